What follows belongs to an exercise in optimizing a design on an open flow for small area; a production flow would make more cautious choices.
RTL that was checked went through simulation tests only; none was proved equivalent to the original.
Runs are listed by start time; runs that overlapped did not see each other's results, and the first one shown may already differ from the original design.
The series may have gaps, and a smaller design here may also do less where the tests do not look.
For runs 3 to 5, 10 to 12, 16 to 18, 20, 24, 26, 29, 31 and 36, only the layout was checked, not whether the RTL still works.

==> design/flow/design.v <==
module msop_core (
    input  wire        clk,
    input  wire        rst,
    output wire [7:0]  imem_addr,
    input  wire [63:0] imem_data,
    output wire        dmem_re,
    output wire        dmem_we,
    output wire [7:0]  dmem_addr,
    output wire [31:0] dmem_wdata,
    input  wire [31:0] dmem_rdata,
    output wire        halted,
    output wire        aborted,
    output wire [1:0]  abort_cause,
    input  wire [3:0]  dbg_sel,
    output wire [31:0] dbg_val
);
    localparam OP_MUL  = 5'd0,  OP_ADD  = 5'd1,  OP_SUB  = 5'd2,  OP_DIV  = 5'd3;
    localparam OP_MULL = 5'd4,  OP_ADDL = 5'd5,  OP_SUBL = 5'd6,  OP_DIVL = 5'd7;
    localparam OP_LDI  = 5'd8,  OP_STI  = 5'd9,  OP_LDR  = 5'd10, OP_STR  = 5'd11;
    localparam OP_SET  = 5'd12, OP_BEZ  = 5'd13, OP_BGEZ = 5'd14, OP_BLEZ = 5'd15;
    localparam OP_BGTZ = 5'd16, OP_BLTZ = 5'd17, OP_RET  = 5'd18;
    localparam CAUSE_DIV0 = 2'd1, CAUSE_MEM = 2'd2;
    localparam S_FETCH  = 3'd0;
    localparam S_DECODE = 3'd1;
    localparam S_EXEC   = 3'd2;
    localparam S_LOAD   = 3'd3;
    localparam S_DIV    = 3'd4;
    localparam S_HALT   = 3'd5;
    localparam S_ABORT  = 3'd6;
    reg [2:0]  state;
    reg [7:0]  pc;
    reg [63:0] ir;
    reg [31:0] v1, v2, v3;        
    reg [1:0]  cause;
    reg [31:0] regs [0:15];
    wire [4:0]  op   = ir[63:59];
    wire [3:0]  fa   = ir[57:54];
    wire [3:0]  fb   = ir[52:49];
    wire [3:0]  fc   = ir[47:44];
    wire [31:0] imm  = ir[31:0];
    wire [3:0]  na   = imem_data[57:54];
    wire [3:0]  nb   = imem_data[52:49];
    wire [3:0]  nc   = imem_data[47:44];
    wire        use_reg2 = (op == OP_MULL) || (op == OP_ADDL) || (op == OP_SUBL) ||
                           (op == OP_DIVL) || (op == OP_LDR)  || (op == OP_STR);
    wire [31:0] opnd2 = use_reg2 ? v2 : imm;
    wire [31:0] sum     = v1 + opnd2;
    wire [31:0] diff    = v1 - opnd2;
    wire [31:0] product = v1 * opnd2;
    wire [31:0] ea       = sum;
    wire        ea_bad   = |ea[31:10];
    wire        is_zero = (v1 == 32'd0);
    wire        is_neg  = v1[31];
    reg         taken;
    always @(*) begin
        case (op)
            OP_BEZ:  taken = is_zero;
            OP_BGEZ: taken = !is_neg;
            OP_BLEZ: taken = is_neg || is_zero;
            OP_BGTZ: taken = !is_neg && !is_zero;
            OP_BLTZ: taken = is_neg;
            default: taken = 1'b0;
        endcase
    end
    wire [31:0] imm_biased = imm[31] ? imm + 32'd3 : imm;
    wire [31:0] target     = {{2{imm_biased[31]}}, imm_biased[31:2]};
    reg  [31:0] div_rem;
    reg  [31:0] div_quo;
    reg  [31:0] div_den;
    reg         div_neg;
    reg  [5:0]  div_cnt;
    wire [31:0] v1_mag   = v1[31] ? -v1 : v1;
    wire [31:0] opnd2_mag = opnd2[31] ? -opnd2 : opnd2;
    wire [32:0] div_trial = {div_rem, div_quo[31]} - {1'b0, div_den};
    wire [31:0] div_result = div_neg ? -div_quo : div_quo;
    integer i;
    always @(posedge clk) begin
        if (rst) begin
            state   <= S_FETCH;
            pc      <= 8'd0;
            ir      <= 64'd0;
            v1      <= 32'd0;
            v2      <= 32'd0;
            v3      <= 32'd0;
            cause   <= 2'd0;
            div_rem <= 32'd0;
            div_quo <= 32'd0;
            div_den <= 32'd0;
            div_neg <= 1'b0;
            div_cnt <= 6'd0;
            for (i = 0; i < 16; i = i + 1)
                regs[i] <= 32'd0;
        end else begin
            case (state)
                S_FETCH: begin
                    state <= S_DECODE;
                end
                S_DECODE: begin
                    ir <= imem_data;
                    if (imem_data[63:59] >= OP_BEZ && imem_data[63:59] <= OP_BLTZ)
                        v1 <= regs[na];
                    else
                        v1 <= regs[nb];
                    v2 <= regs[nc];
                    v3 <= regs[na];
                    state <= S_EXEC;
                end
                S_EXEC: begin
                    state <= S_FETCH;
                    pc    <= pc + 8'd1;
                    case (op)
                        OP_ADD, OP_ADDL: regs[fa] <= sum;
                        OP_SUB, OP_SUBL: regs[fa] <= diff;
                        OP_MUL, OP_MULL: regs[fa] <= product;
                        OP_SET:          regs[fa] <= imm;
                        OP_DIV, OP_DIVL: begin
                            if (opnd2 == 32'd0) begin
                                cause <= CAUSE_DIV0;
                                state <= S_ABORT;
                                pc    <= pc;
                            end else begin
                                div_rem <= 32'd0;
                                div_quo <= v1_mag;
                                div_den <= opnd2_mag;
                                div_neg <= v1[31] ^ opnd2[31];
                                div_cnt <= 6'd32;
                                state   <= S_DIV;
                                pc      <= pc;
                            end
                        end
                        OP_LDI, OP_LDR, OP_STI, OP_STR: begin
                            if (ea_bad) begin
                                cause <= CAUSE_MEM;
                                state <= S_ABORT;
                                pc    <= pc;
                            end else if (op == OP_LDI || op == OP_LDR) begin
                                state <= S_LOAD;
                                pc    <= pc;
                            end
                        end
                        OP_BEZ, OP_BGEZ, OP_BLEZ, OP_BGTZ, OP_BLTZ: begin
                            if (taken)
                                pc <= target[7:0];
                        end
                        OP_RET: begin
                            state <= S_HALT;
                            pc    <= pc;
                        end
                        default: ;
                    endcase
                end
                S_LOAD: begin
                    regs[fa] <= dmem_rdata;
                    pc       <= pc + 8'd1;
                    state    <= S_FETCH;
                end
                S_DIV: begin
                    if (div_cnt == 6'd0) begin
                        regs[fa] <= div_result;
                        pc       <= pc + 8'd1;
                        state    <= S_FETCH;
                    end else begin
                        div_cnt <= div_cnt - 6'd1;
                        if (!div_trial[32]) begin
                            div_rem <= div_trial[31:0];
                            div_quo <= {div_quo[30:0], 1'b1};
                        end else begin
                            div_rem <= {div_rem[30:0], div_quo[31]};
                            div_quo <= {div_quo[30:0], 1'b0};
                        end
                    end
                end
                default: ;   
            endcase
        end
    end
    wire in_exec_mem = (state == S_EXEC) && !ea_bad &&
                       (op == OP_LDI || op == OP_LDR || op == OP_STI || op == OP_STR);
    assign imem_addr   = pc;
    assign dmem_re     = in_exec_mem && (op == OP_LDI || op == OP_LDR);
    assign dmem_we     = in_exec_mem && (op == OP_STI || op == OP_STR);
    assign dmem_addr   = ea[9:2];
    assign dmem_wdata  = v3;
    assign halted      = (state == S_HALT);
    assign aborted     = (state == S_ABORT);
    assign abort_cause = cause;
    assign dbg_val     = regs[dbg_sel];
endmodule
==> design/flow/run.sh <==
#!/bin/bash
# synth_recipe.tcl (not shown) runs the flow's synth.tcl, then flattens the netlist and writes it again
# the make line also repeats each setting of config.mk as NAME=value (left out here)
make -C /OpenROAD-flow-scripts/flow DESIGN_CONFIG=/design/flow/config.mk WORK_HOME=/design/flow/orfs CLKGATE_MAP_FILE= SYNTH_SCRIPT=/design/flow/synth_recipe.tcl finish
==> design/flow/config.mk <==
export PLATFORM = sky130hd
export DESIGN_NAME = msop_core
export DESIGN_NICKNAME = msop_core
export VERILOG_FILES = /design/flow/design.v
export SDC_FILE = /design/flow/constraint.sdc
export NUM_CORES = 4
export LEC_CHECK = 0
export CAP_MARGIN = 20
export CORE_MARGIN = 2
export CORE_UTILIZATION = 40
export PLACE_DENSITY = 0.6
export SLEW_MARGIN = 20
==> design/flow/constraint.sdc <==
create_clock -name core_clock -period 13.0 [get_ports {clk}]
set_input_delay 2.6000 -clock core_clock [delete_from_list [all_inputs] [get_ports {clk}]]
set_output_delay 2.6000 -clock core_clock [all_outputs]
set_load 0.01 [all_outputs]
==> notes.md, run 1 <==
- Synth top area share: 0.227
- WL per Instance: slightly below 30 µm
- CP Launch Type: flip-flop
- Cell Area, Synth: a little under 70000 µm²
- Sink Count: roughly 770
- Most frequent CP cell: buf_4
- TritonCTS clock tree: done
- RSZ-0062 raised after global routing: false
- Share of cells above drive strength 1: 0.171
- Max stage delay on crit path: around 0.6 ns
- Aggregate global-route resource usage: 0.288
- First-pass GRT wire length: 364000 µm
- Antenna-violating nets left: 0
- Later-pin clock latency in the skew report: between 0.7 and 0.8 ns
- Post-CTS Setup Repair Bufs: 0
- PortBufs: 172
- Total CTS buffers: just under 90
- Largest net degree at the start of global routing: 125
- Hold Path Depth: 2
- Slew @ Worst Pin: around 1.2 ns
- Hold crit path type: flip-flop to flip-flop
- Reg2Reg Depth: 26
- Most frequent cells in the layout: nor2_1, mux4_2, nand2_1
- CTS Root Cell: clkbuf_16
- CP arrival: a little under 8 ns
- Max-slew violation count: 0
- Final period util: 0.796
- Outcome: no timing/DRC/antenna violations
- Core area: between 150000 and 200000 µm²
- Die Span X: 415 µm
- Hold path endpoint: v3[11]$_SDFFE_PP0P_
- RR Startpoint: ir[60]$_SDFFE_PP0P_
- YS warnings: 1
- Die height: approximately 420 µm
- Initial DRC count: around 6700
- Max-slew headroom: 0.211
- Via density: ~6.2
- Hold buffer count at CTS: 0
- Minimum clock period: slightly above 10 ns
- Initial core utilization: 0.404
- Detailed-route via count: 52848
- Post-synth cell types: about 100
- Hold path startpoint: v3[11]$_SDFFE_PP0P_
- Placer Congestion: slightly below 1
- Final setup fails: 0
- CP Capture Type: output port
- R2R Setup Slk: approximately 3.1 ns
- Rows: 150
- Die area: about 170000 µm²
- Maximum buffer depth of the clock tree: 3
- Post-Syn Nets: about 7000
- Reg clk slew, reported paths: about 0.060 ns
- Routed wire length: ~250000 µm
- Clock skew: approximately 0.065 ns
- Final nets: around 6900
- Max Freq: 0.0966 GHz
- Worst R2R End: regs[13][27]$_SDFFCE_PN0P_
- Top post-synthesis cells by area: edfxtp_1, mux4_2, fa_1
- Fin. Hold Viols: 0
- Setup tns final: 0 ns
- CP max stage cell: clkdlybuf4s50_1
- #FFs+latches synth: 765
- Gate Count Post-Synth: 6274
- Most common cell after layout, fill and taps aside: nor2_1
- Critical path class: flip-flop to output port
- Mean cell area of the mapped netlist: about 11 µm²
- Remaining DRCs: 0
- Drt pass-1 iters: 6
- Grt ovf: 0
- Post-synth EDFFs: between 500 and 600
- Ys async rst share: 0
- Post-cts resize count: 0
- Critical Path RT: around 10 ns
- Area Overhead vs Synth: 10.1%
- CP Cell Sequence: a21oi_1 -> nor3b_4 -> buf_4 -> mux2_2 -> buf_4 -> ha_1 -> inv_1 -> fa_1 -> nand2b_2 -> a21oi_2 -> o21ai_1 -> a31oi_2 -> a211oi_1 -> o41ai_1 -> xor2_1 -> o2111ai_1 -> nor2_1 -> nand4b_1 -> nor3_1 -> clkdlybuf4s50_1
- Sequential share of the synthesized area: 0.302
- Ys flop type: edfxtp_1
- Number of global-route vias before repair: approximately 52000
- H-tree levels: 3
- Initial antenna violation count: 5
- Post-synth top area cell: edfxtp_1
- Max cap viols: 0
- Num ports: roughly 190
- Crit Path Max Fanout: 36
- Detailed placement HPWL: ~160000 µm
[registers in the layout (all words and copies together) (netlist names)]
register and cells:
div_quo 32, v1 32, div_neg 1, div_cnt 6
pc 8, regs 512, ir 41, div_den 32
div_rem 32, v2 32, v3 32, state 3
cause 2
[critical path, delay by kind of cell, from the launching register on]
family | cells | cell delay (ns)
flops | 1 | 0.50
simple gates | 5 | 1.27
buf+inv | 4 | 1.67
fa+ha+maj | 2 | 0.80
mux | 1 | 0.26
compound gates | 7 | 2.18
xor+xnor | 1 | 0.34
[cells in the mapped netlist, drive strengths merged, types with 6 or more instances]
master and n:
a211oi 66, a21o 55, a21oi 307, a221oi 41, a22oi 23, a311oi 12, a31oi 25, and2 258
and3 17, buf 110, clkbuf 392, dfxtp 253, edfxtp 512, fa 411, ha 224, inv 497
mux2 32, mux2i 63, mux4 640, nand2 613, nand2b 43, nand3 47, nand4 13, nand4b 6
nor2 853, nor2b 33, nor3 54, nor3b 10, nor4 22, o211ai 25, o21a 20, o21ai 130
o21bai 23, o22ai 22, o31ai 36, o41ai 15, or2 13, or3 17, or4 12, xnor2 167
xor2 79
[routing by layer]
layer  part of all wire  vias up  track usage  routed length, µm
met2               0.46     3269        0.456             116000
met1               0.37    26768        0.372              92100
li1                   -    22154            -                  -
met5                  0        -            0                  0
met4              0.063        0        0.154              15600
met3               0.11      657       0.0572              26700
[worst max-delay path by stage]
stage	startpoint	endpoint	slack, ns	cells after the start
after floorplan	ir[60]$_SDFFE_PP0P_	regs[1][30]$_SDFFCE_PN0P_	4.24	34
after global placement	ir[60]$_SDFFE_PP0P_	regs[9][21]$_SDFFCE_PN0P_	3.26	26
after detailed placement	ir[60]$_SDFFE_PP0P_	regs[13][27]$_SDFFCE_PN0P_	3.25	28
after CTS	ir[60]$_SDFFE_PP0P_	dmem_re	2.68	20
after global routing	ir[60]$_SDFFE_PP0P_	dmem_we	2.43	20
final	ir[60]$_SDFFE_PP0P_	dmem_re	2.65	20
[per-stage QoR]
stage	worst slack (ns)	utilization	std cells	area, µm²	hold slack [ns]
3_5_place_dp	3.25	0.427	8285	71500	0.447
2_1_floorplan	4.24	-	6274	67600	0.432
3_3_place_gp	3.26	0.426	8285	71500	0.442
5_1_grt	2.43	0.444	8453	74500	0.470
4_1_cts	2.68	0.444	8451	74500	0.455
6_report	2.65	0.444	8456	74500	0.453
[logic make-up after synthesis]
family | after synthesis | synth area share
compound gates | 862 | 0.0823
xor+xnor | 247 | 0.0322
fa+ha+maj | 635 | 0.163
buf+inv | 1002 | 0.0573
flops | 765 | 0.302
mux | 735 | 0.228
simple gates | 2028 | 0.135
[cell type report]
cell class | instances | area, µm²
multi-input cells | 4507 | 43700
well taps | 2204 | 2760
inverters | 500 | 1880
repair buffers | 309 | 2760
clock buffers | 118 | 2470
clock inverters | 48 | 512
fillers | 15589 | 93100
diodes | 5 | 12.5
flip-flops and latches | 765 | 20400
Power of run 1 is not shown: the default activity estimate is doubtful for this run.
==> inputs of run 2 (changes only) <==
==> design/flow/design.v (replaced) <==
module msop_core (
    input  wire        clk,
    input  wire        rst,
    output wire [7:0]  imem_addr,
    input  wire [63:0] imem_data,
    output wire        dmem_re,
    output wire        dmem_we,
    output wire [7:0]  dmem_addr,
    output wire [31:0] dmem_wdata,
    input  wire [31:0] dmem_rdata,
    output wire        halted,
    output wire        aborted,
    output wire [1:0]  abort_cause,
    input  wire [3:0]  dbg_sel,
    output wire [31:0] dbg_val
);
    localparam ST_CLR  = 4'd0;    
    localparam ST_FET  = 4'd1;    
    localparam ST_S1   = 4'd2;    
    localparam ST_S2   = 4'd3;    
    localparam ST_IT   = 4'd4;    
    localparam ST_S3   = 4'd5;    
    localparam ST_LDW  = 4'd6;    
    localparam ST_HALT = 4'd7;
    localparam ST_ABT1 = 4'd8;    
    localparam ST_ABT2 = 4'd9;    
    reg  [3:0]   state;
    reg  [7:0]   pc;
    reg  [3:0]   k;
    reg  [511:0] ring;
    reg  [31:0]  A, B, Y;
    reg  [1:0]   lap;
    reg          qn;
    wire [31:0] R = ring[511:480];
    wire [4:0]  op  = imem_data[63:59];
    wire [3:0]  fa  = imem_data[57:54];
    wire [3:0]  fb  = imem_data[52:49];
    wire [3:0]  fc  = imem_data[47:44];
    wire [31:0] imm = imem_data[31:0];
    wire is_ar   = ~op[4] & ~op[3];               
    wire is_mul  = is_ar & (op[1:0] == 2'd0);
    wire is_div  = is_ar & (op[1:0] == 2'd3);
    wire is_md   = is_mul | is_div;
    wire is_as   = is_ar & (op[1] ^ op[0]);       
    wire is_sub  = is_ar & (op[1:0] == 2'd2);
    wire is_mem  = (op[4:2] == 3'b010);           
    wire is_ld   = is_mem & ~op[0];
    wire is_st   = is_mem & op[0];
    wire is_set  = (op == 5'd12);
    wire is_br   = (op >= 5'd13) && (op <= 5'd17);
    wire is_ret  = (op == 5'd18);
    wire regform = is_mem ? op[1] : op[2];
    wire [3:0] kn = k - 4'd1;
    wire mk_a  = (k == fa);
    wire mk_a1 = (kn == fa);
    wire mk_b  = (k == fb);
    wire mk_c  = (k == fc);
    reg  [1:0] xa_sel;    
    reg        s_in;
    reg        selR, selY, selI, inv, cin;
    reg        gate;
    reg        bload, bshift, yload;
    reg        wen, wrd;
    wire [31:0] XA  = (xa_sel == 2'd1) ? A :
                      (xa_sel == 2'd2) ? {A[30:0], s_in} : 32'd0;
    wire [31:0] XBr = (R & {32{selR}}) | (Y & {32{selY}}) | (imm & {32{selI}});
    wire [31:0] XB  = XBr ^ {32{inv}};
    wire [32:0] sum = {1'b0, XA} + {1'b0, XB} + {32'd0, cin};
    wire [31:0] S   = sum[31:0];
    wire        cout = sum[32];
    wire        s_hz = ~|S[31:10];
    wire        s_z  = s_hz & ~|S[9:0];
    wire        s_n  = S[31];
    wire        m31 = regform ? Y[31] : imm[31];
    reg taken;
    always @(*) begin
        case (op[2:0])
            3'd5: taken = s_z;              
            3'd6: taken = ~s_n;             
            3'd7: taken = s_n | s_z;        
            3'd0: taken = ~s_n & ~s_z;      
            default: taken = s_n;           
        endcase
    end
    wire [7:0] target = imm[31] ? 8'd0 : imm[9:2];
    reg [3:0] nstate;
    reg       pc_adv;
    reg       re, we;
    reg       lap_en;
    always @(*) begin
        xa_sel = 2'd1; s_in = 1'b0;
        selR = 1'b0; selY = 1'b0; selI = 1'b0; inv = 1'b0; cin = 1'b0;
        gate = 1'b0; bload = 1'b0; bshift = 1'b0; yload = 1'b0;
        wen = 1'b0; wrd = 1'b0;
        nstate = state; pc_adv = 1'b0; re = 1'b0; we = 1'b0; lap_en = 1'b0;
        case (state)
            ST_CLR: begin
                xa_sel = 2'd0; wen = 1'b1;
                if (k == 4'd0) nstate = ST_FET;
            end
            ST_FET: nstate = ST_S1;
            ST_S1: begin
                if (is_ret) nstate = ST_HALT;
                else if (mk_b) begin
                    xa_sel = 2'd0; selR = 1'b1;
                    inv = is_div & R[31]; cin = is_div & R[31];
                    gate = ~is_md;
                    bload = is_md; yload = is_mul;
                    nstate = ST_S2;
                end
            end
            ST_S2: begin
                if (mk_c) begin
                    selR = regform; selI = ~regform;
                    if (is_md) begin
                        xa_sel = 2'd0;
                        bload = is_mul & regform;
                        yload = is_div;
                        nstate = (is_div & s_z) ? ST_ABT1 : ST_IT;
                    end else begin
                        inv = is_sub; cin = is_sub;
                        gate = is_as | is_mem;
                        nstate = (is_mem & ~s_hz) ? ST_ABT2 : ST_S3;
                    end
                end
            end
            ST_IT: begin
                xa_sel = 2'd2; bshift = 1'b1; lap_en = 1'b1;
                if (!lap[1]) begin
                    s_in = is_div & B[31];
                    selY = regform; selI = ~regform;
                    inv = is_div & ~m31; cin = is_div & ~m31;
                    gate = is_div ? cout : B[31];
                end else begin
                    s_in = B[31] ^ qn;
                end
                if (mk_c && (lap == 2'd3 || (is_mul && lap == 2'd1)))
                    nstate = ST_S3;
            end
            ST_S3: begin
                if (is_ld) begin
                    if (mk_a1) begin re = 1'b1; nstate = ST_LDW; end
                end else if (mk_a) begin
                    pc_adv = 1'b1; nstate = ST_FET;
                    if (is_st) we = 1'b1;
                    else if (is_br) begin xa_sel = 2'd0; selR = 1'b1; end
                    else if (is_set) begin xa_sel = 2'd0; selI = 1'b1; wen = 1'b1; end
                    else begin cin = is_div & qn; wen = 1'b1; end
                end
            end
            ST_LDW: begin
                wen = 1'b1; wrd = 1'b1; pc_adv = 1'b1; nstate = ST_FET;
            end
            default: ;
        endcase
    end
    wire [31:0] W = wrd ? dmem_rdata : S;
    always @(posedge clk) begin
        ring <= {ring[479:0], wen ? W : R};
        A <= gate ? S : XA;
        if (bload)       B <= S;
        else if (bshift) B <= {B[30:0], gate};
        if (yload) Y <= S;
        if (state == ST_S1 || state == ST_S2) qn <= (state == ST_S1) ? R[31] : qn ^ S[31];
        if (rst) begin
            state <= ST_CLR;
            pc    <= 8'd0;
            k     <= 4'd15;
        end else begin
            state <= nstate;
            k     <= kn;
            if (pc_adv) pc <= (is_br & taken) ? target : pc + 8'd1;
        end
        if (state != ST_IT) lap <= 2'd0;
        else if (lap_en && mk_c) lap <= lap + 2'd1;
    end
    assign imem_addr   = pc;
    assign dmem_re     = re;
    assign dmem_we     = we;
    assign dmem_addr   = A[9:2];
    assign dmem_wdata  = R;
    assign halted      = (state == ST_HALT);
    assign aborted     = (state == ST_ABT1) || (state == ST_ABT2);
    assign abort_cause = {state == ST_ABT2, state == ST_ABT1};
    wire [3:0] pos = dbg_sel + ~k;
    reg  [31:0] dv;
    integer i;
    always @(*) begin
        dv = 32'd0;
        for (i = 0; i < 16; i = i + 1)
            dv = dv | (ring[i*32 +: 32] & {32{pos == i[3:0]}});
    end
    assign dbg_val = dv;
endmodule
==> notes.md, run 2 <==
- Ys flop type: dfxtp_1
- Finished Layout Cells: 2858 (-66%)
- First-pass GRT wire length: 100000 µm (-72%)
- Post-Syn Nets: 2099 (-70%)
- Max-slew headroom: 0.232 (+0.0214)
- Final nets: 2204 (-68%)
- DP Worst Slack: 2.46 ns (-0.791 ns)
- Initial DRC count: 1633 (-76%)
- Maximum buffer depth of the clock tree: 3 (unchanged)
- Final setup fails: 0 (unchanged)
- Final period util: 0.769 (-0.0268)
- Crit Path Max Fanout: 32 (-11%)
- Post-synth EDFFs: 65 (-87%)
- H-tree levels: 2 (-1)
- WL per Instance: 23.4 µm (-21%)
- Reg clk slew, reported paths: 0.07 ns (about the same)
- Post-Place Cells: 2742 (-67%)
- Ys async rst share: 0 (unchanged)
- Rows: 86 (-43%)
- Num ports: 188 (unchanged)
- Top post-synthesis cells by count: dfxtp_1, a22o_1, a221oi_1
- Mux share of post-synthesis cell area: 0.0354 (-0.193)
- Detailed placement HPWL: 43700 µm (-73%)
- Post-synth top area cell: dfxtp_1
- Detailed-route via count: 16252 (-69%)
- Slew @ Worst Pin: 1.14 ns (-0.0470 ns)
- Via density: 5.69 (-9.0%)
- Synth top area share: 0.502 (+0.275)
- Max reg flops: 512 (unchanged)
- CP Capture Type: flip-flop
- Remaining DRCs: 0 (unchanged)
- Critical Path RT: 13.49 ns (+3.09 ns)
- Die Span X: 241 µm (-42%)
- Area Overhead vs Synth: 19.8%
- Post-synthesis compound-gate area fraction: 0.195 (+0.113)
- Setup tns final: 0 ns (unchanged)
- Final core occ: 0.487 (+0.0422)
- Final Worst Setup Slack: 3.00 ns (+0.349 ns)
- Share of cells above drive strength 1: 0.108 (-0.0633)
- Post-CTS Setup Repair Bufs: 0 (unchanged)
- XOR/XNOR share of the synthesized area: 0.0324 (+0.000190)
- Placer Congestion: 0.926 (-5.6%)
- Hold buffer count at CTS: 0 (unchanged)
- RSZ-0062 raised after global routing: false
- Outcome: no timing/DRC/antenna violations
- Sink Count: 627 (-18%)
- Most common cell in the netlist: dfxtp_1
- Grt ovf: 0 (unchanged)
- Biggest register: ring
- Later-pin clock latency in the skew report: 0.64 ns (-0.08 ns)
- Core area: 55200 µm² (-67%)
- Top post-synthesis cells by area: dfxtp_1, edfxtp_1, a22o_1
- #FFs+latches synth: 627 (-18%)
- Die height: 241 µm (-42%)
- Adder-Cell Fraction of Synth Area: 0.0261 (-0.137)
- Total CTS buffers: 60 (-33%)
- CTS Root Cell: clkbuf_16
- Routed wire length: 66800 µm (-73%)
- Sequential share of the synthesized area: 0.589 (+0.287)
- Die area: 58000 µm² (-66%)
- CP arrival: 10.49 ns (+2.74 ns)
- Max cap viols: 0 (unchanged)
- Hold crit path type: flip-flop to flip-flop
- Initial core utilization: 0.406 (+0.00247)
- Clock skew: 0.0420 ns (-0.0225 ns)
- Most frequent cells in the layout: dfxtp_1, clkdlybuf4s50_1, a22o_1
- Largest net degree at the start of global routing: 63 (-50%)
- Most common cell after layout, fill and taps aside: dfxtp_1
- YS warnings: 1 (unchanged)
- Fin. Hold Viols: 0 (unchanged)
- Drt pass-1 iters: 6 (unchanged)
- Max Freq: 0.100 GHz (+3.5%)
- Minimum clock period: 10.00 ns (-0.349 ns)
- Max-slew violation count: 0 (unchanged)
- TritonCTS clock tree: done
- Critical path class: primary input to flip-flop
- CP Launch Type: primary input
- PortBufs: 172 (unchanged)
- Gate Count Post-Synth: 1952 (-69%)
- Aggregate global-route resource usage: 0.228 (-0.0597)
- Post-synth cell types: 84 (-19%)
- Post-cts resize count: 0 (unchanged)
- Largest family of logic cells by synthesized area: compound AO/OA/AOI/OAI gates
- Post-synthesis simple-gate area fraction: 0.0801 (-0.0547)
- Mean cell area of the mapped netlist: 11.5 µm² (+6.5%)
- Antenna-violating nets left: 0 (unchanged)
- Number of global-route vias before repair: 15983 (-70%)
- Cell Area, Synth: 22400 µm² (-67%)
- Initial antenna violation count: 2 (-3)
-- run 2: cell count changes after synthesis, sizes merged, moves of 300 or more --
cell    delta
edfxtp   -447
fa       -408
nand2    -487
nor2     -780
dfxtp    +309
inv      -456
mux4     -640
clkbuf   -300
-- run 2: layer usage --
layer	vias to the layer above	GRT usage	wire, µm
met1	7986	0.310	29600
met5	-	0	0
met4	0	0.0782	2010
met2	612	0.375	31000
met3	121	0.0309	4240
li1	7533	-	-
-- run 2: final timing paths --
path | start | to | slack (ns) | cells past startpoint
worst max-delay path | imem_data[60] | pc[5]$_SDFFE_PP0P_ | 3.00 | 24
worst max register to register | k[2]$_SDFF_PP1_ | pc[5]$_SDFFE_PP0P_ | 5.21 | 22
worst min-delay path | ring[386]$_DFF_P_ | ring[418]$_DFF_P_ | 0.31 | 0
worst min register to register | ring[386]$_DFF_P_ | ring[418]$_DFF_P_ | 0.31 | 0
-- run 2: worst max-delay path, cell delays in order --
cell and delay [ns]:
clkdlybuf4s50_1 0.59, inv_1 0.12, ha_1 0.24, or3_1 0.32, a31oi_1 0.78, nand2_1 0.22
o31ai_4 0.22, buf_4 0.43, a222oi_1 0.21, xnor2_1 0.19, fa_1 0.45, fa_1 0.46
nand2b_1 0.19, a21oi_2 0.25, o21ai_2 0.15, o21ai_0 0.43, a211oi_1 0.17, xnor2_1 0.26
nor4b_1 0.33, and4_1 0.44, a21oi_1 0.17, o31ai_4 0.71, mux2i_1 0.18, a311o_1 0.34
-- run 2: through the flow --
stage                     cell area (µm²)  hold WS, ns
final                               26900        0.314
after global routing                26900        0.329
after floorplan                     22400        0.331
after global placement              24600        0.333
after detailed placement            24600        0.335
after CTS                           26800        0.319
-- run 2: cell type report --
type,instances,area [µm²]
timing repair buffer,201,1950
antenna,2,5.00
sequential,627,13200
multi-input combinational,1126,8400
fill,4911,28300
tap,748,936
clock inverter,27,344
inverter,41,154
clock buffer,86,1860
-- run 2: cells by family (layout without fill, tap and decap cells) --
logic type,after synthesis,count (layout)
fa+ha+maj,45,45
other cells,0,2
mux,74,74
xor+xnor,82,82
compound gates,565,565
buf+inv,199,355
simple gates,360,360
flops,627,627
Power of run 2 is not shown: the default activity estimate is doubtful for this run.
==> inputs of run 3 (changes only) <==
==> design/flow/design.v (replaced) <==
module msop_core (
    input  wire        clk,
    input  wire        rst,
    output wire [7:0]  imem_addr,
    input  wire [63:0] imem_data,
    output wire        dmem_re,
    output wire        dmem_we,
    output wire [7:0]  dmem_addr,
    output wire [31:0] dmem_wdata,
    input  wire [31:0] dmem_rdata,
    output wire        halted,
    output wire        aborted,
    output wire [1:0]  abort_cause,
    input  wire [3:0]  dbg_sel,
    output wire [31:0] dbg_val
);
    localparam ST_CLR  = 4'd0;    
    localparam ST_FET  = 4'd1;    
    localparam ST_PC   = 4'd2;    
    localparam ST_PB   = 4'd3;    
    localparam ST_IT   = 4'd4;    
    localparam ST_MV   = 4'd5;    
    localparam ST_PA   = 4'd6;    
    localparam ST_LDW  = 4'd7;    
    localparam ST_HALT = 4'd8;
    localparam ST_ABT1 = 4'd9;    
    localparam ST_ABT2 = 4'd10;   
    reg  [3:0]   state;
    reg  [7:0]   pc;
    reg  [3:0]   k;
    reg  [511:0] ring;
    reg  [31:0]  A, B, Y;
    reg          lap;
    reg          first;
    reg          qn;
    wire [31:0] R = ring[511:480];
    wire [4:0]  op  = imem_data[63:59];
    wire [3:0]  fa  = imem_data[57:54];
    wire [3:0]  fb  = imem_data[52:49];
    wire [3:0]  fc  = imem_data[47:44];
    wire [31:0] imm = imem_data[31:0];
    wire is_ar   = ~op[4] & ~op[3];               
    wire is_mul  = is_ar & (op[1:0] == 2'd0);
    wire is_div  = is_ar & (op[1:0] == 2'd3);
    wire is_md   = is_mul | is_div;
    wire is_sub  = is_ar & (op[1:0] == 2'd2);
    wire is_mem  = (op[4:2] == 3'b010);           
    wire is_ld   = is_mem & ~op[0];
    wire is_st   = is_mem & op[0];
    wire is_set  = (op == 5'd12);
    wire is_br   = (op >= 5'd13) && (op <= 5'd17);
    wire is_ret  = (op == 5'd18);
    wire is_wr   = is_ar | is_set;                
    wire regform = is_mem ? op[1] : (is_ar & op[2]);
    wire [3:0] kn = k - 4'd1;
    wire mk_a  = (k == fa);
    wire mk_a1 = (kn == fa);
    wire mk_b  = (k == fb);
    wire mk_c  = (k == fc);
    reg        xa1, xa2, s_in;
    reg        selR, selY, selI, inv, cin;
    reg        bload, yload, wen, wrd;
    wire [31:0] XA  = (A & {32{xa1}}) | ({A[30:0], 1'b0} & {32{xa2}}) | {31'd0, s_in};
    wire [31:0] XB  = ((R & {32{selR}}) | (Y & {32{selY}}) | (imm & {32{selI}})) ^ {32{inv}};
    wire [32:0] c;
    wire [31:0] S;
    assign c[0] = cin;
    genvar gi;
    generate
        for (gi = 0; gi < 32; gi = gi + 1) begin : g_add
            assign S[gi]   = XA[gi] ^ XB[gi] ^ c[gi];
            assign c[gi+1] = (XA[gi] & XB[gi]) | (c[gi] & (XA[gi] ^ XB[gi]));
        end
    endgenerate
    wire s_hz = ~|S[31:10];
    wire s_z  = s_hz & ~|S[9:0];
    wire s_n  = S[31];
    reg taken;
    always @(*) begin
        case (op[2:0])
            3'd5: taken = s_z;              
            3'd6: taken = ~s_n;             
            3'd7: taken = s_n | s_z;        
            3'd0: taken = ~s_n & ~s_z;      
            default: taken = s_n;           
        endcase
    end
    wire [7:0] target = imm[31] ? 8'd0 : imm[9:2];
    reg [3:0] nstate;
    reg       pc_adv;
    reg       re, we;
    wire dsub = ~((A[31] & ~first) ^ Y[31]);
    always @(*) begin
        xa1 = 1'b1; xa2 = 1'b0; s_in = 1'b0;
        selR = 1'b0; selY = 1'b0; selI = 1'b0; inv = 1'b0; cin = 1'b0;
        bload = 1'b0; yload = 1'b0; wen = 1'b0; wrd = 1'b0;
        nstate = state; pc_adv = 1'b0; re = 1'b0; we = 1'b0;
        case (state)
            ST_CLR: begin
                xa1 = 1'b0; wen = 1'b1;
                if (k == 4'd0) nstate = ST_FET;
            end
            ST_FET: nstate = ST_PC;
            ST_PC: begin
                if (is_ret) nstate = ST_HALT;
                else if (mk_c) begin
                    xa1 = 1'b0; selR = regform; selI = ~regform;
                    inv = is_sub; cin = is_sub;
                    yload = 1'b1;
                    nstate = (is_div & s_z) ? ST_ABT1 : ST_PB;
                end
            end
            ST_PB: begin
                if (mk_b) begin
                    selR = 1'b1;
                    if (is_md) begin
                        xa1 = 1'b0;
                        inv = is_div & R[31]; cin = is_div & R[31];
                        bload = 1'b1;
                        nstate = ST_IT;
                    end else begin
                        selR = ~(is_set | is_br);
                        nstate = (is_mem & ~s_hz) ? ST_ABT2 : ST_PA;
                    end
                end
            end
            ST_IT: begin
                xa1 = 1'b0; xa2 = ~first;
                if (is_div) begin
                    s_in = B[31];
                    selY = 1'b1; inv = dsub; cin = dsub;
                end else begin
                    selY = B[31];
                end
                if (mk_b && lap) nstate = is_div ? ST_MV : ST_PA;
            end
            ST_MV: begin
                xa1 = 1'b0; xa2 = 1'b1; s_in = B[31] ^ qn;
                if (mk_b && lap) nstate = ST_PA;
            end
            ST_PA: begin
                if (is_ld) begin
                    if (mk_a1) begin re = 1'b1; nstate = ST_LDW; end
                end else if (mk_a) begin
                    pc_adv = 1'b1; nstate = ST_FET;
                    if (is_st) we = 1'b1;
                    if (is_br) begin xa1 = 1'b0; selR = 1'b1; end
                    if (is_wr) begin cin = is_div & qn; wen = 1'b1; end
                end
            end
            ST_LDW: begin
                wen = 1'b1; wrd = 1'b1; pc_adv = 1'b1; nstate = ST_FET;
            end
            default: ;
        endcase
    end
    always @(posedge clk) begin
        ring <= {ring[479:0], wen ? (wrd ? dmem_rdata : S) : R};
        A <= S;
        B <= bload ? S : {B[30:0], ~S[31]};
        if (yload) Y <= S;
        if (state == ST_PC) qn <= S[31];
        else if (state == ST_PB && mk_b) qn <= qn ^ R[31];
        first <= (state == ST_PB);
        if (state != ST_IT && state != ST_MV) lap <= 1'b0;
        else if (mk_b) lap <= ~lap;
        if (rst) begin
            state <= ST_CLR;
            pc    <= 8'd0;
            k     <= 4'd15;
        end else begin
            state <= nstate;
            k     <= kn;
            if (pc_adv) pc <= (is_br & taken) ? target : pc + 8'd1;
        end
    end
    assign imem_addr   = pc;
    assign dmem_re     = re;
    assign dmem_we     = we;
    assign dmem_addr   = A[9:2];
    assign dmem_wdata  = R;
    assign halted      = (state == ST_HALT);
    assign aborted     = (state == ST_ABT1) || (state == ST_ABT2);
    assign abort_cause = {state == ST_ABT2, state == ST_ABT1};
    wire [3:0] pos = dbg_sel + ~k;
    reg  [31:0] dv;
    integer i;
    always @(*) begin
        dv = 32'd0;
        for (i = 0; i < 16; i = i + 1)
            dv = dv | (ring[i*32 +: 32] & {32{pos == i[3:0]}});
    end
    assign dbg_val = dv;
endmodule
==> notes.md, run 3 <==
- Post-synth cell types: 58 (-31%)
- Hold path endpoint: ring[483]$_DFF_P_
- Number of global-route vias before repair: 14888 (-6.9%)
- Max reg flops: 512 (unchanged)
- Fin Hold WS: 0.339 ns (+0.0246 ns)
- # fillers: 4393 (-11%)
- Routed wire length: 61400 µm (-8.2%)
- Remaining DRCs: 0 (unchanged)
- Sequential share of the synthesized area: 0.642 (+0.0526)
- Post-Syn Nets: 1772 (-16%)
- Detailed-route via count: 14530 (-11%)
- TritonCTS clock tree: done
- Hold Path Depth: 0 (unchanged)
- CP Launch Type: primary input
- Minimum clock period: 16.28 ns (+6.28 ns)
- Most frequent cells in the layout: dfxtp_1, clkdlybuf4s50_1, a22o_1
- Hold path startpoint: ring[451]$_DFF_P_
- Crit-path leading delay family: adder cells
- Critical path class: primary input to flip-flop
- Crit Path Max Fanout: 5 (-84%)
- Ys flop type: dfxtp_1
- Post-synth top area cell: dfxtp_1
- Gate Count Post-Synth: 1633 (-16%)
- CP Capture Type: flip-flop
- Initial core utilization: 0.403 (-0.00338)
- Clock skew: 0.0136 ns (-0.0285 ns)
- Most frequent CP cell: fa_2
- Outcome: complete, but fails checks
- Mean cell area of the mapped netlist: 12.3 µm² (+7.1%)
- Core area: 49900 µm² (-9.7%)
- Detailed placement HPWL: 39000 µm (-11%)
- Sink Count: 627 (unchanged)
- Max cap viols: 0 (unchanged)
- Final setup fails: 44 (+44)
- R2R Setup Slk: -1.60 ns (-6.81 ns)
- Critical Path RT: 13.51 ns (+0.02 ns)
- Max stage delay on crit path: 0.53 ns (-0.25 ns)
- SO Viols: negative setup slack
- H-tree levels: 2 (unchanged)
- Most common cell after layout, fill and taps aside: dfxtp_1
- Largest net degree at the start of global routing: 63 (unchanged)
- Hold buffer count at CTS: 0 (unchanged)
- Via density: 5.62 (-1.1%)
- Die height: 228 µm (-5.3%)
- Initial antenna violation count: 7 (+5)
- Area Overhead vs Synth: 26.3%
- Placer Congestion: 0.876 (-5.3%)
- Max-slew violation count: 0 (unchanged)
- Max-slew headroom: 0.358 (+0.126)
- Die Span X: 228 µm (-5.3%)
- Aggregate global-route resource usage: 0.231 (+0.00275)
- CP max stage cell: or4b_4
- CP arrival: 16.80 ns (+6.31 ns)
- Share of cells above drive strength 1: 0.189 (+0.0812)
- Final instance area: 25400 µm² (-5.5%)
- Max Freq: 0.0614 GHz (-39%)
- Die area: 52000 µm² (-10%)
- Top post-synthesis cells by count: dfxtp_1, a22o_1, a221oi_1
- Synth top area share: 0.592 (+0.0903)
- First-pass GRT wire length: 92200 µm (-8.0%)
- WL per Instance: 23.8 µm (+1.6%)
- Placed Area: 23100 µm² (-6.2%)
- Fin. Hold Viols: 0 (unchanged)
- Initial DRC count: 1235 (-24%)
- Most common cell in the netlist: dfxtp_1
- Slew @ Worst Pin: 0.959 ns (-0.178 ns)
- Total CTS buffers: 56 (-6.7%)
- Worst R2R End: pc[4]$_SDFFE_PP0P_
- Final Worst Setup Slack: -3.28 ns (-6.28 ns)
- Maximum buffer depth of the clock tree: 3 (unchanged)
- Antenna-violating nets left: 0 (unchanged)
- Drt pass-1 iters: 8 (+2)
- Reg clk slew, reported paths: 0.07 ns (about the same)
- #FFs+latches synth: 627 (unchanged)
- Hold crit path type: flip-flop to flip-flop
- RSZ-0062 raised after global routing: true
- Post-synth EDFFs: 33 (-49%)
- YS warnings: 1 (unchanged)
- Final nets: 2006 (-9.0%)
- Top post-synthesis cells by area: dfxtp_1, a22o_1, a221oi_1
- WP buf/inv: 6 (+3)
- Later-pin clock latency in the skew report: 0.59 ns (-0.05 ns)
- Grt ovf: 0 (unchanged)
- Cell Area, Synth: 20100 µm² (-10%)
- PortBufs: 172 (unchanged)
- Rows: 82 (-4.7%)
- Biggest register: ring
- Ys async rst share: 0 (unchanged)
- DP Worst Slack: -4.12 ns (-6.58 ns)
- Reg2Reg Depth: 49 (+120%)
- CTS Root Cell: clkbuf_16
- Num ports: 188 (unchanged)
- RR Startpoint: k[3]$_SDFF_PP1_
- Final period util: 1.25 (+0.483)
==> run 3: changes by cell type after synthesis, sizes merged, moves of 14 or more <==
| cell | delta |
|---|---|
| a21oi | -48 |
| mux2i | -29 |
| buf | -15 |
| edfxtp | -32 |
| mux2 | -39 |
| a221o | +28 |
| nand2 | -64 |
| fa | +29 |
| ha | -37 |
| a22o | -27 |
| xnor2 | -14 |
| dfxtp | +32 |
| a22oi | +25 |
| o21ai | -51 |
==> run 3: how the worst max path moves through the flow <==
stage                       start                 end  slack [ns]  cells past startpoint
global route        imem_data[47]  pc[4]$_SDFFE_PP0P_       -3.62                     49
CTS                 imem_data[55]  pc[6]$_SDFFE_PP0P_       -3.08                     49
detailed placement  imem_data[50]  pc[1]$_SDFFE_PP0P_       -4.12                     48
global placement    imem_data[55]  pc[1]$_SDFFE_PP0P_       -4.05                     48
floorplan           imem_data[62]  pc[1]$_SDFFE_PP0P_       -3.28                     50
finish              imem_data[61]  pc[4]$_SDFFE_PP0P_       -3.28                     49
==> run 3: final cells by class <==
cell class | count | area [µm²] | share of cell area
antenna | 1 | 2.50 | 0.0000986
clock buffer | 85 | 1680 | 0.0663
tap | 672 | 841 | 0.0331
sequential | 627 | 12900 | 0.508
multi-input combinational | 817 | 6760 | 0.266
inverter | 46 | 178 | 0.00700
clock inverter | 17 | 123 | 0.00483
timing repair buffer | 319 | 2900 | 0.114
==> run 3: layer usage <==
| layer | GRT usage | vias to the layer above | part of all wire |
|---|---|---|---|
| li1 | - | 6562 | - |
| met1 | 0.311 | 7183 | 0.44 |
| met2 | 0.370 | 652 | 0.45 |
| met3 | 0.0505 | 121 | 0.077 |
| met4 | 0.0725 | 12 | 0.030 |
| met5 | 0 | - | 0.0015 |
==> run 3: logic make-up after synthesis <==
logic type	Yosys count	share of synthesized area
compound gates	445	0.183
xor+xnor	60	0.0269
fa+ha+maj	37	0.0350
buf+inv	189	0.0434
flops	627	0.642
mux	6	0.00318
simple gates	269	0.0671
==> run 3: per-stage QoR <==
stage / util / TNS [ns] / cells
after global routing: 0.509 / -91.31 / 2584
after CTS: 0.505 / -75.75 / 2575
after detailed placement: 0.463 / -119.00 / 2459
final: 0.509 / -79.28 / 2584
after floorplan: - / -79.10 / 1633
after global placement: 0.463 / -116.50 / 2459
==> run 3: timing repair <==
| action | in CTS | in global routing |
|---|---|---|
| endpoints found under the setup margin | 47 | 48 |
| pin swaps | 23 | 21 |
| setup buffers | 17 | 10 |
| gates resized for setup | 85 | 39 |
| endpoints found under the hold margin | 0 | 0 |
Power of run 3 is not shown: the default activity estimate is doubtful for this run.
==> inputs of run 4 (changes only) <==
--- a/design/flow/config.mk
+++ b/design/flow/config.mk
@@ -8,5 +8,7 @@
 export CAP_MARGIN = 20
 export CORE_MARGIN = 2
 export CORE_UTILIZATION = 40
+export CTS_BUF_LIST = sky130_fd_sc_hd__clkbuf_4 sky130_fd_sc_hd__clkbuf_8
+export CTS_CLUSTER_SIZE = 25
 export PLACE_DENSITY = 0.6
 export SLEW_MARGIN = 20
==> notes.md, run 4 <==
- Outcome: complete, but fails checks
- SO Viols: negative setup slack
- Max-slew headroom: 0.362 (+0.00390)
- Final Worst Setup Slack: -3.10 ns (+0.189 ns)
- Max cap viols: 0 (unchanged)
- Initial DRC count: 1280 (+3.6%)
- First-pass GRT wire length: 93200 µm (+1.1%)
- Detailed-route via count: 14715 (+1.3%)
- Max-slew violation count: 0 (unchanged)
- CP Launch Type: primary input
- Top post-synthesis cells by area: dfxtp_1, a22o_1, a221oi_1
- Die height: 228 µm (unchanged)
- Maximum buffer depth of the clock tree: 3 (unchanged)
- Share of cells above drive strength 1: 0.226 (+0.0367)
- Clock skew: 0.0430 ns (+0.0294 ns)
- Gate Count Post-Synth: 1633 (unchanged)
- Reg clk slew, reported paths: 0.07 ns (about the same)
- #FFs+latches synth: 627 (unchanged)
- Initial antenna violation count: 6 (-1)
- YS warnings: 1 (unchanged)
- Ys async rst share: 0 (unchanged)
- Grt ovf: 0 (unchanged)
- Critical Path RT: 13.58 ns (+0.07 ns)
- Final period util: 1.24 (-0.0146)
- Initial core utilization: 0.403 (unchanged)
- Die Span X: 228 µm (unchanged)
- Minimum clock period: 16.10 ns (-0.189 ns)
- Max Freq: 0.0621 GHz (+1.2%)
- Hold path startpoint: ring[358]$_DFF_P_
- Mean cell area of the mapped netlist: 12.3 µm² (unchanged)
- CP max stage cell: or4b_4
- CP Capture Type: flip-flop
- Detailed placement HPWL: 39000 µm (unchanged)
- Total CTS buffers: 93 (+66%)
- Post-synth EDFFs: 33 (unchanged)
- Post-Syn Nets: 1772 (unchanged)
- CTS Root Cell: clkbuf_8
- Via density: 5.55 (-1.4%)
- Max reg flops: 512 (unchanged)
- Post-synthesis simple-gate area fraction: 0.0671 (unchanged)
- ANT cells: 0 (-1)
- Final nets: 2043 (+1.8%)
- DP Worst Slack: -4.12 ns (unchanged)
- Sink Count: 627 (unchanged)
- Worst R2R End: pc[1]$_SDFFE_PP0P_
- Adder-Cell Fraction of Synth Area: 0.0350 (unchanged)
- WP buf/inv: 5 (-1)
- Crit-path leading delay family: adder cells
- Largest net degree at the start of global routing: 63 (unchanged)
- Post-synth top area cell: dfxtp_1
- TritonCTS clock tree: done
- Drt pass-1 iters: 5 (-3)
- Fin. Hold Viols: 0 (unchanged)
- Hold Path Depth: 0 (unchanged)
- Sequential share of the synthesized area: 0.642 (unchanged)
- Core area: 49900 µm² (unchanged)
- Crit Path Max Fanout: 4 (-1)
- Reg2Reg Depth: 48 (-2.0%)
- Final setup fails: 42 (-4.5%)
- Cell Area, Synth: 20100 µm² (unchanged)
- PortBufs: 172 (unchanged)
- H-tree levels: 3 (+1)
- Num ports: 188 (unchanged)
- Most common cell in the netlist: dfxtp_1
- Number of global-route vias before repair: 15187 (+2.0%)
- XOR/XNOR share of the synthesized area: 0.0269 (unchanged)
- Hold path endpoint: ring[390]$_DFF_P_
- Aggregate global-route resource usage: 0.235 (+0.00446)
- R2R Setup Slk: -1.54 ns (+0.06 ns)
- Post-synthesis compound-gate area fraction: 0.183 (unchanged)
- Top post-synthesis cells by count: dfxtp_1, a22o_1, a221oi_1
- Later-pin clock latency in the skew report: 0.70 ns (+0.11 ns)
- Routed wire length: 61900 µm (+0.90%)
- Area Overhead vs Synth: 28.4%
- Remaining DRCs: 0 (unchanged)
- Hold crit path type: flip-flop to flip-flop
- Rows: 82 (unchanged)
- Die area: 52000 µm² (unchanged)
- Largest family of logic cells by synthesized area: compound AO/OA/AOI/OAI gates
- Most frequent CP cell: fa_2
- RR Startpoint: k[3]$_SDFF_PP1_
- Biggest register: ring
- Max stage delay on crit path: 0.53 ns (about the same)
- Slew @ Worst Pin: 0.953 ns (-0.00583 ns)
- Placer Congestion: 0.876 (unchanged)
- Most frequent cells in the layout: dfxtp_1, clkdlybuf4s50_1, a22o_1
- Antenna-violating nets left: 0 (unchanged)
- WL per Instance: 23.3 µm (-1.7%)
- Mux share of post-synthesis cell area: 0.00318 (unchanged)
- Ys flop type: dfxtp_1
- Synth top area share: 0.592 (unchanged)
- Critical path class: primary input to flip-flop
- CP arrival: 16.67 ns (-0.13 ns)
- Most common cell after layout, fill and taps aside: dfxtp_1
- Post-synth cell types: 58 (unchanged)
- RSZ-0062 raised after global routing: true
run 4: cell counts after synthesis:
Identical to the previous run, type by type.
run 4: layout make-up:
| class | instances | area, µm² |
|---|---|---|
| tap | 672 | 841 |
| inverter | 46 | 178 |
| clock inverter | 22 | 358 |
| sequential | 627 | 12900 |
| clock buffer | 150 | 1870 |
| multi-input combinational | 817 | 6760 |
| fill | 4395 | 24100 |
| timing repair buffer | 319 | 2890 |
run 4: worst max-delay path by stage:
stage                       start  slack (ns)  cells after the start                 end
global placement    imem_data[55]       -4.05                     48  pc[1]$_SDFFE_PP0P_
finish              imem_data[60]       -3.10                     48  pc[1]$_SDFFE_PP0P_
CTS                 imem_data[55]       -2.95                     48  pc[6]$_SDFFE_PP0P_
floorplan           imem_data[62]       -3.28                     50  pc[1]$_SDFFE_PP0P_
global route        imem_data[60]       -3.47                     48  pc[1]$_SDFFE_PP0P_
detailed placement  imem_data[50]       -4.12                     48  pc[1]$_SDFFE_PP0P_
run 4: repair_timing:
action | 4_1_cts | 5_1_grt
endpoints found under the setup margin | 45 | 47
setup buffers | 16 | 10
gates resized for setup | 85 | 41
hold buffers | 0 | 0
pin swaps | 31 | 19
run 4: layer usage:
metal / routed length [µm] / up-vias / global-route usage / part of all wire
met4: 1600 / 12 / 0.0866 / 0.026
li1: - / 6648 / - / -
met2: 28300 / 604 / 0.376 / 0.46
met1: 27500 / 7343 / 0.313 / 0.44
met5: 94 / - / 0 / 0.0015
met3: 4380 / 108 / 0.0534 / 0.071
run 4: logic make-up after synthesis:
family | count (synthesis)
flip-flops | 627
multiplexers | 6
XOR/XNOR | 60
AND/OR/NAND/NOR | 269
buffers and inverters | 189
AO/OA/AOI/OAI | 445
adder cells (fa/ha/maj) | 37
run 4: worst reg2reg max path, delay by kind of cell (launching register included):
kind / cells / cell delay, ns
adders and majority gates: 31 / 10.84
DFF: 1 / 0.46
muxes: 1 / 0.17
xor gates and xnor gates: 2 / 0.27
buffers and inverters: 5 / 0.49
and+or+nand+nor: 7 / 1.75
AOI/OAI and AO/OA: 2 / 0.46
run 4: per-stage QoR:
stage,hold slack [ns],cells,area [µm²],util,setup TNS [ns]
after floorplan,0.331,1633,20200,-,-79.10
after global placement,0.333,2459,23100,0.463,-116.50
after detailed placement,0.337,2459,23100,0.463,-119.00
after CTS,0.315,2645,25600,0.514,-70.07
after global routing,0.332,2653,25800,0.517,-84.87
final,0.323,2653,25800,0.517,-72.92
Power of run 4 is not shown: the default activity estimate is doubtful for this run.
==> inputs of run 5 (changes only) <==
--- a/design/flow/design.v
+++ b/design/flow/design.v
@@ -21,7 +21,8 @@
     localparam ST_IT   = 4'd4;    
     localparam ST_MV   = 4'd5;    
     localparam ST_PA   = 4'd6;    
-    localparam ST_LDW  = 4'd7;    
+    localparam ST_LRQ  = 4'd7;    
+    localparam ST_LDD  = 4'd11;   
     localparam ST_HALT = 4'd8;
     localparam ST_ABT1 = 4'd9;    
     localparam ST_ABT2 = 4'd10;   
@@ -50,26 +51,34 @@
     wire is_set  = (op == 5'd12);
     wire is_br   = (op >= 5'd13) && (op <= 5'd17);
     wire is_ret  = (op == 5'd18);
-    wire is_wr   = is_ar | is_set;                
+    wire is_wr   = is_ar | is_set | is_ld;        
     wire regform = is_mem ? op[1] : (is_ar & op[2]);
     wire [3:0] kn = k - 4'd1;
-    wire mk_a  = (k == fa);
-    wire mk_a1 = (kn == fa);
-    wire mk_b  = (k == fb);
-    wire mk_c  = (k == fc);
-    reg        xa1, xa2, s_in;
+    wire [3:0] fsel = (state == ST_PC) ? fc : (state == ST_PB || state == ST_IT || state == ST_MV) ? fb : fa;
+    wire mk = (k == fsel);
+    reg        xa1, xa2, xd, s_in;
     reg        selR, selY, selI, inv, cin;
-    reg        bload, yload, wen, wrd;
-    wire [31:0] XA  = (A & {32{xa1}}) | ({A[30:0], 1'b0} & {32{xa2}}) | {31'd0, s_in};
+    reg        bload, yload, wen;
+    wire [31:0] XA  = (A & {32{xa1}}) | ({A[30:0], 1'b0} & {32{xa2}}) |
+                      (dmem_rdata & {32{xd}}) | {31'd0, s_in};
     wire [31:0] XB  = ((R & {32{selR}}) | (Y & {32{selY}}) | (imm & {32{selI}})) ^ {32{inv}};
-    wire [32:0] c;
+    wire [16:0] cl;
+    wire [16:0] ch;
+    wire [15:0] u;
+    wire [16:0] t;
     wire [31:0] S;
-    assign c[0] = cin;
+    assign cl[0] = cin;
+    assign ch[0] = 1'b0;
+    assign t[0]  = 1'b1;
     genvar gi;
     generate
-        for (gi = 0; gi < 32; gi = gi + 1) begin : g_add
-            assign S[gi]   = XA[gi] ^ XB[gi] ^ c[gi];
-            assign c[gi+1] = (XA[gi] & XB[gi]) | (c[gi] & (XA[gi] ^ XB[gi]));
+        for (gi = 0; gi < 16; gi = gi + 1) begin : g_add
+            assign S[gi]    = XA[gi] ^ XB[gi] ^ cl[gi];
+            assign cl[gi+1] = (XA[gi] & XB[gi]) | (cl[gi] & (XA[gi] ^ XB[gi]));
+            assign u[gi]    = XA[gi+16] ^ XB[gi+16] ^ ch[gi];
+            assign ch[gi+1] = (XA[gi+16] & XB[gi+16]) | (ch[gi] & (XA[gi+16] ^ XB[gi+16]));
+            assign t[gi+1]  = t[gi] & u[gi];
+            assign S[gi+16] = u[gi] ^ (cl[16] & t[gi]);
         end
     endgenerate
     wire s_hz = ~|S[31:10];
@@ -91,9 +100,9 @@
     reg       re, we;
     wire dsub = ~((A[31] & ~first) ^ Y[31]);
     always @(*) begin
-        xa1 = 1'b1; xa2 = 1'b0; s_in = 1'b0;
+        xa1 = 1'b1; xa2 = 1'b0; xd = 1'b0; s_in = 1'b0;
         selR = 1'b0; selY = 1'b0; selI = 1'b0; inv = 1'b0; cin = 1'b0;
-        bload = 1'b0; yload = 1'b0; wen = 1'b0; wrd = 1'b0;
+        bload = 1'b0; yload = 1'b0; wen = 1'b0;
         nstate = state; pc_adv = 1'b0; re = 1'b0; we = 1'b0;
         case (state)
             ST_CLR: begin
@@ -103,7 +112,7 @@
             ST_FET: nstate = ST_PC;
             ST_PC: begin
                 if (is_ret) nstate = ST_HALT;
-                else if (mk_c) begin
+                else if (mk) begin
                     xa1 = 1'b0; selR = regform; selI = ~regform;
                     inv = is_sub; cin = is_sub;
                     yload = 1'b1;
@@ -111,7 +120,7 @@
                 end
             end
             ST_PB: begin
-                if (mk_b) begin
+                if (mk) begin
                     selR = 1'b1;
                     if (is_md) begin
                         xa1 = 1'b0;
@@ -120,7 +129,7 @@
                         nstate = ST_IT;
                     end else begin
                         selR = ~(is_set | is_br);
-                        nstate = (is_mem & ~s_hz) ? ST_ABT2 : ST_PA;
+                        nstate = (is_mem & ~s_hz) ? ST_ABT2 : is_ld ? ST_LRQ : ST_PA;
                     end
                 end
             end
@@ -132,38 +141,39 @@
                 end else begin
                     selY = B[31];
                 end
-                if (mk_b && lap) nstate = is_div ? ST_MV : ST_PA;
+                if (mk && lap) nstate = is_div ? ST_MV : ST_PA;
             end
             ST_MV: begin
                 xa1 = 1'b0; xa2 = 1'b1; s_in = B[31] ^ qn;
-                if (mk_b && lap) nstate = ST_PA;
+                if (mk && lap) nstate = ST_PA;
+            end
+            ST_LRQ: begin
+                re = 1'b1; nstate = ST_LDD;
+            end
+            ST_LDD: begin
+                xa1 = 1'b0; xd = 1'b1; nstate = ST_PA;
             end
             ST_PA: begin
-                if (is_ld) begin
-                    if (mk_a1) begin re = 1'b1; nstate = ST_LDW; end
-                end else if (mk_a) begin
+                if (mk) begin
                     pc_adv = 1'b1; nstate = ST_FET;
                     if (is_st) we = 1'b1;
                     if (is_br) begin xa1 = 1'b0; selR = 1'b1; end
                     if (is_wr) begin cin = is_div & qn; wen = 1'b1; end
                 end
             end
-            ST_LDW: begin
-                wen = 1'b1; wrd = 1'b1; pc_adv = 1'b1; nstate = ST_FET;
-            end
             default: ;
         endcase
     end
     always @(posedge clk) begin
-        ring <= {ring[479:0], wen ? (wrd ? dmem_rdata : S) : R};
+        ring <= {ring[479:0], wen ? S : R};
         A <= S;
         B <= bload ? S : {B[30:0], ~S[31]};
         if (yload) Y <= S;
         if (state == ST_PC) qn <= S[31];
-        else if (state == ST_PB && mk_b) qn <= qn ^ R[31];
+        else if (state == ST_PB && mk) qn <= qn ^ R[31];
         first <= (state == ST_PB);
         if (state != ST_IT && state != ST_MV) lap <= 1'b0;
-        else if (mk_b) lap <= ~lap;
+        else if (mk) lap <= ~lap;
         if (rst) begin
             state <= ST_CLR;
             pc    <= 8'd0;
--- a/design/flow/config.mk
+++ b/design/flow/config.mk
@@ -8,7 +8,5 @@
 export CAP_MARGIN = 20
 export CORE_MARGIN = 2
 export CORE_UTILIZATION = 40
-export CTS_BUF_LIST = sky130_fd_sc_hd__clkbuf_4 sky130_fd_sc_hd__clkbuf_8
-export CTS_CLUSTER_SIZE = 25
 export PLACE_DENSITY = 0.6
 export SLEW_MARGIN = 20
==> notes.md, run 5 <==
- Routed wire length: 63200 µm (+2.0%)
- Later-pin clock latency in the skew report: 0.64 ns (-0.06 ns)
- Ys async rst share: 0 (unchanged)
- Final period util: 0.974 (-0.264)
- Final instance area: 25900 µm² (+0.52%)
- CP Launch Type: primary input
- Initial DRC count: 1460 (+14%)
- YS warnings: 1 (unchanged)
- Top post-synthesis cells by count: dfxtp_1, a22o_1, a221oi_1
- Die height: 232 µm (+1.6%)
- ANT cells: 0 (unchanged)
- Post-synth cell types: 77 (+33%)
- Mean cell area of the mapped netlist: 12.1 µm² (-1.8%)
- Top post-synthesis cells by area: dfxtp_1, a22o_1, a221oi_1
- Max cap viols: 0 (unchanged)
- Max reg flops: 512 (unchanged)
- Remaining DRCs: 0 (unchanged)
- Reg clk slew, reported paths: 0.06 ns (about the same)
- CP arrival: 13.12 ns (-3.55 ns)
- Rows: 83 (+1.2%)
- Grt ovf: 0 (unchanged)
- Cell Area, Synth: 20700 µm² (+3.3%)
- Detailed placement HPWL: 40100 µm (+3.0%)
- Synth top area share: 0.573 (-0.0190)
- Initial antenna violation count: 0 (-6)
- PortBufs: 172 (unchanged)
- Slew @ Worst Pin: 0.996 ns (+0.0428 ns)
- Total CTS buffers: 58 (-38%)
- Sink Count: 627 (unchanged)
- Drt pass-1 iters: 11 (+6)
- CP max stage cell: fa_1
- Final nets: 2069 (+1.3%)
- Placer Congestion: 0.911 (+3.9%)
- Critical Path RT: 13.45 ns (-0.13 ns)
- Ys flop type: dfxtp_1
- # fillers: 4537 (+3.2%)
- CTS Root Cell: clkbuf_16
- Final setup fails: 0 (-100%)
- Number of global-route vias before repair: 15166 (-0.14%)
- Minimum clock period: 12.67 ns (-3.43 ns)
- Area Overhead vs Synth: 24.9%
- Fin. Hold Viols: 0 (unchanged)
- Most frequent cells in the layout: dfxtp_1, clkdlybuf4s50_1, a221oi_1, a22o_1, buf_4
- Num ports: 188 (unchanged)
- Clock skew: 0.0407 ns (-0.00230 ns)
- Placed Area: 23600 µm² (+2.0%)
- Most common cell after layout, fill and taps aside: dfxtp_1
- Post-synth top area cell: dfxtp_1
- Die Span X: 232 µm (+1.6%)
- Largest net degree at the start of global routing: 57 (-9.5%)
- Maximum buffer depth of the clock tree: 3 (unchanged)
- Outcome: no timing/DRC/antenna violations
- First-pass GRT wire length: 94200 µm (+1.1%)
- Max stage delay on crit path: 0.52 ns (about the same)
- Crit Path Max Fanout: 6 (+2)
- Most common cell in the netlist: dfxtp_1
- Share of cells above drive strength 1: 0.171 (-0.0550)
- Via density: 5.69 (+2.6%)
- Critical path class: primary input to flip-flop
- Biggest register: ring
- Antenna-violating nets left: 0 (unchanged)
- Max Freq: 0.0789 GHz (+27%)
- Gate Count Post-Synth: 1719 (+5.3%)
- Aggregate global-route resource usage: 0.231 (-0.00433)
- Initial core utilization: 0.404 (+0.00170)
- Max-slew headroom: 0.336 (-0.0262)
- Hold crit path type: flip-flop to flip-flop
- #FFs+latches synth: 627 (unchanged)
- TritonCTS clock tree: done
- H-tree levels: 2 (-1)
- Sequential share of the synthesized area: 0.621 (-0.0206)
- WL per Instance: 23.8 µm (+2.0%)
- Post-Syn Nets: 1859 (+4.9%)
- Detailed-route via count: 15102 (+2.6%)
- Die area: 53700 µm² (+3.3%)
- Core area: 51300 µm² (+2.9%)
- Max-slew violation count: 0 (unchanged)
- CP Capture Type: flip-flop
- Post-synth EDFFs: 33 (unchanged)
-- run 5: changes by cell type after synthesis, sizes merged, moves of 7 or more --
cell    previous run  this run
a21oi             17        51
a221o             29         0
a222oi            32        62
a22oi             31         1
buf               51        64
clkbuf            92        84
inv               46        57
mux2               3        19
nand3             15        23
o211ai             1         8
xnor2             43        32
xor2              16        24
-- run 5: per-stage QoR --
stage | hold WS (ns) | setup slack [ns] | setup TNS [ns] | std cells | util
2_1_floorplan | 0.331 | 0.0117 | 0 | 1719 | -
3_3_place_gp | 0.333 | -0.915 | -15.02 | 2534 | 0.459
3_5_place_dp | 0.335 | -0.941 | -15.14 | 2534 | 0.459
4_1_cts | 0.330 | 0.00707 | 0 | 2649 | 0.500
5_1_grt | 0.337 | -0.0337 | -0.0686 | 2655 | 0.505
6_report | 0.328 | 0.332 | 0 | 2655 | 0.505
-- run 5: worst max-delay path, delay by kind of cell --
kind            cells  cell delay (ns)
fa+ha+maj          15             6.45
compound gates     10             1.67
simple gates        4             1.22
buf+inv             4             0.84
mux                 1             0.34
-- run 5: final cells by class --
cell class,count,area (µm²),share of cell area
inverters,58,218,0.00840
multi-input cells,888,7330,0.283
repair buffers,296,2730,0.105
well taps,680,851,0.0328
flip-flops and latches,627,12900,0.497
clock buffers,90,1760,0.0678
clock inverters,16,156,0.00603
-- run 5: path summary, 6_finish.rpt --
check | start | to | slack (ns) | cells after the start
worst max-delay path | imem_data[50] | pc[1]$_SDFFE_PP0P_ | 0.33 | 34
worst min-delay path | ring[192]$_DFF_P_ | ring[224]$_DFF_P_ | 0.33 | 0
worst max register to register | state[0]$_SDFFE_PP0P_ | pc[1]$_SDFFE_PP0P_ | 1.26 | 34
worst min register to register | ring[192]$_DFF_P_ | ring[224]$_DFF_P_ | 0.33 | 0
-- run 5: repair_timing --
| item | in CTS | in global routing |
|---|---|---|
| resized for setup | 27 | 42 |
| setup buffers | 7 | 4 |
| gates cloned | 2 | 1 |
| hold buffers | 0 | 0 |
| setup endpoints to repair | 18 | 18 |
| pin swaps | 23 | 15 |
-- run 5: cells by family after synthesis --
| kind of cell | after synthesis | share of synthesized area |
|---|---|---|
| buffers and inverters | 206 | 0.0469 |
| flip-flops | 627 | 0.621 |
| AND/OR/NAND/NOR | 299 | 0.0752 |
| multiplexers | 22 | 0.0118 |
| AO/OA/AOI/OAI | 470 | 0.187 |
| XOR/XNOR | 56 | 0.0240 |
| adder cells (fa/ha/maj) | 39 | 0.0346 |
-- run 5: metal layers --
layer  GRT usage  share of wire  wire length (µm)  vias up
met2       0.371           0.46             29000      628
met3      0.0368          0.069              4330      115
met1       0.314           0.44             27700     7483
li1            -              -                 -     6876
met4      0.0869          0.034              2170        0
met5           0              0                 0        -
Power of run 5 is not shown: the default activity estimate is doubtful for this run.
==> inputs of run 6 (changes only) <==
--- a/design/flow/design.v
+++ b/design/flow/design.v
@@ -21,8 +21,7 @@
     localparam ST_IT   = 4'd4;    
     localparam ST_MV   = 4'd5;    
     localparam ST_PA   = 4'd6;    
-    localparam ST_LRQ  = 4'd7;    
-    localparam ST_LDD  = 4'd11;   
+    localparam ST_LDW  = 4'd7;    
     localparam ST_HALT = 4'd8;
     localparam ST_ABT1 = 4'd9;    
     localparam ST_ABT2 = 4'd10;   
@@ -51,16 +50,17 @@
     wire is_set  = (op == 5'd12);
     wire is_br   = (op >= 5'd13) && (op <= 5'd17);
     wire is_ret  = (op == 5'd18);
-    wire is_wr   = is_ar | is_set | is_ld;        
+    wire is_wr   = is_ar | is_set;                
     wire regform = is_mem ? op[1] : (is_ar & op[2]);
     wire [3:0] kn = k - 4'd1;
-    wire [3:0] fsel = (state == ST_PC) ? fc : (state == ST_PB || state == ST_IT || state == ST_MV) ? fb : fa;
-    wire mk = (k == fsel);
-    reg        xa1, xa2, xd, s_in;
+    wire mk_a  = (k == fa);
+    wire mk_a1 = (kn == fa);
+    wire mk_b  = (k == fb);
+    wire mk_c  = (k == fc);
+    reg        xa1, xa2, s_in;
     reg        selR, selY, selI, inv, cin;
-    reg        bload, yload, wen;
-    wire [31:0] XA  = (A & {32{xa1}}) | ({A[30:0], 1'b0} & {32{xa2}}) |
-                      (dmem_rdata & {32{xd}}) | {31'd0, s_in};
+    reg        bload, yload, wen, wrd;
+    wire [31:0] XA  = (A & {32{xa1}}) | ({A[30:0], 1'b0} & {32{xa2}}) | {31'd0, s_in};
     wire [31:0] XB  = ((R & {32{selR}}) | (Y & {32{selY}}) | (imm & {32{selI}})) ^ {32{inv}};
     wire [16:0] cl;
     wire [16:0] ch;
@@ -100,9 +100,9 @@
     reg       re, we;
     wire dsub = ~((A[31] & ~first) ^ Y[31]);
     always @(*) begin
-        xa1 = 1'b1; xa2 = 1'b0; xd = 1'b0; s_in = 1'b0;
+        xa1 = 1'b1; xa2 = 1'b0; s_in = 1'b0;
         selR = 1'b0; selY = 1'b0; selI = 1'b0; inv = 1'b0; cin = 1'b0;
-        bload = 1'b0; yload = 1'b0; wen = 1'b0;
+        bload = 1'b0; yload = 1'b0; wen = 1'b0; wrd = 1'b0;
         nstate = state; pc_adv = 1'b0; re = 1'b0; we = 1'b0;
         case (state)
             ST_CLR: begin
@@ -112,7 +112,7 @@
             ST_FET: nstate = ST_PC;
             ST_PC: begin
                 if (is_ret) nstate = ST_HALT;
-                else if (mk) begin
+                else if (mk_c) begin
                     xa1 = 1'b0; selR = regform; selI = ~regform;
                     inv = is_sub; cin = is_sub;
                     yload = 1'b1;
@@ -120,7 +120,7 @@
                 end
             end
             ST_PB: begin
-                if (mk) begin
+                if (mk_b) begin
                     selR = 1'b1;
                     if (is_md) begin
                         xa1 = 1'b0;
@@ -129,7 +129,7 @@
                         nstate = ST_IT;
                     end else begin
                         selR = ~(is_set | is_br);
-                        nstate = (is_mem & ~s_hz) ? ST_ABT2 : is_ld ? ST_LRQ : ST_PA;
+                        nstate = (is_mem & ~s_hz) ? ST_ABT2 : ST_PA;
                     end
                 end
             end
@@ -141,39 +141,38 @@
                 end else begin
                     selY = B[31];
                 end
-                if (mk && lap) nstate = is_div ? ST_MV : ST_PA;
+                if (mk_b && lap) nstate = is_div ? ST_MV : ST_PA;
             end
             ST_MV: begin
                 xa1 = 1'b0; xa2 = 1'b1; s_in = B[31] ^ qn;
-                if (mk && lap) nstate = ST_PA;
-            end
-            ST_LRQ: begin
-                re = 1'b1; nstate = ST_LDD;
-            end
-            ST_LDD: begin
-                xa1 = 1'b0; xd = 1'b1; nstate = ST_PA;
+                if (mk_b && lap) nstate = ST_PA;
             end
             ST_PA: begin
-                if (mk) begin
+                if (is_ld) begin
+                    if (mk_a1) begin re = 1'b1; nstate = ST_LDW; end
+                end else if (mk_a) begin
                     pc_adv = 1'b1; nstate = ST_FET;
                     if (is_st) we = 1'b1;
                     if (is_br) begin xa1 = 1'b0; selR = 1'b1; end
                     if (is_wr) begin cin = is_div & qn; wen = 1'b1; end
                 end
             end
+            ST_LDW: begin
+                wen = 1'b1; wrd = 1'b1; pc_adv = 1'b1; nstate = ST_FET;
+            end
             default: ;
         endcase
     end
     always @(posedge clk) begin
-        ring <= {ring[479:0], wen ? S : R};
+        ring <= {ring[479:0], wen ? (wrd ? dmem_rdata : S) : R};
         A <= S;
         B <= bload ? S : {B[30:0], ~S[31]};
         if (yload) Y <= S;
         if (state == ST_PC) qn <= S[31];
-        else if (state == ST_PB && mk) qn <= qn ^ R[31];
+        else if (state == ST_PB && mk_b) qn <= qn ^ R[31];
         first <= (state == ST_PB);
         if (state != ST_IT && state != ST_MV) lap <= 1'b0;
-        else if (mk) lap <= ~lap;
+        else if (mk_b) lap <= ~lap;
         if (rst) begin
             state <= ST_CLR;
             pc    <= 8'd0;
==> notes.md, run 6 <==
- Core area: 51100 µm² (-0.40%)
- Crit-path leading delay family: adder cells
- Grt ovf: 0 (unchanged)
- Worst R2R End: pc[1]$_SDFFE_PP0P_
- Placer Congestion: 0.924 (+1.5%)
- Die height: 231 µm (-0.43%)
- ANT cells: 0 (unchanged)
- Most frequent CP cell: fa_2
- Top post-synthesis cells by count: dfxtp_1, a22o_1, a221oi_1
- Initial core utilization: 0.403 (-0.00186)
- Final instance area: 25900 µm² (about the same)
- Placed Area: 23400 µm² (-0.75%)
- Post-synth EDFFs: 33 (unchanged)
- RR Startpoint: state[0]$_SDFFE_PP0P_
- Later-pin clock latency in the skew report: 0.63 ns (about the same)
- Critical path class: primary input to flip-flop
- Final setup fails: 0 (unchanged)
- Hold path endpoint: ring[307]$_DFF_P_
- Max reg flops: 512 (unchanged)
- Via density: 5.58 (-2.0%)
- Ys flop type: dfxtp_1
- PortBufs: 172 (unchanged)
- Post-synth top area cell: dfxtp_1
- Most common cell after layout, fill and taps aside: dfxtp_1
- Antenna-violating nets left: 0 (unchanged)
- Outcome: no timing/DRC/antenna violations
- Detailed placement HPWL: 39300 µm (-2.1%)
- Remaining DRCs: 0 (unchanged)
- CP max stage cell: clkdlybuf4s50_1
- Initial antenna violation count: 1 (+1)
- Reg clk slew, reported paths: 0.06 ns (about the same)
- Max stage delay on crit path: 0.50 ns (-0.02 ns)
- Crit Path Max Fanout: 7 (+1)
- Final period util: 0.975 (about the same)
- CTS Root Cell: clkbuf_16
- CP arrival: 13.22 ns (+0.10 ns)
- Sequential share of the synthesized area: 0.626 (+0.00540)
- Die area: 53300 µm² (-0.85%)
- Max-slew headroom: 0.196 (-0.140)
- Gr busiest metal: met2
- Aggregate global-route resource usage: 0.227 (-0.00380)
- Rows: 83 (unchanged)
- Synth top area share: 0.578 (+0.00499)
- Num ports: 188 (unchanged)
- Ys async rst share: 0 (unchanged)
- Most common cell in the netlist: dfxtp_1
- Max cap viols: 0 (unchanged)
- Drt pass-1 iters: 5 (-6)
- Sink Count: 627 (unchanged)
- Met2 Use GR: 0.370 (-0.00106)
- Hold Path Depth: 0 (unchanged)
- YS warnings: 1 (unchanged)
- Maximum buffer depth of the clock tree: 3 (unchanged)
- TritonCTS clock tree: done
- Top post-synthesis cells by area: dfxtp_1, a22o_1, a221oi_1
- Share of cells above drive strength 1: 0.155 (-0.0155)
- Fin. Hold Viols: 0 (unchanged)
- Critical Path RT: 13.54 ns (+0.09 ns)
- Routed wire length: 61200 µm (-3.1%)
- Biggest register: ring
- First-pass GRT wire length: 92500 µm (-1.8%)
- Most frequent cells in the layout: dfxtp_1, a22o_1, clkdlybuf4s50_1
- Cell Area, Synth: 20600 µm² (-0.86%)
- Largest net degree at the start of global routing: 59 (+3.5%)
- Detailed-route via count: 14753 (-2.3%)
- Hold buffer count at CTS: 0 (unchanged)
- Met1 usage in global routing: 0.313 (-0.000939)
- Max-slew violation count: 0 (unchanged)
- Max Freq: 0.0789 GHz (about the same)
- Hold crit path type: flip-flop to flip-flop
- Hold path startpoint: ring[275]$_DFF_P_
- Total CTS buffers: 59 (+1.7%)
- Post-Syn Nets: 1850 (-0.48%)
- R2R Setup Slk: 1.79 ns (+0.53 ns)
- #FFs+latches synth: 627 (unchanged)
- Reg2Reg Depth: 38 (+12%)
- Area Overhead vs Synth: 25.9%
- Gate Count Post-Synth: 1710 (-0.52%)
- Clock skew: 0.0160 ns (-0.0246 ns)
- Post-synth cell types: 61 (-21%)
- Mean cell area of the mapped netlist: 12.0 µm² (-0.34%)
- Met3 usage: 0.0366 (-0.000276)
- Slew @ Worst Pin: 1.20 ns (+0.205 ns)
- Initial DRC count: 1029 (-30%)
- Worst Setup SP: imem_data[46]
- H-tree levels: 2 (unchanged)
- WL per Instance: 23.1 µm (-2.8%)
- CP Launch Type: primary input
- Die Span X: 231 µm (-0.43%)
- Minimum clock period: 12.68 ns (+0.00884 ns)
- Number of global-route vias before repair: 15124 (-0.28%)
- CP Capture Type: flip-flop
- Final nets: 2058 (-0.53%)
- WP buf/inv: 5 (+1)
[run 6: routing by layer]
metal	routed length, µm	part of all wire
met5	11	0.00018
met4	1420	0.023
met3	4010	0.065
met2	28500	0.47
met1	27200	0.44
[run 6: repair_timing]
action | 4_1_cts | 5_1_grt
pin swaps | 20 | 37
setup buffers | 14 | 4
resized for setup | 23 | 39
setup endpoints to repair | 11 | 10
gates cloned | 1 | 0
[run 6: metrics by stage]
stage	setup slack, ns	util	setup TNS, ns	hold slack [ns]	cells
finish	0.323	0.507	0	0.343	2646
global route	-0.0249	0.507	-0.0299	0.348	2646
CTS	0.00916	0.503	0	0.345	2642
detailed placement	-0.988	0.458	-11.69	0.337	2518
global placement	-0.964	0.457	-10.17	0.333	2517
floorplan	0.00726	-	0	0.331	1710
[run 6: area by class of cell]
| type | instances | area (µm²) |
|---|---|---|
| repair buffers | 289 | 2710 |
| flip-flops and latches | 627 | 12900 |
| clock inverters | 23 | 289 |
| multi-input cells | 899 | 7230 |
| inverters | 42 | 158 |
| fillers | 4482 | 25200 |
| well taps | 680 | 851 |
| clock buffers | 86 | 1770 |
[run 6: how the worst max path moves through the flow]
stage | end | slack (ns) | depth (start not counted)
floorplan | pc[7]$_SDFFE_PP0P_ | 0.007 | 34
global placement | pc[0]$_SDFFE_PP0P_ | -0.96 | 37
detailed placement | pc[2]$_SDFFE_PP0P_ | -0.99 | 37
CTS | pc[5]$_SDFFE_PP0P_ | 0.009 | 39
global route | pc[1]$_SDFFE_PP0P_ | -0.02 | 40
finish | pc[1]$_SDFFE_PP0P_ | 0.32 | 38
[run 6: kinds of logic after synthesis]
| kind of cell | after synthesis | synth area share |
|---|---|---|
| buffers and inverters | 184 | 0.0417 |
| adder cells (fa/ha/maj) | 38 | 0.0344 |
| AND/OR/NAND/NOR | 302 | 0.0762 |
| multiplexers | 4 | 0.00219 |
| XOR/XNOR | 75 | 0.0319 |
| flip-flops | 627 | 0.626 |
| AO/OA/AOI/OAI | 480 | 0.187 |
[run 6: worst register-to-register path, delay by kind of cell, from the launching register on]
family	cells	cell delay, ns
buf+inv	5	0.60
compound gates	8	1.66
fa+ha+maj	17	6.05
flops	1	0.53
simple gates	8	2.29
Power of run 6 is not shown: the default activity estimate is doubtful for this run.
==> inputs of run 7 (changes only) <==
==> design/flow/flow/run.sh (new file) <==
#!/bin/bash
# Own layout flow: the standard flow (standard.sh: the standard synthesis,
# floorplan, power grid, placement and routing) with two changes:
#  - each port gets the smallest buffer, buf_1, instead of the default one;
#  - the clock tree uses larger sink clusters and no dummy loads.
# The make output goes to flow.log here; ORFS keeps each step's log under orfs/logs.
set -euo pipefail
export BUFFER_PORTS_ARGS="-buffer_cell sky130_fd_sc_hd__buf_1"
export CTS_ARGS="-sink_clustering_enable -repair_clock_nets -dont_use_dummy_load -sink_clustering_size 25 -sink_clustering_max_diameter 100"
bash standard.sh finish > flow.log 2>&1
==> design/flow/standard.sh (new file) <==
#!/bin/bash
# synth_recipe.tcl (not shown) runs the flow's synth.tcl, then flattens the netlist and writes it again
# the make line also repeats each setting of config.mk as NAME=value (left out here)
make -C /OpenROAD-flow-scripts/flow DESIGN_CONFIG=/design/flow/config.mk WORK_HOME=/design/flow/orfs CLKGATE_MAP_FILE= SYNTH_SCRIPT=/design/flow/synth_recipe.tcl "${@:-finish}"
removed: design/flow/run.sh
==> notes.md, run 7 <==
- Outcome: no timing/DRC/antenna violations
- Die height: 231 µm (unchanged)
- PortBufs: 172 (unchanged)
- Clock skew: 0.0483 ns (+0.0322 ns)
- Mean cell area of the mapped netlist: 12.0 µm² (unchanged)
- Largest net degree at the start of global routing: 59 (unchanged)
- Die Span X: 231 µm (unchanged)
- Post-synth top area cell: dfxtp_1
- Max-slew violation count: 0 (unchanged)
- Total CTS buffers: 29 (-51%)
- Maximum buffer depth of the clock tree: 3 (unchanged)
- Initial core utilization: 0.403 (unchanged)
- Final nets: 2024 (-1.7%)
- Worst Setup SP: imem_data[51]
- Initial antenna violation count: 3 (+2)
- Core area: 51100 µm² (unchanged)
- Final core occ: 0.455 (-0.0520)
- Final instance area: 23200 µm² (-10%)
- Post-synth EDFFs: 33 (unchanged)
- Most common cell in the netlist: dfxtp_1
- RR Startpoint: state[1]$_SDFFE_PP0P_
- Aggregate global-route resource usage: 0.220 (-0.00729)
- Placer Congestion: 0.886 (-4.2%)
- Cell Area, Synth: 20600 µm² (unchanged)
- Ys flop type: dfxtp_1
- CP Launch Type: primary input
- Area Overhead vs Synth: 13.0%
- CP arrival: 13.19 ns (-0.03 ns)
- Minimum clock period: 12.68 ns (+0.00729 ns)
- Initial DRC count: 957 (-7.0%)
- #FFs+latches synth: 627 (unchanged)
- Final setup fails: 0 (unchanged)
- Remaining DRCs: 0 (unchanged)
- Sequential share of the synthesized area: 0.626 (unchanged)
- Post-Syn Nets: 1850 (unchanged)
- Worst R2R End: pc[1]$_SDFFE_PP0P_
- Hold crit path type: flip-flop to flip-flop
- Most common cell after layout, fill and taps aside: dfxtp_1
- Fin. Hold Viols: 0 (unchanged)
- Top post-synthesis cells by count: dfxtp_1, a22o_1, a221oi_1
- Max-slew headroom: 0.234 (+0.0378)
- Most frequent cells in the layout: dfxtp_1, a22o_1, buf_1
- Final period util: 0.976 (about the same)
- Via density: 5.65 (+1.3%)
- Antenna-violating nets left: 0 (unchanged)
- Drt pass-1 iters: 7 (+2)
- YS warnings: 1 (unchanged)
- Final Worst Setup Slack: 0.315 ns (-0.00729 ns)
- TritonCTS clock tree: done
- Ys async rst share: 0 (unchanged)
- Max Freq: 0.0788 GHz (about the same)
- Routed wire length: 60100 µm (-1.8%)
- H-tree levels: 1 (-1)
- Num ports: 188 (unchanged)
- CTS Root Cell: clkbuf_16
- Gate Count Post-Synth: 1710 (unchanged)
- Top post-synthesis cells by area: dfxtp_1, a22o_1, a221oi_1
- Sink Count: 627 (unchanged)
- Biggest register: ring
- Rows: 83 (unchanged)
- Detailed-route via count: 14484 (-1.8%)
- Max cap viols: 0 (unchanged)
- Number of global-route vias before repair: 14441 (-4.5%)
- Later-pin clock latency in the skew report: 0.59 ns (-0.04 ns)
- Critical Path RT: 13.51 ns (-0.03 ns)
- Max stage delay on crit path: 0.49 ns (about the same)
- Placed Area: 22300 µm² (-4.6%)
- DP Worst Slack: -0.760 ns (+0.228 ns)
- Setup tns final: 0 ns (unchanged)
- Share of cells above drive strength 1: 0.113 (-0.0420)
- Critical path class: primary input to flip-flop
- Detailed placement HPWL: 39200 µm (-0.27%)
- R2R Setup Slk: 1.58 ns (-0.21 ns)
- Synth top area share: 0.578 (unchanged)
- CP max stage cell: or4_4
- WL per Instance: 23.4 µm (+1.3%)
- Most frequent CP cell: fa_2
- Die area: 53300 µm² (unchanged)
- Reg2Reg Depth: 39 (+2.6%)
- Crit Path Max Fanout: 7 (unchanged)
- Grt ovf: 0 (unchanged)
- # fillers: 4832 (+7.8%)
- CP Capture Type: flip-flop
- Total area of multi-input combinational cells: 7100 µm² (-1.7%)
- Register cell area after layout: 12900 µm² (unchanged)
- Post-synth cell types: 61 (unchanged)
- Slew @ Worst Pin: 1.15 ns (-0.0542 ns)
- Max reg flops: 512 (unchanged)
- Reg clk slew, reported paths: 0.09 ns (+0.03 ns)
- First-pass GRT wire length: 89600 µm (-3.2%)
- Worst setup path end: pc[1]$_SDFFE_PP0P_
run 7: through the flow:
stage | hold slack, ns | instances
2_1_floorplan | 0.331 | 1710
3_3_place_gp | 0.333 | 2522
3_5_place_dp | 0.336 | 2522
4_1_cts | 0.344 | 2555
5_1_grt | 0.357 | 2564
6_report | 0.346 | 2565
run 7: routing by layer:
metal,vias up,wire length (µm),global-route usage
met5,-,0,0
met2,480,28000,0.358
met3,91,3440,0.0273
li1,6628,-,-
met1,7285,27200,0.307
met4,0,1520,0.0637
run 7: worst min path at each step:
stage	from	to	slack [ns]	cells past startpoint
4_1_cts	ring[48]$_DFF_P_	ring[80]$_DFF_P_	0.34	0
6_report	ring[48]$_DFF_P_	ring[80]$_DFF_P_	0.35	0
3_3_place_gp	ring[353]$_DFF_P_	ring[385]$_DFF_P_	0.33	0
5_1_grt	ring[210]$_DFF_P_	ring[242]$_DFF_P_	0.36	0
3_5_place_dp	ring[110]$_DFF_P_	ring[142]$_DFF_P_	0.34	0
2_1_floorplan	ring[70]$_DFF_P_	ring[102]$_DFF_P_	0.33	0
run 7: kinds of logic (layout without fill, tap and decap cells):
group                    after synthesis  count (layout)  synth area share
multiplexers                           4               4           0.00219
AO/OA/AOI/OAI                        480             480             0.187
AND/OR/NAND/NOR                      302             302            0.0762
XOR/XNOR                              75              75            0.0319
buffers and inverters                184             356            0.0417
other                                  0               3                 0
flip-flops                           627             627             0.626
adder cells (fa/ha/maj)               38              38            0.0344
run 7: critical path, delay by kind of cell:
family                   cells  cell delay, ns
adder cells (fa/ha/maj)     17            6.06
AO/OA/AOI/OAI                9            2.00
buffers and inverters        7            0.95
XOR/XNOR                     1            0.17
AND/OR/NAND/NOR              6            1.42
run 7: final cells by class:
cell class                 instances  area share
sequential                       627       0.554
multi-input combinational        899       0.306
timing repair buffer             285      0.0650
tap                              680      0.0366
clock buffer                      29      0.0312
inverter                          42     0.00679
antenna                            3    0.000323
run 7: what timing repair did:
item | in CTS | in global routing
gates resized for setup | 14 | 12
setup endpoints to repair | 8 | 9
setup buffers | 5 | 7
pin swaps | 19 | 27
hold buffers | 0 | 0
Power of run 7 is not shown: the default activity estimate is doubtful for this run.
==> inputs of run 8 (changes only) <==
==> design/flow/flow/run.sh (replaced) <==
#!/bin/bash
# Own layout flow: the standard flow (standard.sh: ORFS with the standard flow's
# synthesis script, floorplan, power grid, placement and routing) with three
# changes, none of which touches the registers or the constraints:
#  - ABC maps the logic with an area-oriented script (flow/abc_map.script)
#    in place of ORFS's delay-oriented one; ORFS's scripts are copied here
#    and only abc_speed.script is replaced;
#  - each port gets the smallest buffer, buf_1, instead of the default one;
#  - the clock tree uses larger sink clusters and no dummy loads.
# The make output goes to flow.log here; ORFS keeps each step's log under orfs/logs.
set -euo pipefail
rm -rf scripts
cp -r "$FLOW_HOME/scripts" scripts
cp flow/abc_map.script scripts/abc_speed.script
export SCRIPTS_DIR="$PWD/scripts"
export BUFFER_PORTS_ARGS="-buffer_cell sky130_fd_sc_hd__buf_1"
export CTS_ARGS="-sink_clustering_enable -repair_clock_nets -dont_use_dummy_load -sink_clustering_size 28 -sink_clustering_max_diameter 100"
bash standard.sh finish > flow.log 2>&1
==> design/flow/flow/abc_map.script (new file) <==
strash
dc2
dch -f
amap
topo
==> notes.md, run 8 <==
- CTS Root Cell: clkbuf_16
- Post-synth EDFFs: 33 (unchanged)
- Fin. Hold Viols: 0 (unchanged)
- Biggest register: ring
- ANT cells: 0 (-3)
- Max Freq: 0.0781 GHz (-0.96%)
- Maximum buffer depth of the clock tree: 3 (unchanged)
- Number of global-route vias before repair: 14407 (-0.24%)
- First-pass GRT wire length: 87200 µm (-2.6%)
- Drt pass-1 iters: 6 (-1)
- Max reg flops: 512 (unchanged)
- TritonCTS clock tree: done
- Post-synthesis compound-gate area fraction: 0.188 (+0.00116)
- #FFs+latches synth: 627 (unchanged)
- Post-synth cell types: 43 (-30%)
- Sequential share of the synthesized area: 0.660 (+0.0339)
- WL per Instance: 23.4 µm (-0.13%)
- Num ports: 188 (unchanged)
- Top post-synthesis cells by area: dfxtp_1, a222oi_1, edfxtp_1
- Max cap viols: 0 (unchanged)
- Max-slew violation count: 0 (unchanged)
- Reg clk slew, reported paths: 0.11 ns (+0.02 ns)
- Clock skew: 0.0512 ns (+0.00291 ns)
- Max-slew headroom: 0.277 (+0.0429)
- Critical path class: primary input to flip-flop
- Setup tns final: 0 ns (unchanged)
- Minimum clock period: 12.81 ns (+0.123 ns)
- Detailed-route via count: 14447 (-0.26%)
- Sink Count: 627 (unchanged)
- Outcome: no timing/DRC/antenna violations
- Die area: 50600 µm² (-5.1%)
- CP Capture Type: flip-flop
- Gate Count Post-Synth: 1638 (-4.2%)
- Ys async rst share: 0 (unchanged)
- Post-Syn Nets: 1778 (-3.9%)
- H-tree levels: 1 (unchanged)
- Remaining DRCs: 0 (unchanged)
- Most frequent cells in the layout: dfxtp_1, buf_1, a222oi_1
- Hold buffer count at CTS: 0 (unchanged)
- Initial DRC count: 1698 (+77%)
- Initial antenna violation count: 0 (-3)
- CP arrival: 13.31 ns (+0.12 ns)
- Placer Congestion: 0.868 (-2.0%)
- Final nets: 2056 (+1.6%)
- Final setup fails: 0 (unchanged)
- Mux share of post-synthesis cell area: 0 (-0.00219)
- Most common cell in the netlist: dfxtp_1
- Area Overhead vs Synth: 17.0%
- Grt ovf: 0 (unchanged)
- Total CTS buffers: 26 (-10%)
- Core area: 47900 µm² (-6.2%)
- Initial core utilization: 0.407 (+0.00438)
- Die Span X: 225 µm (-2.6%)
- Post-synth top area cell: dfxtp_1
- Adder-Cell Fraction of Synth Area: 0.0363 (+0.00187)
- YS warnings: 1 (unchanged)
- Most common cell after layout, fill and taps aside: dfxtp_1
- Crit Path Max Fanout: 8 (+1)
- Max stage delay on crit path: 0.51 ns (+0.02 ns)
- Routed wire length: 59200 µm (-1.5%)
- Aggregate global-route resource usage: 0.227 (+0.00760)
- Cell Area, Synth: 19500 µm² (-5.1%)
- Via density: 5.71 (+1.2%)
- Share of cells above drive strength 1: 0.145 (+0.0315)
- CP max stage cell: or4_4
- Die height: 225 µm (-2.6%)
- Later-pin clock latency in the skew report: 0.60 ns (about the same)
- RSZ-0062 raised after global routing: true
- CP Launch Type: primary input
- PortBufs: 172 (unchanged)
- Final period util: 0.985 (+0.00946)
- Top post-synthesis cells by count: dfxtp_1, nand2_1, a222oi_1
- Antenna-violating nets left: 0 (unchanged)
- Synth top area share: 0.609 (+0.0313)
- Critical Path RT: 13.50 ns (about the same)
- Largest net degree at the start of global routing: 61 (+3.4%)
- Largest family of logic cells by synthesized area: compound AO/OA/AOI/OAI gates
- XOR/XNOR share of the synthesized area: 0 (-0.0319)
- Hold crit path type: flip-flop to flip-flop
- Most frequent CP cell: fa_2
- Slew @ Worst Pin: 1.08 ns (-0.0642 ns)
- Detailed placement HPWL: 38000 µm (-3.1%)
- Ys flop type: dfxtp_1
- Post-synthesis simple-gate area fraction: 0.0764 (+0.000218)
- Mean cell area of the mapped netlist: 11.9 µm² (-0.97%)
- Rows: 80 (-3.6%)
## run 8: cell types whose count changed in the layout (fill, tap and decap cells not counted), moves of 41 or more
cell,delta
nand2_1,+45
inv_1,-41
a22o_1,-142
clkinv_1,+100
a221oi_1,-107
o21ai_0,+49
a222oi_1,+132
## run 8: final timing paths
kind	startpoint	endpoint	slack (ns)	cells after the start
hold / removal	ring[419]$_DFF_P_	ring[451]$_DFF_P_	0.29	0
setup / recovery	imem_data[50]	pc[4]$_SDFFE_PP0P_	0.19	42
hold reg to reg	ring[419]$_DFF_P_	ring[451]$_DFF_P_	0.29	0
setup reg to reg	k[1]$_SDFF_PP1_	pc[4]$_SDFFE_PP0P_	1.56	42
## run 8: per-layer routing
metal	GRT usage	routed length (µm)
met3	0.0320	4720
met2	0.384	28100
met4	0.0598	1230
met5	0	0
met1	0.306	25100
## run 8: logic make-up (layout without fill, tap and decap cells)
logic type | after synthesis | count (layout)
AOI/OAI and AO/OA | 486 | 486
adders and majority gates | 38 | 38
buffers and inverters | 161 | 437
DFF | 627 | 627
and+or+nand+nor | 326 | 326
## run 8: cell type report
class | instances | area (µm²)
Tap cell | 615 | 769
Inverter | 121 | 520
Timing Repair Buffer | 290 | 1620
Fill cell | 4300 | 25100
Multi-Input combinational cell | 850 | 6390
Clock buffer | 26 | 651
Sequential cell | 627 | 12900
## run 8: per-stage QoR
| stage | instance area (µm²) | setup slack, ns | hold slack, ns | utilization | instances |
|---|---|---|---|---|---|
| after global placement | 21900 | -0.625 | 0.332 | 0.457 | 2496 |
| after global routing | 22800 | -0.0748 | 0.290 | 0.476 | 2529 |
| after floorplan | 19800 | -1.66 | 0.324 | - | 1638 |
| after detailed placement | 21900 | -0.661 | 0.335 | 0.457 | 2496 |
| final | 22800 | 0.192 | 0.291 | 0.476 | 2529 |
| after CTS | 22500 | 0.0369 | 0.292 | 0.470 | 2522 |
## run 8: repair_timing
action                                  in CTS  in global routing
setup buffers                                0                  7
resized for setup                            2                 68
endpoints found under the setup margin       8                 11
pin swaps                                    0                 13
cloned                                       0                  1
endpoints found under the hold margin        0                  0
## run 8: worst max-delay path, delay by kind of cell
kind,cells,cell delay (ns)
buf+inv,5,0.51
simple gates,10,2.52
compound gates,10,1.86
fa+ha+maj,17,5.83
Power of run 8 is not shown: the default activity estimate is doubtful for this run.
==> inputs of run 9 (changes only) <==
==> design/flow/flow/run.sh (replaced) <==
#!/bin/bash
# Own layout flow: the standard flow (standard.sh: the standard synthesis,
# floorplan, power grid, placement and routing) with two changes:
#  - each port gets the smallest buffer, buf_1, instead of the default one;
#  - the clock tree uses larger sink clusters and no dummy loads.
# The make output goes to flow.log here; ORFS keeps each step's log under orfs/logs.
set -euo pipefail
export BUFFER_PORTS_ARGS="-buffer_cell sky130_fd_sc_hd__buf_1"
export CTS_ARGS="-sink_clustering_enable -repair_clock_nets -dont_use_dummy_load -sink_clustering_size 28 -sink_clustering_max_diameter 100"
bash standard.sh finish > flow.log 2>&1
removed: design/flow/flow/abc_map.script
==> notes.md, run 9 <==
- Outcome: no timing/DRC/antenna violations
- Final instance area: 23100 µm² (+1.4%)
- Biggest register: ring
- Most frequent cells in the layout: dfxtp_1, a22o_1, buf_1
- Rows: 83 (+3.8%)
- Worst R2R End: pc[5]$_SDFFE_PP0P_
- Die height: 231 µm (+2.6%)
- Hold path startpoint: ring[117]$_DFF_P_
- Ys async rst share: 0 (unchanged)
- Die Span X: 231 µm (+2.6%)
- Num ports: 188 (unchanged)
- Max-slew violation count: 0 (unchanged)
- Critical Path RT: 13.51 ns (about the same)
- Most frequent CP cell: fa_2
- Post-synth top area cell: dfxtp_1
- R2R Setup Slk: 1.60 ns (+0.04 ns)
- Number of global-route vias before repair: 14379 (-0.19%)
- Mean cell area of the mapped netlist: 12.0 µm² (+0.98%)
- Final Worst Setup Slack: 0.306 ns (+0.113 ns)
- Fin. Hold Viols: 0 (unchanged)
- RR Startpoint: state[1]$_SDFFE_PP0P_
- Sink Count: 627 (unchanged)
- Max-slew headroom: 0.253 (-0.0241)
- Aggregate global-route resource usage: 0.219 (-0.00869)
- Reg clk slew, reported paths: 0.11 ns (about the same)
- DP Worst Slack: -0.760 ns (-0.0986 ns)
- Via density: 5.65 (-1.1%)
- Hold path endpoint: ring[149]$_DFF_P_
- Reg2Reg Depth: 39 (-7.1%)
- Initial core utilization: 0.403 (-0.00438)
- Max Freq: 0.0788 GHz (+0.89%)
- Max stage delay on crit path: 0.48 ns (-0.03 ns)
- Post-synth EDFFs: 33 (unchanged)
- Ys flop type: dfxtp_1
- Maximum buffer depth of the clock tree: 3 (unchanged)
- Fin Hold WS: 0.336 ns (+0.0456 ns)
- Critical path class: primary input to flip-flop
- Placer Congestion: 0.886 (+2.0%)
- CP Launch Type: primary input
- Total CTS buffers: 26 (unchanged)
- YS warnings: 1 (unchanged)
- Placed Area: 22300 µm² (+1.9%)
- Initial DRC count: 1018 (-40%)
- Antenna-violating nets left: 0 (unchanged)
- Area Overhead vs Synth: 12.5%
- CP max stage cell: or4_4
- Cell Area, Synth: 20600 µm² (+5.4%)
- Routed wire length: 60000 µm (+1.3%)
- CTS Root Cell: clkbuf_16
- H-tree levels: 1 (unchanged)
- Final period util: 0.976 (-0.00871)
- Gate Count Post-Synth: 1710 (+4.4%)
- CP arrival: 13.20 ns (-0.11 ns)
- Grt ovf: 0 (unchanged)
- Remaining DRCs: 0 (unchanged)
- Slew @ Worst Pin: 1.12 ns (+0.0361 ns)
- RSZ-0062 raised after global routing: false
- Crit Path Max Fanout: 7 (-1)
- Later-pin clock latency in the skew report: 0.58 ns (-0.02 ns)
- Most common cell in the netlist: dfxtp_1
- Top post-synthesis cells by count: dfxtp_1, a22o_1, a221oi_1
- WL per Instance: 23.4 µm (+0.10%)
- Post-Place Cells: 2522 (+1.0%)
- Finished Layout Cells: 2559 (+1.2%)
- Post-synth cell types: 61 (+42%)
- Clock skew: 0.0389 ns (-0.0123 ns)
- Synth top area share: 0.578 (-0.0313)
- Share of cells above drive strength 1: 0.112 (-0.0329)
- PortBufs: 172 (unchanged)
- Hold Path Depth: 0 (unchanged)
- CP Capture Type: flip-flop
- Post-Syn Nets: 1850 (+4.0%)
- Top post-synthesis cells by area: dfxtp_1, a22o_1, a221oi_1
- Drt pass-1 iters: 5 (-1)
- Initial antenna violation count: 2 (+2)
- Largest net degree at the start of global routing: 59 (-3.3%)
- Sequential share of the synthesized area: 0.626 (-0.0339)
- #FFs+latches synth: 627 (unchanged)
- Minimum clock period: 12.69 ns (-0.113 ns)
- Max reg flops: 512 (unchanged)
- Hold crit path type: flip-flop to flip-flop
- Die area: 53300 µm² (+5.3%)
- First-pass GRT wire length: 89300 µm (+2.3%)
- TritonCTS clock tree: done
- Core area: 51100 µm² (+6.6%)
- Most common cell after layout, fill and taps aside: dfxtp_1
- Detailed-route via count: 14456 (+0.062%)
- Final nets: 2020 (-1.8%)
- Final setup fails: 0 (unchanged)
- Detailed placement HPWL: 39200 µm (+3.2%)
- Max cap viols: 0 (unchanged)
==> run 9: cell count changes in the layout (fill, tap and decap cells not counted), moves of 36 or more <==
cell	delta
clkinv_1	-100
nand2_1	-45
xnor2_1	+39
o21ai_0	-49
a222oi_1	-132
a22oi_1	-37
inv_1	+41
xor2_1	+36
a221oi_1	+107
a22o_1	+142
==> run 9: logic make-up (layout without fill, tap and decap cells) <==
group	Yosys count	after routing	synth area share
simple gates	302	302	0.0762
fa+ha+maj	38	38	0.0344
other cells	0	1	0
xor+xnor	75	75	0.0319
flops	627	627	0.626
mux	4	4	0.00219
buf+inv	184	352	0.0417
compound gates	480	480	0.187
==> run 9: repair_timing <==
action	4_1_cts	5_1_grt
pin swaps	18	27
hold buffers	0	0
endpoints found under the setup margin	8	8
setup buffers	6	5
resized for setup	14	13
==> run 9: routing by layer <==
layer  part of all wire  up-vias  global-route usage  routed length [µm]
met4              0.024        2              0.0546                1440
met5            0.00022        -                   0                  13
met1               0.45     7240               0.305               26900
met2               0.47      503               0.359               27900
met3              0.062       91              0.0292                3710
li1                   -     6620                   -                   -
==> run 9: how the worst max path moves through the flow <==
stage	startpoint	end	slack, ns	cells after the start
CTS	imem_data[51]	pc[5]$_SDFFE_PP0P_	0.02	37
finish	imem_data[51]	pc[5]$_SDFFE_PP0P_	0.31	40
detailed placement	imem_data[51]	pc[1]$_SDFFE_PP0P_	-0.76	38
global route	imem_data[51]	pc[3]$_SDFFE_PP0P_	0.008	40
floorplan	imem_data[61]	pc[7]$_SDFFE_PP0P_	0.007	34
global placement	imem_data[51]	pc[0]$_SDFFE_PP0P_	-0.70	38
==> run 9: worst max-delay path, delay by kind of cell <==
family	cells	cell delay, ns
buffers and inverters	7	0.96
xor gates and xnor gates	1	0.17
AOI/OAI and AO/OA	9	2.01
and+or+nand+nor	6	1.41
adders and majority gates	17	6.05
==> run 9: final cells by class <==
cell class	instances	area (µm²)
Multi-Input combinational cell	899	7100
Fill cell	4837	27900
Antenna cell	1	2.50
Timing Repair Buffer	284	1500
Inverter	42	158
Tap cell	680	851
Clock buffer	26	651
Sequential cell	627	12900
==> run 9: metrics by stage <==
step,util,setup TNS (ns)
CTS,0.451,0
floorplan,-,0
detailed placement,0.437,-6.68
global placement,0.437,-5.85
global route,0.453,0
finish,0.453,0
Power of run 9 is not shown: the default activity estimate is doubtful for this run.
==> inputs of run 10 (changes only) <==
--- a/design/flow/design.v
+++ b/design/flow/design.v
@@ -16,15 +16,16 @@
 );
     localparam ST_CLR  = 4'd0;    
     localparam ST_FET  = 4'd1;    
-    localparam ST_PC   = 4'd2;    
-    localparam ST_PB   = 4'd3;    
-    localparam ST_IT   = 4'd4;    
-    localparam ST_MV   = 4'd5;    
-    localparam ST_PA   = 4'd6;    
-    localparam ST_LDW  = 4'd7;    
-    localparam ST_HALT = 4'd8;
-    localparam ST_ABT1 = 4'd9;    
-    localparam ST_ABT2 = 4'd10;   
+    localparam ST_DEC  = 4'd2;    
+    localparam ST_PC   = 4'd3;    
+    localparam ST_PB   = 4'd4;    
+    localparam ST_IT   = 4'd5;    
+    localparam ST_MV   = 4'd6;    
+    localparam ST_PA   = 4'd7;    
+    localparam ST_LDW  = 4'd8;    
+    localparam ST_HALT = 4'd9;
+    localparam ST_ABT1 = 4'd10;   
+    localparam ST_ABT2 = 4'd11;   
     reg  [3:0]   state;
     reg  [7:0]   pc;
     reg  [3:0]   k;
@@ -33,8 +34,9 @@
     reg          lap;
     reg          first;
     reg          qn;
+    reg  [4:0]   op;              
+    reg          mk_a, mk_a1, mk_b, mk_c;    
     wire [31:0] R = ring[511:480];
-    wire [4:0]  op  = imem_data[63:59];
     wire [3:0]  fa  = imem_data[57:54];
     wire [3:0]  fb  = imem_data[52:49];
     wire [3:0]  fc  = imem_data[47:44];
@@ -52,16 +54,14 @@
     wire is_ret  = (op == 5'd18);
     wire is_wr   = is_ar | is_set;                
     wire regform = is_mem ? op[1] : (is_ar & op[2]);
-    wire [3:0] kn = k - 4'd1;
-    wire mk_a  = (k == fa);
-    wire mk_a1 = (kn == fa);
-    wire mk_b  = (k == fb);
-    wire mk_c  = (k == fc);
+    wire [3:0] kn  = k - 4'd1;
+    wire [3:0] knn = k - 4'd2;
     reg        xa1, xa2, s_in;
     reg        selR, selY, selI, inv, cin;
     reg        bload, yload, wen, wrd;
     wire [31:0] XA  = (A & {32{xa1}}) | ({A[30:0], 1'b0} & {32{xa2}}) | {31'd0, s_in};
-    wire [31:0] XB  = ((R & {32{selR}}) | (Y & {32{selY}}) | (imm & {32{selI}})) ^ {32{inv}};
+    wire [31:0] XBr = (R & {32{selR}}) | (Y & {32{selY}}) | (imm & {32{selI}});
+    wire [31:0] XB  = XBr ^ {32{inv}};
     wire [16:0] cl;
     wire [16:0] ch;
     wire [15:0] u;
@@ -109,7 +109,8 @@
                 xa1 = 1'b0; wen = 1'b1;
                 if (k == 4'd0) nstate = ST_FET;
             end
-            ST_FET: nstate = ST_PC;
+            ST_FET: nstate = ST_DEC;
+            ST_DEC: nstate = ST_PC;
             ST_PC: begin
                 if (is_ret) nstate = ST_HALT;
                 else if (mk_c) begin
@@ -152,7 +153,7 @@
                     if (mk_a1) begin re = 1'b1; nstate = ST_LDW; end
                 end else if (mk_a) begin
                     pc_adv = 1'b1; nstate = ST_FET;
-                    if (is_st) we = 1'b1;
+                    if (is_st) begin we = 1'b1; selR = 1'b1; end
                     if (is_br) begin xa1 = 1'b0; selR = 1'b1; end
                     if (is_wr) begin cin = is_div & qn; wen = 1'b1; end
                 end
@@ -173,6 +174,11 @@
         first <= (state == ST_PB);
         if (state != ST_IT && state != ST_MV) lap <= 1'b0;
         else if (mk_b) lap <= ~lap;
+        op    <= imem_data[63:59];
+        mk_a  <= (kn == fa);
+        mk_a1 <= (knn == fa);
+        mk_b  <= (kn == fb);
+        mk_c  <= (kn == fc);
         if (rst) begin
             state <= ST_CLR;
             pc    <= 8'd0;
@@ -186,8 +192,8 @@
     assign imem_addr   = pc;
     assign dmem_re     = re;
     assign dmem_we     = we;
-    assign dmem_addr   = A[9:2];
-    assign dmem_wdata  = R;
+    assign dmem_addr   = XA[9:2];
+    assign dmem_wdata  = XBr;
     assign halted      = (state == ST_HALT);
     assign aborted     = (state == ST_ABT1) || (state == ST_ABT2);
     assign abort_cause = {state == ST_ABT2, state == ST_ABT1};
==> design/flow/flow/run.sh (replaced) <==
#!/bin/bash
# Own layout flow: the standard flow (standard.sh: ORFS with the standard flow's
# synthesis script, floorplan, power grid, placement and routing) with three
# changes, none of which touches the registers or the constraints:
#  - ABC maps the logic with an area-oriented script (flow/abc_map.script)
#    in place of ORFS's delay-oriented one; ORFS's scripts are copied here
#    and only abc_speed.script is replaced;
#  - each port gets the smallest buffer, buf_1, instead of the default one;
#  - the clock tree uses larger sink clusters and no dummy loads.
# The make output goes to flow.log here; ORFS keeps each step's log under orfs/logs.
set -euo pipefail
rm -rf scripts
cp -r "$FLOW_HOME/scripts" scripts
cp flow/abc_map.script scripts/abc_speed.script
export SCRIPTS_DIR="$PWD/scripts"
export BUFFER_PORTS_ARGS="-buffer_cell sky130_fd_sc_hd__buf_1"
export CTS_ARGS="-sink_clustering_enable -repair_clock_nets -dont_use_dummy_load -sink_clustering_size 28 -sink_clustering_max_diameter 100"
bash standard.sh finish > flow.log 2>&1
==> design/flow/flow/abc_map.script (new file) <==
strash
dc2
dch -f
amap
topo
==> notes.md, run 10 <==
- First-pass GRT wire length: 90000 µm (+0.87%)
- CP Capture Type: flip-flop
- Ys async rst share: 0 (unchanged)
- Final Worst Setup Slack: 0.371 ns (+0.0649 ns)
- Max-slew headroom: 0.302 (+0.0490)
- Area Overhead vs Synth: 15.3%
- Routed wire length: 60600 µm (+1.0%)
- CP arrival: 13.13 ns (-0.07 ns)
- CP Launch Type: primary input
- YS warnings: 1 (unchanged)
- Post-synth top area cell: dfxtp_1
- Slew @ Worst Pin: 1.04 ns (-0.0772 ns)
- #FFs+latches synth: 636 (+1.4%)
- Post-synth EDFFs: 33 (unchanged)
- Cell Area, Synth: 19700 µm² (-4.4%)
- H-tree levels: 1 (unchanged)
- R2R Setup Slk: 0.62 ns (-0.98 ns)
- ANT cells: 0 (-1)
- Final setup fails: 0 (unchanged)
- Grt ovf: 0 (unchanged)
- Crit Path Max Fanout: 8 (+1)
- Share of cells above drive strength 1: 0.0897 (-0.0221)
- Via density: 5.67 (+0.42%)
- RR Startpoint: state[2]$_SDFFE_PP0P_
- Max Freq: 0.0792 GHz (+0.51%)
- Num ports: 188 (unchanged)
- Max reg flops: 512 (unchanged)
- Most frequent CP cell: fa_2
- Mean cell area of the mapped netlist: 11.8 µm² (-1.7%)
- Sink Count: 636 (+1.4%)
- Sequential share of the synthesized area: 0.665 (+0.0383)
- Ys flop type: dfxtp_1
- Aggregate global-route resource usage: 0.235 (+0.0161)
- Remaining DRCs: 0 (unchanged)
- Antenna-violating nets left: 0 (unchanged)
- Detailed-route via count: 14772 (+2.2%)
- Post-Place Cells: 2573 (+2.0%)
- Core area: 48700 µm² (-4.6%)
- Critical path class: primary input to flip-flop
- PortBufs: 172 (unchanged)
- Finished Layout Cells: 2604 (+1.8%)
- Rows: 81 (-2.4%)
- Total CTS buffers: 26 (unchanged)
- Placer Congestion: 0.878 (-0.91%)
- Drt pass-1 iters: 8 (+3)
- TritonCTS clock tree: done
- Initial core utilization: 0.403 (+0.000611)
- Most common cell in the netlist: dfxtp_1
- Later-pin clock latency in the skew report: 0.61 ns (+0.03 ns)
- Clock skew: 0.0390 ns (+0.000115 ns)
- CTS Root Cell: clkbuf_16
- RSZ-0062 raised after global routing: false
- Minimum clock period: 12.63 ns (-0.0649 ns)
- Maximum buffer depth of the clock tree: 3 (unchanged)
- Most common cell after layout, fill and taps aside: dfxtp_1
- WL per Instance: 23.3 µm (-0.72%)
- Fin. Hold Viols: 0 (unchanged)
- Largest net degree at the start of global routing: 58 (-1.7%)
- Max cap viols: 0 (unchanged)
- Worst R2R End: pc[2]$_SDFFE_PP0P_
- Post-Syn Nets: 1804 (-2.5%)
- Die Span X: 226 µm (-2.2%)
- CP max stage cell: or4_1
- Worst setup path end: pc[2]$_SDFFE_PP0P_
- Final period util: 0.971 (-0.00499)
- Most frequent cells in the layout: dfxtp_1, clkinv_1, buf_1
- Critical Path RT: 13.50 ns (about the same)
- Final core occ: 0.465 (+0.0118)
- Post-synth cell types: 44 (-28%)
- Hold buffer count at CTS: 0 (unchanged)
- Die area: 50900 µm² (-4.4%)
- Synth top area share: 0.614 (+0.0361)
- Initial DRC count: 1840 (+81%)
- Worst Setup SP: imem_data[0]
- Top post-synthesis cells by area: dfxtp_1, a222oi_1, edfxtp_1
- Number of global-route vias before repair: 14487 (+0.75%)
- Max stage delay on crit path: 0.52 ns (+0.04 ns)
- Outcome: no timing/DRC/antenna violations
- Reg2Reg Depth: 51 (+31%)
- DP Worst Slack: -0.488 ns (+0.271 ns)
- Gate Count Post-Synth: 1662 (-2.8%)
- Reg clk slew, reported paths: 0.11 ns (about the same)
- Final nets: 2084 (+3.2%)
- Top post-synthesis cells by count: dfxtp_1, clkinv_1, nand2_1
- Initial antenna violation count: 0 (-2)
- Biggest register: ring
- Die height: 226 µm (-2.2%)
- Detailed placement HPWL: 38600 µm (-1.6%)
- Max-slew violation count: 0 (unchanged)
- Hold crit path type: flip-flop to flip-flop
## run 10: layer usage
layer / share of wire / vias up / routed length (µm) / global-route usage
met5: 0 / - / 0 / 0
met4: 0.023 / 0 / 1410 / 0.0609
met3: 0.078 / 80 / 4730 / 0.0317
met2: 0.46 / 670 / 27800 / 0.379
met1: 0.44 / 7203 / 26700 / 0.332
li1: - / 6819 / - / -
## run 10: layout make-up
| type | count | area, µm² |
|---|---|---|
| fillers | 4532 | 26100 |
| multi-input cells | 845 | 6160 |
| well taps | 664 | 831 |
| inverters | 181 | 702 |
| flip-flops and latches | 636 | 13100 |
| repair buffers | 252 | 1250 |
| clock buffers | 26 | 651 |
## run 10: cell families (layout without fill, tap and decap cells)
group,after synthesis,in the layout,share of synthesized area
buf+inv,181,459,0.0346
compound gates,478,478,0.188
simple gates,327,327,0.0754
flops,636,636,0.665
fa+ha+maj,40,40,0.0373
## run 10: worst min-delay path by stage
stage / start / to / depth (start not counted)
global route: ring[67]$_DFF_P_ / ring[99]$_DFF_P_ / 0
detailed placement: ring[371]$_DFF_P_ / ring[403]$_DFF_P_ / 0
CTS: ring[67]$_DFF_P_ / ring[99]$_DFF_P_ / 0
floorplan: ring[149]$_DFF_P_ / ring[181]$_DFF_P_ / 0
global placement: ring[149]$_DFF_P_ / ring[181]$_DFF_P_ / 0
finish: ring[3]$_DFF_P_ / ring[35]$_DFF_P_ / 0
## run 10: repair_timing
action / 4_1_cts / 5_1_grt
setup buffers: 0 / 5
gates resized for setup: 0 / 19
endpoints found under the setup margin: 0 / 10
## run 10: worst max-delay path: cells and delay by family
family          cells  cell delay [ns]
compound gates      9             1.65
fa+ha+maj          16             5.75
buf+inv             5             0.45
simple gates       10             2.68
## run 10: stage by stage
step	setup TNS [ns]	hold WS (ns)	cell area (µm²)
after floorplan	0	0.324	19800
after global placement	-3.34	0.327	21900
after detailed placement	-3.46	0.334	21900
after CTS	0	0.331	22600
after global routing	0	0.331	22700
final	0	0.326	22700
Power of run 10 is not shown: the default activity estimate is doubtful for this run.
==> inputs of run 11 (changes only) <==
--- a/design/flow/design.v
+++ b/design/flow/design.v
@@ -20,6 +20,7 @@
     localparam ST_PC   = 4'd3;    
     localparam ST_PB   = 4'd4;    
     localparam ST_IT   = 4'd5;    
+    localparam ST_XF   = 4'd12;   
     localparam ST_MV   = 4'd6;    
     localparam ST_PA   = 4'd7;    
     localparam ST_LDW  = 4'd8;    
@@ -32,7 +33,6 @@
     reg  [511:0] ring;
     reg  [31:0]  A, B, Y;
     reg          lap;
-    reg          first;
     reg          qn;
     reg  [4:0]   op;              
     reg          mk_a, mk_a1, mk_b, mk_c;    
@@ -58,7 +58,7 @@
     wire [3:0] knn = k - 4'd2;
     reg        xa1, xa2, s_in;
     reg        selR, selY, selI, inv, cin;
-    reg        bload, yload, wen, wrd;
+    reg        bsrc, yload, wen, wrd;
     wire [31:0] XA  = (A & {32{xa1}}) | ({A[30:0], 1'b0} & {32{xa2}}) | {31'd0, s_in};
     wire [31:0] XBr = (R & {32{selR}}) | (Y & {32{selY}}) | (imm & {32{selI}});
     wire [31:0] XB  = XBr ^ {32{inv}};
@@ -98,11 +98,11 @@
     reg [3:0] nstate;
     reg       pc_adv;
     reg       re, we;
-    wire dsub = ~((A[31] & ~first) ^ Y[31]);
+    wire dsub = ~(A[31] ^ Y[31]);
     always @(*) begin
         xa1 = 1'b1; xa2 = 1'b0; s_in = 1'b0;
         selR = 1'b0; selY = 1'b0; selI = 1'b0; inv = 1'b0; cin = 1'b0;
-        bload = 1'b0; yload = 1'b0; wen = 1'b0; wrd = 1'b0;
+        bsrc = 1'b0; yload = 1'b0; wen = 1'b0; wrd = 1'b0;
         nstate = state; pc_adv = 1'b0; re = 1'b0; we = 1'b0;
         case (state)
             ST_CLR: begin
@@ -126,16 +126,19 @@
                     if (is_md) begin
                         xa1 = 1'b0;
                         inv = is_div & R[31]; cin = is_div & R[31];
-                        bload = 1'b1;
-                        nstate = ST_IT;
+                        nstate = ST_XF;
                     end else begin
                         selR = ~(is_set | is_br);
                         nstate = (is_mem & ~s_hz) ? ST_ABT2 : ST_PA;
                     end
                 end
             end
+            ST_XF: begin
+                xa1 = 1'b0; xa2 = 1'b1; bsrc = 1'b1;
+                if (mk_b && lap) nstate = ST_IT;
+            end
             ST_IT: begin
-                xa1 = 1'b0; xa2 = ~first;
+                xa1 = 1'b0; xa2 = 1'b1;
                 if (is_div) begin
                     s_in = B[31];
                     selY = 1'b1; inv = dsub; cin = dsub;
@@ -167,12 +170,11 @@
     always @(posedge clk) begin
         ring <= {ring[479:0], wen ? (wrd ? dmem_rdata : S) : R};
         A <= S;
-        B <= bload ? S : {B[30:0], ~S[31]};
+        B <= {B[30:0], bsrc ? A[31] : ~S[31]};
         if (yload) Y <= S;
         if (state == ST_PC) qn <= S[31];
         else if (state == ST_PB && mk_b) qn <= qn ^ R[31];
-        first <= (state == ST_PB);
-        if (state != ST_IT && state != ST_MV) lap <= 1'b0;
+        if (state != ST_XF && state != ST_IT && state != ST_MV) lap <= 1'b0;
         else if (mk_b) lap <= ~lap;
         op    <= imem_data[63:59];
         mk_a  <= (kn == fa);
==> notes.md, run 11 <==
- Outcome: no timing/DRC/antenna violations
- Crit Path Max Fanout: 7 (-1)
- First-pass GRT wire length: 88500 µm (-1.7%)
- Gate Count Post-Synth: 1593 (-4.2%)
- Via density: 5.78 (+2.0%)
- Sequential share of the synthesized area: 0.675 (+0.0101)
- TritonCTS clock tree: done
- Post-Place Cells: 2457 (-4.5%)
- ANT cells: 0 (unchanged)
- #FFs+latches synth: 635 (-0.16%)
- Synth top area share: 0.623 (+0.00926)
- Die Span X: 224 µm (-0.81%)
- Max stage delay on crit path: 0.55 ns (+0.03 ns)
- H-tree levels: 1 (unchanged)
- R2R Setup Slk: 0.68 ns (+0.06 ns)
- WL per Instance: 23.9 µm (+2.7%)
- Top post-synthesis cells by count: dfxtp_1, clkinv_1, a222oi_1
- Final setup fails: 0 (unchanged)
- Post-Syn Nets: 1735 (-3.8%)
- Aggregate global-route resource usage: 0.233 (-0.00201)
- Reg clk slew, reported paths: 0.11 ns (about the same)
- Most frequent cells in the layout: dfxtp_1, buf_1, clkinv_1
- CP max stage cell: or4_4
- Most frequent CP cell: fa_2
- # fillers: 4330 (-4.5%)
- Slew @ Worst Pin: 0.862 ns (-0.179 ns)
- Hold buffer count at CTS: 0 (unchanged)
- Number of global-route vias before repair: 14497 (+0.069%)
- RR Startpoint: state[1]$_SDFFE_PP0P_
- Ys async rst share: 0 (unchanged)
- Area Overhead vs Synth: 15.0%
- CP Launch Type: primary input
- Fin. Hold Viols: 0 (unchanged)
- Top post-synthesis cells by area: dfxtp_1, a222oi_1, edfxtp_1
- Final core occ: 0.466 (+0.000796)
- Clock skew: 0.0283 ns (-0.0106 ns)
- YS warnings: 1 (unchanged)
- Final period util: 0.975 (+0.00351)
- CP Capture Type: flip-flop
- Share of cells above drive strength 1: 0.0860 (-0.00373)
- Remaining DRCs: 0 (unchanged)
- Total CTS buffers: 26 (unchanged)
- Ys flop type: dfxtp_1
- Post-synth EDFFs: 33 (unchanged)
- Critical Path RT: 13.47 ns (-0.03 ns)
- Max-slew violation count: 0 (unchanged)
- Initial DRC count: 1586 (-14%)
- Detailed placement HPWL: 36900 µm (-4.3%)
- Placer Congestion: 0.873 (-0.55%)
- Grt ovf: 0 (unchanged)
- Die height: 224 µm (-0.81%)
- Max cap viols: 0 (unchanged)
- Detailed-route via count: 14392 (-2.6%)
- Core area: 47700 µm² (-2.1%)
- CP arrival: 13.14 ns (about the same)
- Drt pass-1 iters: 8 (unchanged)
- Max reg flops: 512 (unchanged)
- Worst R2R End: pc[3]$_SDFFE_PP0P_
- Cell Area, Synth: 19300 µm² (-1.6%)
- Antenna-violating nets left: 0 (unchanged)
- Most common cell after layout, fill and taps aside: dfxtp_1
- Post-synth top area cell: dfxtp_1
- Minimum clock period: 12.67 ns (+0.0457 ns)
- Hold path startpoint: B[14]$_DFF_P_
- Hold path endpoint: B[15]$_DFF_P_
- Mean cell area of the mapped netlist: 12.1 µm² (+2.6%)
- Hold Path Depth: 0 (unchanged)
- Post-synth cell types: 46 (+4.5%)
- Biggest register: ring
- Most common cell in the netlist: dfxtp_1
- Max-slew headroom: 0.420 (+0.118)
- Max Freq: 0.0789 GHz (-0.36%)
- Reg2Reg Depth: 43 (-16%)
- Die area: 50100 µm² (-1.6%)
- Initial core utilization: 0.405 (+0.00168)
- CTS Root Cell: clkbuf_16
- Routed wire length: 59400 µm (-1.9%)
- Largest net degree at the start of global routing: 36 (-38%)
- Maximum buffer depth of the clock tree: 3 (unchanged)
- Sink Count: 635 (-0.16%)
- Hold crit path type: flip-flop to flip-flop
- Critical path class: primary input to flip-flop
- Num ports: 188 (unchanged)
- Initial antenna violation count: 0 (unchanged)
- Finished Layout Cells: 2488 (-4.5%)
- Later-pin clock latency in the skew report: 0.59 ns (-0.02 ns)
- Rows: 80 (-1.2%)
- PortBufs: 172 (unchanged)
- Final nets: 2017 (-3.2%)
==> run 11: changes by cell type after synthesis, moves of 5 or more <==
cell	before	now
nand2_1	136	115
clkinv_1	181	156
o22ai_1	70	59
a2111oi_0	11	6
a22oi_1	43	63
a22o_1	33	25
o21ai_0	79	52
a222oi_1	135	127
==> run 11: stage by stage <==
stage,hold slack [ns],setup slack [ns],instance area (µm²),TNS (ns)
after floorplan,0.310,0.0401,19400,0
after global placement,0.312,-0.738,21500,-7.00
after detailed placement,0.312,-0.908,21500,-8.71
after CTS,0.320,0.0175,22200,0
after global routing,0.321,-0.0260,22200,-0.0843
final,0.312,0.325,22200,0
==> run 11: area by class of cell <==
type | instances | area [µm²] | share of cell area
multi-input cells | 802 | 5920 | 0.266
inverters | 156 | 587 | 0.0264
clock buffers | 26 | 651 | 0.0293
flip-flops and latches | 635 | 13000 | 0.587
repair buffers | 254 | 1260 | 0.0569
well taps | 615 | 769 | 0.0346
==> run 11: repair_timing <==
action                     CTS  global route
resized for setup           11             9
setup buffers                2             3
setup endpoints to repair    9            11
hold endpoints to repair     0             0
pin swaps                    8            17
==> run 11: worst max-delay path by stage <==
| stage | startpoint | endpoint | slack, ns | cells after the start |
|---|---|---|---|---|
| 3_3_place_gp | imem_data[0] | pc[5]$_SDFFE_PP0P_ | -0.74 | 34 |
| 4_1_cts | imem_data[0] | pc[3]$_SDFFE_PP0P_ | 0.02 | 35 |
| 3_5_place_dp | imem_data[0] | pc[5]$_SDFFE_PP0P_ | -0.91 | 34 |
| 6_report | imem_data[0] | pc[3]$_SDFFE_PP0P_ | 0.33 | 35 |
| 2_1_floorplan | imem_data[0] | pc[0]$_SDFFE_PP0P_ | 0.04 | 34 |
| 5_1_grt | imem_data[0] | pc[4]$_SDFFE_PP0P_ | -0.03 | 35 |
==> run 11: worst max-delay path: cells and delay by family <==
family	cells	cell delay, ns
adders and majority gates	16	5.87
and+or+nand+nor	9	2.87
AOI/OAI and AO/OA	6	1.23
buffers and inverters	4	0.54
==> run 11: layer usage <==
layer	up-vias	GRT usage	wire length [µm]
li1	6578	-	-
met1	7104	0.318	25900
met2	629	0.383	27500
met3	81	0.0393	4630
met4	0	0.0632	1450
met5	-	0	0
==> run 11: cells by family (layout without fill, tap and decap cells) <==
group / after synthesis / in the layout / synth area share
adders and majority gates: 40 / 40 / 0.0379
DFF: 635 / 635 / 0.675
xor gates and xnor gates: 1 / 1 / 0.000453
buffers and inverters: 156 / 436 / 0.0303
and+or+nand+nor: 317 / 317 / 0.0755
AOI/OAI and AO/OA: 444 / 444 / 0.181
Power of run 11 is not shown: the default activity estimate is doubtful for this run.
==> inputs of run 12 (changes only) <==
--- a/design/flow/design.v
+++ b/design/flow/design.v
@@ -16,7 +16,6 @@
 );
     localparam ST_CLR  = 4'd0;    
     localparam ST_FET  = 4'd1;    
-    localparam ST_DEC  = 4'd2;    
     localparam ST_PC   = 4'd3;    
     localparam ST_PB   = 4'd4;    
     localparam ST_IT   = 4'd5;    
@@ -34,9 +33,8 @@
     reg  [31:0]  A, B, Y;
     reg          lap;
     reg          qn;
-    reg  [4:0]   op;              
-    reg          mk_a, mk_a1, mk_b, mk_c;    
     wire [31:0] R = ring[511:480];
+    wire [4:0]  op  = imem_data[63:59];
     wire [3:0]  fa  = imem_data[57:54];
     wire [3:0]  fb  = imem_data[52:49];
     wire [3:0]  fc  = imem_data[47:44];
@@ -55,7 +53,10 @@
     wire is_wr   = is_ar | is_set;                
     wire regform = is_mem ? op[1] : (is_ar & op[2]);
     wire [3:0] kn  = k - 4'd1;
-    wire [3:0] knn = k - 4'd2;
+    wire mk_a  = (k == fa);
+    wire mk_a1 = (kn == fa);
+    wire mk_b  = (k == fb);
+    wire mk_c  = (k == fc);
     reg        xa1, xa2, s_in;
     reg        selR, selY, selI, inv, cin;
     reg        bsrc, yload, wen, wrd;
@@ -81,9 +82,9 @@
             assign S[gi+16] = u[gi] ^ (cl[16] & t[gi]);
         end
     endgenerate
-    wire s_hz = ~|S[31:10];
-    wire s_z  = s_hz & ~|S[9:0];
-    wire s_n  = S[31];
+    wire s_z  = ~|XBr;
+    wire s_n  = XBr[31];
+    wire a_ok = ~|A[31:10];
     reg taken;
     always @(*) begin
         case (op[2:0])
@@ -109,8 +110,7 @@
                 xa1 = 1'b0; wen = 1'b1;
                 if (k == 4'd0) nstate = ST_FET;
             end
-            ST_FET: nstate = ST_DEC;
-            ST_DEC: nstate = ST_PC;
+            ST_FET: nstate = ST_PC;
             ST_PC: begin
                 if (is_ret) nstate = ST_HALT;
                 else if (mk_c) begin
@@ -129,7 +129,7 @@
                         nstate = ST_XF;
                     end else begin
                         selR = ~(is_set | is_br);
-                        nstate = (is_mem & ~s_hz) ? ST_ABT2 : ST_PA;
+                        nstate = ST_PA;
                     end
                 end
             end
@@ -152,7 +152,8 @@
                 if (mk_b && lap) nstate = ST_PA;
             end
             ST_PA: begin
-                if (is_ld) begin
+                if (is_mem & ~a_ok) nstate = ST_ABT2;
+                else if (is_ld) begin
                     if (mk_a1) begin re = 1'b1; nstate = ST_LDW; end
                 end else if (mk_a) begin
                     pc_adv = 1'b1; nstate = ST_FET;
@@ -176,11 +177,6 @@
         else if (state == ST_PB && mk_b) qn <= qn ^ R[31];
         if (state != ST_XF && state != ST_IT && state != ST_MV) lap <= 1'b0;
         else if (mk_b) lap <= ~lap;
-        op    <= imem_data[63:59];
-        mk_a  <= (kn == fa);
-        mk_a1 <= (knn == fa);
-        mk_b  <= (kn == fb);
-        mk_c  <= (kn == fc);
         if (rst) begin
             state <= ST_CLR;
             pc    <= 8'd0;
==> notes.md, run 12 <==
- Outcome: no timing/DRC/antenna violations
- Later-pin clock latency in the skew report: 0.60 ns (about the same)
- Via density: 5.79 (+0.15%)
- Worst R2R End: qn$_DFFE_PP_
- Top post-synthesis cells by area: dfxtp_1, a222oi_1, edfxtp_1
- Grt ovf: 0 (unchanged)
- Final nets: 2010 (-0.35%)
- Cell Area, Synth: 19200 µm² (-0.68%)
- Post-Syn Nets: 1722 (-0.75%)
- Sink Count: 626 (-1.4%)
- Final period util: 0.962 (-0.0134)
- Num ports: 188 (unchanged)
- Most frequent CP cell: fa_2
- WL per Instance: 24.1 µm (+0.85%)
- R2R Setup Slk: 1.44 ns (+0.76 ns)
- CP Launch Type: primary input
- Ys async rst share: 0 (unchanged)
- Hold buffer count at CTS: 0 (unchanged)
- Remaining DRCs: 0 (unchanged)
- Highest routing layer actually used: met4
- YS warnings: 1 (unchanged)
- Die height: 223 µm (-0.34%)
- Most common cell in the netlist: dfxtp_1
- Die area: 49800 µm² (-0.67%)
- First-pass GRT wire length: 88700 µm (+0.26%)
- Total CTS buffers: 26 (unchanged)
- Reg clk slew, reported paths: 0.10 ns (about the same)
- Crit Path Max Fanout: 3 (-4)
- Gate Count Post-Synth: 1582 (-0.69%)
- Critical Path RT: 13.32 ns (-0.15 ns)
- Critical path class: primary input to flip-flop
- Post-synth EDFFs: 33 (unchanged)
- Hold path endpoint: B[21]$_DFF_P_
- Rows: 80 (unchanged)
- CP max stage cell: fa_2
- CP arrival: 12.82 ns (-0.32 ns)
- Ys flop type: dfxtp_1
- Maximum buffer depth of the clock tree: 3 (unchanged)
- Post-synth cell types: 46 (unchanged)
- Max Freq: 0.0800 GHz (+1.4%)
- Final setup fails: 0 (unchanged)
- Hold crit path type: flip-flop to flip-flop
- H-tree levels: 1 (unchanged)
- Drt pass-1 iters: 5 (-3)
- Max cap viols: 0 (unchanged)
- Aggregate global-route resource usage: 0.236 (+0.00264)
- Most frequent cells in the layout: dfxtp_1, buf_1, clkinv_1
- Initial antenna violation count: 1 (+1)
- Setup tns final: 0 ns (unchanged)
- Reg2Reg Depth: 47 (+9.3%)
- Routed wire length: 59800 µm (+0.68%)
- Clock skew: 0.0518 ns (+0.0234 ns)
- WL met1: 26200 µm (+1.2%)
- Met2 WL post-DR: 27000 µm (-1.8%)
- #FFs+latches synth: 626 (-1.4%)
- Top post-synthesis cells by count: dfxtp_1, clkinv_1, a222oi_1
- RR Startpoint: A[24]$_DFF_P_
- Biggest register: ring
- Max reg flops: 512 (unchanged)
- Placer Congestion: 0.926 (+6.1%)
- Max stage delay on crit path: 0.43 ns (-0.12 ns)
- Largest net degree at the start of global routing: 35 (-2.8%)
- Detailed-route via count: 14390 (-0.014%)
- Most common cell after layout, fill and taps aside: dfxtp_1
- Slew @ Worst Pin: 0.951 ns (+0.0890 ns)
- WL met3: 4620 µm (-0.22%)
- Area Overhead vs Synth: 15.4%
- Share of cells above drive strength 1: 0.0873 (+0.00130)
- Mean cell area of the mapped netlist: 12.1 µm² (about the same)
- RSZ-0062 raised after global routing: false
- TritonCTS clock tree: done
- Max-slew headroom: 0.363 (-0.0575)
- PortBufs: 172 (unchanged)
- Die Span X: 223 µm (-0.34%)
- Detailed placement HPWL: 38800 µm (+5.1%)
- Antenna-violating nets left: 0 (unchanged)
- Fin. Hold Viols: 0 (unchanged)
- CTS Root Cell: clkbuf_16
- Initial core utilization: 0.404 (-0.00106)
- Core area: 47500 µm² (-0.42%)
- Post-synth top area cell: dfxtp_1
- Number of global-route vias before repair: 14111 (-2.7%)
- Sequential share of the synthesized area: 0.670 (-0.00477)
- Hold Path Depth: 0 (unchanged)
- Minimum clock period: 12.50 ns (-0.175 ns)
- Synth top area share: 0.618 (-0.00512)
- Initial DRC count: 1819 (+15%)
- Max-slew violation count: 0 (unchanged)
- CP Capture Type: flip-flop
- Hold path startpoint: B[20]$_DFF_P_
[run 12: how the worst max path moves through the flow]
stage	startpoint	to	slack, ns
finish	imem_data[59]	qn$_DFFE_PP_	0.50
global route	imem_data[62]	ring[31]$_DFF_P_	0.03
CTS	imem_data[62]	ring[31]$_DFF_P_	0.18
detailed placement	imem_data[62]	ring[31]$_DFF_P_	-0.37
global placement	imem_data[50]	qn$_DFFE_PP_	-0.24
floorplan	imem_data[59]	ring[31]$_DFF_P_	0.04
[run 12: worst max-delay path, delay by kind of cell]
kind,cells,cell delay [ns]
compound gates,6,1.16
fa+ha+maj,16,5.96
buf+inv,10,0.87
simple gates,16,2.20
[run 12: cell families after synthesis]
logic type               after synthesis  synth area share
adder cells (fa/ha/maj)               38            0.0369
AND/OR/NAND/NOR                      313            0.0769
flip-flops                           626             0.670
buffers and inverters                153            0.0301
AO/OA/AOI/OAI                        452             0.186
[run 12: per-stage QoR]
stage	worst slack, ns	std cells	hold WS (ns)	util	cell area [µm²]
after floorplan	0.0445	1582	0.310	-	19300
after global placement	-0.237	2456	0.310	0.452	21500
after detailed placement	-0.370	2456	0.313	0.452	21500
after CTS	0.183	2482	0.333	0.465	22100
after global routing	0.0258	2484	0.325	0.466	22200
final	0.500	2484	0.326	0.466	22200
[run 12: final cells by class]
type,count,area (µm²)
Inverter,152,583
Sequential cell,626,12900
Timing Repair Buffer,261,1310
Tap cell,615,769
Antenna cell,1,2.50
Clock buffer,26,651
Multi-Input combinational cell,803,5980
Fill cell,4344,25400
[run 12: repair_timing]
item,4_1_cts,5_1_grt
gates resized for setup,0,10
setup endpoints to repair,0,12
setup buffers,0,1
[run 12: metal layers]
metal  track usage  up-vias
met5             0        -
met4        0.0883        0
met3        0.0325       99
met2         0.370      642
met1         0.331     7059
li1              -     6590
Power of run 12 is not shown: the default activity estimate is doubtful for this run.
==> inputs of run 13 (changes only) <==
--- a/design/flow/design.v
+++ b/design/flow/design.v
@@ -16,6 +16,7 @@
 );
     localparam ST_CLR  = 4'd0;    
     localparam ST_FET  = 4'd1;    
+    localparam ST_DEC  = 4'd2;    
     localparam ST_PC   = 4'd3;    
     localparam ST_PB   = 4'd4;    
     localparam ST_IT   = 4'd5;    
@@ -33,8 +34,9 @@
     reg  [31:0]  A, B, Y;
     reg          lap;
     reg          qn;
+    reg  [4:0]   op;              
+    reg          mk_a, mk_a1, mk_b, mk_c;    
     wire [31:0] R = ring[511:480];
-    wire [4:0]  op  = imem_data[63:59];
     wire [3:0]  fa  = imem_data[57:54];
     wire [3:0]  fb  = imem_data[52:49];
     wire [3:0]  fc  = imem_data[47:44];
@@ -53,10 +55,7 @@
     wire is_wr   = is_ar | is_set;                
     wire regform = is_mem ? op[1] : (is_ar & op[2]);
     wire [3:0] kn  = k - 4'd1;
-    wire mk_a  = (k == fa);
-    wire mk_a1 = (kn == fa);
-    wire mk_b  = (k == fb);
-    wire mk_c  = (k == fc);
+    wire [3:0] knn = k - 4'd2;
     reg        xa1, xa2, s_in;
     reg        selR, selY, selI, inv, cin;
     reg        bsrc, yload, wen, wrd;
@@ -110,7 +109,8 @@
                 xa1 = 1'b0; wen = 1'b1;
                 if (k == 4'd0) nstate = ST_FET;
             end
-            ST_FET: nstate = ST_PC;
+            ST_FET: nstate = ST_DEC;
+            ST_DEC: nstate = ST_PC;
             ST_PC: begin
                 if (is_ret) nstate = ST_HALT;
                 else if (mk_c) begin
@@ -177,6 +177,11 @@
         else if (state == ST_PB && mk_b) qn <= qn ^ R[31];
         if (state != ST_XF && state != ST_IT && state != ST_MV) lap <= 1'b0;
         else if (mk_b) lap <= ~lap;
+        op    <= imem_data[63:59];
+        mk_a  <= (kn == fa);
+        mk_a1 <= (knn == fa);
+        mk_b  <= (kn == fb);
+        mk_c  <= (kn == fc);
         if (rst) begin
             state <= ST_CLR;
             pc    <= 8'd0;
--- a/design/flow/config.mk
+++ b/design/flow/config.mk
@@ -8,5 +8,6 @@
 export CAP_MARGIN = 20
 export CORE_MARGIN = 2
 export CORE_UTILIZATION = 40
+export GPL_TIMING_DRIVEN = 0
 export PLACE_DENSITY = 0.6
 export SLEW_MARGIN = 20
==> notes.md, run 13 <==
- Cell Area, Synth: 19400 µm² (+0.96%)
- Post-synth top area cell: dfxtp_1
- Mean cell area of the mapped netlist: 12.2 µm² (+0.26%)
- CTS Root Cell: clkbuf_16
- Max-slew headroom: 0.280 (-0.0821)
- Number of global-route vias before repair: 13929 (-1.3%)
- Largest net degree at the start of global routing: 35 (unchanged)
- Most frequent cells in the layout: dfxtp_1, buf_1, clkinv_1
- Critical Path RT: 13.31 ns (about the same)
- Placer Congestion: 0.920 (-0.72%)
- WL met3: 4690 µm (+1.6%)
- Max stage delay on crit path: 0.57 ns (+0.14 ns)
- Final period util: 0.966 (+0.00428)
- CP max stage cell: or4_4
- Biggest register: ring
- Total CTS buffers: 26 (unchanged)
- Met2 WL post-DR: 27700 µm (+2.7%)
- Synth top area share: 0.622 (+0.00343)
- Die Span X: 224 µm (+0.47%)
- Post-Place Cells: 2418 (-1.5%)
- Most common cell in the netlist: dfxtp_1
- Antenna-violating nets left: 0 (unchanged)
- Post-Syn Nets: 1735 (+0.75%)
- Sequential share of the synthesized area: 0.673 (+0.00294)
- Max cap viols: 0 (unchanged)
- Outcome: no timing/DRC/antenna violations
- #FFs+latches synth: 635 (+1.4%)
- Crit Path Max Fanout: 9 (+6)
- CP Capture Type: flip-flop
- Routed wire length: 60100 µm (+0.48%)
- Highest routing layer actually used: met4
- Max Freq: 0.0796 GHz (-0.44%)
- Rows: 80 (unchanged)
- First-pass GRT wire length: 88400 µm (-0.35%)
- YS warnings: 1 (unchanged)
- Num ports: 188 (unchanged)
- WL per Instance: 24.5 µm (+1.8%)
- Final nets: 1981 (-1.4%)
- Initial DRC count: 1920 (+5.6%)
- Post-synth cell types: 45 (-2.2%)
- Maximum buffer depth of the clock tree: 3 (unchanged)
- Drt pass-1 iters: 6 (+1)
- Top post-synthesis cells by area: dfxtp_1, a222oi_1, edfxtp_1
- Hold crit path type: flip-flop to flip-flop
- Core area: 47700 µm² (+0.42%)
- Max reg flops: 512 (unchanged)
- Reg clk slew, reported paths: 0.11 ns (about the same)
- Initial core utilization: 0.406 (+0.00216)
- Clock skew: 0.0387 ns (-0.0131 ns)
- Final setup fails: 0 (unchanged)
- Remaining DRCs: 0 (unchanged)
- Aggregate global-route resource usage: 0.233 (-0.00210)
- Gate Count Post-Synth: 1593 (+0.70%)
- Later-pin clock latency in the skew report: 0.60 ns (about the same)
- CP arrival: 12.87 ns (+0.05 ns)
- Detailed placement HPWL: 42200 µm (+8.7%)
- Share of cells above drive strength 1: 0.0659 (-0.0214)
- Via density: 5.86 (+1.1%)
- Post-synth EDFFs: 33 (unchanged)
- Most frequent CP cell: fa_1
- Most common cell after layout, fill and taps aside: dfxtp_1
- WL met1: 26100 µm (-0.43%)
- Slew @ Worst Pin: 1.07 ns (+0.122 ns)
- H-tree levels: 1 (unchanged)
- Ys flop type: dfxtp_1
- CP Launch Type: flip-flop
- Critical path class: flip-flop to flip-flop
- TritonCTS clock tree: done
- Ys async rst share: 0 (unchanged)
- Hold buffer count at CTS: 0 (unchanged)
- Top post-synthesis cells by count: dfxtp_1, clkinv_1, a222oi_1
- Grt ovf: 0 (unchanged)
- ANT cells: 0 (-1)
- Detailed-route via count: 14363 (-0.19%)
- Initial antenna violation count: 0 (-1)
- Max-slew violation count: 0 (unchanged)
- Die area: 50200 µm² (+0.94%)
- Setup tns final: 0 ns (unchanged)
- Die height: 224 µm (+0.47%)
- Finished Layout Cells: 2452 (-1.3%)
- Sink Count: 635 (+1.4%)
- Minimum clock period: 12.56 ns (+0.0556 ns)
- Area Overhead vs Synth: 16.7%
- PortBufs: 172 (unchanged)
- Fin. Hold Viols: 0 (unchanged)
## run 13: cell families after synthesis
kind of cell	Yosys count	synth area share
flops	635	0.673
compound gates	448	0.183
simple gates	312	0.0757
buf+inv	158	0.0308
fa+ha+maj	40	0.0378
## run 13: what timing repair did
action	4_1_cts	5_1_grt
resized for setup	9	19
endpoints found under the setup margin	15	12
setup buffers	2	6
pin swaps	1	4
## run 13: through the flow
step,util,cell area [µm²],setup slack (ns),hold WS (ns)
6_report,0.474,22600,0.444,0.332
5_1_grt,0.474,22600,-0.0327,0.340
4_1_cts,0.471,22500,0.0161,0.336
3_5_place_dp,0.457,21800,-0.864,0.312
3_3_place_gp,0.436,20800,-3.09,0.314
2_1_floorplan,-,19400,0.514,0.310
## run 13: cell type report
class                      instances  area [µm²]
timing repair buffer             218        1520
multi-input combinational        800        6020
fill                            4287       25100
inverter                         157         601
tap                              615         769
buffer                             1        7.51
sequential                       635       13000
clock buffer                      26         651
## run 13: worst paths after layout
path	startpoint	endpoint	slack, ns	cells past startpoint
setup / recovery	A[12]$_DFF_P_	qn$_DFFE_PP_	0.44	52
hold / removal	ring[288]$_DFF_P_	ring[320]$_DFF_P_	0.33	0
setup reg to reg	A[12]$_DFF_P_	qn$_DFFE_PP_	0.44	52
hold reg to reg	ring[288]$_DFF_P_	ring[320]$_DFF_P_	0.33	0
## run 13: layer usage
| metal | vias up | GRT usage |
|---|---|---|
| li1 | 6541 | - |
| met1 | 7089 | 0.325 |
| met5 | - | 0 |
| met3 | 89 | 0.0311 |
| met2 | 644 | 0.381 |
| met4 | 0 | 0.0669 |
## run 13: worst max-delay path: cells and delay by family (launching register included)
family | cells | cell delay (ns)
AND/OR/NAND/NOR | 22 | 3.71
adder cells (fa/ha/maj) | 16 | 6.62
buffers and inverters | 10 | 1.06
AO/OA/AOI/OAI | 4 | 0.52
flip-flops | 1 | 0.34
Power of run 13 is not shown: the default activity estimate is doubtful for this run.
==> inputs of run 14 (changes only) <==
--- a/design/flow/config.mk
+++ b/design/flow/config.mk
@@ -8,6 +8,5 @@
 export CAP_MARGIN = 20
 export CORE_MARGIN = 2
 export CORE_UTILIZATION = 40
-export GPL_TIMING_DRIVEN = 0
 export PLACE_DENSITY = 0.6
 export SLEW_MARGIN = 20
==> notes.md, run 14 <==
- Outcome: no timing/DRC/antenna violations
- Max-slew violation count: 0 (unchanged)
- PortBufs: 172 (unchanged)
- Number of global-route vias before repair: 13670 (-1.9%)
- Share of cells above drive strength 1: 0.0503 (-0.0155)
- Max stage delay on crit path: 0.57 ns (about the same)
- RR Startpoint: A[12]$_DFF_P_
- Top post-synthesis cells by area: dfxtp_1, a222oi_1, edfxtp_1
- Detailed-route via count: 14288 (-0.52%)
- Post-synth EDFFs: 33 (unchanged)
- Hold Path Depth: 0 (unchanged)
- CP Launch Type: flip-flop
- R2R Setup Slk: 0.86 ns (+0.41 ns)
- Area Overhead vs Synth: 12.8%
- Mean cell area of the mapped netlist: 12.2 µm² (unchanged)
- Synth top area share: 0.622 (unchanged)
- Initial antenna violation count: 1 (+1)
- Crit Path Max Fanout: 4 (-5)
- Ys flop type: dfxtp_1
- Num ports: 188 (unchanged)
- Fin. Hold Viols: 0 (unchanged)
- Cell Area, Synth: 19400 µm² (unchanged)
- Rows: 80 (unchanged)
- Sequential share of the synthesized area: 0.673 (unchanged)
- WP buf/inv: 8 (-2)
- Biggest register: ring
- Reg2Reg Depth: 51 (-1.9%)
- Largest net degree at the start of global routing: 35 (unchanged)
- First-pass GRT wire length: 86800 µm (-1.8%)
- Maximum buffer depth of the clock tree: 3 (unchanged)
- Total CTS buffers: 26 (unchanged)
- Max reg flops: 512 (unchanged)
- Die height: 224 µm (unchanged)
- #FFs+latches synth: 635 (unchanged)
- Max cap viols: 0 (unchanged)
- Critical path class: flip-flop to flip-flop
- Post-Syn Nets: 1735 (unchanged)
- Critical Path RT: 13.46 ns (+0.15 ns)
- WL per Instance: 24.4 µm (-0.69%)
- Via density: 5.85 (-0.16%)
- YS warnings: 1 (unchanged)
- Die area: 50200 µm² (unchanged)
- CP Capture Type: flip-flop
- Ys async rst share: 0 (unchanged)
- Worst R2R End: ring[31]$_DFF_P_
- Max-slew headroom: 0.374 (+0.0933)
- Later-pin clock latency in the skew report: 0.59 ns (about the same)
- CTS Root Cell: clkbuf_16
- Routed wire length: 59500 µm (-1.1%)
- Die Span X: 224 µm (unchanged)
- Hold crit path type: flip-flop to flip-flop
- Initial core utilization: 0.406 (unchanged)
- Most common cell after layout, fill and taps aside: dfxtp_1
- Clock skew: 0.0289 ns (-0.00972 ns)
- RSZ-0062 raised after global routing: false
- # fillers: 4420 (+3.1%)
- Aggregate global-route resource usage: 0.231 (-0.00288)
- Final setup fails: 0 (unchanged)
- Hold path startpoint: B[30]$_DFF_P_
- Minimum clock period: 12.14 ns (-0.412 ns)
- Crit-path leading delay family: adder cells
- Grt ovf: 0 (unchanged)
- Post-synth cell types: 45 (unchanged)
- Drt pass-1 iters: 6 (unchanged)
- Gate Count Post-Synth: 1593 (unchanged)
- Post-synth top area cell: dfxtp_1
- Most frequent CP cell: fa_1
- Final period util: 0.934 (-0.0317)
- TritonCTS clock tree: done
- Setup tns final: 0 ns (unchanged)
- H-tree levels: 1 (unchanged)
- Detailed placement HPWL: 37400 µm (-11%)
- Hold buffer count at CTS: 0 (unchanged)
- Reg clk slew, reported paths: 0.10 ns (about the same)
- Most common cell in the netlist: dfxtp_1
- Slew @ Worst Pin: 0.916 ns (-0.157 ns)
- Hold path endpoint: B[31]$_DFF_P_
- Antenna-violating nets left: 0 (unchanged)
- ANT cells: 0 (unchanged)
- Core area: 47700 µm² (unchanged)
- CP arrival: 12.61 ns (-0.26 ns)
- Max Freq: 0.0823 GHz (+3.4%)
- CP max stage cell: or4_1
- Placer Congestion: 0.905 (-1.7%)
- Top post-synthesis cells by count: dfxtp_1, clkinv_1, a222oi_1
- Initial DRC count: 1827 (-4.8%)
- Sink Count: 635 (unchanged)
- Most frequent cells in the layout: dfxtp_1, buf_1, clkinv_1
- Final nets: 1972 (-0.45%)
- Remaining DRCs: 0 (unchanged)
run 14: cell counts after synthesis:
No cell type changed its count.
run 14: how the worst max path moves through the flow:
stage / cells after the start / endpoint / startpoint
after CTS: 51 / ring[31]$_DFF_P_ / A[12]$_DFF_P_
final: 51 / ring[31]$_DFF_P_ / A[12]$_DFF_P_
after detailed placement: 41 / ring[31]$_DFF_P_ / imem_data[0]
after global routing: 51 / ring[31]$_DFF_P_ / A[12]$_DFF_P_
after floorplan: 43 / ring[31]$_DFF_P_ / state[0]$_SDFFE_PP0P_
after global placement: 41 / ring[31]$_DFF_P_ / imem_data[0]
run 14: routing by layer:
metal | track usage | up-vias | wire length, µm | part of all wire
met3 | 0.0291 | 77 | 4990 | 0.084
met1 | 0.339 | 7028 | 26900 | 0.45
li1 | - | 6513 | - | -
met5 | 0 | - | 8 | 0.00013
met2 | 0.357 | 668 | 26200 | 0.44
met4 | 0.0637 | 2 | 1400 | 0.024
run 14: timing repair:
item / in CTS / in global routing
gates resized for setup: 0 / 6
setup buffers: 0 / 3
setup endpoints to repair: 0 / 6
run 14: final cells by class:
cell class / count / area [µm²] / share of cell area
sequential: 635 / 13000 / 0.597
tap: 615 / 769 / 0.0352
timing repair buffer: 210 / 931 / 0.0426
multi-input combinational: 800 / 5880 / 0.269
inverter: 157 / 589 / 0.0270
clock buffer: 26 / 651 / 0.0298
run 14: through the flow:
stage	util	hold slack, ns	cells	cell area [µm²]	worst slack (ns)
6_report	0.458	0.327	2443	21900	0.856
5_1_grt	0.458	0.337	2443	21900	0.0581
4_1_cts	0.457	0.331	2440	21800	0.414
3_5_place_dp	0.443	0.312	2414	21200	0.0660
3_3_place_gp	0.443	0.311	2414	21200	0.165
2_1_floorplan	-	0.310	1593	19400	0.514
run 14: logic make-up after synthesis:
logic type               after synthesis  share of synthesized area
AND/OR/NAND/NOR                      312                     0.0757
buffers and inverters                158                     0.0308
adder cells (fa/ha/maj)               40                     0.0378
flip-flops                           635                      0.673
AO/OA/AOI/OAI                        448                      0.183
Power of run 14 is not shown: the default activity estimate is doubtful for this run.
==> inputs of run 15 (changes only) <==
--- a/design/flow/config.mk
+++ b/design/flow/config.mk
@@ -7,6 +7,6 @@
 export LEC_CHECK = 0
 export CAP_MARGIN = 20
 export CORE_MARGIN = 2
-export CORE_UTILIZATION = 40
-export PLACE_DENSITY = 0.6
+export CORE_UTILIZATION = 60
+export PLACE_DENSITY = 0.75
 export SLEW_MARGIN = 20
==> notes.md, run 15 <==
- Placer Congestion: 0.995 (+10%)
- Hold Path Depth: 0 (unchanged)
- Critical path class: primary input to flip-flop
- Via density: 6.59 (+13%)
- Initial antenna violation count: 1 (unchanged)
- Outcome: no timing/DRC/antenna violations
- Grt ovf: 0 (unchanged)
- Die height: 184 µm (-18%)
- Remaining DRCs: 0 (unchanged)
- Number of global-route vias before repair: 14268 (+4.4%)
- Max stage delay on crit path: 0.52 ns (-0.05 ns)
- Mean cell area of the mapped netlist: 12.2 µm² (unchanged)
- CTS Root Cell: clkbuf_16
- CP max stage cell: fa_1
- Area Overhead vs Synth: 11.4%
- Crit Path Max Fanout: 4 (unchanged)
- Max-slew violation count: 0 (unchanged)
- Cell Area, Synth: 19400 µm² (unchanged)
- Gate Count Post-Synth: 1593 (unchanged)
- Max-slew headroom: 0.410 (+0.0366)
- Placed Area: 20900 µm² (-1.2%)
- Most common cell in the netlist: dfxtp_1
- Ys async rst share: 0 (unchanged)
- Post-synth cell types: 45 (unchanged)
- Most frequent cells in the layout: dfxtp_1, buf_1, clkinv_1
- Detailed placement HPWL: 37100 µm (-0.63%)
- Detailed-route via count: 14719 (+3.0%)
- Most common cell after layout, fill and taps aside: dfxtp_1
- Max Freq: 0.0796 GHz (-3.4%)
- Num ports: 188 (unchanged)
- ANT cells: 0 (unchanged)
- Final nets: 1975 (+0.15%)
- Hold crit path type: flip-flop to flip-flop
- Minimum clock period: 12.57 ns (+0.422 ns)
- Core area: 31700 µm² (-34%)
- Total CTS buffers: 26 (unchanged)
- Fin. Hold Viols: 0 (unchanged)
- Synth top area share: 0.622 (unchanged)
- Die area: 33800 µm² (-33%)
- First-pass GRT wire length: 83700 µm (-3.5%)
- TritonCTS clock tree: done
- Clock skew: 0.0532 ns (+0.0243 ns)
- CP Capture Type: flip-flop
- Share of cells above drive strength 1: 0.0502 (-0.0000825)
- H-tree levels: 1 (unchanged)
- Sequential share of the synthesized area: 0.673 (unchanged)
- Drt pass-1 iters: 9 (+3)
- Rows: 65 (-19%)
- Antenna-violating nets left: 0 (unchanged)
- YS warnings: 1 (unchanged)
- Slew @ Worst Pin: 0.884 ns (-0.0322 ns)
- Reg clk slew, reported paths: 0.11 ns (about the same)
- RSZ-0062 raised after global routing: false
- Max cap viols: 0 (unchanged)
- CP arrival: 13.00 ns (+0.39 ns)
- Die Span X: 184 µm (-18%)
- Critical Path RT: 13.44 ns (-0.02 ns)
- #FFs+latches synth: 635 (unchanged)
- Post-Syn Nets: 1735 (unchanged)
- PortBufs: 172 (unchanged)
- Ys flop type: dfxtp_1
- Final instance area: 21600 µm² (-1.2%)
- Most frequent CP cell: fa_1
- Reg2Reg Depth: 50 (-2.0%)
- Initial DRC count: 2290 (+25%)
- Sink Count: 635 (unchanged)
- Max reg flops: 512 (unchanged)
- Initial core utilization: 0.611 (+0.205)
- Post-synth EDFFs: 33 (unchanged)
- Routed wire length: 56300 µm (-5.4%)
- CP Launch Type: primary input
- WL per Instance: 25.2 µm (+3.5%)
- Largest net degree at the start of global routing: 49 (+40%)
- Final setup fails: 0 (unchanged)
- Biggest register: ring
- Maximum buffer depth of the clock tree: 3 (unchanged)
- Post-synth top area cell: dfxtp_1
- Top post-synthesis cells by area: dfxtp_1, a222oi_1, edfxtp_1
- Final period util: 0.967 (+0.0325)
- Top post-synthesis cells by count: dfxtp_1, clkinv_1, a222oi_1
- Aggregate global-route resource usage: 0.327 (+0.0965)
- Later-pin clock latency in the skew report: 0.59 ns (about the same)
-- run 15: worst paths after layout --
| path | startpoint | end | slack [ns] |
|---|---|---|---|
| min reg2reg | ring[158]$_DFF_P_ | ring[190]$_DFF_P_ | 0.32 |
| min | ring[158]$_DFF_P_ | ring[190]$_DFF_P_ | 0.32 |
| max reg2reg | A[12]$_DFF_P_ | ring[31]$_DFF_P_ | 0.58 |
| max | imem_data[0] | ring[31]$_DFF_P_ | 0.43 |
-- run 15: per-layer routing --
| layer | GRT usage | routed length [µm] | share of wire | vias to the layer above |
|---|---|---|---|---|
| met5 | 0 | 13 | 0.00023 | - |
| met4 | 0.103 | 1720 | 0.031 | 2 |
| met3 | 0.0658 | 6160 | 0.11 | 120 |
| met2 | 0.528 | 25900 | 0.46 | 904 |
| met1 | 0.446 | 22400 | 0.40 | 7183 |
| li1 | - | - | - | 6510 |
-- run 15: worst max-delay path: cells and delay by family --
| kind | cells | cell delay (ns) |
|---|---|---|
| simple gates | 13 | 1.78 |
| buf+inv | 7 | 0.60 |
| fa+ha+maj | 16 | 6.89 |
| compound gates | 5 | 1.14 |
-- run 15: layout make-up --
type	instances	area, µm²
fillers	2342	10100
flip-flops and latches	635	13000
clock buffers	26	651
repair buffers	213	953
inverters	157	589
multi-input cells	800	5860
well taps	402	503
-- run 15: kinds of logic (layout without fill, tap and decap cells) --
group                    after synthesis  in the layout  synth area share
AO/OA/AOI/OAI                        448            448             0.183
adder cells (fa/ha/maj)               40             40            0.0378
buffers and inverters                158            396            0.0308
flip-flops                           635            635             0.673
AND/OR/NAND/NOR                      312            312            0.0757
-- run 15: repair_timing --
| item | CTS | global route |
|---|---|---|
| setup endpoints to repair | 0 | 2 |
| resized for setup | 0 | 3 |
| hold buffers | 0 | 0 |
| setup buffers | 0 | 3 |
| hold endpoints to repair | 0 | 0 |
-- run 15: through the flow --
stage / instances / utilization / setup WS [ns] / setup TNS (ns) / hold slack [ns]
floorplan: 1593 / - / 0.514 / 0 / 0.310
global placement: 2204 / 0.659 / 0.0811 / 0 / 0.310
detailed placement: 2204 / 0.659 / -0.165 / -0.207 / 0.312
CTS: 2230 / 0.680 / 0.398 / 0 / 0.320
global route: 2233 / 0.681 / 0.0531 / 0 / 0.335
finish: 2233 / 0.681 / 0.434 / 0 / 0.320
Power of run 15 is not shown: the default activity estimate is doubtful for this run.
==> inputs of run 16 (changes only) <==
--- a/design/flow/design.v
+++ b/design/flow/design.v
@@ -35,7 +35,7 @@
     reg          lap;
     reg          qn;
     reg  [4:0]   op;              
-    reg          mk_a, mk_a1, mk_b, mk_c;    
+    reg          mk;              
     wire [31:0] R = ring[511:480];
     wire [3:0]  fa  = imem_data[57:54];
     wire [3:0]  fb  = imem_data[52:49];
@@ -113,7 +113,7 @@
             ST_DEC: nstate = ST_PC;
             ST_PC: begin
                 if (is_ret) nstate = ST_HALT;
-                else if (mk_c) begin
+                else if (mk) begin
                     xa1 = 1'b0; selR = regform; selI = ~regform;
                     inv = is_sub; cin = is_sub;
                     yload = 1'b1;
@@ -121,7 +121,7 @@
                 end
             end
             ST_PB: begin
-                if (mk_b) begin
+                if (mk) begin
                     selR = 1'b1;
                     if (is_md) begin
                         xa1 = 1'b0;
@@ -135,7 +135,7 @@
             end
             ST_XF: begin
                 xa1 = 1'b0; xa2 = 1'b1; bsrc = 1'b1;
-                if (mk_b && lap) nstate = ST_IT;
+                if (mk && lap) nstate = ST_IT;
             end
             ST_IT: begin
                 xa1 = 1'b0; xa2 = 1'b1;
@@ -145,17 +145,17 @@
                 end else begin
                     selY = B[31];
                 end
-                if (mk_b && lap) nstate = is_div ? ST_MV : ST_PA;
+                if (mk && lap) nstate = is_div ? ST_MV : ST_PA;
             end
             ST_MV: begin
                 xa1 = 1'b0; xa2 = 1'b1; s_in = B[31] ^ qn;
-                if (mk_b && lap) nstate = ST_PA;
+                if (mk && lap) nstate = ST_PA;
             end
             ST_PA: begin
                 if (is_mem & ~a_ok) nstate = ST_ABT2;
                 else if (is_ld) begin
-                    if (mk_a1) begin re = 1'b1; nstate = ST_LDW; end
-                end else if (mk_a) begin
+                    if (mk) begin re = 1'b1; nstate = ST_LDW; end
+                end else if (mk) begin
                     pc_adv = 1'b1; nstate = ST_FET;
                     if (is_st) begin we = 1'b1; selR = 1'b1; end
                     if (is_br) begin xa1 = 1'b0; selR = 1'b1; end
@@ -168,20 +168,19 @@
             default: ;
         endcase
     end
+    wire [3:0] fsel = (nstate == ST_PC) ? fc : (nstate == ST_PA) ? fa : fb;
+    wire [3:0] kcmp = (nstate == ST_PA && is_ld) ? knn : kn;
     always @(posedge clk) begin
         ring <= {ring[479:0], wen ? (wrd ? dmem_rdata : S) : R};
         A <= S;
         B <= {B[30:0], bsrc ? A[31] : ~S[31]};
-        if (yload) Y <= S;
+        if (yload) Y <= XBr;
         if (state == ST_PC) qn <= S[31];
-        else if (state == ST_PB && mk_b) qn <= qn ^ R[31];
+        else if (state == ST_PB && mk) qn <= qn ^ R[31];
         if (state != ST_XF && state != ST_IT && state != ST_MV) lap <= 1'b0;
-        else if (mk_b) lap <= ~lap;
+        else if (mk) lap <= ~lap;
         op    <= imem_data[63:59];
-        mk_a  <= (kn == fa);
-        mk_a1 <= (knn == fa);
-        mk_b  <= (kn == fb);
-        mk_c  <= (kn == fc);
+        mk    <= (kcmp == fsel);
         if (rst) begin
             state <= ST_CLR;
             pc    <= 8'd0;
==> design/flow/flow/abc_map.script (replaced) <==
strash
dc2
dch -f
amap -F 4 -A 10
topo
--- a/design/flow/config.mk
+++ b/design/flow/config.mk
@@ -7,6 +7,6 @@
 export LEC_CHECK = 0
 export CAP_MARGIN = 20
 export CORE_MARGIN = 2
-export CORE_UTILIZATION = 60
-export PLACE_DENSITY = 0.75
+export CORE_UTILIZATION = 40
+export PLACE_DENSITY = 0.6
 export SLEW_MARGIN = 20
==> notes.md, run 16 <==
- Highest routing layer actually used: met4
- Die Span X: 223 µm (+22%)
- Biggest register: ring
- First-pass GRT wire length: 86500 µm (+3.4%)
- Final core occ: 0.456 (-0.225)
- Max cap viols: 0 (unchanged)
- Hold crit path type: flip-flop to flip-flop
- Final setup fails: 0 (unchanged)
- Via density: 5.86 (-11%)
- Post-Syn Nets: 1718 (-0.98%)
- CP max stage cell: fa_1
- Max stage delay on crit path: 0.50 ns (-0.02 ns)
- Initial DRC count: 2154 (-5.9%)
- Die height: 223 µm (+22%)
- Antenna-violating nets left: 0 (unchanged)
- Hold buffer count at CTS: 0 (unchanged)
- WL per Instance: 24.3 µm (-3.7%)
- WL met1: 25900 µm (+16%)
- Max reg flops: 512 (unchanged)
- Post-cts resize count: 0 (unchanged)
- Aggregate global-route resource usage: 0.230 (-0.0967)
- Max Freq: 0.0818 GHz (+2.8%)
- Hold path endpoint: ring[306]$_DFF_P_
- R2R Setup Slk: 0.90 ns (+0.32 ns)
- Post-synth cell types: 43 (-4.4%)
- Initial core utilization: 0.404 (-0.207)
- Final nets: 1947 (-1.4%)
- Crit-path leading delay family: adder cells
- Hold Path Depth: 0 (unchanged)
- Critical Path RT: 13.42 ns (-0.02 ns)
- Max-slew headroom: 0.315 (-0.0955)
- PortBufs: 172 (unchanged)
- Post-synth top area cell: dfxtp_1
- Die area: 49900 µm² (+48%)
- Top post-synthesis cells by count: dfxtp_1, a222oi_1, clkinv_1
- CP Launch Type: primary input
- Most common cell in the netlist: dfxtp_1
- Sequential share of the synthesized area: 0.674 (+0.00138)
- Gate Count Post-Synth: 1576 (-1.1%)
- Critical path class: primary input to flip-flop
- Max-slew violation count: 0 (unchanged)
- Post-CTS Setup Repair Bufs: 0 (unchanged)
- Reg2Reg Depth: 42 (-16%)
- Clock skew: 0.0340 ns (-0.0192 ns)
- Cell Area, Synth: 19300 µm² (-0.66%)
- Setup tns final: 0 ns (unchanged)
- Num ports: 188 (unchanged)
- Worst R2R End: qn$_DFFE_PP_
- Total CTS buffers: 26 (unchanged)
- Post-synth EDFFs: 33 (unchanged)
- Synth top area share: 0.623 (+0.00104)
- Core area: 47600 µm² (+50%)
- Reg clk slew, reported paths: 0.10 ns (about the same)
- Fin Hold WS: 0.318 ns (-0.00183 ns)
- Share of cells above drive strength 1: 0.0449 (-0.00532)
- Most frequent CP cell: fa_1
- Final period util: 0.941 (-0.0260)
- Worst Setup SP: imem_data[0]
- Rows: 80 (+23%)
- Detailed placement HPWL: 37000 µm (-0.25%)
- Fin. Hold Viols: 0 (unchanged)
- Most common cell after layout, fill and taps aside: dfxtp_1
- WL met3: 5540 µm (-10%)
- YS warnings: 1 (unchanged)
- RSZ-0062 raised after global routing: false
- #FFs+latches synth: 632 (-0.47%)
- Top post-synthesis cells by area: dfxtp_1, a222oi_1, edfxtp_1
- Placer Congestion: 0.922 (-7.3%)
- Outcome: no timing/DRC/antenna violations
- Most frequent cells in the layout: dfxtp_1, buf_1, a222oi_1
- Minimum clock period: 12.23 ns (-0.338 ns)
- Drt pass-1 iters: 7 (-2)
- Remaining DRCs: 0 (unchanged)
- Slew @ Worst Pin: 1.03 ns (+0.144 ns)
- Number of global-route vias before repair: 13657 (-4.3%)
- Crit Path Max Fanout: 4 (unchanged)
- Ys async rst share: 0 (unchanged)
- Met2 WL post-DR: 25800 µm (-0.66%)
- Ys flop type: dfxtp_1
- Later-pin clock latency in the skew report: 0.58 ns (about the same)
- CTS Root Cell: clkbuf_16
- Hold path startpoint: ring[274]$_DFF_P_
- TritonCTS clock tree: done
- Largest net degree at the start of global routing: 59 (+20%)
- Grt ovf: 0 (unchanged)
- Maximum buffer depth of the clock tree: 3 (unchanged)
- Initial antenna violation count: 2 (+1)
- CP arrival: 12.65 ns (-0.35 ns)
- RR Startpoint: state[0]$_SDFF_PP0_
- Mean cell area of the mapped netlist: 12.2 µm² (+0.41%)
- Routed wire length: 58700 µm (+4.3%)
- Detailed-route via count: 14171 (-3.7%)
- Area Overhead vs Synth: 12.7%
- H-tree levels: 1 (unchanged)
- Sink Count: 632 (-0.47%)
- CP Capture Type: flip-flop
- WP buf/inv: 2 (-5)
## run 16: per-layer routing
| layer | GRT usage | up-vias |
|---|---|---|
| li1 | - | 6470 |
| met5 | 0 | - |
| met3 | 0.0361 | 82 |
| met2 | 0.356 | 688 |
| met4 | 0.0658 | 0 |
| met1 | 0.335 | 6931 |
## run 16: final cells by class
type                       instances  area [µm²]
clock buffer                      26         651
multi-input combinational        812        5930
inverter                         131         492
sequential                       632       13000
timing repair buffer             202         875
fill                            4428       25900
antenna                            1        2.50
tap                              615         769
## run 16: cell families (layout without fill, tap and decap cells)
family / Yosys count / after routing / synth area share
compound gates: 453 / 453 / 0.184
other cells: 0 / 1 / 0
fa+ha+maj: 40 / 40 / 0.0381
simple gates: 319 / 319 / 0.0776
flops: 632 / 632 / 0.674
buf+inv: 132 / 359 / 0.0259
## run 16: worst max path at each step
| stage | to | slack, ns | depth (start not counted) |
|---|---|---|---|
| 4_1_cts | qn$_DFFE_PP_ | 0.66 | 34 |
| 3_3_place_gp | ring[31]$_DFF_P_ | 0.18 | 34 |
| 2_1_floorplan | ring[31]$_DFF_P_ | 0.49 | 41 |
| 6_report | qn$_DFFE_PP_ | 0.77 | 34 |
| 5_1_grt | ring[31]$_DFF_P_ | 0.04 | 42 |
| 3_5_place_dp | qn$_DFFE_PP_ | 0.11 | 34 |
## run 16: worst register-to-register path: cells and delay by family, from the launching register on
kind	cells	cell delay [ns]
flip-flops	1	0.51
AND/OR/NAND/NOR	16	3.40
buffers and inverters	3	0.43
AO/OA/AOI/OAI	7	0.82
adder cells (fa/ha/maj)	16	6.79
## run 16: per-stage QoR
step / setup slack (ns) / std cells / cell area [µm²]
after detailed placement: 0.108 / 2392 / 21000
after global routing: 0.0376 / 2419 / 21700
after CTS: 0.658 / 2418 / 21700
final: 0.773 / 2419 / 21700
after floorplan: 0.489 / 1576 / 19300
after global placement: 0.181 / 2392 / 21000
Power of run 16 is not shown: the default activity estimate is doubtful for this run.
==> inputs of run 17 (changes only) <==
--- a/design/flow/design.v
+++ b/design/flow/design.v
@@ -30,8 +30,10 @@
     reg  [3:0]   state;
     reg  [7:0]   pc;
     reg  [3:0]   k;
-    reg  [511:0] ring;
-    reg  [31:0]  A, B, Y;
+    reg  [511:0] ringn;
+    wire [511:0] ring = ~ringn;
+    reg  [31:0]  An, B, Y;
+    wire [31:0] A = ~An;
     reg          lap;
     reg          qn;
     reg  [4:0]   op;              
@@ -171,8 +173,8 @@
     wire [3:0] fsel = (nstate == ST_PC) ? fc : (nstate == ST_PA) ? fa : fb;
     wire [3:0] kcmp = (nstate == ST_PA && is_ld) ? knn : kn;
     always @(posedge clk) begin
-        ring <= {ring[479:0], wen ? (wrd ? dmem_rdata : S) : R};
-        A <= S;
+        ringn <= ~{ring[479:0], wen ? (wrd ? dmem_rdata : S) : R};
+        An <= ~S;
         B <= {B[30:0], bsrc ? A[31] : ~S[31]};
         if (yload) Y <= XBr;
         if (state == ST_PC) qn <= S[31];
==> notes.md, run 17 <==
- Outcome: no timing/DRC/antenna violations
- Detailed-route via count: 14546 (+2.6%)
- Biggest register: ringn
- H-tree levels: 1 (unchanged)
- Mean cell area of the mapped netlist: 11.6 µm² (-5.0%)
- Post-synth cell types: 40 (-7.0%)
- Minimum clock period: 12.42 ns (+0.192 ns)
- Sequential share of the synthesized area: 0.679 (+0.00499)
- CP Launch Type: primary input
- Crit-path leading delay family: adder cells
- First-pass GRT wire length: 89500 µm (+3.4%)
- Ys flop type: dfxtp_1
- Setup tns final: 0 ns (unchanged)
- Core area: 47400 µm² (-0.42%)
- Hold crit path type: flip-flop to flip-flop
- Antenna-violating nets left: 0 (unchanged)
- Routed wire length: 60900 µm (+3.8%)
- Placer Congestion: 0.921 (-0.20%)
- Later-pin clock latency in the skew report: 0.61 ns (+0.03 ns)
- PortBufs: 172 (unchanged)
- Crit Path Max Fanout: 4 (unchanged)
- Top post-synthesis cells by area: dfxtp_1, o22ai_1, edfxtp_1
- Max cap viols: 0 (unchanged)
- CP Capture Type: flip-flop
- Hold Path Depth: 0 (unchanged)
- WL per Instance: 24.4 µm (+0.75%)
- Max-slew violation count: 0 (unchanged)
- Top post-synthesis cells by count: dfxtp_1, o22ai_1, clkinv_1
- Maximum buffer depth of the clock tree: 3 (unchanged)
- Via density: 5.83 (-0.40%)
- Hold path endpoint: B[7]$_DFF_P_
- Post-synth top area cell: dfxtp_1
- Cell Area, Synth: 19100 µm² (-0.73%)
- Critical Path RT: 13.50 ns (+0.08 ns)
- Die height: 223 µm (-0.36%)
- Max reg flops: 512 (unchanged)
- Worst R2R End: ringn[29]$_DFF_P_
- Most frequent cells in the layout: dfxtp_1, o22ai_1, buf_1
- Final setup fails: 0 (unchanged)
- Reg2Reg Depth: 53 (+26%)
- Clock skew: 0.0431 ns (+0.00916 ns)
- Total CTS buffers: 27 (+3.8%)
- Grt ovf: 0 (unchanged)
- Sink Count: 632 (unchanged)
- Max stage delay on crit path: 0.48 ns (-0.02 ns)
- Remaining DRCs: 0 (unchanged)
- Final period util: 0.955 (+0.0147)
- Hold buffer count at CTS: 0 (unchanged)
- Largest net degree at the start of global routing: 53 (-10%)
- Detailed placement HPWL: 38600 µm (+4.3%)
- Post-synth EDFFs: 33 (unchanged)
- Number of global-route vias before repair: 14360 (+5.1%)
- Initial core utilization: 0.403 (-0.00127)
- RR Startpoint: An[22]$_DFF_P_
- Rows: 80 (unchanged)
- Fin Hold WS: 0.290 ns (-0.0281 ns)
- Reg clk slew, reported paths: 0.10 ns (about the same)
- CTS Root Cell: clkbuf_16
- CP arrival: 12.91 ns (+0.26 ns)
- Post-Syn Nets: 1788 (+4.1%)
- Aggregate global-route resource usage: 0.239 (+0.00861)
- YS warnings: 1 (unchanged)
- CP max stage cell: fa_1
- Initial antenna violation count: 2 (unchanged)
- TritonCTS clock tree: done
- Drt pass-1 iters: 6 (-1)
- WP buf/inv: 9 (+7)
- Hold path startpoint: B[6]$_DFF_P_
- Area Overhead vs Synth: 12.6%
- Most frequent CP cell: fa_1
- Critical path class: primary input to flip-flop
- Share of cells above drive strength 1: 0.0384 (-0.00657)
- Max Freq: 0.0805 GHz (-1.5%)
- Die area: 49500 µm² (-0.72%)
- Max-slew headroom: 0.301 (-0.0137)
- Die Span X: 223 µm (-0.36%)
- Slew @ Worst Pin: 1.05 ns (+0.0205 ns)
- Initial DRC count: 1360 (-37%)
- Num ports: 188 (unchanged)
- Final nets: 2021 (+3.8%)
- Ys async rst share: 0 (unchanged)
- RSZ-0062 raised after global routing: false
- #FFs+latches synth: 632 (unchanged)
- R2R Setup Slk: 0.79 ns (-0.11 ns)
- Gate Count Post-Synth: 1646 (+4.4%)
- Most common cell in the netlist: dfxtp_1
- Fin. Hold Viols: 0 (unchanged)
- Most common cell after layout, fill and taps aside: dfxtp_1
- Synth top area share: 0.627 (+0.00461)
## run 17: timing repair
action,4_1_cts,5_1_grt
gates resized for setup,0,6
setup endpoints to repair,0,7
endpoints found under the hold margin,0,0
setup buffers,0,0
## run 17: worst max-delay path by stage
stage	from	to	slack (ns)	cells past startpoint
3_5_place_dp	imem_data[0]	ringn[29]$_DFF_P_	-0.07	43
3_3_place_gp	imem_data[0]	ringn[29]$_DFF_P_	0.05	43
5_1_grt	imem_data[0]	ringn[29]$_DFF_P_	0.06	43
4_1_cts	state[2]$_SDFF_PP0_	ringn[29]$_DFF_P_	0.47	51
2_1_floorplan	An[18]$_DFF_P_	ringn[29]$_DFF_P_	0.53	50
6_report	imem_data[0]	ringn[29]$_DFF_P_	0.58	43
## run 17: kinds of logic (layout without fill, tap and decap cells)
group	count (synthesis)	after routing	synth area share
DFF	632	632	0.679
adders and majority gates	40	40	0.0384
buffers and inverters	152	383	0.0300
AOI/OAI and AO/OA	522	522	0.177
other	0	1	0
and+or+nand+nor	300	300	0.0753
## run 17: routing by layer
metal	GRT usage	vias to the layer above	part of all wire
met5	0	-	0
met4	0.0937	0	0.039
met3	0.0450	129	0.086
met2	0.373	647	0.45
met1	0.328	7109	0.43
li1	-	6661	-
## run 17: layout make-up
cell class	instances	area [µm²]
fillers	4450	25900
repair buffers	205	893
inverters	151	567
well taps	615	769
clock buffers	27	676
diodes	1	2.50
flip-flops and latches	632	13000
multi-input cells	862	5620
## run 17: stage by stage
stage               instances  utilization  worst slack (ns)  instance area, µm²
floorplan                1646            -             0.535               19100
global placement         2465        0.439            0.0476               20800
detailed placement       2465        0.439           -0.0695               20800
CTS                      2492        0.453             0.466               21500
global route             2493        0.453            0.0599               21500
finish                   2493        0.453             0.581               21500
Power of run 17 is not shown: the default activity estimate is doubtful for this run.
==> inputs of run 18 (changes only) <==
--- a/design/flow/config.mk
+++ b/design/flow/config.mk
@@ -5,8 +5,8 @@
 export SDC_FILE = /design/flow/constraint.sdc
 export NUM_CORES = 4
 export LEC_CHECK = 0
-export CAP_MARGIN = 20
+export CAP_MARGIN = 5
 export CORE_MARGIN = 2
 export CORE_UTILIZATION = 40
 export PLACE_DENSITY = 0.6
-export SLEW_MARGIN = 20
+export SLEW_MARGIN = 5
==> notes.md, run 18 <==
- Hold path endpoint: B[7]$_DFF_P_
- Area Overhead vs Synth: 12.6% (unchanged)
- Placed Area: 20800 µm² (unchanged)
- Max Freq: 0.0805 GHz (unchanged)
- Rows: 80 (unchanged)
- Final period util: 0.955 (unchanged)
- WL per Instance: 24.4 µm (unchanged)
- Slew @ Worst Pin: 1.05 ns (unchanged)
- Detailed placement HPWL: 38600 µm (unchanged)
- TritonCTS clock tree: done
- Hold crit path type: flip-flop to flip-flop
- Max-slew violation count: 0 (unchanged)
- RSZ-0062 raised after global routing: false
- Via density: 5.83 (unchanged)
- Final setup fails: 0 (unchanged)
- Ys async rst share: 0 (unchanged)
- CP Launch Type: primary input
- H-tree levels: 1 (unchanged)
- CP max stage cell: fa_1
- Most common cell in the netlist: dfxtp_1
- Antenna-violating nets left: 0 (unchanged)
- CTS Root Cell: clkbuf_16
- R2R Setup Slk: 0.79 ns (about the same)
- Post-CTS Setup Repair Bufs: 0 (unchanged)
- Max cap viols: 0 (unchanged)
- Hold path startpoint: B[6]$_DFF_P_
- Share of cells above drive strength 1: 0.0384 (unchanged)
- PortBufs: 172 (unchanged)
- Max-slew headroom: 0.301 (unchanged)
- Placer Congestion: 0.921 (unchanged)
- Die area: 49500 µm² (unchanged)
- Max reg flops: 512 (unchanged)
- Post-synth cell types: 40 (unchanged)
- Biggest register: ringn
- Grt ovf: 0 (unchanged)
- Hold Path Depth: 0 (unchanged)
- Reg clk slew, reported paths: 0.10 ns (about the same)
- First-pass GRT wire length: 89500 µm (unchanged)
- Max stage delay on crit path: 0.48 ns (about the same)
- Num ports: 188 (unchanged)
- Sequential share of the synthesized area: 0.679 (unchanged)
- Later-pin clock latency in the skew report: 0.61 ns (about the same)
- Cell Area, Synth: 19100 µm² (unchanged)
- Initial antenna violation count: 2 (unchanged)
- Finished Layout Cells: 2493 (unchanged)
- CP Capture Type: flip-flop
- Core area: 47400 µm² (unchanged)
- Gate Count Post-Synth: 1646 (unchanged)
- Total CTS buffers: 27 (unchanged)
- Clock skew: 0.0431 ns (unchanged)
- Mean cell area of the mapped netlist: 11.6 µm² (unchanged)
- Post-synth top area cell: dfxtp_1
- Most frequent cells in the layout: dfxtp_1, o22ai_1, buf_1
- Largest net degree at the start of global routing: 53 (unchanged)
- Outcome: no timing/DRC/antenna violations
- #FFs+latches synth: 632 (unchanged)
- YS warnings: 1 (unchanged)
- Crit Path Max Fanout: 4 (unchanged)
- Sink Count: 632 (unchanged)
- Reg2Reg Depth: 53 (unchanged)
- Die Span X: 223 µm (unchanged)
- Ys flop type: dfxtp_1
- Most frequent CP cell: fa_1
- Routed wire length: 60900 µm (unchanged)
- Minimum clock period: 12.42 ns (unchanged)
- Post-Place Cells: 2465 (unchanged)
- Initial DRC count: 1360 (unchanged)
- Maximum buffer depth of the clock tree: 3 (unchanged)
- Remaining DRCs: 0 (unchanged)
- Hold buffer count at CTS: 0 (unchanged)
- Top post-synthesis cells by area: dfxtp_1, o22ai_1, edfxtp_1
- RR Startpoint: An[22]$_DFF_P_
- Aggregate global-route resource usage: 0.239 (unchanged)
- Drt pass-1 iters: 6 (unchanged)
- Critical Path RT: 13.50 ns (about the same)
- Post-synth EDFFs: 33 (unchanged)
- Final nets: 2021 (unchanged)
- Most common cell after layout, fill and taps aside: dfxtp_1
- Worst R2R End: ringn[29]$_DFF_P_
- Detailed-route via count: 14546 (unchanged)
- Initial core utilization: 0.403 (unchanged)
- Fin. Hold Viols: 0 (unchanged)
- Synth top area share: 0.627 (unchanged)
- Number of global-route vias before repair: 14360 (unchanged)
- Critical path class: primary input to flip-flop
- CP arrival: 12.91 ns (about the same)
- Die height: 223 µm (unchanged)
- Final instance area: 21500 µm² (unchanged)
- Post-Syn Nets: 1788 (unchanged)
- Top post-synthesis cells by count: dfxtp_1, o22ai_1, clkinv_1
-- run 18: cell counts after synthesis --
Identical to the previous run, type by type.
-- run 18: cells by family (layout without fill, tap and decap cells) --
| logic type | count (synthesis) | in the layout | synth area share |
|---|---|---|---|
| AOI/OAI and AO/OA | 522 | 522 | 0.177 |
| and+or+nand+nor | 300 | 300 | 0.0753 |
| adders and majority gates | 40 | 40 | 0.0384 |
| DFF | 632 | 632 | 0.679 |
| buffers and inverters | 152 | 383 | 0.0300 |
| other | 0 | 1 | 0 |
-- run 18: worst max path at each step --
stage                   startpoint                end  slack [ns]  depth (start not counted)
2_1_floorplan       An[18]$_DFF_P_  ringn[29]$_DFF_P_        0.53                         50
3_3_place_gp          imem_data[0]  ringn[29]$_DFF_P_        0.05                         43
3_5_place_dp          imem_data[0]  ringn[29]$_DFF_P_       -0.07                         43
4_1_cts        state[2]$_SDFF_PP0_  ringn[29]$_DFF_P_        0.47                         51
5_1_grt               imem_data[0]  ringn[29]$_DFF_P_        0.06                         43
6_report              imem_data[0]  ringn[29]$_DFF_P_        0.58                         43
-- run 18: area by class of cell --
cell class                 count  area, µm²
tap                          615        769
timing repair buffer         205        893
inverter                     151        567
fill                        4450      25900
sequential                   632      13000
multi-input combinational    862       5620
clock buffer                  27        676
antenna                        1       2.50
-- run 18: layer usage --
layer,part of all wire,routed length [µm],track usage
met2,0.45,27200,0.373
met4,0.039,2370,0.0937
met5,0,0,0
met3,0.086,5230,0.0450
met1,0.43,26200,0.328
-- run 18: worst max-delay path: cells and delay by family --
family	cells	cell delay (ns)
compound gates	5	0.99
fa+ha+maj	16	7.19
buf+inv	9	0.76
simple gates	13	1.38
-- run 18: timing repair --
| item | in CTS | in global routing |
|---|---|---|
| resized for setup | 0 | 6 |
| endpoints found under the hold margin | 0 | 0 |
| endpoints found under the setup margin | 0 | 7 |
-- run 18: metrics by stage --
| stage | setup slack [ns] | utilization | hold WS, ns | setup TNS (ns) |
|---|---|---|---|---|
| 5_1_grt | 0.0599 | 0.453 | 0.291 | 0 |
| 2_1_floorplan | 0.535 | - | 0.310 | 0 |
| 3_3_place_gp | 0.0476 | 0.439 | 0.312 | 0 |
| 4_1_cts | 0.466 | 0.453 | 0.295 | 0 |
| 3_5_place_dp | -0.0695 | 0.439 | 0.312 | -0.0695 |
| 6_report | 0.581 | 0.453 | 0.290 | 0 |
Power of run 18 is not shown: the default activity estimate is doubtful for this run.
==> inputs of run 19 (changes only) <==
--- a/design/flow/design.v
+++ b/design/flow/design.v
@@ -64,25 +64,27 @@
     wire [31:0] XA  = (A & {32{xa1}}) | ({A[30:0], 1'b0} & {32{xa2}}) | {31'd0, s_in};
     wire [31:0] XBr = (R & {32{selR}}) | (Y & {32{selY}}) | (imm & {32{selI}});
     wire [31:0] XB  = XBr ^ {32{inv}};
-    wire [16:0] cl;
-    wire [16:0] ch;
-    wire [15:0] u;
-    wire [16:0] t;
+    wire [32:0] c;        
+    wire [31:0] u;        
+    wire [32:0] t;        
     wire [31:0] S;
-    assign cl[0] = cin;
-    assign ch[0] = 1'b0;
-    assign t[0]  = 1'b1;
+    wire        c11, c22;
     genvar gi;
     generate
-        for (gi = 0; gi < 16; gi = gi + 1) begin : g_add
-            assign S[gi]    = XA[gi] ^ XB[gi] ^ cl[gi];
-            assign cl[gi+1] = (XA[gi] & XB[gi]) | (cl[gi] & (XA[gi] ^ XB[gi]));
-            assign u[gi]    = XA[gi+16] ^ XB[gi+16] ^ ch[gi];
-            assign ch[gi+1] = (XA[gi+16] & XB[gi+16]) | (ch[gi] & (XA[gi+16] ^ XB[gi+16]));
-            assign t[gi+1]  = t[gi] & u[gi];
-            assign S[gi+16] = u[gi] ^ (cl[16] & t[gi]);
+        for (gi = 0; gi < 32; gi = gi + 1) begin : g_add
+            wire cin_i = (gi == 0) ? cin : (gi == 11 || gi == 22) ? 1'b0 : c[gi];
+            assign u[gi]   = XA[gi] ^ XB[gi] ^ cin_i;
+            assign c[gi+1] = (XA[gi] & XB[gi]) | (cin_i & (XA[gi] ^ XB[gi]));
+            wire t_i = (gi == 11 || gi == 22) ? 1'b1 : t[gi];
+            assign t[gi+1] = t_i & u[gi];
+            if (gi < 11)      assign S[gi] = u[gi];
+            else if (gi < 22) assign S[gi] = u[gi] ^ (c11 & t_i);
+            else              assign S[gi] = u[gi] ^ (c22 & t_i);
         end
     endgenerate
+    assign t[0]  = 1'b1;
+    assign c11 = c[11];
+    assign c22 = c[22] | (c11 & t[22]);
     wire s_z  = ~|XBr;
     wire s_n  = XBr[31];
     wire a_ok = ~|A[31:10];
@@ -177,7 +179,7 @@
         An <= ~S;
         B <= {B[30:0], bsrc ? A[31] : ~S[31]};
         if (yload) Y <= XBr;
-        if (state == ST_PC) qn <= S[31];
+        if (state == ST_PC) qn <= XBr[31];
         else if (state == ST_PB && mk) qn <= qn ^ R[31];
         if (state != ST_XF && state != ST_IT && state != ST_MV) lap <= 1'b0;
         else if (mk) lap <= ~lap;
--- a/design/flow/config.mk
+++ b/design/flow/config.mk
@@ -5,8 +5,8 @@
 export SDC_FILE = /design/flow/constraint.sdc
 export NUM_CORES = 4
 export LEC_CHECK = 0
-export CAP_MARGIN = 5
+export CAP_MARGIN = 20
 export CORE_MARGIN = 2
 export CORE_UTILIZATION = 40
 export PLACE_DENSITY = 0.6
-export SLEW_MARGIN = 5
+export SLEW_MARGIN = 20
==> notes.md, run 19 <==
- Outcome: no timing/DRC/antenna violations
- WL per Instance: 23.7 µm (-2.8%)
- WP buf/inv: 17 (+8)
- Sequential share of the synthesized area: 0.679 (about the same)
- Routed wire length: 59200 µm (-2.7%)
- Antenna-violating nets left: 0 (unchanged)
- Placed Area: 20800 µm² (+0.12%)
- Post-Place Cells: 2467 (+0.081%)
- Initial core utilization: 0.403 (about the same)
- CP Capture Type: flip-flop
- #FFs+latches synth: 632 (unchanged)
- Max Freq: 0.0858 GHz (+6.6%)
- YS warnings: 1 (unchanged)
- Most frequent cells in the layout: dfxtp_1, o22ai_1, buf_1
- Critical Path RT: 13.52 ns (+0.02 ns)
- Core area: 47400 µm² (unchanged)
- Post-synth cell types: 41 (+2.5%)
- TritonCTS clock tree: done
- Gate Count Post-Synth: 1647 (+0.061%)
- Drt pass-1 iters: 7 (+1)
- Remaining DRCs: 0 (unchanged)
- Placer Congestion: 0.891 (-3.2%)
- Sink Count: 632 (unchanged)
- Critical path class: flip-flop to flip-flop
- Num ports: 188 (unchanged)
- Mean cell area of the mapped netlist: 11.6 µm² (about the same)
- Final period util: 0.896 (-0.0593)
- PortBufs: 172 (unchanged)
- Slew @ Worst Pin: 1.09 ns (+0.0406 ns)
- Max-slew violation count: 0 (unchanged)
- Finished Layout Cells: 2495 (+0.080%)
- Detailed-route via count: 14608 (+0.43%)
- Aggregate global-route resource usage: 0.233 (-0.00583)
- Hold buffer count at CTS: 0 (unchanged)
- Largest net degree at the start of global routing: 40 (-25%)
- CP max stage cell: fa_1
- Max stage delay on crit path: 0.53 ns (+0.05 ns)
- Post-Syn Nets: 1790 (+0.11%)
- Max reg flops: 512 (unchanged)
- Crit Path Max Fanout: 8 (+4)
- Ys flop type: dfxtp_1
- Total area of multi-input combinational cells: 5620 µm² (unchanged)
- Share of cells above drive strength 1: 0.0362 (-0.00217)
- Most common cell in the netlist: dfxtp_1
- Ys async rst share: 0 (unchanged)
- Setup tns final: 0 ns (unchanged)
- Final instance area: 21500 µm² (about the same)
- Register cell area after layout: 13000 µm² (about the same)
- Die area: 49600 µm² (about the same)
- Post-cts resize count: 0 (unchanged)
- Detailed placement HPWL: 39500 µm (+2.2%)
- Die Span X: 223 µm (about the same)
- CP Launch Type: flip-flop
- Most frequent CP cell: clkinv_1
- Post-synth top area cell: dfxtp_1
- # fillers: 4500 (+1.1%)
- Total CTS buffers: 26 (-3.7%)
- Post-CTS Setup Repair Bufs: 0 (unchanged)
- Top post-synthesis cells by count: dfxtp_1, o22ai_1, clkinv_1
- Crit-path leading delay family: adder cells
- Biggest register: ringn
- RSZ-0062 raised after global routing: false
- Max cap viols: 0 (unchanged)
- Minimum clock period: 11.65 ns (-0.770 ns)
- CTS Root Cell: clkbuf_16
- Initial antenna violation count: 1 (-1)
- CP arrival: 12.17 ns (-0.74 ns)
- Number of global-route vias before repair: 14171 (-1.3%)
- Hold crit path type: flip-flop to flip-flop
- Post-synth EDFFs: 33 (unchanged)
- Final setup fails: 0 (unchanged)
- Synth top area share: 0.627 (about the same)
- Top post-synthesis cells by area: dfxtp_1, o22ai_1, edfxtp_1
- H-tree levels: 1 (unchanged)
- Clock skew: 0.0447 ns (+0.00155 ns)
- Die height: 223 µm (about the same)
- Via density: 5.85 (+0.35%)
- Later-pin clock latency in the skew report: 0.61 ns (about the same)
- Cell Area, Synth: 19100 µm² (about the same)
- Initial DRC count: 1701 (+25%)
- Grt ovf: 0 (unchanged)
- Fin. Hold Viols: 0 (unchanged)
- Final nets: 2024 (+0.15%)
- Max-slew headroom: 0.272 (-0.0293)
- Area Overhead vs Synth: 12.5%
- Rows: 80 (unchanged)
- Most common cell after layout, fill and taps aside: dfxtp_1
- Maximum buffer depth of the clock tree: 3 (unchanged)
- Reg clk slew, reported paths: 0.11 ns (about the same)
- First-pass GRT wire length: 87800 µm (-1.9%)
-- run 19: changes by cell type in the layout (fill, tap and decap cells not counted), moves of 5 or more --
cell,change
nand2_1,+11
nor4_1,+5
a31oi_1,+5
a21oi_1,-17
o21ai_0,+13
nor2_1,-15
o21a_1,+9
-- run 19: worst register-to-register path, delay by kind of cell (launching register included) --
family,cells,cell delay [ns]
adder cells (fa/ha/maj),11,5.04
AND/OR/NAND/NOR,20,2.98
AO/OA/AOI/OAI,7,1.30
buffers and inverters,17,1.76
flip-flops,1,0.47
-- run 19: layer usage --
layer / share of wire / routed length [µm] / track usage
met1: 0.44 / 26200 / 0.331
met2: 0.45 / 26700 / 0.369
met3: 0.083 / 4930 / 0.0395
met4: 0.024 / 1420 / 0.0615
met5: 0 / 0 / 0
-- run 19: cell type report --
type                    count  share of cell area
diodes                      1            0.000116
clock buffers              26              0.0302
well taps                 615              0.0358
flip-flops and latches    632               0.603
multi-input cells         863               0.261
repair buffers            207              0.0426
inverters                 151              0.0263
-- run 19: cells by family after synthesis --
| group | after synthesis | share of synthesized area |
|---|---|---|
| flip-flops | 632 | 0.679 |
| buffers and inverters | 152 | 0.0300 |
| AO/OA/AOI/OAI | 522 | 0.177 |
| XOR/XNOR | 1 | 0.000458 |
| adder cells (fa/ha/maj) | 41 | 0.0386 |
| AND/OR/NAND/NOR | 299 | 0.0752 |
-- run 19: per-stage QoR --
stage | hold slack, ns | utilization | setup slack (ns)
detailed placement | 0.312 | 0.439 | 1.00
CTS | 0.315 | 0.453 | 1.47
global route | 0.320 | 0.453 | 0.316
finish | 0.302 | 0.453 | 1.35
global placement | 0.313 | 0.439 | 1.00
floorplan | 0.310 | - | 1.17
-- run 19: path summary, 6_finish.rpt --
check	startpoint	depth (start not counted)	endpoint	slack (ns)
worst max register to register	state[2]$_SDFF_PP0_	55	ringn[29]$_DFF_P_	1.35
worst min register to register	B[6]$_DFF_P_	0	B[7]$_DFF_P_	0.30
worst max-delay path	state[2]$_SDFF_PP0_	55	ringn[29]$_DFF_P_	1.35
worst min-delay path	B[6]$_DFF_P_	0	B[7]$_DFF_P_	0.30
Power of run 19 is not shown: the default activity estimate is doubtful for this run.
==> inputs of run 20 (changes only) <==
--- a/design/flow/design.v
+++ b/design/flow/design.v
@@ -16,7 +16,6 @@
 );
     localparam ST_CLR  = 4'd0;    
     localparam ST_FET  = 4'd1;    
-    localparam ST_DEC  = 4'd2;    
     localparam ST_PC   = 4'd3;    
     localparam ST_PB   = 4'd4;    
     localparam ST_IT   = 4'd5;    
@@ -36,9 +35,8 @@
     wire [31:0] A = ~An;
     reg          lap;
     reg          qn;
-    reg  [4:0]   op;              
-    reg          mk;              
     wire [31:0] R = ring[511:480];
+    wire [4:0]  op  = imem_data[63:59];
     wire [3:0]  fa  = imem_data[57:54];
     wire [3:0]  fb  = imem_data[52:49];
     wire [3:0]  fc  = imem_data[47:44];
@@ -57,7 +55,9 @@
     wire is_wr   = is_ar | is_set;                
     wire regform = is_mem ? op[1] : (is_ar & op[2]);
     wire [3:0] kn  = k - 4'd1;
-    wire [3:0] knn = k - 4'd2;
+    wire [3:0] fsel = (state == ST_PC) ? fc : (state == ST_PA) ? fa : fb;
+    wire [3:0] kcmp = (state == ST_PA && is_ld) ? kn : k;
+    wire       mk   = (kcmp == fsel);
     reg        xa1, xa2, s_in;
     reg        selR, selY, selI, inv, cin;
     reg        bsrc, yload, wen, wrd;
@@ -113,8 +113,7 @@
                 xa1 = 1'b0; wen = 1'b1;
                 if (k == 4'd0) nstate = ST_FET;
             end
-            ST_FET: nstate = ST_DEC;
-            ST_DEC: nstate = ST_PC;
+            ST_FET: nstate = ST_PC;
             ST_PC: begin
                 if (is_ret) nstate = ST_HALT;
                 else if (mk) begin
@@ -172,8 +171,6 @@
             default: ;
         endcase
     end
-    wire [3:0] fsel = (nstate == ST_PC) ? fc : (nstate == ST_PA) ? fa : fb;
-    wire [3:0] kcmp = (nstate == ST_PA && is_ld) ? knn : kn;
     always @(posedge clk) begin
         ringn <= ~{ring[479:0], wen ? (wrd ? dmem_rdata : S) : R};
         An <= ~S;
@@ -183,8 +180,6 @@
         else if (state == ST_PB && mk) qn <= qn ^ R[31];
         if (state != ST_XF && state != ST_IT && state != ST_MV) lap <= 1'b0;
         else if (mk) lap <= ~lap;
-        op    <= imem_data[63:59];
-        mk    <= (kcmp == fsel);
         if (rst) begin
             state <= ST_CLR;
             pc    <= 8'd0;
==> notes.md, run 20 <==
- Most common cell after layout, fill and taps aside: dfxtp_1
- Top post-synthesis cells by area: dfxtp_1, o22ai_1, edfxtp_1
- Die height: 222 µm (-0.49%)
- Final setup fails: 0 (unchanged)
- Num ports: 188 (unchanged)
- Final nets: 2026 (+0.099%)
- Crit Path Max Fanout: 5 (-3)
- Total CTS buffers: 26 (unchanged)
- Fin. Hold Viols: 0 (unchanged)
- PortBufs: 172 (unchanged)
- Final period util: 0.939 (+0.0434)
- Final core occ: 0.464 (+0.0107)
- Routed wire length: 59000 µm (-0.42%)
- Reg clk slew, reported paths: 0.10 ns (about the same)
- YS warnings: 1 (unchanged)
- Die area: 49100 µm² (-0.98%)
- Core area: 46700 µm² (-1.7%)
- Aggregate global-route resource usage: 0.234 (+0.000770)
- Hold buffer count at CTS: 0 (unchanged)
- Initial core utilization: 0.406 (+0.00273)
- Most frequent cells in the layout: dfxtp_1, o22ai_1, buf_1
- Drt pass-1 iters: 22 (+15)
- Maximum buffer depth of the clock tree: 3 (unchanged)
- Mean cell area of the mapped netlist: 11.7 µm² (+0.40%)
- First-pass GRT wire length: 88300 µm (+0.63%)
- Biggest register: ringn
- Initial antenna violation count: 0 (-1)
- Slew @ Worst Pin: 1.01 ns (-0.0835 ns)
- Antenna-violating nets left: 0 (unchanged)
- TritonCTS clock tree: done
- CTS Root Cell: clkbuf_16
- Rows: 79 (-1.3%)
- Max-slew violation count: 0 (unchanged)
- WL per Instance: 23.7 µm (-0.18%)
- Minimum clock period: 12.21 ns (+0.564 ns)
- CP Capture Type: flip-flop
- Max cap viols: 0 (unchanged)
- Detailed placement HPWL: 37200 µm (-5.7%)
- ANT cells: 0 (-1)
- Clock skew: 0.0457 ns (+0.000995 ns)
- Placer Congestion: 0.895 (+0.44%)
- Top post-synthesis cells by count: dfxtp_1, o22ai_1, clkinv_1
- Detailed-route via count: 14440 (-1.2%)
- Die Span X: 222 µm (-0.49%)
- Critical Path RT: 13.52 ns (about the same)
- Most common cell in the netlist: dfxtp_1
- Largest net degree at the start of global routing: 60 (+50%)
- Post-synth EDFFs: 33 (unchanged)
- # fillers: 4387 (-2.5%)
- Ys async rst share: 0 (unchanged)
- Post-synth cell types: 42 (+2.4%)
- Sequential share of the synthesized area: 0.679 (about the same)
- Post-Syn Nets: 1766 (-1.3%)
- CP max stage cell: fa_2
- Initial DRC count: 1545 (-9.2%)
- Placed Area: 20900 µm² (+0.47%)
- Grt ovf: 0 (unchanged)
- Setup tns final: 0 ns (unchanged)
- H-tree levels: 1 (unchanged)
- Sink Count: 626 (-0.95%)
- R2R Setup Slk: 1.72 ns (+0.37 ns)
- Max Freq: 0.0819 GHz (-4.6%)
- CP Launch Type: primary input
- Remaining DRCs: 0 (unchanged)
- Outcome: no timing/DRC/antenna violations
- Synth top area share: 0.627 (about the same)
- RSZ-0062 raised after global routing: false
- Later-pin clock latency in the skew report: 0.58 ns (-0.03 ns)
- Via density: 5.80 (-0.91%)
- Max reg flops: 512 (unchanged)
- Number of global-route vias before repair: 14241 (+0.49%)
- Post-synth top area cell: dfxtp_1
- Gate Count Post-Synth: 1624 (-1.4%)
- #FFs+latches synth: 626 (-0.95%)
- Cell Area, Synth: 18900 µm² (-1.0%)
- Ys flop type: dfxtp_1
- Area Overhead vs Synth: 14.3%
- Final instance area: 21700 µm² (+0.65%)
- CP arrival: 12.73 ns (+0.56 ns)
- Share of cells above drive strength 1: 0.0643 (+0.0281)
- Critical path class: primary input to flip-flop
- Max-slew headroom: 0.324 (+0.0517)
- Max stage delay on crit path: 0.44 ns (-0.09 ns)
- Hold crit path type: flip-flop to flip-flop
## run 20: changes by cell type after synthesis, moves of 5 or more
cell | before | now
a21oi_1 | 44 | 55
a22oi_1 | 0 | 10
o21ai_0 | 51 | 42
clkinv_1 | 151 | 143
nor2_1 | 84 | 76
nand4_1 | 30 | 23
or3_1 | 2 | 9
dfxtp_1 | 599 | 593
o21a_1 | 9 | 3
nor3_1 | 17 | 22
nor4_1 | 66 | 61
## run 20: path summary, 6_finish.rpt
kind | startpoint | endpoint | cells past startpoint
min | B[23]$_DFF_P_ | B[24]$_DFF_P_ | 0
max | imem_data[63] | ringn[29]$_DFF_P_ | 62
min reg2reg | B[23]$_DFF_P_ | B[24]$_DFF_P_ | 0
max reg2reg | state[0]$_SDFFE_PP0P_ | ringn[29]$_DFF_P_ | 58
## run 20: layout make-up
class                   instances  area (µm²)  share of cell area
inverters                     143         539              0.0249
multi-input cells             854        5710               0.264
flip-flops and latches        626       12900               0.594
clock buffers                  26         651              0.0300
well taps                     607         759              0.0351
repair buffers                233        1130              0.0521
## run 20: critical path: cells and delay by family
kind,cells,cell delay [ns]
fa+ha+maj,11,4.29
simple gates,23,2.33
compound gates,9,1.76
buf+inv,19,1.72
## run 20: metrics by stage
stage / instances / setup slack [ns] / hold WS [ns]
2_1_floorplan: 1624 / 0.00494 / 0.310
4_1_cts: 2487 / 0.479 / 0.284
5_1_grt: 2489 / 0.00884 / 0.292
3_5_place_dp: 2461 / -0.153 / 0.312
3_3_place_gp: 2461 / 0.00576 / 0.314
6_report: 2489 / 0.788 / 0.286
## run 20: logic make-up after synthesis
logic type | after synthesis | share of synthesized area
adders and majority gates | 40 | 0.0383
and+or+nand+nor | 290 | 0.0747
DFF | 626 | 0.679
AOI/OAI and AO/OA | 524 | 0.179
buffers and inverters | 144 | 0.0287
## run 20: layer usage
layer / global-route usage / wire, µm / up-vias
met1: 0.325 / 26000 / 7094
met2: 0.370 / 26400 / 606
li1: - / - / 6643
met3: 0.0399 / 4670 / 97
met5: 0 / 0 / -
met4: 0.0791 / 1870 / 0
## run 20: timing repair
action | 4_1_cts | 5_1_grt
gates resized for setup | 0 | 12
setup buffers | 0 | 2
setup endpoints to repair | 0 | 8
Power of run 20 is not shown: the default activity estimate is doubtful for this run.
==> inputs of run 21 (changes only) <==
--- a/design/flow/design.v
+++ b/design/flow/design.v
@@ -16,6 +16,7 @@
 );
     localparam ST_CLR  = 4'd0;    
     localparam ST_FET  = 4'd1;    
+    localparam ST_DEC  = 4'd2;    
     localparam ST_PC   = 4'd3;    
     localparam ST_PB   = 4'd4;    
     localparam ST_IT   = 4'd5;    
@@ -35,8 +36,9 @@
     wire [31:0] A = ~An;
     reg          lap;
     reg          qn;
+    reg  [4:0]   op;              
+    reg          mk;              
     wire [31:0] R = ring[511:480];
-    wire [4:0]  op  = imem_data[63:59];
     wire [3:0]  fa  = imem_data[57:54];
     wire [3:0]  fb  = imem_data[52:49];
     wire [3:0]  fc  = imem_data[47:44];
@@ -55,9 +57,7 @@
     wire is_wr   = is_ar | is_set;                
     wire regform = is_mem ? op[1] : (is_ar & op[2]);
     wire [3:0] kn  = k - 4'd1;
-    wire [3:0] fsel = (state == ST_PC) ? fc : (state == ST_PA) ? fa : fb;
-    wire [3:0] kcmp = (state == ST_PA && is_ld) ? kn : k;
-    wire       mk   = (kcmp == fsel);
+    wire [3:0] knn = k - 4'd2;
     reg        xa1, xa2, s_in;
     reg        selR, selY, selI, inv, cin;
     reg        bsrc, yload, wen, wrd;
@@ -113,7 +113,8 @@
                 xa1 = 1'b0; wen = 1'b1;
                 if (k == 4'd0) nstate = ST_FET;
             end
-            ST_FET: nstate = ST_PC;
+            ST_FET: nstate = ST_DEC;
+            ST_DEC: nstate = ST_PC;
             ST_PC: begin
                 if (is_ret) nstate = ST_HALT;
                 else if (mk) begin
@@ -171,6 +172,8 @@
             default: ;
         endcase
     end
+    wire [3:0] fsel = (nstate == ST_PC) ? fc : (nstate == ST_PA) ? fa : fb;
+    wire [3:0] kcmp = (nstate == ST_PA && is_ld) ? knn : kn;
     always @(posedge clk) begin
         ringn <= ~{ring[479:0], wen ? (wrd ? dmem_rdata : S) : R};
         An <= ~S;
@@ -180,6 +183,8 @@
         else if (state == ST_PB && mk) qn <= qn ^ R[31];
         if (state != ST_XF && state != ST_IT && state != ST_MV) lap <= 1'b0;
         else if (mk) lap <= ~lap;
+        op    <= imem_data[63:59];
+        mk    <= (kcmp == fsel);
         if (rst) begin
             state <= ST_CLR;
             pc    <= 8'd0;
--- a/design/flow/flow/run.sh
+++ b/design/flow/flow/run.sh
@@ -14,5 +14,5 @@
 cp flow/abc_map.script scripts/abc_speed.script
 export SCRIPTS_DIR="$PWD/scripts"
 export BUFFER_PORTS_ARGS="-buffer_cell sky130_fd_sc_hd__buf_1"
-export CTS_ARGS="-sink_clustering_enable -repair_clock_nets -dont_use_dummy_load -sink_clustering_size 28 -sink_clustering_max_diameter 100"
+export CTS_ARGS="-sink_clustering_enable -repair_clock_nets -dont_use_dummy_load -sink_clustering_size 30 -sink_clustering_max_diameter 60"
 bash standard.sh finish > flow.log 2>&1
==> notes.md, run 21 <==
- Post-synth EDFFs: 33 (unchanged)
- # fillers: 4486 (+2.3%)
- RSZ-0062 raised after global routing: false
- Critical path class: flip-flop to flip-flop
- Drt pass-1 iters: 6 (-73%)
- Number of global-route vias before repair: 14281 (+0.28%)
- WL per Instance: 23.9 µm (+0.65%)
- Via density: 5.82 (+0.24%)
- Ys flop type: dfxtp_1
- Mean cell area of the mapped netlist: 11.6 µm² (-0.40%)
- Top post-synthesis cells by count: dfxtp_1, o22ai_1, clkinv_1
- First-pass GRT wire length: 88500 µm (+0.22%)
- Num ports: 188 (unchanged)
- Hold crit path type: flip-flop to flip-flop
- Most common cell in the netlist: dfxtp_1
- Top post-synthesis cells by area: dfxtp_1, o22ai_1, edfxtp_1
- Worst Setup SP: state[2]$_SDFF_PP0_
- Sequential share of the synthesized area: 0.679 (about the same)
- Max reg flops: 512 (unchanged)
- Clock skew: 0.0579 ns (+0.0122 ns)
- Share of cells above drive strength 1: 0.0413 (-0.0230)
- Biggest register: ringn
- Setup tns final: 0 ns (unchanged)
- Final core occ: 0.459 (-0.00539)
- Aggregate global-route resource usage: 0.237 (+0.00282)
- Final nets: 2034 (+0.39%)
- #FFs+latches synth: 632 (+0.96%)
- Sink Count: 632 (+0.96%)
- Most frequent cells in the layout: dfxtp_1, o22ai_1, buf_1
- Total area of multi-input combinational cells: 5620 µm² (-1.5%)
- H-tree levels: 2 (+1)
- WP buf/inv: 16 (-3)
- Worst setup path end: ringn[30]$_DFF_P_
- Post-CTS Setup Repair Bufs: 0 (unchanged)
- Area Overhead vs Synth: 13.8%
- Worst R2R End: ringn[30]$_DFF_P_
- Detailed-route via count: 14568 (+0.89%)
- CTS Root Cell: clkbuf_16
- Die Span X: 223 µm (+0.49%)
- Reg2Reg Depth: 56 (-3.4%)
- Core area: 47400 µm² (+1.7%)
- Post-Syn Nets: 1790 (+1.4%)
- Antenna-violating nets left: 0 (unchanged)
- Post-synth top area cell: dfxtp_1
- Grt ovf: 0 (unchanged)
- Register cell area after layout: 13000 µm² (+0.93%)
- Max-slew headroom: 0.260 (-0.0636)
- Remaining DRCs: 0 (unchanged)
- Total CTS buffers: 36 (+38%)
- Initial core utilization: 0.403 (-0.00273)
- Synth top area share: 0.627 (about the same)
- Most common cell after layout, fill and taps aside: dfxtp_1
- CP arrival: 12.15 ns (-0.58 ns)
- Initial antenna violation count: 1 (+1)
- Slew @ Worst Pin: 1.11 ns (+0.101 ns)
- RR Startpoint: state[2]$_SDFF_PP0_
- Hold buffer count at CTS: 0 (unchanged)
- CP Capture Type: flip-flop
- Max stage delay on crit path: 0.53 ns (+0.09 ns)
- Post-synth cell types: 41 (-2.4%)
- Final period util: 0.898 (-0.0415)
- Ys async rst share: 0 (unchanged)
- Placer Congestion: 0.891 (-0.44%)
- Initial DRC count: 1597 (+3.4%)
- Hold path startpoint: ringn[380]$_DFF_P_
- Die area: 49600 µm² (+0.99%)
- PortBufs: 172 (unchanged)
- Critical path depth: 56 (-9.7%)
- Routed wire length: 59800 µm (+1.3%)
- Die height: 223 µm (+0.49%)
- Most frequent CP cell: clkinv_1
- Critical Path RT: 13.48 ns (-0.04 ns)
- Outcome: no timing/DRC/antenna violations
- Minimum clock period: 11.67 ns (-0.540 ns)
- Crit Path Max Fanout: 8 (+3)
- Maximum buffer depth of the clock tree: 3 (unchanged)
- Post-cts resize count: 0 (unchanged)
- Final setup fails: 0 (unchanged)
- R2R Setup Slk: 1.33 ns (-0.39 ns)
- Later-pin clock latency in the skew report: 0.57 ns (about the same)
- Max Freq: 0.0857 GHz (+4.6%)
- Rows: 80 (+1.3%)
- Gate Count Post-Synth: 1647 (+1.4%)
- Fin. Hold Viols: 0 (unchanged)
- Crit-path leading delay family: adder cells
- Detailed placement HPWL: 39500 µm (+6.1%)
- Reg clk slew, reported paths: 0.11 ns (about the same)
- CP max stage cell: fa_1
- Max cap viols: 0 (unchanged)
- YS warnings: 1 (unchanged)
- Cell Area, Synth: 19100 µm² (+1.0%)
- Max-slew violation count: 0 (unchanged)
- CP Launch Type: flip-flop
- Largest net degree at the start of global routing: 40 (-33%)
- TritonCTS clock tree: done
==> run 21: cells by family (layout without fill, tap and decap cells) <==
logic type                 count (synthesis)  count (layout)  share of synthesized area
AOI/OAI and AO/OA                        522             522                      0.177
xor gates and xnor gates                   1               1                   0.000458
adders and majority gates                 41              41                     0.0386
buffers and inverters                    152             394                     0.0300
DFF                                      632             632                      0.679
other                                      0               1                          0
and+or+nand+nor                          299             299                     0.0752
==> run 21: worst min-delay path by stage <==
stage                         end  slack, ns  cells past startpoint
2_1_floorplan       B[10]$_DFF_P_       0.31                      0
3_3_place_gp        B[27]$_DFF_P_       0.31                      0
3_5_place_dp        B[15]$_DFF_P_       0.31                      0
4_1_cts        ringn[412]$_DFF_P_       0.28                      0
5_1_grt        ringn[412]$_DFF_P_       0.28                      0
6_report       ringn[412]$_DFF_P_       0.28                      0
==> run 21: stage by stage <==
stage,instances,area (µm²),setup slack (ns),hold WS [ns]
finish,2505,21800,1.33,0.279
global route,2505,21800,0.359,0.277
CTS,2503,21700,1.51,0.281
detailed placement,2467,20800,1.00,0.312
global placement,2464,20800,1.00,0.313
floorplan,1647,19100,1.17,0.310
==> run 21: final cells by class <==
cell class	count	area share
Timing Repair Buffer	207	0.0421
Antenna cell	1	0.000115
Inverter	151	0.0260
Tap cell	615	0.0354
Sequential cell	632	0.597
Clock buffer	36	0.0414
Multi-Input combinational cell	863	0.258
==> run 21: worst reg2reg max path: cells and delay by family, from the launching register on <==
| kind | cells | cell delay, ns |
|---|---|---|
| AOI/OAI and AO/OA | 7 | 1.22 |
| and+or+nand+nor | 22 | 3.18 |
| adders and majority gates | 11 | 5.04 |
| DFF | 1 | 0.47 |
| buffers and inverters | 16 | 1.65 |
==> run 21: per-layer routing <==
layer,GRT usage,vias to the layer above,wire length (µm)
li1,-,6692,-
met1,0.330,7096,26400
met2,0.374,679,27000
met3,0.0492,101,5000
met4,0.0634,0,1370
met5,0,-,0
Power of run 21 is not shown: the default activity estimate is doubtful for this run.
==> inputs of run 22 (changes only) <==
--- a/design/flow/flow/run.sh
+++ b/design/flow/flow/run.sh
@@ -14,5 +14,5 @@
 cp flow/abc_map.script scripts/abc_speed.script
 export SCRIPTS_DIR="$PWD/scripts"
 export BUFFER_PORTS_ARGS="-buffer_cell sky130_fd_sc_hd__buf_1"
-export CTS_ARGS="-sink_clustering_enable -repair_clock_nets -dont_use_dummy_load -sink_clustering_size 30 -sink_clustering_max_diameter 60"
+export CTS_ARGS="-sink_clustering_enable -repair_clock_nets -dont_use_dummy_load -sink_clustering_size 28 -sink_clustering_max_diameter 100"
 bash standard.sh finish > flow.log 2>&1
--- a/design/flow/config.mk
+++ b/design/flow/config.mk
@@ -8,5 +8,5 @@
 export CAP_MARGIN = 20
 export CORE_MARGIN = 2
 export CORE_UTILIZATION = 40
-export PLACE_DENSITY = 0.6
+export PLACE_DENSITY = 0.7
 export SLEW_MARGIN = 20
==> notes.md, run 22 <==
- Clock skew: 0.0343 ns (-0.0235 ns)
- Core area: 47400 µm² (unchanged)
- CP Launch Type: flip-flop
- Initial core utilization: 0.403 (unchanged)
- Total CTS buffers: 26 (-28%)
- Post-synth EDFFs: 33 (unchanged)
- Ys flop type: dfxtp_1
- Setup tns final: 0 ns (unchanged)
- Synth top area share: 0.627 (unchanged)
- Mean cell area of the mapped netlist: 11.6 µm² (unchanged)
- CTS Root Cell: clkbuf_16
- RSZ-0062 raised after global routing: false
- Cell Area, Synth: 19100 µm² (unchanged)
- Initial antenna violation count: 0 (-1)
- #FFs+latches synth: 632 (unchanged)
- Die area: 49600 µm² (unchanged)
- Max stage delay on crit path: 0.50 ns (-0.03 ns)
- Ys async rst share: 0 (unchanged)
- Worst R2R End: ringn[30]$_DFF_P_
- PortBufs: 172 (unchanged)
- Most frequent CP cell: clkinv_1
- Detailed placement HPWL: 38900 µm (-1.6%)
- Fin. Hold Viols: 0 (unchanged)
- Max-slew headroom: 0.237 (-0.0226)
- Number of global-route vias before repair: 14268 (-0.091%)
- Sink Count: 632 (unchanged)
- Critical path class: flip-flop to flip-flop
- Max-slew violation count: 0 (unchanged)
- Worst Setup SP: state[2]$_SDFF_PP0_
- Top post-synthesis cells by count: dfxtp_1, o22ai_1, clkinv_1
- Biggest register: ringn
- Reg2Reg Depth: 56 (unchanged)
- Hold crit path type: flip-flop to flip-flop
- CP arrival: 12.04 ns (-0.11 ns)
- Crit Path Max Fanout: 8 (unchanged)
- Slew @ Worst Pin: 1.14 ns (+0.0338 ns)
- Via density: 5.89 (+1.3%)
- CP max stage cell: fa_1
- Worst setup path end: ringn[30]$_DFF_P_
- Drt pass-1 iters: 10 (+4)
- Initial DRC count: 1774 (+11%)
- Post-Syn Nets: 1790 (unchanged)
- Placer Congestion: 0.913 (+2.5%)
- Share of cells above drive strength 1: 0.0346 (-0.00664)
- Critical Path RT: 13.49 ns (about the same)
- Grt ovf: 0 (unchanged)
- Hold buffer count at CTS: 0 (unchanged)
- Area Overhead vs Synth: 12.3%
- Final setup fails: 0 (unchanged)
- # fillers: 4347 (-3.1%)
- Most common cell after layout, fill and taps aside: dfxtp_1
- Die height: 223 µm (unchanged)
- Routed wire length: 58300 µm (-2.4%)
- Antenna-violating nets left: 0 (unchanged)
- Post-synth top area cell: dfxtp_1
- WL per Instance: 23.4 µm (-1.8%)
- Remaining DRCs: 0 (unchanged)
- Sequential share of the synthesized area: 0.679 (unchanged)
- Post-synth cell types: 41 (unchanged)
- Post-cts resize count: 0 (unchanged)
- Reg clk slew, reported paths: 0.10 ns (about the same)
- Max reg flops: 512 (unchanged)
- ANT cells: 0 (-1)
- Num ports: 188 (unchanged)
- Rows: 80 (unchanged)
- H-tree levels: 1 (-1)
- Max cap viols: 0 (unchanged)
- Later-pin clock latency in the skew report: 0.59 ns (+0.02 ns)
- Final nets: 2021 (-0.64%)
- R2R Setup Slk: 1.46 ns (+0.13 ns)
- Final period util: 0.888 (-0.00990)
- Most frequent cells in the layout: dfxtp_1, o22ai_1, buf_1
- Detailed-route via count: 14672 (+0.71%)
- Max Freq: 0.0866 GHz (+1.1%)
- TritonCTS clock tree: done
- Die Span X: 223 µm (unchanged)
- YS warnings: 1 (unchanged)
- Post-CTS Setup Repair Bufs: 0 (unchanged)
- Aggregate global-route resource usage: 0.228 (-0.00836)
- RR Startpoint: state[2]$_SDFF_PP0_
- Top post-synthesis cells by area: dfxtp_1, o22ai_1, edfxtp_1
- Gate Count Post-Synth: 1647 (unchanged)
- Most common cell in the netlist: dfxtp_1
- Largest net degree at the start of global routing: 44 (+10%)
- CP Capture Type: flip-flop
- Outcome: no timing/DRC/antenna violations
- First-pass GRT wire length: 86400 µm (-2.4%)
- Maximum buffer depth of the clock tree: 3 (unchanged)
- Minimum clock period: 11.54 ns (-0.129 ns)
==> run 22: cell counts after synthesis <==
Identical to the previous run, type by type.
==> run 22: cell type report <==
type / count / area (µm²) / share of cell area
inverter: 151 / 568 / 0.0264
timing repair buffer: 204 / 890 / 0.0414
clock buffer: 26 / 651 / 0.0303
sequential: 632 / 13000 / 0.604
multi-input combinational: 863 / 5620 / 0.262
tap: 615 / 769 / 0.0358
==> run 22: stage by stage <==
stage          area, µm²  worst slack (ns)   util  cells  hold WS, ns
2_1_floorplan      19100              1.17      -   1647        0.310
3_3_place_gp       20800              1.13  0.439   2464        0.313
3_5_place_dp       20800              1.17  0.439   2465        0.312
4_1_cts            21500              1.54  0.453   2491        0.314
5_1_grt            21500             0.592  0.453   2491        0.322
6_report           21500              1.46  0.453   2491        0.313
==> run 22: cells by family after synthesis <==
| kind of cell | count (synthesis) | share of synthesized area |
|---|---|---|
| XOR/XNOR | 1 | 0.000458 |
| buffers and inverters | 152 | 0.0300 |
| flip-flops | 632 | 0.679 |
| AO/OA/AOI/OAI | 522 | 0.177 |
| AND/OR/NAND/NOR | 299 | 0.0752 |
| adder cells (fa/ha/maj) | 41 | 0.0386 |
==> run 22: worst min-delay path by stage <==
stage | from | endpoint | slack, ns | depth (start not counted)
finish | ringn[381]$_DFF_P_ | ringn[413]$_DFF_P_ | 0.31 | 0
CTS | ringn[381]$_DFF_P_ | ringn[413]$_DFF_P_ | 0.31 | 0
global route | ringn[275]$_DFF_P_ | ringn[307]$_DFF_P_ | 0.32 | 0
floorplan | B[9]$_DFF_P_ | B[10]$_DFF_P_ | 0.31 | 0
global placement | B[5]$_DFF_P_ | B[6]$_DFF_P_ | 0.31 | 0
detailed placement | B[24]$_DFF_P_ | B[25]$_DFF_P_ | 0.31 | 0
==> run 22: critical path: cells and delay by family, from the launching register on <==
kind,cells,cell delay [ns]
fa+ha+maj,11,5.01
flops,1,0.47
buf+inv,16,1.59
simple gates,22,3.06
compound gates,7,1.29
==> run 22: metal layers <==
metal	routed length, µm	global-route usage	up-vias
met5	0	0	-
met4	2320	0.0890	0
met3	5520	0.0446	127
met2	26000	0.362	770
met1	24500	0.308	7110
li1	-	-	6665
Power of run 22 is not shown: the default activity estimate is doubtful for this run.
==> inputs of run 23 (changes only) <==
==> design/flow/flow/abc_map.script (replaced) <==
strash
dc2
dch -f
amap -F 4 -A 10
strash
dch -f
amap -F 4 -A 10
topo
==> notes.md, run 23 <==
- Outcome: no timing/DRC/antenna violations
- CTS Root Cell: clkbuf_16
- Hold path startpoint: B[18]$_DFF_P_
- Ys flop type: dfxtp_1
- Area Overhead vs Synth: 12.5%
- Post-synth cell types: 39 (-4.9%)
- Num ports: 188 (unchanged)
- Final nets: 2015 (-0.30%)
- PortBufs: 172 (unchanged)
- Post-synth EDFFs: 33 (unchanged)
- Core area: 47300 µm² (-0.21%)
- Most common cell after layout, fill and taps aside: dfxtp_1
- Final instance area: 21400 µm² (-0.18%)
- Die Span X: 222 µm (-0.16%)
- Grt ovf: 0 (unchanged)
- WL per Instance: 22.9 µm (-2.1%)
- CP Launch Type: flip-flop
- First-pass GRT wire length: 84700 µm (-2.0%)
- TritonCTS clock tree: done
- #FFs+latches synth: 632 (unchanged)
- Max cap viols: 0 (unchanged)
- Ys async rst share: 0 (unchanged)
- Worst R2R End: ringn[31]$_DFF_P_
- Post-Syn Nets: 1789 (-0.056%)
- Detailed-route via count: 14585 (-0.59%)
- RR Startpoint: state[0]$_SDFF_PP0_
- Die height: 222 µm (-0.16%)
- Post-synth top area cell: dfxtp_1
- Number of global-route vias before repair: 14390 (+0.86%)
- RSZ-0062 raised after global routing: false
- Biggest register: ringn
- Hold path endpoint: B[19]$_DFF_P_
- Hold Path Depth: 0 (unchanged)
- Share of cells above drive strength 1: 0.0396 (+0.00492)
- Post-cts resize count: 0 (unchanged)
- Initial core utilization: 0.403 (-0.000443)
- Post-CTS Setup Repair Bufs: 0 (unchanged)
- Die area: 49400 µm² (-0.31%)
- Fin. Hold Viols: 0 (unchanged)
- Remaining DRCs: 0 (unchanged)
- Reg2Reg Depth: 57 (+1.8%)
- Max-slew headroom: 0.315 (+0.0778)
- Largest net degree at the start of global routing: 38 (-14%)
- Sink Count: 632 (unchanged)
- CP max stage cell: nor3_4
- Maximum buffer depth of the clock tree: 3 (unchanged)
- Placer Congestion: 0.940 (+2.9%)
- Critical path class: flip-flop to flip-flop
- Top post-synthesis cells by area: dfxtp_1, o22ai_1, edfxtp_1
- Top post-synthesis cells by count: dfxtp_1, o22ai_1, clkinv_1
- Minimum clock period: 10.95 ns (-0.595 ns)
- Crit Path Max Fanout: 31 (+23)
- Cell Area, Synth: 19100 µm² (-0.32%)
- Antenna-violating nets left: 0 (unchanged)
- CP Capture Type: flip-flop
- Initial antenna violation count: 1 (+1)
- Via density: 5.87 (-0.35%)
- Slew @ Worst Pin: 1.02 ns (-0.120 ns)
- Setup tns final: 0 ns (unchanged)
- Placed Area: 20800 µm² (-0.30%)
- Sequential share of the synthesized area: 0.681 (+0.00218)
- Initial DRC count: 1525 (-14%)
- Mean cell area of the mapped netlist: 11.6 µm² (-0.26%)
- Routed wire length: 57000 µm (-2.3%)
- Final period util: 0.842 (-0.0458)
- Most common cell in the netlist: dfxtp_1
- Max reg flops: 512 (unchanged)
- Final setup fails: 0 (unchanged)
- Clock skew: 0.0446 ns (+0.0103 ns)
- Later-pin clock latency in the skew report: 0.60 ns (about the same)
- CP arrival: 11.40 ns (-0.64 ns)
- Hold crit path type: flip-flop to flip-flop
- R2R Setup Slk: 2.05 ns (+0.60 ns)
- Gate Count Post-Synth: 1646 (-0.061%)
- Final Worst Setup Slack: 2.05 ns (+0.595 ns)
- H-tree levels: 1 (unchanged)
- Critical Path RT: 13.45 ns (-0.04 ns)
- YS warnings: 1 (unchanged)
- Synth top area share: 0.629 (+0.00202)
- Reg clk slew, reported paths: 0.10 ns (about the same)
- DP Worst Slack: 2.25 ns (+1.08 ns)
- ANT cells: 0 (unchanged)
- Total CTS buffers: 27 (+3.8%)
- Hold buffer count at CTS: 0 (unchanged)
- Max stage delay on crit path: 0.65 ns (+0.15 ns)
- Max Freq: 0.0913 GHz (+5.4%)
- Final core occ: 0.453 (about the same)
- Max-slew violation count: 0 (unchanged)
- Aggregate global-route resource usage: 0.222 (-0.00601)
- Detailed placement HPWL: 36400 µm (-6.3%)
- Most frequent cells in the layout: dfxtp_1, o22ai_1, buf_1
- Drt pass-1 iters: 8 (-2)
- Rows: 80 (unchanged)
==> run 23: cell type report <==
| class | count | area, µm² |
|---|---|---|
| timing repair buffer | 198 | 841 |
| fill | 4367 | 25900 |
| inverter | 143 | 537 |
| multi-input combinational | 870 | 5640 |
| clock buffer | 27 | 676 |
| sequential | 632 | 13000 |
| tap | 615 | 769 |
==> run 23: kinds of logic after synthesis <==
| family | share of synthesized area |
|---|---|
| DFF | 0.681 |
| AOI/OAI and AO/OA | 0.178 |
| adders and majority gates | 0.0387 |
| and+or+nand+nor | 0.0743 |
| buffers and inverters | 0.0285 |
==> run 23: per-stage QoR <==
| stage | hold slack [ns] | instances |
|---|---|---|
| CTS | 0.277 | 2485 |
| finish | 0.279 | 2485 |
| global route | 0.273 | 2485 |
| global placement | 0.312 | 2458 |
| detailed placement | 0.312 | 2458 |
| floorplan | 0.310 | 1646 |
==> run 23: metal layers <==
layer  routed length [µm]  global-route usage  up-vias  part of all wire
met5                   10                   0        -           0.00018
met4                 2360              0.0959        2             0.041
met3                 4780              0.0358      149             0.084
met2                25400               0.351      777              0.45
met1                24400               0.303     7035              0.43
li1                     -                   -     6622                 -
==> run 23: worst max-delay path: cells and delay by family (launching register included) <==
kind | cells | cell delay, ns
DFF | 1 | 0.44
AOI/OAI and AO/OA | 5 | 0.68
buffers and inverters | 18 | 2.55
and+or+nand+nor | 24 | 3.31
adders and majority gates | 10 | 3.80
==> run 23: worst max path at each step <==
stage,start,slack (ns),endpoint
final,state[0]$_SDFF_PP0_,2.05,ringn[31]$_DFF_P_
after detailed placement,imem_data[0],2.25,ringn[31]$_DFF_P_
after global routing,state[0]$_SDFF_PP0_,1.42,ringn[31]$_DFF_P_
after global placement,imem_data[0],2.28,ringn[31]$_DFF_P_
after floorplan,An[12]$_DFF_P_,0.004,ringn[31]$_DFF_P_
after CTS,state[0]$_SDFF_PP0_,2.28,ringn[31]$_DFF_P_
Power of run 23 is not shown: the default activity estimate is doubtful for this run.
==> inputs of run 24 (changes only) <==
--- a/design/flow/design.v
+++ b/design/flow/design.v
@@ -36,9 +36,9 @@
     wire [31:0] A = ~An;
     reg          lap;
     reg          qn;
-    reg  [4:0]   op;              
     reg          mk;              
     wire [31:0] R = ring[511:480];
+    wire [4:0]  op  = imem_data[63:59];
     wire [3:0]  fa  = imem_data[57:54];
     wire [3:0]  fb  = imem_data[52:49];
     wire [3:0]  fc  = imem_data[47:44];
@@ -183,7 +183,6 @@
         else if (state == ST_PB && mk) qn <= qn ^ R[31];
         if (state != ST_XF && state != ST_IT && state != ST_MV) lap <= 1'b0;
         else if (mk) lap <= ~lap;
-        op    <= imem_data[63:59];
         mk    <= (kcmp == fsel);
         if (rst) begin
             state <= ST_CLR;
==> design/flow/flow/abc_map.script (replaced) <==
strash
dc2
dch -f
amap -F 4 -A 10
topo
--- a/design/flow/config.mk
+++ b/design/flow/config.mk
@@ -8,5 +8,5 @@
 export CAP_MARGIN = 20
 export CORE_MARGIN = 2
 export CORE_UTILIZATION = 40
-export PLACE_DENSITY = 0.7
+export PLACE_DENSITY = 0.6
 export SLEW_MARGIN = 20
==> notes.md, run 24 <==
- Critical Path RT: 13.48 ns (+0.03 ns)
- YS warnings: 1 (unchanged)
- Total CTS buffers: 26 (-3.7%)
- Post-synth top area cell: dfxtp_1
- Detailed placement HPWL: 38200 µm (+4.8%)
- Setup tns final: 0 ns (unchanged)
- Slew @ Worst Pin: 1.08 ns (+0.0625 ns)
- Maximum buffer depth of the clock tree: 3 (unchanged)
- PortBufs: 172 (unchanged)
- Area Overhead vs Synth: 13.1%
- Die area: 49400 µm² (about the same)
- CP Capture Type: flip-flop
- Detailed-route via count: 14538 (-0.32%)
- Core area: 46800 µm² (-1.2%)
- Initial antenna violation count: 1 (unchanged)
- Max stage delay on crit path: 0.45 ns (-0.20 ns)
- Most frequent cells in the layout: dfxtp_1, o22ai_1, buf_1
- Top post-synthesis cells by count: dfxtp_1, o22ai_1, clkinv_1
- Max reg flops: 512 (unchanged)
- Grt ovf: 0 (unchanged)
- Reg clk slew, reported paths: 0.10 ns (about the same)
- Post-synth cell types: 39 (unchanged)
- TritonCTS clock tree: done
- First-pass GRT wire length: 88000 µm (+3.9%)
- Placer Congestion: 0.902 (-4.1%)
- Post-Syn Nets: 1786 (-0.17%)
- Via density: 5.83 (-0.68%)
- Die height: 222 µm (about the same)
- Mean cell area of the mapped netlist: 11.6 µm² (+0.16%)
- Share of cells above drive strength 1: 0.0461 (+0.00653)
- Max-slew violation count: 0 (unchanged)
- H-tree levels: 1 (unchanged)
- Hold crit path type: flip-flop to flip-flop
- Top post-synthesis cells by area: dfxtp_1, o22ai_1, edfxtp_1
- Hold buffer count at CTS: 0 (unchanged)
- Max-slew headroom: 0.270 (-0.0451)
- Final setup fails: 0 (unchanged)
- Fin. Hold Viols: 0 (unchanged)
- Num ports: 188 (unchanged)
- # fillers: 4476 (+2.5%)
- Initial core utilization: 0.408 (+0.00502)
- CTS Root Cell: clkbuf_16
- Max Freq: 0.0825 GHz (-9.6%)
- Synth top area share: 0.624 (-0.00513)
- RSZ-0062 raised after global routing: false
- Ys async rst share: 0 (unchanged)
- Outcome: no timing/DRC/antenna violations
- #FFs+latches synth: 627 (-0.79%)
- Aggregate global-route resource usage: 0.234 (+0.0120)
- Most common cell after layout, fill and taps aside: dfxtp_1
- Sink Count: 627 (-0.79%)
- Antenna-violating nets left: 0 (unchanged)
- Post-Place Cells: 2467 (+0.37%)
- Later-pin clock latency in the skew report: 0.60 ns (about the same)
- Rows: 79 (-1.3%)
- CP arrival: 12.59 ns (+1.19 ns)
- Routed wire length: 59600 µm (+4.6%)
- Gate Count Post-Synth: 1643 (-0.18%)
- Number of global-route vias before repair: 14327 (-0.44%)
- Final nets: 2032 (+0.84%)
- CP Launch Type: primary input
- Die Span X: 222 µm (about the same)
- Drt pass-1 iters: 6 (-2)
- Largest net degree at the start of global routing: 55 (+45%)
- Sequential share of the synthesized area: 0.676 (-0.00512)
- Cell Area, Synth: 19100 µm² (about the same)
- Max cap viols: 0 (unchanged)
- Biggest register: ringn
- WL per Instance: 23.9 µm (+4.2%)
- Ys flop type: dfxtp_1
- Crit Path Max Fanout: 4 (-87%)
- Most common cell in the netlist: dfxtp_1
- Final period util: 0.932 (+0.0897)
- Clock skew: 0.0314 ns (-0.0132 ns)
- Critical path class: primary input to flip-flop
- Minimum clock period: 12.11 ns (+1.17 ns)
- Remaining DRCs: 0 (unchanged)
- Finished Layout Cells: 2494 (+0.36%)
- Post-synth EDFFs: 33 (unchanged)
- Initial DRC count: 1144 (-25%)
- ANT cells: 0 (unchanged)
- CP max stage cell: fa_2
## run 24: metal layers
metal | global-route usage | vias up | wire (µm)
met1 | 0.313 | 7153 | 25900
met2 | 0.380 | 578 | 27400
met3 | 0.0485 | 96 | 4500
met5 | 0 | - | 8
li1 | - | 6709 | -
met4 | 0.0765 | 2 | 1790
## run 24: through the flow
| step | setup WS [ns] | util | hold slack [ns] | area [µm²] |
|---|---|---|---|---|
| finish | 0.885 | 0.461 | 0.302 | 21600 |
| global route | 0.0322 | 0.461 | 0.305 | 21600 |
| CTS | 0.552 | 0.461 | 0.307 | 21500 |
| detailed placement | -0.00753 | 0.447 | 0.312 | 20900 |
| global placement | 0.0507 | 0.447 | 0.312 | 20900 |
| floorplan | 0.0877 | - | 0.310 | 19100 |
## run 24: layout make-up
| cell class | instances | area, µm² | area share |
|---|---|---|---|
| sequential | 627 | 12900 | 0.597 |
| multi-input combinational | 863 | 5700 | 0.264 |
| timing repair buffer | 219 | 998 | 0.0463 |
| tap | 607 | 759 | 0.0352 |
| clock buffer | 26 | 651 | 0.0302 |
| inverter | 152 | 573 | 0.0266 |
## run 24: cell families after synthesis
group | count (synthesis) | synth area share
AO/OA/AOI/OAI | 528 | 0.180
adder cells (fa/ha/maj) | 41 | 0.0387
buffers and inverters | 153 | 0.0303
flip-flops | 627 | 0.676
AND/OR/NAND/NOR | 294 | 0.0754
## run 24: final timing paths
path | slack (ns) | end | from | cells past startpoint
max | 0.89 | ringn[30]$_DFF_P_ | imem_data[61] | 57
min | 0.30 | B[8]$_DFF_P_ | B[7]$_DFF_P_ | 0
max reg2reg | 1.88 | ringn[30]$_DFF_P_ | state[0]$_SDFF_PP0_ | 57
min reg2reg | 0.30 | B[8]$_DFF_P_ | B[7]$_DFF_P_ | 0
## run 24: what timing repair did
action,in CTS,in global routing
resized for setup,0,4
setup buffers,0,1
endpoints found under the setup margin,0,8
## run 24: worst max-delay path, delay by kind of cell
kind / cells / cell delay (ns)
AOI/OAI and AO/OA: 7 / 1.06
adders and majority gates: 11 / 4.77
buffers and inverters: 18 / 1.68
and+or+nand+nor: 21 / 2.43
Power of run 24 is not shown: the default activity estimate is doubtful for this run.
==> inputs of run 25 (changes only) <==
==> design/flow/design.v (replaced) <==
module msop_core (
    input  wire        clk,
    input  wire        rst,
    output wire [7:0]  imem_addr,
    input  wire [63:0] imem_data,
    output wire        dmem_re,
    output wire        dmem_we,
    output wire [7:0]  dmem_addr,
    output wire [31:0] dmem_wdata,
    input  wire [31:0] dmem_rdata,
    output wire        halted,
    output wire        aborted,
    output wire [1:0]  abort_cause,
    input  wire [3:0]  dbg_sel,
    output wire [31:0] dbg_val
);
    localparam ST_CLR  = 4'd0;    
    localparam ST_FET  = 4'd1;    
    localparam ST_DEC  = 4'd2;    
    localparam ST_C1   = 4'd3;    
    localparam ST_C2   = 4'd4;    
    localparam ST_XW   = 4'd5;    
    localparam ST_XF   = 4'd6;    
    localparam ST_IT   = 4'd7;    
    localparam ST_MV   = 4'd8;    
    localparam ST_PA   = 4'd9;    
    localparam ST_LDW  = 4'd10;   
    localparam ST_HALT = 4'd11;
    localparam ST_ABT1 = 4'd12;   
    localparam ST_ABT2 = 4'd13;   
    reg  [3:0]   state;
    reg  [7:0]   pc;
    reg  [3:0]   k;
    reg  [511:0] ringn;
    wire [511:0] ring = ~ringn;
    reg  [31:0]  An, B;
    wire [31:0]  A = ~An;
    reg          lap;
    reg          qn;
    reg  [4:0]   op;              
    reg  [3:0]   rpos;            
    reg          mk;              
    wire [31:0] R = ring[511:480];
    wire [3:0]  fa  = imem_data[57:54];
    wire [3:0]  fb  = imem_data[52:49];
    wire [3:0]  fc  = imem_data[47:44];
    wire [31:0] imm = imem_data[31:0];
    wire is_ar   = ~op[4] & ~op[3];               
    wire is_mul  = is_ar & (op[1:0] == 2'd0);
    wire is_div  = is_ar & (op[1:0] == 2'd3);
    wire is_md   = is_mul | is_div;
    wire is_sub  = is_ar & (op[1:0] == 2'd2);
    wire is_mem  = (op[4:2] == 3'b010);           
    wire is_ld   = is_mem & ~op[0];
    wire is_st   = is_mem & op[0];
    wire is_set  = (op == 5'd12);
    wire is_br   = (op >= 5'd13) && (op <= 5'd17);
    wire is_ret  = (op == 5'd18);
    wire regform = is_mem ? op[1] : (is_ar & op[2]);
    wire [3:0] kn  = k - 4'd1;
    wire [3:0] knn = k - 4'd2;
    wire       k0  = (k == 4'd0);
    wire        stopped = (state == ST_HALT) || (state == ST_ABT1) || (state == ST_ABT2);
    wire [3:0]  pos = stopped ? dbg_sel + ~k : rpos;
    reg  [31:0] D;
    integer i;
    always @(*) begin
        D = 32'd0;
        for (i = 0; i < 16; i = i + 1)
            D = D | (ring[i*32 +: 32] & {32{pos == i[3:0]}});
    end
    reg        xa1, xa2, s_in;
    reg        selD, selI, inv, cin;
    reg        bsrc, wen, wrd;
    wire [31:0] XA  = (A & {32{xa1}}) | ({A[30:0], 1'b0} & {32{xa2}}) | {31'd0, s_in};
    wire [31:0] XBr = (D & {32{selD}}) | (imm & {32{selI}});
    wire [31:0] XB  = XBr ^ {32{inv}};
    wire [32:0] c;        
    wire [31:0] u;        
    wire [32:0] t;        
    wire [31:0] S;
    wire        c11, c22;
    genvar gi;
    generate
        for (gi = 0; gi < 32; gi = gi + 1) begin : g_add
            wire cin_i = (gi == 0) ? cin : (gi == 11 || gi == 22) ? 1'b0 : c[gi];
            assign u[gi]   = XA[gi] ^ XB[gi] ^ cin_i;
            assign c[gi+1] = (XA[gi] & XB[gi]) | (cin_i & (XA[gi] ^ XB[gi]));
            wire t_i = (gi == 11 || gi == 22) ? 1'b1 : t[gi];
            assign t[gi+1] = t_i & u[gi];
            if (gi < 11)      assign S[gi] = u[gi];
            else if (gi < 22) assign S[gi] = u[gi] ^ (c11 & t_i);
            else              assign S[gi] = u[gi] ^ (c22 & t_i);
        end
    endgenerate
    assign t[0]  = 1'b1;
    assign c11 = c[11];
    assign c22 = c[22] | (c11 & t[22]);
    wire s_z  = ~|XBr;
    wire s_n  = XBr[31];
    wire a_ok = ~|A[31:10];
    reg taken;
    always @(*) begin
        case (op[2:0])
            3'd5: taken = s_z;              
            3'd6: taken = ~s_n;             
            3'd7: taken = s_n | s_z;        
            3'd0: taken = ~s_n & ~s_z;      
            default: taken = s_n;           
        endcase
    end
    wire [7:0] target = imm[31] ? 8'd0 : imm[9:2];
    reg [3:0] nstate;
    reg       pc_adv;
    reg       re, we;
    wire dsub = ~(A[31] ^ XBr[31]);
    always @(*) begin
        xa1 = 1'b1; xa2 = 1'b0; s_in = 1'b0;
        selD = 1'b0; selI = 1'b0; inv = 1'b0; cin = 1'b0;
        bsrc = 1'b0; wen = 1'b0; wrd = 1'b0;
        nstate = state; pc_adv = 1'b0; re = 1'b0; we = 1'b0;
        case (state)
            ST_CLR: begin
                xa1 = 1'b0; wen = 1'b1;
                if (k0) nstate = ST_FET;
            end
            ST_FET: nstate = ST_DEC;
            ST_DEC: nstate = ST_C1;
            ST_C1: begin
                xa1 = 1'b0; selD = regform; selI = ~regform;
                inv = is_sub; cin = is_sub;
                if (is_ret) nstate = ST_HALT;
                else if (is_div & s_z) nstate = ST_ABT1;
                else nstate = ST_C2;
            end
            ST_C2: begin
                selD = 1'b1;
                if (is_br) begin
                    xa1 = 1'b0;
                    pc_adv = 1'b1; nstate = ST_FET;
                end else if (is_md) begin
                    xa1 = 1'b0;
                    inv = is_div & D[31]; cin = is_div & D[31];
                    nstate = ST_XW;
                end else begin
                    selD = ~is_set;
                    nstate = ST_PA;
                end
            end
            ST_XW: begin
                if (k0) nstate = ST_XF;
            end
            ST_XF: begin
                xa1 = 1'b0; xa2 = 1'b1; bsrc = 1'b1;
                if (k0 && lap) nstate = ST_IT;
            end
            ST_IT: begin
                xa1 = 1'b0; xa2 = 1'b1;
                if (is_div) begin
                    s_in = B[31];
                    selD = regform; selI = ~regform; inv = dsub; cin = dsub;
                end else begin
                    selD = regform & B[31]; selI = ~regform & B[31];
                end
                if (k0 && lap) nstate = is_div ? ST_MV : ST_PA;
            end
            ST_MV: begin
                xa1 = 1'b0; xa2 = 1'b1; s_in = B[31] ^ qn;
                if (k0 && lap) nstate = ST_PA;
            end
            ST_PA: begin
                if (is_mem & ~a_ok) nstate = ST_ABT2;
                else if (is_st) begin
                    selD = 1'b1; we = 1'b1; pc_adv = 1'b1; nstate = ST_FET;
                end else if (mk) begin
                    if (is_ld) begin
                        re = 1'b1; nstate = ST_LDW;
                    end else begin
                        cin = is_div & qn; wen = 1'b1;
                        pc_adv = 1'b1; nstate = ST_FET;
                    end
                end
            end
            ST_LDW: begin
                wen = 1'b1; wrd = 1'b1; pc_adv = 1'b1; nstate = ST_FET;
            end
            default: ;
        endcase
    end
    wire [3:0] rsel = (nstate == ST_C2) ? (is_br ? fa : fb) :
                      (nstate == ST_PA) ? fa : fc;
    wire [3:0] kcmp = is_ld ? knn : kn;
    always @(posedge clk) begin
        ringn <= ~{ring[479:0], wen ? (wrd ? dmem_rdata : S) : R};
        An <= ~S;
        B <= {B[30:0], bsrc ? A[31] : ~S[31]};
        if (state == ST_C1) qn <= XBr[31];
        else if (state == ST_C2) qn <= qn ^ D[31];
        if (state != ST_XF && state != ST_IT && state != ST_MV) lap <= 1'b0;
        else if (k0) lap <= ~lap;
        op    <= imem_data[63:59];
        rpos  <= rsel + ~kn;
        mk    <= (kcmp == fa);
        if (rst) begin
            state <= ST_CLR;
            pc    <= 8'd0;
            k     <= 4'd15;
        end else begin
            state <= nstate;
            k     <= kn;
            if (pc_adv) pc <= (is_br & taken) ? target : pc + 8'd1;
        end
    end
    assign imem_addr   = pc;
    assign dmem_re     = re;
    assign dmem_we     = we;
    assign dmem_addr   = XA[9:2];
    assign dmem_wdata  = XBr;
    assign halted      = (state == ST_HALT);
    assign aborted     = (state == ST_ABT1) || (state == ST_ABT2);
    assign abort_cause = {state == ST_ABT2, state == ST_ABT1};
    assign dbg_val     = D;
endmodule
==> notes.md, run 25 <==
- Sink Count: 604 (-3.7%)
- Post-synth EDFFs: 1 (-97%)
- Most common cell after layout, fill and taps aside: dfxtp_1
- Max Freq: 0.0811 GHz (-1.7%)
- Most frequent CP cell: fa_1
- Initial core utilization: 0.403 (-0.00434)
- Crit Path Max Fanout: 21 (+17)
- Regs by FF count: ringn (512), An (32), B (32)
- YS warnings: 1 (unchanged)
- Hold buffer count at CTS: 0 (unchanged)
- Slew @ Worst Pin: 0.944 ns (-0.140 ns)
- Die height: 217 µm (-2.3%)
- Post-cts resize count: 0 (unchanged)
- Final core occ: 0.462 (+0.000582)
- Met3 usage: 0.0263 (-0.0223)
- Cell Area, Synth: 18200 µm² (-4.6%)
- Gate Count Post-Synth: 1614 (-1.8%)
- Placer Congestion: 0.866 (-3.9%)
- Hold crit path type: flip-flop to flip-flop
- Core area: 45100 µm² (-3.6%)
- Critical path class: primary input to flip-flop
- Max reg flops: 512 (unchanged)
- Hold path startpoint: ringn[440]$_DFF_P_
- TritonCTS clock tree: done
- Max cap viols: 0 (unchanged)
- Post-CTS Setup Repair Bufs: 0 (unchanged)
- Area Overhead vs Synth: 14.5%
- Post-Syn Nets: 1761 (-1.4%)
- Ys async rst share: 0 (unchanged)
- ANT cells: 0 (unchanged)
- Max stage delay on crit path: 0.52 ns (+0.07 ns)
- Ys flop type: dfxtp_1
- Number of global-route vias before repair: 13564 (-5.3%)
- Reg clk slew, reported paths: 0.10 ns (about the same)
- Later-pin clock latency in the skew report: 0.59 ns (about the same)
- #FFs+latches synth: 604 (-3.7%)
- CP Capture Type: flip-flop
- Remaining DRCs: 0 (unchanged)
- Detailed placement HPWL: 36500 µm (-4.4%)
- Initial antenna violation count: 0 (-1)
- Clock skew: 0.0344 ns (+0.00301 ns)
- Largest net degree at the start of global routing: 43 (-22%)
- Most frequent cells in the layout: dfxtp_1, o22ai_1, buf_1
- R2R Setup Slk: 1.72 ns (-0.16 ns)
- Routed wire length: 55200 µm (-7.4%)
- First-pass GRT wire length: 82100 µm (-6.8%)
- Crit-path leading delay family: adder cells
- Post-synth top area cell: dfxtp_1
- CTS Root Cell: clkbuf_16
- Max-slew violation count: 0 (unchanged)
- Antenna-violating nets left: 0 (unchanged)
- Grt ovf: 0 (unchanged)
- Max-slew headroom: 0.366 (+0.0958)
- Hold path endpoint: ringn[472]$_DFF_P_
- Die area: 47200 µm² (-4.5%)
- Detailed-route via count: 13829 (-4.9%)
- Share of cells above drive strength 1: 0.0738 (+0.0277)
- WP buf/inv: 10 (-8)
- Sequential share of the synthesized area: 0.665 (-0.0104)
- Most common cell in the netlist: dfxtp_1
- Minimum clock period: 12.33 ns (+0.213 ns)
- CP Launch Type: primary input
- Reg2Reg Depth: 51 (-11%)
- CP max stage cell: fa_1
- Post-synth cell types: 42 (+7.7%)
- WL per Instance: 22.5 µm (-6.0%)
- H-tree levels: 1 (unchanged)
- Met1 usage in global routing: 0.319 (+0.00557)
- Final nets: 2006 (-1.3%)
- Initial DRC count: 1103 (-3.6%)
- Fin. Hold Viols: 0 (unchanged)
- Num ports: 188 (unchanged)
- Hold Path Depth: 0 (unchanged)
- Top post-synthesis cells by count: dfxtp_1, o22ai_1, clkinv_1
- Critical Path RT: 13.45 ns (-0.03 ns)
- Final period util: 0.948 (+0.0164)
- PortBufs: 172 (unchanged)
- # fillers: 4247 (-5.1%)
- Synth top area share: 0.664 (+0.0399)
- Drt pass-1 iters: 7 (+1)
- Outcome: no timing/DRC/antenna violations
- Total CTS buffers: 25 (-3.8%)
- Via density: 5.63 (-3.4%)
- Mean cell area of the mapped netlist: 11.3 µm² (-2.9%)
- Maximum buffer depth of the clock tree: 3 (unchanged)
- RR Startpoint: state[3]$_SDFF_PP0_
- CP arrival: 12.77 ns (+0.18 ns)
- Rows: 78 (-1.3%)
- Final setup fails: 0 (unchanged)
- Worst R2R End: ringn[31]$_DFF_P_
- Top post-synthesis cells by area: dfxtp_1, o22ai_1, fa_1
- Aggregate global-route resource usage: 0.228 (-0.00650)
- Met2 Use GR: 0.368 (-0.0114)
- Die Span X: 217 µm (-2.3%)
- Gr busiest metal: met2
- Biggest register: ringn
==> run 25: layout make-up <==
cell class	count	area, µm²	area share
tap	600	751	0.0360
sequential	604	12100	0.581
inverter	143	557	0.0267
timing repair buffer	219	1040	0.0499
multi-input combinational	866	5750	0.276
clock buffer	25	626	0.0300
==> run 25: worst max-delay path by stage <==
stage | depth (start not counted) | from | endpoint | slack, ns
6_report | 50 | dbg_sel[0] | ringn[31]$_DFF_P_ | 0.67
5_1_grt | 67 | dbg_sel[0] | ringn[31]$_DFF_P_ | -0.04
4_1_cts | 68 | dbg_sel[1] | ringn[31]$_DFF_P_ | 0.53
3_5_place_dp | 68 | dbg_sel[1] | ringn[31]$_DFF_P_ | -0.004
3_3_place_gp | 51 | dbg_sel[1] | ringn[31]$_DFF_P_ | 0.20
2_1_floorplan | 63 | dbg_sel[0] | ringn[31]$_DFF_P_ | -0.38
==> run 25: metrics by stage <==
step	instance area, µm²	worst slack (ns)	hold slack [ns]	instances	TNS, ns
floorplan	18300	-0.379	0.310	1614	-0.959
global placement	20200	0.204	0.311	2433	0
detailed placement	20200	-0.00364	0.312	2433	-0.00364
CTS	20800	0.532	0.328	2458	0
global route	20800	-0.0421	0.332	2457	-0.0421
finish	20800	0.672	0.324	2457	0
==> run 25: routing by layer <==
metal	vias up	share of wire
li1	6472	-
met1	6714	0.45
met2	539	0.45
met3	104	0.061
met4	0	0.031
met5	-	0
==> run 25: logic make-up (layout without fill, tap and decap cells) <==
family                   count (synthesis)  after routing  synth area share
buffers and inverters                  144            387            0.0299
XOR/XNOR                                 3              3           0.00144
AND/OR/NAND/NOR                        293            293            0.0783
adder cells (fa/ha/maj)                 45             45            0.0437
AO/OA/AOI/OAI                          525            525             0.181
flip-flops                             604            604             0.665
Power of run 25 is not shown: the default activity estimate is doubtful for this run.
==> inputs of run 26 (changes only) <==
--- a/design/flow/design.v
+++ b/design/flow/design.v
@@ -79,23 +79,24 @@
     wire [31:0] u;        
     wire [32:0] t;        
     wire [31:0] S;
-    wire        c11, c22;
+    wire [3:0]  cb;       
     genvar gi;
     generate
         for (gi = 0; gi < 32; gi = gi + 1) begin : g_add
-            wire cin_i = (gi == 0) ? cin : (gi == 11 || gi == 22) ? 1'b0 : c[gi];
+            wire cin_i = (gi == 0) ? cin : (gi % 8 == 0) ? 1'b0 : c[gi];
             assign u[gi]   = XA[gi] ^ XB[gi] ^ cin_i;
             assign c[gi+1] = (XA[gi] & XB[gi]) | (cin_i & (XA[gi] ^ XB[gi]));
-            wire t_i = (gi == 11 || gi == 22) ? 1'b1 : t[gi];
+            wire t_i = (gi % 8 == 0) ? 1'b1 : t[gi];
             assign t[gi+1] = t_i & u[gi];
-            if (gi < 11)      assign S[gi] = u[gi];
-            else if (gi < 22) assign S[gi] = u[gi] ^ (c11 & t_i);
-            else              assign S[gi] = u[gi] ^ (c22 & t_i);
+            if (gi < 8) assign S[gi] = u[gi];
+            else        assign S[gi] = u[gi] ^ (cb[gi/8] & t_i);
         end
     endgenerate
     assign t[0]  = 1'b1;
-    assign c11 = c[11];
-    assign c22 = c[22] | (c11 & t[22]);
+    assign cb[0] = cin;
+    assign cb[1] = c[8];
+    assign cb[2] = c[16] | (cb[1] & t[16]);
+    assign cb[3] = c[24] | (cb[2] & t[24]);
     wire s_z  = ~|XBr;
     wire s_n  = XBr[31];
     wire a_ok = ~|A[31:10];
==> notes.md, run 26 <==
- Outcome: no timing/DRC/antenna violations
- CP Launch Type: primary input
- Rows: 78 (unchanged)
- Total area of multi-input combinational cells: 5700 µm² (-0.87%)
- Crit Path Max Fanout: 11 (-48%)
- WL per Instance: 22.7 µm (+1.2%)
- Final core occ: 0.458 (-0.00377)
- Number of global-route vias before repair: 13573 (+0.066%)
- Num ports: 188 (unchanged)
- Worst Setup SP: dbg_sel[0]
- Mean cell area of the mapped netlist: 11.2 µm² (-0.26%)
- H-tree levels: 1 (unchanged)
- Most common cell after layout, fill and taps aside: dfxtp_1
- Slew @ Worst Pin: 1.05 ns (+0.107 ns)
- Critical Path RT: 13.43 ns (-0.02 ns)
- Top post-synthesis cells by count: dfxtp_1, o22ai_1, clkinv_1
- PortBufs: 172 (unchanged)
- Final Worst Setup Slack: 0.823 ns (+0.150 ns)
- Total CTS buffers: 25 (unchanged)
- Largest net degree at the start of global routing: 53 (+23%)
- Later-pin clock latency in the skew report: 0.59 ns (about the same)
- Clock skew: 0.0369 ns (+0.00248 ns)
- Max-slew headroom: 0.293 (-0.0728)
- Top post-synthesis cells by area: dfxtp_1, o22ai_1, fa_1
- Regs by FF count: ringn (512), An (32), B (32)
- Biggest register: ringn
- Synth top area share: 0.663 (about the same)
- TritonCTS clock tree: done
- Drt pass-1 iters: 5 (-2)
- Most common cell in the netlist: dfxtp_1
- Aggregate global-route resource usage: 0.231 (+0.00295)
- Detailed placement HPWL: 35900 µm (-1.5%)
- Placer Congestion: 0.909 (+4.9%)
- R2R Setup Slk: 1.68 ns (-0.04 ns)
- Most frequent cells in the layout: dfxtp_1, o22ai_1, buf_1
- Max-slew violation count: 0 (unchanged)
- Fin. Hold Viols: 0 (unchanged)
- Reg clk slew, reported paths: 0.10 ns (about the same)
- Final instance area: 20700 µm² (-0.60%)
- CP Capture Type: flip-flop
- Remaining DRCs: 0 (unchanged)
- Gate Count Post-Synth: 1619 (+0.31%)
- CP max stage cell: fa_2
- Setup tns final: 0 ns (unchanged)
- Most frequent CP cell: nand2_1
- Hold crit path type: flip-flop to flip-flop
- Register cell area after layout: 12100 µm² (unchanged)
- Ys async rst share: 0 (unchanged)
- Initial core utilization: 0.403 (-0.000678)
- Post-synth cell types: 42 (unchanged)
- Maximum buffer depth of the clock tree: 3 (unchanged)
- Hold buffer count at CTS: 0 (unchanged)
- Minimum clock period: 12.18 ns (-0.150 ns)
- Sink Count: 604 (unchanged)
- DP Worst Slack: -0.155 ns (-0.151 ns)
- Reg2Reg Depth: 67 (+31%)
- Ys flop type: dfxtp_1
- First-pass GRT wire length: 83000 µm (+1.1%)
- Post-Syn Nets: 1767 (+0.34%)
- Max stage delay on crit path: 0.41 ns (-0.11 ns)
- CTS Root Cell: clkbuf_16
- Die area: 47200 µm² (about the same)
- Post-synth top area cell: dfxtp_1
- Final setup fails: 0 (unchanged)
- Initial antenna violation count: 1 (+1)
- Die Span X: 217 µm (about the same)
- #FFs+latches synth: 604 (unchanged)
- Detailed-route via count: 13985 (+1.1%)
- Die height: 217 µm (about the same)
- Grt ovf: 0 (unchanged)
- Worst setup path end: ringn[31]$_DFF_P_
- Antenna-violating nets left: 0 (unchanged)
- YS warnings: 1 (unchanged)
- Final nets: 2012 (+0.30%)
- Share of cells above drive strength 1: 0.0553 (-0.0185)
- Max cap viols: 0 (unchanged)
- Area Overhead vs Synth: 13.7%
- RR Startpoint: state[2]$_SDFF_PP0_
- Placed Area: 20000 µm² (-0.86%)
- Core area: 45200 µm² (+0.22%)
- Cell Area, Synth: 18200 µm² (about the same)
- Initial DRC count: 1316 (+19%)
- Routed wire length: 56000 µm (+1.4%)
- Final period util: 0.937 (-0.0116)
- Post-synth EDFFs: 1 (unchanged)
- Max reg flops: 512 (unchanged)
- Max Freq: 0.0821 GHz (+1.2%)
- CP arrival: 12.60 ns (-0.17 ns)
- Sequential share of the synthesized area: 0.665 (about the same)
- Via density: 5.68 (+0.88%)
- # fillers: 4271 (+0.57%)
- Worst R2R End: ringn[31]$_DFF_P_
- Critical path class: primary input to flip-flop
run 26: cell count changes after synthesis, sizes merged, moves of 5 or more:
| cell | delta |
|---|---|
| clkinv | -5 |
| nand2 | +6 |
| or3 | -6 |
| nand4 | +7 |
| nor4 | +6 |
| or4 | -8 |
run 26: logic make-up after synthesis:
logic type | share of synthesized area
adder cells (fa/ha/maj) | 0.0440
AND/OR/NAND/NOR | 0.0793
flip-flops | 0.665
buffers and inverters | 0.0289
AO/OA/AOI/OAI | 0.183
run 26: final cells by class:
cell class,instances,area share
antenna,1,0.000121
clock buffer,25,0.0302
inverter,138,0.0255
multi-input combinational,877,0.275
sequential,604,0.585
tap,600,0.0363
timing repair buffer,218,0.0479
run 26: what timing repair did:
action                                  CTS  global route
endpoints found under the setup margin    0            10
setup buffers                             0             2
resized for setup                         0            14
run 26: routing by layer:
layer  part of all wire  global-route usage
met1               0.46               0.326
met2               0.46               0.378
met3              0.069              0.0316
met4              0.019              0.0473
met5                  0                   0
run 26: critical path: cells and delay by family:
kind                       cells  cell delay (ns)
AOI/OAI and AO/OA             10             1.61
buffers and inverters         20             1.81
adders and majority gates     10             3.64
and+or+nand+nor               28             2.91
run 26: worst min-delay path by stage:
stage	from	end	slack (ns)	cells past startpoint
2_1_floorplan	B[9]$_DFF_P_	B[10]$_DFF_P_	0.31	0
3_3_place_gp	B[21]$_DFF_P_	B[22]$_DFF_P_	0.31	0
3_5_place_dp	B[8]$_DFF_P_	B[9]$_DFF_P_	0.31	0
4_1_cts	ringn[337]$_DFF_P_	ringn[369]$_DFF_P_	0.32	0
5_1_grt	ringn[178]$_DFF_P_	ringn[210]$_DFF_P_	0.32	0
6_report	ringn[178]$_DFF_P_	ringn[210]$_DFF_P_	0.32	0
run 26: per-stage QoR:
step	hold WS (ns)	std cells
after floorplan	0.310	1619
after CTS	0.320	2459
final	0.317	2463
after global routing	0.324	2462
after detailed placement	0.312	2434
after global placement	0.313	2434
Power of run 26 is not shown: the default activity estimate is doubtful for this run.
==> inputs of run 27 (changes only) <==
--- a/design/flow/design.v
+++ b/design/flow/design.v
@@ -28,6 +28,7 @@
     localparam ST_HALT = 4'd11;
     localparam ST_ABT1 = 4'd12;   
     localparam ST_ABT2 = 4'd13;   
+    localparam ST_PW   = 4'd14;   
     reg  [3:0]   state;
     reg  [7:0]   pc;
     reg  [3:0]   k;
@@ -58,7 +59,6 @@
     wire is_ret  = (op == 5'd18);
     wire regform = is_mem ? op[1] : (is_ar & op[2]);
     wire [3:0] kn  = k - 4'd1;
-    wire [3:0] knn = k - 4'd2;
     wire       k0  = (k == 4'd0);
     wire        stopped = (state == ST_HALT) || (state == ST_ABT1) || (state == ST_ABT2);
     wire [3:0]  pos = stopped ? dbg_sel + ~k : rpos;
@@ -71,9 +71,9 @@
     end
     reg        xa1, xa2, s_in;
     reg        selD, selI, inv, cin;
-    reg        bsrc, wen, wrd;
+    reg        bsrc, wen, selM;
     wire [31:0] XA  = (A & {32{xa1}}) | ({A[30:0], 1'b0} & {32{xa2}}) | {31'd0, s_in};
-    wire [31:0] XBr = (D & {32{selD}}) | (imm & {32{selI}});
+    wire [31:0] XBr = (D & {32{selD}}) | (imm & {32{selI}}) | (dmem_rdata & {32{selM}});
     wire [31:0] XB  = XBr ^ {32{inv}};
     wire [32:0] c;        
     wire [31:0] u;        
@@ -118,7 +118,7 @@
     always @(*) begin
         xa1 = 1'b1; xa2 = 1'b0; s_in = 1'b0;
         selD = 1'b0; selI = 1'b0; inv = 1'b0; cin = 1'b0;
-        bsrc = 1'b0; wen = 1'b0; wrd = 1'b0;
+        bsrc = 1'b0; wen = 1'b0; selM = 1'b0;
         nstate = state; pc_adv = 1'b0; re = 1'b0; we = 1'b0;
         case (state)
             ST_CLR: begin
@@ -173,26 +173,28 @@
                 if (is_mem & ~a_ok) nstate = ST_ABT2;
                 else if (is_st) begin
                     selD = 1'b1; we = 1'b1; pc_adv = 1'b1; nstate = ST_FET;
+                end else if (is_ld) begin
+                    re = 1'b1; nstate = ST_LDW;
                 end else if (mk) begin
-                    if (is_ld) begin
-                        re = 1'b1; nstate = ST_LDW;
-                    end else begin
-                        cin = is_div & qn; wen = 1'b1;
-                        pc_adv = 1'b1; nstate = ST_FET;
-                    end
+                    cin = is_div & qn; wen = 1'b1;
+                    pc_adv = 1'b1; nstate = ST_FET;
                 end
             end
             ST_LDW: begin
-                wen = 1'b1; wrd = 1'b1; pc_adv = 1'b1; nstate = ST_FET;
+                xa1 = 1'b0; selM = 1'b1; nstate = ST_PW;
+            end
+            ST_PW: begin
+                if (mk) begin
+                    wen = 1'b1; pc_adv = 1'b1; nstate = ST_FET;
+                end
             end
             default: ;
         endcase
     end
     wire [3:0] rsel = (nstate == ST_C2) ? (is_br ? fa : fb) :
                       (nstate == ST_PA) ? fa : fc;
-    wire [3:0] kcmp = is_ld ? knn : kn;
     always @(posedge clk) begin
-        ringn <= ~{ring[479:0], wen ? (wrd ? dmem_rdata : S) : R};
+        ringn <= ~{ring[479:0], wen ? S : R};
         An <= ~S;
         B <= {B[30:0], bsrc ? A[31] : ~S[31]};
         if (state == ST_C1) qn <= XBr[31];
@@ -201,7 +203,7 @@
         else if (k0) lap <= ~lap;
         op    <= imem_data[63:59];
         rpos  <= rsel + ~kn;
-        mk    <= (kcmp == fa);
+        mk    <= (kn == fa);
         if (rst) begin
             state <= ST_CLR;
             pc    <= 8'd0;
==> notes.md, run 27 <==
- Outcome: no timing/DRC/antenna violations
- Worst Setup SP: dbg_sel[0]
- Fin Hold WS: 0.328 ns (+0.0102 ns)
- Max-slew headroom: 0.340 (+0.0470)
- Largest net degree at the start of global routing: 50 (-5.7%)
- Ys async rst share: 0 (unchanged)
- Detailed-route via count: 13876 (-0.78%)
- Biggest register: ringn
- Total CTS buffers: 25 (unchanged)
- Hold crit path type: flip-flop to flip-flop
- RR Startpoint: state[2]$_SDFF_PP0_
- Later-pin clock latency in the skew report: 0.57 ns (-0.02 ns)
- Gate Count Post-Synth: 1561 (-3.6%)
- Setup tns final: 0 ns (unchanged)
- Critical Path RT: 13.49 ns (+0.06 ns)
- WL met1: 24400 µm (-4.7%)
- # fillers: 4081 (-4.4%)
- PortBufs: 172 (unchanged)
- Most frequent CP cell: nand2_1
- Final period util: 0.936 (about the same)
- Slew @ Worst Pin: 0.990 ns (-0.0609 ns)
- Mean cell area of the mapped netlist: 11.6 µm² (+2.8%)
- Via density: 5.74 (+1.0%)
- Placer Congestion: 0.907 (-0.18%)
- Minimum clock period: 12.17 ns (-0.00573 ns)
- Share of cells above drive strength 1: 0.0635 (+0.00818)
- Sink Count: 604 (unchanged)
- Number of global-route vias before repair: 13853 (+2.1%)
- Antenna-violating nets left: 0 (unchanged)
- Drt pass-1 iters: 6 (+1)
- Num ports: 188 (unchanged)
- CP arrival: 12.66 ns (+0.06 ns)
- CP max stage cell: fa_1
- Max stage delay on crit path: 0.48 ns (+0.07 ns)
- Max-slew violation count: 0 (unchanged)
- Sequential share of the synthesized area: 0.671 (+0.00590)
- DP Worst Slack: 0.00378 ns (+0.158 ns)
- RSZ-0062 raised after global routing: false
- Max Freq: 0.0822 GHz (about the same)
- Critical path class: primary input to flip-flop
- Post-Place Cells: 2392 (-1.7%)
- Maximum buffer depth of the clock tree: 3 (unchanged)
- Grt ovf: 0 (unchanged)
- H-tree levels: 1 (unchanged)
- Met2 WL post-DR: 25100 µm (-1.5%)
- Regs by FF count: ringn (512), An (32), B (32)
- Max reg flops: 512 (unchanged)
- Detailed placement HPWL: 37300 µm (+3.7%)
- CP Launch Type: primary input
- First-pass GRT wire length: 81900 µm (-1.4%)
- Cell Area, Synth: 18000 µm² (-0.88%)
- #FFs+latches synth: 604 (unchanged)
- Area Overhead vs Synth: 14.9%
- Initial DRC count: 1112 (-16%)
- Initial antenna violation count: 0 (-1)
- Worst R2R End: B[0]$_DFF_P_
- Worst setup path end: B[0]$_DFF_P_
- Clock skew: 0.0254 ns (-0.0115 ns)
- Die area: 46800 µm² (-0.86%)
- Final Worst Setup Slack: 0.828 ns (+0.00573 ns)
- ANT cells: 0 (-1)
- Final nets: 1975 (-1.8%)
- Synth top area share: 0.669 (+0.00589)
- Top post-synthesis cells by area: dfxtp_1, o22ai_1, fa_1
- Post-Syn Nets: 1707 (-3.4%)
- Most common cell in the netlist: dfxtp_1
- Core area: 44400 µm² (-1.7%)
- Post-synth EDFFs: 1 (unchanged)
- WL met3: 3130 µm (-19%)
- Final setup fails: 0 (unchanged)
- CP Capture Type: flip-flop
- Die Span X: 216 µm (-0.43%)
- Highest routing layer actually used: met4
- Fin. Hold Viols: 0 (unchanged)
- CTS Root Cell: clkbuf_16
- Reg2Reg Depth: 64 (-4.5%)
- Post-synth cell types: 46 (+9.5%)
- Crit Path Max Fanout: 5 (-6)
- Remaining DRCs: 0 (unchanged)
- WL per Instance: 22.6 µm (-0.78%)
- TritonCTS clock tree: done
- Die height: 216 µm (-0.43%)
- R2R Setup Slk: 1.75 ns (+0.07 ns)
- Reg clk slew, reported paths: 0.10 ns (about the same)
- YS warnings: 1 (unchanged)
- Post-synth top area cell: dfxtp_1
- Ys flop type: dfxtp_1
- Most common cell after layout, fill and taps aside: dfxtp_1
- Aggregate global-route resource usage: 0.227 (-0.00393)
- Most frequent cells in the layout: dfxtp_1, o22ai_1, buf_1
- Top post-synthesis cells by count: dfxtp_1, o22ai_1, clkinv_1
- Initial core utilization: 0.406 (+0.00339)
- Rows: 77 (-1.3%)
- Finished Layout Cells: 2419 (-1.8%)
- Max cap viols: 0 (unchanged)
- Routed wire length: 54600 µm (-2.5%)
-- run 27: changes by cell type after synthesis, moves of 4 or more --
cell	previous run	this run
or3_1	2	9
a221o_1	7	0
o22ai_1	345	337
nand2_1	85	102
a21oi_1	48	30
o21ai_0	65	51
a222oi_1	1	32
clkinv_1	138	118
nor4_1	75	70
a22oi_1	30	1
nor2_1	83	49
nor3_1	10	14
a22o_1	0	16
-- run 27: per-stage QoR --
stage / util / cell area, µm²
finish: 0.467 / 20700
global route: 0.467 / 20700
CTS: 0.466 / 20700
detailed placement: 0.451 / 20100
global placement: 0.451 / 20000
floorplan: - / 18100
-- run 27: layout make-up --
type	instances	area (µm²)	share of cell area
timing repair buffer	242	1210	0.0582
clock buffer	25	626	0.0302
tap	592	741	0.0357
sequential	604	12100	0.584
inverter	118	450	0.0217
multi-input combinational	838	5600	0.270
-- run 27: worst max-delay path: cells and delay by family --
| family | cells | cell delay, ns |
|---|---|---|
| adder cells (fa/ha/maj) | 10 | 4.14 |
| AO/OA/AOI/OAI | 8 | 1.18 |
| AND/OR/NAND/NOR | 26 | 3.04 |
| buffers and inverters | 20 | 1.71 |
-- run 27: logic make-up after synthesis --
kind of cell               share of synthesized area
buffers and inverters                         0.0250
AOI/OAI and AO/OA                              0.182
adders and majority gates                     0.0430
and+or+nand+nor                               0.0794
DFF                                            0.671
-- run 27: metal layers --
metal | GRT usage | vias up
li1 | - | 6445
met1 | 0.308 | 6806
met2 | 0.370 | 504
met3 | 0.0313 | 121
met4 | 0.0817 | 0
met5 | 0 | -
-- run 27: repair_timing --
action	CTS	global route
endpoints found under the setup margin	0	7
setup buffers	0	2
endpoints found under the hold margin	0	0
gates resized for setup	0	10
hold buffers	0	0
-- run 27: how the worst min path moves through the flow --
stage                             startpoint                  to  slack [ns]  depth (start not counted)
after floorplan                 B[9]$_DFF_P_       B[10]$_DFF_P_        0.31                          0
after global placement         B[29]$_DFF_P_       B[30]$_DFF_P_        0.31                          0
after detailed placement       B[10]$_DFF_P_       B[11]$_DFF_P_        0.31                          0
after CTS                 ringn[397]$_DFF_P_  ringn[429]$_DFF_P_        0.34                          0
after global routing            B[6]$_DFF_P_        B[7]$_DFF_P_        0.34                          0
final                     ringn[397]$_DFF_P_  ringn[429]$_DFF_P_        0.33                          0
Power of run 27 is not shown: the default activity estimate is doubtful for this run.
==> inputs of run 28 (changes only) <==
==> design/flow/flow/abc_map.script (replaced) <==
strash
dc2
dch -f
amap -F 4 -A 10
strash
dch -f
amap -F 4 -A 10
topo
==> notes.md, run 28 <==
- Max cap viols: 0 (unchanged)
- Max Freq: 0.0835 GHz (+1.6%)
- Post-Place Cells: 2357 (-1.5%)
- Reg2Reg Depth: 60 (-6.3%)
- Synth top area share: 0.673 (+0.00350)
- Max reg flops: 512 (unchanged)
- Final core occ: 0.470 (+0.00322)
- Crit Path Max Fanout: 8 (+3)
- Post-synthesis simple-gate area fraction: 0.0782 (-0.00126)
- TritonCTS clock tree: done
- Detailed-route via count: 13930 (+0.39%)
- DP Worst Slack: -0.135 ns (-0.139 ns)
- Cell Area, Synth: 17900 µm² (-0.52%)
- Initial core utilization: 0.406 (about the same)
- Post-synth EDFFs: 1 (unchanged)
- YS warnings: 1 (unchanged)
- Drt pass-1 iters: 6 (unchanged)
- Mux share of post-synthesis cell area: 0 (unchanged)
- Max stage delay on crit path: 0.44 ns (-0.04 ns)
- Post-synthesis compound-gate area fraction: 0.179 (-0.00281)
- Post-Syn Nets: 1697 (-0.59%)
- Most common cell after layout, fill and taps aside: dfxtp_1
- Die height: 216 µm (-0.26%)
- Critical path class: primary input to flip-flop
- Minimum clock period: 11.98 ns (-0.193 ns)
- Hold Path Depth: 0 (unchanged)
- Post-synth top area cell: dfxtp_1
- Mean cell area of the mapped netlist: 11.6 µm² (+0.12%)
- PortBufs: 172 (unchanged)
- Initial DRC count: 1345 (+21%)
- CTS Root Cell: clkbuf_16
- Routed wire length: 57100 µm (+4.6%)
- Finished Layout Cells: 2400 (-0.79%)
- First-pass GRT wire length: 81800 µm (about the same)
- Share of cells above drive strength 1: 0.0636 (+0.000114)
- Number of global-route vias before repair: 13493 (-2.6%)
- Critical Path RT: 13.48 ns (about the same)
- Crit-path leading delay family: adder cells
- Most common cell in the netlist: dfxtp_1
- CP max stage cell: fa_2
- Aggregate global-route resource usage: 0.229 (+0.00257)
- Regs by FF count: ringn (512), An (32), B (32)
- Sink Count: 604 (unchanged)
- Sequential share of the synthesized area: 0.674 (+0.00351)
- Final period util: 0.921 (-0.0149)
- Maximum buffer depth of the clock tree: 3 (unchanged)
- Top post-synthesis cells by area: dfxtp_1, o22ai_1, fa_1
- WL per Instance: 23.8 µm (+5.5%)
- Grt ovf: 0 (unchanged)
- XOR/XNOR share of the synthesized area: 0 (unchanged)
- Largest net degree at the start of global routing: 33 (-34%)
- Hold buffer count at CTS: 0 (unchanged)
- Gate Count Post-Synth: 1551 (-0.64%)
- Ys async rst share: 0 (unchanged)
- Antenna-violating nets left: 0 (unchanged)
- Biggest register: ringn
- Remaining DRCs: 0 (unchanged)
- Register cell area after layout: 12100 µm² (unchanged)
- Ys flop type: dfxtp_1
- Max-slew violation count: 0 (unchanged)
- Post-synth cell types: 32 (-30%)
- Largest family of logic cells by synthesized area: compound AO/OA/AOI/OAI gates
- Final setup fails: 0 (unchanged)
- Total area of multi-input combinational cells: 5530 µm² (-1.3%)
- CP Launch Type: primary input
- WP buf/inv: 18 (-10%)
- Final Worst Setup Slack: 1.02 ns (+0.193 ns)
- Outcome: no timing/DRC/antenna violations
- Num ports: 188 (unchanged)
- Critical path depth: 64 (unchanged)
- Setup tns final: 0 ns (unchanged)
- Core area: 44200 µm² (-0.43%)
- CP arrival: 12.46 ns (-0.20 ns)
- Reg clk slew, reported paths: 0.10 ns (about the same)
- Die area: 46600 µm² (-0.51%)
- Max-slew headroom: 0.284 (-0.0560)
- Die Span X: 216 µm (-0.26%)
- ANT cells: 0 (unchanged)
- Slew @ Worst Pin: 1.06 ns (+0.0742 ns)
- Via density: 5.80 (+1.2%)
- Rows: 77 (unchanged)
- Most frequent CP cell: nand2_1
- Top post-synthesis cells by count: dfxtp_1, o22ai_1, clkinv_1
- Clock skew: 0.0708 ns (+0.0453 ns)
- Final nets: 1956 (-0.96%)
- Detailed placement HPWL: 35400 µm (-5.1%)
- Fin. Hold Viols: 0 (unchanged)
- Total CTS buffers: 25 (unchanged)
- # fillers: 4040 (-1.0%)
- CP Capture Type: flip-flop
- Later-pin clock latency in the skew report: 0.60 ns (+0.03 ns)
- Most frequent cells in the layout: dfxtp_1, o22ai_1, buf_1
- Placer Congestion: 0.905 (-0.17%)
- Area Overhead vs Synth: 15.8%
- Initial antenna violation count: 1 (+1)
- #FFs+latches synth: 604 (unchanged)
- Hold crit path type: flip-flop to flip-flop
- Adder-Cell Fraction of Synth Area: 0.0432 (+0.000225)
- H-tree levels: 1 (unchanged)
## run 28: kinds of logic after synthesis
family	Yosys count
AOI/OAI and AO/OA	497
adders and majority gates	44
buffers and inverters	120
DFF	604
and+or+nand+nor	286
## run 28: final timing paths
check	start	end	slack, ns
setup reg to reg	An[23]$_DFF_P_	B[0]$_DFF_P_	2.13
hold / removal	ringn[90]$_DFF_P_	ringn[122]$_DFF_P_	0.31
setup / recovery	dbg_sel[0]	B[0]$_DFF_P_	1.02
hold reg to reg	ringn[90]$_DFF_P_	ringn[122]$_DFF_P_	0.31
## run 28: layer usage
layer,GRT usage,wire (µm),share of wire,vias to the layer above
met2,0.376,25600,0.45,619
li1,-,-,-,6401
met3,0.0226,4070,0.071,118
met4,0.0731,1890,0.033,0
met5,0,0,0,-
met1,0.320,25600,0.45,6792
## run 28: final cells by class
class	instances	share of cell area
timing repair buffer	233	0.0638
tap	592	0.0356
inverter	119	0.0219
multi-input combinational	827	0.266
sequential	604	0.582
clock buffer	25	0.0301
## run 28: per-stage QoR
step	hold WS, ns	instance area [µm²]
6_report	0.309	20800
5_1_grt	0.307	20800
3_3_place_gp	0.312	19900
2_1_floorplan	0.310	18000
3_5_place_dp	0.313	19900
4_1_cts	0.304	20500
## run 28: what timing repair did
action	in CTS	in global routing
setup endpoints to repair	0	10
resized for setup	0	19
setup buffers	0	11
Power of run 28 is not shown: the default activity estimate is doubtful for this run.
==> inputs of run 29 (changes only) <==
--- a/design/flow/design.v
+++ b/design/flow/design.v
@@ -79,24 +79,25 @@
     wire [31:0] u;        
     wire [32:0] t;        
     wire [31:0] S;
-    wire [3:0]  cb;       
+    wire [7:0]  cb;       
     genvar gi;
     generate
         for (gi = 0; gi < 32; gi = gi + 1) begin : g_add
-            wire cin_i = (gi == 0) ? cin : (gi % 8 == 0) ? 1'b0 : c[gi];
+            wire cin_i = (gi == 0) ? cin : (gi % 4 == 0) ? 1'b0 : c[gi];
             assign u[gi]   = XA[gi] ^ XB[gi] ^ cin_i;
             assign c[gi+1] = (XA[gi] & XB[gi]) | (cin_i & (XA[gi] ^ XB[gi]));
-            wire t_i = (gi % 8 == 0) ? 1'b1 : t[gi];
+            wire t_i = (gi % 4 == 0) ? 1'b1 : t[gi];
             assign t[gi+1] = t_i & u[gi];
-            if (gi < 8) assign S[gi] = u[gi];
-            else        assign S[gi] = u[gi] ^ (cb[gi/8] & t_i);
+            if (gi < 4) assign S[gi] = u[gi];
+            else        assign S[gi] = u[gi] ^ (cb[gi/4] & t_i);
+        end
+        for (gi = 1; gi < 8; gi = gi + 1) begin : g_cb
+            if (gi == 1) assign cb[gi] = c[4];
+            else         assign cb[gi] = c[4*gi] | (cb[gi-1] & t[4*gi]);
         end
     endgenerate
     assign t[0]  = 1'b1;
     assign cb[0] = cin;
-    assign cb[1] = c[8];
-    assign cb[2] = c[16] | (cb[1] & t[16]);
-    assign cb[3] = c[24] | (cb[2] & t[24]);
     wire s_z  = ~|XBr;
     wire s_n  = XBr[31];
     wire a_ok = ~|A[31:10];
==> design/flow/flow/abc_map.script (replaced) <==
strash
dc2
dch -f
amap -F 4 -A 10
topo
==> notes.md, run 29 <==
- PortBufs: 172 (unchanged)
- Final period util: 0.855 (-0.0667)
- Later-pin clock latency in the skew report: 0.57 ns (-0.03 ns)
- Max stage delay on crit path: 0.78 ns (+0.34 ns)
- Most common cell in the netlist: dfxtp_1
- Most frequent cells in the layout: dfxtp_1, o22ai_1, buf_1
- Routed wire length: 55300 µm (-3.2%)
- Drt pass-1 iters: 7 (+1)
- Die area: 46900 µm² (+0.65%)
- Post-synth cell types: 44 (+38%)
- Share of cells above drive strength 1: 0.0525 (-0.0112)
- Placer Congestion: 0.945 (+4.4%)
- Mux share of post-synthesis cell area: 0 (unchanged)
- ANT cells: 0 (unchanged)
- Final setup fails: 0 (unchanged)
- Number of global-route vias before repair: 13636 (+1.1%)
- Rows: 77 (unchanged)
- Post-synthesis simple-gate area fraction: 0.0819 (+0.00379)
- Hold buffer count at CTS: 0 (unchanged)
- Synth top area share: 0.668 (-0.00438)
- Ys async rst share: 0 (unchanged)
- Detailed placement HPWL: 34500 µm (-2.5%)
- Maximum buffer depth of the clock tree: 3 (unchanged)
- CP Capture Type: flip-flop
- Max cap viols: 0 (unchanged)
- Minimum clock period: 11.11 ns (-0.867 ns)
- Grt ovf: 0 (unchanged)
- Num ports: 188 (unchanged)
- RSZ-0062 raised after global routing: false
- Ys flop type: dfxtp_1
- Initial core utilization: 0.407 (+0.000888)
- Core area: 44400 µm² (+0.44%)
- #FFs+latches synth: 604 (unchanged)
- CP max stage cell: a222oi_1
- Area Overhead vs Synth: 13.3%
- YS warnings: 1 (unchanged)
- Critical Path RT: 13.43 ns (-0.05 ns)
- TritonCTS clock tree: done
- Top post-synthesis cells by count: dfxtp_1, o22ai_1, clkinv_1
- Largest family of logic cells by synthesized area: compound AO/OA/AOI/OAI gates
- H-tree levels: 1 (unchanged)
- Post-synth EDFFs: 1 (unchanged)
- Most frequent CP cell: nand2_1
- Post-cts resize count: 0 (unchanged)
- CTS Root Cell: clkbuf_16
- Max Freq: 0.0900 GHz (+7.8%)
- Max-slew violation count: 0 (unchanged)
- Crit Path Max Fanout: 23 (+15)
- Slew @ Worst Pin: 1.02 ns (-0.0411 ns)
- Sequential share of the synthesized area: 0.670 (-0.00439)
- Initial DRC count: 1348 (+0.22%)
- Remaining DRCs: 0 (unchanged)
- Biggest register: ringn
- Largest net degree at the start of global routing: 54 (+64%)
- Aggregate global-route resource usage: 0.230 (+0.000279)
- Adder-Cell Fraction of Synth Area: 0.0441 (+0.000827)
- Post-synth top area cell: dfxtp_1
- Die Span X: 217 µm (+0.32%)
- Initial antenna violation count: 0 (-1)
- Fin. Hold Viols: 0 (unchanged)
- Final instance area: 20500 µm² (-1.5%)
- Hold crit path type: flip-flop to flip-flop
- CP Launch Type: primary input
- Cell Area, Synth: 18100 µm² (+0.66%)
- Post-Syn Nets: 1719 (+1.3%)
- Die height: 217 µm (+0.32%)
- Clock skew: 0.0265 ns (-0.0442 ns)
- Post-CTS Setup Repair Bufs: 0 (unchanged)
- CP arrival: 11.54 ns (-0.92 ns)
- Post-synthesis compound-gate area fraction: 0.179 (+0.000498)
- Mean cell area of the mapped netlist: 11.5 µm² (-0.50%)
- Placed Area: 19800 µm² (-0.25%)
- Sink Count: 604 (unchanged)
- First-pass GRT wire length: 82200 µm (+0.49%)
- Regs by FF count: ringn (512), An (32), B (32)
- Final nets: 1944 (-0.61%)
- Top post-synthesis cells by area: dfxtp_1, o22ai_1, fa_1
- Total CTS buffers: 25 (unchanged)
- Reg clk slew, reported paths: 0.11 ns (about the same)
- Max reg flops: 512 (unchanged)
- Critical path class: primary input to flip-flop
- Antenna-violating nets left: 0 (unchanged)
- Most common cell after layout, fill and taps aside: dfxtp_1
- Max-slew headroom: 0.312 (+0.0277)
- Detailed-route via count: 13788 (-1.0%)
- Via density: 5.78 (-0.36%)
- XOR/XNOR share of the synthesized area: 0.000485 (+0.000485)
- Gate Count Post-Synth: 1569 (+1.2%)
- WL per Instance: 23.2 µm (-2.6%)
- Outcome: no timing/DRC/antenna violations
## run 29: cell types whose count changed in the layout (fill, tap and decap cells not counted), sizes merged, moves of 9 or more
cell   delta
a21oi    -11
nand2    +15
nand4    -14
o22a     -12
buf      -27
or3       +9
nor3     -10
## run 29: worst paths after layout
check                                    endpoint           startpoint  depth (start not counted)  slack, ns
worst max-delay path            ringn[31]$_DFF_P_           dbg_sel[0]                         54       1.89
worst min-delay path                B[16]$_DFF_P_        B[15]$_DFF_P_                          0       0.32
worst max register to register  ringn[31]$_DFF_P_  state[1]$_SDFF_PP0_                         52       3.17
worst min register to register      B[16]$_DFF_P_        B[15]$_DFF_P_                          0       0.32
## run 29: layout make-up
type / instances / area (µm²)
Clock buffer: 25 / 626
Fill cell: 4143 / 24000
Inverter: 114 / 443
Multi-Input combinational cell: 850 / 5700
Sequential cell: 604 / 12100
Tap cell: 592 / 741
Timing Repair Buffer: 199 / 848
## run 29: through the flow
step / util / hold slack [ns] / setup TNS (ns) / instances / setup slack, ns
6_report: 0.461 / 0.319 / 0 / 2384 / 1.89
3_5_place_dp: 0.447 / 0.313 / 0 / 2359 / 1.52
3_3_place_gp: 0.447 / 0.312 / 0 / 2359 / 1.53
2_1_floorplan: - / 0.310 / -1.09 / 1569 / -0.273
5_1_grt: 0.461 / 0.332 / 0 / 2384 / 1.29
4_1_cts: 0.461 / 0.327 / 0 / 2384 / 2.09
## run 29: logic make-up (layout without fill, tap and decap cells)
kind of cell	count (synthesis)	after routing
AND/OR/NAND/NOR	303	303
flip-flops	604	604
buffers and inverters	115	338
adder cells (fa/ha/maj)	48	48
AO/OA/AOI/OAI	498	498
XOR/XNOR	1	1
## run 29: critical path, delay by kind of cell
family	cells	cell delay, ns
compound gates	9	2.18
fa+ha+maj	6	2.01
buf+inv	10	1.35
simple gates	29	3.37
## run 29: per-layer routing
layer / vias to the layer above / global-route usage / part of all wire / wire length [µm]
met5: - / 0 / 0 / 0
li1: 6383 / - / - / -
met3: 108 / 0.0296 / 0.060 / 3320
met4: 0 / 0.0854 / 0.036 / 1990
met1: 6788 / 0.311 / 0.44 / 24400
met2: 509 / 0.376 / 0.46 / 25600
Power of run 29 is not shown: the default activity estimate is doubtful for this run.
==> inputs of run 30 (changes only) <==
--- a/design/flow/design.v
+++ b/design/flow/design.v
@@ -79,25 +79,24 @@
     wire [31:0] u;        
     wire [32:0] t;        
     wire [31:0] S;
-    wire [7:0]  cb;       
+    wire [3:0]  cb;       
     genvar gi;
     generate
         for (gi = 0; gi < 32; gi = gi + 1) begin : g_add
-            wire cin_i = (gi == 0) ? cin : (gi % 4 == 0) ? 1'b0 : c[gi];
+            wire cin_i = (gi == 0) ? cin : (gi % 8 == 0) ? 1'b0 : c[gi];
             assign u[gi]   = XA[gi] ^ XB[gi] ^ cin_i;
             assign c[gi+1] = (XA[gi] & XB[gi]) | (cin_i & (XA[gi] ^ XB[gi]));
-            wire t_i = (gi % 4 == 0) ? 1'b1 : t[gi];
+            wire t_i = (gi % 8 == 0) ? 1'b1 : t[gi];
             assign t[gi+1] = t_i & u[gi];
-            if (gi < 4) assign S[gi] = u[gi];
-            else        assign S[gi] = u[gi] ^ (cb[gi/4] & t_i);
-        end
-        for (gi = 1; gi < 8; gi = gi + 1) begin : g_cb
-            if (gi == 1) assign cb[gi] = c[4];
-            else         assign cb[gi] = c[4*gi] | (cb[gi-1] & t[4*gi]);
+            if (gi < 8) assign S[gi] = u[gi];
+            else        assign S[gi] = u[gi] ^ (cb[gi/8] & t_i);
         end
     endgenerate
     assign t[0]  = 1'b1;
     assign cb[0] = cin;
+    assign cb[1] = c[8];
+    assign cb[2] = c[16] | (cb[1] & t[16]);
+    assign cb[3] = c[24] | (cb[2] & t[24]);
     wire s_z  = ~|XBr;
     wire s_n  = XBr[31];
     wire a_ok = ~|A[31:10];
--- a/design/flow/config.mk
+++ b/design/flow/config.mk
@@ -7,6 +7,6 @@
 export LEC_CHECK = 0
 export CAP_MARGIN = 20
 export CORE_MARGIN = 2
-export CORE_UTILIZATION = 40
-export PLACE_DENSITY = 0.6
+export CORE_UTILIZATION = 55
+export PLACE_DENSITY = 0.7
 export SLEW_MARGIN = 20
==> notes.md, run 30 <==
- Outcome: no timing/DRC/antenna violations
- Max cap viols: 0 (unchanged)
- Final period util: 0.936 (+0.0814)
- Die height: 185 µm (-15%)
- Sink Count: 604 (unchanged)
- Core area: 32500 µm² (-27%)
- Share of cells above drive strength 1: 0.0605 (+0.00802)
- H-tree levels: 1 (unchanged)
- RSZ-0062 raised after global routing: false
- Total CTS buffers: 25 (unchanged)
- Most common cell after layout, fill and taps aside: dfxtp_1
- Initial core utilization: 0.556 (+0.149)
- Die area: 34300 µm² (-27%)
- Post-synth top area cell: dfxtp_1
- CTS Root Cell: clkbuf_16
- Sequential share of the synthesized area: 0.671 (+0.000883)
- Critical Path RT: 13.46 ns (+0.03 ns)
- WL per Instance: 23.5 µm (+1.4%)
- Post-synth EDFFs: 1 (unchanged)
- ANT cells: 0 (unchanged)
- Placer Congestion: 0.935 (-1.1%)
- Cell Area, Synth: 18000 µm² (-0.13%)
- Maximum buffer depth of the clock tree: 3 (unchanged)
- Rows: 66 (-14%)
- Clock skew: 0.0645 ns (+0.0380 ns)
- Placed Area: 19700 µm² (-0.60%)
- Reg clk slew, reported paths: 0.11 ns (about the same)
- YS warnings: 1 (unchanged)
- Reg2Reg Depth: 64 (+23%)
- Top post-synthesis cells by area: dfxtp_1, o22ai_1, fa_1
- Remaining DRCs: 0 (unchanged)
- CP Capture Type: flip-flop
- Top post-synthesis cells by count: dfxtp_1, o22ai_1, clkinv_1
- Biggest register: ringn
- Number of global-route vias before repair: 13576 (-0.44%)
- First-pass GRT wire length: 79300 µm (-3.6%)
- Synth top area share: 0.669 (+0.000881)
- Initial DRC count: 1641 (+22%)
- Detailed placement HPWL: 35400 µm (+2.7%)
- Initial antenna violation count: 0 (unchanged)
- Max-slew headroom: 0.288 (-0.0242)
- Grt ovf: 0 (unchanged)
- Hold buffer count at CTS: 0 (unchanged)
- Die Span X: 185 µm (-15%)
- Final setup fails: 0 (unchanged)
- Final nets: 1967 (+1.2%)
- CP Launch Type: primary input
- Max stage delay on crit path: 0.50 ns (-0.28 ns)
- Slew @ Worst Pin: 1.07 ns (+0.0458 ns)
- Hold crit path type: flip-flop to flip-flop
- Minimum clock period: 12.17 ns (+1.06 ns)
- Detailed-route via count: 14087 (+2.2%)
- CP arrival: 12.63 ns (+1.09 ns)
- Mean cell area of the mapped netlist: 11.6 µm² (+0.38%)
- Most frequent cells in the layout: dfxtp_1, o22ai_1, buf_1
- Max-slew violation count: 0 (unchanged)
- Area Overhead vs Synth: 13.4%
- Most common cell in the netlist: dfxtp_1
- Drt pass-1 iters: 9 (+2)
- Ys flop type: dfxtp_1
- Largest net degree at the start of global routing: 50 (-7.4%)
- Post-synth cell types: 46 (+4.5%)
- Most frequent CP cell: nand2_1
- #FFs+latches synth: 604 (unchanged)
- PortBufs: 172 (unchanged)
- Max Freq: 0.0822 GHz (-8.7%)
- Critical path class: primary input to flip-flop
- Hold Path Depth: 0 (unchanged)
- Fin. Hold Viols: 0 (unchanged)
- Ys async rst share: 0 (unchanged)
- CP max stage cell: fa_1
- Later-pin clock latency in the skew report: 0.58 ns (about the same)
- Post-Syn Nets: 1707 (-0.70%)
- Num ports: 188 (unchanged)
- Gate Count Post-Synth: 1561 (-0.51%)
- Final instance area: 20500 µm² (about the same)
- Regs by FF count: ringn (512), An (32), B (32)
- Aggregate global-route resource usage: 0.306 (+0.0767)
- TritonCTS clock tree: done
- Max reg flops: 512 (unchanged)
- Antenna-violating nets left: 0 (unchanged)
- Via density: 6.23 (+7.7%)
- Routed wire length: 53100 µm (-3.8%)
- Crit Path Max Fanout: 31 (+35%)
## run 30: cell types whose count changed after synthesis, moves of 5 or more
cell     delta
ha_1        -8
nor2_1      -7
nand4_1     +7
nor4_1      -5
## run 30: layer usage
layer / GRT usage / routed length [µm]
met1: 0.425 / 22700
met2: 0.476 / 23600
met3: 0.0521 / 4440
met4: 0.130 / 2430
met5: 0 / 0
## run 30: cells by family after synthesis
family | count (synthesis) | share of synthesized area
flops | 604 | 0.671
compound gates | 502 | 0.182
simple gates | 292 | 0.0794
buf+inv | 119 | 0.0250
fa+ha+maj | 44 | 0.0430
## run 30: final timing paths
| check | startpoint | to | slack, ns |
|---|---|---|---|
| worst min-delay path | B[30]$_DFF_P_ | B[31]$_DFF_P_ | 0.31 |
| worst min register to register | B[30]$_DFF_P_ | B[31]$_DFF_P_ | 0.31 |
| worst max-delay path | dbg_sel[0] | ringn[31]$_DFF_P_ | 0.83 |
| worst max register to register | state[2]$_SDFF_PP0_ | ringn[31]$_DFF_P_ | 1.93 |
## run 30: metrics by stage
stage,TNS [ns],utilization,std cells,hold slack (ns),worst slack [ns]
finish,0,0.630,2261,0.307,0.831
global route,0,0.630,2261,0.310,0.0152
CTS,0,0.627,2250,0.303,0.472
detailed placement,-0.0220,0.607,2225,0.312,-0.0220
global placement,0,0.607,2225,0.310,0.136
floorplan,0,-,1561,0.310,0.00347
## run 30: critical path, delay by kind of cell
family	cells	cell delay (ns)
simple gates	26	3.10
fa+ha+maj	10	4.07
buf+inv	21	2.01
compound gates	6	0.81
## run 30: what timing repair did
item / CTS / global route
endpoints found under the setup margin: 0 / 8
gates resized for setup: 0 / 14
setup buffers: 0 / 10
## run 30: final cells by class
type / count / area, µm²
inverter: 118 / 452
fill: 2687 / 12000
clock buffer: 25 / 626
tap: 442 / 553
sequential: 604 / 12100
multi-input combinational: 838 / 5600
timing repair buffer: 234 / 1120
Power of run 30 is not shown: the default activity estimate is doubtful for this run.
==> inputs of run 31 (changes only) <==
--- a/design/flow/design.v
+++ b/design/flow/design.v
@@ -79,24 +79,25 @@
     wire [31:0] u;        
     wire [32:0] t;        
     wire [31:0] S;
-    wire [3:0]  cb;       
+    wire [7:0]  cb;       
     genvar gi;
     generate
         for (gi = 0; gi < 32; gi = gi + 1) begin : g_add
-            wire cin_i = (gi == 0) ? cin : (gi % 8 == 0) ? 1'b0 : c[gi];
+            wire cin_i = (gi == 0) ? cin : (gi % 4 == 0) ? 1'b0 : c[gi];
             assign u[gi]   = XA[gi] ^ XB[gi] ^ cin_i;
             assign c[gi+1] = (XA[gi] & XB[gi]) | (cin_i & (XA[gi] ^ XB[gi]));
-            wire t_i = (gi % 8 == 0) ? 1'b1 : t[gi];
+            wire t_i = (gi % 4 == 0) ? 1'b1 : t[gi];
             assign t[gi+1] = t_i & u[gi];
-            if (gi < 8) assign S[gi] = u[gi];
-            else        assign S[gi] = u[gi] ^ (cb[gi/8] & t_i);
+            if (gi < 4) assign S[gi] = u[gi];
+            else        assign S[gi] = u[gi] ^ (cb[gi/4] & t_i);
+        end
+        for (gi = 1; gi < 8; gi = gi + 1) begin : g_cb
+            if (gi == 1) assign cb[gi] = c[4];
+            else         assign cb[gi] = c[4*gi] | (cb[gi-1] & t[4*gi]);
         end
     endgenerate
     assign t[0]  = 1'b1;
     assign cb[0] = cin;
-    assign cb[1] = c[8];
-    assign cb[2] = c[16] | (cb[1] & t[16]);
-    assign cb[3] = c[24] | (cb[2] & t[24]);
     wire s_z  = ~|XBr;
     wire s_n  = XBr[31];
     wire a_ok = ~|A[31:10];
==> notes.md, run 31 <==
- Outcome: no timing/DRC/antenna violations
- Post-Syn Nets: 1719 (+0.70%)
- First-pass GRT wire length: 77500 µm (-2.2%)
- Via density: 6.19 (-0.59%)
- Largest net degree at the start of global routing: 54 (+8.0%)
- Final setup fails: 0 (unchanged)
- CP max stage cell: a222oi_1
- Aggregate global-route resource usage: 0.299 (-0.00712)
- Reg clk slew, reported paths: 0.11 ns (about the same)
- #FFs+latches synth: 604 (unchanged)
- Hold path startpoint: ringn[42]$_DFF_P_
- PortBufs: 172 (unchanged)
- RR Startpoint: state[1]$_SDFF_PP0_
- Max-slew headroom: 0.359 (+0.0717)
- Maximum buffer depth of the clock tree: 3 (unchanged)
- CP Launch Type: primary input
- Crit Path Max Fanout: 25 (-19%)
- Most common cell in the netlist: dfxtp_1
- Post-synth cell types: 44 (-4.3%)
- RSZ-0062 raised after global routing: false
- Detailed-route via count: 13843 (-1.7%)
- WL per Instance: 23.2 µm (-1.1%)
- Remaining DRCs: 0 (unchanged)
- Number of global-route vias before repair: 13158 (-3.1%)
- Top post-synthesis cells by count: dfxtp_1, o22ai_1, clkinv_1
- Slew @ Worst Pin: 0.961 ns (-0.107 ns)
- Hold buffer count at CTS: 0 (unchanged)
- Regs by FF count: ringn (512), An (32), B (32)
- Die Span X: 185 µm (about the same)
- Post-synth top area cell: dfxtp_1
- Fin. Hold Viols: 0 (unchanged)
- Antenna-violating nets left: 0 (unchanged)
- Met1 usage in global routing: 0.412 (-0.0130)
- Minimum clock period: 11.04 ns (-1.13 ns)
- Total CTS buffers: 25 (unchanged)
- Met3 usage: 0.0492 (-0.00295)
- Die area: 34300 µm² (+0.13%)
- Max cap viols: 0 (unchanged)
- Hold crit path type: flip-flop to flip-flop
- Met2 Use GR: 0.475 (about the same)
- Sink Count: 604 (unchanged)
- Area Overhead vs Synth: 12.2%
- Final period util: 0.849 (-0.0872)
- Gr busiest metal: met2
- Max-slew violation count: 0 (unchanged)
- CTS Root Cell: clkbuf_16
- Worst Setup SP: dbg_sel[0]
- Max stage delay on crit path: 0.67 ns (+0.17 ns)
- Post-synth EDFFs: 1 (unchanged)
- Max Freq: 0.0906 GHz (+10%)
- Initial DRC count: 1386 (-16%)
- TritonCTS clock tree: done
- Mean cell area of the mapped netlist: 11.5 µm² (-0.38%)
- CP Capture Type: flip-flop
- Share of cells above drive strength 1: 0.0525 (-0.00802)
- Post-CTS Setup Repair Bufs: 0 (unchanged)
- Grt ovf: 0 (unchanged)
- CP arrival: 11.45 ns (-1.18 ns)
- Most common cell after layout, fill and taps aside: dfxtp_1
- Core area: 32500 µm² (unchanged)
- Die height: 185 µm (about the same)
- Most frequent cells in the layout: dfxtp_1, o22ai_1, buf_1
- Top post-synthesis cells by area: dfxtp_1, o22ai_1, fa_1
- Detailed placement HPWL: 32900 µm (-7.1%)
- Biggest register: ringn
- Max reg flops: 512 (unchanged)
- Initial core utilization: 0.557 (+0.000733)
- Placer Congestion: 0.930 (-0.45%)
- Clock skew: 0.0511 ns (-0.0135 ns)
- Synth top area share: 0.668 (-0.000881)
- # fillers: 2718 (+1.2%)
- Ys async rst share: 0 (unchanged)
- Setup tns final: 0 ns (unchanged)
- Total area of multi-input combinational cells: 5690 µm² (+1.6%)
- Initial antenna violation count: 1 (+1)
- Sequential share of the synthesized area: 0.670 (-0.000883)
- Num ports: 188 (unchanged)
- Cell Area, Synth: 18100 µm² (+0.13%)
- H-tree levels: 1 (unchanged)
- Later-pin clock latency in the skew report: 0.58 ns (about the same)
- Critical path class: primary input to flip-flop
- Gate Count Post-Synth: 1569 (+0.51%)
- Final nets: 1944 (-1.2%)
- Drt pass-1 iters: 6 (-3)
- Critical Path RT: 13.41 ns (-0.05 ns)
- Routed wire length: 51900 µm (-2.3%)
- Register cell area after layout: 12100 µm² (unchanged)
- Ys flop type: dfxtp_1
- Post-cts resize count: 0 (unchanged)
- Rows: 66 (unchanged)
- YS warnings: 1 (unchanged)
## run 31: layout make-up
cell class | count | area share
multi-input combinational | 850 | 0.281
sequential | 604 | 0.597
tap | 442 | 0.0273
timing repair buffer | 199 | 0.0419
inverter | 114 | 0.0219
antenna | 1 | 0.000123
clock buffer | 25 | 0.0309
## run 31: path summary, 6_finish.rpt
path                       endpoint  slack [ns]  depth (start not counted)
hold / removal    ringn[74]$_DFF_P_        0.32                          0
setup / recovery  ringn[31]$_DFF_P_        1.96                         54
setup reg to reg  ringn[31]$_DFF_P_        3.09                         52
hold reg to reg   ringn[74]$_DFF_P_        0.32                          0
## run 31: worst max-delay path: cells and delay by family
kind | cells | cell delay, ns
compound gates | 9 | 2.54
fa+ha+maj | 5 | 1.72
buf+inv | 10 | 1.18
simple gates | 30 | 3.38
## run 31: cell families after synthesis
family                   Yosys count  share of synthesized area
buffers and inverters            115                     0.0241
AO/OA/AOI/OAI                    498                      0.179
XOR/XNOR                           1                   0.000485
adder cells (fa/ha/maj)           48                     0.0441
flip-flops                       604                      0.670
AND/OR/NAND/NOR                  303                     0.0819
## run 31: stage by stage
stage	cells	instance area, µm²	hold slack [ns]	worst slack [ns]	util
finish	2235	20300	0.320	1.96	0.624
CTS	2234	20300	0.313	2.05	0.624
global placement	2209	19600	0.310	1.64	0.605
floorplan	1569	18200	0.310	-0.273	-
detailed placement	2209	19600	0.312	1.46	0.605
global route	2234	20300	0.340	1.25	0.624
## run 31: layer usage
layer  vias up  routed length, µm
met3       112               4070
met5         -                  0
met2       628              23500
met4         0               2130
li1       6390                  -
met1      6713              22200
Power of run 31 is not shown: the default activity estimate is doubtful for this run.
==> inputs of run 32 (changes only) <==
--- a/design/flow/design.v
+++ b/design/flow/design.v
@@ -38,10 +38,10 @@
     wire [31:0]  A = ~An;
     reg          lap;
     reg          qn;
-    reg  [4:0]   op;              
     reg  [3:0]   rpos;            
     reg          mk;              
     wire [31:0] R = ring[511:480];
+    wire [4:0]  op  = imem_data[63:59];
     wire [3:0]  fa  = imem_data[57:54];
     wire [3:0]  fb  = imem_data[52:49];
     wire [3:0]  fc  = imem_data[47:44];
@@ -202,7 +202,6 @@
         else if (state == ST_C2) qn <= qn ^ D[31];
         if (state != ST_XF && state != ST_IT && state != ST_MV) lap <= 1'b0;
         else if (k0) lap <= ~lap;
-        op    <= imem_data[63:59];
         rpos  <= rsel + ~kn;
         mk    <= (kn == fa);
         if (rst) begin
--- a/design/flow/config.mk
+++ b/design/flow/config.mk
@@ -7,6 +7,6 @@
 export LEC_CHECK = 0
 export CAP_MARGIN = 20
 export CORE_MARGIN = 2
-export CORE_UTILIZATION = 55
-export PLACE_DENSITY = 0.7
+export CORE_UTILIZATION = 40
+export PLACE_DENSITY = 0.6
 export SLEW_MARGIN = 20
==> notes.md, run 32 <==
- Outcome: no timing/DRC/antenna violations
- CP Capture Type: flip-flop
- Antenna-violating nets left: 0 (unchanged)
- Final nets: 1938 (-0.31%)
- Die Span X: 216 µm (+17%)
- Hold buffer count at CTS: 0 (unchanged)
- Num ports: 188 (unchanged)
- Post-synth top area cell: dfxtp_1
- Via density: 5.78 (-6.6%)
- Max reg flops: 512 (unchanged)
- Mean cell area of the mapped netlist: 11.5 µm² (-0.10%)
- Synth top area share: 0.666 (-0.00231)
- Initial DRC count: 1327 (-4.3%)
- Die height: 216 µm (+17%)
- Initial antenna violation count: 2 (+1)
- Clock skew: 0.0461 ns (-0.00492 ns)
- Ys async rst share: 0 (unchanged)
- Final setup fails: 0 (unchanged)
- Post-synth EDFFs: 1 (unchanged)
- Total CTS buffers: 25 (unchanged)
- Remaining DRCs: 0 (unchanged)
- Sink Count: 599 (-0.83%)
- Largest net degree at the start of global routing: 54 (unchanged)
- Most common cell after layout, fill and taps aside: dfxtp_1
- Initial core utilization: 0.406 (-0.151)
- #FFs+latches synth: 599 (-0.83%)
- WL met1: 24800 µm (+11%)
- Hold crit path type: flip-flop to flip-flop
- Maximum buffer depth of the clock tree: 3 (unchanged)
- DP Worst Slack: 0.363 ns (-1.09 ns)
- Area Overhead vs Synth: 12.6%
- Share of cells above drive strength 1: 0.0336 (-0.0189)
- Highest routing layer actually used: met4
- Sequential share of the synthesized area: 0.668 (-0.00230)
- WL met3: 4770 µm (+17%)
- Top post-synthesis cells by area: dfxtp_1, o22ai_1, fa_1
- H-tree levels: 1 (unchanged)
- Max cap viols: 0 (unchanged)
- Max-slew violation count: 0 (unchanged)
- Detailed placement HPWL: 34800 µm (+5.7%)
- Rows: 77 (+17%)
- Biggest register: ringn
- Regs by FF count: ringn (512), An (32), B (32)
- PortBufs: 172 (unchanged)
- Final Worst Setup Slack: 0.881 ns (-1.08 ns)
- Grt ovf: 0 (unchanged)
- Met2 WL post-DR: 24300 µm (+3.1%)
- Fin. Hold Viols: 0 (unchanged)
- Most frequent CP cell: nand2_1
- TritonCTS clock tree: done
- Placer Congestion: 0.912 (-2.0%)
- Minimum clock period: 12.12 ns (+1.08 ns)
- Crit Path Max Fanout: 10 (-60%)
- CTS Root Cell: clkbuf_16
- CP Launch Type: primary input
- Core area: 44300 µm² (+37%)
- CP max stage cell: a21oi_1
- Critical path class: primary input to flip-flop
- Critical Path RT: 13.49 ns (+0.08 ns)
- Later-pin clock latency in the skew report: 0.58 ns (about the same)
- Max-slew headroom: 0.272 (-0.0875)
- Max stage delay on crit path: 0.60 ns (-0.07 ns)
- R2R Setup Slk: 2.21 ns (-0.88 ns)
- RSZ-0062 raised after global routing: false
- YS warnings: 1 (unchanged)
- Cell Area, Synth: 18000 µm² (-0.48%)
- CP arrival: 12.61 ns (+1.16 ns)
- Top post-synthesis cells by count: dfxtp_1, o22ai_1, clkinv_1
- Ys flop type: dfxtp_1
- Post-synth cell types: 44 (unchanged)
- Detailed-route via count: 13765 (-0.56%)
- Die area: 46600 µm² (+36%)
- Most frequent cells in the layout: dfxtp_1, o22ai_1, buf_1
- First-pass GRT wire length: 80500 µm (+3.9%)
- Number of global-route vias before repair: 13191 (+0.25%)
- Most common cell in the netlist: dfxtp_1
- Aggregate global-route resource usage: 0.227 (-0.0725)
- WL per Instance: 23.1 µm (-0.40%)
- Setup tns final: 0 ns (unchanged)
- Gate Count Post-Synth: 1563 (-0.38%)
- Reg clk slew, reported paths: 0.10 ns (about the same)
- Routed wire length: 55100 µm (+6.1%)
- Drt pass-1 iters: 10 (+4)
- Post-Syn Nets: 1713 (-0.35%)
- Slew @ Worst Pin: 1.08 ns (+0.121 ns)
- Final period util: 0.932 (+0.0834)
- Max Freq: 0.0825 GHz (-8.9%)
[run 32: changes by cell type after synthesis, sizes merged, moves of 3 or more]
cell / previous run / this run
o21ai: 55 / 50
a211oi: 3 / 0
nand2: 99 / 93
dfxtp: 603 / 598
nor3: 16 / 22
clkinv: 114 / 111
a21oi: 28 / 35
[run 32: critical path: cells and delay by family]
family	cells	cell delay, ns
adders and majority gates	6	2.43
and+or+nand+nor	31	3.99
buffers and inverters	12	1.30
AOI/OAI and AO/OA	8	2.27
[run 32: final timing paths]
path | from | to | cells after the start
worst max-delay path | dbg_sel[0] | ringn[31]$_DFF_P_ | 57
worst min-delay path | ringn[432]$_DFF_P_ | ringn[464]$_DFF_P_ | 0
worst max register to register | state[2]$_SDFF_PP0_ | ringn[31]$_DFF_P_ | 57
worst min register to register | ringn[432]$_DFF_P_ | ringn[464]$_DFF_P_ | 0
[run 32: cell type report]
class	count	area (µm²)
antenna	2	5.00
multi-input combinational	852	5610
timing repair buffer	199	848
clock buffer	25	626
fill	4211	24100
inverter	111	417
sequential	599	12000
tap	592	741
[run 32: per-stage QoR]
stage	utilization	instance area (µm²)	instances	hold slack, ns
after CTS	0.457	20200	2378	0.315
final	0.457	20200	2380	0.314
after global routing	0.457	20200	2380	0.311
after detailed placement	0.442	19600	2353	0.312
after global placement	0.442	19600	2353	0.313
after floorplan	-	18000	1563	0.310
[run 32: kinds of logic after synthesis]
family / after synthesis / share of synthesized area
buf+inv: 112 / 0.0236
fa+ha+maj: 48 / 0.0443
flops: 599 / 0.668
simple gates: 304 / 0.0835
compound gates: 500 / 0.181
[run 32: timing repair]
item                                    CTS  global route
endpoints found under the setup margin    0             2
resized for setup                         0             1
setup buffers                             0             0
[run 32: layer usage]
layer | track usage | up-vias
li1 | - | 6398
met1 | 0.316 | 6723
met2 | 0.358 | 567
met3 | 0.0486 | 77
met4 | 0.0575 | 0
met5 | 0 | -
Power of run 32 is not shown: the default activity estimate is doubtful for this run.
==> inputs of run 33 (changes only) <==
--- a/design/flow/design.v
+++ b/design/flow/design.v
@@ -39,7 +39,6 @@
     reg          lap;
     reg          qn;
     reg  [3:0]   rpos;            
-    reg          mk;              
     wire [31:0] R = ring[511:480];
     wire [4:0]  op  = imem_data[63:59];
     wire [3:0]  fa  = imem_data[57:54];
@@ -60,6 +59,7 @@
     wire regform = is_mem ? op[1] : (is_ar & op[2]);
     wire [3:0] kn  = k - 4'd1;
     wire       k0  = (k == 4'd0);
+    wire       mk  = (k == fa);       
     wire        stopped = (state == ST_HALT) || (state == ST_ABT1) || (state == ST_ABT2);
     wire [3:0]  pos = stopped ? dbg_sel + ~k : rpos;
     reg  [31:0] D;
@@ -203,7 +203,6 @@
         if (state != ST_XF && state != ST_IT && state != ST_MV) lap <= 1'b0;
         else if (k0) lap <= ~lap;
         rpos  <= rsel + ~kn;
-        mk    <= (kn == fa);
         if (rst) begin
             state <= ST_CLR;
             pc    <= 8'd0;
==> notes.md, run 33 <==
- Outcome: no timing/DRC/antenna violations
- Met2 Use GR: 0.357 (-0.00161)
- Worst Setup SP: dbg_sel[0]
- Detailed-route via count: 13899 (+0.97%)
- Initial DRC count: 1449 (+9.2%)
- PortBufs: 172 (unchanged)
- Hold buffer count at CTS: 0 (unchanged)
- Cell Area, Synth: 17900 µm² (-0.15%)
- Antenna-violating nets left: 0 (unchanged)
- RSZ-0062 raised after global routing: false
- Sequential share of the synthesized area: 0.668 (about the same)
- CTS Root Cell: clkbuf_16
- Post-synth cell types: 45 (+2.3%)
- Max-slew violation count: 0 (unchanged)
- Mean cell area of the mapped netlist: 11.5 µm² (about the same)
- CP arrival: 12.28 ns (-0.33 ns)
- Final setup fails: 0 (unchanged)
- Initial core utilization: 0.406 (about the same)
- Top post-synthesis cells by count: dfxtp_1, o22ai_1, clkinv_1
- Fin. Hold Viols: 0 (unchanged)
- Final nets: 1936 (-0.10%)
- Crit Path Max Fanout: 14 (+4)
- Die area: 46600 µm² (-0.14%)
- Most frequent CP cell: nand2_1
- Met3 usage: 0.0326 (-0.0161)
- Critical Path RT: 13.46 ns (-0.03 ns)
- Max reg flops: 512 (unchanged)
- Die height: 216 µm (about the same)
- Hold path startpoint: ringn[103]$_DFF_P_
- Total CTS buffers: 25 (unchanged)
- Max stage delay on crit path: 0.47 ns (-0.13 ns)
- RR Startpoint: state[2]$_SDFF_PP0_
- Final period util: 0.909 (-0.0235)
- XOR/XNOR share of the synthesized area: 0.000488 (+0.000488)
- Initial antenna violation count: 2 (unchanged)
- Hold Path Depth: 0 (unchanged)
- Num ports: 188 (unchanged)
- TritonCTS clock tree: done
- CP Capture Type: flip-flop
- CP max stage cell: fa_1
- Maximum buffer depth of the clock tree: 3 (unchanged)
- Max cap viols: 0 (unchanged)
- Post-CTS Setup Repair Bufs: 0 (unchanged)
- Mux share of post-synthesis cell area: 0 (unchanged)
- Max Freq: 0.0846 GHz (+2.6%)
- Rows: 77 (unchanged)
- Post-cts resize count: 0 (unchanged)
- Ys flop type: dfxtp_1
- Sink Count: 598 (-0.17%)
- Most common cell after layout, fill and taps aside: dfxtp_1
- Setup tns final: 0 ns (unchanged)
- Gate Count Post-Synth: 1560 (-0.19%)
- Adder-Cell Fraction of Synth Area: 0.0443 (+0.0000648)
- Most frequent cells in the layout: dfxtp_1, o22ai_1, buf_1
- Post-synth EDFFs: 1 (unchanged)
- Via density: 5.85 (+1.1%)
- Largest net degree at the start of global routing: 53 (-1.9%)
- Biggest register: ringn
- First-pass GRT wire length: 80500 µm (about the same)
- Drt pass-1 iters: 6 (-4)
- Aggregate global-route resource usage: 0.225 (-0.00182)
- Post-synth top area cell: dfxtp_1
- Gr busiest metal: met2
- Core area: 44200 µm² (-0.22%)
- Max-slew headroom: 0.181 (-0.0907)
- Post-Syn Nets: 1710 (-0.18%)
- Grt ovf: 0 (unchanged)
- Hold crit path type: flip-flop to flip-flop
- Slew @ Worst Pin: 1.23 ns (+0.146 ns)
- H-tree levels: 1 (unchanged)
- Reg clk slew, reported paths: 0.10 ns (about the same)
- Reg2Reg Depth: 58 (+1.8%)
- Area Overhead vs Synth: 12.8%
- Most common cell in the netlist: dfxtp_1
- Met1 usage in global routing: 0.322 (+0.00594)
- Remaining DRCs: 0 (unchanged)
- Detailed placement HPWL: 33800 µm (-2.9%)
- Number of global-route vias before repair: 13362 (+1.3%)
- Hold path endpoint: ringn[135]$_DFF_P_
- Placer Congestion: 0.907 (-0.61%)
- Ys async rst share: 0 (unchanged)
- CP Launch Type: primary input
- Die Span X: 216 µm (about the same)
- ANT cells: 0 (-2)
- Minimum clock period: 11.81 ns (-0.305 ns)
- Post-synthesis simple-gate area fraction: 0.0809 (-0.00260)
- Clock skew: 0.0784 ns (+0.0323 ns)
- Regs by FF count: ringn (512), An (32), B (32)
- Critical path class: primary input to flip-flop
- Largest family of logic cells by synthesized area: compound AO/OA/AOI/OAI gates
- R2R Setup Slk: 2.65 ns (+0.44 ns)
- Routed wire length: 54100 µm (-1.8%)
- Top post-synthesis cells by area: dfxtp_1, o22ai_1, fa_1
- Post-synthesis compound-gate area fraction: 0.182 (+0.000892)
- #FFs+latches synth: 598 (-0.17%)
- Synth top area share: 0.666 (about the same)
- Later-pin clock latency in the skew report: 0.59 ns (about the same)
- WL per Instance: 22.8 µm (-1.7%)
- Worst R2R End: B[0]$_DFF_P_
- Share of cells above drive strength 1: 0.0336 (+0.0000377)
- YS warnings: 1 (unchanged)
==> run 33: cell types whose count changed after synthesis, moves of 4 or more <==
cell / change
a21oi_1: -8
nand2_1: +9
clkinv_1: +6
nor4_1: -4
nor2_1: -8
==> run 33: cell type report <==
type | instances | area (µm²)
fillers | 4132 | 24000
flip-flops and latches | 598 | 12000
multi-input cells | 844 | 5590
repair buffers | 200 | 856
well taps | 592 | 741
clock buffers | 25 | 626
inverters | 117 | 439
==> run 33: kinds of logic after synthesis <==
family                     Yosys count
AOI/OAI and AO/OA                  499
and+or+nand+nor                    296
buffers and inverters              118
xor gates and xnor gates             1
adders and majority gates           48
DFF                                598
==> run 33: worst max-delay path: cells and delay by family <==
kind | cells | cell delay, ns
buf+inv | 12 | 1.60
simple gates | 32 | 3.89
fa+ha+maj | 6 | 2.33
compound gates | 9 | 1.85
==> run 33: per-stage QoR <==
step            util  cells  hold slack (ns)  area (µm²)  setup WS (ns)
2_1_floorplan      -   1560            0.310       17900          0.225
3_3_place_gp   0.443   2351            0.311       19600          0.928
3_5_place_dp   0.443   2351            0.312       19600          0.825
4_1_cts        0.458   2376            0.286       20200           1.31
5_1_grt        0.458   2376            0.298       20200          0.404
6_report       0.458   2376            0.301       20200           1.19
==> run 33: how the worst max path moves through the flow <==
stage	end	slack, ns	depth (start not counted)
floorplan	ringn[29]$_DFF_P_	0.22	52
global placement	B[0]$_DFF_P_	0.93	60
detailed placement	B[0]$_DFF_P_	0.83	59
CTS	B[0]$_DFF_P_	1.31	59
global route	B[0]$_DFF_P_	0.40	59
finish	B[0]$_DFF_P_	1.19	59
==> run 33: metal layers <==
layer,vias up,wire length (µm)
li1,6354,-
met1,6791,24800
met2,660,24000
met3,92,4120
met4,2,1170
met5,-,7
Power of run 33 is not shown: the default activity estimate is doubtful for this run.
==> inputs of run 34 (changes only) <==
--- a/design/flow/flow/run.sh
+++ b/design/flow/flow/run.sh
@@ -14,5 +14,5 @@
 cp flow/abc_map.script scripts/abc_speed.script
 export SCRIPTS_DIR="$PWD/scripts"
 export BUFFER_PORTS_ARGS="-buffer_cell sky130_fd_sc_hd__buf_1"
-export CTS_ARGS="-sink_clustering_enable -repair_clock_nets -dont_use_dummy_load -sink_clustering_size 28 -sink_clustering_max_diameter 100"
+export CTS_ARGS="-sink_clustering_enable -repair_clock_nets -dont_use_dummy_load -sink_clustering_size 16 -sink_clustering_max_diameter 100 -buf_list {sky130_fd_sc_hd__clkbuf_8}"
 bash standard.sh finish > flow.log 2>&1
==> notes.md, run 34 <==
- Most frequent cells in the layout: dfxtp_1, o22ai_1, buf_1
- Via density: 5.80 (-0.85%)
- Most common cell after layout, fill and taps aside: dfxtp_1
- Max Freq: 0.0855 GHz (+0.96%)
- Cell Area, Synth: 17900 µm² (unchanged)
- #FFs+latches synth: 598 (unchanged)
- Crit Path Max Fanout: 14 (unchanged)
- Met2 Use GR: 0.361 (+0.00397)
- Initial antenna violation count: 2 (unchanged)
- Number of global-route vias before repair: 13541 (+1.3%)
- Largest net degree at the start of global routing: 53 (unchanged)
- Top post-synthesis cells by area: dfxtp_1, o22ai_1, fa_1
- CP arrival: 12.21 ns (-0.07 ns)
- Final Worst Setup Slack: 1.30 ns (+0.112 ns)
- Final nets: 1954 (+0.93%)
- YS warnings: 1 (unchanged)
- Area Overhead vs Synth: 12.6%
- Remaining DRCs: 0 (unchanged)
- Post-synth EDFFs: 1 (unchanged)
- Die Span X: 216 µm (unchanged)
- Most common cell in the netlist: dfxtp_1
- Gate Count Post-Synth: 1560 (unchanged)
- CTS Root Cell: clkbuf_8
- DP Worst Slack: 0.825 ns (unchanged)
- Die area: 46600 µm² (unchanged)
- Biggest register: ringn
- Initial core utilization: 0.406 (unchanged)
- Max-slew violation count: 0 (unchanged)
- Fin Hold WS: 0.306 ns (+0.00546 ns)
- Fin. Hold Viols: 0 (unchanged)
- ANT cells: 0 (unchanged)
- Core area: 44200 µm² (unchanged)
- Sequential share of the synthesized area: 0.668 (unchanged)
- H-tree levels: 2 (+1)
- Rows: 77 (unchanged)
- Share of cells above drive strength 1: 0.0433 (+0.00965)
- WL per Instance: 22.8 µm (about the same)
- TritonCTS clock tree: done
- Later-pin clock latency in the skew report: 0.60 ns (about the same)
- Detailed-route via count: 13885 (-0.10%)
- RSZ-0062 raised after global routing: false
- Ys async rst share: 0 (unchanged)
- Placer Congestion: 0.907 (unchanged)
- Critical path class: primary input to flip-flop
- Regs by FF count: ringn (512), An (32), B (32)
- Finished Layout Cells: 2394 (+0.76%)
- Max reg flops: 512 (unchanged)
- Outcome: no timing/DRC/antenna violations
- Post-CTS Setup Repair Bufs: 0 (unchanged)
- Post-Syn Nets: 1710 (unchanged)
- Initial DRC count: 1383 (-4.6%)
- CP max stage cell: fa_1
- Hold crit path type: flip-flop to flip-flop
- Detailed placement HPWL: 33800 µm (unchanged)
- Grt ovf: 0 (unchanged)
- Slew @ Worst Pin: 1.18 ns (-0.0442 ns)
- Max stage delay on crit path: 0.46 ns (about the same)
- Final period util: 0.900 (-0.00862)
- Maximum buffer depth of the clock tree: 3 (unchanged)
- Synth top area share: 0.666 (unchanged)
- Minimum clock period: 11.70 ns (-0.112 ns)
- Met3 usage: 0.0355 (+0.00296)
- Hold buffer count at CTS: 0 (unchanged)
- Sink Count: 598 (unchanged)
- CP Launch Type: primary input
- Most frequent CP cell: nand2_1
- Ys flop type: dfxtp_1
- Final setup fails: 0 (unchanged)
- Max-slew headroom: 0.210 (+0.0295)
- Top post-synthesis cells by count: dfxtp_1, o22ai_1, clkinv_1
- PortBufs: 172 (unchanged)
- Aggregate global-route resource usage: 0.228 (+0.00296)
- Max cap viols: 0 (unchanged)
- Post-synth cell types: 45 (unchanged)
- Clock skew: 0.0554 ns (-0.0230 ns)
- Drt pass-1 iters: 6 (unchanged)
- Met1 usage in global routing: 0.322 (-0.000332)
- CP Capture Type: flip-flop
- Post-synth top area cell: dfxtp_1
- Reg clk slew, reported paths: 0.09 ns (about the same)
- Gr busiest metal: met2
- Post-Place Cells: 2351 (unchanged)
- Critical Path RT: 13.51 ns (+0.05 ns)
- Mean cell area of the mapped netlist: 11.5 µm² (unchanged)
- First-pass GRT wire length: 81400 µm (+1.1%)
- Num ports: 188 (unchanged)
- Routed wire length: 54500 µm (+0.84%)
- Antenna-violating nets left: 0 (unchanged)
- Total CTS buffers: 43 (+72%)
- Die height: 216 µm (unchanged)
- Setup tns final: 0 ns (unchanged)
- Post-cts resize count: 0 (unchanged)
==> run 34: cell families (layout without fill, tap and decap cells) <==
group,after synthesis,count (layout),synth area share
flops,598,598,0.668
simple gates,296,296,0.0809
fa+ha+maj,48,48,0.0443
xor+xnor,1,1,0.000488
buf+inv,118,360,0.0249
compound gates,499,499,0.182
==> run 34: worst paths after layout <==
kind                       startpoint                 end  slack [ns]  cells past startpoint
setup / recovery           dbg_sel[0]        B[0]$_DFF_P_        1.30                     59
hold / removal     ringn[305]$_DFF_P_  ringn[337]$_DFF_P_        0.31                      0
setup reg to reg  state[2]$_SDFF_PP0_        B[0]$_DFF_P_        2.70                     58
hold reg to reg    ringn[305]$_DFF_P_  ringn[337]$_DFF_P_        0.31                      0
==> run 34: area by class of cell <==
class / count / area (µm²)
fillers: 4143 / 24000
inverters: 117 / 439
flip-flops and latches: 598 / 12000
well taps: 592 / 741
clock buffers: 43 / 592
repair buffers: 200 / 856
multi-input cells: 844 / 5590
==> run 34: critical path, delay by kind of cell <==
family | cells | cell delay [ns]
simple gates | 31 | 3.69
fa+ha+maj | 6 | 2.32
compound gates | 10 | 1.98
buf+inv | 12 | 1.59
==> run 34: routing by layer <==
metal / wire length (µm) / vias to the layer above
li1: - / 6395
met1: 24800 / 6733
met2: 24300 / 647
met3: 4130 / 108
met4: 1240 / 2
met5: 7 / -
==> run 34: per-stage QoR <==
stage / area, µm² / util
floorplan: 17900 / -
global placement: 19600 / 0.443
detailed placement: 19600 / 0.443
CTS: 20200 / 0.457
global route: 20200 / 0.457
finish: 20200 / 0.457
Power of run 34 is not shown: the default activity estimate is doubtful for this run.
==> inputs of run 35 (changes only) <==
--- a/design/flow/flow/run.sh
+++ b/design/flow/flow/run.sh
@@ -6,7 +6,7 @@
 #    in place of ORFS's delay-oriented one; ORFS's scripts are copied here
 #    and only abc_speed.script is replaced;
 #  - each port gets the smallest buffer, buf_1, instead of the default one;
-#  - the clock tree uses larger sink clusters and no dummy loads.
+#  - the clock tree uses clkbuf_8 buffers, 16 sinks each, and no dummy loads.
 # The make output goes to flow.log here; ORFS keeps each step's log under orfs/logs.
 set -euo pipefail
 rm -rf scripts
==> design/flow/flow/abc_map.script (replaced) <==
strash
dc2
dch -f
amap -F 4 -A 10
strash
dch -f
amap -F 4 -A 10
topo
==> notes.md, run 35 <==
- CP Capture Type: flip-flop
- Max stage delay on crit path: 0.77 ns (+0.31 ns)
- Max-slew violation count: 0 (unchanged)
- First-pass GRT wire length: 82200 µm (+0.92%)
- Max-slew headroom: 0.315 (+0.105)
- Outcome: no timing/DRC/antenna violations
- Routed wire length: 55400 µm (+1.7%)
- Post-synth top area cell: dfxtp_1
- PortBufs: 172 (unchanged)
- RR Startpoint: state[0]$_SDFF_PP0_
- Hold path endpoint: ringn[113]$_DFF_P_
- Final core occ: 0.458 (+0.000905)
- Post-synth EDFFs: 1 (unchanged)
- Die height: 215 µm (-0.17%)
- Post-Syn Nets: 1697 (-0.76%)
- WL per Instance: 23.3 µm (+2.1%)
- Critical Path RT: 13.44 ns (-0.07 ns)
- Area Overhead vs Synth: 13.2%
- Grt ovf: 0 (unchanged)
- Synth top area share: 0.668 (+0.00228)
- Post-CTS Setup Repair Bufs: 0 (unchanged)
- Ys flop type: dfxtp_1
- Total CTS buffers: 43 (unchanged)
- Most common cell after layout, fill and taps aside: dfxtp_1
- Detailed placement HPWL: 34800 µm (+2.9%)
- Cell Area, Synth: 17900 µm² (-0.34%)
- Remaining DRCs: 0 (unchanged)
- Hold crit path type: flip-flop to flip-flop
- Fin. Hold Viols: 0 (unchanged)
- CP arrival: 11.96 ns (-0.25 ns)
- Max reg flops: 512 (unchanged)
- Setup tns final: 0 ns (unchanged)
- Biggest register: ringn
- Ys async rst share: 0 (unchanged)
- ANT cells: 0 (unchanged)
- Maximum buffer depth of the clock tree: 3 (unchanged)
- Hold Path Depth: 0 (unchanged)
- Most common cell in the netlist: dfxtp_1
- Initial antenna violation count: 1 (-1)
- Top post-synthesis cells by count: dfxtp_1, o22ai_1, clkinv_1
- Via density: 5.80 (about the same)
- Rows: 77 (unchanged)
- Reg2Reg Depth: 57 (-1.7%)
- Crit Path Max Fanout: 10 (-4)
- Drt pass-1 iters: 8 (+2)
- CP max stage cell: a222oi_1
- Max Freq: 0.0868 GHz (+1.6%)
- Max cap viols: 0 (unchanged)
- Final Worst Setup Slack: 1.48 ns (+0.187 ns)
- Clock skew: 0.0788 ns (+0.0234 ns)
- Worst R2R End: B[0]$_DFF_P_
- Regs by FF count: ringn (512), An (32), B (32)
- Later-pin clock latency in the skew report: 0.63 ns (+0.03 ns)
- YS warnings: 1 (unchanged)
- Largest net degree at the start of global routing: 34 (-36%)
- Most frequent CP cell: nand2_1
- Detailed-route via count: 13821 (-0.46%)
- R2R Setup Slk: 2.21 ns (-0.49 ns)
- Sink Count: 598 (unchanged)
- Slew @ Worst Pin: 1.03 ns (-0.157 ns)
- Die area: 46400 µm² (-0.34%)
- Most frequent cells in the layout: dfxtp_1, o22ai_1, buf_1
- Top post-synthesis cells by area: dfxtp_1, o22ai_1, fa_1
- Aggregate global-route resource usage: 0.231 (+0.00311)
- Share of cells above drive strength 1: 0.0636 (+0.0203)
- Mean cell area of the mapped netlist: 11.6 µm² (+0.50%)
- Placer Congestion: 0.922 (+1.7%)
- Antenna-violating nets left: 0 (unchanged)
- Critical path class: primary input to flip-flop
- Hold buffer count at CTS: 0 (unchanged)
- Post-cts resize count: 0 (unchanged)
- Gate Count Post-Synth: 1547 (-0.83%)
- Final setup fails: 0 (unchanged)
- Initial core utilization: 0.404 (-0.00139)
- DP Worst Slack: 0.990 ns (+0.165 ns)
- Initial DRC count: 1641 (+19%)
- Num ports: 188 (unchanged)
- H-tree levels: 2 (unchanged)
- CP Launch Type: primary input
- Minimum clock period: 11.52 ns (-0.187 ns)
- Number of global-route vias before repair: 13352 (-1.4%)
- Final nets: 1944 (-0.51%)
- TritonCTS clock tree: done
- Reg clk slew, reported paths: 0.11 ns (+0.02 ns)
- Post-synth cell types: 39 (-13%)
- Core area: 44200 µm² (unchanged)
- Hold path startpoint: ringn[81]$_DFF_P_
- CTS Root Cell: clkbuf_8
- Die Span X: 215 µm (-0.17%)
- #FFs+latches synth: 598 (unchanged)
- Sequential share of the synthesized area: 0.670 (+0.00229)
- RSZ-0062 raised after global routing: false
- Final period util: 0.886 (-0.0143)
-- run 35: logic make-up after synthesis --
logic type / count (synthesis) / share of synthesized area
adder cells (fa/ha/maj): 48 / 0.0445
AND/OR/NAND/NOR: 298 / 0.0831
AO/OA/AOI/OAI: 495 / 0.180
flip-flops: 598 / 0.670
buffers and inverters: 108 / 0.0229
-- run 35: through the flow --
| step | hold WS, ns | instances | cell area [µm²] |
|---|---|---|---|
| finish | 0.302 | 2384 | 20200 |
| global placement | 0.314 | 2341 | 19700 |
| detailed placement | 0.312 | 2341 | 19700 |
| CTS | 0.296 | 2384 | 20200 |
| global route | 0.296 | 2384 | 20200 |
| floorplan | 0.310 | 1547 | 18000 |
-- run 35: layout make-up --
cell class                 count  area, µm²
fill                        4145      24000
sequential                   598      12000
multi-input combinational    841       5630
timing repair buffer         203        878
tap                          592        741
clock buffer                  43        592
inverter                     107        417
-- run 35: metal layers --
layer  track usage  wire, µm  vias to the layer above
li1              -         -                     6369
met1         0.330     25400                     6768
met2         0.352     24100                      584
met3        0.0461      4440                       98
met4        0.0740      1520                        2
met5             0        13                        -
-- run 35: worst max-delay path by stage --
stage,start,endpoint,slack [ns],cells past startpoint
final,dbg_sel[0],B[0]$_DFF_P_,1.48,60
after global routing,dbg_sel[0],B[0]$_DFF_P_,0.72,59
after CTS,dbg_sel[0],B[0]$_DFF_P_,1.54,59
after detailed placement,dbg_sel[0],B[0]$_DFF_P_,0.99,60
after global placement,dbg_sel[0],B[0]$_DFF_P_,1.13,59
after floorplan,dbg_sel[0],B[0]$_DFF_P_,-0.39,57
-- run 35: worst max-delay path: cells and delay by family --
kind | cells | cell delay [ns]
AND/OR/NAND/NOR | 32 | 3.64
buffers and inverters | 12 | 1.76
AO/OA/AOI/OAI | 10 | 2.52
adder cells (fa/ha/maj) | 6 | 1.41
Power of run 35 is not shown: the default activity estimate is doubtful for this run.
==> inputs of run 36 (changes only) <==
--- a/design/flow/design.v
+++ b/design/flow/design.v
@@ -16,7 +16,6 @@
 );
     localparam ST_CLR  = 4'd0;    
     localparam ST_FET  = 4'd1;    
-    localparam ST_DEC  = 4'd2;    
     localparam ST_C1   = 4'd3;    
     localparam ST_C2   = 4'd4;    
     localparam ST_XW   = 4'd5;    
@@ -38,7 +37,6 @@
     wire [31:0]  A = ~An;
     reg          lap;
     reg          qn;
-    reg  [3:0]   rpos;            
     wire [31:0] R = ring[511:480];
     wire [4:0]  op  = imem_data[63:59];
     wire [3:0]  fa  = imem_data[57:54];
@@ -61,7 +59,10 @@
     wire       k0  = (k == 4'd0);
     wire       mk  = (k == fa);       
     wire        stopped = (state == ST_HALT) || (state == ST_ABT1) || (state == ST_ABT2);
-    wire [3:0]  pos = stopped ? dbg_sel + ~k : rpos;
+    wire [3:0]  rsel = stopped ? dbg_sel :
+                       (state == ST_C2) ? (is_br ? fa : fb) :
+                       (state == ST_PA) ? fa : fc;
+    wire [3:0]  pos = rsel + ~k;
     reg  [31:0] D;
     integer i;
     always @(*) begin
@@ -126,8 +127,7 @@
                 xa1 = 1'b0; wen = 1'b1;
                 if (k0) nstate = ST_FET;
             end
-            ST_FET: nstate = ST_DEC;
-            ST_DEC: nstate = ST_C1;
+            ST_FET: nstate = ST_C1;
             ST_C1: begin
                 xa1 = 1'b0; selD = regform; selI = ~regform;
                 inv = is_sub; cin = is_sub;
@@ -192,8 +192,6 @@
             default: ;
         endcase
     end
-    wire [3:0] rsel = (nstate == ST_C2) ? (is_br ? fa : fb) :
-                      (nstate == ST_PA) ? fa : fc;
     always @(posedge clk) begin
         ringn <= ~{ring[479:0], wen ? S : R};
         An <= ~S;
@@ -202,7 +200,6 @@
         else if (state == ST_C2) qn <= qn ^ D[31];
         if (state != ST_XF && state != ST_IT && state != ST_MV) lap <= 1'b0;
         else if (k0) lap <= ~lap;
-        rpos  <= rsel + ~kn;
         if (rst) begin
             state <= ST_CLR;
             pc    <= 8'd0;
--- a/design/flow/flow/run.sh
+++ b/design/flow/flow/run.sh
@@ -6,7 +6,7 @@
 #    in place of ORFS's delay-oriented one; ORFS's scripts are copied here
 #    and only abc_speed.script is replaced;
 #  - each port gets the smallest buffer, buf_1, instead of the default one;
-#  - the clock tree uses clkbuf_8 buffers, 16 sinks each, and no dummy loads.
+#  - the clock tree uses larger sink clusters and no dummy loads.
 # The make output goes to flow.log here; ORFS keeps each step's log under orfs/logs.
 set -euo pipefail
 rm -rf scripts
==> design/flow/flow/abc_map.script (replaced) <==
strash
dc2
dch -f
amap -F 4 -A 10
topo
==> notes.md, run 36 <==
- Num ports: 188 (unchanged)
- Routed wire length: 54800 µm (-1.1%)
- #FFs+latches synth: 594 (-0.67%)
- Post-synth EDFFs: 1 (unchanged)
- Critical path class: primary input to flip-flop
- Max-slew violation count: 0 (unchanged)
- Ys async rst share: 0 (unchanged)
- TritonCTS clock tree: done
- Hold buffer count at CTS: 0 (unchanged)
- CP max stage cell: a222oi_1
- Remaining DRCs: 0 (unchanged)
- Top post-synthesis cells by area: dfxtp_1, o22ai_1, fa_1
- Initial antenna violation count: 2 (+1)
- Area Overhead vs Synth: 14.2%
- Ys flop type: dfxtp_1
- Gate Count Post-Synth: 1545 (-0.13%)
- Aggregate global-route resource usage: 0.231 (+0.000433)
- Rows: 77 (unchanged)
- Top post-synthesis cells by count: dfxtp_1, o22ai_1, clkinv_1
- Final core occ: 0.460 (+0.00254)
- Core area: 44000 µm² (-0.44%)
- Sequential share of the synthesized area: 0.671 (+0.000683)
- Final period util: 0.945 (+0.0595)
- CP Launch Type: primary input
- Sink Count: 594 (-0.67%)
- Hold crit path type: flip-flop to flip-flop
- Max cap viols: 0 (unchanged)
- Most frequent cells in the layout: dfxtp_1, o22ai_1, buf_1
- Max reg flops: 512 (unchanged)
- Via density: 5.70 (-1.7%)
- PortBufs: 172 (unchanged)
- Placer Congestion: 0.926 (+0.49%)
- Post-synth cell types: 36 (-7.7%)
- Synth top area share: 0.669 (+0.000669)
- CP Capture Type: flip-flop
- Max Freq: 0.0814 GHz (-6.3%)
- # fillers: 4187 (+1.0%)
- Max-slew headroom: 0.237 (-0.0779)
- Number of global-route vias before repair: 13463 (+0.83%)
- Detailed-route via count: 13631 (-1.4%)
- Max stage delay on crit path: 0.55 ns (-0.22 ns)
- Biggest register: ringn
- Drt pass-1 iters: 6 (-2)
- Clock skew: 0.0623 ns (-0.0165 ns)
- Mean cell area of the mapped netlist: 11.5 µm² (-0.64%)
- Final setup fails: 0 (unchanged)
- CTS Root Cell: clkbuf_8
- Share of cells above drive strength 1: 0.0756 (+0.0119)
- First-pass GRT wire length: 81400 µm (-0.86%)
- Fin. Hold Viols: 0 (unchanged)
- Total CTS buffers: 43 (unchanged)
- Critical Path RT: 13.47 ns (+0.03 ns)
- Crit Path Max Fanout: 12 (+2)
- Final nets: 1948 (+0.21%)
- Die Span X: 215 µm (-0.38%)
- Later-pin clock latency in the skew report: 0.60 ns (-0.03 ns)
- YS warnings: 1 (unchanged)
- Maximum buffer depth of the clock tree: 3 (unchanged)
- Die height: 215 µm (-0.38%)
- Largest net degree at the start of global routing: 54 (+59%)
- Most frequent CP cell: clkinv_2
- Initial core utilization: 0.403 (-0.00136)
- Setup tns final: 0 ns (unchanged)
- Most common cell after layout, fill and taps aside: dfxtp_1
- Antenna-violating nets left: 0 (unchanged)
- Post-Syn Nets: 1691 (-0.35%)
- Regs by FF count: ringn (512), An (32), B (32)
- Reg clk slew, reported paths: 0.10 ns (about the same)
- Minimum clock period: 12.29 ns (+0.773 ns)
- Most common cell in the netlist: dfxtp_1
- Grt ovf: 0 (unchanged)
- Fin Hold WS: 0.295 ns (-0.00698 ns)
- Die area: 46100 µm² (-0.76%)
- Slew @ Worst Pin: 1.14 ns (+0.117 ns)
- CP arrival: 12.75 ns (+0.79 ns)
- Detailed placement HPWL: 35100 µm (+1.0%)
- Cell Area, Synth: 17700 µm² (-0.77%)
- Initial DRC count: 1287 (-22%)
- Total area of multi-input combinational cells: 5600 µm² (-0.62%)
- Outcome: no timing/DRC/antenna violations
- H-tree levels: 2 (unchanged)
- Post-synth top area cell: dfxtp_1
- WL per Instance: 22.9 µm (-1.5%)
- Register cell area after layout: 11900 µm² (-0.67%)
==> run 36: logic make-up after synthesis <==
family,Yosys count,share of synthesized area
flops,594,0.671
compound gates,490,0.180
buf+inv,115,0.0245
fa+ha+maj,44,0.0416
simple gates,302,0.0830
==> run 36: worst max-delay path, delay by kind of cell <==
family | cells | cell delay, ns
AOI/OAI and AO/OA | 13 | 2.36
buffers and inverters | 12 | 1.29
adders and majority gates | 5 | 1.80
and+or+nand+nor | 37 | 4.69
==> run 36: timing repair <==
action                     4_1_cts  5_1_grt
resized for setup                0        3
setup buffers                    0        2
setup endpoints to repair        0        7
==> run 36: path summary, 6_finish.rpt <==
| check | cells after the start | startpoint | slack [ns] | to |
|---|---|---|---|---|
| setup / recovery | 67 | imem_data[62] | 0.71 | B[0]$_DFF_P_ |
| hold / removal | 0 | ringn[242]$_DFF_P_ | 0.30 | ringn[274]$_DFF_P_ |
| setup reg to reg | 68 | state[2]$_SDFFE_PP0P_ | 1.37 | B[0]$_DFF_P_ |
| hold reg to reg | 0 | ringn[242]$_DFF_P_ | 0.30 | ringn[274]$_DFF_P_ |
==> run 36: layout make-up <==
cell class              instances  share of cell area
flip-flops and latches        594               0.587
clock buffers                  43              0.0292
multi-input cells             836               0.276
diodes                          1            0.000123
repair buffers                213              0.0477
well taps                     592              0.0365
inverters                     114              0.0229
==> run 36: through the flow <==
step                      instance area [µm²]  cells  setup WS (ns)
after floorplan                         17900   1545          -1.31
after global placement                  19700   2347          0.362
after detailed placement                19700   2347          0.279
after CTS                               20200   2390          0.856
after global routing                    20300   2393        -0.0944
final                                   20300   2393          0.711
==> run 36: layer usage <==
| metal | share of wire | wire (µm) | track usage | vias up |
|---|---|---|---|---|
| met3 | 0.060 | 3310 | 0.0336 | 113 |
| met5 | 0 | 0 | 0 | - |
| met2 | 0.46 | 25100 | 0.374 | 502 |
| li1 | - | - | - | 6352 |
| met1 | 0.44 | 24000 | 0.309 | 6664 |
| met4 | 0.043 | 2360 | 0.102 | 0 |
Power of run 36 is not shown: the default activity estimate is doubtful for this run.

re-timing with driven ports:
No port has a modelled driver above. Below, the same layouts with a new extraction and two added sets of constraints. Step 1 sets driving cells, clkbuf_16 on the clock port and buf_2 on the other inputs (assumed; they add their load-dependent delay and slew). Step 2 also shifts input and output timing later by t, the mid clock arrival at the registers, as if the neighbouring blocks saw the same clock. Slacks: ideal ports / drivers / drivers and shift; pairs: ideal ports / drivers.
run	shift t [ns]	slack for setup (ns)	worst register clock-pin slew, ns	cell pins on the clock port's net
run 1	0.766	2.651 / 2.573 / 3.140	0.07 / 0.07	1
run 2	0.670	3.000 / 3.028 / 2.358	0.07 / 0.07	1
run 3	0.642	-3.285 / -3.260 / -3.902	0.07 / 0.07	1
run 4	0.730	-3.095 / -3.074 / -3.805	0.07 / 0.07	1
run 5	0.672	0.332 / 0.355 / -0.317	0.07 / 0.07	1
run 6	0.673	0.323 / 0.357 / -0.315	0.07 / 0.07	1
run 7	0.624	0.315 / 0.353 / -0.271	0.10 / 0.10	1
run 8	0.634	0.192 / 0.210 / -0.424	0.11 / 0.11	1
run 9	0.619	0.306 / 0.340 / -0.280	0.11 / 0.11	1
run 10	0.643	0.371 / 0.401 / -0.242	0.12 / 0.12	1
run 11	0.634	0.325 / 0.359 / -0.275	0.12 / 0.12	1
run 12	0.634	0.500 / 0.516 / -0.118	0.11 / 0.11	1
run 13	0.635	0.444 / 0.444 / 0.081	0.11 / 0.11	1
run 14	0.633	0.856 / 0.856 / 0.261	0.11 / 0.11	1
run 15	0.619	0.434 / 0.461 / -0.157	0.11 / 0.11	1
run 16	0.621	0.773 / 0.808 / 0.186	0.11 / 0.11	1
run 17	0.641	0.581 / 0.616 / -0.025	0.11 / 0.11	1
run 18	0.641	0.581 / 0.616 / -0.025	0.11 / 0.11	1
run 19	0.622	1.352 / 1.352 / 0.960	0.11 / 0.11	1
run 20	0.626	0.788 / 0.823 / 0.197	0.11 / 0.11	1
run 21	0.605	1.328 / 1.328 / 0.952	0.11 / 0.11	1
run 22	0.623	1.456 / 1.456 / 1.162	0.11 / 0.11	1
run 23	0.629	2.052 / 2.052 / 2.052	0.11 / 0.11	1
run 24	0.634	0.885 / 0.892 / 0.258	0.11 / 0.11	1
run 25	0.629	0.672 / 0.701 / 0.072	0.11 / 0.11	1
run 26	0.625	0.823 / 0.852 / 0.226	0.11 / 0.11	1
run 27	0.613	0.828 / 0.858 / 0.246	0.11 / 0.11	1
run 28	0.619	1.022 / 1.043 / 0.424	0.11 / 0.11	1
run 29	0.617	1.889 / 1.908 / 1.291	0.11 / 0.11	1
run 30	0.605	0.831 / 0.857 / 0.252	0.11 / 0.11	1
run 31	0.611	1.964 / 1.995 / 1.383	0.11 / 0.11	1
run 32	0.604	0.881 / 0.906 / 0.302	0.11 / 0.11	1
run 33	0.609	1.186 / 1.217 / 0.608	0.11 / 0.11	1
run 34	0.625	1.298 / 1.324 / 0.699	0.11 / 0.11	1
run 35	0.639	1.484 / 1.499 / 0.859	0.11 / 0.11	1
run 36	0.629	0.711 / 0.741 / 0.112	0.11 / 0.11	1
Met with ideal ports but missed after step 2: setup timing in 11 of these runs. The setup slack of run 4, which loses most, moves by +0.021 ns with the drivers and by -0.710 ns with both steps.
